Background: an optimization exercise with open tools, aiming at small area. Do not read the settings as production practice. Where RTL was checked, it was by simulation tests only, not by an equivalence proof against the original. The runs stand in the order in which they began. Some may have run side by side, so a run need not build on the results above it, and the first need not be the original design. Some runs may be left out. An edit can pass the tests and still lose a function that they never use. No functional check of the RTL was part of runs 18, 19 and 22. The flow treats the clock pin as an ideal source, which a real chip does not have. Power and IR drop assume default switching activity.

**flow/config.mk**
```make
export PLATFORM = sky130hd
export DESIGN_NAME = ibus_core
export DESIGN_NICKNAME = ibus_core
export VERILOG_FILES = /design/flow/design.v
export SDC_FILE = /design/flow/constraint.sdc
export NUM_CORES = 4
export LEC_CHECK = 0
export CAP_MARGIN = 20
export CORE_MARGIN = 2
export CORE_UTILIZATION = 40
export PLACE_DENSITY = 0.6
export SLEW_MARGIN = 20
```
**flow/design.v**
```verilog
module ibus_core (
    input  wire        clk,
    input  wire        rst,           
    input  wire        rx,            
    output reg         tx,            
    output wire        tx_en,         
    input  wire        req_valid,
    input  wire        req_send,      
    input  wire [3:0]  req_cmd,
    input  wire [3:0]  req_id,
    input  wire [2:0]  req_len,       
    input  wire [31:0] req_data,      
    output reg         dec_valid,
    output reg  [1:0]  dec_status,    
    output reg  [3:0]  dec_cmd,
    output reg  [3:0]  dec_id,
    output wire        frame_ready
);
    localparam [3:0] BIT_LAST  = 4'd15;    
    localparam [3:0] HALF_LAST = 4'd7;     
    localparam [8:0] GAP_CYCLES = 9'd320;
    localparam [1:0] ST_NOTREADY = 2'd0;
    localparam [1:0] ST_OK       = 2'd1;
    localparam [1:0] ST_CHKERR   = 2'd2;
    localparam [1:0] SEQ_IDLE  = 2'd0;
    localparam [1:0] SEQ_SEND  = 2'd1;
    localparam [1:0] SEQ_DRAIN = 2'd2;
    localparam [1:0] RX_IDLE  = 2'd0;
    localparam [1:0] RX_START = 2'd1;
    localparam [1:0] RX_DATA  = 2'd2;
    localparam [1:0] RX_STOP  = 2'd3;
    reg  [7:0] buf_q [0:7];      
    reg  [3:0] cur;              
    reg        gap_flag;
    reg        timer_armed;
    reg  [8:0] gap_cnt;
    reg        taken;
    reg        rx_en;
    reg  [1:0] seq;
    reg  [3:0] tx_idx;
    reg  [3:0] tx_len;
    reg        hold_full;
    reg  [7:0] hold_data;
    reg        shift_full;
    reg  [7:0] shift_data;
    reg        txc;
    reg  [3:0] t_cnt;
    reg  [3:0] t_bit;            
    reg        rx_s1, rx_s2;     
    reg  [1:0] r_state;
    reg  [3:0] r_cnt;
    reg  [2:0] r_bit;
    reg  [7:0] r_shift;
    assign tx_en       = ~rx_en;
    assign frame_ready = (cur >= 4'd4) && !taken && (seq == SEQ_IDLE);
    wire host_idle  = (seq == SEQ_IDLE);
    wire dec_fire   = req_valid && !req_send && host_idle;
    wire send_fire  = req_valid &&  req_send && host_idle && (req_len <= 3'd4);
    wire [15:0] dec_expected = 16'hFFFF - ({8'd0, buf_q[0]} + {8'd0, buf_q[1]});
    wire [15:0] dec_received = {buf_q[3], buf_q[2]};
    wire        dec_avail    = !taken && (cur >= 4'd4);
    wire [7:0]  enc_header = 8'd4 + {5'd0, req_len};
    wire [7:0]  enc_cmdid  = {req_cmd, req_id};
    wire [7:0]  enc_d0 = req_data[7:0];
    wire [7:0]  enc_d1 = req_data[15:8];
    wire [7:0]  enc_d2 = req_data[23:16];
    wire [7:0]  enc_d3 = req_data[31:24];
    wire [15:0] enc_sum = {8'd0, enc_header} + {8'd0, enc_cmdid}
                        + ((req_len > 3'd0) ? {8'd0, enc_d0} : 16'd0)
                        + ((req_len > 3'd1) ? {8'd0, enc_d1} : 16'd0)
                        + ((req_len > 3'd2) ? {8'd0, enc_d2} : 16'd0)
                        + ((req_len > 3'd3) ? {8'd0, enc_d3} : 16'd0);
    wire [15:0] enc_chk = 16'hFFFF - enc_sum;
    wire [47:0] enc_data = {16'd0, req_data};
    wire [31:0] len32 = {29'd0, req_len};
    wire       rx_byte_valid = (r_state == RX_STOP) && (r_cnt == BIT_LAST) && rx_s2;
    wire       rx_accept     = rx_byte_valid && rx_en && !send_fire;
    wire       frame_start   = rx_accept && gap_flag;
    wire [3:0] cur_base      = frame_start ? 4'd0 : cur;
    always @(posedge clk) begin
        if (rst) begin
            rx_s1   <= 1'b1;
            rx_s2   <= 1'b1;
            r_state <= RX_IDLE;
            r_cnt   <= 4'd0;
            r_bit   <= 3'd0;
        end else begin
            rx_s1 <= rx;
            rx_s2 <= rx_s1;
            if (!rx_en || send_fire) begin
                r_state <= RX_IDLE;
                r_cnt   <= 4'd0;
                r_bit   <= 3'd0;
            end else begin
                case (r_state)
                    RX_IDLE: begin
                        r_cnt <= 4'd0;
                        if (!rx_s2)
                            r_state <= RX_START;
                    end
                    RX_START: begin
                        if (r_cnt == HALF_LAST) begin
                            r_cnt <= 4'd0;
                            r_bit <= 3'd0;
                            r_state <= rx_s2 ? RX_IDLE : RX_DATA;
                        end else begin
                            r_cnt <= r_cnt + 4'd1;
                        end
                    end
                    RX_DATA: begin
                        if (r_cnt == BIT_LAST) begin
                            r_cnt   <= 4'd0;
                            r_shift <= {rx_s2, r_shift[7:1]};
                            if (r_bit == 3'd7)
                                r_state <= RX_STOP;
                            r_bit <= r_bit + 3'd1;
                        end else begin
                            r_cnt <= r_cnt + 4'd1;
                        end
                    end
                    RX_STOP: begin
                        if (r_cnt == BIT_LAST) begin
                            r_cnt   <= 4'd0;
                            r_state <= RX_IDLE;
                        end else begin
                            r_cnt <= r_cnt + 4'd1;
                        end
                    end
                endcase
            end
        end
    end
    always @(posedge clk) begin
        if (rst) begin
            gap_flag    <= 1'b1;
            timer_armed <= 1'b0;
            gap_cnt     <= 9'd0;
        end else if (rx_accept) begin
            gap_flag    <= 1'b0;
            timer_armed <= 1'b1;
            gap_cnt     <= GAP_CYCLES;
        end else if (timer_armed) begin
            gap_cnt <= gap_cnt - 9'd1;
            if (gap_cnt == 9'd1) begin
                gap_flag    <= 1'b1;
                timer_armed <= 1'b0;
            end
        end
    end
    integer i;
    always @(posedge clk) begin
        if (send_fire) begin
            buf_q[0] <= enc_header;
            buf_q[1] <= enc_cmdid;
            for (i = 2; i < 8; i = i + 1) begin
                if (i - 2 < len32)
                    buf_q[i] <= enc_data[8*(i-2) +: 8];
                else if (i - 2 == len32)
                    buf_q[i] <= enc_chk[7:0];
                else if (i - 3 == len32)
                    buf_q[i] <= enc_chk[15:8];
            end
        end else if (rx_accept && cur_base < 4'd8) begin
            buf_q[cur_base[2:0]] <= r_shift;
        end
    end
    always @(posedge clk) begin
        if (rst) begin
            cur   <= 4'd0;
            taken <= 1'b0;
        end else begin
            if (rx_accept) begin
                if (cur_base < 4'd8)
                    cur <= cur_base + 4'd1;
                else
                    cur <= cur_base;
            end
            if (frame_start)
                taken <= 1'b0;
            else if (send_fire || (dec_fire && dec_avail))
                taken <= 1'b1;
        end
    end
    always @(posedge clk) begin
        if (rst) begin
            dec_valid  <= 1'b0;
            dec_status <= ST_NOTREADY;
        end else begin
            dec_valid <= dec_fire;
            if (dec_fire) begin
                if (!dec_avail)
                    dec_status <= ST_NOTREADY;
                else if (dec_received == dec_expected)
                    dec_status <= ST_OK;
                else
                    dec_status <= ST_CHKERR;
            end
        end
    end
    always @(posedge clk) begin
        if (dec_fire) begin
            dec_cmd <= buf_q[1][7:4];
            dec_id  <= buf_q[1][3:0];
        end
    end
    wire tx_write = (seq == SEQ_SEND) && !hold_full;
    wire tx_load  = !shift_full && hold_full;
    wire tx_done  = shift_full && (t_bit == 4'd9) && (t_cnt == BIT_LAST);
    wire enable_rx = (seq == SEQ_DRAIN) && txc;
    always @(posedge clk) begin
        if (rst) begin
            seq    <= SEQ_IDLE;
            tx_idx <= 4'd0;
            tx_len <= 4'd0;
            rx_en  <= 1'b1;
        end else begin
            if (send_fire) begin
                rx_en  <= 1'b0;
                tx_len <= 4'd4 + {1'b0, req_len};
                tx_idx <= 4'd0;
                seq    <= SEQ_SEND;
            end else if (tx_write) begin
                tx_idx <= tx_idx + 4'd1;
                if (tx_idx + 4'd1 == tx_len)
                    seq <= SEQ_DRAIN;
            end else if (enable_rx) begin
                rx_en <= 1'b1;
                seq   <= SEQ_IDLE;
            end
        end
    end
    always @(posedge clk) begin
        if (tx_write)
            hold_data <= buf_q[tx_idx[2:0]];
        if (tx_load)
            shift_data <= hold_data;
    end
    always @(posedge clk) begin
        if (rst) begin
            hold_full  <= 1'b0;
            shift_full <= 1'b0;
            txc        <= 1'b0;
            t_cnt      <= 4'd0;
            t_bit      <= 4'd0;
        end else begin
            if (tx_write)
                hold_full <= 1'b1;
            else if (tx_load)
                hold_full <= 1'b0;
            if (tx_load) begin
                shift_full <= 1'b1;
                t_cnt      <= 4'd0;
                t_bit      <= 4'd0;
            end else if (shift_full) begin
                if (t_cnt == BIT_LAST) begin
                    t_cnt <= 4'd0;
                    if (t_bit == 4'd9)
                        shift_full <= 1'b0;
                    else
                        t_bit <= t_bit + 4'd1;
                end else begin
                    t_cnt <= t_cnt + 4'd1;
                end
            end
            if (tx_write || enable_rx)
                txc <= 1'b0;
            else if (tx_done && !hold_full)
                txc <= 1'b1;
        end
    end
    always @(posedge clk) begin
        if (rst)
            tx <= 1'b1;
        else if (!shift_full)
            tx <= 1'b1;
        else if (t_bit == 4'd0)
            tx <= 1'b0;
        else if (t_bit == 4'd9)
            tx <= 1'b1;
        else
            tx <= shift_data[t_bit[2:0] - 3'd1];
    end
endmodule
```
**flow/constraint.sdc**
```tcl
create_clock -name core_clock -period 10.0 [get_ports {clk}]
set_input_delay 2.0000 -clock core_clock [delete_from_list [all_inputs] [get_ports {clk}]]
set_output_delay 2.0000 -clock core_clock [all_outputs]
set_load 0.01 [all_outputs]
```
**flow/run.sh**
```bash
#!/bin/bash
# synth_recipe.tcl (not shown) runs the flow's synth.tcl, then flattens the netlist and writes it again
# the make line also repeats each setting of config.mk as NAME=value (left out here)
make -C /OpenROAD-flow-scripts/flow DESIGN_CONFIG=/design/flow/config.mk WORK_HOME=/design/flow/orfs CLKGATE_MAP_FILE= SYNTH_SCRIPT=/design/flow/synth_recipe.tcl finish
```
==> reports/metrics.csv, run 1 <==
metric;value;unit
num_vias;6689;
grt-ovfl-total;0;
maxCapViolCount;0;
grt_setup_unrepaired;no;
fin_area;10400;um^2
dieArea;23500;um^2
placed_area;9790;um^2
cp_slowest_cell;clkdlybuf4s50_1;
ys_seq_area_frac;0.442;
synth_ff_type;edfxtp_1;
synth_edf_count;96;
viasPerCell;5.54;
powerDensity;174;nW/um^2
track_usage;0.209;
startpoint;req_len[2];
avgSynthCellArea;10.3;um^2
grt_antenna_before_repair;0;
maxSlewViolCount;0;
rr_endpoint;buf_q[4][4]$_DFFE_PP_;
final_antenna_net_count;0;
synth_cell_types;68;
root_buffer;clkbuf_16;
dr.pass1.iters;5;
worstPathRequired;10.16;ns
syn_area;8930;um^2
drtIter0Drc;575;
start_util;0.408;
cts_buffers;17;
worstPathArrival;7.43;ns
r2r_start;r_cnt[0]$_SDFF_PN0_;
yosys_warnings;1;
multi_input_area;4640;um^2
post-route-period-util;0.727;
fillers;2066;
clockBufferDepth;2;
setup_viol;0;
diodes;0;
wl;23900;um
area_growth;16.3;%
ys_top_cells_by_area;edfxtp_1 32%, dfxtp_1 12%, fa_1 6.3%, ha_1 4.6%, mux4_2 4.5%;
rows;54;
final_hold_viol_count;0;
place_congestion;0.936;
crit_path_max_fanout;19;
htreeDepth;4;
worst-path-stages;18;
grt_pass1_wl;37600;um
r2r_slack;6.82;ns
cts_resized;0;
path_class;in -> reg;
path_cells;clkdlybuf4s50_1 -> nor2_1 -> nand2_1 -> and2_1 -> fa_1 -> fa_1 -> inv_1 -> fa_1 -> inv_1 -> ha_1 -> inv_1 -> fa_1 -> nor2b_1 -> o31a_1 -> o31ai_1 -> a21oi_1 -> a211o_1 -> o21ai_0;
synth-seq-cells;149;
yosysTopAreaCell;edfxtp_1;
dp_hpwl;18600;um
synth_compound_area_frac;0.126;
route.detailed.drc;0;
rr_worst_depth;6;
clkTransAtPathRegs;0.06;ns
syn_nets;974;
grt_max_degree;28;
dpl.cell_count;1175;
die_height;153;um
cp-start-kind;primary input;
synth_mux_area_frac;0.0810;
synth-simple-area-share;0.164;
synth_xor_area_frac;0.0392;
worstSetupEndpoint;buf_q[5][2]$_DFFE_PP_;
drive_gt1_frac;0.0960;
critPathCaptureType;register;
hold_path.class;reg -> reg;
whs;0.418;ns
seq_area;3940;um^2
synth_top_area_share;0.323;
post_cts_buffers;0;
fin_cells;1207;
portBuffers;61;
synthesis.instances;865;
core_region_area;21900;um^2
hold_buffers;0;
io-pin-count;62;
nets;1023;
finClkSkew;0.0183;ns
fmax;138;MHz
synthArstFlopShare;0;
final_cell_mix;96 x edfxtp_1, 93 x nand2_1, 77 x nor2_1;
vdd_drop_max;0.0945;mV
critical_path.top_delay_family;adder cells;
synth_comb_area_leader;simple AND/OR/NAND/NOR gates;
grt_pass1_vias;6565;
max_stage_delay;0.74;ns
period_needed;7.27;ns
fin_util;0.474;
relSlewSlack;0.297;
critPathBufInv;4;
wire_per_inst;19.8;um
cts_tree;built;
clkLatencyLatePin;0.44;ns
cts.sinks;149;
status;timing/DRC/antenna clean;
worstMarginPinSlew;1.05;ns
cp_common_cell;fa_1;
layout_commonest_cell;edfxtp_1;
die_w;153;um
fin_setup_tns;0;ns
synthAdderAreaFrac;0.109;
leakage;3.81;nW
[registers in the layout, indices dropped and copies added (netlist names), 4 cells and up, named ones only]
register / cells
tx_len: 4
t_bit: 4
gap_cnt: 9
dec_id: 4
t_cnt: 4
tx_idx: 4
hold_data: 8
r_cnt: 4
cur: 4
dec_cmd: 4
r_shift: 8
buf_q: 64
shift_data: 8
[worst min path at each step]
stage / startpoint / end / slack [ns] / cells past startpoint
after global placement: hold_data[6]$_DFFE_PP_ / shift_data[6]$_DFFE_PP_ / 0.40 / 0
final: hold_data[4]$_DFFE_PP_ / shift_data[4]$_DFFE_PP_ / 0.42 / 0
after global routing: hold_data[5]$_DFFE_PP_ / shift_data[5]$_DFFE_PP_ / 0.43 / 0
after CTS: hold_data[4]$_DFFE_PP_ / shift_data[4]$_DFFE_PP_ / 0.42 / 0
after detailed placement: hold_data[1]$_DFFE_PP_ / shift_data[1]$_DFFE_PP_ / 0.40 / 0
after floorplan: rx_s1$_SDFF_PP1_ / rx_s2$_SDFF_PP1_ / 0.39 / 1
[per-layer routing]
layer / global-route usage / part of all wire / up-vias
met5: 0 / 0 / -
met4: 0.0795 / 0.034 / 0
met3: 0.0493 / 0.070 / 56
met2: 0.318 / 0.44 / 248
met1: 0.290 / 0.45 / 3173
li1: - / - / 3212
[logic make-up (layout without fill, tap and decap cells)]
logic type                 after synthesis  count (layout)
and+or+nand+nor                        298             298
AOI/OAI and AO/OA                      180             180
DFF                                    149             149
buffers and inverters                   91             153
adders and majority gates               61              61
muxes                                   46              46
xor gates and xnor gates                40              40
[layout make-up]
class | count | share of cell area
Multi-Input combinational cell | 625 | 0.447
Sequential cell | 149 | 0.380
Timing Repair Buffer | 66 | 0.0624
Clock buffer | 19 | 0.0458
Tap cell | 280 | 0.0337
Inverter | 55 | 0.0199
Clock inverter | 13 | 0.0118
[Yosys cell counts (9+ instances only)]
cell      count
mux2_2       10
edfxtp_1     96
o21ai_0      56
inv_1        54
fa_1         28
ha_1         33
clkbuf_1     31
o22ai_1      10
mux2i_1      13
and2_1       22
mux4_2       18
xnor2_1      24
dfxtp_1      53
nand3_1      18
xor2_1       16
a21oi_1      49
nand2b_1      9
nor3_1       12
nor2_1       77
nand2_1      93
nor2b_1      12
[through the flow]
stage | setup slack [ns] | total power [mW]
floorplan | 3.67 | 1.02
global placement | 2.58 | 1.18
detailed placement | 2.30 | 1.18
CTS | 2.77 | 1.81
global route | 2.39 | 1.89
finish | 2.73 | 1.81
[report_power, final]
group | internal (mW) | switching (mW) | total (mW)
combinational | 0.183 | 0.306 | 0.490
clock | 0.359 | 0.277 | 0.636
sequential | 0.675 | 0.0110 | 0.686
==> run 2: changes to the inputs <==
==> flow/design.v (replaced) <==
module ibus_core (
    input  wire        clk,
    input  wire        rst,           
    input  wire        rx,            
    output reg         tx,            
    output wire        tx_en,         
    input  wire        req_valid,
    input  wire        req_send,      
    input  wire [3:0]  req_cmd,
    input  wire [3:0]  req_id,
    input  wire [2:0]  req_len,       
    input  wire [31:0] req_data,      
    output reg         dec_valid,
    output reg  [1:0]  dec_status,    
    output wire [3:0]  dec_cmd,
    output wire [3:0]  dec_id,
    output wire        frame_ready
);
    localparam [3:0] BC_IDLE = 4'd10;
    localparam [3:0] BC_PRE  = 4'd11;
    localparam [8:0] GAP_SEED = 9'h1FF;
    function [8:0] lfsr_step(input [8:0] s);
        lfsr_step = {s[7:0], s[8] ^ s[4]};
    endfunction
    function [8:0] lfsr_n(input [8:0] s, input integer n);
        integer k;
        begin
            lfsr_n = s;
            for (k = 0; k < n; k = k + 1)
                lfsr_n = lfsr_step(lfsr_n);
        end
    endfunction
    localparam [8:0] GAP_END = lfsr_n(GAP_SEED, 319);
    reg        rx_s1, rx_s2;     
    reg  [3:0] ph;               
    reg  [3:0] bc;               
    reg        busy;             
    reg  [3:0] rem;              
    reg        first;            
    reg [39:0] sr;               
    reg  [7:0] acc;              
    reg  [2:0] hi;               
    reg  [8:0] gap_lfsr;
    reg        gap_flag;
    reg  [2:0] cur;              
    reg        taken;
    assign tx_en       = busy;
    assign frame_ready = cur[2] && !taken;
    assign dec_cmd     = sr[15:12];
    assign dec_id      = sr[11:8];
    wire dec_fire  = req_valid && !req_send && !busy;
    wire send_fire = req_valid &&  req_send && !busy && (req_len <= 3'd4);
    wire dec_avail = frame_ready;
    wire bit_end  = (ph == 4'd15);
    wire in_data  = (bc != 4'd0) && (bc <= 4'd8);
    wire dshift   = bit_end && in_data;
    wire at_slot  = (bc == BC_IDLE);
    wire char_end = bit_end && (bc == 4'd9);
    wire t_body = !first && (rem >= 4'd3);
    wire t_clo  = !first && (rem == 4'd2);
    wire rx_valid    = !busy && char_end && rx_s2;
    wire rx_accept   = rx_valid && !send_fire;
    wire frame_start = rx_accept && gap_flag;
    wire rx_shift    = !busy && dshift;
    wire tx_shift = busy && dshift && t_body;
    wire tx_add   = busy && at_slot && t_body;
    wire tx_rot   = busy && dshift && (first || t_clo);
    always @(posedge clk) begin
        if (rst) begin
            rx_s1 <= 1'b1;
            rx_s2 <= 1'b1;
        end else begin
            rx_s1 <= rx;
            rx_s2 <= rx_s1;
        end
    end
    always @(posedge clk) begin
        if (bc == BC_IDLE || bc == BC_PRE)
            ph <= busy ? 4'd0 : 4'd8;
        else
            ph <= ph + 4'd1;
    end
    always @(posedge clk) begin
        if (rst) begin
            bc   <= BC_IDLE;
            busy <= 1'b0;
        end else if (send_fire) begin
            bc   <= BC_PRE;
            busy <= 1'b1;
        end else if (busy) begin
            if (bc == BC_PRE)
                bc <= BC_IDLE;
            else if (at_slot) begin
                if (rem == 4'd0)
                    busy <= 1'b0;
                else
                    bc <= 4'd0;
            end else if (bit_end)
                bc <= bc + 4'd1;
        end else begin
            if (at_slot) begin
                if (!rx_s2)
                    bc <= 4'd0;
            end else if (bit_end) begin
                if (bc == 4'd0 && rx_s2)
                    bc <= BC_IDLE;
                else
                    bc <= bc + 4'd1;
            end
        end
    end
    always @(posedge clk) begin
        if (send_fire) begin
            rem   <= 4'd4 + {1'b0, req_len};
            first <= 1'b1;
        end else if (char_end) begin
            rem   <= rem - 4'd1;
            first <= 1'b0;
        end
    end
    always @(posedge clk) begin
        if (send_fire)
            sr <= {req_data, req_cmd, req_id};
        else begin
            if (tx_shift || rx_shift)
                sr[7:0] <= {busy ? sr[8] : rx_s2, sr[7:1]};
            if (tx_shift || (rx_shift && cur == 3'd1))
                sr[15:8] <= {busy ? sr[16] : rx_s2, sr[15:9]};
            if (tx_shift)
                sr[39:16] <= {sr[39], sr[39:17]};
        end
    end
    wire [8:0] sum = {1'b0, acc} + {1'b0, sr[7:0]};
    wire       ok3 = (acc == 8'hFF) && !hi[1] && (sr[7:0] == {7'h7F, ~hi[0]});
    always @(posedge clk) begin
        if (send_fire) begin
            acc <= 8'd4 + {5'd0, req_len};
            hi  <= 3'd0;
        end else if (frame_start) begin
            acc <= sr[7:0];
            hi  <= 3'd0;
        end else if (tx_add || (rx_accept && (cur == 3'd1 || cur == 3'd2))) begin
            acc <= sum[7:0];
            hi  <= hi + {2'd0, sum[8]};
        end else if (rx_accept && cur == 3'd3) begin
            hi[2] <= ok3;
        end else if (tx_rot) begin
            acc <= {acc[0], acc[7:1]};
        end
    end
    always @(posedge clk) begin
        if (rx_accept)
            gap_lfsr <= GAP_SEED;
        else
            gap_lfsr <= lfsr_step(gap_lfsr);
    end
    always @(posedge clk) begin
        if (rst)
            gap_flag <= 1'b1;
        else if (rx_accept)
            gap_flag <= 1'b0;
        else if (gap_lfsr == GAP_END)
            gap_flag <= 1'b1;
    end
    always @(posedge clk) begin
        if (rst) begin
            cur   <= 3'd0;
            taken <= 1'b0;
        end else begin
            if (frame_start)
                cur <= 3'd1;
            else if (rx_accept && !cur[2])
                cur <= cur + 3'd1;
            if (frame_start)
                taken <= 1'b0;
            else if (send_fire || (dec_fire && dec_avail))
                taken <= 1'b1;
        end
    end
    always @(posedge clk) begin
        if (rst)
            dec_valid <= 1'b0;
        else
            dec_valid <= dec_fire;
    end
    always @(posedge clk) begin
        dec_status <= !dec_avail ? 2'd0 : hi[2] ? 2'd1 : 2'd2;
    end
    reg t_bit;
    always @(*) begin
        if (first)
            t_bit = acc[0];
        else if (t_body)
            t_bit = sr[0];
        else if (t_clo)
            t_bit = ~acc[0];
        else
            t_bit = !(bc <= 4'd3 && hi[bc[1:0] - 2'd1]);
    end
    always @(posedge clk) begin
        if (rst || !busy)
            tx <= 1'b1;
        else if (bc == 4'd0)
            tx <= 1'b0;
        else if (in_data)
            tx <= t_bit;
        else
            tx <= 1'b1;
    end
endmodule
==> run 2 against run 1 <==
Still clean. Synthesized cell count down 45%. Register-to-register slack improved by 0.23 ns. Non-clock buffer count decreased by 2. Final cell count fell by 45%. Critical path depth is 10 lower. Clock skew fell by 0.0074 ns. Clock-buffer cell count shrank 9. Sequential share of layout area increased by 3.7 points. Via count shrank 47%. Wire length fell by 57%. Area after synthesis is 50% lower. Power down 56%. Critical path type unchanged. Largest cell class is now flip-flops and latches.
==> reports/metrics.csv, run 2 <==
metric;value;unit;change
maxCapViolCount;0;;unchanged
relSlewSlack;0.393;;+0.0963
drtIter0Drc;260;;-55%
post-route-period-util;0.451;;-0.276
fin_util;0.490;;+0.0159
fin_setup_tns;0;ns;unchanged
start_util;0.411;;+0.00302
synthesis.instances;472;;-45%
grt_pass1_wl;16500;um;-56%
synthArstFlopShare;0;;unchanged
viasPerCell;5.27;;-4.9%
synth-seq-cells;85;;-43%
root_buffer;clkbuf_8;;
diodes;0;;unchanged
vdd_drop_max;0.0989;mV;+4.7%
ys_seq_area_frac;0.497;;+0.0550
rr_worst_depth;8;;+2
synth_comb_area_leader;simple AND/OR/NAND/NOR gates;;
syn_nets;544;;-44%
yosysTopAreaCell;edfxtp_1;;
synth_common_cells;127 x nand2_1, 52 x edfxtp_1, 33 x dfxtp_1;;
r2r_start;busy$_SDFF_PP0_;;
leakage;2.15;nW;-44%
wl;10200;um;-57%
synth_edf_count;52;;-46%
synth_top_area_share;0.349;;+0.0262
maxSlewViolCount;0;;unchanged
rows;38;;-30%
setup_viol;0;;unchanged
clkTransAtPathRegs;0.08;ns;+0.02 ns
layout_commonest_cell;nand2_1;;
regMostFlops;sr;;
synth_compound_area_frac;0.111;;-0.0152
crit_path_max_fanout;54;;+35
rr_endpoint;acc[5]$_SDFFCE_PP0P_;;
post_cts_buffers;0;;unchanged
min_from;rx_s1$_SDFF_PP1_;;
synth_cell_types;56;;-18%
grt_max_degree;55;;+96%
reg_top3;sr: 40 flops, gap_lfsr: 9 flops, acc: 8 flops;;
fin_area;5340;um^2;-49%
cts_resized;0;;unchanged
path_class;in -> reg;;
grt-ovfl-total;0;;unchanged
track_usage;0.180;;-0.0290
status;timing/DRC/antenna clean;;
grt_setup_unrepaired;no;;
final_hold_viol_count;0;;unchanged
hold_path.class;reg -> reg;;
area_growth;19.4;%;
core_region_area;10900;um^2;-50%
final_antenna_net_count;0;;unchanged
htreeDepth;3;;-1
dr.pass1.iters;4;;-1
syn_area;4470;um^2;-50%
die_height;110;um;-28%
fillers;1065;;-48%
worstPathRequired;10.14;ns;-0.02 ns
fmax;222;MHz;+61%
drive_gt1_frac;0.0606;;-0.0354
ys_top_cells_by_area;edfxtp_1 35%, dfxtp_1 15%, nand2_1 11%, ha_1 6.4%, a21oi_1 2.8%;;
synth_most_common_cell;nand2_1;;
hold_buffers;0;;unchanged
worstMarginPinSlew;0.910;ns;-0.140 ns
finClkSkew;0.0109;ns;-0.00741 ns
powerDensity;148;nW/um^2;-15%
clkLatencyLatePin;0.37;ns;-0.07 ns
grt_antenna_before_repair;0;;unchanged
place_congestion;0.888;;-5.1%
dieArea;12000;um^2;-49%
placed_area;5150;um^2;-47%
synth_ff_type;edfxtp_1;;
largest_reg_flops;40;;-38%
worstPathArrival;4.65;ns;-2.78 ns
min_to;rx_s2$_SDFF_PP1_;;
synth_mux_area_frac;0.0157;;-0.0653
r2r_slack;7.05;ns;+0.23 ns
wire_per_inst;15.3;um;-23%
portBuffers;61;;unchanged
synth-simple-area-share;0.240;;+0.0764
multi_input_area;2070;um^2;-55%
yosys_warnings;1;;unchanged
cts_buffers;9;;-8
synthAdderAreaFrac;0.0710;;-0.0380
nets;595;;-42%
clockBufferDepth;2;;unchanged
seq_area;2220;um^2;-44%
num_vias;3522;;-47%
grt_pass1_vias;3373;;-49%
avgSynthCellArea;9.48;um^2;-8.2%
cts.sinks;85;;-43%
cts_tree;built;;
dp_hpwl;7220;um;-61%
min_path_cells;1;;+1
final_cell_mix;127 x nand2_1, 61 x clkdlybuf4s50_1, 52 x edfxtp_1;;
critPathCaptureType;register;;
synth_xor_area_frac;0.0235;;-0.0157
die_w;110;um;-28%
period_needed;4.51;ns;-2.76 ns
route.detailed.drc;0;;unchanged
cp-start-kind;primary input;;
io-pin-count;62;;unchanged
[run 2: layout make-up]
cell class,instances,area share
Clock buffer,10,0.0239
Clock inverter,6,0.0101
Inverter,14,0.00984
Multi-Input combinational cell,349,0.389
Sequential cell,85,0.416
Tap cell,140,0.0328
Timing Repair Buffer,64,0.119
[run 2: metal layers]
metal	part of all wire	track usage	vias to the layer above
li1	-	-	1741
met4	0.021	0.0832	0
met1	0.45	0.236	1684
met2	0.48	0.280	78
met5	0	0	-
met3	0.049	0.0427	19
[run 2: critical path, stage by stage]
cell	delay (ns)
clkdlybuf4s50_1	0.53
o21ai_1	0.18
nand2_1	0.10
buf_4	0.43
inv_2	0.49
nor3b_2	0.57
nor3_1	0.10
a21o_1	0.18
[run 2: power by group]
group          internal, mW  total [mW]  switching, mW
clock network         0.112       0.237          0.125
registers             0.408       0.428         0.0195
logic                0.0648       0.124         0.0589
[run 2: cell families (layout without fill, tap and decap cells)]
family / after synthesis / count (layout)
and+or+nand+nor: 228 / 228
DFF: 85 / 85
buffers and inverters: 38 / 94
AOI/OAI and AO/OA: 77 / 77
xor gates and xnor gates: 12 / 12
muxes: 7 / 7
adders and majority gates: 25 / 25
[run 2: how the worst max path moves through the flow]
stage,startpoint,endpoint,slack [ns]
finish,req_len[2],acc[5]$_SDFFCE_PP0P_,5.49
global route,req_len[2],acc[5]$_SDFFCE_PP0P_,5.25
CTS,req_len[2],acc[5]$_SDFFCE_PP0P_,5.52
detailed placement,req_len[2],acc[5]$_SDFFCE_PP0P_,5.12
global placement,req_len[2],acc[5]$_SDFFCE_PP0P_,5.19
floorplan,req_send,sr[16]$_DFFE_PP_,5.82
[run 2: stage by stage]
| stage | cells | total power, mW | hold slack (ns) | setup WS (ns) |
|---|---|---|---|---|
| 6_report | 668 | 0.788 | 0.420 | 5.49 |
| 5_1_grt | 668 | 0.827 | 0.452 | 5.25 |
| 4_1_cts | 668 | 0.796 | 0.424 | 5.52 |
| 3_5_place_dp | 652 | 0.560 | 0.403 | 5.12 |
| 3_3_place_gp | 652 | 0.559 | 0.395 | 5.19 |
| 2_1_floorplan | 472 | 0.516 | 0.389 | 5.82 |
==> run 3: changes to the inputs <==
--- a/flow/design.v
+++ b/flow/design.v
@@ -64,6 +64,4 @@
     wire rx_shift    = !busy && dshift;
     wire tx_shift = busy && dshift && t_body;
-    wire tx_add   = busy && at_slot && t_body;
-    wire tx_rot   = busy && dshift && (first || t_clo);
     always @(posedge clk) begin
         if (rst) begin
@@ -131,21 +129,36 @@
         end
     end
-    wire [8:0] sum = {1'b0, acc} + {1'b0, sr[7:0]};
-    wire       ok3 = (acc == 8'hFF) && !hi[1] && (sr[7:0] == {7'h7F, ~hi[0]});
+    reg        cy;               
+    reg        pend;             
+    wire       last  = (bc == 4'd8);
+    wire       add_en = busy ? t_body : pend;
+    wire       a_in  = add_en && sr[0];
+    wire       s_bit = acc[0] ^ a_in ^ cy;
+    wire       c_out = (acc[0] & a_in) | (acc[0] & cy) | (a_in & cy);
+    wire       rot   = dshift && (busy || pend);
+    wire       ok3   = (acc == 8'hFF) && !hi[1] && (sr[7:0] == {7'h7F, ~hi[0]});
     always @(posedge clk) begin
         if (send_fire) begin
             acc <= 8'd4 + {5'd0, req_len};
             hi  <= 3'd0;
+            cy  <= 1'b0;
         end else if (frame_start) begin
-            acc <= sr[7:0];
-            hi  <= 3'd0;
-        end else if (tx_add || (rx_accept && (cur == 3'd1 || cur == 3'd2))) begin
-            acc <= sum[7:0];
-            hi  <= hi + {2'd0, sum[8]};
+            acc     <= 8'd0;
+            hi[1:0] <= 2'd0;
+            cy      <= 1'b0;
+        end else if (rot) begin
+            acc <= {s_bit, acc[7:1]};
+            cy  <= c_out && !last;
+            if (last)
+                hi <= hi + {2'd0, c_out};
         end else if (rx_accept && cur == 3'd3) begin
             hi[2] <= ok3;
-        end else if (tx_rot) begin
-            acc <= {acc[0], acc[7:1]};
-        end
+        end
+    end
+    always @(posedge clk) begin
+        if (rx_accept && (frame_start || cur == 3'd1 || cur == 3'd2))
+            pend <= 1'b1;
+        else if (rx_shift && last)
+            pend <= 1'b0;
     end
     always @(posedge clk) begin
@@ -156,5 +169,5 @@
     end
     always @(posedge clk) begin
-        if (rst)
+        if (rst || send_fire)            
             gap_flag <= 1'b1;
         else if (rx_accept)
@@ -184,6 +197,10 @@
             dec_valid <= dec_fire;
     end
-    always @(posedge clk) begin
-        dec_status <= !dec_avail ? 2'd0 : hi[2] ? 2'd1 : 2'd2;
+    reg avail_q;                 
+    always @(posedge clk) begin
+        avail_q <= dec_avail;
+    end
+    always @(*) begin
+        dec_status = {avail_q && !hi[2], avail_q && hi[2]};
     end
     reg t_bit;
==> run 3 against run 2 <==
Power shrank 1.2%. Area after synthesis shrank 5.2%. Global-route usage shrank 1.1 points. Register-to-register slack lost 0.55 ns. Non-clock buffer count shrank 1. Clock skew grew 0.0047 ns. First-iteration DRC count shrank 37%. Clock power shrank 8.9%. Synthesized cell count shrank 7.2%. Final cell count shrank 6.1%. Cell area shrank 5.8%. Highest routed layer unchanged.
==> reports/metrics.csv, run 3 <==
metric;value;unit;change
wl;9060;um;-11%
fmax;205;MHz;-7.7%
portBuffers;61;;unchanged
period_needed;4.88;ns;+0.374 ns
synthesis.instances;438;;-7.2%
critPathBufInv;3;;unchanged
largest_reg_flops;40;;unchanged
setup_slack;5.12;ns;-0.374 ns
reg_top3;sr: 40 flops, gap_lfsr: 9 flops, acc: 8 flops;;
die_height;107;um;-2.6%
yosys_warnings;1;;unchanged
start_util;0.411;;about the same
route.detailed.drc;0;;unchanged
ys_seq_area_frac;0.529;;+0.0321
rr_endpoint;acc[3]$_DFFE_PP_;;
rr_worst_depth;6;;-2
fin_area;5030;um^2;-5.8%
placed_area;4860;um^2;-5.6%
dp_hpwl;6460;um;-11%
area_growth;18.7;%;
critical_path.top_delay_family;buffers and inverters;;
synth_comb_area_leader;simple AND/OR/NAND/NOR gates;;
grt_pass1_wl;15100;um;-8.3%
hold_buffers;0;;unchanged
layout_commonest_cell;nand2_1;;
post_cts_buffers;0;;unchanged
fin_setup_tns;0;ns;unchanged
io-pin-count;62;;unchanged
drtIter0Drc;163;;-37%
final_cell_mix;135 x nand2_1, 61 x clkdlybuf4s50_1, 52 x edfxtp_1;;
relSlewSlack;0.475;;+0.0813
max_stage_delay;0.67;ns;+0.10 ns
min_from;rx_s1$_SDFF_PP1_;;
finClkSkew;0.0156;ns;+0.00468 ns
core_region_area;10300;um^2;-5.2%
num_vias;3160;;-10%
hold_path.class;reg -> reg;;
synth_cell_types;61;;+8.9%
worst-path-stages;7;;-1
clkTransAtPathRegs;0.08;ns;about the same
path_cells;clkdlybuf4s50_1 -> o21a_1 -> or2_1 -> buf_4 -> clkinv_2 -> a21oi_2 -> nand2_1;;
dr.pass1.iters;4;;unchanged
cts_buffers;9;;unchanged
whs;0.411;ns;-0.00916 ns
diodes;0;;unchanged
cp-start-kind;primary input;;
synth-seq-cells;86;;+1.2%
leakage;2.01;nW;-6.3%
rows;37;;-2.6%
synth_ff_type;edfxtp_1;;
worstSetupEndpoint;acc[3]$_DFFE_PP_;;
power;0.779;mW;-1.2%
crit_path_max_fanout;48;;-11%
htreeDepth;3;;unchanged
place_congestion;0.779;;-12%
clockBufferDepth;2;;unchanged
synthArstFlopShare;0;;unchanged
dieArea;11400;um^2;-5.0%
maxCapViolCount;0;;unchanged
grt_max_degree;49;;-11%
fillers;981;;-7.9%
worstMarginPinSlew;0.787;ns;-0.124 ns
drive_gt1_frac;0.0631;;+0.00253
post-place-ws;4.78;ns;-0.343 ns
cts_resized;0;;unchanged
grt_antenna_before_repair;0;;unchanged
synth-simple-area-share;0.249;;+0.00852
grt_setup_unrepaired;no;;
critPathCaptureType;register;;
synth_edf_count;52;;unchanged
cts.sinks;86;;+1.2%
dpl.cell_count;611;;-6.3%
fin_util;0.487;;-0.00313
grt_pass1_vias;3104;;-8.0%
synth_xor_area_frac;0.0145;;-0.00903
yosysTopAreaCell;edfxtp_1;;
vdd_drop_max;0.0575;mV;-42%
path_class;in -> reg;;
nets;549;;-7.7%
maxSlewViolCount;0;;unchanged
synth_mux_area_frac;0.0118;;-0.00386
cts_tree;built;;
final_antenna_net_count;0;;unchanged
r2r_start;busy$_SDFF_PP0_;;
syn_nets;501;;-7.9%
startpoint;req_len[2];;
synthAdderAreaFrac;0.0460;;-0.0250
wire_per_inst;14.5;um;-5.3%
clkLatencyLatePin;0.36;ns;about the same
fin_cells;627;;-6.1%
cp_slowest_cell;clkinv_2;;
synth_common_cells;135 x nand2_1, 52 x edfxtp_1, 34 x dfxtp_1;;
viasPerCell;5.04;;-4.4%
syn_area;4240;um^2;-5.2%
die_w;107;um;-2.6%
grt-ovfl-total;0;;unchanged
worstPathArrival;4.93;ns;+0.28 ns
final_hold_viol_count;0;;unchanged
powerDensity;155;nW/um^2;+4.8%
post-route-period-util;0.488;;+0.0374
status;timing/DRC/antenna clean;;
setup_viol;0;;unchanged
r2r_slack;6.50;ns;-0.55 ns
regMostFlops;sr;;
avgSynthCellArea;9.68;um^2;+2.1%
worstPathRequired;10.04;ns;-0.10 ns
root_buffer;clkbuf_8;;
synth_compound_area_frac;0.0971;;-0.0139
synth_most_common_cell;nand2_1;;
ys_top_cells_by_area;edfxtp_1 37%, dfxtp_1 16%, nand2_1 12%, ha_1 4.1%, nor2_1 2.5%;;
synth_top_area_share;0.368;;+0.0193
track_usage;0.169;;-0.0110
-- run 3: per-layer routing --
metal | up-vias | part of all wire | track usage
li1 | 1597 | - | -
met1 | 1482 | 0.48 | 0.232
met2 | 65 | 0.46 | 0.264
met3 | 16 | 0.032 | 0.0261
met4 | 0 | 0.023 | 0.0742
met5 | - | 0 | 0
-- run 3: cell families (layout without fill, tap and decap cells) --
logic type               Yosys count  after routing
multiplexers                       5              5
AO/OA/AOI/OAI                     60             60
XOR/XNOR                           7              7
buffers and inverters             39             92
flip-flops                        86             86
AND/OR/NAND/NOR                  226            226
adder cells (fa/ha/maj)           15             15
-- run 3: worst min path at each step --
stage                     depth (start not counted)          endpoint
after floorplan                                   1  rx_s2$_SDFF_PP1_
after global placement                            1  rx_s2$_SDFF_PP1_
after detailed placement                          1  rx_s2$_SDFF_PP1_
after CTS                                         1  rx_s2$_SDFF_PP1_
final                                             1  rx_s2$_SDFF_PP1_
after global routing                              1  rx_s2$_SDFF_PP1_
-- run 3: layout make-up --
cell class	instances	area [um^2]	area share
multi-input combinational	313	1780	0.353
timing repair buffer	63	626	0.124
sequential	86	2240	0.446
tap	136	170	0.0338
clock inverter	5	35.0	0.00697
inverter	13	50.0	0.00995
clock buffer	11	131	0.0261
-- run 3: worst reg2reg max path, delay by kind of cell (launching register included) --
kind | cells | cell delay (ns)
buffers and inverters | 2 | 1.11
flip-flops | 1 | 0.73
AND/OR/NAND/NOR | 3 | 0.76
AO/OA/AOI/OAI | 1 | 0.58
-- run 3: where the power goes --
group / internal [mW] / total (mW) / switching, mW
Sequential: 0.400 / 0.421 / 0.0216
Clock: 0.0909 / 0.216 / 0.125
Combinational: 0.0670 / 0.141 / 0.0744
Total: 0.558 / 0.779 / 0.221
==> run 4: changes to the inputs <==
==> flow/flow/run.sh (new file) <==
#!/bin/bash
# Standard layout, but the port buffers are the smallest buffer cell
# instead of the delay cell that buffer_ports picks by default.
set -euo pipefail
export BUFFER_PORTS_ARGS="-buffer_cell sky130_fd_sc_hd__buf_1"
bash standard.sh > standard.log 2>&1
==> flow/standard.sh (new file) <==
#!/bin/bash
# synth_recipe.tcl (not shown) runs the flow's synth.tcl, then flattens the netlist and writes it again
# the make line also repeats each setting of config.mk as NAME=value (left out here)
make -C /OpenROAD-flow-scripts/flow DESIGN_CONFIG=/design/flow/config.mk WORK_HOME=/design/flow/orfs CLKGATE_MAP_FILE= SYNTH_SCRIPT=/design/flow/synth_recipe.tcl "${@:-finish}"
removed: flow/run.sh
==> run 4 against run 3 <==
Cell area down 7.1%. Critical path depth unchanged. Clock power increased by 9%. Worst setup slack improved by 0.40 ns. Power is 0.52% higher. Sequential share of layout area grew 3.4 points. Core utilization fell by 3.5 points. Synthesized cell count unchanged. Clock-buffer cell count unchanged.
==> reports/metrics.csv, run 4 <==
metric;value;unit;change
status;timing/DRC/antenna clean;;
num_vias;3132;;-0.89%
grt_setup_unrepaired;no;;
synth_top_area_share;0.368;;unchanged
final_antenna_net_count;0;;unchanged
viasPerCell;5.00;;-0.89%
clkLatencyLatePin;0.37;ns;about the same
synth_ff_type;edfxtp_1;;
power;0.783;mW;+0.52%
worstMarginPinSlew;0.756;ns;-0.0307 ns
min_from;rx_s1$_SDFF_PP1_;;
setup_viol;0;;unchanged
cts_resized;0;;unchanged
final_cell_mix;135 x nand2_1, 61 x buf_1, 52 x edfxtp_1;;
hold_path.class;reg -> reg;;
drtIter0Drc;200;;+23%
r2r_start;busy$_SDFF_PP0_;;
startpoint;req_len[2];;
fmax;223;MHz;+8.9%
hold_buffers;0;;unchanged
diodes;0;;unchanged
cp-start-kind;primary input;;
grt_max_degree;49;;unchanged
maxCapViolCount;0;;unchanged
regMostFlops;sr;;
synth_most_common_cell;nand2_1;;
io-pin-count;62;;unchanged
largest_reg_flops;40;;unchanged
htreeDepth;3;;unchanged
root_buffer;clkbuf_8;;
cts_buffers;9;;unchanged
die_height;107;um;unchanged
leakage;1.85;nW;-7.9%
critPathCaptureType;register;;
yosysTopAreaCell;edfxtp_1;;
ys_top_cells_by_area;edfxtp_1 37%, dfxtp_1 16%, nand2_1 12%, ha_1 4.1%, nor2_1 2.5%;;
start_util;0.411;;unchanged
final_hold_viol_count;0;;unchanged
relSlewSlack;0.495;;+0.0205
drive_gt1_frac;0.0672;;+0.00407
syn_nets;501;;unchanged
ys_seq_area_frac;0.529;;unchanged
crit_path_max_fanout;48;;unchanged
whs;0.416;ns;+0.00463 ns
cts_tree;built;;
wl;8740;um;-3.5%
synthesis.instances;438;;unchanged
post_cts_buffers;0;;unchanged
synth_common_cells;135 x nand2_1, 52 x edfxtp_1, 34 x dfxtp_1;;
yosys_warnings;1;;unchanged
grt-ovfl-total;0;;unchanged
synth_edf_count;52;;unchanged
dp_hpwl;6170;um;-4.4%
wire_per_inst;13.9;um;-3.5%
portBuffers;61;;unchanged
synthArstFlopShare;0;;unchanged
die_w;107;um;unchanged
rows;37;;unchanged
post-place-ws;5.13;ns;+0.354 ns
fin_setup_tns;0;ns;unchanged
powerDensity;167;nW/um^2;+8.2%
clkTransAtPathRegs;0.08;ns;about the same
finClkSkew;0.0158;ns;+0.000191 ns
nets;549;;unchanged
fin_util;0.453;;-0.0345
synth-seq-cells;86;;unchanged
place_congestion;0.831;;+6.7%
grt_antenna_before_repair;0;;unchanged
avgSynthCellArea;9.68;um^2;unchanged
cts.sinks;86;;unchanged
track_usage;0.165;;-0.00385
grt_pass1_wl;14600;um;-3.3%
path_class;in -> reg;;
reg_top3;sr: 40 flops, gap_lfsr: 9 flops, acc: 8 flops;;
period_needed;4.49;ns;-0.398 ns
layout_commonest_cell;nand2_1;;
dr.pass1.iters;4;;unchanged
area_growth;10.2;%;
maxSlewViolCount;0;;unchanged
synth_cell_types;61;;unchanged
core_region_area;10300;um^2;unchanged
post-route-period-util;0.449;;-0.0398
worstPathRequired;10.05;ns;about the same
syn_area;4240;um^2;unchanged
vdd_drop_max;0.0850;mV;+48%
route.detailed.drc;0;;unchanged
setup_slack;5.51;ns;+0.398 ns
dieArea;11400;um^2;unchanged
worstPathArrival;4.54;ns;-0.39 ns
clockBufferDepth;2;;unchanged
grt_pass1_vias;3105;;+0.032%
-- run 4: cell counts after synthesis --
No cell type changed its count.
-- run 4: stage by stage --
stage,cell area [um^2],cells
5_1_grt,4670,627
3_5_place_dp,4480,611
2_1_floorplan,4240,438
3_3_place_gp,4480,611
4_1_cts,4670,627
6_report,4670,627
-- run 4: worst paths after layout --
kind                           to  slack (ns)  cells past startpoint
max          acc[5]$_SDFFCE_PP0P_        5.51                      7
min              rx_s2$_SDFF_PP1_        0.42                      1
max reg2reg  acc[5]$_SDFFCE_PP0P_        6.52                      6
min reg2reg      rx_s2$_SDFF_PP1_        0.42                      1
-- run 4: cells by family after synthesis --
kind of cell / after synthesis / share of synthesized area
AND/OR/NAND/NOR: 226 / 0.249
XOR/XNOR: 7 / 0.0145
adder cells (fa/ha/maj): 15 / 0.0460
buffers and inverters: 39 / 0.0531
flip-flops: 86 / 0.529
AO/OA/AOI/OAI: 60 / 0.0971
multiplexers: 5 / 0.0118
-- run 4: critical path, stage by stage --
cell and delay [ns]:
buf_1 0.20, o21a_1 0.24, or2_1 0.12, buf_4 0.41, clkinv_2 0.66, a21oi_2 0.55, nand2_1 0.31
-- run 4: layer usage --
layer | wire, um | GRT usage
met1 | 4160 | 0.219
met2 | 4140 | 0.255
met3 | 302 | 0.0365
met4 | 140 | 0.0816
met5 | 0 | 0
-- run 4: layout make-up --
cell class	count	area, um^2
Fill cell	1011	5650
Multi-Input combinational cell	313	1780
Timing Repair Buffer	63	244
Inverter	13	50.0
Clock buffer	11	151
Sequential cell	86	2240
Clock inverter	5	40.0
Tap cell	136	170
-- run 4: power breakdown --
group | total [mW] | internal (mW) | switching (mW)
clock network | 0.235 | 0.106 | 0.130
registers | 0.421 | 0.400 | 0.0211
logic | 0.127 | 0.0531 | 0.0734
==> run 5: changes to the inputs <==
--- a/flow/design.v
+++ b/flow/design.v
@@ -3,5 +3,5 @@
     input  wire        rst,           
     input  wire        rx,            
-    output reg         tx,            
+    output wire        tx,            
     output wire        tx_en,         
     input  wire        req_valid,
@@ -12,11 +12,12 @@
     input  wire [31:0] req_data,      
     output reg         dec_valid,
-    output reg  [1:0]  dec_status,    
+    output wire [1:0]  dec_status,    
     output wire [3:0]  dec_cmd,
     output wire [3:0]  dec_id,
     output wire        frame_ready
 );
-    localparam [3:0] BC_IDLE = 4'd10;
-    localparam [3:0] BC_PRE  = 4'd11;
+    localparam [3:0] BC_START = 4'd15;
+    localparam [3:0] BC_STOP  = 4'd8;
+    localparam [3:0] BC_IDLE  = 4'd9;
     localparam [8:0] GAP_SEED = 9'h1FF;
     function [8:0] lfsr_step(input [8:0] s);
@@ -41,20 +42,25 @@
     reg  [7:0] acc;              
     reg  [2:0] hi;               
+    reg        cy;               
+    reg        pend;             
     reg  [8:0] gap_lfsr;
     reg        gap_flag;
     reg  [2:0] cur;              
     reg        taken;
+    reg        avail_q;          
     assign tx_en       = busy;
     assign frame_ready = cur[2] && !taken;
     assign dec_cmd     = sr[15:12];
     assign dec_id      = sr[11:8];
+    assign dec_status  = {avail_q && !hi[2], avail_q && hi[2]};
     wire dec_fire  = req_valid && !req_send && !busy;
     wire send_fire = req_valid &&  req_send && !busy && (req_len <= 3'd4);
     wire dec_avail = frame_ready;
     wire bit_end  = (ph == 4'd15);
-    wire in_data  = (bc != 4'd0) && (bc <= 4'd8);
+    wire in_data  = !bc[3];
     wire dshift   = bit_end && in_data;
-    wire at_slot  = (bc == BC_IDLE);
-    wire char_end = bit_end && (bc == 4'd9);
+    wire last     = (bc == 4'd7);
+    wire at_idle  = (bc == BC_IDLE);
+    wire char_end = bit_end && (bc == BC_STOP);
     wire t_body = !first && (rem >= 4'd3);
     wire t_clo  = !first && (rem == 4'd2);
@@ -74,7 +80,9 @@
     end
     always @(posedge clk) begin
-        if (bc == BC_IDLE || bc == BC_PRE)
-            ph <= busy ? 4'd0 : 4'd8;
-        else
+        if (send_fire)
+            ph <= 4'd13;
+        else if (!busy && at_idle)
+            ph <= 4'd8;                  
+        else if (!(busy && char_end))
             ph <= ph + 4'd1;
     end
@@ -84,26 +92,18 @@
             busy <= 1'b0;
         end else if (send_fire) begin
-            bc   <= BC_PRE;
+            bc   <= BC_IDLE;
             busy <= 1'b1;
-        end else if (busy) begin
-            if (bc == BC_PRE)
-                bc <= BC_IDLE;
-            else if (at_slot) begin
-                if (rem == 4'd0)
-                    busy <= 1'b0;
-                else
-                    bc <= 4'd0;
-            end else if (bit_end)
-                bc <= bc + 4'd1;
         end else begin
-            if (at_slot) begin
-                if (!rx_s2)
-                    bc <= 4'd0;
+            if (at_idle) begin
+                if (busy ? bit_end : !rx_s2)
+                    bc <= BC_START;
             end else if (bit_end) begin
-                if (bc == 4'd0 && rx_s2)
-                    bc <= BC_IDLE;
+                if (!busy && bc == BC_START && rx_s2)
+                    bc <= BC_IDLE;       
                 else
                     bc <= bc + 4'd1;
             end
+            if (busy && char_end && rem == 4'd1)
+                busy <= 1'b0;
         end
     end
@@ -129,13 +129,10 @@
         end
     end
-    reg        cy;               
-    reg        pend;             
-    wire       last  = (bc == 4'd8);
-    wire       add_en = busy ? t_body : pend;
-    wire       a_in  = add_en && sr[0];
-    wire       s_bit = acc[0] ^ a_in ^ cy;
-    wire       c_out = (acc[0] & a_in) | (acc[0] & cy) | (a_in & cy);
-    wire       rot   = dshift && (busy || pend);
-    wire       ok3   = (acc == 8'hFF) && !hi[1] && (sr[7:0] == {7'h7F, ~hi[0]});
+    wire add_en = busy ? t_body : pend;
+    wire a_in   = add_en && sr[0];
+    wire s_bit  = acc[0] ^ a_in ^ cy;
+    wire c_out  = (acc[0] & a_in) | (acc[0] & cy) | (a_in & cy);
+    wire rot    = dshift && (busy || pend);
+    wire ok3    = (acc == 8'hFF) && !hi[1] && (sr[7:0] == {7'h7F, ~hi[0]});
     always @(posedge clk) begin
         if (send_fire) begin
@@ -197,10 +194,6 @@
             dec_valid <= dec_fire;
     end
-    reg avail_q;                 
     always @(posedge clk) begin
         avail_q <= dec_avail;
-    end
-    always @(*) begin
-        dec_status = {avail_q && !hi[2], avail_q && hi[2]};
     end
     reg t_bit;
@@ -213,15 +206,6 @@
             t_bit = ~acc[0];
         else
-            t_bit = !(bc <= 4'd3 && hi[bc[1:0] - 2'd1]);
-    end
-    always @(posedge clk) begin
-        if (rst || !busy)
-            tx <= 1'b1;
-        else if (bc == 4'd0)
-            tx <= 1'b0;
-        else if (in_data)
-            tx <= t_bit;
-        else
-            tx <= 1'b1;
-    end
+            t_bit = !(bc[2:0] <= 3'd2 && hi[bc[1:0]]);
+    end
+    assign tx = !busy || !(bc == BC_START || (in_data && !t_bit));
 endmodule
==> run 5 against run 4 <==
Still clean on timing, DRC and antenna. Area after synthesis decreased by 4.0%. Critical path depth unchanged. First-iteration DRC count is 19% lower. Synthesized cell count down 5.5%. Hold slack better by 0.0015 ns. Via count down 6.7%. Wire length is 5.9% lower. Critical path type unchanged.
==> reports/metrics.csv, run 5 <==
metric;value;unit;change
cts_buffers;9;;unchanged
fin_setup_tns;0;ns;unchanged
synth_common_cells;132 x nand2_1, 52 x edfxtp_1, 33 x dfxtp_1;;
synth_top_area_share;0.384;;+0.0155
synth_edf_count;52;;unchanged
nets;526;;-4.2%
worstPathArrival;4.55;ns;about the same
dieArea;11000;um^2;-3.9%
clockBufferDepth;2;;unchanged
die_height;105;um;-2.0%
fin_cells;599;;-4.5%
clkTransAtPathRegs;0.08;ns;about the same
worstPathRequired;10.00;ns;-0.05 ns
io-pin-count;62;;unchanged
grt_max_degree;50;;+2.0%
htreeDepth;3;;unchanged
path_cells;buf_1 -> o21a_1 -> or2_1 -> buf_4 -> inv_2 -> a21oi_1 -> nand2_1;;
grt_pass1_vias;2937;;-5.4%
status;timing/DRC/antenna clean;;
grt_setup_unrepaired;no;;
yosys_warnings;1;;unchanged
track_usage;0.160;;-0.00485
wl;8230;um;-5.9%
fmax;220;MHz;-1.3%
route.detailed.drc;0;;unchanged
dp_hpwl;5820;um;-5.7%
synthesis.instances;414;;-5.5%
worstMarginPinSlew;0.769;ns;+0.0131 ns
grt_antenna_before_repair;0;;unchanged
cp_slowest_cell;a21oi_1;;
path_class;in -> reg;;
root_buffer;clkbuf_8;;
synthArstFlopShare;0;;unchanged
syn_area;4070;um^2;-4.0%
avgSynthCellArea;9.83;um^2;+1.5%
period_needed;4.55;ns;+0.0589 ns
drive_gt1_frac;0.0601;;-0.00712
synth_most_common_cell;nand2_1;;
final_cell_mix;132 x nand2_1, 61 x buf_1, 52 x edfxtp_1;;
maxSlewViolCount;0;;unchanged
finClkSkew;0.00889;ns;-0.00690 ns
whs;0.417;ns;+0.00154 ns
cp-start-kind;primary input;;
cts.sinks;85;;-1.2%
grt-ovfl-total;0;;unchanged
critical_path.top_delay_family;buffers and inverters;;
final_hold_viol_count;0;;unchanged
post-place-ws;5.08;ns;-0.0501 ns
setup_slack;5.45;ns;-0.0589 ns
num_vias;2922;;-6.7%
critPathBufInv;3;;unchanged
ys_seq_area_frac;0.546;;+0.0174
start_util;0.414;;+0.00363
hold_path.class;reg -> reg;;
viasPerCell;4.88;;-2.3%
maxCapViolCount;0;;unchanged
crit_path_max_fanout;49;;+2.1%
leakage;1.82;nW;-2.0%
area_growth;11.3;%;
post_cts_buffers;0;;unchanged
synth_ff_type;edfxtp_1;;
post-route-period-util;0.455;;+0.00589
vdd_drop_max;0.0648;mV;-24%
die_w;105;um;-2.0%
cts_tree;built;;
hold_buffers;0;;unchanged
drtIter0Drc;163;;-19%
relSlewSlack;0.487;;-0.00844
grt_pass1_wl;14000;um;-4.1%
core_region_area;9820;um^2;-4.9%
wire_per_inst;13.7;um;-1.5%
critPathCaptureType;register;;
reg_top3;sr: 40 flops, gap_lfsr: 9 flops, acc: 8 flops;;
syn_nets;478;;-4.6%
fillers;971;;-4.0%
largest_reg_flops;40;;unchanged
place_congestion;0.802;;-3.4%
setup_viol;0;;unchanged
max_stage_delay;0.72;ns;+0.06 ns
dr.pass1.iters;4;;unchanged
diodes;0;;unchanged
powerDensity;163;nW/um^2;-2.6%
rows;36;;-2.7%
placed_area;4320;um^2;-3.5%
clkLatencyLatePin;0.35;ns;-0.02 ns
regMostFlops;sr;;
layout_commonest_cell;nand2_1;;
ys_top_cells_by_area;edfxtp_1 38%, dfxtp_1 16%, nand2_1 12%, ha_1 4.6%, buf_4 2.2%;;
yosysTopAreaCell;edfxtp_1;;
cts_resized;0;;unchanged
portBuffers;61;;unchanged
synth_cell_types;55;;-9.8%
fin_area;4530;um^2;-3.1%
dpl.cell_count;584;;-4.4%
synth-seq-cells;85;;-1.2%
final_antenna_net_count;0;;unchanged
==> run 5: worst paths after layout <==
| kind | from | end | slack (ns) | cells past startpoint |
|---|---|---|---|---|
| worst max-delay path | req_len[2] | acc[4]$_SDFFCE_PP0P_ | 5.45 | 7 |
| worst min-delay path | rx_s1$_SDFF_PP1_ | rx_s2$_SDFF_PP1_ | 0.42 | 1 |
| worst min register to register | rx_s1$_SDFF_PP1_ | rx_s2$_SDFF_PP1_ | 0.42 | 1 |
| worst max register to register | busy$_SDFFE_PP0P_ | acc[4]$_SDFFCE_PP0P_ | 6.38 | 6 |
==> run 5: through the flow <==
step | power [mW] | util
6_report | 0.739 | 0.461
5_1_grt | 0.774 | 0.461
4_1_cts | 0.747 | 0.461
3_5_place_dp | 0.490 | 0.440
3_3_place_gp | 0.489 | 0.440
2_1_floorplan | 0.470 | -
==> run 5: per-layer routing <==
layer,share of wire,global-route usage
met1,0.47,0.208
met2,0.47,0.262
met3,0.042,0.0312
met4,0.017,0.0657
met5,0,0
==> run 5: final cells by class <==
class                           instances  area, um^2  area share
Sequential cell                        85        2220       0.491
Multi-Input combinational cell        295        1660       0.367
Timing Repair Buffer                   63         244      0.0539
Tap cell                              133         166      0.0368
Clock buffer                           10         128      0.0282
Clock inverter                          5        76.3      0.0169
Inverter                                8        30.0     0.00663
==> run 5: kinds of logic (layout without fill, tap and decap cells) <==
logic type / after synthesis / after routing / synth area share
adder cells (fa/ha/maj): 16 / 16 / 0.0511
buffers and inverters: 34 / 86 / 0.0461
flip-flops: 85 / 85 / 0.546
AO/OA/AOI/OAI: 49 / 49 / 0.0784
XOR/XNOR: 7 / 7 / 0.0151
multiplexers: 7 / 7 / 0.0175
AND/OR/NAND/NOR: 216 / 216 / 0.245
==> run 5: report_power, final <==
part | internal [mW] | switching, mW
Combinational | 0.0303 | 0.0371
Clock | 0.138 | 0.119
Sequential | 0.399 | 0.0153
Total | 0.568 | 0.171
==> run 6: changes to the inputs <==
--- a/flow/design.v
+++ b/flow/design.v
@@ -50,5 +50,4 @@
     reg        avail_q;          
     assign tx_en       = busy;
-    assign frame_ready = cur[2] && !taken;
     assign dec_cmd     = sr[15:12];
     assign dec_id      = sr[11:8];
@@ -56,5 +55,10 @@
     wire dec_fire  = req_valid && !req_send && !busy;
     wire send_fire = req_valid &&  req_send && !busy && (req_len <= 3'd4);
-    wire dec_avail = frame_ready;
+    wire cur1 = cur[0] && !cur[1];
+    wire cur2 = cur[1] && !cur[2];
+    wire cur3 = cur[2] && cur[0];
+    wire cur4 = cur[2] && !cur[0];
+    assign frame_ready = cur4 && !taken;
+    wire   dec_avail   = frame_ready;
     wire bit_end  = (ph == 4'd15);
     wire in_data  = !bc[3];
@@ -63,6 +67,8 @@
     wire at_idle  = (bc == BC_IDLE);
     wire char_end = bit_end && (bc == BC_STOP);
-    wire t_body = !first && (rem >= 4'd3);
-    wire t_clo  = !first && (rem == 4'd2);
+    wire r_chi  = rem[3] && !rem[2];             
+    wire r_clo  = rem[2] && !rem[1];             
+    wire t_clo  = !first && r_clo;
+    wire t_body = !first && !r_clo && !r_chi;
     wire rx_valid    = !busy && char_end && rx_s2;
     wire rx_accept   = rx_valid && !send_fire;
@@ -104,5 +110,5 @@
                     bc <= bc + 4'd1;
             end
-            if (busy && char_end && rem == 4'd1)
+            if (busy && char_end && r_chi)
                 busy <= 1'b0;
         end
@@ -110,8 +116,8 @@
     always @(posedge clk) begin
         if (send_fire) begin
-            rem   <= 4'd4 + {1'b0, req_len};
+            rem   <= {req_len == 3'd0, req_len <= 3'd1, req_len <= 3'd2, req_len <= 3'd3};
             first <= 1'b1;
         end else if (char_end) begin
-            rem   <= rem - 4'd1;
+            rem   <= {rem[2:0], !rem[3]};
             first <= 1'b0;
         end
@@ -123,5 +129,5 @@
             if (tx_shift || rx_shift)
                 sr[7:0] <= {busy ? sr[8] : rx_s2, sr[7:1]};
-            if (tx_shift || (rx_shift && cur == 3'd1))
+            if (tx_shift || (rx_shift && cur1))
                 sr[15:8] <= {busy ? sr[16] : rx_s2, sr[15:9]};
             if (tx_shift)
@@ -149,10 +155,10 @@
             if (last)
                 hi <= hi + {2'd0, c_out};
-        end else if (rx_accept && cur == 3'd3) begin
+        end else if (rx_accept && cur3) begin
             hi[2] <= ok3;
         end
     end
     always @(posedge clk) begin
-        if (rx_accept && (frame_start || cur == 3'd1 || cur == 3'd2))
+        if (rx_accept && (frame_start || cur1 || cur2))
             pend <= 1'b1;
         else if (rx_shift && last)
@@ -179,7 +185,7 @@
         end else begin
             if (frame_start)
-                cur <= 3'd1;
-            else if (rx_accept && !cur[2])
-                cur <= cur + 3'd1;
+                cur <= 3'b001;
+            else if (rx_accept && !cur4)
+                cur <= {cur[1:0], !cur[2]};
             if (frame_start)
                 taken <= 1'b0;
==> flow/flow/run.sh (replaced) <==
#!/bin/bash
# Standard layout, but the port buffers are the smallest buffer cell
# instead of the delay cell that buffer_ports picks by default, and the
# clock tree is built from smaller buffers without dummy loads.
set -euo pipefail
export BUFFER_PORTS_ARGS="-buffer_cell sky130_fd_sc_hd__buf_1"
export CTS_ARGS="-sink_clustering_enable -repair_clock_nets -dont_use_dummy_load -buf_list sky130_fd_sc_hd__clkbuf_8"
export RECOVER_POWER=100
bash standard.sh > standard.log 2>&1
==> run 6 against run 5 <==
Now fails the layout checks on max-capacitance violations, max-slew violations. Hold slack worse by 0.011 ns. Flip-flop and latch count unchanged. Synthesized cell count down 2.7%. Combinational power up 8.3%. Critical path type unchanged. Largest cell class unchanged. Non-clock buffer count down 2. Register-to-register slack worse by 1.5 ns.
==> reports/metrics.csv, run 6 <==
metric;value;unit;change
status;complete, but fails checks;;
failed_checks;max-capacitance violations, max-slew violations;;
maxSlewViolCount;18;;+18
post-place-ws;4.77;ns;-0.314 ns
htreeDepth;3;;unchanged
clockBufferDepth;2;;unchanged
ys_seq_area_frac;0.572;;+0.0255
route.met2.wl;3640;um;-6.5%
clockPowerShare;0.277;;-0.071
worstMarginPinSlew;3.27;ns;+2.50 ns
synth_comb_area_leader;simple AND/OR/NAND/NOR gates;;
synth_top_area_share;0.402;;+0.0179
synth_cell_types;48;;-13%
pwr-share-comb;0.106;;+0.015
path_cells;clkbuf_1 -> o21ai_0 -> a2111oi_0 -> a21oi_1 -> nand2_1;;
grt_setup_unrepaired;no;;
dr.pass1.iters;5;;+1
fin_setup_tns;0;ns;unchanged
cts_resized;0;;unchanged
drtIter0Drc;110;;-33%
top_layer_used;met4;;
critPathBufInv;1;;-2
setup_viol;0;;unchanged
hold_buffers;0;;unchanged
dieArea;10500;um^2;-4.3%
fmax;159;MHz;-28%
setup_slack;3.70;ns;-1.76 ns
rows;35;;-2.8%
root_buffer;clkbuf_8;;
seq_area;2220;um^2;unchanged
whs;0.406;ns;-0.0109 ns
synth_edf_count;52;;unchanged
max_stage_delay;2.61;ns;+1.89 ns
post-route-period-util;0.630;;+0.176
critical_path.top_delay_family;compound AO/OA/AOI/OAI gates;;
seq_power_share;0.617;;+0.056
clkTransAtPathRegs;0.07;ns;about the same
route.detailed.drc;0;;unchanged
io-pin-count;62;;unchanged
power;0.686;mW;-7.1%
post_cts_buffers;0;;unchanged
dpl.cell_count;571;;-2.2%
yosysTopAreaCell;edfxtp_1;;
final_antenna_net_count;0;;unchanged
fillers;949;;-2.3%
nets;509;;-3.2%
synth_mux_area_frac;0.0129;;-0.00465
largest_reg_flops;40;;unchanged
core_region_area;9330;um^2;-5.0%
finClkSkew;0.0261;ns;+0.0172 ns
viasPerCell;4.95;;+1.4%
worstPathRequired;10.02;ns;+0.02 ns
worstPathArrival;6.32;ns;+1.77 ns
synth_ff_type;edfxtp_1;;
drive_gt1_frac;0.0466;;-0.0135
synth_common_cells;138 x nand2_1, 52 x edfxtp_1, 33 x dfxtp_1;;
cts_tree;built;;
fin_util;0.457;;-0.00426
powerDensity;161;nW/um^2;-1.3%
yosys_warnings;1;;unchanged
synth_xor_area_frac;0.00676;;-0.00831
layout_commonest_cell;nand2_1;;
synthesis.instances;403;;-2.7%
diodes;0;;unchanged
fin_cells;580;;-3.2%
portBuffers;61;;unchanged
grt_pass1_wl;12800;um;-8.6%
avgSynthCellArea;9.64;um^2;-1.9%
met3_length;392;um;+14%
die_height;103;um;-2.2%
syn_area;3890;um^2;-4.5%
die_w;103;um;-2.2%
switching_share;0.240;;+0.00802
switchingPower;0.164;mW;-3.9%
track_usage;0.159;;-0.00113
cts.sinks;85;;unchanged
final_hold_viol_count;0;;unchanged
wire_per_inst;13.9;um;+1.4%
leakage;1.67;nW;-7.9%
clkLatencyLatePin;0.36;ns;about the same
dp_hpwl;5760;um;-1.1%
grt_max_degree;52;;+4.0%
drt-met1-wl;3880;um;+0.96%
path_class;in -> reg;;
intPower;0.522;mW;-8.1%
grt_antenna_before_repair;1;;+1
regMostFlops;sr;;
synth_compound_area_frac;0.0815;;+0.00302
critPathCaptureType;register;;
synth-seq-cells;85;;unchanged
ys_top_cells_by_area;edfxtp_1 40%, dfxtp_1 17%, nand2_1 13%, ha_1 2.3%, o21ai_0 2.1%;;
maxCapViolCount;3;;+3
grt_pass1_vias;2692;;-8.3%
period_needed;6.30;ns;+1.76 ns
num_vias;2870;;-1.8%
synth-simple-area-share;0.263;;+0.0179
hold_path.class;reg -> reg;;
cp-start-kind;primary input;;
syn_nets;459;;-4.0%
fin_area;4260;um^2;-5.9%
relSlewSlack;-1.24;;-1.73
area_growth;9.66;%;
synth_most_common_cell;nand2_1;;
final_cell_mix;139 x nand2_1, 59 x buf_1, 52 x edfxtp_1;;
multi_input_area;1500;um^2;-9.6%
crit_path_max_fanout;17;;-65%
cp_slowest_cell;a2111oi_0;;
reg_top3;sr: 40 flops, gap_lfsr: 9 flops, acc: 8 flops;;
synthAdderAreaFrac;0.0277;;-0.0234
cts_buffers;9;;unchanged
wl;8080;um;-1.8%
place_congestion;0.852;;+6.1%
start_util;0.417;;+0.00239
synthArstFlopShare;0;;unchanged
placed_area;4160;um^2;-3.8%
grt-ovfl-total;0;;unchanged
vdd_drop_max;0.0600;mV;-7.3%
==> run 6: area by class of cell <==
class | count | area share
multi-input combinational | 290 | 0.353
clock buffer | 9 | 0.0291
timing repair buffer | 61 | 0.0537
sequential | 85 | 0.521
tap | 129 | 0.0379
inverter | 6 | 0.00528
==> run 6: worst paths after layout <==
path,from,end,slack (ns),cells past startpoint
hold reg to reg,rx_s1$_SDFF_PP1_,rx_s2$_SDFF_PP1_,0.41,1
setup reg to reg,busy$_SDFFE_PP0P_,acc[1]$_DFFE_PP_,4.89,4
hold / removal,rx_s1$_SDFF_PP1_,rx_s2$_SDFF_PP1_,0.41,1
setup / recovery,req_len[2],acc[1]$_DFFE_PP_,3.70,5
==> run 6: logic make-up after synthesis <==
group	Yosys count
xor gates and xnor gates	3
muxes	5
buffers and inverters	28
AOI/OAI and AO/OA	49
and+or+nand+nor	225
DFF	85
adders and majority gates	8
==> run 6: power by group through the flow <==
stage	registers (mW)	logic [mW]	clock network, mW
CTS	0.424	0.0748	0.193
floorplan	0.425	0.0566	0
global placement	0.430	0.0719	0
finish	0.423	0.0729	0.190
global route	0.427	0.0835	0.205
detailed placement	0.431	0.0743	0
==> run 6: per-layer routing <==
layer	vias to the layer above	global-route usage
met4	0	0.0821
met5	-	0
met1	1330	0.217
met2	58	0.239
li1	1468	-
met3	14	0.0339
==> run 6: worst register-to-register path: cells and delay by family, from the launching register on <==
| kind | cells | cell delay, ns |
|---|---|---|
| flops | 1 | 0.65 |
| compound gates | 2 | 3.32 |
| simple gates | 2 | 0.81 |
==> run 7: changes to the inputs <==
--- a/flow/flow/run.sh
+++ b/flow/flow/run.sh
@@ -5,5 +5,4 @@
 set -euo pipefail
 export BUFFER_PORTS_ARGS="-buffer_cell sky130_fd_sc_hd__buf_1"
-export CTS_ARGS="-sink_clustering_enable -repair_clock_nets -dont_use_dummy_load -buf_list sky130_fd_sc_hd__clkbuf_8"
-export RECOVER_POWER=100
+export CTS_ARGS="-sink_clustering_enable -repair_clock_nets -dont_use_dummy_load -buf_list sky130_fd_sc_hd__clkbuf_8 -sink_clustering_size 22 -sink_clustering_max_diameter 100"
 bash standard.sh > standard.log 2>&1
==> run 7 against run 6 <==
Now clean on timing, DRC and antenna. Global-route usage stayed put. Synthesized cell count unchanged. Area after synthesis stayed put. Wire length is 0.32% higher. Hold slack about the same. Sequential power about the same. Largest cell class unchanged. Final cell count unchanged. Cell area rose by 0.50%. Non-clock buffer count did not move. Clock power hardly changed.
==> reports/metrics.csv, run 7 <==
metric;value;unit;change
diodes;0;;unchanged
synth_comb_area_leader;simple AND/OR/NAND/NOR gates;;
synth_top_area_share;0.402;;unchanged
whs;0.406;ns;+0.00000100 ns
synth-seq-cells;85;;unchanged
final_antenna_net_count;0;;unchanged
final_cell_mix;138 x nand2_1, 61 x buf_1, 52 x edfxtp_1;;
nets;509;;unchanged
dr.pass1.iters;4;;-1
grt-ovfl-total;0;;unchanged
final_hold_viol_count;0;;unchanged
drive_gt1_frac;0.0532;;+0.00665
layout_commonest_cell;nand2_1;;
post-route-period-util;0.484;;-0.146
synth-simple-area-share;0.263;;unchanged
vdd_drop_max;0.0598;mV;-0.37%
route.detailed.drc;0;;unchanged
reg_top3;sr: 40 flops, gap_lfsr: 9 flops, acc: 8 flops;;
dp_hpwl;5760;um;unchanged
synthArstFlopShare;0;;unchanged
path_class;in -> reg;;
post-place-ws;4.77;ns;unchanged
portBuffers;61;;unchanged
fin_setup_tns;0;ns;unchanged
dpl.cell_count;571;;unchanged
cp-start-kind;primary input;;
yosysTopAreaCell;edfxtp_1;;
placed_area;4160;um^2;unchanged
fmax;206;MHz;+30%
synth_xor_area_frac;0.00676;;unchanged
clockBufferDepth;2;;unchanged
critPathCaptureType;register;;
grt_antenna_before_repair;1;;unchanged
hold_buffers;0;;unchanged
root_buffer;clkbuf_8;;
synth_mux_area_frac;0.0129;;unchanged
synth_ff_type;edfxtp_1;;
wl;8110;um;+0.32%
wire_per_inst;14.0;um;+0.32%
die_height;103;um;unchanged
synth_common_cells;138 x nand2_1, 52 x edfxtp_1, 33 x dfxtp_1;;
place_congestion;0.852;;unchanged
avgSynthCellArea;9.64;um^2;unchanged
rows;35;;unchanged
core_region_area;9330;um^2;unchanged
power;0.687;mW;about the same
worstPathRequired;9.98;ns;-0.04 ns
hold_path.class;reg -> reg;;
syn_area;3890;um^2;unchanged
syn_nets;459;;unchanged
maxSlewViolCount;0;;-18
period_needed;4.84;ns;-1.46 ns
worstPathArrival;4.82;ns;-1.50 ns
finClkSkew;0.0253;ns;-0.000841 ns
worstMarginPinSlew;1.07;ns;-2.20 ns
fin_util;0.459;;+0.00228
ys_top_cells_by_area;edfxtp_1 40%, dfxtp_1 17%, nand2_1 13%, ha_1 2.3%, o21ai_0 2.1%;;
leakage;1.67;nW;about the same
grt_pass1_vias;2692;;unchanged
drtIter0Drc;122;;+11%
cts.sinks;85;;unchanged
grt_max_degree;52;;unchanged
post_cts_buffers;0;;unchanged
synth_cell_types;48;;unchanged
num_vias;2877;;+0.24%
r2r_slack;6.42;ns;+1.53 ns
yosys_warnings;1;;unchanged
track_usage;0.159;;unchanged
ys_seq_area_frac;0.572;;unchanged
synthesis.instances;403;;unchanged
dieArea;10500;um^2;unchanged
status;timing/DRC/antenna clean;;
crit_path_max_fanout;51;;+34
largest_reg_flops;40;;unchanged
clkLatencyLatePin;0.36;ns;about the same
fin_cells;580;;unchanged
viasPerCell;4.96;;+0.24%
clkTransAtPathRegs;0.07;ns;about the same
die_w;103;um;unchanged
cts_buffers;9;;unchanged
synth_edf_count;52;;unchanged
relSlewSlack;0.279;;+1.52
grt_pass1_wl;12800;um;unchanged
setup_slack;5.16;ns;+1.46 ns
setup_viol;0;;unchanged
htreeDepth;3;;unchanged
grt_setup_unrepaired;no;;
synthAdderAreaFrac;0.0277;;unchanged
regMostFlops;sr;;
fillers;944;;-0.53%
synth_most_common_cell;nand2_1;;
fin_area;4280;um^2;+0.50%
io-pin-count;62;;unchanged
cts_tree;built;;
area_growth;10.2;%;
start_util;0.417;;unchanged
maxCapViolCount;0;;-3
powerDensity;160;nW/um^2;-0.44%
cts_resized;0;;unchanged
synth_compound_area_frac;0.0815;;unchanged
==> run 7: metal layers <==
| layer | vias to the layer above | part of all wire | GRT usage |
|---|---|---|---|
| met1 | 1336 | 0.48 | 0.217 |
| met4 | 0 | 0.022 | 0.0821 |
| met3 | 14 | 0.046 | 0.0339 |
| met2 | 56 | 0.45 | 0.239 |
| li1 | 1471 | - | - |
| met5 | - | 0 | 0 |
==> run 7: where the power goes <==
part	internal [mW]	switching, mW
Clock	0.0806	0.109
Combinational	0.0347	0.0385
Sequential	0.406	0.0172
==> run 7: critical path: stages <==
cell and delay [ns]:
buf_1 0.14, o21ai_1 0.33, nand2_2 0.57, inv_2 0.86, nor2_1 0.17, inv_1 0.71
==> run 7: path summary, 6_finish.rpt <==
kind / end / depth (start not counted) / startpoint
worst max register to register: sr[24]$_DFFE_PP_ / 5 / busy$_SDFFE_PP0P_
worst max-delay path: sr[24]$_DFFE_PP_ / 6 / req_len[1]
worst min register to register: rx_s2$_SDFF_PP1_ / 1 / rx_s1$_SDFF_PP1_
worst min-delay path: rx_s2$_SDFF_PP1_ / 1 / rx_s1$_SDFF_PP1_
==> run 7: cell type report <==
type | count | area [um^2] | area share
clock buffer | 9 | 124 | 0.0289
inverter | 6 | 22.5 | 0.00526
multi-input combinational | 290 | 1520 | 0.356
sequential | 85 | 2220 | 0.519
tap | 129 | 161 | 0.0377
timing repair buffer | 61 | 229 | 0.0535
==> run 7: kinds of logic after synthesis <==
family | Yosys count
AND/OR/NAND/NOR | 225
flip-flops | 85
multiplexers | 5
adder cells (fa/ha/maj) | 8
buffers and inverters | 28
XOR/XNOR | 3
AO/OA/AOI/OAI | 49
==> run 8: changes to the inputs <==
==> flow/flow/run.sh (replaced) <==
#!/bin/bash
# Standard layout, but the port buffers are the smallest buffer cell
# instead of the delay cell that buffer_ports picks by default, and the
# clock tree is built from smaller buffers without dummy loads.
set -euo pipefail
export BUFFER_PORTS_ARGS="-buffer_cell sky130_fd_sc_hd__buf_1"
export CTS_ARGS="-sink_clustering_enable -repair_clock_nets -dont_use_dummy_load -buf_list sky130_fd_sc_hd__clkbuf_8"
bash standard.sh > standard.log 2>&1
==> run 8 against run 7 <==
Global-route usage unchanged. Core utilization stayed put. Critical path depth did not move. Highest routed layer unchanged. Die area is the same. Area after synthesis unchanged. Critical path type unchanged. Still clean on timing, DRC and antenna.
==> reports/metrics.csv, run 8 <==
metric;value;unit;change
status;timing/DRC/antenna clean;;
htreeDepth;3;;unchanged
area_growth;10.2;%;unchanged
post-place-ws;4.77;ns;unchanged
hold_buffers;0;;unchanged
fin_cells;580;;unchanged
avgSynthCellArea;9.64;um^2;unchanged
critical_path.top_delay_family;buffers and inverters;;
grt_setup_unrepaired;no;;
cts_tree;built;;
clkTransAtPathRegs;0.07;ns;about the same
period_needed;4.84;ns;unchanged
regMostFlops;sr;;
viasPerCell;4.96;;unchanged
portBuffers;61;;unchanged
dieArea;10500;um^2;unchanged
path_class;in -> reg;;
clockBufferDepth;2;;unchanged
ys_seq_area_frac;0.572;;unchanged
cp-start-kind;primary input;;
cp_slowest_cell;inv_2;;
route.detailed.drc;0;;unchanged
synth_edf_count;52;;unchanged
min_path_cells;1;;unchanged
dp_hpwl;5760;um;unchanged
post-route-period-util;0.484;;unchanged
synth_cell_types;48;;unchanged
clkLatencyLatePin;0.36;ns;about the same
layout_commonest_cell;nand2_1;;
root_buffer;clkbuf_8;;
reg_top3;sr: 40 flops, gap_lfsr: 9 flops, acc: 8 flops;;
powerDensity;160;nW/um^2;unchanged
maxCapViolCount;0;;unchanged
rr_worst_depth;5;;unchanged
cts_buffers;9;;unchanged
placed_area;4160;um^2;unchanged
post_cts_buffers;0;;unchanged
worstPathRequired;9.98;ns;about the same
synth-seq-cells;85;;unchanged
wl;8110;um;unchanged
final_cell_mix;138 x nand2_1, 61 x buf_1, 52 x edfxtp_1;;
cts.sinks;85;;unchanged
wire_per_inst;14.0;um;unchanged
path_cells;buf_1 -> o21ai_1 -> nand2_2 -> inv_2 -> nor2_1 -> inv_1;;
dr.pass1.iters;4;;unchanged
vdd_drop_max;0.0598;mV;unchanged
relSlewSlack;0.279;;unchanged
dpl.cell_count;571;;unchanged
place_congestion;0.852;;unchanged
nets;509;;unchanged
rows;35;;unchanged
worst-path-stages;6;;unchanged
synth_top_area_share;0.402;;unchanged
fin_area;4280;um^2;unchanged
synth_most_common_cell;nand2_1;;
synth_common_cells;138 x nand2_1, 52 x edfxtp_1, 33 x dfxtp_1;;
hold_path.class;reg -> reg;;
leakage;1.67;nW;unchanged
largest_reg_flops;40;;unchanged
io-pin-count;62;;unchanged
drive_gt1_frac;0.0532;;unchanged
yosys_warnings;1;;unchanged
die_height;103;um;unchanged
finClkSkew;0.0253;ns;unchanged
grt_max_degree;52;;unchanged
grt-ovfl-total;0;;unchanged
fin_setup_tns;0;ns;unchanged
synth_ff_type;edfxtp_1;;
final_antenna_net_count;0;;unchanged
maxSlewViolCount;0;;unchanged
worstMarginPinSlew;1.07;ns;unchanged
fillers;944;;unchanged
cts_resized;0;;unchanged
track_usage;0.159;;unchanged
synthArstFlopShare;0;;unchanged
final_hold_viol_count;0;;unchanged
drtIter0Drc;122;;unchanged
max_stage_delay;0.86;ns;about the same
num_vias;2877;;unchanged
synthesis.instances;403;;unchanged
worstPathArrival;4.82;ns;about the same
critPathCaptureType;register;;
yosysTopAreaCell;edfxtp_1;;
setup_viol;0;;unchanged
setup_slack;5.16;ns;unchanged
die_w;103;um;unchanged
fmax;206;MHz;unchanged
syn_nets;459;;unchanged
grt_antenna_before_repair;1;;unchanged
core_region_area;9330;um^2;unchanged
grt_pass1_wl;12800;um;unchanged
crit_path_max_fanout;51;;unchanged
diodes;0;;unchanged
ys_top_cells_by_area;edfxtp_1 40%, dfxtp_1 17%, nand2_1 13%, ha_1 2.3%, o21ai_0 2.1%;;
grt_pass1_vias;2692;;unchanged
start_util;0.417;;unchanged
syn_area;3890;um^2;unchanged
critPathBufInv;3;;unchanged
-- run 8: stage by stage --
stage          total power, mW  hold WS (ns)  utilization
6_report                 0.687         0.406        0.459
3_5_place_dp             0.505         0.395        0.446
5_1_grt                  0.716         0.432        0.459
4_1_cts                  0.691         0.409        0.459
3_3_place_gp             0.502         0.395        0.446
2_1_floorplan            0.482         0.389            -
-- run 8: final cells by class --
| class | count | area, um^2 | share of cell area |
|---|---|---|---|
| Multi-Input combinational cell | 290 | 1520 | 0.356 |
| Inverter | 6 | 22.5 | 0.00526 |
| Sequential cell | 85 | 2220 | 0.519 |
| Timing Repair Buffer | 61 | 229 | 0.0535 |
| Tap cell | 129 | 161 | 0.0377 |
| Clock buffer | 9 | 124 | 0.0289 |
-- run 8: kinds of logic after synthesis --
group | count (synthesis) | share of synthesized area
DFF | 85 | 0.572
and+or+nand+nor | 225 | 0.263
xor gates and xnor gates | 3 | 0.00676
buffers and inverters | 28 | 0.0361
AOI/OAI and AO/OA | 49 | 0.0815
adders and majority gates | 8 | 0.0277
muxes | 5 | 0.0129
-- run 8: where the power goes --
part           switching (mW)  total, mW  leakage, nW  internal (mW)
Sequential             0.0172      0.423        0.752          0.406
Clock                   0.109      0.190       0.0647         0.0806
Combinational          0.0385     0.0733        0.856         0.0347
Total                   0.165      0.687         1.67          0.521
-- run 8: worst reg2reg max path: cells and delay by family, from the launching register on --
| kind | cells | cell delay, ns |
|---|---|---|
| simple gates | 3 | 1.15 |
| flops | 1 | 0.47 |
| buf+inv | 2 | 1.59 |
-- run 8: routing by layer --
metal / vias to the layer above / part of all wire / GRT usage
met1: 1336 / 0.48 / 0.217
met2: 56 / 0.45 / 0.239
met4: 0 / 0.022 / 0.0821
met3: 14 / 0.046 / 0.0339
li1: 1471 / - / -
met5: - / 0 / 0
-- run 8: worst paths after layout --
path / endpoint / start / slack [ns]
worst max register to register: sr[24]$_DFFE_PP_ / busy$_SDFFE_PP0P_ / 6.42
worst min register to register: rx_s2$_SDFF_PP1_ / rx_s1$_SDFF_PP1_ / 0.41
worst min-delay path: rx_s2$_SDFF_PP1_ / rx_s1$_SDFF_PP1_ / 0.41
worst max-delay path: sr[24]$_DFFE_PP_ / req_len[1] / 5.16
==> run 9: changes to the inputs <==
--- a/flow/design.v
+++ b/flow/design.v
@@ -37,14 +37,12 @@
     reg  [3:0] bc;               
     reg        busy;             
-    reg  [3:0] rem;              
-    reg        first;            
+    reg  [3:0] cnt;              
+    reg        fp;               
     reg [39:0] sr;               
     reg  [7:0] acc;              
     reg  [2:0] hi;               
     reg        cy;               
-    reg        pend;             
     reg  [8:0] gap_lfsr;
     reg        gap_flag;
-    reg  [2:0] cur;              
     reg        taken;
     reg        avail_q;          
@@ -55,8 +53,10 @@
     wire dec_fire  = req_valid && !req_send && !busy;
     wire send_fire = req_valid &&  req_send && !busy && (req_len <= 3'd4);
-    wire cur1 = cur[0] && !cur[1];
-    wire cur2 = cur[1] && !cur[2];
-    wire cur3 = cur[2] && cur[0];
-    wire cur4 = cur[2] && !cur[0];
+    wire cur1 = cnt[0] && !cnt[1];
+    wire cur2 = cnt[1] && !cnt[2];
+    wire cur3 = cnt[2] && !cnt[3];
+    wire cur4 = cnt[3];
+    wire first = fp;
+    wire pend  = fp;
     assign frame_ready = cur4 && !taken;
     wire   dec_avail   = frame_ready;
@@ -67,6 +67,6 @@
     wire at_idle  = (bc == BC_IDLE);
     wire char_end = bit_end && (bc == BC_STOP);
-    wire r_chi  = rem[3] && !rem[2];             
-    wire r_clo  = rem[2] && !rem[1];             
+    wire r_chi  = cnt[3] && !cnt[2];             
+    wire r_clo  = cnt[2] && !cnt[1];             
     wire t_clo  = !first && r_clo;
     wire t_body = !first && !r_clo && !r_chi;
@@ -115,11 +115,23 @@
     end
     always @(posedge clk) begin
-        if (send_fire) begin
-            rem   <= {req_len == 3'd0, req_len <= 3'd1, req_len <= 3'd2, req_len <= 3'd3};
-            first <= 1'b1;
-        end else if (char_end) begin
-            rem   <= {rem[2:0], !rem[3]};
-            first <= 1'b0;
-        end
+        if (rst)
+            cnt <= 4'b0000;
+        else if (send_fire)
+            cnt <= {req_len == 3'd0, req_len <= 3'd1, req_len <= 3'd2, req_len <= 3'd3};
+        else if (busy ? char_end : (rx_accept && !frame_start && !cur4))
+            cnt <= {cnt[2:0], !cnt[3]};
+        else if (frame_start)
+            cnt <= 4'b0001;
+    end
+    always @(posedge clk) begin
+        if (send_fire)
+            fp <= 1'b1;
+        else if (busy) begin
+            if (char_end)
+                fp <= 1'b0;
+        end else if (rx_accept && (frame_start || cur1 || cur2))
+            fp <= 1'b1;
+        else if (rx_shift && last)
+            fp <= 1'b0;
     end
     always @(posedge clk) begin
@@ -160,10 +172,4 @@
     end
     always @(posedge clk) begin
-        if (rx_accept && (frame_start || cur1 || cur2))
-            pend <= 1'b1;
-        else if (rx_shift && last)
-            pend <= 1'b0;
-    end
-    always @(posedge clk) begin
         if (rx_accept)
             gap_lfsr <= GAP_SEED;
@@ -181,11 +187,6 @@
     always @(posedge clk) begin
         if (rst) begin
-            cur   <= 3'd0;
             taken <= 1'b0;
         end else begin
-            if (frame_start)
-                cur <= 3'b001;
-            else if (rx_accept && !cur4)
-                cur <= {cur[1:0], !cur[2]};
             if (frame_start)
                 taken <= 1'b0;
==> flow/flow/run.sh (replaced) <==
#!/bin/bash
# The standard layout (standard.sh), with two changes: the port buffers are
# the smallest buffer cell instead of the delay cell buffer_ports picks by
# default, and the clock tree uses clkbuf_8 without dummy loads.
set -euo pipefail
export BUFFER_PORTS_ARGS="-buffer_cell sky130_fd_sc_hd__buf_1"
export CTS_ARGS="-sink_clustering_enable -repair_clock_nets -dont_use_dummy_load -buf_list sky130_fd_sc_hd__clkbuf_8"
bash standard.sh > standard.log 2>&1
==> run 9 against run 8 <==
Non-clock buffer count increased by 2. Sequential share of layout area decreased by 1.9 points. Core utilization decreased by 0.40 points. Clock-buffer cell count unchanged. Clock power decreased by 5%. Wire length decreased by 1.7%. Still clean on timing, DRC and antenna. Sequential power decreased by 3%. Critical path depth increased by 2. Worst setup slack improved by 0.73 ns. Die area decreased by 1.8%. Flip-flop and latch count decreased by 4. Register-to-register slack improved by 1.1 ns.
==> reports/metrics.csv, run 9 <==
metric;value;unit;change
status;timing/DRC/antenna clean;;
portBuffers;61;;unchanged
layout_commonest_cell;nand2_1;;
cts_tree;built;;
min_path_cells;1;;unchanged
root_buffer;clkbuf_8;;
seq_area;2100;um^2;-5.4%
synth_common_cells;129 x nand2_1, 48 x edfxtp_1, 33 x dfxtp_1;;
synthArstFlopShare;0;;unchanged
crit_path_max_fanout;7;;-86%
ys_seq_area_frac;0.551;;-0.0204
hold_buffers;0;;unchanged
hold_path.class;reg -> reg;;
drt-met1-wl;3840;um;-1.3%
fin_util;0.455;;-0.00404
syn_area;3810;um^2;-1.9%
grt_pass1_vias;2696;;+0.15%
synth_cell_types;59;;+23%
yosysTopAreaCell;edfxtp_1;;
met3_length;430;um;+14%
rows;35;;unchanged
syn_nets;449;;-2.2%
ys_top_cells_by_area;edfxtp_1 38%, dfxtp_1 17%, nand2_1 13%, ha_1 2.3%, nor2_1 2.3%;;
grt_max_degree;50;;-3.8%
synth-seq-cells;81;;-4.7%
clkLatencyLatePin;0.35;ns;about the same
period_needed;4.11;ns;-0.732 ns
grt_setup_unrepaired;no;;
grt_antenna_before_repair;0;;-1
synth_ff_type;edfxtp_1;;
cts.sinks;81;;-4.7%
route.met2.wl;3480;um;-4.9%
setup_viol;0;;unchanged
critPathCaptureType;primary output;;
worstPathArrival;2.11;ns;-2.71 ns
die_height;102;um;-0.92%
synth_edf_count;48;;-7.7%
clkTransAtPathRegs;0.06;ns;about the same
htreeDepth;3;;unchanged
path_class;reg -> out;;
top_layer_used;met4;;
grt_pass1_wl;13200;um;+2.7%
worstMarginPinSlew;0.842;ns;-0.229 ns
final_hold_viol_count;0;;unchanged
vdd_drop_max;0.107;mV;+80%
avgSynthCellArea;9.70;um^2;+0.60%
largest_reg_flops;40;;unchanged
track_usage;0.163;;+0.00443
post-route-period-util;0.411;;-0.0732
cp-start-kind;register;;
grt-ovfl-total;0;;unchanged
nets;499;;-2.0%
core_region_area;9240;um^2;-0.94%
multi_input_area;1550;um^2;+1.6%
fillers;907;;-3.9%
maxCapViolCount;0;;unchanged
final_antenna_net_count;0;;unchanged
relSlewSlack;0.438;;+0.159
synthesis.instances;393;;-2.5%
synth_most_common_cell;nand2_1;;
fin_area;4210;um^2;-1.8%
regMostFlops;sr;;
whs;0.414;ns;+0.00761 ns
dr.pass1.iters;5;;+1
wl;7970;um;-1.7%
io-pin-count;62;;unchanged
reg_top3;sr: 40 flops, gap_lfsr: 9 flops, acc: 8 flops;;
route.detailed.drc;0;;unchanged
num_vias;2871;;-0.21%
wire_per_inst;14.0;um;about the same
post_cts_buffers;0;;unchanged
fin_setup_tns;0;ns;unchanged
finClkSkew;0.0211;ns;-0.00415 ns
start_util;0.413;;-0.00404
fmax;243;MHz;+18%
maxSlewViolCount;0;;unchanged
drive_gt1_frac;0.0658;;+0.0125
placed_area;4080;um^2;-1.9%
yosys_warnings;1;;unchanged
worstPathRequired;8.00;ns;-1.98 ns
final_cell_mix;129 x nand2_1, 61 x buf_1, 48 x edfxtp_1;;
viasPerCell;5.04;;+1.5%
place_congestion;0.822;;-3.5%
area_growth;10.3;%;about the same
drtIter0Drc;211;;+73%
rr_worst_depth;6;;+1
diodes;0;;unchanged
die_w;102;um;-0.92%
cts_resized;0;;unchanged
powerDensity;161;nW/um^2;+0.55%
synth_top_area_share;0.378;;-0.0237
dieArea;10300;um^2;-1.8%
leakage;1.62;nW;-2.9%
cts_buffers;9;;unchanged
power;0.678;mW;-1.3%
dp_hpwl;5700;um;-1.0%
clockBufferDepth;2;;unchanged
[run 9: cell types whose count changed in the layout (fill, tap and decap cells not counted), moves of 3 or more]
cell	delta
nand2_1	-9
o21ai_0	-7
nor2_1	+5
and3_1	-4
edfxtp_1	-4
a21oi_1	-3
nor2b_1	-3
[run 9: cells by family (layout without fill, tap and decap cells)]
kind of cell	after synthesis	count (layout)	synth area share
mux	5	5	0.0131
simple gates	212	212	0.258
fa+ha+maj	8	8	0.0282
buf+inv	31	79	0.0427
compound gates	51	51	0.0955
xor+xnor	5	5	0.0115
flops	81	81	0.551
[run 9: path summary, 6_finish.rpt]
check / startpoint / to / slack [ns]
worst min-delay path: rx_s1$_SDFF_PP1_ / rx_s2$_SDFF_PP1_ / 0.41
worst min register to register: rx_s1$_SDFF_PP1_ / rx_s2$_SDFF_PP1_ / 0.41
worst max-delay path: bc[0]$_SDFFE_PP1P_ / tx / 5.89
worst max register to register: busy$_SDFFE_PP0P_ / sr[20]$_DFFE_PP_ / 7.54
[run 9: per-layer routing]
metal  vias to the layer above  track usage
li1                       1442            -
met1                      1340        0.224
met2                        75        0.250
met3                        14       0.0345
met4                         0       0.0707
met5                         -            0
[run 9: report_power, final]
group / internal (mW) / switching (mW) / leakage (nW)
Combinational: 0.0424 / 0.0456 / 0.844
Sequential: 0.390 / 0.0197 / 0.715
Clock: 0.0805 / 0.100 / 0.0647
[run 9: worst max-delay path, stage by stage, from the launching register on]
cell and delay, ns:
dfxtp_1 0.47, inv_1 0.10, ha_1 0.21, nand2_1 0.06, a211oi_1 0.06, a21oi_1 0.14
nor3_1 0.07, o311ai_0 0.46, buf_1 0.21
[run 9: through the flow]
| stage | setup slack [ns] | cells |
|---|---|---|
| floorplan | 6.43 | 393 |
| global placement | 5.92 | 561 |
| detailed placement | 5.84 | 561 |
| CTS | 5.91 | 570 |
| global route | 5.75 | 570 |
| finish | 5.89 | 570 |
[run 9: layout make-up]
| cell class | instances | share of cell area |
|---|---|---|
| Multi-Input combinational cell | 281 | 0.368 |
| Sequential cell | 81 | 0.500 |
| Inverter | 7 | 0.00625 |
| Timing Repair Buffer | 63 | 0.0580 |
| Tap cell | 129 | 0.0384 |
| Clock buffer | 9 | 0.0295 |
==> run 10: changes to the inputs <==
--- a/flow/config.mk
+++ b/flow/config.mk
@@ -8,5 +8,5 @@
 export CAP_MARGIN = 20
 export CORE_MARGIN = 2
-export CORE_UTILIZATION = 40
-export PLACE_DENSITY = 0.6
+export CORE_UTILIZATION = 65
+export PLACE_DENSITY = 0.8
 export SLEW_MARGIN = 20
==> run 10 against run 9 <==
Still clean on timing, DRC and antenna. Worst setup slack better by 0.041 ns. Wire length down 1.6%. Maximum frequency up 1.0%. Flip-flop and latch count unchanged. Die area down 37%. First-iteration DRC count up 27%. Critical path type unchanged. Largest power group unchanged.
==> reports/metrics.csv, run 10 <==
metric;value;unit;change
track_usage;0.260;;+0.0963
seq_power_share;0.607;;+0.003
cp-start-kind;register;;
layout_commonest_cell;nand2_1;;
clkLatencyLatePin;0.34;ns;about the same
worstMarginPinSlew;0.851;ns;+0.00861 ns
final_antenna_net_count;0;;unchanged
viasPerCell;5.71;;+13%
drtIter0Drc;268;;+27%
finClkSkew;0.0194;ns;-0.00171 ns
rows;27;;-23%
path_class;reg -> out;;
switchingPower;0.165;mW;-0.25%
hold_path.class;reg -> reg;;
period_needed;4.07;ns;-0.0415 ns
nets;498;;-0.20%
clockPowerShare;0.264;;-0.002
synthArstFlopShare;0;;unchanged
power;0.677;mW;about the same
synth_mux_area_frac;0.0131;;unchanged
wl;7840;um;-1.6%
final_cell_mix;129 x nand2_1, 61 x buf_1, 48 x edfxtp_1;;
synth_top_area_share;0.378;;unchanged
setup_slack;5.93;ns;+0.0415 ns
place_congestion;0.848;;+3.1%
yosysTopAreaCell;edfxtp_1;;
synth_ff_type;edfxtp_1;;
largest_reg_flops;40;;unchanged
cts_buffers;9;;unchanged
htreeDepth;3;;unchanged
syn_area;3810;um^2;unchanged
reg_top3;sr: 40 flops, gap_lfsr: 9 flops, acc: 8 flops;;
dieArea;6490;um^2;-37%
syn_nets;449;;unchanged
intPower;0.512;mW;about the same
fillers;438;;-52%
synthAdderAreaFrac;0.0282;;unchanged
cts_resized;0;;unchanged
root_buffer;clkbuf_8;;
vdd_drop_max;0.165;mV;+54%
grt_pass1_vias;2754;;+2.2%
fin_setup_tns;0;ns;unchanged
route.detailed.drc;0;;unchanged
die_w;80.6;um;-21%
powerDensity;164;nW/um^2;+1.8%
die_height;80.6;um;-21%
cts_tree;built;;
yosys_warnings;1;;unchanged
drive_gt1_frac;0.0636;;-0.00212
maxSlewViolCount;0;;unchanged
relSlewSlack;0.432;;-0.00575
synth_edf_count;48;;unchanged
grt_antenna_before_repair;0;;unchanged
critPathCaptureType;primary output;;
avgSynthCellArea;9.70;um^2;unchanged
synth-simple-area-share;0.258;;unchanged
grt_setup_unrepaired;no;;
post_cts_buffers;0;;unchanged
wire_per_inst;15.3;um;+9.6%
portBuffers;61;;unchanged
io-pin-count;62;;unchanged
synth_xor_area_frac;0.0115;;unchanged
dr.pass1.iters;7;;+2
final_hold_viol_count;0;;unchanged
hold_buffers;0;;unchanged
synth_most_common_cell;nand2_1;;
start_util;0.684;;+0.271
ys_top_cells_by_area;edfxtp_1 38%, dfxtp_1 17%, nand2_1 13%, ha_1 2.3%, nor2_1 2.3%;;
area_growth;8.24;%;
worstPathRequired;8.00;ns;about the same
crit_path_max_fanout;7;;unchanged
cts.sinks;81;;unchanged
post-route-period-util;0.407;;-0.00415
diodes;0;;unchanged
grt_pass1_wl;12600;um;-4.1%
num_vias;2925;;+1.9%
synthesis.instances;393;;unchanged
dp_hpwl;5550;um;-2.6%
leakage;1.62;nW;-0.33%
ys_seq_area_frac;0.551;;unchanged
worstPathArrival;2.07;ns;-0.04 ns
regMostFlops;sr;;
grt_max_degree;50;;unchanged
status;timing/DRC/antenna clean;;
synth_comb_area_leader;simple AND/OR/NAND/NOR gates;;
fmax;246;MHz;+1.0%
synth-seq-cells;81;;unchanged
grt-ovfl-total;0;;unchanged
clockBufferDepth;2;;unchanged
synth_common_cells;129 x nand2_1, 48 x edfxtp_1, 33 x dfxtp_1;;
clkTransAtPathRegs;0.07;ns;about the same
synth_compound_area_frac;0.0955;;unchanged
post-place-ws;5.90;ns;+0.0620 ns
pwr-share-comb;0.129;;about the same
synth_cell_types;59;;unchanged
core_region_area;5570;um^2;-40%
maxCapViolCount;0;;unchanged
setup_viol;0;;unchanged
switching_share;0.244;;-0.000400
run 10: cell counts after synthesis:
No cell type changed its count.
run 10: final cells by class:
type	count	area (um^2)	share of cell area
clock buffer	9	124	0.0300
inverter	7	26.3	0.00637
multi-input combinational	281	1550	0.375
sequential	81	2100	0.509
tap	72	90.1	0.0218
timing repair buffer	62	236	0.0573
run 10: critical path: stages, from the launching register on:
cell and delay (ns):
dfxtp_1 0.46, inv_1 0.11, ha_1 0.20, nand2_1 0.06, a211oi_1 0.06, a21oi_1 0.15, nor3_1 0.07, o311ai_0 0.43
buf_1 0.20
run 10: routing by layer:
layer,track usage,vias to the layer above,routed length (um)
li1,-,1440,-
met1,0.331,1356,3490
met2,0.425,114,3690
met3,0.0517,15,507
met4,0.124,0,157
met5,0,-,0
run 10: logic make-up after synthesis:
| kind of cell | Yosys count |
|---|---|
| and+or+nand+nor | 212 |
| AOI/OAI and AO/OA | 51 |
| xor gates and xnor gates | 5 |
| muxes | 5 |
| DFF | 81 |
| adders and majority gates | 8 |
| buffers and inverters | 31 |
run 10: power by group through the flow:
| stage | clock network (mW) | logic [mW] | registers, mW |
|---|---|---|---|
| floorplan | 0 | 0.0685 | 0.411 |
| global placement | 0 | 0.0836 | 0.417 |
| finish | 0.179 | 0.0876 | 0.411 |
| CTS | 0.181 | 0.0882 | 0.411 |
| detailed placement | 0 | 0.0871 | 0.418 |
| global route | 0.195 | 0.0988 | 0.415 |
run 10: stage by stage:
step,hold WS (ns),instance area [um^2],std cells,utilization
after detailed placement,0.396,4000,503,0.718
after global placement,0.394,4000,503,0.718
final,0.421,4130,512,0.740
after global routing,0.450,4130,512,0.740
after CTS,0.424,4130,512,0.740
after floorplan,0.389,3810,393,-
run 10: final timing paths:
path	startpoint	endpoint	slack, ns	depth (start not counted)
worst max-delay path	bc[0]$_SDFFE_PP1P_	tx	5.93	8
worst min-delay path	rx_s1$_SDFF_PP1_	rx_s2$_SDFF_PP1_	0.42	1
worst max register to register	busy$_SDFFE_PP0P_	sr[33]$_DFFE_PP_	7.44	5
worst min register to register	rx_s1$_SDFF_PP1_	rx_s2$_SDFF_PP1_	0.42	1
==> run 11: changes to the inputs <==
--- a/flow/design.v
+++ b/flow/design.v
@@ -45,5 +45,4 @@
     reg  [8:0] gap_lfsr;
     reg        gap_flag;
-    reg        taken;
     reg        avail_q;          
     assign tx_en       = busy;
@@ -59,5 +58,5 @@
     wire first = fp;
     wire pend  = fp;
-    assign frame_ready = cur4 && !taken;
+    assign frame_ready = !busy && cnt[3] && cnt[0];
     wire   dec_avail   = frame_ready;
     wire bit_end  = (ph == 4'd15);
@@ -119,8 +118,8 @@
         else if (send_fire)
             cnt <= {req_len == 3'd0, req_len <= 3'd1, req_len <= 3'd2, req_len <= 3'd3};
-        else if (busy ? char_end : (rx_accept && !frame_start && !cur4))
-            cnt <= {cnt[2:0], !cnt[3]};
         else if (frame_start)
             cnt <= 4'b0001;
+        else if (busy ? char_end : ((rx_accept && !cur4) || (dec_fire && dec_avail)))
+            cnt <= {cnt[2:0], !cnt[3]};
     end
     always @(posedge clk) begin
@@ -186,14 +185,4 @@
     end
     always @(posedge clk) begin
-        if (rst) begin
-            taken <= 1'b0;
-        end else begin
-            if (frame_start)
-                taken <= 1'b0;
-            else if (send_fire || (dec_fire && dec_avail))
-                taken <= 1'b1;
-        end
-    end
-    always @(posedge clk) begin
         if (rst)
             dec_valid <= 1'b0;
==> flow/flow/run.sh (replaced) <==
#!/bin/bash
# The standard layout (standard.sh) with three changes:
# - synthesis maps the logic with ABC's area-oriented mapper (amap, the
#   script in abc_map.script) instead of ORFS's delay-oriented script; the
#   flip-flops are mapped before ABC runs, so they are the same as in the
#   standard synthesis;
# - the port buffers are the smallest buffer cell instead of the delay cell
#   buffer_ports picks by default;
# - the clock tree uses clkbuf_8 without dummy loads.
set -euo pipefail
rm -rf scripts_area
cp -r "$FLOW_HOME/scripts" scripts_area
cp flow/abc_map.script scripts_area/abc_speed.script
export SCRIPTS_DIR="$PWD/scripts_area"
export BUFFER_PORTS_ARGS="-buffer_cell sky130_fd_sc_hd__buf_1"
export CTS_ARGS="-sink_clustering_enable -repair_clock_nets -dont_use_dummy_load -buf_list sky130_fd_sc_hd__clkbuf_8"
bash standard.sh > standard.log 2>&1
==> flow/flow/abc_map.script (new file) <==
strash
 ifraig
 dch -f
 amap
 topo
--- a/flow/config.mk
+++ b/flow/config.mk
@@ -8,5 +8,5 @@
 export CAP_MARGIN = 20
 export CORE_MARGIN = 2
-export CORE_UTILIZATION = 65
-export PLACE_DENSITY = 0.8
+export CORE_UTILIZATION = 40
+export PLACE_DENSITY = 0.6
 export SLEW_MARGIN = 20
==> run 11 against run 10 <==
Still clean on timing, DRC and antenna. Register-to-register slack worse by 0.98 ns. Area after synthesis is 8.4% lower. Core utilization fell by 28 points. Die area is 46% higher. Sequential power barely moved. Hold slack better by 0.0027 ns. Critical endpoint is now cnt[1]$_SDFFE_PP0P_. Largest cell class unchanged. Highest routed layer unchanged.
==> reports/metrics.csv, run 11 <==
metric;value;unit;change
cp-start-kind;primary input;;
root_buffer;clkbuf_8;;
avgSynthCellArea;11.1;um^2;+14%
post-route-period-util;0.443;;+0.0356
clkLatencyLatePin;0.35;ns;about the same
synth_ff_type;edfxtp_1;;
min_path_cells;2;;+1
crit_path_max_fanout;51;;+44
area_growth;13.7;%;
critPathCaptureType;register;;
relSlewSlack;0.521;;+0.0883
cts_buffers;9;;unchanged
vdd_drop_max;0.0731;mV;-56%
synth_cell_types;33;;-44%
final_antenna_net_count;0;;unchanged
final_hold_viol_count;0;;unchanged
grt_antenna_before_repair;0;;unchanged
die_w;97.5;um;+21%
synth-simple-area-share;0.115;;-0.143
synth_compound_area_frac;0.202;;+0.106
fmax;226;MHz;-8.0%
grt_setup_unrepaired;no;;
rr_worst_depth;13;;+8
critical_path.top_delay_family;simple AND/OR/NAND/NOR gates;;
wire_per_inst;14.9;um;-2.8%
regMostFlops;sr;;
whs;0.423;ns;+0.00274 ns
yosys_warnings;1;;unchanged
synthesis.instances;315;;-20%
hold_path.class;reg -> reg;;
diodes;0;;unchanged
cp_slowest_cell;buf_4;;
worstPathRequired;10.28;ns;+2.28 ns
synth_xor_area_frac;0;;-0.0115
worstMarginPinSlew;0.718;ns;-0.133 ns
cts_resized;0;;unchanged
synthAdderAreaFrac;0.0308;;+0.00258
r2r_slack;6.46;ns;-0.98 ns
synth_comb_area_leader;compound AO/OA/AOI/OAI gates;;
num_vias;2626;;-10%
rr_endpoint;cnt[2]$_SDFFE_PP0P_;;
critPathBufInv;5;;+3
dr.pass1.iters;4;;-3
nets;438;;-12%
grt_max_degree;52;;+4.0%
placed_area;3840;um^2;-4.1%
dp_hpwl;5180;um;-6.7%
clockBufferDepth;2;;unchanged
synth_top_area_share;0.413;;+0.0345
powerDensity;175;nW/um^2;+6.8%
largest_reg_flops;40;;unchanged
period_needed;4.43;ns;+0.356 ns
min_to;gap_lfsr[6]$_SDFF_PN1_;;
cp_common_cell;nor2_1;;
yosysTopAreaCell;edfxtp_1;;
path_class;in -> reg;;
hold_buffers;0;;unchanged
fin_area;3970;um^2;-3.7%
setup_viol;0;;unchanged
maxCapViolCount;0;;unchanged
status;timing/DRC/antenna clean;;
synth_common_cells;48 x edfxtp_1, 37 x clkinv_1, 37 x o22a_1;;
viasPerCell;5.38;;-5.8%
synth_edf_count;48;;unchanged
final_cell_mix;61 x buf_1, 48 x edfxtp_1, 37 x clkinv_1, 37 x o22a_1, 32 x dfxtp_1;;
finClkSkew;0.0219;ns;+0.00252 ns
ys_top_cells_by_area;edfxtp_1 41%, dfxtp_1 18%, o22a_1 9.3%, clkinv_1 4.0%, nor2_1 3.0%;;
leakage;1.32;nW;-19%
syn_area;3490;um^2;-8.4%
synthArstFlopShare;0;;unchanged
fin_setup_tns;0;ns;unchanged
portBuffers;61;;unchanged
drive_gt1_frac;0.0368;;-0.0268
clkTransAtPathRegs;0.07;ns;about the same
grt-ovfl-total;0;;unchanged
max_stage_delay;0.46;ns;about the same
dieArea;9500;um^2;+46%
cts.sinks;80;;-1.2%
wl;7270;um;-7.4%
rows;34;;+26%
grt_pass1_wl;12000;um;-5.0%
start_util;0.407;;-0.277
io-pin-count;62;;unchanged
layout_commonest_cell;buf_1;;
path_cells;buf_1 -> nand3_1 -> nor2_1 -> clkinv_1 -> o21ai_4 -> buf_4 -> nor2_1 -> nand2_1 -> clkinv_1 -> nor2_1 -> clkinv_1 -> o21ai_0 -> o22ai_1 -> nor2_1;;
synth_most_common_cell;edfxtp_1;;
min_from;gap_lfsr[5]$_SDFF_PN1_;;
htreeDepth;3;;unchanged
die_height;97.5;um;+21%
drtIter0Drc;112;;-58%
cts_tree;built;;
synth_mux_area_frac;0;;-0.0131
fin_util;0.462;;-0.278
worstPathArrival;4.71;ns;+2.64 ns
maxSlewViolCount;0;;unchanged
post_cts_buffers;0;;unchanged
synth-seq-cells;80;;-1.2%
r2r_start;busy$_SDFFE_PP0P_;;
syn_nets;371;;-17%
grt_pass1_vias;2514;;-8.7%
route.detailed.drc;0;;unchanged
ys_seq_area_frac;0.596;;+0.0446
reg_top3;sr: 40 flops, gap_lfsr: 9 flops, acc: 8 flops;;
core_region_area;8590;um^2;+54%
place_congestion;0.875;;+3.2%
track_usage;0.159;;-0.101
power;0.696;mW;+2.8%
run 11: cell count changes in the layout (fill, tap and decap cells not counted), moves of 8 or more:
cell	before	now
o21ai_0	9	17
o22a_1	0	37
clkinv_1	0	37
nand3_1	3	11
nand2_1	129	21
or2_2	10	0
run 11: cell families (layout without fill, tap and decap cells):
logic type	count (synthesis)	after routing
adders and majority gates	8	8
AOI/OAI and AO/OA	95	95
buffers and inverters	45	110
DFF	80	80
and+or+nand+nor	87	87
run 11: through the flow:
step	setup slack, ns	instances
finish	5.57	488
global route	5.26	488
floorplan	1.19	315
global placement	5.32	478
detailed placement	5.24	478
CTS	5.60	487
run 11: routing by layer:
layer / GRT usage / wire, um
met1: 0.209 / 3430
met2: 0.249 / 3400
met3: 0.0496 / 352
met4: 0.0534 / 84
met5: 0 / 0
run 11: worst register-to-register path, delay by kind of cell, from the launching register on:
family	cells	cell delay, ns
compound gates	4	0.83
flops	1	0.64
buf+inv	4	1.09
simple gates	5	0.86
run 11: area by class of cell:
| cell class | instances | area (um^2) |
|---|---|---|
| clock buffers | 9 | 124 |
| fillers | 850 | 4620 |
| repair buffers | 64 | 255 |
| inverters | 37 | 139 |
| multi-input cells | 190 | 1240 |
| well taps | 108 | 135 |
| flip-flops and latches | 80 | 2080 |
run 11: worst max-delay path by stage:
stage	start	end	slack [ns]	cells past startpoint
4_1_cts	req_valid	cnt[3]$_SDFFE_PP0P_	5.60	14
6_report	req_valid	cnt[1]$_SDFFE_PP0P_	5.57	14
2_1_floorplan	req_valid	sr[0]$_DFFE_PP_	1.19	5
3_5_place_dp	req_valid	cnt[3]$_SDFFE_PP0P_	5.24	14
5_1_grt	req_valid	cnt[1]$_SDFFE_PP0P_	5.26	14
3_3_place_gp	req_valid	cnt[3]$_SDFFE_PP0P_	5.32	14
run 11: power breakdown:
group	internal, mW	switching (mW)	leakage [nW]
clock	0.0804	0.0990	0.0647
sequential	0.392	0.0219	0.705
combinational	0.0421	0.0611	0.546
total	0.514	0.182	1.32
==> run 12: changes to the inputs <==
--- a/flow/config.mk
+++ b/flow/config.mk
@@ -6,7 +6,7 @@
 export NUM_CORES = 4
 export LEC_CHECK = 0
-export CAP_MARGIN = 20
+export CAP_MARGIN = 0
 export CORE_MARGIN = 2
 export CORE_UTILIZATION = 40
 export PLACE_DENSITY = 0.6
-export SLEW_MARGIN = 20
+export SLEW_MARGIN = 0
==> run 12 against run 11 <==
Combinational power is essentially flat. Wire length shrank 0.15%. Core utilization shrank 0.13 points. Global-route usage is the same. Via count grew 0.50%. Critical path type unchanged. Clock power is essentially flat. Non-clock buffer count shrank 1. Critical path depth is the same. Largest power group unchanged. Register-to-register slack lost 0.03 ns. Maximum frequency shrank 0.11%.
==> reports/metrics.csv, run 12 <==
metric;value;unit;change
fin_util;0.461;;-0.00131
num_vias;2639;;+0.50%
maxSlewViolCount;0;;unchanged
r2r_slack;6.43;ns;-0.03 ns
period_needed;4.43;ns;+0.00471 ns
syn_nets;371;;unchanged
path_class;in -> reg;;
fmax;226;MHz;-0.11%
clockBufferDepth;2;;unchanged
rr_endpoint;cnt[2]$_SDFFE_PP0P_;;
start_util;0.407;;unchanged
cts_tree;built;;
synth_ff_type;edfxtp_1;;
dp_hpwl;5180;um;unchanged
synth_cell_types;33;;unchanged
yosys_warnings;1;;unchanged
cts.sinks;80;;unchanged
reg_top3;sr: 40 flops, gap_lfsr: 9 flops, acc: 8 flops;;
clkLatencyLatePin;0.35;ns;about the same
clkTransAtPathRegs;0.07;ns;about the same
synth_edf_count;48;;unchanged
vdd_drop_max;0.0733;mV;+0.29%
synth_most_common_cell;edfxtp_1;;
dieArea;9500;um^2;unchanged
grt_max_degree;52;;unchanged
nets;437;;-0.23%
route.detailed.drc;0;;unchanged
hold_path.class;reg -> reg;;
cts_resized;0;;unchanged
place_congestion;0.875;;unchanged
min_from;gap_lfsr[5]$_SDFF_PN1_;;
relSlewSlack;0.233;;-0.288
syn_area;3490;um^2;unchanged
status;timing/DRC/antenna clean;;
worstMarginPinSlew;1.15;ns;+0.433 ns
drive_gt1_frac;0.0343;;-0.00254
cp-start-kind;primary input;;
setup_viol;0;;unchanged
min_to;gap_lfsr[6]$_SDFF_PN1_;;
synth-seq-cells;80;;unchanged
portBuffers;61;;unchanged
io-pin-count;62;;unchanged
r2r_start;busy$_SDFFE_PP0P_;;
grt_pass1_wl;12000;um;unchanged
maxCapViolCount;0;;unchanged
worstPathArrival;4.71;ns;about the same
ys_top_cells_by_area;edfxtp_1 41%, dfxtp_1 18%, o22a_1 9.3%, clkinv_1 4.0%, nor2_1 3.0%;;
finClkSkew;0.0211;ns;-0.000776 ns
final_hold_viol_count;0;;unchanged
grt_setup_unrepaired;no;;
min_path_cells;2;;unchanged
powerDensity;176;nW/um^2;+0.26%
final_antenna_net_count;0;;unchanged
core_region_area;8590;um^2;unchanged
wire_per_inst;14.9;um;about the same
ys_seq_area_frac;0.596;;unchanged
post-route-period-util;0.443;;+0.000471
root_buffer;clkbuf_8;;
area_growth;13.4;%;
layout_commonest_cell;buf_1;;
track_usage;0.159;;unchanged
synth_common_cells;48 x edfxtp_1, 37 x clkinv_1, 37 x o22a_1;;
diodes;0;;unchanged
dr.pass1.iters;4;;unchanged
drtIter0Drc;99;;-12%
viasPerCell;5.42;;+0.70%
die_height;97.5;um;unchanged
htreeDepth;3;;unchanged
grt_pass1_vias;2514;;unchanged
rows;34;;unchanged
die_w;97.5;um;unchanged
critPathCaptureType;register;;
fillers;850;;unchanged
fin_setup_tns;0;ns;unchanged
post_cts_buffers;0;;unchanged
worstPathRequired;10.28;ns;about the same
synthArstFlopShare;0;;unchanged
synth_top_area_share;0.413;;unchanged
crit_path_max_fanout;51;;unchanged
regMostFlops;sr;;
cts_buffers;9;;unchanged
yosysTopAreaCell;edfxtp_1;;
wl;7250;um;-0.15%
grt-ovfl-total;0;;unchanged
avgSynthCellArea;11.1;um^2;unchanged
grt_antenna_before_repair;0;;unchanged
rr_worst_depth;13;;unchanged
leakage;1.31;nW;-0.47%
hold_buffers;0;;unchanged
final_cell_mix;61 x buf_1, 48 x edfxtp_1, 37 x clkinv_1, 37 x o22a_1, 32 x dfxtp_1;;
synthesis.instances;315;;unchanged
largest_reg_flops;40;;unchanged
==> run 12: cell counts after synthesis <==
No cell type changed its count.
==> run 12: layout make-up <==
type | instances | area [um^2] | share of cell area
Clock buffer | 9 | 124 | 0.0313
Sequential cell | 80 | 2080 | 0.526
Tap cell | 108 | 135 | 0.0341
Multi-Input combinational cell | 190 | 1240 | 0.312
Timing Repair Buffer | 63 | 244 | 0.0616
Inverter | 37 | 139 | 0.0351
==> run 12: per-stage QoR <==
stage	hold slack (ns)	setup slack [ns]	area, um^2	power, mW	cells
finish	0.423	5.57	3960	0.696	487
global route	0.445	5.26	3960	0.737	487
CTS	0.430	5.60	3960	0.705	487
detailed placement	0.414	5.24	3840	0.525	478
global placement	0.397	5.32	3840	0.522	478
floorplan	0.391	1.19	3490	0.492	315
==> run 12: critical path: stages <==
cell and delay [ns]:
buf_1 0.09, nand3_1 0.15, nor2_1 0.15, clkinv_1 0.19, o21ai_4 0.09, buf_4 0.47, nor2_1 0.19, nand2_1 0.20
clkinv_1 0.10, nor2_1 0.34, clkinv_1 0.28, o21ai_0 0.24, o22ai_1 0.10, nor2_1 0.11
==> run 12: cells by family after synthesis <==
group	count (synthesis)	synth area share
buffers and inverters	45	0.0569
DFF	80	0.596
and+or+nand+nor	87	0.115
AOI/OAI and AO/OA	95	0.202
adders and majority gates	8	0.0308
==> run 12: per-layer routing <==
layer | part of all wire | GRT usage | up-vias
met3 | 0.047 | 0.0496 | 7
met5 | 0 | 0 | -
met2 | 0.46 | 0.249 | 60
met4 | 0.012 | 0.0534 | 0
li1 | - | - | 1315
met1 | 0.48 | 0.209 | 1257
==> run 12: power by group <==
| group | internal, mW | switching, mW | leakage (nW) |
|---|---|---|---|
| sequential | 0.392 | 0.0221 | 0.705 |
| combinational | 0.0416 | 0.0609 | 0.540 |
| clock | 0.0804 | 0.0993 | 0.0647 |
| total | 0.514 | 0.182 | 1.31 |
==> run 12: how the worst max path moves through the flow <==
stage | from | to | slack (ns) | cells after the start
after global routing | req_valid | cnt[1]$_SDFFE_PP0P_ | 5.26 | 14
final | req_valid | cnt[1]$_SDFFE_PP0P_ | 5.57 | 14
after floorplan | req_valid | sr[0]$_DFFE_PP_ | 1.19 | 5
after global placement | req_valid | cnt[3]$_SDFFE_PP0P_ | 5.32 | 14
after detailed placement | req_valid | cnt[3]$_SDFFE_PP0P_ | 5.24 | 14
after CTS | req_valid | cnt[3]$_SDFFE_PP0P_ | 5.60 | 14
==> run 13: changes to the inputs <==
--- a/flow/design.v
+++ b/flow/design.v
@@ -47,6 +47,8 @@
     reg        avail_q;          
     assign tx_en       = busy;
-    assign dec_cmd     = sr[15:12];
-    assign dec_id      = sr[11:8];
+    wire       sr0_true = sr[0] ^ (busy && !bc[0]);
+    wire [7:0] b1_true  = sr[15:8] ^ 8'b10101010;
+    assign dec_cmd     = b1_true[7:4];
+    assign dec_id      = b1_true[3:0];
     assign dec_status  = {avail_q && !hi[2], avail_q && hi[2]};
     wire dec_fire  = req_valid && !req_send && !busy;
@@ -136,20 +138,20 @@
     always @(posedge clk) begin
         if (send_fire)
-            sr <= {req_data, req_cmd, req_id};
+            sr <= ~{req_data, req_cmd, req_id};
         else begin
             if (tx_shift || rx_shift)
-                sr[7:0] <= {busy ? sr[8] : rx_s2, sr[7:1]};
+                sr[7:0] <= ~{busy ? sr[8] : rx_s2, sr[7:1]};
             if (tx_shift || (rx_shift && cur1))
-                sr[15:8] <= {busy ? sr[16] : rx_s2, sr[15:9]};
+                sr[15:8] <= ~{busy ? sr[16] : rx_s2, sr[15:9]};
             if (tx_shift)
-                sr[39:16] <= {sr[39], sr[39:17]};
+                sr[39:16] <= ~{sr[39], sr[39:17]};
         end
     end
     wire add_en = busy ? t_body : pend;
-    wire a_in   = add_en && sr[0];
+    wire a_in   = add_en && sr0_true;
     wire s_bit  = acc[0] ^ a_in ^ cy;
     wire c_out  = (acc[0] & a_in) | (acc[0] & cy) | (a_in & cy);
     wire rot    = dshift && (busy || pend);
-    wire ok3    = (acc == 8'hFF) && !hi[1] && (sr[7:0] == {7'h7F, ~hi[0]});
+    wire ok3    = (acc == 8'hFF) && ((sr[7:0] ^ 8'b10101010) == {7'h7F, ~hi[0]});
     always @(posedge clk) begin
         if (send_fire) begin
@@ -198,5 +200,5 @@
             t_bit = acc[0];
         else if (t_body)
-            t_bit = sr[0];
+            t_bit = sr0_true;
         else if (t_clo)
             t_bit = ~acc[0];
==> flow/flow/abc_map.script (replaced) <==
strash
ifraig
dch -f
amap
topo
==> run 13 against run 12 <==
Final cell count rose by 2.7%. Critical path type unchanged. Still clean on timing, DRC and antenna. Non-clock buffer count rose by 1. Wire length rose by 0.85%. Register-to-register slack got worse by 0.26 ns. Combinational power rose by about 50%. Core utilization rose by 1.4 points. Sequential power rose by 3%.
==> reports/metrics.csv, run 13 <==
metric;value;unit;change
status;timing/DRC/antenna clean;;
wl;7320;um;+0.85%
yosysTopAreaCell;edfxtp_1;;
hold_buffers;0;;unchanged
max_stage_delay;0.44;ns;-0.03 ns
cp_common_cell;nor2_1;;
critical_path.top_delay_family;buffers and inverters;;
final_cell_mix;61 x buf_1, 48 x edfxtp_1, 45 x o22ai_1;;
place_congestion;0.846;;-3.4%
vdd_drop_max;0.0844;mV;+15%
r2r_start;busy$_SDFFE_PP0P_;;
cp-start-kind;primary input;;
path_class;in -> reg;;
clkTransAtPathRegs;0.07;ns;about the same
dp_hpwl;5310;um;+2.5%
fmax;216;MHz;-4.1%
fin_setup_tns;0;ns;unchanged
cts.sinks;80;;unchanged
leakage;1.31;nW;+0.24%
portBuffers;61;;unchanged
hold_path.class;reg -> reg;;
grt_pass1_wl;11900;um;-1.3%
regMostFlops;sr;;
diodes;0;;unchanged
viasPerCell;5.26;;-2.9%
period_needed;4.62;ns;+0.189 ns
start_util;0.415;;+0.00813
clkLatencyLatePin;0.34;ns;about the same
worstPathArrival;4.86;ns;+0.15 ns
layout_commonest_cell;buf_1;;
route.detailed.drc;0;;unchanged
worstMarginPinSlew;0.743;ns;-0.408 ns
finClkSkew;0.0213;ns;+0.000134 ns
grt_antenna_before_repair;0;;unchanged
ys_seq_area_frac;0.611;;+0.0151
synth_cell_types;33;;unchanged
relSlewSlack;0.504;;+0.271
min_from;rx_s1$_SDFF_PP1_;;
rr_endpoint;cnt[1]$_SDFFE_PP0P_;;
synth-seq-cells;80;;unchanged
dieArea;9270;um^2;-2.4%
io-pin-count;62;;unchanged
nets;453;;+3.7%
cts_resized;0;;unchanged
cp_slowest_cell;buf_4;;
drive_gt1_frac;0.0354;;+0.00114
yosys_warnings;1;;unchanged
synth_top_area_share;0.423;;+0.0105
synth_ff_type;edfxtp_1;;
fin_util;0.475;;+0.0140
cts_buffers;9;;unchanged
post_cts_buffers;0;;unchanged
whs;0.425;ns;+0.00113 ns
syn_nets;382;;+3.0%
setup_viol;0;;unchanged
fin_area;3900;um^2;-1.5%
largest_reg_flops;40;;unchanged
synthesis.instances;326;;+3.5%
htreeDepth;3;;unchanged
dpl.cell_count;491;;+2.7%
die_w;96.3;um;-1.2%
fillers;785;;-7.6%
grt-ovfl-total;0;;unchanged
critPathCaptureType;register;;
rows;33;;-2.9%
drtIter0Drc;152;;+54%
ys_top_cells_by_area;edfxtp_1 42%, dfxtp_1 19%, o22ai_1 8.3%, clkinv_1 4.7%, nor2_1 3.7%;;
avgSynthCellArea;10.5;um^2;-5.8%
root_buffer;clkbuf_8;;
synthArstFlopShare;0;;unchanged
synth_edf_count;48;;unchanged
dr.pass1.iters;4;;unchanged
fin_cells;500;;+2.7%
grt_pass1_vias;2529;;+0.60%
synth_common_cells;48 x edfxtp_1, 45 x o22ai_1, 43 x clkinv_1;;
track_usage;0.166;;+0.00699
area_growth;14.5;%;
post-route-period-util;0.462;;+0.0189
maxSlewViolCount;0;;unchanged
powerDensity;194;nW/um^2;+11%
final_antenna_net_count;0;;unchanged
num_vias;2630;;-0.34%
die_height;96.3;um;-1.2%
core_region_area;8220;um^2;-4.4%
rr_worst_depth;14;;+1
reg_top3;sr: 40 flops, gap_lfsr: 9 flops, acc: 8 flops;;
crit_path_max_fanout;38;;-25%
syn_area;3410;um^2;-2.5%
wire_per_inst;14.6;um;-1.8%
maxCapViolCount;0;;unchanged
r2r_slack;6.17;ns;-0.26 ns
final_hold_viol_count;0;;unchanged
min_to;rx_s2$_SDFF_PP1_;;
min_path_cells;1;;-1
cts_tree;built;;
grt_max_degree;49;;-5.8%
worstPathRequired;10.24;ns;-0.04 ns
clockBufferDepth;2;;unchanged
placed_area;3780;um^2;-1.5%
synth_most_common_cell;edfxtp_1;;
critPathBufInv;5;;unchanged
path_cells;buf_1 -> nand3_1 -> nor2_1 -> clkinv_1 -> o21ai_4 -> buf_4 -> nor2_1 -> clkinv_1 -> nor2_1 -> nor2_1 -> clkinv_1 -> o22ai_1 -> nor2_1 -> a211oi_1;;
grt_setup_unrepaired;no;;
run 13: cell types whose count changed after synthesis, sizes merged, moves of 3 or more:
cell    previous run  this run
o22ai              5        45
o22a              37         0
clkinv            37        43
nor2              28        34
nor3               6        13
nand4              7         2
nand2             21        24
nand3             11         8
buf                8         4
run 13: logic make-up (layout without fill, tap and decap cells):
| group | after synthesis | after routing | synth area share |
|---|---|---|---|
| compound gates | 97 | 97 | 0.178 |
| simple gates | 94 | 94 | 0.123 |
| flops | 80 | 80 | 0.611 |
| buf+inv | 47 | 116 | 0.0562 |
| fa+ha+maj | 8 | 8 | 0.0316 |
run 13: per-layer routing:
| metal | routed length (um) | global-route usage | share of wire |
|---|---|---|---|
| met2 | 3240 | 0.253 | 0.44 |
| met1 | 3510 | 0.230 | 0.48 |
| met5 | 0 | 0 | 0 |
| met4 | 138 | 0.0599 | 0.019 |
| met3 | 430 | 0.0399 | 0.059 |
run 13: worst max-delay path by stage:
stage | cells past startpoint | endpoint | slack, ns | start
6_report | 14 | cnt[3]$_SDFFE_PP0P_ | 5.38 | req_valid
2_1_floorplan | 6 | sr[10]$_DFFE_PP_ | 0.98 | req_len[0]
3_3_place_gp | 10 | sr[0]$_DFFE_PP_ | 5.21 | req_valid
3_5_place_dp | 14 | cnt[3]$_SDFFE_PP0P_ | 5.08 | req_valid
5_1_grt | 14 | cnt[3]$_SDFFE_PP0P_ | 5.11 | req_valid
4_1_cts | 14 | cnt[3]$_SDFFE_PP0P_ | 5.42 | req_valid
run 13: power breakdown:
group          switching (mW)  internal [mW]
clock network          0.0966         0.0805
logic                  0.0969         0.0573
registers              0.0286          0.398
run 13: metrics by stage:
stage | setup slack [ns] | total power, mW
after global routing | 5.11 | 0.806
final | 5.38 | 0.758
after floorplan | 0.979 | 0.539
after CTS | 5.42 | 0.764
after detailed placement | 5.08 | 0.587
after global placement | 5.21 | 0.585
run 13: cell type report:
cell class	instances	area, um^2	area share
sequential	80	2080	0.534
multi-input combinational	199	1150	0.295
timing repair buffer	64	251	0.0644
inverter	43	161	0.0414
tap	105	131	0.0337
clock buffer	9	124	0.0317
==> run 14: changes to the inputs <==
--- a/flow/design.v
+++ b/flow/design.v
@@ -20,17 +20,17 @@
     localparam [3:0] BC_STOP  = 4'd8;
     localparam [3:0] BC_IDLE  = 4'd9;
-    localparam [8:0] GAP_SEED = 9'h1FF;
+    localparam [8:0] GAP_END = 9'h1FF;
     function [8:0] lfsr_step(input [8:0] s);
         lfsr_step = {s[7:0], s[8] ^ s[4]};
     endfunction
-    function [8:0] lfsr_n(input [8:0] s, input integer n);
+    function [8:0] lfsr_back(input [8:0] s, input integer n);
         integer k;
         begin
-            lfsr_n = s;
+            lfsr_back = s;
             for (k = 0; k < n; k = k + 1)
-                lfsr_n = lfsr_step(lfsr_n);
+                lfsr_back = {lfsr_back[0] ^ lfsr_back[5], lfsr_back[8:1]};
         end
     endfunction
-    localparam [8:0] GAP_END = lfsr_n(GAP_SEED, 319);
+    localparam [8:0] GAP_SEED = lfsr_back(GAP_END, 319);
     reg        rx_s1, rx_s2;     
     reg  [3:0] ph;               
@@ -48,8 +48,7 @@
     assign tx_en       = busy;
     wire       sr0_true = sr[0] ^ (busy && !bc[0]);
-    wire [7:0] b1_true  = sr[15:8] ^ 8'b10101010;
-    assign dec_cmd     = b1_true[7:4];
-    assign dec_id      = b1_true[3:0];
-    assign dec_status  = {avail_q && !hi[2], avail_q && hi[2]};
+    assign dec_cmd     = sr[15:12];
+    assign dec_id      = sr[11:8];
+    assign dec_status  = {avail_q && !cy, avail_q && cy};
     wire dec_fire  = req_valid && !req_send && !busy;
     wire send_fire = req_valid &&  req_send && !busy && (req_len <= 3'd4);
@@ -138,18 +137,21 @@
     always @(posedge clk) begin
         if (send_fire)
-            sr <= ~{req_data, req_cmd, req_id};
+            sr <= {~req_data[31:8], req_data[7:0] ^ 8'h55, ~req_cmd, ~req_id};
         else begin
             if (tx_shift || rx_shift)
                 sr[7:0] <= ~{busy ? sr[8] : rx_s2, sr[7:1]};
             if (tx_shift || (rx_shift && cur1))
-                sr[15:8] <= ~{busy ? sr[16] : rx_s2, sr[15:9]};
+                sr[15:8] <= {busy ? sr[16] : rx_s2, sr[15:9]};
             if (tx_shift)
                 sr[39:16] <= ~{sr[39], sr[39:17]};
         end
     end
+    wire ld     = !busy && cur1;
     wire add_en = busy ? t_body : pend;
     wire a_in   = add_en && sr0_true;
-    wire s_bit  = acc[0] ^ a_in ^ cy;
-    wire c_out  = (acc[0] & a_in) | (acc[0] & cy) | (a_in & cy);
+    wire a_acc  = acc[0] && !ld;
+    wire a_cy   = cy && !ld;
+    wire s_bit  = a_acc ^ a_in ^ a_cy;
+    wire c_out  = (a_acc & a_in) | (a_acc & a_cy) | (a_in & a_cy);
     wire rot    = dshift && (busy || pend);
     wire ok3    = (acc == 8'hFF) && ((sr[7:0] ^ 8'b10101010) == {7'h7F, ~hi[0]});
@@ -159,15 +161,13 @@
             hi  <= 3'd0;
             cy  <= 1'b0;
-        end else if (frame_start) begin
-            acc     <= 8'd0;
-            hi[1:0] <= 2'd0;
-            cy      <= 1'b0;
         end else if (rot) begin
             acc <= {s_bit, acc[7:1]};
             cy  <= c_out && !last;
-            if (last)
+            if (last && ld)
+                hi[1:0] <= 2'd0;
+            else if (last)
                 hi <= hi + {2'd0, c_out};
         end else if (rx_accept && cur3) begin
-            hi[2] <= ok3;
+            cy <= ok3;
         end
     end
==> flow/flow/run.sh (replaced) <==
#!/bin/bash
# The standard layout (standard.sh) with these changes:
# - synthesis maps the logic with ABC's area-oriented mapper (amap, the
#   script in abc_map.script) instead of ORFS's delay-oriented script; the
#   flip-flops are mapped before ABC runs, so they are the same as in the
#   standard synthesis;
# - the port buffers are the smallest buffer cell instead of the delay cell
#   buffer_ports picks by default;
# - the clock tree: manual_cts.tcl splits the flip-flops into CLK_GROUPS
#   groups, each driven by one clkbuf_8, and CTS builds the tree from the
#   clock port to those buffers only, without dummy loads.
set -euo pipefail
rm -rf scripts_area
cp -r "$FLOW_HOME/scripts" scripts_area
cp flow/abc_map.script scripts_area/abc_speed.script
export SCRIPTS_DIR="$PWD/scripts_area"
export BUFFER_PORTS_ARGS="-buffer_cell sky130_fd_sc_hd__buf_1"
export CLK_GROUPS=5
export PRE_CTS_TCL="$PWD/flow/manual_cts.tcl"
export CTS_ARGS="-clk_nets clk -sink_clustering_enable -repair_clock_nets -dont_use_dummy_load -buf_list sky130_fd_sc_hd__clkbuf_2"
bash standard.sh > standard.log 2>&1
==> flow/flow/manual_cts.tcl (new file) <==
# Sourced by ORFS's cts.tcl before clock_tree_synthesis (PRE_CTS_TCL).
# The flip-flops are split into CLK_GROUPS groups of about equal size by
# their angle around the centre of all flip-flops; each group gets one
# clkbuf_8 at its centre, and clock_tree_synthesis, run on the clock port's
# net only, then drives these buffers. Every flip-flop is behind exactly one
# group buffer and one small tree from the port, so the clock reaches all of
# them through the same kind of path.
proc manual_clock_buffers {nb cell} {
  set block [ord::get_db_block]
  set master [[ord::get_db] findMaster $cell]
  set clknet [$block findNet clk]
  set sinks {}
  foreach it [$clknet getITerms] {
    set bb [[$it getInst] getBBox]
    lappend sinks [list $it [expr {([$bb xMin] + [$bb xMax]) / 2.0}] [expr {([$bb yMin] + [$bb yMax]) / 2.0}]]
  }
  set n [llength $sinks]
  set cx 0.0
  set cy 0.0
  foreach s $sinks {
    set cx [expr {$cx + [lindex $s 1]}]
    set cy [expr {$cy + [lindex $s 2]}]
  }
  set cx [expr {$cx / $n}]
  set cy [expr {$cy / $n}]
  set withang {}
  foreach s $sinks {
    lappend withang [list {*}$s [expr {atan2([lindex $s 2] - $cy, [lindex $s 1] - $cx)}]]
  }
  set sorted [lsort -real -index 3 $withang]
  set per [expr {int(ceil(double($n) / $nb))}]
  for {set g 0} {$g < $nb} {incr g} {
    set grp [lrange $sorted [expr {$g * $per}] [expr {($g + 1) * $per - 1}]]
    if {[llength $grp] == 0} { continue }
    set gx 0.0
    set gy 0.0
    foreach s $grp {
      set gx [expr {$gx + [lindex $s 1]}]
      set gy [expr {$gy + [lindex $s 2]}]
    }
    set gx [expr {int($gx / [llength $grp])}]
    set gy [expr {int($gy / [llength $grp])}]
    set inst [odb::dbInst_create $block $master "clkbuf_grp_$g"]
    set net [odb::dbNet_create $block "clk_grp_$g"]
    $net setSigType CLOCK
    $inst setLocation $gx $gy
    $inst setPlacementStatus PLACED
    [$inst findITerm A] connect $clknet
    [$inst findITerm X] connect $net
    foreach s $grp {
      set it [lindex $s 0]
      $it disconnect
      $it connect $net
    }
  }
  puts "manual_clock_buffers: $n flip-flops in $nb groups of up to $per"
}

manual_clock_buffers $::env(CLK_GROUPS) sky130_fd_sc_hd__clkbuf_8
==> run 14 against run 13 <==
Global-route usage decreased by 0.71 points. Area after synthesis is 0.18% higher. Flip-flop and latch count unchanged. Die area up 0.18%. Power shrank 16%. Largest power group unchanged. Hold slack gained 0.023 ns. Sequential share of layout area increased by 1.1 points.
==> reports/metrics.csv, run 14 <==
metric;value;unit;change
period_needed;4.96;ns;+0.337 ns
viasPerCell;5.40;;+2.6%
setup_viol;0;;unchanged
portBuffers;61;;unchanged
power;0.634;mW;-16%
finClkSkew;0.0307;ns;+0.00938 ns
dr.pass1.iters;7;;+3
ys_seq_area_frac;0.610;;-0.00112
regMostFlops;sr;;
yosys_warnings;1;;unchanged
worstMarginPinSlew;0.978;ns;+0.235 ns
worstPathRequired;8.00;ns;-2.24 ns
grt_pass1_vias;2479;;-2.0%
startpoint;busy$_SDFFE_PP0P_;;
leakage;1.25;nW;-4.9%
grt_pass1_wl;11700;um;-1.2%
die_w;96.4;um;about the same
route.detailed.drc;0;;unchanged
clkTransAtPathRegs;0.10;ns;+0.03 ns
grt_setup_unrepaired;no;;
fmax;202;MHz;-6.8%
critPathCaptureType;primary output;;
cts_resized;0;;unchanged
synthesis.instances;313;;-4.0%
layout_commonest_cell;buf_1;;
die_height;96.4;um;about the same
final_hold_viol_count;0;;unchanged
grt-ovfl-total;0;;unchanged
syn_nets;369;;-3.4%
final_cell_mix;61 x buf_1, 48 x edfxtp_1, 38 x nor2_1;;
crit_path_max_fanout;15;;-61%
avgSynthCellArea;10.9;um^2;+4.3%
maxSlewViolCount;0;;unchanged
synth_top_area_share;0.422;;-0.000775
dieArea;9290;um^2;+0.18%
largest_reg_flops;40;;unchanged
track_usage;0.159;;-0.00709
area_growth;12.0;%;
powerDensity;166;nW/um^2;-15%
nets;434;;-4.2%
min_from;rx_s1$_SDFF_PP1_;;
ys_top_cells_by_area;edfxtp_1 42%, dfxtp_1 19%, o22ai_1 6.4%, nor2_1 4.2%, clkinv_1 2.7%;;
placed_area;3740;um^2;-1.0%
status;timing/DRC/antenna clean;;
synth_cell_types;33;;unchanged
final_antenna_net_count;0;;unchanged
num_vias;2596;;-1.3%
synthArstFlopShare;0;;unchanged
fin_setup_tns;0;ns;unchanged
rr_worst_depth;12;;-2
post_cts_buffers;0;;unchanged
path_class;reg -> out;;
synth_most_common_cell;edfxtp_1;;
wl;6950;um;-5.0%
cts_tree;built;;
cts_buffers;3;;-6
start_util;0.413;;-0.00132
dp_hpwl;4860;um;-8.5%
place_congestion;0.866;;+2.4%
grt_max_degree;63;;+29%
synth_edf_count;48;;unchanged
synth_common_cells;48 x edfxtp_1, 38 x nor2_1, 35 x o22ai_1;;
synth-seq-cells;80;;unchanged
relSlewSlack;0.347;;-0.157
wire_per_inst;14.5;um;-1.2%
clkLatencyLatePin;0.48;ns;+0.14 ns
hold_path.class;reg -> reg;;
synth_ff_type;edfxtp_1;;
vdd_drop_max;0.0609;mV;-28%
reg_top3;sr: 40 flops, gap_lfsr: 9 flops, acc: 8 flops;;
r2r_start;busy$_SDFFE_PP0P_;;
min_path_cells;1;;unchanged
cp-start-kind;register;;
syn_area;3410;um^2;+0.18%
io-pin-count;62;;unchanged
hold_buffers;0;;unchanged
drive_gt1_frac;0.0293;;-0.00619
fin_area;3820;um^2;-2.0%
maxCapViolCount;0;;unchanged
post-route-period-util;0.496;;+0.0337
drtIter0Drc;197;;+30%
yosysTopAreaCell;edfxtp_1;;
grt_antenna_before_repair;0;;unchanged
core_region_area;8260;um^2;+0.50%
worstPathArrival;2.96;ns;-1.90 ns
diodes;0;;unchanged
rows;33;;unchanged
==> run 14: cell types whose count changed in the layout (fill, tap and decap cells not counted), moves of 3 or more <==
cell      delta
nand2_1      -6
o22a_1       +3
clkinv_1    -18
a221oi_1     +3
nor3_1       -5
nor2b_1     +10
o21ai_0      -3
clkbuf_2     +3
nor2_1       +4
o22ai_1     -10
and3_1       -4
clkbuf_8     -4
nand4_1      +3
==> run 14: power breakdown <==
part | internal [mW] | switching, mW | leakage (nW) | total [mW]
Clock | 0.0532 | 0.0933 | 0.0484 | 0.147
Sequential | 0.382 | 0.0166 | 0.707 | 0.399
Combinational | 0.0342 | 0.0541 | 0.492 | 0.0883
Total | 0.470 | 0.164 | 1.25 | 0.634
==> run 14: path summary, 6_finish.rpt <==
| path | end | slack, ns |
|---|---|---|
| worst min-delay path | rx_s2$_SDFF_PP1_ | 0.45 |
| worst min register to register | rx_s2$_SDFF_PP1_ | 0.45 |
| worst max register to register | cnt[0]$_SDFFE_PP0P_ | 6.15 |
| worst max-delay path | tx | 5.04 |
==> run 14: final cells by class, without the clock buffers <==
cell class / count / area, um^2
plain buffers: 5 / 68.8
fillers: 848 / 4430
inverters: 25 / 93.8
multi-input cells: 200 / 1190
flip-flops and latches: 80 / 2080
well taps: 105 / 131
repair buffers: 63 / 244
==> run 14: per-stage QoR <==
stage	worst slack [ns]	util	cells	hold slack [ns]
global placement	5.37	0.453	473	0.435
CTS	5.03	0.463	481	0.450
finish	5.04	0.463	481	0.447
detailed placement	5.26	0.453	473	0.436
global route	4.73	0.463	481	0.466
floorplan	0.879	-	313	0.391
==> run 14: layer usage <==
layer	part of all wire	track usage
met2	0.44	0.248
met3	0.050	0.0256
met1	0.49	0.233
met4	0.017	0.0352
met5	0	0
==> run 14: logic make-up after synthesis <==
logic type      synth area share
compound gates             0.179
fa+ha+maj                 0.0315
buf+inv                   0.0451
flops                      0.610
simple gates               0.134
==> run 14: worst max-delay path, stage by stage (launching register included) <==
cell and delay, ns:
dfxtp_1 0.65, clkinv_1 0.45, nor2_1 0.26, nor2_1 0.06, a21oi_1 0.17, nor4_1 0.06
a2111oi_0 0.35, a211oi_1 0.09, o21ai_0 0.22, buf_1 0.18
==> run 15: changes to the inputs <==
--- a/flow/design.v
+++ b/flow/design.v
@@ -32,5 +32,5 @@
         end
     endfunction
-    localparam [8:0] GAP_SEED = lfsr_back(GAP_END, 319);
+    localparam [8:0] GAP_SEED = lfsr_back(GAP_END, 320);
     reg        rx_s1, rx_s2;     
     reg  [3:0] ph;               
@@ -44,5 +44,5 @@
     reg        cy;               
     reg  [8:0] gap_lfsr;
-    reg        gap_flag;
+    wire       gap_flag = &gap_lfsr;
     reg        avail_q;          
     assign tx_en       = busy;
@@ -130,5 +130,5 @@
             if (char_end)
                 fp <= 1'b0;
-        end else if (rx_accept && (frame_start || cur1 || cur2))
+        end else if (rx_accept && (frame_start || !cnt[2]))
             fp <= 1'b1;
         else if (rx_shift && last)
@@ -176,13 +176,5 @@
             gap_lfsr <= GAP_SEED;
         else
-            gap_lfsr <= lfsr_step(gap_lfsr);
-    end
-    always @(posedge clk) begin
-        if (rst || send_fire)            
-            gap_flag <= 1'b1;
-        else if (rx_accept)
-            gap_flag <= 1'b0;
-        else if (gap_lfsr == GAP_END)
-            gap_flag <= 1'b1;
+            gap_lfsr <= {gap_lfsr[7:0], (gap_lfsr[8] ^ gap_lfsr[4]) | gap_flag};
     end
     always @(posedge clk) begin
==> run 15 against run 14 <==
Die area is 0.67% lower. Core utilization barely moved. Sequential share of layout area down 0.28 points. First-iteration DRC count up 10%. Wire length up 1.9%. Power grew 13%. Area after synthesis is 0.70% lower. Flip-flop and latch count is 1 lower. Critical path type unchanged. Critical endpoint unchanged. Largest cell class unchanged. Largest power group unchanged. Highest routed layer unchanged.
==> reports/metrics.csv, run 15 <==
metric;value;unit;change
synth_edf_count;48;;unchanged
worstPathArrival;3.02;ns;+0.06 ns
yosys_warnings;1;;unchanged
synth_common_cells;48 x edfxtp_1, 39 x nor2_1, 35 x o22ai_1;;
regMostFlops;sr;;
die_height;96.1;um;-0.34%
path_class;reg -> out;;
clkTransAtPathRegs;0.10;ns;about the same
dr.pass1.iters;4;;-3
period_needed;5.02;ns;+0.0631 ns
num_vias;2614;;+0.69%
start_util;0.413;;-0.000816
leakage;1.23;nW;-1.2%
cp_common_cell;nor2_1;;
drtIter0Drc;217;;+10%
grt_setup_unrepaired;no;;
synth_cell_types;39;;+18%
relSlewSlack;0.284;;-0.0624
portBuffers;61;;unchanged
synth_ff_type;edfxtp_1;;
cp-start-kind;register;;
dp_hpwl;4950;um;+1.9%
final_hold_viol_count;0;;unchanged
r2r_start;busy$_SDFFE_PP0P_;;
diodes;0;;unchanged
clkLatencyLatePin;0.47;ns;about the same
critical_path.top_delay_family;compound AO/OA/AOI/OAI gates;;
core_region_area;8220;um^2;-0.50%
cts_tree;built;;
ys_top_cells_by_area;edfxtp_1 43%, dfxtp_1 18%, o22ai_1 6.5%, nor2_1 4.3%, clkinv_1 2.7%;;
final_cell_mix;61 x buf_1, 48 x edfxtp_1, 39 x nor2_1;;
min_from;rx_s1$_SDFF_PP1_;;
place_congestion;0.827;;-4.4%
nets;432;;-0.46%
grt_max_degree;59;;-6.3%
synth_most_common_cell;edfxtp_1;;
cp_slowest_cell;dfxtp_1;;
critPathCaptureType;primary output;;
worstMarginPinSlew;1.07;ns;+0.0934 ns
r2r_slack;6.21;ns;+0.06 ns
cts_resized;0;;unchanged
min_path_cells;1;;unchanged
reg_top3;sr: 40 flops, gap_lfsr: 9 flops, acc: 8 flops;;
ys_seq_area_frac;0.608;;-0.00163
worstPathRequired;8.00;ns;about the same
wire_per_inst;14.8;um;+2.3%
synth_top_area_share;0.425;;+0.00296
post-route-period-util;0.502;;+0.00631
powerDensity;188;nW/um^2;+14%
hold_path.class;reg -> reg;;
finClkSkew;0.0444;ns;+0.0137 ns
min_to;rx_s2$_SDFF_PP1_;;
syn_area;3390;um^2;-0.70%
max_stage_delay;0.68;ns;+0.03 ns
fmax;199;MHz;-1.3%
rr_endpoint;cnt[3]$_SDFFE_PP0P_;;
maxCapViolCount;0;;unchanged
hold_buffers;0;;unchanged
largest_reg_flops;40;;unchanged
wl;7080;um;+1.9%
rr_worst_depth;10;;-2
grt-ovfl-total;0;;unchanged
final_antenna_net_count;0;;unchanged
path_cells;clkinv_1 -> nor2_1 -> nor2_1 -> a21oi_1 -> nor4_1 -> a2111oi_0 -> a211oi_1 -> o21ai_0 -> buf_1;;
crit_path_max_fanout;16;;+1
synth-seq-cells;79;;-1.3%
vdd_drop_max;0.0810;mV;+33%
track_usage;0.163;;+0.00426
rows;33;;unchanged
grt_pass1_wl;11900;um;+1.2%
yosysTopAreaCell;edfxtp_1;;
viasPerCell;5.46;;+1.1%
maxSlewViolCount;0;;unchanged
route.detailed.drc;0;;unchanged
synthArstFlopShare;0;;unchanged
die_w;96.1;um;-0.34%
dpl.cell_count;471;;-0.42%
grt_pass1_vias;2567;;+3.5%
dieArea;9230;um^2;-0.67%
io-pin-count;62;;unchanged
grt_antenna_before_repair;0;;unchanged
power;0.717;mW;+13%
critPathBufInv;2;;unchanged
layout_commonest_cell;buf_1;;
fin_setup_tns;0;ns;unchanged
synthesis.instances;311;;-0.64%
drive_gt1_frac;0.0294;;+0.000156
avgSynthCellArea;10.9;um^2;about the same
cts_buffers;3;;unchanged
status;timing/DRC/antenna clean;;
post_cts_buffers;0;;unchanged
syn_nets;367;;-0.54%
fin_cells;479;;-0.42%
fin_util;0.463;;about the same
setup_viol;0;;unchanged
area_growth;12.3;%;
run 15: changes by cell type after synthesis, sizes merged, moves of 2 or more:
cell and change:
o21ai -2, a21oi +3, o311a -2, nor3 -2, nand3 -4, a211oi -3
or3 +2, a41oi -2, a221oi -2, nand2 +2
run 15: worst max path at each step:
stage | startpoint | endpoint | cells past startpoint
after CTS | busy$_SDFFE_PP0P_ | tx | 9
after floorplan | req_len[2] | cnt[3]$_SDFFE_PP0P_ | 9
after global routing | busy$_SDFFE_PP0P_ | tx | 9
after detailed placement | req_len[2] | cnt[3]$_SDFFE_PP0P_ | 11
after global placement | req_len[2] | cnt[3]$_SDFFE_PP0P_ | 11
final | busy$_SDFFE_PP0P_ | tx | 9
run 15: routing by layer:
metal,vias up,track usage,share of wire
met2,67,0.274,0.46
met1,1241,0.219,0.47
met5,-,0,0
met3,7,0.0290,0.057
li1,1299,-,-
met4,0,0.0381,0.013
run 15: area by class of cell, without the clock buffers:
class	count	area, um^2
fill	802	4410
buffer	5	68.8
tap	105	131
timing repair buffer	63	244
inverter	24	90.1
multi-input combinational	200	1190
sequential	79	2060
run 15: cell families after synthesis:
| family | count (synthesis) | synth area share |
|---|---|---|
| buffers and inverters | 32 | 0.0443 |
| adder cells (fa/ha/maj) | 8 | 0.0317 |
| flip-flops | 79 | 0.608 |
| AND/OR/NAND/NOR | 101 | 0.141 |
| AO/OA/AOI/OAI | 91 | 0.175 |
run 15: where the power goes:
group / total [mW] / leakage, nW / internal (mW) / switching (mW)
combinational: 0.146 / 0.487 / 0.0583 / 0.0878
sequential: 0.422 / 0.698 / 0.392 / 0.0297
clock: 0.149 / 0.0484 / 0.0534 / 0.0957
run 15: per-stage QoR:
stage          hold WS (ns)  worst slack, ns  area, um^2
2_1_floorplan         0.391             2.39        3390
3_3_place_gp          0.396             5.19        3720
3_5_place_dp          0.402             5.11        3720
4_1_cts               0.416             4.95        3810
5_1_grt               0.427             4.58        3810
6_report              0.421             4.98        3810
==> run 16: changes to the inputs <==
--- a/flow/flow/run.sh
+++ b/flow/flow/run.sh
@@ -8,6 +8,7 @@
 #   buffer_ports picks by default;
 # - the clock tree: manual_cts.tcl splits the flip-flops into CLK_GROUPS
-#   groups, each driven by one clkbuf_8, and CTS builds the tree from the
-#   clock port to those buffers only, without dummy loads.
+#   groups, each driven by one CLK_GROUP_CELL, and CTS builds the tree
+#   from the clock port to those buffers only, of clkbuf_1, without dummy
+#   loads.
 set -euo pipefail
 rm -rf scripts_area
@@ -16,6 +17,7 @@
 export SCRIPTS_DIR="$PWD/scripts_area"
 export BUFFER_PORTS_ARGS="-buffer_cell sky130_fd_sc_hd__buf_1"
-export CLK_GROUPS=5
+export CLK_GROUPS=8
+export CLK_GROUP_CELL=sky130_fd_sc_hd__clkbuf_4
 export PRE_CTS_TCL="$PWD/flow/manual_cts.tcl"
-export CTS_ARGS="-clk_nets clk -sink_clustering_enable -repair_clock_nets -dont_use_dummy_load -buf_list sky130_fd_sc_hd__clkbuf_2"
+export CTS_ARGS="-clk_nets clk -sink_clustering_enable -repair_clock_nets -dont_use_dummy_load -buf_list sky130_fd_sc_hd__clkbuf_1"
 bash standard.sh > standard.log 2>&1
--- a/flow/flow/manual_cts.tcl
+++ b/flow/flow/manual_cts.tcl
@@ -2,5 +2,5 @@
 # The flip-flops are split into CLK_GROUPS groups of about equal size by
 # their angle around the centre of all flip-flops; each group gets one
-# clkbuf_8 at its centre, and clock_tree_synthesis, run on the clock port's
+# CLK_GROUP_CELL buffer at its centre, and clock_tree_synthesis, run on the clock port's
 # net only, then drives these buffers. Every flip-flop is behind exactly one
 # group buffer and one small tree from the port, so the clock reaches all of
@@ -57,3 +57,3 @@
 }
 
-manual_clock_buffers $::env(CLK_GROUPS) sky130_fd_sc_hd__clkbuf_8
+manual_clock_buffers $::env(CLK_GROUPS) $::env(CLK_GROUP_CELL)
==> run 16 against run 15 <==
Clock skew down 0.0044 ns. Critical path depth is the same. Via count is 1.1% higher. Core utilization decreased by 0.15 points. Power decreased by 1.2%. Clock power fell by 6%. Sequential power barely moved. Wire length increased by 1.5%. Critical endpoint unchanged. Highest routed layer unchanged.
==> reports/metrics.csv, run 16 <==
metric;value;unit;change
start_util;0.413;;unchanged
placed_area;3720;um^2;unchanged
synth_most_common_cell;edfxtp_1;;
fillers;807;;+0.62%
rows;33;;unchanged
seq_power_share;0.596;;+0.008
r2r_start;busy$_SDFFE_PP0P_;;
setup_viol;0;;unchanged
num_vias;2643;;+1.1%
drive_gt1_frac;0.0292;;-0.000234
largest_reg_flops;40;;unchanged
clockPowerShare;0.197;;-0.011
avgSynthCellArea;10.9;um^2;unchanged
synth_ff_type;edfxtp_1;;
cts_tree;built;;
ys_top_cells_by_area;edfxtp_1 43%, dfxtp_1 18%, o22ai_1 6.5%, nor2_1 4.3%, clkinv_1 2.7%;;
intPower;0.492;mW;-2.4%
synth_edf_count;48;;unchanged
viasPerCell;5.48;;+0.48%
cp-start-kind;register;;
leakage;1.23;nW;-0.65%
syn_nets;367;;unchanged
clkLatencyLatePin;0.66;ns;+0.19 ns
place_congestion;0.827;;unchanged
power;0.709;mW;-1.2%
portBuffers;61;;unchanged
finClkSkew;0.0400;ns;-0.00439 ns
dp_hpwl;4950;um;unchanged
diodes;0;;unchanged
pwr-share-comb;0.207;;+0.003
status;timing/DRC/antenna clean;;
post-place-ws;5.11;ns;unchanged
final_antenna_net_count;0;;unchanged
final_hold_viol_count;0;;unchanged
grt-ovfl-total;0;;unchanged
path_class;reg -> out;;
maxCapViolCount;0;;unchanged
powerDensity;187;nW/um^2;-0.83%
final_cell_mix;61 x buf_1, 48 x edfxtp_1, 39 x nor2_1;;
r2r_slack;6.18;ns;-0.03 ns
grt_setup_unrepaired;no;;
period_needed;5.23;ns;+0.211 ns
vdd_drop_max;0.105;mV;+29%
wire_per_inst;14.9;um;+0.87%
fin_area;3790;um^2;-0.33%
clkTransAtPathRegs;0.11;ns;about the same
dieArea;9230;um^2;unchanged
rr_worst_depth;10;;unchanged
rr_endpoint;cnt[3]$_SDFFE_PP0P_;;
post_cts_buffers;0;;unchanged
maxSlewViolCount;0;;unchanged
setup_slack;4.77;ns;-0.211 ns
min_from;rx_s1$_SDFF_PP1_;;
cts_resized;0;;unchanged
worstPathRequired;8.00;ns;about the same
wl;7190;um;+1.5%
worstMarginPinSlew;1.07;ns;+0.00313 ns
grt_max_degree;59;;unchanged
fin_setup_tns;0;ns;unchanged
die_w;96.1;um;unchanged
cts_buffers;3;;unchanged
dr.pass1.iters;5;;+1
relSlewSlack;0.282;;-0.00209
switching_share;0.306;;+0.00875
min_to;rx_s2$_SDFF_PP1_;;
crit_path_max_fanout;16;;unchanged
synth_top_area_share;0.425;;unchanged
synthArstFlopShare;0;;unchanged
reg_top3;sr: 40 flops, gap_lfsr: 9 flops, acc: 8 flops;;
die_height;96.1;um;unchanged
yosys_warnings;1;;unchanged
layout_commonest_cell;buf_1;;
regMostFlops;sr;;
synth-seq-cells;79;;unchanged
critPathCaptureType;primary output;;
fmax;191;MHz;-4.0%
io-pin-count;62;;unchanged
synth_cell_types;39;;unchanged
grt_pass1_wl;11900;um;+0.17%
drtIter0Drc;124;;-43%
grt_pass1_vias;2565;;-0.078%
switchingPower;0.217;mW;+1.8%
hold_buffers;0;;unchanged
hold_path.class;reg -> reg;;
core_region_area;8220;um^2;unchanged
synth_common_cells;48 x edfxtp_1, 39 x nor2_1, 35 x o22ai_1;;
ys_seq_area_frac;0.608;;unchanged
track_usage;0.164;;+0.000833
synthesis.instances;311;;unchanged
nets;435;;+0.69%
worstPathArrival;3.23;ns;+0.21 ns
min_path_cells;1;;unchanged
yosysTopAreaCell;edfxtp_1;;
area_growth;11.9;%;
syn_area;3390;um^2;unchanged
grt_antenna_before_repair;0;;unchanged
post-route-period-util;0.523;;+0.0211
route.detailed.drc;0;;unchanged
[run 16: cell counts after synthesis]
Identical to the previous run, type by type.
[run 16: power by group through the flow]
stage / Sequential (mW) / Combinational (mW) / Clock, mW
after floorplan: 0.421 / 0.111 / 0
after global placement: 0.429 / 0.144 / 0
after detailed placement: 0.429 / 0.147 / 0
after CTS: 0.422 / 0.147 / 0.147
after global routing: 0.427 / 0.169 / 0.155
final: 0.422 / 0.147 / 0.140
[run 16: cells by family (layout without fill, tap and decap cells)]
group | Yosys count | after routing | synth area share
flip-flops | 79 | 79 | 0.608
buffers and inverters | 32 | 98 | 0.0443
adder cells (fa/ha/maj) | 8 | 8 | 0.0317
AO/OA/AOI/OAI | 91 | 91 | 0.175
AND/OR/NAND/NOR | 101 | 101 | 0.141
[run 16: cell type report, without the clock buffers]
class	count	area (um^2)	share of cell area
sequential	79	2060	0.544
multi-input combinational	200	1190	0.315
tap	105	131	0.0346
timing repair buffer	63	244	0.0643
buffer	8	60.1	0.0158
inverter	24	90.1	0.0237
[run 16: worst max-delay path by stage]
| stage | from | to | slack, ns |
|---|---|---|---|
| detailed placement | req_len[2] | cnt[3]$_SDFFE_PP0P_ | 5.11 |
| finish | busy$_SDFFE_PP0P_ | tx | 4.77 |
| global placement | req_len[2] | cnt[3]$_SDFFE_PP0P_ | 5.19 |
| floorplan | req_len[2] | cnt[3]$_SDFFE_PP0P_ | 2.39 |
| global route | busy$_SDFFE_PP0P_ | tx | 4.40 |
| CTS | busy$_SDFFE_PP0P_ | tx | 4.72 |
[run 16: critical path, cell delays in order, from the launching register on]
cell	delay [ns]
dfxtp_1	0.69
clkinv_1	0.46
nor2_1	0.23
nor2_1	0.06
a21oi_1	0.16
nor4_1	0.06
a2111oi_0	0.37
a211oi_1	0.09
o21ai_0	0.24
buf_1	0.20
[run 16: metal layers]
layer	wire, um	up-vias	track usage
met1	3500	1240	0.223
met2	3180	79	0.267
met3	362	13	0.0298
met5	0	-	0
li1	-	1311	-
met4	146	0	0.0464
[run 16: through the flow]
step	std cells	hold slack, ns	util
finish	482	0.423	0.462
CTS	482	0.428	0.462
floorplan	311	0.391	-
global placement	471	0.396	0.453
detailed placement	471	0.402	0.453
global route	482	0.467	0.462
==> run 17: changes to the inputs <==
==> flow/flow/abc_map.script (replaced) <==
strash
ifraig
dch -f
amap
strash
dch -f
amap
topo
==> run 17 against run 16 <==
Still clean on timing, DRC and antenna. Hold slack improved by 0.0023 ns. Power fell by 14%. Synthesized cell count rose by 1.3%. Sequential share of layout area fell by 0.27 points. Register-to-register slack got worse by 0.26 ns. Combinational power fell by 48%. Via count fell by 3.1%. Area after synthesis rose by 0.30%. Wire length rose by 0.53%.
==> reports/metrics.csv, run 17 <==
metric;value;unit;change
status;timing/DRC/antenna clean;;
grt_max_degree;59;;unchanged
fin_setup_tns;0;ns;unchanged
synth_most_common_cell;edfxtp_1;;
cts_resized;0;;unchanged
dp_hpwl;4870;um;-1.7%
worstPathArrival;3.22;ns;about the same
r2r_slack;5.92;ns;-0.26 ns
synth_cell_types;38;;-2.6%
synth_edf_count;48;;unchanged
ys_top_cells_by_area;edfxtp_1 42%, dfxtp_1 18%, o22ai_1 5.7%, nor2_1 4.2%, clkinv_1 2.9%;;
hold_path.class;reg -> reg;;
rr_endpoint;cnt[3]$_SDFFE_PP0P_;;
area_growth;12.1;%;
place_congestion;0.803;;-3.0%
powerDensity;159;nW/um^2;-15%
period_needed;5.22;ns;-0.0148 ns
track_usage;0.170;;+0.00577
diodes;0;;unchanged
grt_antenna_before_repair;0;;unchanged
cts_tree;built;;
syn_area;3400;um^2;+0.30%
final_cell_mix;61 x buf_1, 48 x edfxtp_1, 38 x nor2_1;;
clkLatencyLatePin;0.69;ns;+0.03 ns
post-place-ws;4.93;ns;-0.178 ns
final_antenna_net_count;0;;unchanged
finClkSkew;0.0651;ns;+0.0251 ns
viasPerCell;5.26;;-4.1%
clockPowerShare;0.237;;+0.040
grt_setup_unrepaired;no;;
seq_area;2060;um^2;unchanged
setup_viol;0;;unchanged
min_path_cells;1;;unchanged
cp-start-kind;register;;
multi_input_area;1200;um^2;+0.31%
regMostFlops;sr;;
fin_util;0.464;;+0.00228
fmax;192;MHz;+0.28%
layout_commonest_cell;buf_1;;
max_stage_delay;0.77;ns;+0.08 ns
wire_per_inst;14.8;um;-0.50%
min_from;rx_s1$_SDFF_PP1_;;
yosys_warnings;1;;unchanged
syn_nets;371;;+1.1%
synthArstFlopShare;0;;unchanged
synth-seq-cells;79;;unchanged
final_hold_viol_count;0;;unchanged
grt_pass1_vias;2516;;-1.9%
route.detailed.drc;0;;unchanged
switching_share;0.270;;-0.0360
largest_reg_flops;40;;unchanged
cts_buffers;3;;unchanged
avgSynthCellArea;10.8;um^2;-0.98%
portBuffers;61;;unchanged
crit_path_max_fanout;17;;+1
hold_buffers;0;;unchanged
synthesis.instances;315;;+1.3%
wl;7230;um;+0.53%
synth_common_cells;48 x edfxtp_1, 38 x nor2_1, 31 x dfxtp_1, 31 x o22ai_1, 26 x clkinv_1;;
cp_slowest_cell;dfxtp_1;;
grt-ovfl-total;0;;unchanged
setup_slack;4.78;ns;+0.0148 ns
start_util;0.414;;+0.00122
die_w;96.2;um;+0.15%
post-route-period-util;0.522;;-0.00148
num_vias;2561;;-3.1%
critPathCaptureType;primary output;;
core_region_area;8220;um^2;unchanged
grt_pass1_wl;12300;um;+3.2%
io-pin-count;62;;unchanged
path_class;reg -> out;;
synth_top_area_share;0.424;;-0.00125
intPower;0.444;mW;-9.8%
worstMarginPinSlew;0.835;ns;-0.240 ns
dr.pass1.iters;4;;-1
ys_seq_area_frac;0.607;;-0.00179
post_cts_buffers;0;;unchanged
drtIter0Drc;100;;-19%
vdd_drop_max;0.0824;mV;-21%
fillers;790;;-2.1%
r2r_start;busy$_SDFFE_PP0P_;;
path_cells;clkinv_1 -> nor2_1 -> nor2_1 -> a21oi_1 -> nor2_1 -> a221oi_1 -> a221oi_1 -> o21ai_0 -> buf_1;;
fin_cells;487;;+1.0%
min_to;rx_s2$_SDFF_PP1_;;
switchingPower;0.164;mW;-24%
reg_top3;sr: 40 flops, gap_lfsr: 9 flops, acc: 8 flops;;
clkTransAtPathRegs;0.11;ns;about the same
maxSlewViolCount;0;;unchanged
cp_common_cell;nor2_1;;
die_height;96.2;um;+0.15%
leakage;1.25;nW;+2.1%
maxCapViolCount;0;;unchanged
dieArea;9250;um^2;+0.29%
seq_power_share;0.637;;+0.041
dpl.cell_count;476;;+1.1%
synth_ff_type;edfxtp_1;;
nets;440;;+1.1%
relSlewSlack;0.439;;+0.157
pwr-share-comb;0.126;;-0.081
worstPathRequired;8.00;ns;about the same
yosysTopAreaCell;edfxtp_1;;
drive_gt1_frac;0.0340;;+0.00485
rr_worst_depth;12;;+2
rows;33;;unchanged
-- run 17: cell count changes after synthesis, sizes merged, moves of 3 or more --
cell    previous run  this run
o21ai             15        18
o22ai             35        31
a22o               0         3
o22a               3         0
nor3               6         9
a211oi             2         7
nor2b             10         7
a22oi              4         1
-- run 17: layer usage --
layer,track usage,wire [um],up-vias
met5,0,0,-
met4,0.0500,82,0
met3,0.0329,379,7
met2,0.267,3360,64
met1,0.237,3410,1172
li1,-,-,1318
-- run 17: kinds of logic after synthesis --
family,Yosys count,share of synthesized area
compound gates,92,0.176
fa+ha+maj,8,0.0317
buf+inv,34,0.0464
flops,79,0.607
simple gates,102,0.139
-- run 17: cell type report, without the clock buffers --
type | instances | area share
tap | 105 | 0.0345
sequential | 79 | 0.541
buffer | 8 | 0.0158
multi-input combinational | 202 | 0.314
timing repair buffer | 64 | 0.0660
inverter | 26 | 0.0256
-- run 17: power by group through the flow --
stage                     clock (mW)  combinational, mW  sequential (mW)
final                          0.144             0.0766            0.387
after global routing           0.162             0.0881            0.390
after CTS                      0.151             0.0780            0.387
after detailed placement           0             0.0779            0.394
after global placement             0             0.0763            0.394
after floorplan                    0             0.0541            0.390
-- run 17: through the flow --
| stage | total power [mW] | instance area [um^2] | hold slack [ns] |
|---|---|---|---|
| finish | 0.608 | 3810 | 0.426 |
| global route | 0.640 | 3810 | 0.464 |
| CTS | 0.616 | 3810 | 0.432 |
| detailed placement | 0.472 | 3740 | 0.405 |
| global placement | 0.470 | 3740 | 0.403 |
| floorplan | 0.444 | 3400 | 0.391 |
-- run 17: worst max path at each step --
stage | start | end | slack, ns | cells past startpoint
global route | busy$_SDFFE_PP0P_ | tx | 4.44 | 9
detailed placement | req_len[1] | cnt[3]$_SDFFE_PP0P_ | 4.93 | 14
CTS | busy$_SDFFE_PP0P_ | tx | 4.74 | 9
finish | busy$_SDFFE_PP0P_ | tx | 4.78 | 9
global placement | req_len[1] | cnt[3]$_SDFFE_PP0P_ | 5.08 | 14
floorplan | req_len[1] | cnt[3]$_SDFFE_PP0P_ | 3.80 | 12
-- run 17: critical path: cells and delay by family (launching register included) --
kind,cells,cell delay (ns)
simple gates,3,0.38
compound gates,4,0.69
flops,1,0.77
buf+inv,2,0.69
==> run 18: changes to the inputs <==
--- a/flow/design.v
+++ b/flow/design.v
@@ -144,5 +144,5 @@
                 sr[15:8] <= {busy ? sr[16] : rx_s2, sr[15:9]};
             if (tx_shift)
-                sr[39:16] <= ~{sr[39], sr[39:17]};
+                sr[38:16] <= ~sr[39:17];
         end
     end
==> flow/flow/abc_map.script (replaced) <==
strash
ifraig
dch -f
amap
topo
==> run 18 against run 17 <==
Largest power group unchanged. Clock power down 4%. Final cell count unchanged. First-iteration DRC count up 88%. Synthesized cell count up 0.32%. Flip-flop and latch count unchanged. Core utilization down 0.11 points. Critical endpoint unchanged. Still clean on timing, DRC and antenna. Global-route usage down 1.0 points.
==> reports/metrics.csv, run 18 <==
metric;value;unit;change
dr.pass1.iters;5;;+1
synth_common_cells;48 x edfxtp_1, 46 x nor2_1, 33 x o22ai_1;;
cts_tree;built;;
diodes;0;;unchanged
switchingPower;0.207;mW;+26%
min_path_cells;1;;unchanged
clkLatencyLatePin;0.66;ns;-0.03 ns
clkTransAtPathRegs;0.10;ns;about the same
synth_ff_type;edfxtp_1;;
rr_worst_depth;11;;-1
dpl.cell_count;476;;unchanged
power;0.692;mW;+14%
crit_path_max_fanout;16;;-1
yosys_warnings;1;;unchanged
die_height;96.2;um;unchanged
grt_pass1_wl;11600;um;-5.2%
start_util;0.414;;unchanged
worstMarginPinSlew;1.02;ns;+0.184 ns
drtIter0Drc;188;;+88%
clockPowerShare;0.200;;-0.037
path_class;reg -> out;;
nets;440;;unchanged
intPower;0.485;mW;+9.4%
fmax;191;MHz;-0.48%
final_cell_mix;61 x buf_1, 48 x edfxtp_1, 46 x nor2_1;;
syn_area;3400;um^2;unchanged
seq_power_share;0.608;;-0.029
fin_util;0.463;;-0.00107
pwr-share-comb;0.192;;+0.066
layout_commonest_cell;buf_1;;
yosysTopAreaCell;edfxtp_1;;
fin_setup_tns;0;ns;unchanged
grt_antenna_before_repair;0;;unchanged
vdd_drop_max;0.0710;mV;-14%
wl;7250;um;+0.35%
die_w;96.2;um;unchanged
ys_top_cells_by_area;edfxtp_1 42%, dfxtp_1 18%, o22ai_1 6.1%, nor2_1 5.1%, clkinv_1 3.0%;;
area_growth;11.9;%;
final_hold_viol_count;0;;unchanged
place_congestion;0.842;;+4.9%
dieArea;9250;um^2;unchanged
viasPerCell;5.38;;+2.2%
largest_reg_flops;40;;unchanged
reg_top3;sr: 40 flops, gap_lfsr: 9 flops, acc: 8 flops;;
synthesis.instances;316;;+0.32%
io-pin-count;62;;unchanged
relSlewSlack;0.319;;-0.120
fin_area;3800;um^2;-0.23%
finClkSkew;0.0372;ns;-0.0279 ns
worstPathRequired;8.00;ns;about the same
placed_area;3730;um^2;-0.23%
fillers;797;;+0.89%
powerDensity;182;nW/um^2;+14%
min_to;rx_s2$_SDFF_PP1_;;
fin_cells;487;;unchanged
dp_hpwl;4960;um;+1.9%
core_region_area;8220;um^2;unchanged
rr_endpoint;cnt[1]$_SDFFE_PP0P_;;
num_vias;2618;;+2.2%
post-place-ws;5.06;ns;+0.133 ns
period_needed;5.24;ns;+0.0253 ns
setup_viol;0;;unchanged
cts_buffers;3;;unchanged
cp-start-kind;register;;
setup_slack;4.76;ns;-0.0253 ns
r2r_slack;6.14;ns;+0.22 ns
min_from;rx_s1$_SDFF_PP1_;;
final_antenna_net_count;0;;unchanged
syn_nets;372;;+0.27%
whs;0.427;ns;+0.000850 ns
route.detailed.drc;0;;unchanged
synth_edf_count;48;;unchanged
status;timing/DRC/antenna clean;;
synth_cell_types;38;;unchanged
wire_per_inst;14.9;um;+0.35%
maxSlewViolCount;0;;unchanged
track_usage;0.159;;-0.0100
portBuffers;61;;unchanged
hold_buffers;0;;unchanged
startpoint;busy$_SDFFE_PP0P_;;
ys_seq_area_frac;0.607;;unchanged
rows;33;;unchanged
synth_most_common_cell;edfxtp_1;;
regMostFlops;sr;;
critPathCaptureType;primary output;;
drive_gt1_frac;0.0288;;-0.00524
grt_pass1_vias;2496;;-0.79%
post-route-period-util;0.524;;+0.00253
grt_setup_unrepaired;no;;
grt-ovfl-total;0;;unchanged
synth-seq-cells;79;;unchanged
r2r_start;busy$_SDFFE_PP0P_;;
synth_top_area_share;0.424;;unchanged
grt_max_degree;62;;+5.1%
avgSynthCellArea;10.8;um^2;-0.32%
worstPathArrival;3.24;ns;+0.02 ns
leakage;1.24;nW;-0.80%
switching_share;0.299;;+0.0287
cts_resized;0;;unchanged
maxCapViolCount;0;;unchanged
synthArstFlopShare;0;;unchanged
hold_path.class;reg -> reg;;
post_cts_buffers;0;;unchanged
run 18: changes by cell type after synthesis, sizes merged, moves of 3 or more:
cell,delta
a21oi,+3
o22a,+3
nor2,+8
nand4,+3
nor3,-3
o21ai,-6
a211oi,-5
run 18: worst max path at each step:
stage                     slack [ns]                   to
after detailed placement        5.06  cnt[1]$_SDFFE_PP0P_
after global routing            4.52                   tx
final                           4.76                   tx
after global placement          5.19  cnt[1]$_SDFFE_PP0P_
after CTS                       4.77                   tx
after floorplan                 2.53  cnt[3]$_SDFFE_PP0P_
run 18: routing by layer:
layer | part of all wire | up-vias | GRT usage
met5 | 0 | - | 0
met4 | 0.018 | 0 | 0.0405
met3 | 0.058 | 12 | 0.0290
met2 | 0.45 | 72 | 0.260
met1 | 0.47 | 1218 | 0.219
li1 | - | 1316 | -
run 18: cell type report, without the clock buffers:
| cell class | instances | area [um^2] | share of cell area |
|---|---|---|---|
| Buffer | 8 | 60.1 | 0.0158 |
| Inverter | 27 | 101 | 0.0266 |
| Multi-Input combinational cell | 202 | 1190 | 0.314 |
| Sequential cell | 79 | 2060 | 0.542 |
| Tap cell | 105 | 131 | 0.0345 |
| Timing Repair Buffer | 63 | 244 | 0.0641 |
run 18: worst max-delay path: stages, from the launching register on:
cell and delay, ns:
dfxtp_1 0.69, clkinv_1 0.46, nor2_1 0.24, nor2_1 0.06
a21oi_1 0.19, nor4_1 0.07, a2111oi_0 0.36, a211oi_1 0.09
o21ai_0 0.25, buf_1 0.18
run 18: kinds of logic after synthesis:
group,after synthesis,share of synthesized area
AO/OA/AOI/OAI,87,0.169
adder cells (fa/ha/maj),8,0.0317
buffers and inverters,35,0.0475
flip-flops,79,0.607
AND/OR/NAND/NOR,107,0.145
run 18: power by group through the flow:
stage	Combinational (mW)	Clock, mW	Sequential (mW)
CTS	0.134	0.145	0.420
detailed placement	0.134	0	0.427
finish	0.133	0.138	0.421
global placement	0.130	0	0.427
floorplan	0.0997	0	0.419
global route	0.153	0.157	0.426
==> run 19: changes to the inputs <==
--- a/flow/design.v
+++ b/flow/design.v
@@ -41,5 +41,5 @@
     reg [39:0] sr;               
     reg  [7:0] acc;              
-    reg  [2:0] hi;               
+    reg  [1:0] hi;               
     reg        cy;               
     reg  [8:0] gap_lfsr;
@@ -144,5 +144,5 @@
                 sr[15:8] <= {busy ? sr[16] : rx_s2, sr[15:9]};
             if (tx_shift)
-                sr[38:16] <= ~sr[39:17];
+                sr[39:16] <= ~{sr[39], sr[39:17]};
         end
     end
@@ -156,8 +156,9 @@
     wire rot    = dshift && (busy || pend);
     wire ok3    = (acc == 8'hFF) && ((sr[7:0] ^ 8'b10101010) == {7'h7F, ~hi[0]});
+    wire [2:0] hi_inc = {avail_q, hi} + {2'd0, c_out};
     always @(posedge clk) begin
         if (send_fire) begin
             acc <= 8'd4 + {5'd0, req_len};
-            hi  <= 3'd0;
+            hi  <= 2'd0;
             cy  <= 1'b0;
         end else if (rot) begin
@@ -165,10 +166,18 @@
             cy  <= c_out && !last;
             if (last && ld)
-                hi[1:0] <= 2'd0;
+                hi <= 2'd0;
             else if (last)
-                hi <= hi + {2'd0, c_out};
+                hi <= hi_inc[1:0];
         end else if (rx_accept && cur3) begin
             cy <= ok3;
         end
+    end
+    always @(posedge clk) begin
+        if (send_fire)
+            avail_q <= 1'b0;
+        else if (!busy)
+            avail_q <= dec_avail;
+        else if (rot && last)
+            avail_q <= hi_inc[2];
     end
     always @(posedge clk) begin
@@ -184,7 +193,5 @@
             dec_valid <= dec_fire;
     end
-    always @(posedge clk) begin
-        avail_q <= dec_avail;
-    end
+    wire [2:0] hix = {avail_q, hi};
     reg t_bit;
     always @(*) begin
@@ -196,5 +203,5 @@
             t_bit = ~acc[0];
         else
-            t_bit = !(bc[2:0] <= 3'd2 && hi[bc[1:0]]);
+            t_bit = !(bc[2:0] <= 3'd2 && hix[bc[1:0]]);
     end
     assign tx = !busy || !(bc == BC_START || (in_data && !t_bit));
==> run 19 against run 18 <==
Worst setup slack gained 0.0015 ns. Clock power is essentially flat. Via count grew 2.8%. Synthesized cell count grew 2.2%. Combinational power is essentially flat. Sequential share of layout area shrank 0.54 points. Critical path depth is the same. Area after synthesis is essentially flat. Largest power group unchanged.
==> reports/metrics.csv, run 19 <==
metric;value;unit;change
cp_common_cell;nor2_1;;
viasPerCell;5.45;;+1.4%
dieArea;9260;um^2;about the same
cp_slowest_cell;dfxtp_1;;
wl;7480;um;+3.2%
top_layer_used;met4;;
synth_cell_types;36;;-5.3%
grt_pass1_wl;12100;um;+3.8%
largest_reg_flops;40;;unchanged
crit_path_max_fanout;17;;+1
portBuffers;61;;unchanged
num_vias;2692;;+2.8%
worstPathArrival;3.24;ns;about the same
path_class;reg -> out;;
power;0.692;mW;about the same
maxCapViolCount;0;;unchanged
worstMarginPinSlew;1.06;ns;+0.0379 ns
powerDensity;182;nW/um^2;about the same
route.met2.wl;3400;um;+3.3%
seq_power_share;0.602;;-0.006
fmax;191;MHz;about the same
io-pin-count;62;;unchanged
synthArstFlopShare;0;;unchanged
synth_mux_area_frac;0;;unchanged
setup_viol;0;;unchanged
ys_top_cells_by_area;edfxtp_1 42%, dfxtp_1 18%, o22ai_1 6.6%, nor2_1 5.3%, clkinv_1 3.8%;;
intPower;0.482;mW;-0.64%
drive_gt1_frac;0.0283;;-0.000518
post-route-period-util;0.524;;about the same
cts_tree;built;;
cts_resized;0;;unchanged
die_height;96.2;um;about the same
worstPathRequired;8.00;ns;about the same
grt_antenna_before_repair;0;;unchanged
reg_top3;sr: 40 flops, gap_lfsr: 9 flops, acc: 8 flops;;
synth_ff_type;edfxtp_1;;
period_needed;5.24;ns;-0.00153 ns
wire_per_inst;15.1;um;+1.8%
synth_compound_area_frac;0.180;;+0.0110
route.detailed.drc;0;;unchanged
synth_xor_area_frac;0;;unchanged
fin_setup_tns;0;ns;unchanged
clkLatencyLatePin;0.69;ns;+0.03 ns
maxSlewViolCount;0;;unchanged
synth-simple-area-share;0.133;;-0.0126
grt_max_degree;61;;-1.6%
dp_hpwl;5220;um;+5.1%
path_cells;clkinv_1 -> nor2_1 -> nor2_1 -> a21oi_1 -> nor4_1 -> a2111oi_0 -> a211oi_1 -> o21ai_0 -> buf_1;;
diodes;0;;unchanged
met3_length;466;um;+10%
final_hold_viol_count;0;;unchanged
final_antenna_net_count;0;;unchanged
leakage;1.25;nW;+0.78%
finClkSkew;0.0306;ns;-0.00654 ns
synth-seq-cells;78;;-1.3%
rows;33;;unchanged
hold_buffers;0;;unchanged
cts_buffers;3;;unchanged
drtIter0Drc;132;;-30%
synth_comb_area_leader;compound AO/OA/AOI/OAI gates;;
clockPowerShare;0.204;;+0.004
switchingPower;0.209;mW;+1.3%
synth_common_cells;48 x edfxtp_1, 48 x nor2_1, 36 x o22ai_1;;
synth_edf_count;48;;unchanged
synthAdderAreaFrac;0.0316;;about the same
yosys_warnings;1;;unchanged
core_region_area;8220;um^2;unchanged
avgSynthCellArea;10.5;um^2;-2.1%
final_cell_mix;61 x buf_1, 48 x nor2_1, 48 x edfxtp_1;;
hold_path.class;reg -> reg;;
start_util;0.414;;about the same
synthesis.instances;323;;+2.2%
synth_top_area_share;0.424;;about the same
syn_area;3400;um^2;about the same
critPathCaptureType;primary output;;
grt_pass1_vias;2571;;+3.0%
grt_setup_unrepaired;no;;
post_cts_buffers;0;;unchanged
fillers;819;;+2.8%
area_growth;11.9;%;about the same
relSlewSlack;0.294;;-0.0253
ys_seq_area_frac;0.600;;-0.00611
nets;447;;+1.6%
critical_path.top_delay_family;compound AO/OA/AOI/OAI gates;;
cp-start-kind;register;;
syn_nets;379;;+1.9%
critPathBufInv;2;;unchanged
regMostFlops;sr;;
drt-met1-wl;3540;um;+3.7%
pwr-share-comb;0.194;;+0.002
layout_commonest_cell;buf_1;;
fin_util;0.463;;about the same
grt-ovfl-total;0;;unchanged
die_w;96.2;um;about the same
track_usage;0.167;;+0.00776
yosysTopAreaCell;edfxtp_1;;
max_stage_delay;0.67;ns;-0.02 ns
clkTransAtPathRegs;0.11;ns;about the same
dr.pass1.iters;5;;unchanged
status;timing/DRC/antenna clean;;
place_congestion;0.858;;+1.9%
switching_share;0.303;;+0.00405
vdd_drop_max;0.0724;mV;+2.0%
## run 19: cell types whose count changed after synthesis, sizes merged, moves of 2 or more
cell / change
nand2: -2
o21ai: +3
clkinv: +7
a22o: -2
or3: -2
a32oi: +2
nor2: +2
a21o: +2
a31oi: +2
o22ai: +3
nor2b: -2
or2: -2
## run 19: kinds of logic after synthesis
| kind of cell | after synthesis |
|---|---|
| buffers and inverters | 42 |
| adder cells (fa/ha/maj) | 8 |
| AND/OR/NAND/NOR | 101 |
| AO/OA/AOI/OAI | 94 |
| flip-flops | 78 |
## run 19: final cells by class, without the clock buffers
type	instances	area (um^2)	area share
Inverter	34	128	0.0335
Multi-Input combinational cell	203	1190	0.312
Buffer	8	60.1	0.0158
Tap cell	105	131	0.0345
Timing Repair Buffer	63	244	0.0641
Sequential cell	78	2040	0.537
## run 19: path summary, 6_finish.rpt
path,endpoint,from,slack (ns),depth (start not counted)
setup / recovery,tx,busy$_SDFFE_PP0P_,4.76,9
hold / removal,rx_s2$_SDFF_PP1_,rx_s1$_SDFF_PP1_,0.43,1
setup reg to reg,sr[4]$_DFFE_PP_,busy$_SDFFE_PP0P_,6.55,5
hold reg to reg,rx_s2$_SDFF_PP1_,rx_s1$_SDFF_PP1_,0.43,1
## run 19: power by group through the flow
stage | Clock [mW] | Combinational, mW | Sequential, mW
global route | 0.160 | 0.154 | 0.422
global placement | 0 | 0.133 | 0.423
finish | 0.141 | 0.134 | 0.417
floorplan | 0 | 0.102 | 0.415
detailed placement | 0 | 0.135 | 0.423
CTS | 0.148 | 0.136 | 0.417
## run 19: per-layer routing
layer / vias to the layer above / track usage
li1: 1334 / -
met1: 1260 / 0.226
met2: 86 / 0.277
met3: 12 / 0.0345
met4: 0 / 0.0369
met5: - / 0
## run 19: stage by stage
| stage | cells | hold slack, ns | worst slack, ns | instance area (um^2) |
|---|---|---|---|---|
| floorplan | 323 | 0.391 | 3.17 | 3400 |
| global placement | 483 | 0.416 | 5.55 | 3730 |
| detailed placement | 483 | 0.408 | 5.48 | 3730 |
| CTS | 494 | 0.436 | 4.72 | 3800 |
| global route | 494 | 0.472 | 4.48 | 3800 |
| finish | 494 | 0.428 | 4.76 | 3800 |
==> run 20: changes to the inputs <==
--- a/flow/design.v
+++ b/flow/design.v
@@ -21,7 +21,4 @@
     localparam [3:0] BC_IDLE  = 4'd9;
     localparam [8:0] GAP_END = 9'h1FF;
-    function [8:0] lfsr_step(input [8:0] s);
-        lfsr_step = {s[7:0], s[8] ^ s[4]};
-    endfunction
     function [8:0] lfsr_back(input [8:0] s, input integer n);
         integer k;
@@ -41,8 +38,7 @@
     reg [39:0] sr;               
     reg  [7:0] acc;              
-    reg  [1:0] hi;               
+    reg  [2:0] hi;               
     reg        cy;               
-    reg  [8:0] gap_lfsr;
-    wire       gap_flag = &gap_lfsr;
+    wire       gap_flag = &sr[39:31];
     reg        avail_q;          
     assign tx_en       = busy;
@@ -135,7 +131,15 @@
             fp <= 1'b0;
     end
+    wire [8:0] gap_lfsr = {sr[31], sr[32], sr[33], sr[34], sr[35], sr[36], sr[37], sr[38], sr[39]};
+    wire [8:0] gap_seed_sr;              
+    genvar gk;
+    generate
+        for (gk = 0; gk < 9; gk = gk + 1) begin : g_seed
+            assign gap_seed_sr[8 - gk] = GAP_SEED[gk];
+        end
+    endgenerate
     always @(posedge clk) begin
         if (send_fire)
-            sr <= {~req_data[31:8], req_data[7:0] ^ 8'h55, ~req_cmd, ~req_id};
+            sr <= {req_data[31:23] ^ 9'h155, ~req_data[22:8], req_data[7:0] ^ 8'h55, ~req_cmd, ~req_id};
         else begin
             if (tx_shift || rx_shift)
@@ -144,5 +148,11 @@
                 sr[15:8] <= {busy ? sr[16] : rx_s2, sr[15:9]};
             if (tx_shift)
-                sr[39:16] <= ~{sr[39], sr[39:17]};
+                sr[30:16] <= ~sr[31:17];
+            if (!busy && rx_accept)
+                sr[39:31] <= gap_seed_sr;
+            else if (tx_shift || !busy)
+                sr[38:31] <= sr[39:32];
+            if (!busy && !rx_accept)
+                sr[39] <= (gap_lfsr[8] ^ gap_lfsr[4]) | gap_flag;
         end
     end
@@ -156,9 +166,8 @@
     wire rot    = dshift && (busy || pend);
     wire ok3    = (acc == 8'hFF) && ((sr[7:0] ^ 8'b10101010) == {7'h7F, ~hi[0]});
-    wire [2:0] hi_inc = {avail_q, hi} + {2'd0, c_out};
     always @(posedge clk) begin
         if (send_fire) begin
             acc <= 8'd4 + {5'd0, req_len};
-            hi  <= 2'd0;
+            hi  <= 3'd0;
             cy  <= 1'b0;
         end else if (rot) begin
@@ -166,24 +175,10 @@
             cy  <= c_out && !last;
             if (last && ld)
-                hi <= 2'd0;
+                hi[1:0] <= 2'd0;
             else if (last)
-                hi <= hi_inc[1:0];
+                hi <= hi + {2'd0, c_out};
         end else if (rx_accept && cur3) begin
             cy <= ok3;
         end
-    end
-    always @(posedge clk) begin
-        if (send_fire)
-            avail_q <= 1'b0;
-        else if (!busy)
-            avail_q <= dec_avail;
-        else if (rot && last)
-            avail_q <= hi_inc[2];
-    end
-    always @(posedge clk) begin
-        if (rx_accept)
-            gap_lfsr <= GAP_SEED;
-        else
-            gap_lfsr <= {gap_lfsr[7:0], (gap_lfsr[8] ^ gap_lfsr[4]) | gap_flag};
     end
     always @(posedge clk) begin
@@ -193,5 +188,7 @@
             dec_valid <= dec_fire;
     end
-    wire [2:0] hix = {avail_q, hi};
+    always @(posedge clk) begin
+        avail_q <= dec_avail;
+    end
     reg t_bit;
     always @(*) begin
@@ -203,5 +200,5 @@
             t_bit = ~acc[0];
         else
-            t_bit = !(bc[2:0] <= 3'd2 && hix[bc[1:0]]);
+            t_bit = !(bc[2:0] <= 3'd2 && hi[bc[1:0]]);
     end
     assign tx = !busy || !(bc == BC_START || (in_data && !t_bit));
==> run 20 against run 19 <==
Hold slack worse by 0.026 ns. Final cell count down 4.9%. Die area down 5.1%.
==> reports/metrics.csv, run 20 <==
metric;value;unit;change
route.detailed.drc;0;;unchanged
seq_power_share;0.626;;+0.024
die_w;93.7;um;-2.6%
final_cell_mix;61 x buf_1, 48 x edfxtp_1, 39 x nor2_1;;
cts_buffers;3;;unchanged
worstPathArrival;3.17;ns;-0.07 ns
fin_cells;470;;-4.9%
switchingPower;0.163;mW;-22%
crit_path_max_fanout;17;;unchanged
synth_top_area_share;0.448;;+0.0241
syn_area;3220;um^2;-5.4%
powerDensity;162;nW/um^2;-11%
dpl.cell_count;459;;-5.0%
track_usage;0.182;;+0.0151
io-pin-count;62;;unchanged
synth_most_common_cell;edfxtp_1;;
status;timing/DRC/antenna clean;;
cp_slowest_cell;dfxtp_1;;
grt_setup_unrepaired;no;;
power;0.585;mW;-15%
area_growth;12.4;%;
grt_pass1_wl;12700;um;+5.7%
path_class;reg -> out;;
cp-start-kind;register;;
critical_path.top_delay_family;compound AO/OA/AOI/OAI gates;;
synth_xor_area_frac;0;;unchanged
finClkSkew;0.0256;ns;-0.00503 ns
synth_ff_type;edfxtp_1;;
max_stage_delay;0.65;ns;-0.02 ns
cts_tree;built;;
start_util;0.414;;+0.000416
dr.pass1.iters;5;;unchanged
wire_per_inst;16.3;um;+7.7%
path_cells;clkinv_1 -> nor2_1 -> nor2_1 -> a21oi_1 -> nor4_1 -> a2111oi_0 -> a211oi_1 -> o21ai_0 -> buf_1;;
setup_viol;0;;unchanged
avgSynthCellArea;10.7;um^2;+1.2%
worstPathRequired;8.00;ns;about the same
post-route-period-util;0.517;;-0.00659
rr_endpoint;cnt[3]$_SDFFE_PP0P_;;
grt_max_degree;46;;-25%
multi_input_area;1180;um^2;-0.63%
cts_resized;0;;unchanged
seq_area;1880;um^2;-7.8%
fin_setup_tns;0;ns;unchanged
pwr-share-comb;0.148;;-0.046
hold_buffers;0;;unchanged
final_antenna_net_count;0;;unchanged
synthesis.instances;302;;-6.5%
fmax;193;MHz;+1.3%
die_height;93.7;um;-2.6%
core_region_area;7770;um^2;-5.5%
grt_pass1_vias;2573;;+0.078%
num_vias;2659;;-1.2%
nets;426;;-4.7%
yosysTopAreaCell;edfxtp_1;;
clkLatencyLatePin;0.67;ns;-0.02 ns
reg_top3;sr: 40 flops, acc: 8 flops;;
min_path_cells;1;;unchanged
rr_worst_depth;10;;+5
synth_comb_area_leader;compound AO/OA/AOI/OAI gates;;
synth_compound_area_frac;0.192;;+0.0125
cp_common_cell;nor2_1;;
regMostFlops;sr;;
final_hold_viol_count;0;;unchanged
synthAdderAreaFrac;0.0334;;+0.00180
maxCapViolCount;0;;unchanged
synth_mux_area_frac;0;;unchanged
fin_util;0.466;;+0.00278
relSlewSlack;0.220;;-0.0737
rows;32;;-3.0%
clockPowerShare;0.226;;+0.022
fillers;767;;-6.3%
synth-seq-cells;70;;-10%
leakage;1.16;nW;-7.0%
dp_hpwl;5500;um;+5.4%
switching_share;0.279;;-0.0241
ys_seq_area_frac;0.585;;-0.0157
post_cts_buffers;0;;unchanged
syn_nets;358;;-5.5%
viasPerCell;5.66;;+3.8%
vdd_drop_max;0.0675;mV;-6.7%
synth_cell_types;38;;+5.6%
dieArea;8780;um^2;-5.1%
min_to;rx_s2$_SDFF_PP1_;;
r2r_slack;6.43;ns;-0.12 ns
yosys_warnings;1;;unchanged
clkTransAtPathRegs;0.11;ns;about the same
maxSlewViolCount;0;;unchanged
drive_gt1_frac;0.0299;;+0.00161
intPower;0.422;mW;-12%
critPathBufInv;2;;unchanged
wl;7670;um;+2.5%
critPathCaptureType;primary output;;
grt-ovfl-total;0;;unchanged
period_needed;5.17;ns;-0.0659 ns
synth-simple-area-share;0.136;;+0.00287
r2r_start;busy$_SDFFE_PP0P_;;
min_from;rx_s1$_SDFF_PP1_;;
layout_commonest_cell;buf_1;;
synth_edf_count;48;;unchanged
grt_antenna_before_repair;0;;unchanged
largest_reg_flops;40;;unchanged
hold_path.class;reg -> reg;;
portBuffers;61;;unchanged
diodes;0;;unchanged
synthArstFlopShare;0;;unchanged
drtIter0Drc;221;;+67%
synth_common_cells;48 x edfxtp_1, 39 x nor2_1, 30 x clkinv_1;;
ys_top_cells_by_area;edfxtp_1 45%, dfxtp_1 14%, o22ai_1 5.1%, nor2_1 4.5%, clkinv_1 3.5%;;
whs;0.403;ns;-0.0257 ns
place_congestion;0.878;;+2.4%
worstMarginPinSlew;1.16;ns;+0.101 ns
run 20: cell types whose count changed after synthesis, sizes merged, moves of 4 or more:
cell	before	now
nand3	6	11
nor2	48	39
a221o	1	5
dfxtp	30	22
clkinv	34	30
o22ai	36	26
run 20: per-layer routing:
metal | wire length, um | up-vias | GRT usage | part of all wire
li1 | - | 1293 | - | -
met1 | 3520 | 1240 | 0.257 | 0.46
met2 | 3350 | 110 | 0.283 | 0.44
met3 | 642 | 16 | 0.0385 | 0.084
met4 | 154 | 0 | 0.0543 | 0.020
met5 | 0 | - | 0 | 0
run 20: area by class of cell, without the clock buffers:
class                      count  area share
inverter                      30      0.0311
multi-input combinational    194       0.326
timing repair buffer          63      0.0674
buffer                         8      0.0166
tap                          102      0.0353
sequential                    70       0.520
run 20: metrics by stage:
step / worst slack, ns / cell area (um^2)
after floorplan: 3.21 / 3220
after global placement: 5.38 / 3550
after detailed placement: 5.28 / 3550
after CTS: 4.79 / 3620
after global routing: 4.46 / 3620
final: 4.83 / 3620
run 20: power groups by stage:
| stage | Clock [mW] | Sequential (mW) | Combinational [mW] |
|---|---|---|---|
| finish | 0.132 | 0.366 | 0.0864 |
| global route | 0.148 | 0.370 | 0.0982 |
| CTS | 0.137 | 0.366 | 0.0871 |
| detailed placement | 0 | 0.372 | 0.0867 |
| global placement | 0 | 0.371 | 0.0861 |
| floorplan | 0 | 0.365 | 0.0618 |
run 20: cells by family after synthesis:
logic type	after synthesis
simple gates	94
fa+ha+maj	8
buf+inv	38
flops	70
compound gates	92
run 20: worst max path at each step:
stage | start | end | slack [ns] | cells past startpoint
6_report | busy$_SDFFE_PP0P_ | tx | 4.83 | 9
5_1_grt | busy$_SDFFE_PP0P_ | tx | 4.46 | 9
3_5_place_dp | req_len[2] | cnt[3]$_SDFFE_PP0P_ | 5.28 | 11
3_3_place_gp | req_len[2] | cnt[3]$_SDFFE_PP0P_ | 5.38 | 11
4_1_cts | busy$_SDFFE_PP0P_ | tx | 4.79 | 9
2_1_floorplan | req_len[2] | cnt[3]$_SDFFE_PP0P_ | 3.21 | 9
==> run 21: changes to the inputs <==
--- a/flow/design.v
+++ b/flow/design.v
@@ -41,10 +41,9 @@
     reg        cy;               
     wire       gap_flag = &sr[39:31];
-    reg        avail_q;          
     assign tx_en       = busy;
     wire       sr0_true = sr[0] ^ (busy && !bc[0]);
     assign dec_cmd     = sr[15:12];
     assign dec_id      = sr[11:8];
-    assign dec_status  = {avail_q && !cy, avail_q && cy};
+    assign dec_status  = {sr[16] && !cy, sr[16] && cy};
     wire dec_fire  = req_valid && !req_send && !busy;
     wire send_fire = req_valid &&  req_send && !busy && (req_len <= 3'd4);
@@ -149,4 +148,6 @@
             if (tx_shift)
                 sr[30:16] <= ~sr[31:17];
+            else if (!busy)
+                sr[16] <= dec_avail;
             if (!busy && rx_accept)
                 sr[39:31] <= gap_seed_sr;
@@ -188,7 +189,4 @@
             dec_valid <= dec_fire;
     end
-    always @(posedge clk) begin
-        avail_q <= dec_avail;
-    end
     reg t_bit;
     always @(*) begin
==> run 21 against run 20 <==
Still clean on timing, DRC and antenna. First-iteration DRC count fell by 58%. Final cell count increased by 1.1%. Clock skew is 0.021 ns higher. Critical path depth unchanged. Area after synthesis decreased by 0.43%. Cell area decreased by 0.48%. Hold slack better by 0.027 ns. Maximum frequency increased by 1.3%. Die area shrank 0.41%. Sequential power increased by 2%. Global-route usage down 1.2 points. Critical path type unchanged.
==> reports/metrics.csv, run 21 <==
metric;value;unit;change
io-pin-count;62;;unchanged
met3_length;348;um;-46%
synth_cell_types;38;;unchanged
final_antenna_net_count;0;;unchanged
drtIter0Drc;93;;-58%
r2r_start;busy$_SDFFE_PP0P_;;
hold_path.class;reg -> reg;;
rr_endpoint;cnt[3]$_SDFFE_PP0P_;;
finClkSkew;0.0468;ns;+0.0212 ns
fin_setup_tns;0;ns;unchanged
dr.pass1.iters;4;;-1
r2r_slack;6.91;ns;+0.48 ns
ys_top_cells_by_area;edfxtp_1 45%, dfxtp_1 13%, nor2_1 4.9%, o22ai_1 4.9%, clkinv_1 3.9%;;
cts_resized;0;;unchanged
worstPathRequired;8.00;ns;about the same
avgSynthCellArea;10.4;um^2;-2.4%
syn_nets;364;;+1.7%
dp_hpwl;5060;um;-7.9%
diodes;0;;unchanged
num_vias;2559;;-3.8%
cts_buffers;3;;unchanged
syn_area;3200;um^2;-0.43%
leakage;1.17;nW;+0.78%
die_height;93.5;um;-0.20%
synth_edf_count;48;;unchanged
worstPathArrival;3.11;ns;-0.06 ns
synthesis.instances;308;;+2.0%
maxSlewViolCount;0;;unchanged
vdd_drop_max;0.107;mV;+58%
area_growth;12.4;%;about the same
startpoint;busy$_SDFFE_PP0P_;;
setup_viol;0;;unchanged
fmax;196;MHz;+1.3%
fillers;781;;+1.8%
core_region_area;7730;um^2;-0.52%
cts_tree;built;;
route.met2.wl;3450;um;+2.9%
synth-seq-cells;69;;-1.4%
wl;7250;um;-5.5%
grt_setup_unrepaired;no;;
powerDensity;172;nW/um^2;+6.4%
rows;32;;unchanged
rr_worst_depth;9;;-1
ys_seq_area_frac;0.581;;-0.00374
post_cts_buffers;0;;unchanged
whs;0.430;ns;+0.0268 ns
portBuffers;61;;unchanged
clkLatencyLatePin;0.65;ns;-0.02 ns
wire_per_inst;15.3;um;-6.5%
yosys_warnings;1;;unchanged
dieArea;8740;um^2;-0.41%
final_cell_mix;61 x buf_1, 48 x edfxtp_1, 42 x nor2_1;;
yosysTopAreaCell;edfxtp_1;;
worstMarginPinSlew;0.931;ns;-0.226 ns
crit_path_max_fanout;13;;-4
viasPerCell;5.39;;-4.8%
route.detailed.drc;0;;unchanged
grt_max_degree;61;;+33%
cp-start-kind;register;;
place_congestion;0.830;;-5.5%
track_usage;0.170;;-0.0123
period_needed;5.11;ns;-0.0652 ns
relSlewSlack;0.377;;+0.156
post-route-period-util;0.511;;-0.00652
grt_pass1_wl;11800;um;-7.2%
start_util;0.415;;about the same
synth_common_cells;48 x edfxtp_1, 42 x nor2_1, 33 x clkinv_1;;
reg_top3;sr: 40 flops, acc: 8 flops;;
path_class;reg -> out;;
largest_reg_flops;40;;unchanged
fin_util;0.466;;about the same
clkTransAtPathRegs;0.09;ns;-0.02 ns
status;timing/DRC/antenna clean;;
worstSetupEndpoint;tx;;
grt_pass1_vias;2521;;-2.0%
seq_area;1860;um^2;-1.1%
nets;431;;+1.2%
layout_commonest_cell;buf_1;;
multi_input_area;1170;um^2;-0.74%
critPathCaptureType;primary output;;
synthArstFlopShare;0;;unchanged
regMostFlops;sr;;
hold_buffers;0;;unchanged
maxCapViolCount;0;;unchanged
synth_ff_type;edfxtp_1;;
die_w;93.5;um;-0.20%
grt_antenna_before_repair;0;;unchanged
drt-met1-wl;3300;um;-6.4%
top_layer_used;met4;;
drive_gt1_frac;0.0295;;-0.000401
grt-ovfl-total;0;;unchanged
synth_top_area_share;0.450;;+0.00192
synth_most_common_cell;edfxtp_1;;
final_hold_viol_count;0;;unchanged
run 21: cell types whose count changed in the layout (fill, tap and decap cells not counted), sizes merged, moves of 2 or more:
cell,previous run,this run
nand2,15,20
clkinv,30,33
nor2,39,42
a31oi,3,1
nand4,4,6
nand4b,2,0
nor2b,2,4
o21ai,16,14
run 21: cell type report, without the clock buffers:
type,count,area share
sequential,69,0.517
inverter,33,0.0344
buffer,8,0.0167
tap,102,0.0354
multi-input combinational,197,0.326
timing repair buffer,63,0.0678
run 21: stage by stage:
| stage | setup WS, ns | std cells | area (um^2) | power (mW) |
|---|---|---|---|---|
| CTS | 4.88 | 475 | 3600 | 0.628 |
| global route | 4.50 | 475 | 3600 | 0.657 |
| floorplan | 3.21 | 308 | 3200 | 0.460 |
| detailed placement | 5.62 | 464 | 3530 | 0.499 |
| finish | 4.89 | 475 | 3600 | 0.620 |
| global placement | 5.70 | 464 | 3530 | 0.494 |
run 21: worst max-delay path, cell delays in order (launching register included):
cell and delay (ns):
dfxtp_1 0.59, clkinv_1 0.47, nor2_1 0.25, nor2_1 0.06
a21oi_1 0.17, nor4_1 0.07, a2111oi_0 0.36, a211oi_1 0.09
o21ai_0 0.23, buf_1 0.18
run 21: worst min path at each step:
stage / endpoint / from / cells after the start / slack, ns
floorplan: rx_s2$_SDFF_PP1_ / rx_s1$_SDFF_PP1_ / 1 / 0.39
global placement: rx_s2$_SDFF_PP1_ / rx_s1$_SDFF_PP1_ / 1 / 0.39
detailed placement: rx_s2$_SDFF_PP1_ / rx_s1$_SDFF_PP1_ / 1 / 0.41
CTS: rx_s2$_SDFF_PP1_ / rx_s1$_SDFF_PP1_ / 1 / 0.43
global route: rx_s2$_SDFF_PP1_ / rx_s1$_SDFF_PP1_ / 1 / 0.46
finish: rx_s2$_SDFF_PP1_ / rx_s1$_SDFF_PP1_ / 1 / 0.43
run 21: routing by layer:
layer / global-route usage / vias up
li1: - / 1284
met1: 0.233 / 1195
met2: 0.274 / 64
met3: 0.0330 / 16
met4: 0.0502 / 0
met5: 0 / -
run 21: logic make-up after synthesis:
logic type	Yosys count	synth area share
buffers and inverters	42	0.0586
DFF	69	0.581
AOI/OAI and AO/OA	88	0.185
and+or+nand+nor	101	0.142
adders and majority gates	8	0.0336
run 21: power breakdown:
part           switching (mW)  internal, mW  leakage [nW]  total (mW)
Clock                  0.0865        0.0414        0.0403       0.128
Sequential             0.0243         0.349         0.627       0.373
Combinational          0.0725        0.0461         0.505       0.119
==> run 22: changes to the inputs <==
--- a/flow/design.v
+++ b/flow/design.v
@@ -139,7 +139,11 @@
     endgenerate
     always @(posedge clk) begin
-        if (send_fire)
-            sr <= {req_data[31:23] ^ 9'h155, ~req_data[22:8], req_data[7:0] ^ 8'h55, ~req_cmd, ~req_id};
-        else begin
+        if (send_fire || tx_shift)
+            sr[30:17] <= ~((req_data[22:9] & {14{send_fire}}) | (sr[31:18] & {14{tx_shift}}));
+    end
+    always @(posedge clk) begin
+        if (send_fire) begin
+            {sr[39:31], sr[16:0]} <= {req_data[31:23] ^ 9'h155, ~req_data[8], req_data[7:0] ^ 8'h55, ~req_cmd, ~req_id};
+        end else begin
             if (tx_shift || rx_shift)
                 sr[7:0] <= ~{busy ? sr[8] : rx_s2, sr[7:1]};
@@ -147,5 +151,5 @@
                 sr[15:8] <= {busy ? sr[16] : rx_s2, sr[15:9]};
             if (tx_shift)
-                sr[30:16] <= ~sr[31:17];
+                sr[16] <= ~sr[17];
             else if (!busy)
                 sr[16] <= dec_avail;
==> run 22 against run 21 <==
Core utilization is 0.13 points lower. Wire length is 2.4% higher. Via count is 1.7% higher. Critical path depth stayed put. Sequential share of layout area is 0.13 points lower. Critical path type unchanged.
==> reports/metrics.csv, run 22 <==
metric;value;unit;change
status;timing/DRC/antenna clean;;
final_antenna_net_count;0;;unchanged
r2r_start;busy$_SDFFE_PP0P_;;
pwr-share-comb;0.147;;-0.044
die_height;93.8;um;+0.29%
path_cells;clkinv_1 -> nor2_1 -> nor2_1 -> a21oi_1 -> nor4_1 -> a2111oi_0 -> a211oi_1 -> o21ai_0 -> buf_1;;
avgSynthCellArea;10.4;um^2;+0.30%
diodes;0;;unchanged
die_w;93.8;um;+0.29%
area_growth;12.0;%;
max_stage_delay;0.68;ns;+0.09 ns
track_usage;0.172;;+0.00178
synth-simple-area-share;0.150;;+0.00843
syn_nets;365;;+0.27%
maxCapViolCount;0;;unchanged
yosys_warnings;1;;unchanged
layout_commonest_cell;buf_1;;
power;0.576;mW;-7.0%
synthAdderAreaFrac;0.0334;;-0.000208
synth_compound_area_frac;0.188;;+0.00273
grt_antenna_before_repair;0;;unchanged
core_region_area;7770;um^2;+0.52%
path_class;reg -> out;;
synth-seq-cells;69;;unchanged
synth_edf_count;48;;unchanged
wl;7420;um;+2.4%
yosysTopAreaCell;edfxtp_1;;
cp_common_cell;nor2_1;;
dieArea;8790;um^2;+0.59%
place_congestion;0.876;;+5.6%
synth_top_area_share;0.447;;-0.00279
switching_share;0.279;;-0.0168
grt_pass1_wl;12000;um;+1.1%
cp_slowest_cell;dfxtp_1;;
syn_area;3220;um^2;+0.62%
period_needed;5.17;ns;+0.0635 ns
cts_tree;built;;
worstPathArrival;3.17;ns;+0.06 ns
synth_cell_types;41;;+7.9%
clkLatencyLatePin;0.65;ns;about the same
worstPathRequired;8.00;ns;about the same
rows;32;;unchanged
grt-ovfl-total;0;;unchanged
leakage;1.13;nW;-3.3%
wire_per_inst;15.6;um;+2.2%
clockPowerShare;0.229;;+0.023
startpoint;busy$_SDFFE_PP0P_;;
synth_most_common_cell;edfxtp_1;;
fin_setup_tns;0;ns;unchanged
crit_path_max_fanout;16;;+3
powerDensity;160;nW/um^2;-7.2%
grt_max_degree;57;;-6.6%
seq_power_share;0.624;;+0.022
synth_xor_area_frac;0;;unchanged
drive_gt1_frac;0.0294;;-0.0000789
hold_path.class;reg -> reg;;
maxSlewViolCount;0;;unchanged
synth_common_cells;48 x edfxtp_1, 45 x nor2_1, 27 x clkinv_1;;
num_vias;2603;;+1.7%
critPathCaptureType;primary output;;
finClkSkew;0.0277;ns;-0.0191 ns
grt_setup_unrepaired;no;;
final_hold_viol_count;0;;unchanged
portBuffers;61;;unchanged
relSlewSlack;0.431;;+0.0548
cp-start-kind;register;;
ys_seq_area_frac;0.577;;-0.00361
post-route-period-util;0.517;;+0.00635
final_cell_mix;61 x buf_1, 48 x edfxtp_1, 45 x nor2_1;;
clkTransAtPathRegs;0.10;ns;about the same
post_cts_buffers;0;;unchanged
io-pin-count;62;;unchanged
synthArstFlopShare;0;;unchanged
start_util;0.415;;+0.000440
synth_comb_area_leader;compound AO/OA/AOI/OAI gates;;
route.detailed.drc;0;;unchanged
intPower;0.415;mW;-4.8%
whs;0.423;ns;-0.00667 ns
min_from;rx_s1$_SDFF_PP1_;;
synth_mux_area_frac;0;;unchanged
synthesis.instances;309;;+0.32%
drtIter0Drc;120;;+29%
grt_pass1_vias;2421;;-4.0%
largest_reg_flops;40;;unchanged
setup_viol;0;;unchanged
cts_buffers;3;;unchanged
switchingPower;0.161;mW;-12%
reg_top3;sr: 40 flops, acc: 8 flops;;
dp_hpwl;5290;um;+4.4%
dr.pass1.iters;4;;unchanged
r2r_slack;6.95;ns;+0.04 ns
fmax;193;MHz;-1.2%
worstMarginPinSlew;0.849;ns;-0.0819 ns
vdd_drop_max;0.0546;mV;-49%
cts_resized;0;;unchanged
nets;432;;+0.23%
ys_top_cells_by_area;edfxtp_1 45%, dfxtp_1 13%, nor2_1 5.2%, a22oi_1 3.5%, clkinv_1 3.1%;;
hold_buffers;0;;unchanged
regMostFlops;sr;;
synth_ff_type;edfxtp_1;;
viasPerCell;5.47;;+1.5%
-- run 22: metrics by stage --
| stage | util | std cells | cell area, um^2 | setup WS (ns) |
|---|---|---|---|---|
| 5_1_grt | 0.465 | 476 | 3610 | 4.44 |
| 6_report | 0.465 | 476 | 3610 | 4.83 |
| 2_1_floorplan | - | 309 | 3220 | 4.00 |
| 4_1_cts | 0.465 | 476 | 3610 | 4.82 |
| 3_3_place_gp | 0.456 | 465 | 3540 | 5.65 |
| 3_5_place_dp | 0.456 | 465 | 3540 | 5.53 |
-- run 22: kinds of logic after synthesis --
family          count (synthesis)
flops                          69
buf+inv                        36
simple gates                  108
fa+ha+maj                       8
compound gates                 88
-- run 22: worst paths after layout --
kind	endpoint	depth (start not counted)
setup / recovery	tx	9
setup reg to reg	cnt[0]$_SDFFE_PP0P_	11
hold / removal	rx_s2$_SDFF_PP1_	1
hold reg to reg	rx_s2$_SDFF_PP1_	1
-- run 22: routing by layer --
metal / global-route usage / share of wire
met2: 0.255 / 0.45
met1: 0.253 / 0.48
met3: 0.0321 / 0.049
met4: 0.0556 / 0.024
met5: 0 / 0
-- run 22: worst max-delay path: cells and delay by family, from the launching register on --
kind / cells / cell delay (ns)
compound gates: 4 / 0.82
flops: 1 / 0.68
buf+inv: 2 / 0.67
simple gates: 3 / 0.37
-- run 22: layout make-up, without the clock buffers --
cell class | count | area, um^2
inverters | 27 | 101
repair buffers | 63 | 244
well taps | 102 | 128
fillers | 785 | 4160
plain buffers | 8 | 60.1
multi-input cells | 204 | 1200
flip-flops and latches | 69 | 1860
-- run 22: power by group through the flow --
stage	clock [mW]	sequential (mW)	combinational, mW
floorplan	0	0.360	0.0615
global placement	0	0.365	0.0838
detailed placement	0	0.366	0.0850
CTS	0.139	0.359	0.0855
global route	0.152	0.363	0.0974
finish	0.132	0.359	0.0846
==> run 23: changes to the inputs <==
--- a/flow/design.v
+++ b/flow/design.v
@@ -139,11 +139,7 @@
     endgenerate
     always @(posedge clk) begin
-        if (send_fire || tx_shift)
-            sr[30:17] <= ~((req_data[22:9] & {14{send_fire}}) | (sr[31:18] & {14{tx_shift}}));
-    end
-    always @(posedge clk) begin
-        if (send_fire) begin
-            {sr[39:31], sr[16:0]} <= {req_data[31:23] ^ 9'h155, ~req_data[8], req_data[7:0] ^ 8'h55, ~req_cmd, ~req_id};
-        end else begin
+        if (send_fire)
+            sr <= {req_data[31:23] ^ 9'h155, ~req_data[22:8], req_data[7:0] ^ 8'h55, ~req_cmd, ~req_id};
+        else begin
             if (tx_shift || rx_shift)
                 sr[7:0] <= ~{busy ? sr[8] : rx_s2, sr[7:1]};
@@ -151,5 +147,5 @@
                 sr[15:8] <= {busy ? sr[16] : rx_s2, sr[15:9]};
             if (tx_shift)
-                sr[16] <= ~sr[17];
+                sr[30:16] <= ~sr[31:17];
             else if (!busy)
                 sr[16] <= dec_avail;
==> flow/flow/abc_map.script (replaced) <==
strash
ifraig
dch -f
amap
strash
dch -f
amap
topo
==> run 23 against run 22 <==
Power increased by 0.71%. Global-route usage increased by 0.12 points. Hold slack got worse by 0.031 ns. Maximum frequency increased by 6.4%. Sequential share of layout area increased by 0.34 points. Die area decreased by 1.0%. Clock power about the same. Synthesized cell count decreased by 1.3%.
==> reports/metrics.csv, run 23 <==
metric;value;unit;change
route.detailed.drc;0;;unchanged
syn_nets;361;;-1.1%
synth_most_common_cell;edfxtp_1;;
fin_area;3590;um^2;-0.66%
crit_path_max_fanout;17;;+1
post_cts_buffers;0;;unchanged
critical_path.top_delay_family;flip-flops;;
synthArstFlopShare;0;;unchanged
drive_gt1_frac;0.0297;;+0.000318
ys_seq_area_frac;0.584;;+0.00634
start_util;0.413;;-0.00238
fin_cells;472;;-0.84%
synth_common_cells;48 x edfxtp_1, 35 x nor2_1, 31 x clkinv_1;;
synth_top_area_share;0.452;;+0.00491
grt_pass1_wl;12100;um;+0.81%
wl;7290;um;-1.8%
regMostFlops;sr;;
fin_setup_tns;0;ns;unchanged
relSlewSlack;0.400;;-0.0318
core_region_area;7730;um^2;-0.52%
whs;0.392;ns;-0.0313 ns
min_path_cells;1;;unchanged
grt_setup_unrepaired;no;;
synth-seq-cells;69;;unchanged
rr_endpoint;cnt[3]$_SDFFE_PP0P_;;
post-route-period-util;0.486;;-0.0312
final_antenna_net_count;0;;unchanged
rows;32;;unchanged
syn_area;3190;um^2;-1.1%
max_stage_delay;0.69;ns;about the same
cp_common_cell;nor2_1;;
clockPowerShare;0.223;;-0.006
largest_reg_flops;40;;unchanged
rr_worst_depth;10;;-1
viasPerCell;5.40;;-1.2%
cp_slowest_cell;dfxtp_1;;
yosysTopAreaCell;edfxtp_1;;
die_w;93.3;um;-0.52%
path_cells;clkinv_1 -> nor2_1 -> nor2_1 -> a21oi_1 -> or2_0 -> a31oi_1 -> o21ai_0 -> buf_1;;
track_usage;0.173;;+0.00117
critPathBufInv;2;;unchanged
cts_buffers;3;;unchanged
cts_resized;0;;unchanged
dr.pass1.iters;5;;+1
synth_cell_types;35;;-15%
ys_top_cells_by_area;edfxtp_1 45%, dfxtp_1 13%, o22ai_1 4.9%, nor2_1 4.1%, clkinv_1 3.6%;;
vdd_drop_max;0.101;mV;+85%
min_to;rx_s2$_SDFF_PP1_;;
wire_per_inst;15.4;um;-0.96%
synth_ff_type;edfxtp_1;;
reg_top3;sr: 40 flops, acc: 8 flops;;
fin_util;0.464;;-0.000669
grt_antenna_before_repair;0;;unchanged
final_cell_mix;61 x buf_1, 48 x edfxtp_1, 35 x nor2_1;;
seq_area;1860;um^2;unchanged
maxSlewViolCount;0;;unchanged
r2r_start;busy$_SDFFE_PP0P_;;
cts_tree;built;;
synthesis.instances;305;;-1.3%
path_class;reg -> out;;
place_congestion;0.861;;-1.6%
status;timing/DRC/antenna clean;;
yosys_warnings;1;;unchanged
drtIter0Drc;122;;+1.7%
placed_area;3510;um^2;-0.67%
num_vias;2550;;-2.0%
grt_max_degree;56;;-1.8%
seq_power_share;0.626;;+0.002
finClkSkew;0.0727;ns;+0.0451 ns
pwr-share-comb;0.151;;+0.004
intPower;0.418;mW;+0.69%
area_growth;12.4;%;
worstMarginPinSlew;0.897;ns;+0.0475 ns
maxCapViolCount;0;;unchanged
die_height;93.3;um;-0.52%
switchingPower;0.162;mW;+0.75%
min_from;rx_s1$_SDFF_PP1_;;
critPathCaptureType;primary output;;
post-place-ws;5.55;ns;+0.0185 ns
dpl.cell_count;461;;-0.86%
power;0.580;mW;+0.71%
dp_hpwl;5110;um;-3.2%
io-pin-count;62;;unchanged
setup_viol;0;;unchanged
clkLatencyLatePin;0.67;ns;+0.02 ns
cp-start-kind;register;;
worstPathArrival;2.86;ns;-0.31 ns
layout_commonest_cell;buf_1;;
r2r_slack;6.57;ns;-0.38 ns
avgSynthCellArea;10.5;um^2;+0.21%
switching_share;0.279;;about the same
fmax;206;MHz;+6.4%
fillers;770;;-1.9%
diodes;0;;unchanged
portBuffers;61;;unchanged
nets;428;;-0.93%
hold_path.class;reg -> reg;;
multi_input_area;1160;um^2;-3.2%
worstPathRequired;8.00;ns;about the same
synth_edf_count;48;;unchanged
dieArea;8700;um^2;-1.0%
powerDensity;162;nW/um^2;+1.4%
clkTransAtPathRegs;0.11;ns;about the same
grt-ovfl-total;0;;unchanged
setup_slack;5.14;ns;+0.312 ns
leakage;1.19;nW;+5.0%
grt_pass1_vias;2494;;+3.0%
period_needed;4.86;ns;-0.312 ns
hold_buffers;0;;unchanged
final_hold_viol_count;0;;unchanged
[run 23: changes by cell type after synthesis, sizes merged, moves of 4 or more]
cell	change
a21oi	-4
a221oi	+4
a22oi	-11
clkinv	+4
nand2	+4
nor2	-10
o22ai	+13
[run 23: worst reg2reg max path, delay by kind of cell, from the launching register on]
kind	cells	cell delay, ns
AND/OR/NAND/NOR	4	0.79
AO/OA/AOI/OAI	3	1.02
flip-flops	1	0.69
buffers and inverters	3	0.83
[run 23: cell type report, without the clock buffers]
type,instances,area share
buffer,8,0.0167
inverter,31,0.0324
multi-input combinational,196,0.325
sequential,69,0.519
tap,102,0.0356
timing repair buffer,63,0.0680
[run 23: kinds of logic (layout without fill, tap and decap cells)]
kind of cell	Yosys count	after routing	synth area share
AND/OR/NAND/NOR	101	101	0.143
adder cells (fa/ha/maj)	8	8	0.0337
flip-flops	69	69	0.584
buffers and inverters	40	105	0.0565
AO/OA/AOI/OAI	87	87	0.183
[run 23: worst max path at each step]
| stage | startpoint | endpoint | slack, ns | cells after the start |
|---|---|---|---|---|
| 2_1_floorplan | req_len[2] | cnt[0]$_SDFFE_PP0P_ | 2.48 | 10 |
| 3_3_place_gp | req_len[2] | cnt[2]$_SDFFE_PP0P_ | 5.77 | 11 |
| 3_5_place_dp | req_len[2] | cnt[3]$_SDFFE_PP0P_ | 5.55 | 11 |
| 4_1_cts | busy$_SDFFE_PP0P_ | tx | 5.05 | 8 |
| 5_1_grt | busy$_SDFFE_PP0P_ | tx | 4.78 | 8 |
| 6_report | busy$_SDFFE_PP0P_ | tx | 5.14 | 8 |
[run 23: power groups by stage]
stage | Clock, mW | Combinational [mW] | Sequential [mW]
3_5_place_dp | 0 | 0.0884 | 0.369
2_1_floorplan | 0 | 0.0618 | 0.364
4_1_cts | 0.135 | 0.0888 | 0.363
3_3_place_gp | 0 | 0.0859 | 0.368
5_1_grt | 0.147 | 0.101 | 0.367
6_report | 0.130 | 0.0876 | 0.363
[run 23: layer usage]
layer / global-route usage / wire (um) / vias up
li1: - / - / 1278
met1: 0.237 / 3370 / 1185
met2: 0.282 / 3370 / 77
met3: 0.0355 / 424 / 10
met4: 0.0441 / 130 / 0
met5: 0 / 0 / -
==> run 24: changes to the inputs <==
--- a/flow/flow/run.sh
+++ b/flow/flow/run.sh
@@ -17,5 +17,5 @@
 export SCRIPTS_DIR="$PWD/scripts_area"
 export BUFFER_PORTS_ARGS="-buffer_cell sky130_fd_sc_hd__buf_1"
-export CLK_GROUPS=8
+export CLK_GROUPS=7
 export CLK_GROUP_CELL=sky130_fd_sc_hd__clkbuf_4
 export PRE_CTS_TCL="$PWD/flow/manual_cts.tcl"
==> flow/flow/abc_map.script (replaced) <==
strash
ifraig
dch -f
amap
topo
==> run 24 against run 23 <==
First-iteration DRC count down 17%. Clock skew is 0.050 ns higher. Sequential share of layout area down 0.11 points. Worst setup slack lost 0.13 ns. Final cell count is 0.42% higher. Clock power fell by 5%. Flip-flop and latch count did not move. Largest power group unchanged.
==> reports/metrics.csv, run 24 <==
metric;value;unit;change
fin_cells;474;;+0.42%
largest_reg_flops;40;;unchanged
clkTransAtPathRegs;0.10;ns;about the same
syn_area;3200;um^2;+0.47%
ys_top_cells_by_area;edfxtp_1 45%, dfxtp_1 13%, nor2_1 4.9%, o22ai_1 4.9%, clkinv_1 3.9%;;
synthArstFlopShare;0;;unchanged
avgSynthCellArea;10.4;um^2;-0.51%
pwr-share-comb;0.193;;+0.042
synth_common_cells;48 x edfxtp_1, 42 x nor2_1, 33 x clkinv_1;;
io-pin-count;62;;unchanged
route.detailed.drc;0;;unchanged
portBuffers;61;;unchanged
drtIter0Drc;101;;-17%
dr.pass1.iters;4;;-1
cp_slowest_cell;dfxtp_1;;
maxSlewViolCount;0;;unchanged
grt_antenna_before_repair;0;;unchanged
start_util;0.415;;+0.00194
cp-start-kind;register;;
powerDensity;171;nW/um^2;+5.8%
final_hold_viol_count;0;;unchanged
vdd_drop_max;0.0788;mV;-22%
maxCapViolCount;0;;unchanged
synth_ff_type;edfxtp_1;;
path_cells;clkinv_1 -> nor2_1 -> nor2_1 -> a21oi_1 -> nor4_1 -> a2111oi_0 -> a211oi_1 -> o21ai_0 -> buf_1;;
final_antenna_net_count;0;;unchanged
worstPathRequired;8.00;ns;about the same
synth_cell_types;38;;+8.6%
seq_area;1860;um^2;unchanged
area_growth;12.1;%;
wl;7240;um;-0.69%
switching_share;0.298;;+0.0187
clockPowerShare;0.201;;-0.022
setup_slack;5.00;ns;-0.135 ns
viasPerCell;5.38;;-0.34%
synth-seq-cells;69;;unchanged
diodes;0;;unchanged
synth_most_common_cell;edfxtp_1;;
post-route-period-util;0.500;;+0.0135
reg_top3;sr: 40 flops, acc: 8 flops;;
grt_pass1_wl;11800;um;-2.5%
dpl.cell_count;464;;+0.65%
final_cell_mix;61 x buf_1, 48 x edfxtp_1, 42 x nor2_1;;
multi_input_area;1170;um^2;+0.64%
relSlewSlack;0.380;;-0.0193
yosysTopAreaCell;edfxtp_1;;
whs;0.432;ns;+0.0407 ns
dp_hpwl;5060;um;-1.0%
core_region_area;7730;um^2;unchanged
hold_buffers;0;;unchanged
cp_common_cell;nor2_1;;
syn_nets;364;;+0.83%
worstMarginPinSlew;0.926;ns;+0.0289 ns
fin_setup_tns;0;ns;unchanged
num_vias;2552;;+0.078%
synth_edf_count;48;;unchanged
nets;430;;+0.47%
layout_commonest_cell;buf_1;;
post-place-ws;5.62;ns;+0.0738 ns
place_congestion;0.830;;-3.7%
cts_buffers;3;;unchanged
wire_per_inst;15.3;um;-1.1%
switchingPower;0.183;mW;+13%
yosys_warnings;1;;unchanged
fillers;787;;+2.2%
ys_seq_area_frac;0.581;;-0.00274
status;timing/DRC/antenna clean;;
leakage;1.17;nW;-1.9%
clkLatencyLatePin;0.67;ns;about the same
hold_path.class;reg -> reg;;
intPower;0.432;mW;+3.3%
grt_max_degree;61;;+8.9%
worstPathArrival;3.00;ns;+0.14 ns
grt-ovfl-total;0;;unchanged
power;0.615;mW;+6.0%
grt_pass1_vias;2519;;+1.0%
max_stage_delay;0.59;ns;-0.10 ns
cts_resized;0;;unchanged
dieArea;8740;um^2;+0.45%
die_w;93.5;um;+0.23%
track_usage;0.170;;-0.00329
finClkSkew;0.123;ns;+0.0498 ns
rows;32;;unchanged
setup_viol;0;;unchanged
critPathCaptureType;primary output;;
post_cts_buffers;0;;unchanged
path_class;reg -> out;;
drive_gt1_frac;0.0269;;-0.00285
period_needed;5.00;ns;+0.135 ns
synth_top_area_share;0.450;;-0.00212
cts_tree;built;;
die_height;93.5;um;+0.23%
fmax;200;MHz;-2.7%
regMostFlops;sr;;
grt_setup_unrepaired;no;;
crit_path_max_fanout;13;;-4
seq_power_share;0.606;;-0.020
synthesis.instances;308;;+0.98%
[run 24: cell types whose count changed after synthesis, sizes merged, moves of 3 or more]
cell,delta
a21oi,+5
or2,-3
a221oi,-4
o21ai,-3
nand2,-5
nor2,+7
o22a,+3
nand4,+4
[run 24: power by group through the flow]
stage	clock [mW]	combinational (mW)	sequential, mW
2_1_floorplan	0	0.0875	0.373
3_3_place_gp	0	0.116	0.378
3_5_place_dp	0	0.120	0.379
4_1_cts	0.129	0.120	0.373
5_1_grt	0.139	0.134	0.378
6_report	0.124	0.118	0.373
[run 24: worst paths after layout]
check	slack, ns	depth (start not counted)	endpoint	startpoint
worst min-delay path	0.43	1	rx_s2$_SDFF_PP1_	rx_s1$_SDFF_PP1_
worst min register to register	0.43	1	rx_s2$_SDFF_PP1_	rx_s1$_SDFF_PP1_
worst max-delay path	5.00	9	tx	busy$_SDFFE_PP0P_
worst max register to register	6.97	9	bc[3]$_SDFFE_PP1P_	busy$_SDFFE_PP0P_
[run 24: per-stage QoR]
stage                     cell area, um^2  utilization
after floorplan                      3200            -
after global placement               3530        0.457
after detailed placement             3530        0.457
after CTS                            3590        0.465
after global routing                 3590        0.465
final                                3590        0.465
[run 24: worst max-delay path, delay by kind of cell (launching register included)]
family | cells | cell delay [ns]
AND/OR/NAND/NOR | 3 | 0.38
buffers and inverters | 2 | 0.65
AO/OA/AOI/OAI | 4 | 0.83
flip-flops | 1 | 0.59
[run 24: layer usage]
| layer | vias to the layer above | GRT usage | routed length [um] |
|---|---|---|---|
| li1 | 1284 | - | - |
| met1 | 1192 | 0.236 | 3330 |
| met2 | 60 | 0.270 | 3430 |
| met3 | 16 | 0.0274 | 307 |
| met4 | 0 | 0.0588 | 174 |
| met5 | - | 0 | 0 |
[run 24: logic make-up (layout without fill, tap and decap cells)]
logic type / count (synthesis) / in the layout / share of synthesized area
AOI/OAI and AO/OA: 88 / 88 / 0.185
adders and majority gates: 8 / 8 / 0.0336
buffers and inverters: 42 / 106 / 0.0586
DFF: 69 / 69 / 0.581
and+or+nand+nor: 101 / 101 / 0.142
[run 24: layout make-up, without the clock buffers]
class	instances	share of cell area
Buffer	7	0.0146
Timing Repair Buffer	63	0.0679
Tap cell	102	0.0355
Multi-Input combinational cell	197	0.326
Sequential cell	69	0.518
Inverter	33	0.0345
==> run 25: changes to the inputs <==
==> flow/flow/abc_map.script (replaced) <==
strash
ifraig
dch -f
amap
strash
dch -f
amap
topo
==> run 25 against run 24 <==
Clock skew down 0.10 ns. Sequential power down 3%. Area after synthesis down 0.47%. Combinational power down 26%. Final cell count down 0.63%. Wire length up 0.73%. Flip-flop and latch count unchanged. Worst setup slack better by 0.15 ns. Power down 6.6%. Register-to-register slack worse by 0.39 ns. Via count up 0.98%. Highest routed layer unchanged.
==> reports/metrics.csv, run 25 <==
metric;value;unit;change
r2r_start;busy$_SDFFE_PP0P_;;
yosys_warnings;1;;unchanged
portBuffers;61;;unchanged
num_vias;2577;;+0.98%
maxCapViolCount;0;;unchanged
cp-start-kind;register;;
core_region_area;7730;um^2;unchanged
grt_pass1_wl;12000;um;+2.3%
syn_nets;361;;-0.82%
hold_buffers;0;;unchanged
fmax;206;MHz;+3.1%
grt_setup_unrepaired;no;;
vdd_drop_max;0.102;mV;+29%
rows;32;;unchanged
finClkSkew;0.0221;ns;-0.100 ns
grt_antenna_before_repair;0;;unchanged
track_usage;0.173;;+0.00364
yosysTopAreaCell;edfxtp_1;;
diodes;0;;unchanged
clkLatencyLatePin;0.64;ns;-0.03 ns
final_hold_viol_count;0;;unchanged
place_congestion;0.861;;+3.8%
syn_area;3190;um^2;-0.47%
setup_viol;0;;unchanged
maxSlewViolCount;0;;unchanged
worstPathArrival;2.85;ns;-0.15 ns
cts_resized;0;;unchanged
fin_setup_tns;0;ns;unchanged
fin_cells;471;;-0.63%
min_from;rx_s1$_SDFF_PP1_;;
die_height;93.3;um;-0.22%
synth_common_cells;48 x edfxtp_1, 35 x nor2_1, 31 x clkinv_1;;
viasPerCell;5.47;;+1.6%
area_growth;12.2;%;about the same
dr.pass1.iters;5;;+1
post-route-period-util;0.485;;-0.0149
relSlewSlack;0.408;;+0.0279
leakage;1.19;nW;+1.5%
cts_buffers;3;;unchanged
period_needed;4.85;ns;-0.149 ns
synth_ff_type;edfxtp_1;;
die_w;93.3;um;-0.22%
crit_path_max_fanout;17;;+4
final_cell_mix;61 x buf_1, 48 x edfxtp_1, 35 x nor2_1;;
critPathCaptureType;primary output;;
ys_seq_area_frac;0.584;;+0.00274
start_util;0.413;;-0.00194
status;timing/DRC/antenna clean;;
path_class;reg -> out;;
grt_pass1_vias;2487;;-1.3%
synthArstFlopShare;0;;unchanged
rr_endpoint;cnt[3]$_SDFFE_PP0P_;;
grt-ovfl-total;0;;unchanged
synth_cell_types;35;;-7.9%
post_cts_buffers;0;;unchanged
cts_tree;built;;
synthesis.instances;305;;-0.97%
clkTransAtPathRegs;0.10;ns;about the same
min_to;rx_s2$_SDFF_PP1_;;
ys_top_cells_by_area;edfxtp_1 45%, dfxtp_1 13%, o22ai_1 4.9%, nor2_1 4.1%, clkinv_1 3.6%;;
drive_gt1_frac;0.0271;;+0.000219
wire_per_inst;15.5;um;+1.4%
hold_path.class;reg -> reg;;
largest_reg_flops;40;;unchanged
route.detailed.drc;0;;unchanged
dieArea;8700;um^2;-0.45%
power;0.575;mW;-6.6%
dp_hpwl;5110;um;+1.0%
synth-seq-cells;69;;unchanged
powerDensity;161;nW/um^2;-6.2%
r2r_slack;6.58;ns;-0.39 ns
grt_max_degree;56;;-8.2%
min_path_cells;1;;unchanged
regMostFlops;sr;;
layout_commonest_cell;buf_1;;
wl;7290;um;+0.73%
synth_most_common_cell;edfxtp_1;;
synth_top_area_share;0.452;;+0.00212
final_antenna_net_count;0;;unchanged
avgSynthCellArea;10.5;um^2;+0.51%
worstMarginPinSlew;0.884;ns;-0.0417 ns
rr_worst_depth;10;;+1
worstPathRequired;8.00;ns;about the same
dpl.cell_count;461;;-0.65%
nets;427;;-0.70%
synth_edf_count;48;;unchanged
reg_top3;sr: 40 flops, acc: 8 flops;;
drtIter0Drc;150;;+49%
io-pin-count;62;;unchanged
==> run 25: changes by cell type in the layout (fill, tap and decap cells not counted), moves of 3 or more <==
cell / before / now
a21oi_1: 16 / 11
a221oi_1: 1 / 5
nand2_1: 20 / 25
nand4_1: 6 / 2
nor2_1: 42 / 35
o21ai_0: 14 / 17
o22a_1: 3 / 0
or2_0: 2 / 5
==> run 25: final cells by class, without the clock buffers <==
type / instances / area, um^2
Timing Repair Buffer: 63 / 244
Fill cell: 766 / 4150
Tap cell: 102 / 128
Sequential cell: 69 / 1860
Inverter: 31 / 116
Multi-Input combinational cell: 196 / 1160
Buffer: 7 / 52.6
==> run 25: worst max-delay path by stage <==
stage,from,endpoint,slack [ns]
floorplan,req_len[2],cnt[0]$_SDFFE_PP0P_,2.48
global placement,req_len[2],cnt[2]$_SDFFE_PP0P_,5.77
detailed placement,req_len[2],cnt[3]$_SDFFE_PP0P_,5.55
CTS,busy$_SDFFE_PP0P_,tx,5.11
global route,busy$_SDFFE_PP0P_,tx,4.78
finish,busy$_SDFFE_PP0P_,tx,5.15
==> run 25: cell families (layout without fill, tap and decap cells) <==
kind of cell | after synthesis | count (layout) | share of synthesized area
AO/OA/AOI/OAI | 87 | 87 | 0.183
flip-flops | 69 | 69 | 0.584
adder cells (fa/ha/maj) | 8 | 8 | 0.0337
AND/OR/NAND/NOR | 101 | 101 | 0.143
buffers and inverters | 40 | 104 | 0.0565
==> run 25: metrics by stage <==
stage / hold WS, ns / setup WS, ns / area, um^2 / utilization
2_1_floorplan: 0.391 / 2.48 / 3190 / -
3_3_place_gp: 0.401 / 5.77 / 3510 / 0.455
3_5_place_dp: 0.404 / 5.55 / 3510 / 0.455
4_1_cts: 0.428 / 5.11 / 3580 / 0.463
5_1_grt: 0.480 / 4.78 / 3580 / 0.463
6_report: 0.425 / 5.15 / 3580 / 0.463
==> run 25: critical path, cell delays in order (launching register included) <==
cell,delay [ns]
dfxtp_1,0.70
clkinv_1,0.48
nor2_1,0.25
nor2_1,0.06
a21oi_1,0.15
or2_0,0.13
a31oi_1,0.07
o21ai_0,0.20
buf_1,0.18
==> run 25: routing by layer <==
layer  vias up  GRT usage  part of all wire
li1       1273          -                 -
met1      1222      0.236              0.46
met2        70      0.281              0.47
met3        12     0.0379             0.061
met4         0     0.0453             0.013
met5         -          0                 0
==> run 25: report_power, final <==
part,internal (mW),switching (mW)
Combinational,0.0340,0.0539
Sequential,0.343,0.0200
Clock,0.0369,0.0868
Total,0.414,0.161
==> run 26: changes to the inputs <==
--- a/flow/config.mk
+++ b/flow/config.mk
@@ -8,5 +8,5 @@
 export CAP_MARGIN = 0
 export CORE_MARGIN = 2
-export CORE_UTILIZATION = 40
-export PLACE_DENSITY = 0.6
+export CORE_UTILIZATION = 50
+export PLACE_DENSITY = 0.7
 export SLEW_MARGIN = 0
==> run 26 against run 25 <==
Core utilization up 11 points. Sequential power about the same. Synthesized cell count unchanged. Global-route usage up 3.4 points. Via count down 1.5%. Critical endpoint unchanged. Critical path type unchanged. Still clean. Clock power about the same. Flip-flop and latch count unchanged. Combinational power down 2%.
==> reports/metrics.csv, run 26 <==
metric;value;unit;change
grt_setup_unrepaired;no;;
portBuffers;61;;unchanged
layout_commonest_cell;buf_1;;
min_from;rx_s1$_SDFF_PP1_;;
grt_pass1_wl;12000;um;-0.57%
finClkSkew;0.0133;ns;-0.00873 ns
post-route-period-util;0.478;;-0.00689
final_hold_viol_count;0;;unchanged
critPathCaptureType;primary output;;
grt_pass1_vias;2546;;+2.4%
start_util;0.511;;+0.0983
setup_slack;5.22;ns;+0.0689 ns
synth-seq-cells;69;;unchanged
cts_tree;built;;
worst-path-stages;8;;unchanged
die_w;83.9;um;-10%
grt_antenna_before_repair;0;;unchanged
post-place-ws;5.57;ns;+0.0178 ns
synth_cell_types;35;;unchanged
rr_endpoint;cnt[2]$_SDFFE_PP0P_;;
rows;29;;-9.4%
vdd_drop_max;0.115;mV;+13%
viasPerCell;5.69;;+4.0%
syn_nets;361;;unchanged
worstMarginPinSlew;0.827;ns;-0.0564 ns
synthArstFlopShare;0;;unchanged
whs;0.423;ns;-0.00222 ns
path_class;reg -> out;;
nets;427;;unchanged
dr.pass1.iters;4;;-1
regMostFlops;sr;;
worstPathArrival;2.78;ns;-0.07 ns
hold_path.class;reg -> reg;;
num_vias;2538;;-1.5%
rr_worst_depth;10;;unchanged
final_antenna_net_count;0;;unchanged
reg_top3;sr: 40 flops, acc: 8 flops;;
dieArea;7030;um^2;-19%
track_usage;0.208;;+0.0343
maxSlewViolCount;0;;unchanged
status;timing/DRC/antenna clean;;
largest_reg_flops;40;;unchanged
fin_setup_tns;0;ns;unchanged
ys_top_cells_by_area;edfxtp_1 45%, dfxtp_1 13%, o22ai_1 4.9%, nor2_1 4.1%, clkinv_1 3.6%;;
diodes;0;;unchanged
critPathBufInv;2;;unchanged
cp-start-kind;register;;
avgSynthCellArea;10.5;um^2;unchanged
dp_hpwl;4810;um;-5.9%
worstSetupEndpoint;tx;;
yosys_warnings;1;;unchanged
cp_common_cell;nor2_1;;
crit_path_max_fanout;17;;unchanged
powerDensity;162;nW/um^2;+0.72%
synth_ff_type;edfxtp_1;;
r2r_start;busy$_SDFFE_PP0P_;;
setup_viol;0;;unchanged
cts_buffers;3;;unchanged
critical_path.top_delay_family;flip-flops;;
synth_edf_count;48;;unchanged
path_cells;clkinv_1 -> nor2_1 -> nor2_1 -> a21oi_1 -> or2_0 -> a31oi_1 -> o21ai_0 -> buf_1;;
max_stage_delay;0.67;ns;-0.03 ns
synth_top_area_share;0.452;;unchanged
synthesis.instances;305;;unchanged
route.detailed.drc;0;;unchanged
final_cell_mix;61 x buf_1, 48 x edfxtp_1, 35 x nor2_1;;
relSlewSlack;0.446;;+0.0378
grt_max_degree;56;;unchanged
wire_per_inst;15.6;um;+0.99%
hold_buffers;0;;unchanged
synth_most_common_cell;edfxtp_1;;
drtIter0Drc;140;;-6.7%
core_region_area;6240;um^2;-19%
drive_gt1_frac;0.0271;;unchanged
startpoint;busy$_SDFFE_PP0P_;;
synth_common_cells;48 x edfxtp_1, 35 x nor2_1, 31 x clkinv_1;;
maxCapViolCount;0;;unchanged
clkLatencyLatePin;0.65;ns;about the same
clkTransAtPathRegs;0.10;ns;about the same
wl;6980;um;-4.4%
cp_slowest_cell;dfxtp_1;;
yosysTopAreaCell;edfxtp_1;;
cts_resized;0;;unchanged
ys_seq_area_frac;0.584;;unchanged
r2r_slack;6.65;ns;+0.07 ns
worstPathRequired;8.00;ns;about the same
placed_area;3480;um^2;-0.89%
die_height;83.9;um;-10%
place_congestion;0.873;;+1.3%
syn_area;3190;um^2;unchanged
leakage;1.19;nW;unchanged
io-pin-count;62;;unchanged
grt-ovfl-total;0;;unchanged
area_growth;11.2;%;
fin_area;3550;um^2;-0.87%
period_needed;4.78;ns;-0.0689 ns
post_cts_buffers;0;;unchanged
fmax;209;MHz;+1.4%
==> run 26: cell families (layout without fill, tap and decap cells) <==
kind of cell             Yosys count  after routing  synth area share
AO/OA/AOI/OAI                     87             87             0.183
adder cells (fa/ha/maj)            8              8            0.0337
buffers and inverters             40            104            0.0565
flip-flops                        69             69             0.584
AND/OR/NAND/NOR                  101            101             0.143
==> run 26: how the worst min path moves through the flow <==
stage / to / cells after the start
after floorplan: rx_s2$_SDFF_PP1_ / 1
after global placement: rx_s2$_SDFF_PP1_ / 1
after detailed placement: rx_s2$_SDFF_PP1_ / 1
after CTS: rx_s2$_SDFF_PP1_ / 1
after global routing: rx_s2$_SDFF_PP1_ / 1
final: rx_s2$_SDFF_PP1_ / 1
==> run 26: per-stage QoR <==
stage | cells | power, mW | util
floorplan | 305 | 0.425 | -
global placement | 436 | 0.452 | 0.558
detailed placement | 436 | 0.455 | 0.558
CTS | 446 | 0.579 | 0.568
global route | 446 | 0.602 | 0.568
finish | 446 | 0.574 | 0.568
==> run 26: area by class of cell, without the clock buffers <==
class / instances / area (um^2)
fillers: 583 / 2690
flip-flops and latches: 69 / 1860
multi-input cells: 196 / 1160
repair buffers: 63 / 244
inverters: 31 / 116
well taps: 77 / 96.3
plain buffers: 7 / 52.6
==> run 26: power breakdown <==
part	internal [mW]	switching, mW
clock network	0.0368	0.0874
logic	0.0339	0.0527
registers	0.343	0.0199
total	0.414	0.160
==> run 26: layer usage <==
layer | track usage | up-vias | part of all wire
li1 | - | 1268 | -
met1 | 0.291 | 1179 | 0.46
met2 | 0.324 | 69 | 0.46
met3 | 0.0415 | 22 | 0.048
met4 | 0.0733 | 0 | 0.033
met5 | 0 | - | 0
==> run 27: changes to the inputs <==
--- a/flow/design.v
+++ b/flow/design.v
@@ -38,5 +38,6 @@
     reg [39:0] sr;               
     reg  [7:0] acc;              
-    reg  [2:0] hi;               
+    reg        hi0;              
+    wire [2:0] hi = {rx_s2, rx_s1, hi0};
     reg        cy;               
     wire       gap_flag = &sr[39:31];
@@ -71,8 +72,16 @@
     wire rx_shift    = !busy && dshift;
     wire tx_shift = busy && dshift && t_body;
+    wire tx_hi = busy && !(bc == BC_STOP && r_chi);
+    wire [2:0] hi_inc;
     always @(posedge clk) begin
         if (rst) begin
             rx_s1 <= 1'b1;
             rx_s2 <= 1'b1;
+        end else if (send_fire) begin
+            rx_s1 <= 1'b0;
+            rx_s2 <= 1'b0;
+        end else if (tx_hi) begin
+            if (rot && last)
+                {rx_s2, rx_s1} <= hi_inc[2:1];
         end else begin
             rx_s1 <= rx;
@@ -167,8 +176,9 @@
     wire rot    = dshift && (busy || pend);
     wire ok3    = (acc == 8'hFF) && ((sr[7:0] ^ 8'b10101010) == {7'h7F, ~hi[0]});
+    assign hi_inc = hi + {2'd0, c_out};
     always @(posedge clk) begin
         if (send_fire) begin
             acc <= 8'd4 + {5'd0, req_len};
-            hi  <= 3'd0;
+            hi0 <= 1'b0;
             cy  <= 1'b0;
         end else if (rot) begin
@@ -176,7 +186,7 @@
             cy  <= c_out && !last;
             if (last && ld)
-                hi[1:0] <= 2'd0;
+                hi0 <= 1'b0;
             else if (last)
-                hi <= hi + {2'd0, c_out};
+                hi0 <= hi_inc[0];
         end else if (rx_accept && cur3) begin
             cy <= ok3;
--- a/flow/config.mk
+++ b/flow/config.mk
@@ -8,5 +8,5 @@
 export CAP_MARGIN = 0
 export CORE_MARGIN = 2
-export CORE_UTILIZATION = 50
-export PLACE_DENSITY = 0.7
+export CORE_UTILIZATION = 40
+export PLACE_DENSITY = 0.6
 export SLEW_MARGIN = 0
==> run 27 against run 26 <==
Still clean on timing, DRC and antenna. Synthesized cell count is 0.66% higher. Area after synthesis is 0.47% lower. Die area is 23% higher. Wire length is 5.3% higher. Flip-flop and latch count is 2 lower. Critical endpoint unchanged. Largest power group unchanged.
==> reports/metrics.csv, run 27 <==
metric;value;unit;change
synth-seq-cells;67;;-2.9%
final_cell_mix;61 x buf_1, 48 x edfxtp_1, 38 x clkinv_1;;
synth_edf_count;48;;unchanged
ys_top_cells_by_area;edfxtp_1 45%, dfxtp_1 12%, o22ai_1 5.3%, clkinv_1 4.5%, nor2_1 3.8%;;
min_path_cells;1;;unchanged
yosys_warnings;1;;unchanged
multi_input_area;1160;um^2;-0.11%
io-pin-count;62;;unchanged
r2r_start;busy$_SDFFE_PP0P_;;
grt_pass1_vias;2543;;-0.12%
grt_antenna_before_repair;0;;unchanged
dieArea;8660;um^2;+23%
post-place-ws;5.19;ns;-0.381 ns
cts_resized;0;;unchanged
synthesis.instances;307;;+0.66%
start_util;0.411;;-0.100
cp-start-kind;register;;
drtIter0Drc;159;;+14%
worstMarginPinSlew;0.737;ns;-0.0909 ns
critPathCaptureType;primary output;;
dr.pass1.iters;4;;unchanged
post-route-period-util;0.512;;+0.0345
path_class;reg -> out;;
drive_gt1_frac;0.0296;;+0.00247
dp_hpwl;5210;um;+8.3%
wl;7350;um;+5.3%
wire_per_inst;15.5;um;-0.89%
synth_ff_type;edfxtp_1;;
num_vias;2560;;+0.87%
r2r_slack;6.20;ns;-0.45 ns
synth_cell_types;35;;unchanged
fillers;757;;+30%
period_needed;5.12;ns;+0.345 ns
clkTransAtPathRegs;0.12;ns;+0.02 ns
synth_common_cells;48 x edfxtp_1, 38 x clkinv_1, 32 x nor2_1;;
synthArstFlopShare;0;;unchanged
finClkSkew;0.131;ns;+0.118 ns
setup_viol;0;;unchanged
route.detailed.drc;0;;unchanged
fin_util;0.462;;-0.106
synth_most_common_cell;edfxtp_1;;
nets;430;;+0.70%
grt-ovfl-total;0;;unchanged
placed_area;3510;um^2;+0.68%
final_hold_viol_count;0;;unchanged
area_growth;12.5;%;
core_region_area;7730;um^2;+24%
maxSlewViolCount;0;;unchanged
hold_buffers;0;;unchanged
hold_path.class;reg -> reg;;
rr_worst_depth;11;;+1
relSlewSlack;0.504;;+0.0585
rows;32;;+10%
grt_pass1_wl;12200;um;+2.1%
yosysTopAreaCell;edfxtp_1;;
die_height;93.1;um;+11%
maxCapViolCount;0;;unchanged
clkLatencyLatePin;0.71;ns;+0.06 ns
powerDensity;158;nW/um^2;-2.1%
worstPathRequired;8.00;ns;about the same
fin_cells;474;;+6.3%
fin_area;3570;um^2;+0.67%
seq_area;1820;um^2;-2.2%
regMostFlops;sr;;
fmax;195;MHz;-6.7%
largest_reg_flops;40;;unchanged
grt_max_degree;58;;+3.6%
post_cts_buffers;0;;unchanged
avgSynthCellArea;10.3;um^2;-1.1%
syn_area;3170;um^2;-0.47%
layout_commonest_cell;buf_1;;
grt_setup_unrepaired;no;;
syn_nets;363;;+0.55%
cts_buffers;3;;unchanged
dpl.cell_count;464;;+6.4%
cts_tree;built;;
track_usage;0.175;;-0.0324
fin_setup_tns;0;ns;unchanged
ys_seq_area_frac;0.574;;-0.00985
min_from;cnt[2]$_SDFFE_PP0P_;;
synth_top_area_share;0.454;;+0.00214
rr_endpoint;cnt[0]$_SDFFE_PP0P_;;
diodes;0;;unchanged
worstPathArrival;3.12;ns;+0.34 ns
portBuffers;61;;unchanged
status;timing/DRC/antenna clean;;
min_to;fp$_SDFFE_PN1P_;;
final_antenna_net_count;0;;unchanged
die_w;93.1;um;+11%
vdd_drop_max;0.0819;mV;-28%
crit_path_max_fanout;15;;-2
viasPerCell;5.40;;-5.1%
reg_top3;sr: 40 flops, acc: 8 flops;;
place_congestion;0.841;;-3.6%
setup_slack;4.88;ns;-0.345 ns
leakage;1.17;nW;-1.1%
[run 27: changes by cell type in the layout (fill, tap and decap cells not counted), sizes merged, moves of 3 or more]
cell    change
or3         -3
nor2        -3
clkinv      +7
a21oi       +4
nand2       -6
or2         -3
nand3       -3
[run 27: cell type report, without the clock buffers]
type,instances,area share
tap,102,0.0357
inverter,38,0.0399
buffer,7,0.0147
multi-input combinational,193,0.326
sequential,67,0.510
timing repair buffer,64,0.0704
[run 27: worst max-delay path by stage]
stage / startpoint / endpoint / slack [ns] / depth (start not counted)
global route: busy$_SDFFE_PP0P_ / tx / 4.49 / 9
detailed placement: req_len[1] / cnt[0]$_SDFFE_PP0P_ / 5.19 / 12
CTS: busy$_SDFFE_PP0P_ / tx / 4.84 / 9
finish: busy$_SDFFE_PP0P_ / tx / 4.88 / 9
global placement: req_len[2] / cnt[0]$_SDFFE_PP0P_ / 5.38 / 12
floorplan: req_len[2] / cnt[0]$_SDFFE_PP0P_ / 2.31 / 10
[run 27: critical path, stage by stage, from the launching register on]
cell,delay (ns)
dfxtp_1,0.71
clkinv_1,0.42
nor2_1,0.23
nor2_1,0.05
a21oi_1,0.16
o21ai_0,0.12
a21o_1,0.17
a221oi_1,0.25
o21ai_0,0.14
buf_1,0.17
[run 27: report_power, final]
| group | switching, mW | leakage (nW) | total [mW] | internal [mW] |
|---|---|---|---|---|
| clock network | 0.0879 | 0.0357 | 0.125 | 0.0370 |
| registers | 0.0199 | 0.610 | 0.351 | 0.331 |
| logic | 0.0536 | 0.526 | 0.0891 | 0.0355 |
| total | 0.161 | 1.17 | 0.565 | 0.404 |
[run 27: kinds of logic (layout without fill, tap and decap cells)]
| logic type | Yosys count | count (layout) | share of synthesized area |
|---|---|---|---|
| buf+inv | 47 | 112 | 0.0650 |
| simple gates | 88 | 88 | 0.126 |
| flops | 67 | 67 | 0.574 |
| fa+ha+maj | 8 | 8 | 0.0339 |
| compound gates | 97 | 97 | 0.201 |
[run 27: per-layer routing]
layer	up-vias	wire length, um	track usage
met5	-	0	0
met4	0	128	0.0453
met3	10	330	0.0330
met2	53	3250	0.278
met1	1199	3630	0.248
li1	1298	-	-
[run 27: through the flow]
stage / hold WS (ns) / total power, mW
after floorplan: 0.452 / 0.415
after global placement: 0.471 / 0.444
after detailed placement: 0.473 / 0.446
after CTS: 0.448 / 0.570
after global routing: 0.489 / 0.594
final: 0.477 / 0.565
==> run 28: changes to the inputs <==
--- a/flow/flow/run.sh
+++ b/flow/flow/run.sh
@@ -17,5 +17,5 @@
 export SCRIPTS_DIR="$PWD/scripts_area"
 export BUFFER_PORTS_ARGS="-buffer_cell sky130_fd_sc_hd__buf_1"
-export CLK_GROUPS=7
+export CLK_GROUPS=8
 export CLK_GROUP_CELL=sky130_fd_sc_hd__clkbuf_4
 export PRE_CTS_TCL="$PWD/flow/manual_cts.tcl"
==> run 28 against run 27 <==
Still clean. Sequential share of layout area fell by 0.11 points. Final cell count rose by 0.21%. Core utilization rose by 0.097 points. First-iteration DRC count fell by 19%. Wire length rose by 1.5%. Cell area rose by 0.21%. Hold slack improved by 0.013 ns. Sequential power barely moved. Clock power rose by 5%. Global-route usage rose by 0.10 points. Power rose by 1.2%. Maximum frequency rose by 1.5%. Critical path type unchanged. Largest power group unchanged.
==> reports/metrics.csv, run 28 <==
metric;value;unit;change
io-pin-count;62;;unchanged
die_height;93.1;um;unchanged
relSlewSlack;0.531;;+0.0265
drive_gt1_frac;0.0322;;+0.00260
track_usage;0.176;;+0.00104
final_hold_viol_count;0;;unchanged
synth_most_common_cell;edfxtp_1;;
worstPathArrival;3.05;ns;-0.07 ns
synthesis.instances;307;;unchanged
yosys_warnings;1;;unchanged
ys_top_cells_by_area;edfxtp_1 45%, dfxtp_1 12%, o22ai_1 5.3%, clkinv_1 4.5%, nor2_1 3.8%;;
viasPerCell;5.46;;+1.0%
synth_cell_types;35;;unchanged
clkTransAtPathRegs;0.11;ns;about the same
maxCapViolCount;0;;unchanged
period_needed;5.05;ns;-0.0773 ns
rows;32;;unchanged
core_region_area;7730;um^2;unchanged
wl;7460;um;+1.5%
setup_viol;0;;unchanged
path_class;reg -> out;;
powerDensity;160;nW/um^2;+1.0%
regMostFlops;sr;;
start_util;0.411;;unchanged
layout_commonest_cell;buf_1;;
final_cell_mix;61 x buf_1, 48 x edfxtp_1, 38 x clkinv_1;;
grt-ovfl-total;0;;unchanged
vdd_drop_max;0.0740;mV;-9.7%
syn_area;3170;um^2;unchanged
post-place-ws;5.19;ns;unchanged
finClkSkew;0.0425;ns;-0.0884 ns
cts_resized;0;;unchanged
nets;431;;+0.23%
worstMarginPinSlew;0.697;ns;-0.0393 ns
worstPathRequired;8.00;ns;about the same
fmax;198;MHz;+1.5%
area_growth;12.7;%;
crit_path_max_fanout;15;;unchanged
syn_nets;363;;unchanged
largest_reg_flops;40;;unchanged
post-route-period-util;0.505;;-0.00773
num_vias;2592;;+1.3%
die_w;93.1;um;unchanged
synth_edf_count;48;;unchanged
synth_ff_type;edfxtp_1;;
fin_area;3580;um^2;+0.21%
diodes;0;;unchanged
critPathCaptureType;primary output;;
synth_common_cells;48 x edfxtp_1, 38 x clkinv_1, 32 x nor2_1;;
cts_buffers;3;;unchanged
min_path_cells;2;;+1
fin_setup_tns;0;ns;unchanged
place_congestion;0.841;;unchanged
portBuffers;61;;unchanged
placed_area;3510;um^2;unchanged
grt_max_degree;58;;unchanged
route.detailed.drc;0;;unchanged
setup_slack;4.95;ns;+0.0773 ns
synth-seq-cells;67;;unchanged
hold_buffers;0;;unchanged
yosysTopAreaCell;edfxtp_1;;
drtIter0Drc;129;;-19%
clkLatencyLatePin;0.65;ns;-0.06 ns
grt_pass1_vias;2581;;+1.5%
ys_seq_area_frac;0.574;;unchanged
cp-start-kind;register;;
synthArstFlopShare;0;;unchanged
dieArea;8660;um^2;unchanged
hold_path.class;reg -> reg;;
synth_top_area_share;0.454;;unchanged
dpl.cell_count;464;;unchanged
fin_cells;475;;+0.21%
reg_top3;sr: 40 flops, acc: 8 flops;;
dp_hpwl;5210;um;unchanged
wire_per_inst;15.7;um;+1.3%
grt_pass1_wl;12300;um;+0.57%
leakage;1.18;nW;+0.39%
dr.pass1.iters;4;;unchanged
rr_worst_depth;11;;unchanged
status;timing/DRC/antenna clean;;
avgSynthCellArea;10.3;um^2;unchanged
grt_antenna_before_repair;0;;unchanged
maxSlewViolCount;0;;unchanged
grt_setup_unrepaired;no;;
final_antenna_net_count;0;;unchanged
cts_tree;built;;
post_cts_buffers;0;;unchanged
whs;0.490;ns;+0.0134 ns
## run 28: worst paths after layout
check                                  startpoint                  end  slack [ns]
worst max-delay path            busy$_SDFFE_PP0P_                   tx        4.95
worst max register to register  busy$_SDFFE_PP0P_  cnt[0]$_SDFFE_PP0P_        6.33
worst min register to register    cy$_SDFFE_PN0P_      cy$_SDFFE_PN0P_        0.49
worst min-delay path              cy$_SDFFE_PN0P_      cy$_SDFFE_PN0P_        0.49
## run 28: logic make-up (layout without fill, tap and decap cells)
family / Yosys count / count (layout) / synth area share
adders and majority gates: 8 / 8 / 0.0339
and+or+nand+nor: 88 / 88 / 0.126
buffers and inverters: 47 / 113 / 0.0650
DFF: 67 / 67 / 0.574
AOI/OAI and AO/OA: 97 / 97 / 0.201
## run 28: final cells by class, without the clock buffers
cell class / instances / area, um^2
fill: 750 / 4150
buffer: 8 / 60.1
timing repair buffer: 64 / 251
inverter: 38 / 143
tap: 102 / 128
sequential: 67 / 1820
multi-input combinational: 193 / 1160
## run 28: stage by stage
stage / power [mW] / utilization
after floorplan: 0.415 / -
after global placement: 0.444 / 0.454
final: 0.572 / 0.463
after global routing: 0.602 / 0.463
after detailed placement: 0.446 / 0.454
after CTS: 0.578 / 0.463
## run 28: worst max-delay path: stages (launching register included)
cell	delay, ns
dfxtp_1	0.70
clkinv_1	0.43
nor2_1	0.23
nor2_1	0.06
a21oi_1	0.15
o21ai_0	0.12
a21o_1	0.17
a221oi_1	0.25
o21ai_0	0.13
buf_1	0.17
## run 28: power breakdown
group          leakage [nW]  internal (mW)  switching [mW]  total [mW]
clock network        0.0403         0.0414          0.0900       0.131
registers             0.610          0.331          0.0198       0.351
logic                 0.526         0.0355          0.0540      0.0895
## run 28: metal layers
metal  GRT usage  vias to the layer above  routed length, um
met1       0.246                     1212               3620
met2       0.279                       64               3350
met4      0.0539                        0                129
met3      0.0338                       11                362
met5           0                        -                  0
li1            -                     1305                  -
==> run 29: changes to the inputs <==
--- a/flow/design.v
+++ b/flow/design.v
@@ -38,6 +38,5 @@
     reg [39:0] sr;               
     reg  [7:0] acc;              
-    reg        hi0;              
-    wire [2:0] hi = {rx_s2, rx_s1, hi0};
+    reg  [2:0] hi;               
     reg        cy;               
     wire       gap_flag = &sr[39:31];
@@ -72,16 +71,8 @@
     wire rx_shift    = !busy && dshift;
     wire tx_shift = busy && dshift && t_body;
-    wire tx_hi = busy && !(bc == BC_STOP && r_chi);
-    wire [2:0] hi_inc;
     always @(posedge clk) begin
         if (rst) begin
             rx_s1 <= 1'b1;
             rx_s2 <= 1'b1;
-        end else if (send_fire) begin
-            rx_s1 <= 1'b0;
-            rx_s2 <= 1'b0;
-        end else if (tx_hi) begin
-            if (rot && last)
-                {rx_s2, rx_s1} <= hi_inc[2:1];
         end else begin
             rx_s1 <= rx;
@@ -176,9 +167,8 @@
     wire rot    = dshift && (busy || pend);
     wire ok3    = (acc == 8'hFF) && ((sr[7:0] ^ 8'b10101010) == {7'h7F, ~hi[0]});
-    assign hi_inc = hi + {2'd0, c_out};
     always @(posedge clk) begin
         if (send_fire) begin
             acc <= 8'd4 + {5'd0, req_len};
-            hi0 <= 1'b0;
+            hi  <= 3'd0;
             cy  <= 1'b0;
         end else if (rot) begin
@@ -186,7 +176,7 @@
             cy  <= c_out && !last;
             if (last && ld)
-                hi0 <= 1'b0;
+                hi[1:0] <= 2'd0;
             else if (last)
-                hi0 <= hi_inc[0];
+                hi <= hi + {2'd0, c_out};
         end else if (rx_accept && cur3) begin
             cy <= ok3;
--- a/flow/flow/run.sh
+++ b/flow/flow/run.sh
@@ -17,5 +17,5 @@
 export SCRIPTS_DIR="$PWD/scripts_area"
 export BUFFER_PORTS_ARGS="-buffer_cell sky130_fd_sc_hd__buf_1"
-export CLK_GROUPS=8
+export CLK_GROUPS=7
 export CLK_GROUP_CELL=sky130_fd_sc_hd__clkbuf_4
 export PRE_CTS_TCL="$PWD/flow/manual_cts.tcl"
==> flow/flow/abc_map.script (replaced) <==
strash
ifraig
dch -f
amap -m
topo
==> run 29 against run 28 <==
Critical endpoint unchanged. Combinational power is 32% higher. Clock skew fell by 0.019 ns. Hold slack worse by 0.060 ns. Sequential share of layout area increased by 0.81 points. Power is 7.5% higher. Flip-flop and latch count increased by 2. Highest routed layer unchanged.
==> reports/metrics.csv, run 29 <==
metric;value;unit;change
wire_per_inst;15.1;um;-4.0%
wl;7140;um;-4.2%
dieArea;8760;um^2;+1.1%
synth_top_area_share;0.449;;-0.00513
io-pin-count;62;;unchanged
cp-start-kind;register;;
die_w;93.6;um;+0.55%
yosysTopAreaCell;edfxtp_1;;
synth_common_cells;48 x edfxtp_1, 44 x nor2_1, 34 x clkinv_1;;
status;timing/DRC/antenna clean;;
drive_gt1_frac;0.0269;;-0.00529
post-route-period-util;0.504;;-0.000709
grt_pass1_wl;11800;um;-3.7%
syn_area;3210;um^2;+1.1%
power;0.615;mW;+7.5%
area_growth;12.1;%;
die_height;93.6;um;+0.55%
fillers;753;;+0.40%
maxCapViolCount;0;;unchanged
clkTransAtPathRegs;0.10;ns;about the same
hold_buffers;0;;unchanged
final_cell_mix;61 x buf_1, 48 x edfxtp_1, 44 x nor2_1;;
synth_ff_type;edfxtp_1;;
cts_buffers;3;;unchanged
grt-ovfl-total;0;;unchanged
viasPerCell;5.39;;-1.1%
cts_resized;0;;unchanged
place_congestion;0.783;;-7.0%
dr.pass1.iters;4;;unchanged
worstMarginPinSlew;0.882;ns;+0.185 ns
worstPathRequired;8.00;ns;about the same
crit_path_max_fanout;13;;-2
synth-seq-cells;69;;+3.0%
ys_top_cells_by_area;edfxtp_1 45%, dfxtp_1 13%, nor2_1 5.1%, o22ai_1 4.9%, clkinv_1 4.0%;;
synth_edf_count;48;;unchanged
track_usage;0.169;;-0.00745
num_vias;2557;;-1.4%
hold_path.class;reg -> reg;;
post-place-ws;5.59;ns;+0.406 ns
maxSlewViolCount;0;;unchanged
diodes;0;;unchanged
route.detailed.drc;0;;unchanged
reg_top3;sr: 40 flops, acc: 8 flops;;
setup_slack;4.96;ns;+0.00709 ns
start_util;0.413;;+0.00255
grt_max_degree;63;;+8.6%
synthesis.instances;308;;+0.33%
leakage;1.17;nW;-0.57%
syn_nets;364;;+0.28%
cts_tree;built;;
grt_pass1_vias;2482;;-3.8%
rows;32;;unchanged
vdd_drop_max;0.0897;mV;+21%
nets;430;;-0.23%
yosys_warnings;1;;unchanged
multi_input_area;1170;um^2;+0.97%
critPathCaptureType;primary output;;
path_class;reg -> out;;
ys_seq_area_frac;0.580;;+0.00598
cp_common_cell;nor2_1;;
grt_antenna_before_repair;0;;unchanged
final_hold_viol_count;0;;unchanged
powerDensity;171;nW/um^2;+6.9%
portBuffers;61;;unchanged
clkLatencyLatePin;0.64;ns;about the same
drtIter0Drc;173;;+34%
avgSynthCellArea;10.4;um^2;+0.81%
relSlewSlack;0.409;;-0.122
synth_cell_types;40;;+14%
synth_most_common_cell;edfxtp_1;;
largest_reg_flops;40;;unchanged
finClkSkew;0.0233;ns;-0.0192 ns
regMostFlops;sr;;
path_cells;clkinv_1 -> nor2_1 -> nor2_1 -> a21oi_1 -> nor4_1 -> a2111oi_0 -> a211oi_1 -> o21ai_0 -> buf_1;;
max_stage_delay;0.60;ns;-0.10 ns
core_region_area;7770;um^2;+0.52%
layout_commonest_cell;buf_1;;
cp_slowest_cell;dfxtp_1;;
fmax;198;MHz;+0.14%
setup_viol;0;;unchanged
final_antenna_net_count;0;;unchanged
seq_area;1860;um^2;+2.2%
grt_setup_unrepaired;no;;
worstPathArrival;3.04;ns;about the same
period_needed;5.04;ns;-0.00709 ns
synthArstFlopShare;0;;unchanged
dp_hpwl;4990;um;-4.2%
post_cts_buffers;0;;unchanged
fin_setup_tns;0;ns;unchanged
-- run 29: worst max-delay path: cells and delay by family, from the launching register on --
family / cells / cell delay (ns)
AO/OA/AOI/OAI: 4 / 0.82
buffers and inverters: 2 / 0.65
flip-flops: 1 / 0.60
AND/OR/NAND/NOR: 3 / 0.37
-- run 29: cell type report, without the clock buffers --
type	instances	area share
timing repair buffer	63	0.0678
multi-input combinational	196	0.326
sequential	69	0.517
buffer	7	0.0146
tap	102	0.0355
inverter	34	0.0355
-- run 29: report_power, final --
part | switching, mW | internal, mW | leakage [nW]
Clock | 0.0871 | 0.0369 | 0.0357
Combinational | 0.0719 | 0.0459 | 0.507
Sequential | 0.0243 | 0.349 | 0.627
-- run 29: metrics by stage --
stage	hold WS (ns)	cell area, um^2	std cells	util
after CTS	0.433	3600	474	0.463
after global routing	0.464	3600	474	0.463
after detailed placement	0.410	3540	464	0.455
after global placement	0.404	3540	464	0.455
after floorplan	0.391	3210	308	-
final	0.430	3600	474	0.463
-- run 29: path summary, 6_finish.rpt --
kind	start	end	slack (ns)	cells past startpoint
worst max-delay path	busy$_SDFFE_PP0P_	tx	4.96	9
worst min-delay path	rx_s1$_SDFF_PP1_	rx_s2$_SDFF_PP1_	0.43	1
worst max register to register	busy$_SDFFE_PP0P_	cnt[3]$_SDFFE_PP0P_	6.91	9
worst min register to register	rx_s1$_SDFF_PP1_	rx_s2$_SDFF_PP1_	0.43	1
-- run 29: logic make-up after synthesis --
kind of cell / share of synthesized area
buf+inv: 0.0596
simple gates: 0.142
compound gates: 0.185
fa+ha+maj: 0.0335
flops: 0.580
-- run 29: metal layers --
layer	wire [um]	vias to the layer above	global-route usage
li1	-	1296	-
met1	3360	1185	0.232
met2	3280	60	0.276
met3	351	16	0.0314
met4	153	0	0.0435
met5	0	-	0
==> run 30: changes to the inputs <==
==> flow/flow/abc_map.script (replaced) <==
strash
ifraig
dch -f
amap -F 5 -A 5
topo
==> run 30 against run 29 <==
Clock power is essentially flat. Clock skew increased by 0.011 ns. Critical endpoint is now cnt[0]$_SDFFE_PP0P_. Flip-flop and latch count is the same. Power rose by 0.15%.
==> reports/metrics.csv, run 30 <==
metric;value;unit;change
viasPerCell;5.52;;+2.4%
hold_path.class;reg -> reg;;
cts_buffers;3;;unchanged
leakage;1.16;nW;-0.97%
grt_max_degree;62;;-1.6%
cts_tree;built;;
wire_per_inst;15.7;um;+3.9%
reg_top3;sr: 40 flops, acc: 8 flops;;
synthArstFlopShare;0;;unchanged
synth_edf_count;48;;unchanged
intPower;0.431;mW;-0.15%
fin_cells;477;;+0.63%
ys_seq_area_frac;0.579;;-0.000903
rr_worst_depth;13;;+4
track_usage;0.171;;+0.00177
cp-start-kind;primary input;;
route.detailed.drc;0;;unchanged
drive_gt1_frac;0.0267;;-0.000144
r2r_slack;5.70;ns;-1.21 ns
wl;7470;um;+4.6%
switchingPower;0.185;mW;+0.87%
min_path_cells;1;;unchanged
switching_share;0.300;;+0.00213
maxSlewViolCount;0;;unchanged
synth_top_area_share;0.448;;-0.000699
num_vias;2635;;+3.1%
fmax;217;MHz;+9.4%
grt_antenna_before_repair;0;;unchanged
avgSynthCellArea;10.4;um^2;-0.49%
final_hold_viol_count;0;;unchanged
post-place-ws;4.82;ns;-0.774 ns
area_growth;12.0;%;
syn_nets;366;;+0.55%
dr.pass1.iters;5;;+1
setup_viol;0;;unchanged
fin_setup_tns;0;ns;unchanged
largest_reg_flops;40;;unchanged
synth_cell_types;38;;-5.0%
die_height;93.7;um;about the same
layout_commonest_cell;buf_1;;
seq_area;1860;um^2;unchanged
start_util;0.414;;+0.000644
min_to;rx_s2$_SDFF_PP1_;;
whs;0.423;ns;-0.00717 ns
hold_buffers;0;;unchanged
powerDensity;171;nW/um^2;+0.12%
setup_slack;5.40;ns;+0.435 ns
multi_input_area;1150;um^2;-2.3%
clkLatencyLatePin;0.63;ns;about the same
period_needed;4.60;ns;-0.435 ns
rr_endpoint;cnt[0]$_SDFFE_PP0P_;;
syn_area;3220;um^2;+0.16%
critPathCaptureType;register;;
place_congestion;0.884;;+13%
clkTransAtPathRegs;0.12;ns;+0.02 ns
rows;32;;unchanged
yosys_warnings;1;;unchanged
grt-ovfl-total;0;;unchanged
dpl.cell_count;466;;+0.43%
post_cts_buffers;0;;unchanged
status;timing/DRC/antenna clean;;
grt_pass1_wl;12000;um;+1.3%
synth_ff_type;edfxtp_1;;
dp_hpwl;5200;um;+4.3%
drtIter0Drc;150;;-13%
synth-seq-cells;69;;unchanged
seq_power_share;0.608;;about the same
core_region_area;7770;um^2;unchanged
min_from;rx_s1$_SDFF_PP1_;;
maxCapViolCount;0;;unchanged
portBuffers;61;;unchanged
synth_common_cells;48 x edfxtp_1, 42 x nor2_1, 41 x clkinv_1;;
r2r_start;busy$_SDFFE_PP0P_;;
io-pin-count;62;;unchanged
post-route-period-util;0.460;;-0.0435
synthesis.instances;310;;+0.65%
dieArea;8770;um^2;+0.15%
die_w;93.7;um;about the same
fillers;779;;+3.5%
finClkSkew;0.0340;ns;+0.0107 ns
path_class;in -> reg;;
worstPathRequired;10.53;ns;+2.53 ns
regMostFlops;sr;;
final_antenna_net_count;0;;unchanged
grt_setup_unrepaired;no;;
pwr-share-comb;0.188;;-0.004
grt_pass1_vias;2501;;+0.77%
final_cell_mix;61 x buf_1, 48 x edfxtp_1, 42 x nor2_1;;
worstMarginPinSlew;1.13;ns;+0.250 ns
cts_resized;0;;unchanged
vdd_drop_max;0.0715;mV;-20%
ys_top_cells_by_area;edfxtp_1 45%, dfxtp_1 13%, nor2_1 4.9%, o22ai_1 4.9%, clkinv_1 4.8%;;
clockPowerShare;0.204;;+0.002
synth_most_common_cell;edfxtp_1;;
worstPathArrival;5.13;ns;+2.09 ns
yosysTopAreaCell;edfxtp_1;;
crit_path_max_fanout;45;;+32
relSlewSlack;0.237;;-0.172
nets;432;;+0.47%
-- run 30: changes by cell type after synthesis, sizes merged, moves of 3 or more --
cell    before  now
clkinv      34   41
o21ai       13   18
nand3       10    7
o221a        0    3
-- run 30: worst max-delay path, stage by stage --
cell and delay (ns):
buf_1 0.09, clkinv_1 0.12, nand2_1 0.15, a21oi_4 0.07
clkinv_1 0.05, buf_4 0.40, nand3_1 0.16, nor2_1 0.59
clkinv_1 0.28, nor2_1 0.27, nor2_1 0.11, o21ai_0 0.25
clkinv_1 0.23, a221oi_1 0.32
-- run 30: layer usage --
layer	track usage	wire length, um
met5	0	0
met4	0.0495	113
met3	0.0297	410
met2	0.264	3380
met1	0.247	3570
-- run 30: worst max-delay path by stage --
| stage | end | slack (ns) | start |
|---|---|---|---|
| after CTS | tx | 5.48 | busy$_SDFFE_PP0P_ |
| after global routing | cnt[3]$_SDFFE_PP0P_ | 5.09 | req_len[1] |
| after detailed placement | cnt[0]$_SDFFE_PP0P_ | 4.82 | req_len[1] |
| after floorplan | cnt[2]$_SDFFE_PP0P_ | 2.39 | req_len[1] |
| final | cnt[0]$_SDFFE_PP0P_ | 5.40 | req_len[1] |
| after global placement | cnt[3]$_SDFFE_PP0P_ | 4.93 | req_len[1] |
-- run 30: kinds of logic after synthesis --
group,count (synthesis),share of synthesized area
simple gates,90,0.125
compound gates,93,0.195
buf+inv,50,0.0677
flops,69,0.579
fa+ha+maj,8,0.0335
-- run 30: layout make-up, without the clock buffers --
class	count	share of cell area
flip-flops and latches	69	0.517
well taps	102	0.0354
inverters	41	0.0427
multi-input cells	191	0.319
repair buffers	63	0.0678
plain buffers	7	0.0146
diodes	1	0.000695
-- run 30: per-stage QoR --
step	power, mW	utilization	area [um^2]
floorplan	0.460	-	3220
global placement	0.494	0.455	3530
detailed placement	0.497	0.455	3530
CTS	0.622	0.463	3600
global route	0.655	0.463	3600
finish	0.616	0.464	3600
-- run 30: power groups by stage --
stage / registers, mW / logic, mW / clock network [mW]
2_1_floorplan: 0.373 / 0.0870 / 0
3_3_place_gp: 0.380 / 0.114 / 0
3_5_place_dp: 0.381 / 0.116 / 0
4_1_cts: 0.374 / 0.117 / 0.131
5_1_grt: 0.380 / 0.135 / 0.140
6_report: 0.375 / 0.116 / 0.125
==> run 31: changes to the inputs <==
==> flow/flow/abc_map.script (replaced) <==
strash
ifraig
dch -f
amap
strash
dch -f
amap
strash
dch -f
amap
topo
==> run 31 against run 30 <==
Global-route usage rose by 0.88 points. Power is 1.3% higher. Area after synthesis down 0.74%. Combinational power grew 4%. Maximum frequency shrank 8.5%. Synthesized cell count unchanged. Flip-flop and latch count stayed put. Clock skew grew 0.045 ns. Critical path type is now reg -> out. Critical endpoint is now tx. Largest cell class unchanged.
==> reports/metrics.csv, run 31 <==
metric;value;unit;change
maxSlewViolCount;0;;unchanged
largest_reg_flops;40;;unchanged
post-place-ws;5.31;ns;+0.489 ns
track_usage;0.179;;+0.00883
synthesis.instances;310;;unchanged
synth-seq-cells;69;;unchanged
nets;432;;unchanged
wl;7540;um;+0.94%
hold_path.class;reg -> reg;;
hold_buffers;0;;unchanged
layout_commonest_cell;buf_1;;
synth_top_area_share;0.452;;+0.00334
wire_per_inst;15.8;um;+1.1%
route.detailed.drc;0;;unchanged
setup_slack;4.97;ns;-0.426 ns
synth_cell_types;35;;-7.9%
clkTransAtPathRegs;0.10;ns;-0.02 ns
num_vias;2591;;-1.7%
period_needed;5.03;ns;+0.426 ns
syn_nets;366;;unchanged
powerDensity;175;nW/um^2;+2.1%
place_congestion;0.907;;+2.6%
synth_ff_type;edfxtp_1;;
dr.pass1.iters;5;;unchanged
finClkSkew;0.0790;ns;+0.0450 ns
status;timing/DRC/antenna clean;;
synth_common_cells;48 x edfxtp_1, 44 x nor2_1, 31 x clkinv_1;;
relSlewSlack;0.500;;+0.263
crit_path_max_fanout;17;;-62%
avgSynthCellArea;10.3;um^2;-0.74%
synth_most_common_cell;edfxtp_1;;
regMostFlops;sr;;
post_cts_buffers;0;;unchanged
clkLatencyLatePin;0.68;ns;+0.05 ns
grt_antenna_before_repair;0;;unchanged
area_growth;12.0;%;about the same
fin_util;0.463;;-0.000998
grt_setup_unrepaired;no;;
final_cell_mix;61 x buf_1, 48 x edfxtp_1, 44 x nor2_1;;
syn_area;3190;um^2;-0.74%
worstMarginPinSlew;0.746;ns;-0.386 ns
power;0.624;mW;+1.3%
viasPerCell;5.44;;-1.5%
yosys_warnings;1;;unchanged
core_region_area;7730;um^2;-0.52%
grt-ovfl-total;0;;unchanged
worstPathRequired;8.00;ns;-2.53 ns
fin_area;3570;um^2;-0.73%
final_antenna_net_count;0;;unchanged
drtIter0Drc;242;;+61%
vdd_drop_max;0.0796;mV;+11%
portBuffers;61;;unchanged
critPathCaptureType;primary output;;
reg_top3;sr: 40 flops, acc: 8 flops;;
io-pin-count;62;;unchanged
post-route-period-util;0.503;;+0.0426
cp-start-kind;register;;
cts_tree;built;;
path_class;reg -> out;;
worstPathArrival;3.03;ns;-2.10 ns
maxCapViolCount;0;;unchanged
grt_pass1_wl;12300;um;+2.6%
fin_cells;476;;-0.21%
final_hold_viol_count;0;;unchanged
dieArea;8710;um^2;-0.70%
synth_edf_count;48;;unchanged
fin_setup_tns;0;ns;unchanged
ys_seq_area_frac;0.583;;+0.00431
die_w;93.3;um;-0.35%
diodes;0;;-1
grt_pass1_vias;2459;;-1.7%
grt_max_degree;32;;-48%
die_height;93.3;um;-0.35%
leakage;1.19;nW;+2.7%
cts_resized;0;;unchanged
placed_area;3510;um^2;-0.67%
synthArstFlopShare;0;;unchanged
cts_buffers;3;;unchanged
dpl.cell_count;466;;unchanged
ys_top_cells_by_area;edfxtp_1 45%, dfxtp_1 13%, o22ai_1 5.3%, nor2_1 5.2%, clkinv_1 3.6%;;
fmax;199;MHz;-8.5%
yosysTopAreaCell;edfxtp_1;;
start_util;0.413;;-0.000931
whs;0.427;ns;+0.00365 ns
rows;32;;unchanged
drive_gt1_frac;0.0267;;unchanged
setup_viol;0;;unchanged
dp_hpwl;5320;um;+2.2%
[run 31: cell types whose count changed after synthesis, sizes merged, moves of 3 or more]
cell / previous run / this run
clkinv: 41 / 31
o21ai: 18 / 10
nand2: 17 / 24
a21oi: 16 / 20
nand3: 7 / 11
a211oi: 1 / 4
nor2b: 2 / 5
o221a: 3 / 0
[run 31: worst paths after layout]
check	start	to	slack [ns]	cells after the start
hold / removal	rx_s1$_SDFF_PP1_	rx_s2$_SDFF_PP1_	0.43	1
setup reg to reg	busy$_SDFFE_PP0P_	cnt[2]$_SDFFE_PP0P_	6.14	10
hold reg to reg	rx_s1$_SDFF_PP1_	rx_s2$_SDFF_PP1_	0.43	1
setup / recovery	busy$_SDFFE_PP0P_	tx	4.97	8
[run 31: metal layers]
metal	share of wire	vias up	global-route usage
met5	0	-	0
met4	0.012	0	0.0453
met3	0.065	9	0.0346
met2	0.43	98	0.263
met1	0.50	1198	0.272
li1	-	1286	-
[run 31: report_power, final]
| group | total, mW | switching (mW) | internal [mW] |
|---|---|---|---|
| Combinational | 0.121 | 0.0758 | 0.0457 |
| Sequential | 0.377 | 0.0273 | 0.350 |
| Clock | 0.126 | 0.0887 | 0.0370 |
| Total | 0.624 | 0.192 | 0.432 |
[run 31: logic make-up (layout without fill, tap and decap cells)]
family / count (synthesis) / in the layout / share of synthesized area
simple gates: 106 / 106 / 0.147
compound gates: 87 / 87 / 0.179
flops: 69 / 69 / 0.583
buf+inv: 40 / 104 / 0.0564
fa+ha+maj: 8 / 8 / 0.0337
[run 31: worst max-delay path: stages, from the launching register on]
cell and delay, ns:
dfxtp_1 0.77, clkinv_1 0.50, nor2_1 0.24, a21oi_1 0.11, a21oi_1 0.13, o21ai_0 0.09, a221oi_1 0.26, o21ai_0 0.14
buf_1 0.18
[run 31: cell type report, without the clock buffers]
cell class                      instances  area [um^2]
Timing Repair Buffer                   63          244
Multi-Input combinational cell        201         1160
Fill cell                             774         4150
Tap cell                              102          128
Sequential cell                        69         1860
Buffer                                  7         52.6
Inverter                               31          116
==> run 32: changes to the inputs <==
==> flow/flow/abc_map.script (replaced) <==
strash
ifraig
rewrite -z
refactor -z
resub -z
dch -f
amap
strash
dch -f
amap
topo
==> run 32 against run 31 <==
Flip-flop and latch count unchanged. Clock power about the same. Worst setup slack better by 0.055 ns. Combinational power about the same. Maximum frequency up 1.1%. Wire length down 6.0%. Area after synthesis up 0.55%. Clock skew up 0.022 ns. Core utilization down 0.093 points.
==> reports/metrics.csv, run 32 <==
metric;value;unit;change
status;timing/DRC/antenna clean;;
grt-ovfl-total;0;;unchanged
fmax;201;MHz;+1.1%
portBuffers;61;;unchanged
vdd_drop_max;0.0995;mV;+25%
yosys_warnings;1;;unchanged
rr_endpoint;sr[37]$_DFFE_PP_;;
fin_area;3590;um^2;+0.31%
maxSlewViolCount;0;;unchanged
min_path_cells;1;;unchanged
path_class;reg -> out;;
cp-start-kind;register;;
hold_path.class;reg -> reg;;
fin_setup_tns;0;ns;unchanged
use_met2;0.262;;-0.00120
wl;7090;um;-6.0%
core_region_area;7770;um^2;+0.52%
syn_area;3210;um^2;+0.55%
cts_resized;0;;unchanged
rr_worst_depth;9;;-1
diodes;0;;unchanged
maxCapViolCount;0;;unchanged
wire_per_inst;14.8;um;-6.4%
synthesis.instances;312;;+0.65%
r2r_start;busy$_SDFFE_PP0P_;;
rows;32;;unchanged
ys_seq_area_frac;0.580;;-0.00318
worstPathRequired;8.00;ns;about the same
cts_tree;built;;
post-route-period-util;0.498;;-0.00546
synth_ff_type;edfxtp_1;;
drtIter0Drc;120;;-50%
r2r_slack;7.01;ns;+0.87 ns
grt_max_degree;49;;+53%
worstMarginPinSlew;1.15;ns;+0.406 ns
grt_setup_unrepaired;no;;
placed_area;3520;um^2;+0.32%
nets;434;;+0.46%
die_w;93.6;um;+0.26%
place_congestion;0.874;;-3.6%
multi_input_area;1160;um^2;+0.32%
worstPathArrival;2.98;ns;-0.05 ns
synth_most_common_cell;edfxtp_1;;
avgSynthCellArea;10.3;um^2;about the same
syn_nets;368;;+0.55%
cts_buffers;3;;unchanged
relSlewSlack;0.224;;-0.277
synth_cell_types;37;;+5.7%
synth-seq-cells;69;;unchanged
setup_viol;0;;unchanged
worstSetupEndpoint;tx;;
leakage;1.21;nW;+1.3%
period_needed;4.98;ns;-0.0546 ns
synth_top_area_share;0.449;;-0.00246
busiest_layer;met2;;
track_usage;0.172;;-0.00745
crit_path_max_fanout;14;;-3
reg_top3;sr: 40 flops, acc: 8 flops;;
drive_gt1_frac;0.0266;;-0.000142
start_util;0.413;;about the same
met1_usage;0.252;;-0.0204
clkLatencyLatePin;0.67;ns;about the same
grt_pass1_wl;12000;um;-2.4%
grt_pass1_vias;2499;;+1.6%
critPathCaptureType;primary output;;
final_hold_viol_count;0;;unchanged
hold_buffers;0;;unchanged
ys_top_cells_by_area;edfxtp_1 45%, dfxtp_1 13%, nor2_1 5.1%, o22ai_1 5.1%, clkinv_1 3.9%;;
dr.pass1.iters;4;;-1
synthArstFlopShare;0;;unchanged
startpoint;busy$_SDFFE_PP0P_;;
finClkSkew;0.101;ns;+0.0218 ns
post_cts_buffers;0;;unchanged
seq_area;1860;um^2;unchanged
layout_commonest_cell;buf_1;;
fillers;789;;+1.9%
power;0.610;mW;-2.2%
final_cell_mix;61 x buf_1, 48 x edfxtp_1, 44 x nor2_1;;
dp_hpwl;5060;um;-5.0%
die_height;93.6;um;+0.26%
powerDensity;170;nW/um^2;-2.5%
num_vias;2536;;-2.1%
setup_slack;5.02;ns;+0.0546 ns
synth_edf_count;48;;unchanged
use_met3;0.0355;;+0.000806
viasPerCell;5.31;;-2.5%
final_antenna_net_count;0;;unchanged
dieArea;8760;um^2;+0.51%
largest_reg_flops;40;;unchanged
whs;0.447;ns;+0.0205 ns
io-pin-count;62;;unchanged
synth_common_cells;48 x edfxtp_1, 44 x nor2_1, 33 x clkinv_1;;
yosysTopAreaCell;edfxtp_1;;
grt_antenna_before_repair;0;;unchanged
route.detailed.drc;0;;unchanged
area_growth;11.7;%;
post-place-ws;5.67;ns;+0.365 ns
regMostFlops;sr;;
clkTransAtPathRegs;0.11;ns;about the same
-- run 32: cells by family after synthesis --
kind of cell               synth area share
adders and majority gates            0.0335
AOI/OAI and AO/OA                     0.180
buffers and inverters                0.0585
DFF                                   0.580
and+or+nand+nor                       0.148
-- run 32: worst max-delay path, cell delays in order, from the launching register on --
cell and delay [ns]:
dfxtp_1 0.63, clkinv_1 0.44, nor2_1 0.23, nor2_1 0.06
a21oi_1 0.14, o21ai_0 0.10, a221oi_1 0.29, a211oi_1 0.09
o21ai_0 0.23, buf_1 0.19
-- run 32: worst min path at each step --
| stage | to | slack (ns) | from |
|---|---|---|---|
| 3_3_place_gp | rx_s2$_SDFF_PP1_ | 0.40 | rx_s1$_SDFF_PP1_ |
| 5_1_grt | rx_s2$_SDFF_PP1_ | 0.49 | rx_s1$_SDFF_PP1_ |
| 4_1_cts | rx_s2$_SDFF_PP1_ | 0.44 | rx_s1$_SDFF_PP1_ |
| 6_report | rx_s2$_SDFF_PP1_ | 0.45 | rx_s1$_SDFF_PP1_ |
| 2_1_floorplan | rx_s2$_SDFF_PP1_ | 0.39 | rx_s1$_SDFF_PP1_ |
| 3_5_place_dp | rx_s2$_SDFF_PP1_ | 0.41 | rx_s1$_SDFF_PP1_ |
-- run 32: power by group --
group          internal (mW)  switching, mW  total (mW)  leakage (nW)
clock network         0.0370         0.0877       0.125        0.0357
logic                 0.0467         0.0751       0.122         0.542
registers              0.341         0.0223       0.364         0.628
-- run 32: metal layers --
metal  vias to the layer above  part of all wire
met5                         -                 0
li1                       1284                 -
met4                         0             0.017
met1                      1163              0.50
met2                        77              0.41
met3                        12             0.071
-- run 32: stage by stage --
step	util	std cells
finish	0.462	478
global route	0.462	478
CTS	0.462	478
detailed placement	0.453	468
global placement	0.453	468
floorplan	-	312
-- run 32: area by class of cell, without the clock buffers --
cell class                      instances  area share
Timing Repair Buffer                   63      0.0680
Multi-Input combinational cell        201       0.325
Tap cell                              102      0.0356
Sequential cell                        69       0.519
Buffer                                  7      0.0147
Inverter                               33      0.0345
==> run 33: changes to the inputs <==
--- a/flow/design.v
+++ b/flow/design.v
@@ -40,5 +40,5 @@
     reg  [2:0] hi;               
     reg        cy;               
-    wire       gap_flag = &sr[39:31];
+    wire       gap_flag = (sr[39:31] == 9'b1_0101_0101);
     assign tx_en       = busy;
     wire       sr0_true = sr[0] ^ (busy && !bc[0]);
@@ -130,15 +130,14 @@
             fp <= 1'b0;
     end
-    wire [8:0] gap_lfsr = {sr[31], sr[32], sr[33], sr[34], sr[35], sr[36], sr[37], sr[38], sr[39]};
     wire [8:0] gap_seed_sr;              
     genvar gk;
     generate
         for (gk = 0; gk < 9; gk = gk + 1) begin : g_seed
-            assign gap_seed_sr[8 - gk] = GAP_SEED[gk];
+            assign gap_seed_sr[8 - gk] = GAP_SEED[gk] ^ (gk % 2);
         end
     endgenerate
     always @(posedge clk) begin
         if (send_fire)
-            sr <= {req_data[31:23] ^ 9'h155, ~req_data[22:8], req_data[7:0] ^ 8'h55, ~req_cmd, ~req_id};
+            sr <= {~req_data[31:8], req_data[7:0] ^ 8'h55, ~req_cmd, ~req_id};
         else begin
             if (tx_shift || rx_shift)
@@ -153,7 +152,7 @@
                 sr[39:31] <= gap_seed_sr;
             else if (tx_shift || !busy)
-                sr[38:31] <= sr[39:32];
+                sr[38:31] <= ~sr[39:32];
             if (!busy && !rx_accept)
-                sr[39] <= (gap_lfsr[8] ^ gap_lfsr[4]) | gap_flag;
+                sr[39] <= (sr[31] ^ sr[35]) | gap_flag;
         end
     end
==> flow/flow/abc_map.script (replaced) <==
strash
ifraig
dch -f
amap
strash
dch -f
amap
topo
==> run 33 against run 32 <==
Critical path type unchanged. Cell area fell by 0.98%. Combinational power fell by 7%. Largest cell class unchanged. Still clean on timing, DRC and antenna. Critical path depth fell by 1. Register-to-register slack got worse by 0.46 ns.
==> reports/metrics.csv, run 33 <==
metric;value;unit;change
fin_setup_tns;0;ns;unchanged
powerDensity;173;nW/um^2;+1.5%
ys_top_cells_by_area;edfxtp_1 46%, dfxtp_1 13%, o22ai_1 6.1%, nor2_1 3.8%, nand2_1 3.4%;;
avgSynthCellArea;10.6;um^2;+2.8%
path_class;reg -> out;;
hold_path.class;reg -> reg;;
clkLatencyLatePin;0.66;ns;about the same
power;0.613;mW;+0.52%
synth-seq-cells;69;;unchanged
viasPerCell;5.39;;+1.6%
finClkSkew;0.0371;ns;-0.0637 ns
rows;32;;unchanged
fmax;214;MHz;+6.7%
grt_max_degree;33;;-33%
diodes;0;;unchanged
clockPowerShare;0.202;;-0.002
worstPathRequired;8.00;ns;about the same
rr_worst_depth;9;;unchanged
synth_edf_count;48;;unchanged
synthArstFlopShare;0;;unchanged
grt_antenna_before_repair;0;;unchanged
leakage;1.17;nW;-2.9%
num_vias;2506;;-1.2%
status;timing/DRC/antenna clean;;
track_usage;0.174;;+0.00233
ys_seq_area_frac;0.589;;+0.00872
final_cell_mix;61 x buf_1, 48 x edfxtp_1, 32 x nor2_1;;
reg_top3;sr: 40 flops, acc: 8 flops;;
final_antenna_net_count;0;;unchanged
die_height;92.9;um;-0.71%
r2r_slack;6.55;ns;-0.46 ns
area_growth;12.3;%;
relSlewSlack;0.451;;+0.227
worstSetupEndpoint;tx;;
worstPathArrival;2.66;ns;-0.32 ns
layout_commonest_cell;buf_1;;
maxSlewViolCount;0;;unchanged
final_hold_viol_count;0;;unchanged
switchingPower;0.184;mW;-0.60%
cp-start-kind;register;;
syn_area;3160;um^2;-1.5%
cts_buffers;3;;unchanged
yosys_warnings;1;;unchanged
synth_top_area_share;0.456;;+0.00675
synth_most_common_cell;edfxtp_1;;
hold_buffers;0;;unchanged
drive_gt1_frac;0.0275;;+0.000952
synth_ff_type;edfxtp_1;;
clkTransAtPathRegs;0.10;ns;about the same
grt-ovfl-total;0;;unchanged
regMostFlops;sr;;
switching_share;0.300;;-0.00340
vdd_drop_max;0.0971;mV;-2.4%
synth_cell_types;38;;+2.7%
nets;421;;-3.0%
cts_tree;built;;
period_needed;4.66;ns;-0.310 ns
dp_hpwl;5200;um;+2.8%
cts_resized;0;;unchanged
fillers;783;;-0.76%
dieArea;8630;um^2;-1.4%
synthesis.instances;299;;-4.2%
drtIter0Drc;158;;+32%
largest_reg_flops;40;;unchanged
dr.pass1.iters;4;;unchanged
maxCapViolCount;0;;unchanged
worstMarginPinSlew;0.820;ns;-0.332 ns
setup_viol;0;;unchanged
core_region_area;7690;um^2;-1.0%
rr_endpoint;cnt[0]$_SDFFE_PP0P_;;
wire_per_inst;15.5;um;+4.2%
route.detailed.drc;0;;unchanged
die_w;92.9;um;-0.71%
r2r_start;busy$_SDFFE_PP0P_;;
startpoint;busy$_SDFFE_PP0P_;;
critPathCaptureType;primary output;;
post_cts_buffers;0;;unchanged
seq_area;1860;um^2;unchanged
multi_input_area;1150;um^2;-1.4%
seq_power_share;0.614;;+0.018
portBuffers;61;;unchanged
intPower;0.429;mW;+1.0%
grt_pass1_vias;2499;;unchanged
io-pin-count;62;;unchanged
syn_nets;355;;-3.5%
grt_setup_unrepaired;no;;
place_congestion;0.873;;-0.17%
synth_common_cells;48 x edfxtp_1, 32 x nor2_1, 31 x o22ai_1;;
yosysTopAreaCell;edfxtp_1;;
wl;7190;um;+1.4%
grt_pass1_wl;12100;um;+0.58%
start_util;0.411;;-0.00188
post-route-period-util;0.466;;-0.0310
crit_path_max_fanout;17;;+3
pwr-share-comb;0.184;;-0.016
-- run 33: per-layer routing --
layer  track usage  share of wire  vias up
met3        0.0317          0.052       12
met2         0.279           0.45       67
li1              -              -     1262
met1         0.241           0.48     1165
met5             0              0        -
met4        0.0527          0.015        0
-- run 33: critical path, stage by stage, from the launching register on --
cell and delay [ns]:
dfxtp_1 0.72, clkinv_1 0.43, nor2_1 0.21, nand2_1 0.06, o21ai_0 0.11, nand2_1 0.08, a31oi_1 0.13, o21ai_0 0.11
buf_1 0.18
-- run 33: stage by stage --
stage | worst slack [ns] | hold WS [ns] | std cells | util | area, um^2
floorplan | 3.18 | 0.391 | 299 | - | 3160
global placement | 5.35 | 0.397 | 455 | 0.454 | 3490
detailed placement | 5.21 | 0.404 | 455 | 0.454 | 3490
CTS | 5.26 | 0.432 | 465 | 0.462 | 3550
global route | 4.97 | 0.464 | 465 | 0.462 | 3550
finish | 5.34 | 0.424 | 465 | 0.462 | 3550
-- run 33: area by class of cell, without the clock buffers --
type,instances,share of cell area
inverter,28,0.0296
tap,102,0.0359
timing repair buffer,63,0.0687
sequential,69,0.524
buffer,7,0.0148
multi-input combinational,193,0.323
-- run 33: cell families after synthesis --
logic type,after synthesis,share of synthesized area
simple gates,99,0.142
compound gates,86,0.181
flops,69,0.589
buf+inv,37,0.0534
fa+ha+maj,8,0.0340
-- run 33: worst min-delay path by stage --
stage / start / endpoint / slack (ns) / cells past startpoint
global placement: rx_s1$_SDFF_PP1_ / rx_s2$_SDFF_PP1_ / 0.40 / 1
global route: rx_s1$_SDFF_PP1_ / rx_s2$_SDFF_PP1_ / 0.46 / 1
floorplan: rx_s1$_SDFF_PP1_ / rx_s2$_SDFF_PP1_ / 0.39 / 1
finish: rx_s1$_SDFF_PP1_ / rx_s2$_SDFF_PP1_ / 0.42 / 1
CTS: rx_s1$_SDFF_PP1_ / rx_s2$_SDFF_PP1_ / 0.43 / 1
detailed placement: rx_s1$_SDFF_PP1_ / rx_s2$_SDFF_PP1_ / 0.40 / 1
-- run 33: power groups by stage --
stage          sequential (mW)  clock [mW]  combinational, mW
2_1_floorplan            0.374           0             0.0842
3_3_place_gp             0.382           0              0.112
3_5_place_dp             0.382           0              0.113
4_1_cts                  0.376       0.129              0.114
5_1_grt                  0.382       0.139              0.132
6_report                 0.377       0.124              0.113

-- re-timing with driven ports --
The results above use ideal ports. As a check the final layouts listed here were re-extracted and re-timed, cells and wires unchanged. Step 1 (the two cells are an assumption about what drives the block):
set clk [get_ports {clk}]
set_driving_cell -lib_cell sky130_fd_sc_hd__clkbuf_16 $clk
set_driving_cell -lib_cell sky130_fd_sc_hd__buf_2 [delete_from_list [all_inputs] $clk]
Step 2, shift: input delay + t, output delay - t, t = (earliest + latest rising clock arrival at the registers) / 2. This alone moves slack from input paths to output paths. a / b / c = ideal / step 1 / step 2; a / b = the first two.
run | t, ns | setup slack, ns | worst hold slack (ns)
run 1 | 0.471 | 2.733 / 2.755 / 2.284 | 0.418 / 0.418 / 0.418
run 2 | 0.400 | 5.489 / 5.489 / 5.089 | 0.420 / 0.420 / 0.420
run 3 | 0.384 | 5.115 / 5.121 / 4.737 | 0.411 / 0.411 / 0.411
run 4 | 0.393 | 5.514 / 5.521 / 5.128 | 0.416 / 0.416 / 0.416
run 5 | 0.378 | 5.455 / 5.461 / 5.084 | 0.417 / 0.417 / 0.417
run 6 | 0.384 | 3.700 / 3.709 / 3.326 | 0.406 / 0.406 / 0.406
run 7 | 0.384 | 5.156 / 5.161 / 4.777 | 0.406 / 0.406 / 0.406
run 8 | 0.384 | 5.156 / 5.161 / 4.777 | 0.406 / 0.406 / 0.406
run 9 | 0.369 | 5.888 / 5.856 / 5.847 | 0.414 / 0.414 / 0.414
run 10 | 0.365 | 5.930 / 5.899 / 5.838 | 0.421 / 0.421 / 0.421
run 11 | 0.366 | 5.574 / 5.581 / 5.215 | 0.423 / 0.423 / 0.423
run 12 | 0.368 | 5.569 / 5.576 / 5.208 | 0.423 / 0.423 / 0.423
run 13 | 0.358 | 5.380 / 5.388 / 5.030 | 0.425 / 0.425 / 0.425
run 14 | 0.493 | 5.042 / 5.014 / 5.270 | 0.447 / 0.447 / 0.447
run 15 | 0.480 | 4.979 / 4.950 / 5.152 | 0.421 / 0.421 / 0.421
run 16 | 0.674 | 4.769 / 4.739 / 5.158 | 0.423 / 0.423 / 0.423
run 17 | 0.690 | 4.783 / 4.755 / 4.984 | 0.426 / 0.426 / 0.426
run 18 | 0.669 | 4.758 / 4.731 / 5.029 | 0.427 / 0.427 / 0.427
run 19 | 0.701 | 4.760 / 4.731 / 5.432 | 0.428 / 0.428 / 0.428
run 20 | 0.684 | 4.826 / 4.797 / 5.245 | 0.403 / 0.403 / 0.403
run 21 | 0.652 | 4.891 / 4.863 / 5.515 | 0.430 / 0.430 / 0.430
run 22 | 0.665 | 4.827 / 4.798 / 5.462 | 0.423 / 0.423 / 0.423
run 23 | 0.665 | 5.140 / 5.111 / 5.479 | 0.392 / 0.392 / 0.392
run 24 | 0.633 | 5.005 / 4.977 / 5.610 | 0.432 / 0.432 / 0.432
run 25 | 0.655 | 5.153 / 5.126 / 5.490 | 0.425 / 0.425 / 0.425
run 26 | 0.669 | 5.222 / 5.196 / 5.477 | 0.423 / 0.423 / 0.423
run 27 | 0.669 | 4.877 / 4.849 / 5.052 | 0.477 / 0.477 / 0.477
run 28 | 0.663 | 4.955 / 4.925 / 5.112 | 0.490 / 0.490 / 0.490
run 29 | 0.653 | 4.962 / 4.933 / 5.586 | 0.430 / 0.430 / 0.430
run 30 | 0.648 | 5.397 / 5.406 / 4.758 | 0.423 / 0.423 / 0.423
run 31 | 0.667 | 4.970 / 4.941 / 5.211 | 0.427 / 0.427 / 0.427
run 32 | 0.644 | 5.025 / 4.997 / 5.642 | 0.447 / 0.447 / 0.447
run 33 | 0.669 | 5.335 / 5.306 / 5.195 | 0.424 / 0.424 / 0.424
For run 30, which loses most, drivers alone change the setup slack by +0.009 ns; drivers and shift together by -0.639 ns.
